This is an optimization exercise on Yosys and OpenROAD, whose aim is small area, a short achievable clock period and few clock cycles per item, not a production implementation. RTL that was checked went through simulation tests only; none was proved equivalent to the original. Runs are listed by start time; runs that overlapped did not see each other's results, and the first one shown may already differ from the original design. Some runs may be left out. An edit can pass the tests and still lose a function that they never use. The RTL of runs 22, 24 and 30 to 32 was laid out without a check of its function.

<file path="design.v">
module hme_fsearch (
    input  wire         clk,
    input  wire         rst,
    input  wire         start,
    input  wire [4:0]   grid_rows_m1,    
    input  wire [4:0]   grid_cols_m1,    
    output reg          busy,
    output reg          done,
    output wire         ref_req,
    output wire [8:0]   ref_y,
    output wire [8:0]   ref_x,
    input  wire [127:0] ref_row,
    output wire         tgt_req,
    output wire [8:0]   tgt_y,
    output wire [8:0]   tgt_x,
    input  wire [127:0] tgt_row,
    output reg          res_valid,
    output reg  [4:0]   res_mb_row,
    output reg  [4:0]   res_mb_col,
    output reg  [4:0]   res_dy,
    output reg  [4:0]   res_dx,
    output reg  [15:0]  res_cost
);
    localparam S_IDLE  = 2'd0;
    localparam S_SETUP = 2'd1;
    localparam S_RUN   = 2'd2;
    localparam S_DRAIN = 2'd3;
    reg [1:0] state;
    reg [4:0] gr_m1, gc_m1;
    reg [4:0] mb_r, mb_c;
    reg [8:0] py_hi, px_lo, px_hi;
    reg [8:0] py, px;
    reg [3:0] row;
    wire [8:0] ty = {mb_r, 4'd0};
    wire [8:0] tx = {mb_c, 4'd0};
    wire [8:0] y_max = {gr_m1, 4'd0};
    wire [8:0] x_max = {gc_m1, 4'd0};
    wire last_row  = (row == 4'd15);
    wire last_px   = (px == px_hi);
    wire last_py   = (py == py_hi);
    wire last_cand = last_row & last_px & last_py;
    wire last_mb_c = (mb_c == gc_m1);
    wire last_mb_r = (mb_r == gr_m1);
    wire last_mb   = last_mb_c & last_mb_r;
    wire issue = (state == S_RUN);
    assign ref_req = issue;
    assign ref_y   = py + {5'd0, row};
    assign ref_x   = px;
    assign tgt_req = issue;
    assign tgt_y   = ty + {5'd0, row};
    assign tgt_x   = tx;
    reg        d_valid;
    reg        d_first;       
    reg        d_last;        
    reg        d_mb_end;      
    reg        d_all_end;     
    reg [4:0]  d_dy, d_dx;
    reg [4:0]  d_mb_r, d_mb_c;
    reg [11:0] row_sad;
    integer k;
    always @(*) begin
        row_sad = 12'd0;
        for (k = 0; k < 16; k = k + 1) begin
            if (ref_row[8*k +: 8] > tgt_row[8*k +: 8])
                row_sad = row_sad + {4'd0, ref_row[8*k +: 8] - tgt_row[8*k +: 8]};
            else
                row_sad = row_sad + {4'd0, tgt_row[8*k +: 8] - ref_row[8*k +: 8]};
        end
    end
    reg  [15:0] acc;
    wire [15:0] cand_cost = (d_first ? 16'd0 : acc) + {4'd0, row_sad};
    reg         best_valid;
    reg  [15:0] best_cost;
    reg  [4:0]  best_dy, best_dx;
    wire better = !best_valid || (cand_cost < best_cost);
    always @(posedge clk) begin
        if (rst) begin
            state      <= S_IDLE;
            busy       <= 1'b0;
            done       <= 1'b0;
            d_valid    <= 1'b0;
            res_valid  <= 1'b0;
            best_valid <= 1'b0;
        end else begin
            done      <= 1'b0;
            res_valid <= 1'b0;
            case (state)
                S_IDLE: begin
                    if (start) begin
                        gr_m1 <= grid_rows_m1;
                        gc_m1 <= grid_cols_m1;
                        mb_r  <= 5'd0;
                        mb_c  <= 5'd0;
                        busy  <= 1'b1;
                        state <= S_SETUP;
                    end
                end
                S_SETUP: begin
                    px_lo <= (tx >= 9'd8) ? tx - 9'd8 : 9'd0;
                    py_hi <= (ty + 9'd8 <= y_max) ? ty + 9'd8 : y_max;
                    px_hi <= (tx + 9'd8 <= x_max) ? tx + 9'd8 : x_max;
                    py    <= (ty >= 9'd8) ? ty - 9'd8 : 9'd0;
                    px    <= (tx >= 9'd8) ? tx - 9'd8 : 9'd0;
                    row   <= 4'd0;
                    state <= S_RUN;
                end
                S_RUN: begin
                    row <= row + 4'd1;
                    if (last_row) begin
                        if (!last_px) begin
                            px <= px + 9'd1;
                        end else begin
                            px <= px_lo;
                            if (!last_py) begin
                                py <= py + 9'd1;
                            end else begin
                                if (last_mb) begin
                                    state <= S_DRAIN;
                                end else begin
                                    if (last_mb_c) begin
                                        mb_c <= 5'd0;
                                        mb_r <= mb_r + 5'd1;
                                    end else begin
                                        mb_c <= mb_c + 5'd1;
                                    end
                                    state <= S_SETUP;
                                end
                            end
                        end
                    end
                end
                S_DRAIN: begin
                end
            endcase
            d_valid   <= issue;
            d_first   <= (row == 4'd0);
            d_last    <= last_row;
            d_mb_end  <= last_cand;
            d_all_end <= last_cand & last_mb;
            d_dy      <= ty[4:0] - py[4:0];
            d_dx      <= tx[4:0] - px[4:0];
            d_mb_r    <= mb_r;
            d_mb_c    <= mb_c;
            if (d_valid) begin
                acc <= cand_cost;
                if (d_last) begin
                    if (d_mb_end) begin
                        res_valid  <= 1'b1;
                        res_mb_row <= d_mb_r;
                        res_mb_col <= d_mb_c;
                        res_cost   <= better ? cand_cost : best_cost;
                        res_dy     <= better ? d_dy : best_dy;
                        res_dx     <= better ? d_dx : best_dx;
                        best_valid <= 1'b0;
                        if (d_all_end) begin
                            done  <= 1'b1;
                            busy  <= 1'b0;
                            state <= S_IDLE;
                        end
                    end else if (better) begin
                        best_valid <= 1'b1;
                        best_cost  <= cand_cost;
                        best_dy    <= d_dy;
                        best_dx    <= d_dx;
                    end
                end
            end
        end
    end
endmodule
</file>
<file path="run.sh">
#!/bin/bash
# synth_recipe.tcl (not shown) runs the flow's synth.tcl, then flattens the netlist and writes it again
# the make line also repeats each setting of config.mk as NAME=value (left out here)
make -C /OpenROAD-flow-scripts/flow DESIGN_CONFIG=/design/flow/config.mk WORK_HOME=/design/flow/orfs CLKGATE_MAP_FILE= SYNTH_SCRIPT=/design/flow/synth_recipe.tcl finish
</file>
<file path="config.mk">
export PLATFORM = sky130hd
export DESIGN_NAME = hme_fsearch
export DESIGN_NICKNAME = hme_fsearch
export VERILOG_FILES = /design/flow/design.v
export SDC_FILE = /design/flow/constraint.sdc
export NUM_CORES = 4
export LEC_CHECK = 0
export CAP_MARGIN = 20
export CORE_MARGIN = 2
export CORE_UTILIZATION = 25
export PLACE_DENSITY = 0.5
export SLEW_MARGIN = 20
</file>
<file path="constraint.sdc">
create_clock -name core_clock -period 22.0 [get_ports {clk}]
set_input_delay 4.4000 -clock core_clock [delete_from_list [all_inputs] [get_ports {clk}]]
set_output_delay 4.4000 -clock core_clock [all_outputs]
set_load 0.01 [all_outputs]
</file>
==> notes.md, run 1 <==
----------------------------------------------------
[Synthesis]
  Avg Inst Size Synth ... 8.90 µm²
  Synth warnings ... 1
  Gate count of the mapped netlist ... 2670
  Synth Flop Type ... sky130_fd_sc_hd__edfxtp_1
  Post-synthesis instance area ... 23800 µm²
  Number of enable flip-flop cells after synthesis ... 162
  Portion of the post-synthesis area used by sequential elements ... 21.1%
  Asr flop ratio synth ... 0%
  Post-synthesis register bit count ... 169
  Count of unique library cells instantiated by Yosys ... 84

[CTS]
  CTS Hold Bufs ... 0
  Clock sink count ... 169
  Clock tree from TritonCTS ... done
  Insertion delay of the later-clocked pin in the worst-skew pair ... 0.43 ns
  CTS buffer count ... 17
  Clk buf depth ... 2
  Total number of H-tree levels ... 4
  Clock transition at the register clock pins on the worst setup and hold paths after CTS ... 0.07 ns
  Root Buffer ... sky130_fd_sc_hd__clkbuf_16

[Routing]
  Drt wl/cell ... 15.4 µm
  Via count of the routed design ... 19000
  Post-route DRC ... 0
  Per-cell via count in the routed design ... 4.44
  1st-pass router iterations ... 5
  Total Wirelength ... 65700 µm
  Iter 0 DRT Violations ... 953
  Number of nets still failing antenna checks after routing ... 0

[Worst setup path]
  Req. time, crit path ... 22.17 ns
  Startpoint type of the worst setup path ... input pin
  Most frequent CP cell ... sky130_fd_sc_hd__ha_1
  Arrival @ worst endpoint ... 20.76 ns
  Slowest stage delay, CP ... 0.43 ns
  Endpoint class of the critical path ... flip-flop
  CP max stage cell ... sky130_fd_sc_hd__clkdlybuf4s50_1
  Crit path max fanout ... 17
  Critical Setup Path Class ... input pin to flip-flop

[Timing]
  Maximum clock rate ... 48.5 MHz
  Setup TNS ... 0 ns
  Fin crit period ... 20.60 ns
  Minimum setup slack in the final design ... 1.40 ns
  Unrepaired setup endpoints after global routing ... false
  Worst-margin pin slew ... 0.993 ns
  Worst clock skew ... 0.0148 ns
  Worst max-slew margin expressed relative to the limit ... 33.7%
  Count of pins over their slew limit ... 0
  Number of setup violations in the final report ... 0
  Hold Fails Final Rpt ... 0
  Tcrit/Tclk final ... 93.6%

[Global route]
  Largest net degree at the start of global routing ... 27
  Global router's overall resource usage ... 13.2%
  Residual overflow from global routing ... 0
  Number of antenna violations at the first check in global routing ... 12
  Vias in the first global route ... 19100
  Global-route wire length before repair ... 103000 µm

[Die]
  Count of standard-cell rows ... 113
  Overall die height ... 312 µm
  Die area ... 97500 µm²
  Top-level port count ... 346
  Initial core utilization ... 25.1%
  Chip Width ... 312 µm
  Placeable core region ... 94600 µm²

[Run]
  Max-cap check violation count ... 0

[Place]
  Port Buffers ... 341
  Post-DP HPWL ... 56700 µm
  Placer Congestion ... 0.828
  Pre-CTS setup slack ... 0.550 ns

[Finish]
  Area Overhead vs Synth ... 23.5%
  Layout cell share with drive strength beyond 1 ... 4.72%
  Total area of multi-input combinational cells ... 17100 µm²
  Reg area ... 5000 µm²
  Post-layout net count ... 3732
  Count of fill cells added during filler insertion ... 9897

[Outcome]
  Run status ... complete, no violations

[Hold path]
  Path category of the worst min-delay check ... flip-flop to flip-flop

----------------------------------------------------
layer usage:
layer / GRT usage (%) / up-vias / part of all wire, %
met5: 0 / - / 0.079
met4: 1.78 / 8 / 0.67
met3: 2.89 / 29 / 5.7
met2: 22.7 / 288 / 47
met1: 17.2 / 8769 / 46
li1: - / 9922 / -
cells in the final DEF, fill, tap and decap left out, types with 11 or more instances in the layout:
| master | n |
|---|---|
| sky130_fd_sc_hd__ha_1 | 415 |
| sky130_fd_sc_hd__inv_1 | 403 |
| sky130_fd_sc_hd__clkdlybuf4s50_1 | 341 |
| sky130_fd_sc_hd__a21oi_1 | 173 |
| sky130_fd_sc_hd__edfxtp_1 | 162 |
| sky130_fd_sc_hd__xnor2_1 | 161 |
| sky130_fd_sc_hd__nor2_1 | 141 |
| sky130_fd_sc_hd__nand2_1 | 124 |
| sky130_fd_sc_hd__o21ai_0 | 121 |
| sky130_fd_sc_hd__nor2b_1 | 106 |
| sky130_fd_sc_hd__xor2_1 | 97 |
| sky130_fd_sc_hd__a21o_1 | 92 |
| sky130_fd_sc_hd__mux2i_1 | 67 |
| sky130_fd_sc_hd__fa_1 | 49 |
| sky130_fd_sc_hd__mux2_2 | 48 |
| sky130_fd_sc_hd__a211oi_1 | 39 |
| sky130_fd_sc_hd__o21bai_1 | 37 |
| sky130_fd_sc_hd__nand2b_1 | 37 |
| sky130_fd_sc_hd__a221oi_1 | 36 |
| sky130_fd_sc_hd__nand4_1 | 35 |
| sky130_fd_sc_hd__o21a_1 | 34 |
| sky130_fd_sc_hd__nand3_1 | 28 |
| sky130_fd_sc_hd__a221o_1 | 21 |
| sky130_fd_sc_hd__nor3_1 | 19 |
| sky130_fd_sc_hd__clkbuf_16 | 17 |
| sky130_fd_sc_hd__buf_4 | 16 |
| sky130_fd_sc_hd__o211ai_1 | 11 |
| sky130_fd_sc_hd__o22a_1 | 11 |
logic make-up (layout without fill, tap and decap cells):
| kind of cell | count (synthesis) | count (layout) | share of synthesized area, % |
|---|---|---|---|
| mux | 115 | 115 | 5.10 |
| buf+inv | 454 | 792 | 7.25 |
| xor+xnor | 273 | 273 | 10.8 |
| flops | 169 | 169 | 21.1 |
| other cells | 1 | 9 | 0.0158 |
| simple gates | 552 | 552 | 11.8 |
| compound gates | 640 | 640 | 18.0 |
| fa+ha+maj | 466 | 466 | 26.1 |
final timing paths:
kind	end	slack, ns	startpoint	cells past startpoint
min	res_mb_col[1]	0.42	d_mb_c[1]	0
max	best_cost[6]	1.40	ref_row[8]	82
max reg2reg	best_cost[6]	16.53	d_first	25
min reg2reg	res_mb_col[1]	0.42	d_mb_c[1]	0
per-stage QoR:
step	cells	instance area [µm²]	hold slack [ns]	util, %
2_1_floorplan	2673	23800	0.400	-
3_3_place_gp	4245	28700	0.401	30.3
3_5_place_dp	4245	28700	0.406	30.3
4_1_cts	4276	29300	0.422	31.0
5_1_grt	4281	29400	0.429	31.0
6_report	4281	29400	0.421	31.0
critical path: cells and delay by family:
family	cells	cell delay, ns
muxes	2	0.51
adders and majority gates	19	6.04
and+or+nand+nor	21	3.29
xor gates and xnor gates	9	1.56
AOI/OAI and AO/OA	27	4.07
buffers and inverters	4	0.84
final cells by class:
cell class	instances	share of cell area, %
sequential	169	17.0
clock buffer	17	1.45
timing repair buffer	357	12.0
tap	1265	5.39
inverter	404	5.17
multi-input combinational	2050	58.2
clock inverter	14	0.673
antenna	5	0.0426
synthesized netlist by cell type, drive strengths merged (13+ instances only):
cell	count	area, µm²
a211oi	41	318
a21o	92	691
a21oi	174	871
a221o	21	210
a221oi	37	330
buf	16	78.8
clkbuf	34	128
edfxtp	162	4860
fa	49	981
ha	415	5190
inv	403	1510
mux2	48	541
mux2i	67	671
nand2	125	472
nand2b	37	231
nand3	29	150
nand4	35	219
nor2	143	537
nor2b	106	663
nor3	21	110
o211ai	13	108
o21a	35	264
o21ai	131	697
o21bai	37	278
xnor2	168	1520
xor2	98	877
sequential cells by signal (all words and copies together) (netlist names), 6 cells and up:
register	count
best_cost	16
py_hi	6
px_hi	6
px	9
py	9
acc	16
px_lo	6
res_cost	16
what timing repair did:
action,4_1_cts,5_1_grt
setup buffers,0,0
resized for setup,0,6
endpoints found under the setup margin,0,52
Testbench counts, summed over its fixed seeds: cycles 745,490, mbs 298.
Power of run 1 is not shown: default switching activity piles up to over one toggle a cycle in this logic, so the estimate is an artifact.
==> run 2, diff against run 1 <==
==> design.v (replaced) <==
module hme_fsearch (
    input  wire         clk,
    input  wire         rst,
    input  wire         start,
    input  wire [4:0]   grid_rows_m1,    
    input  wire [4:0]   grid_cols_m1,    
    output reg          busy,
    output reg          done,
    output wire         ref_req,
    output wire [8:0]   ref_y,
    output wire [8:0]   ref_x,
    input  wire [127:0] ref_row,
    output wire         tgt_req,
    output wire [8:0]   tgt_y,
    output wire [8:0]   tgt_x,
    input  wire [127:0] tgt_row,
    output reg          res_valid,
    output wire [4:0]   res_mb_row,
    output wire [4:0]   res_mb_col,
    output wire [4:0]   res_dy,
    output wire [4:0]   res_dx,
    output wire [15:0]  res_cost
);
    reg [4:0] gr_m1, gc_m1;
    reg [4:0] mb_r, mb_c;
    reg       run;                     
    wire top   = (mb_r == 5'd0);
    wire bot   = (mb_r == gr_m1);
    wire left  = (mb_c == 5'd0);
    wire right = (mb_c == gc_m1);
    reg        [3:0] g_rad;
    reg signed [4:0] g_a, g_b;
    reg              g_done;
    wire signed [4:0] rp  = {1'b0, g_rad};
    wire signed [4:0] rn  = -rp;
    wire signed [4:0] rp1 = rp + 5'sd1;
    wire signed [4:0] rn1 = -rp1;
    wire signed [4:0] a_hi  = top   ? 5'sd0 : rp;
    wire signed [4:0] b_lo  = right ? 5'sd0 : rn;
    wire signed [4:0] b_hi  = left  ? 5'sd0 : rp;
    wire g_full = (g_a == rp) || (g_a == rn);
    wire g_ok   = !g_done && (g_full || (g_b == rn ? !right : !left));
    wire signed [4:0] a_nx    = g_a + 5'sd1;
    wire              full_nx = (a_nx == rp);
    wire signed [4:0] b_row   = full_nx ? b_lo : (right ? rp : rn);
    wire signed [4:0] a_ring  = bot ? 5'sd0 : rn1;
    wire signed [4:0] b_ring  = bot ? (right ? rp1 : rn1) : (right ? 5'sd0 : rn1);
    reg               r_v, x_v, d_v;
    reg signed [4:0]  r_dy, x_dy, d_dy;
    reg signed [4:0]  r_dx, x_dx, d_dx;
    reg        [3:0]  r_row, x_row, d_row;
    reg        [15:0] r_acc, x_acc, d_acc;
    reg        [11:0] d_sum;
    wire [8:0] ty = {mb_r, 4'd0};
    wire [8:0] tx = {mb_c, 4'd0};
    assign ref_req = r_v;
    assign tgt_req = r_v;
    assign ref_y   = ty + {5'd0, r_row} - {{4{r_dy[4]}}, r_dy};
    assign ref_x   = tx - {{4{r_dx[4]}}, r_dx};
    assign tgt_y   = {mb_r, r_row};
    assign tgt_x   = tx;
    reg [11:0] row_sad;
    reg [8:0]  df;
    integer k;
    always @(*) begin
        row_sad = 12'd0;
        for (k = 0; k < 16; k = k + 1) begin
            df = {1'b0, ref_row[8*k +: 8]} - {1'b0, tgt_row[8*k +: 8]};
            row_sad = row_sad + {4'd0, df[8] ? -df[7:0] : df[7:0]};
        end
    end
    reg        [15:0] best_cost;
    reg signed [4:0]  best_dy, best_dx;
    assign res_mb_row = mb_r;
    assign res_mb_col = mb_c;
    assign res_dy     = best_dy;
    assign res_dx     = best_dx;
    assign res_cost   = best_cost;
    wire [15:0] acc_new = d_acc + {4'd0, d_sum};
    wire ahead = (d_dy > best_dy) || ((d_dy == best_dy) && (d_dx > best_dx));
    wire lose   = (acc_new > best_cost) || ((acc_new == best_cost) && !ahead);
    wire fin    = (d_row == 4'd15);
    wire cont   = d_v && !lose && !fin;
    wire win    = d_v && !lose && fin;
    wire take   = !cont && g_ok;
    wire drained = run && g_done && !r_v && !x_v && !d_v;
    always @(posedge clk) begin
        x_v   <= r_v;
        x_dy  <= r_dy;
        x_dx  <= r_dx;
        x_row <= r_row;
        x_acc <= r_acc;
        d_v   <= x_v;
        d_dy  <= x_dy;
        d_dx  <= x_dx;
        d_row <= x_row;
        d_acc <= x_acc;
        d_sum <= row_sad;
        r_v <= cont || g_ok;
        if (cont) begin
            r_dy  <= d_dy;
            r_dx  <= d_dx;
            r_row <= d_row + 4'd1;
            r_acc <= acc_new;
        end else begin
            r_dy  <= g_a;
            r_dx  <= g_b;
            r_row <= 4'd0;
            r_acc <= 16'd0;
        end
        if (win) begin
            best_cost <= acc_new;
            best_dy   <= d_dy;
            best_dx   <= d_dx;
        end
        if ((take || !g_ok) && !g_done) begin
            if (g_full && g_b != b_hi) begin
                g_b <= g_b + 5'sd1;
            end else if (!g_full && g_b == rn && !left) begin
                g_b <= rp;
            end else if (g_a != a_hi) begin
                g_a <= a_nx;
                g_b <= b_row;
            end else if (g_rad == 4'd8) begin
                g_done <= 1'b1;
            end else begin
                g_rad <= g_rad + 4'd1;
                g_a   <= a_ring;
                g_b   <= b_ring;
            end
        end
        done      <= 1'b0;
        res_valid <= 1'b0;
        if (drained) begin
            run       <= 1'b0;
            res_valid <= 1'b1;
            if (mb_c == gc_m1 && mb_r == gr_m1) begin
                done <= 1'b1;
                busy <= 1'b0;
            end
        end
        if (res_valid && busy) begin
            if (mb_c == gc_m1) begin
                mb_c <= 5'd0;
                mb_r <= mb_r + 5'd1;
            end else begin
                mb_c <= mb_c + 5'd1;
            end
            run       <= 1'b1;
            g_rad     <= 4'd0;
            g_a       <= 5'sd0;
            g_b       <= 5'sd0;
            g_done    <= 1'b0;
            best_cost <= 16'hffff;
        end
        if (start && !busy) begin
            gr_m1     <= grid_rows_m1;
            gc_m1     <= grid_cols_m1;
            mb_r      <= 5'd0;
            mb_c      <= 5'd0;
            busy      <= 1'b1;
            run       <= 1'b1;
            g_rad     <= 4'd0;
            g_a       <= 5'sd0;
            g_b       <= 5'sd0;
            g_done    <= 1'b0;
            best_cost <= 16'hffff;
        end
        if (rst) begin
            busy      <= 1'b0;
            done      <= 1'b0;
            res_valid <= 1'b0;
            run       <= 1'b0;
            g_done    <= 1'b1;
            r_v       <= 1'b0;
            x_v       <= 1'b0;
            d_v       <= 1'b0;
        end
    end
endmodule
==> run 2 against run 1 <==
Final area is 22% lower. Highest routed layer unchanged. Count of clock-buffer cells in the layout is 1 higher. Largest cell class unchanged. Flip-flop and latch count is 1 higher.
==> notes.md, run 2 <==
----------------------------------------------------
[Worst setup path]
  Register-to-register path setup slack ... 16.71 ns (+0.18 ns)
  Critical Setup Path Class ... input pin to flip-flop
  Endpoint class of the critical path ... flip-flop
  Req. time, crit path ... 22.33 ns (+0.16 ns)
  Critical Path Start ... tgt_row[72]
  CP max stage cell ... sky130_fd_sc_hd__fa_1
  Crit path max fanout ... 8 (-9)
  Arrival @ worst endpoint ... 12.28 ns (-8.48 ns)
  Most frequent CP cell ... sky130_fd_sc_hd__fa_1
  R2R Path Start ... d_sum[0]
  Depth of the most critical reg-to-reg path ... 20 (-20%)
  Slowest stage delay, CP ... 0.58 ns (+0.15 ns)
  Startpoint type of the worst setup path ... input pin
  Endpoint of the most critical register-to-register path ... best_cost[15]

[Timing]
  Count of pins over their slew limit ... 0 (unchanged)
  Setup TNS ... 0 ns (unchanged)
  Unrepaired setup endpoints after global routing ... false
  Worst clock skew ... 0.00844 ns (-0.00638 ns)
  Hold Fails Final Rpt ... 0 (unchanged)
  Tcrit/Tclk final ... 54.3% (-39 points)
  Worst-margin pin slew ... 0.861 ns (-0.132 ns)
  Maximum clock rate ... 83.7 MHz (+72%)
  Fin crit period ... 11.95 ns (-8.65 ns)
  Worst max-slew margin expressed relative to the limit ... 41.8% (+8.1 points)
  Minimum setup slack in the final design ... 10.05 ns (+8.65 ns)
  Number of setup violations in the final report ... 0 (unchanged)

[Die]
  Top-level port count ... 346 (unchanged)
  Overall die height ... 273 µm (-13%)
  Initial core utilization ... 25.2% (+0.11 points)
  Placeable core region ... 71500 µm² (-24%)
  Die area ... 74300 µm² (-24%)
  Count of standard-cell rows ... 98 (-13%)
  Chip Width ... 273 µm (-13%)

[Global route]
  Global-route wire length before repair ... 83200 µm (-19%)
  Global router's overall resource usage ... 14.2% (+0.99 points)
  Vias in the first global route ... 15600 (-18%)
  Residual overflow from global routing ... 0 (unchanged)
  Number of antenna violations at the first check in global routing ... 3 (-9)
  Largest net degree at the start of global routing ... 33 (+22%)

[CTS]
  Clock transition at the register clock pins on the worst setup and hold paths after CTS ... 0.07 ns (about the same)
  Post-CTS setup buffer count ... 0 (unchanged)
  CTS buffer count ... 17 (unchanged)
  Post-cts resize count ... 0 (unchanged)
  Clock tree from TritonCTS ... done
  Total number of H-tree levels ... 4 (unchanged)
  Clock sink count ... 170 (+0.59%)
  Root Buffer ... sky130_fd_sc_hd__clkbuf_16
  Insertion delay of the later-clocked pin in the worst-skew pair ... 0.44 ns (about the same)
  CTS Hold Bufs ... 0 (unchanged)
  Clk buf depth ... 2 (unchanged)

[Routing]
  Post-route DRC ... 0 (unchanged)
  Via count of the routed design ... 15000 (-21%)
  Total Wirelength ... 53300 µm (-19%)
  Number of nets still failing antenna checks after routing ... 0 (unchanged)
  Drt wl/cell ... 15.8 µm (+3.1%)
  Iter 0 DRT Violations ... 849 (-11%)
  Per-cell via count in the routed design ... 4.44 (about the same)
  1st-pass router iterations ... 7 (+2)

[Synthesis]
  Synth warnings ... 1 (unchanged)
  Commonest cells in the synthesized netlist ... sky130_fd_sc_hd__inv_1, sky130_fd_sc_hd__ha_1, sky130_fd_sc_hd__dfxtp_1, sky130_fd_sc_hd__xnor2_1, sky130_fd_sc_hd__fa_1
  Post-synthesis instance area ... 18000 µm² (-24%)
  Fraction of the mapped netlist area in compound gates ... 15.0% (-2.9 points)
  Xor and xnor fraction of the mapped netlist area ... 11.8% (+1.0 points)
  Yosys top cell area share ... 16.6% (-5.2 points)
  Largest cells by area after synthesis ... sky130_fd_sc_hd__dfxtp_1, sky130_fd_sc_hd__ha_1, sky130_fd_sc_hd__fa_1, sky130_fd_sc_hd__inv_1, sky130_fd_sc_hd__xnor2_1
  Cell type contributing the most total cell area after synthesis ... sky130_fd_sc_hd__dfxtp_1
  Number of enable flip-flop cells after synthesis ... 20 (-88%)
  Dominant combinational cell family by area after synthesis ... adder cells
  Portion of the post-synthesis area used by sequential elements ... 20.0% (-1.1 points)
  Library cell with the highest instance count after synthesis ... sky130_fd_sc_hd__inv_1
  Portion of netlist area occupied by mux cells ... 1.12% (-4.0 points)
  Asr flop ratio synth ... 0% (unchanged)
  Post-synthesis share of cell area spent on and, or, nand and nor gates ... 12.5% (+0.71 points)
  Post-synthesis register bit count ... 170 (+0.59%)
  Avg Inst Size Synth ... 8.65 µm² (-2.8%)
  Area share of fa/ha/maj cells after synthesis ... 29.6% (+3.5 points)
  Count of unique library cells instantiated by Yosys ... 79 (-6.0%)
  Gate count of the mapped netlist ... 2085 (-22%)
  Synth Flop Type ... sky130_fd_sc_hd__dfxtp_1

[Hold path]
  WHS Endpoint ... d_acc[5]
  Path category of the worst min-delay check ... flip-flop to flip-flop
  Hold-critical path depth ... 0 (unchanged)
  Hold Crit Start ... x_acc[5]

[Finish]
  Count of fill cells added during filler insertion ... 7444 (-25%)
  Most frequent cells in the layout ... sky130_fd_sc_hd__inv_1, sky130_fd_sc_hd__clkdlybuf4s50_1, sky130_fd_sc_hd__ha_1
  Area Overhead vs Synth ... 27.5%
  Utilization of the core after routing ... 32.2% (+1.1 points)
  Layout cell share with drive strength beyond 1 ... 2.69% (-2.0 points)
  Post-layout net count ... 3024 (-19%)
  Most common cell after layout, fill and taps aside ... sky130_fd_sc_hd__inv_1

[Outcome]
  Run status ... complete, no violations

[Place]
  Post-DP HPWL ... 46900 µm (-17%)
  Port Buffers ... 341 (unchanged)
  Pre-CTS setup slack ... 9.58 ns (+9.03 ns)
  Placer Congestion ... 0.855 (+3.3%)

[Run]
  Max-cap check violation count ... 0 (unchanged)

----------------------------------------------------
## run 2: worst max path at each step
stage	endpoint	depth (start not counted)
6_report	d_sum[11]	32
5_1_grt	d_sum[11]	32
4_1_cts	d_sum[11]	32
3_5_place_dp	d_sum[11]	32
3_3_place_gp	d_sum[11]	32
2_1_floorplan	d_sum[11]	32
## run 2: critical path: cells and delay by family
kind	cells	cell delay (ns)
AND/OR/NAND/NOR	2	0.22
adder cells (fa/ha/maj)	9	4.06
XOR/XNOR	1	0.19
AO/OA/AOI/OAI	13	2.58
buffers and inverters	7	0.82
## run 2: metrics by stage
| stage | std cells | area, µm² | hold slack, ns |
|---|---|---|---|
| finish | 3368 | 23000 | 0.325 |
| global route | 3367 | 23000 | 0.329 |
| detailed placement | 3334 | 22400 | 0.312 |
| CTS | 3366 | 23000 | 0.326 |
| floorplan | 2088 | 18000 | 0.310 |
| global placement | 3334 | 22400 | 0.311 |
## run 2: routing by layer
layer	vias to the layer above	part of all wire, %	global-route usage, %
met1	7007	44	17.7
met5	-	0.024	0
li1	7563	-	-
met2	343	50	25.6
met3	52	3.8	2.01
met4	2	1.8	3.35
## run 2: final cells by class
| class | instances | area [µm²] | area share (%) |
|---|---|---|---|
| multi-input cells | 1465 | 12600 | 55.0 |
| flip-flops and latches | 170 | 3600 | 15.7 |
| repair buffers | 344 | 3460 | 15.0 |
| inverters | 406 | 1520 | 6.63 |
| well taps | 950 | 1190 | 5.17 |
| clock buffers | 18 | 439 | 1.91 |
| clock inverters | 14 | 131 | 0.571 |
| diodes | 1 | 2.50 | 0.0109 |
## run 2: cell families after synthesis
group / after synthesis
DFF: 170
and+or+nand+nor: 435
muxes: 19
AOI/OAI and AO/OA: 413
xor gates and xnor gates: 243
adders and majority gates: 351
other: 1
buffers and inverters: 453
Testbench counts for the RTL of run 2, summed over its fixed seeds: cycles 237,719, mbs 298.
Power of run 2 is left out for the same reason.
==> run 3, diff against run 2 <==
--- a/design.v
+++ b/design.v
@@ -51,5 +51,5 @@
     reg        [3:0]  r_row, x_row, d_row;
     reg        [15:0] r_acc, x_acc, d_acc;
-    reg        [11:0] d_sum;
+    reg        [57-1:0] d_cs;
     wire [8:0] ty = {mb_r, 4'd0};
     wire [8:0] tx = {mb_c, 4'd0};
@@ -60,14 +60,536 @@
     assign tgt_y   = {mb_r, r_row};
     assign tgt_x   = tx;
-    reg [11:0] row_sad;
-    reg [8:0]  df;
-    integer k;
-    always @(*) begin
-        row_sad = 12'd0;
-        for (k = 0; k < 16; k = k + 1) begin
-            df = {1'b0, ref_row[8*k +: 8]} - {1'b0, tgt_row[8*k +: 8]};
-            row_sad = row_sad + {4'd0, df[8] ? -df[7:0] : df[7:0]};
-        end
-    end
+    wire [15:0] sg;
+    wire [7:0] df0, ad0;
+    wire [8:0] bw0;
+    assign bw0[0] = 1'b1;
+    assign df0[0] = ref_row[0] ^ ~tgt_row[0] ^ bw0[0];
+    assign bw0[1] = (ref_row[0] & ~tgt_row[0]) | (ref_row[0] & bw0[0]) | (~tgt_row[0] & bw0[0]);
+    assign df0[1] = ref_row[1] ^ ~tgt_row[1] ^ bw0[1];
+    assign bw0[2] = (ref_row[1] & ~tgt_row[1]) | (ref_row[1] & bw0[1]) | (~tgt_row[1] & bw0[1]);
+    assign df0[2] = ref_row[2] ^ ~tgt_row[2] ^ bw0[2];
+    assign bw0[3] = (ref_row[2] & ~tgt_row[2]) | (ref_row[2] & bw0[2]) | (~tgt_row[2] & bw0[2]);
+    assign df0[3] = ref_row[3] ^ ~tgt_row[3] ^ bw0[3];
+    assign bw0[4] = (ref_row[3] & ~tgt_row[3]) | (ref_row[3] & bw0[3]) | (~tgt_row[3] & bw0[3]);
+    assign df0[4] = ref_row[4] ^ ~tgt_row[4] ^ bw0[4];
+    assign bw0[5] = (ref_row[4] & ~tgt_row[4]) | (ref_row[4] & bw0[4]) | (~tgt_row[4] & bw0[4]);
+    assign df0[5] = ref_row[5] ^ ~tgt_row[5] ^ bw0[5];
+    assign bw0[6] = (ref_row[5] & ~tgt_row[5]) | (ref_row[5] & bw0[5]) | (~tgt_row[5] & bw0[5]);
+    assign df0[6] = ref_row[6] ^ ~tgt_row[6] ^ bw0[6];
+    assign bw0[7] = (ref_row[6] & ~tgt_row[6]) | (ref_row[6] & bw0[6]) | (~tgt_row[6] & bw0[6]);
+    assign df0[7] = ref_row[7] ^ ~tgt_row[7] ^ bw0[7];
+    assign bw0[8] = (ref_row[7] & ~tgt_row[7]) | (ref_row[7] & bw0[7]) | (~tgt_row[7] & bw0[7]);
+    assign sg[0] = ~bw0[8];
+    assign ad0 = df0 ^ {8{sg[0]}};
+    wire [7:0] df1, ad1;
+    wire [8:0] bw1;
+    assign bw1[0] = 1'b1;
+    assign df1[0] = ref_row[8] ^ ~tgt_row[8] ^ bw1[0];
+    assign bw1[1] = (ref_row[8] & ~tgt_row[8]) | (ref_row[8] & bw1[0]) | (~tgt_row[8] & bw1[0]);
+    assign df1[1] = ref_row[9] ^ ~tgt_row[9] ^ bw1[1];
+    assign bw1[2] = (ref_row[9] & ~tgt_row[9]) | (ref_row[9] & bw1[1]) | (~tgt_row[9] & bw1[1]);
+    assign df1[2] = ref_row[10] ^ ~tgt_row[10] ^ bw1[2];
+    assign bw1[3] = (ref_row[10] & ~tgt_row[10]) | (ref_row[10] & bw1[2]) | (~tgt_row[10] & bw1[2]);
+    assign df1[3] = ref_row[11] ^ ~tgt_row[11] ^ bw1[3];
+    assign bw1[4] = (ref_row[11] & ~tgt_row[11]) | (ref_row[11] & bw1[3]) | (~tgt_row[11] & bw1[3]);
+    assign df1[4] = ref_row[12] ^ ~tgt_row[12] ^ bw1[4];
+    assign bw1[5] = (ref_row[12] & ~tgt_row[12]) | (ref_row[12] & bw1[4]) | (~tgt_row[12] & bw1[4]);
+    assign df1[5] = ref_row[13] ^ ~tgt_row[13] ^ bw1[5];
+    assign bw1[6] = (ref_row[13] & ~tgt_row[13]) | (ref_row[13] & bw1[5]) | (~tgt_row[13] & bw1[5]);
+    assign df1[6] = ref_row[14] ^ ~tgt_row[14] ^ bw1[6];
+    assign bw1[7] = (ref_row[14] & ~tgt_row[14]) | (ref_row[14] & bw1[6]) | (~tgt_row[14] & bw1[6]);
+    assign df1[7] = ref_row[15] ^ ~tgt_row[15] ^ bw1[7];
+    assign bw1[8] = (ref_row[15] & ~tgt_row[15]) | (ref_row[15] & bw1[7]) | (~tgt_row[15] & bw1[7]);
+    assign sg[1] = ~bw1[8];
+    assign ad1 = df1 ^ {8{sg[1]}};
+    wire [7:0] df2, ad2;
+    wire [8:0] bw2;
+    assign bw2[0] = 1'b1;
+    assign df2[0] = ref_row[16] ^ ~tgt_row[16] ^ bw2[0];
+    assign bw2[1] = (ref_row[16] & ~tgt_row[16]) | (ref_row[16] & bw2[0]) | (~tgt_row[16] & bw2[0]);
+    assign df2[1] = ref_row[17] ^ ~tgt_row[17] ^ bw2[1];
+    assign bw2[2] = (ref_row[17] & ~tgt_row[17]) | (ref_row[17] & bw2[1]) | (~tgt_row[17] & bw2[1]);
+    assign df2[2] = ref_row[18] ^ ~tgt_row[18] ^ bw2[2];
+    assign bw2[3] = (ref_row[18] & ~tgt_row[18]) | (ref_row[18] & bw2[2]) | (~tgt_row[18] & bw2[2]);
+    assign df2[3] = ref_row[19] ^ ~tgt_row[19] ^ bw2[3];
+    assign bw2[4] = (ref_row[19] & ~tgt_row[19]) | (ref_row[19] & bw2[3]) | (~tgt_row[19] & bw2[3]);
+    assign df2[4] = ref_row[20] ^ ~tgt_row[20] ^ bw2[4];
+    assign bw2[5] = (ref_row[20] & ~tgt_row[20]) | (ref_row[20] & bw2[4]) | (~tgt_row[20] & bw2[4]);
+    assign df2[5] = ref_row[21] ^ ~tgt_row[21] ^ bw2[5];
+    assign bw2[6] = (ref_row[21] & ~tgt_row[21]) | (ref_row[21] & bw2[5]) | (~tgt_row[21] & bw2[5]);
+    assign df2[6] = ref_row[22] ^ ~tgt_row[22] ^ bw2[6];
+    assign bw2[7] = (ref_row[22] & ~tgt_row[22]) | (ref_row[22] & bw2[6]) | (~tgt_row[22] & bw2[6]);
+    assign df2[7] = ref_row[23] ^ ~tgt_row[23] ^ bw2[7];
+    assign bw2[8] = (ref_row[23] & ~tgt_row[23]) | (ref_row[23] & bw2[7]) | (~tgt_row[23] & bw2[7]);
+    assign sg[2] = ~bw2[8];
+    assign ad2 = df2 ^ {8{sg[2]}};
+    wire [7:0] df3, ad3;
+    wire [8:0] bw3;
+    assign bw3[0] = 1'b1;
+    assign df3[0] = ref_row[24] ^ ~tgt_row[24] ^ bw3[0];
+    assign bw3[1] = (ref_row[24] & ~tgt_row[24]) | (ref_row[24] & bw3[0]) | (~tgt_row[24] & bw3[0]);
+    assign df3[1] = ref_row[25] ^ ~tgt_row[25] ^ bw3[1];
+    assign bw3[2] = (ref_row[25] & ~tgt_row[25]) | (ref_row[25] & bw3[1]) | (~tgt_row[25] & bw3[1]);
+    assign df3[2] = ref_row[26] ^ ~tgt_row[26] ^ bw3[2];
+    assign bw3[3] = (ref_row[26] & ~tgt_row[26]) | (ref_row[26] & bw3[2]) | (~tgt_row[26] & bw3[2]);
+    assign df3[3] = ref_row[27] ^ ~tgt_row[27] ^ bw3[3];
+    assign bw3[4] = (ref_row[27] & ~tgt_row[27]) | (ref_row[27] & bw3[3]) | (~tgt_row[27] & bw3[3]);
+    assign df3[4] = ref_row[28] ^ ~tgt_row[28] ^ bw3[4];
+    assign bw3[5] = (ref_row[28] & ~tgt_row[28]) | (ref_row[28] & bw3[4]) | (~tgt_row[28] & bw3[4]);
+    assign df3[5] = ref_row[29] ^ ~tgt_row[29] ^ bw3[5];
+    assign bw3[6] = (ref_row[29] & ~tgt_row[29]) | (ref_row[29] & bw3[5]) | (~tgt_row[29] & bw3[5]);
+    assign df3[6] = ref_row[30] ^ ~tgt_row[30] ^ bw3[6];
+    assign bw3[7] = (ref_row[30] & ~tgt_row[30]) | (ref_row[30] & bw3[6]) | (~tgt_row[30] & bw3[6]);
+    assign df3[7] = ref_row[31] ^ ~tgt_row[31] ^ bw3[7];
+    assign bw3[8] = (ref_row[31] & ~tgt_row[31]) | (ref_row[31] & bw3[7]) | (~tgt_row[31] & bw3[7]);
+    assign sg[3] = ~bw3[8];
+    assign ad3 = df3 ^ {8{sg[3]}};
+    wire [7:0] df4, ad4;
+    wire [8:0] bw4;
+    assign bw4[0] = 1'b1;
+    assign df4[0] = ref_row[32] ^ ~tgt_row[32] ^ bw4[0];
+    assign bw4[1] = (ref_row[32] & ~tgt_row[32]) | (ref_row[32] & bw4[0]) | (~tgt_row[32] & bw4[0]);
+    assign df4[1] = ref_row[33] ^ ~tgt_row[33] ^ bw4[1];
+    assign bw4[2] = (ref_row[33] & ~tgt_row[33]) | (ref_row[33] & bw4[1]) | (~tgt_row[33] & bw4[1]);
+    assign df4[2] = ref_row[34] ^ ~tgt_row[34] ^ bw4[2];
+    assign bw4[3] = (ref_row[34] & ~tgt_row[34]) | (ref_row[34] & bw4[2]) | (~tgt_row[34] & bw4[2]);
+    assign df4[3] = ref_row[35] ^ ~tgt_row[35] ^ bw4[3];
+    assign bw4[4] = (ref_row[35] & ~tgt_row[35]) | (ref_row[35] & bw4[3]) | (~tgt_row[35] & bw4[3]);
+    assign df4[4] = ref_row[36] ^ ~tgt_row[36] ^ bw4[4];
+    assign bw4[5] = (ref_row[36] & ~tgt_row[36]) | (ref_row[36] & bw4[4]) | (~tgt_row[36] & bw4[4]);
+    assign df4[5] = ref_row[37] ^ ~tgt_row[37] ^ bw4[5];
+    assign bw4[6] = (ref_row[37] & ~tgt_row[37]) | (ref_row[37] & bw4[5]) | (~tgt_row[37] & bw4[5]);
+    assign df4[6] = ref_row[38] ^ ~tgt_row[38] ^ bw4[6];
+    assign bw4[7] = (ref_row[38] & ~tgt_row[38]) | (ref_row[38] & bw4[6]) | (~tgt_row[38] & bw4[6]);
+    assign df4[7] = ref_row[39] ^ ~tgt_row[39] ^ bw4[7];
+    assign bw4[8] = (ref_row[39] & ~tgt_row[39]) | (ref_row[39] & bw4[7]) | (~tgt_row[39] & bw4[7]);
+    assign sg[4] = ~bw4[8];
+    assign ad4 = df4 ^ {8{sg[4]}};
+    wire [7:0] df5, ad5;
+    wire [8:0] bw5;
+    assign bw5[0] = 1'b1;
+    assign df5[0] = ref_row[40] ^ ~tgt_row[40] ^ bw5[0];
+    assign bw5[1] = (ref_row[40] & ~tgt_row[40]) | (ref_row[40] & bw5[0]) | (~tgt_row[40] & bw5[0]);
+    assign df5[1] = ref_row[41] ^ ~tgt_row[41] ^ bw5[1];
+    assign bw5[2] = (ref_row[41] & ~tgt_row[41]) | (ref_row[41] & bw5[1]) | (~tgt_row[41] & bw5[1]);
+    assign df5[2] = ref_row[42] ^ ~tgt_row[42] ^ bw5[2];
+    assign bw5[3] = (ref_row[42] & ~tgt_row[42]) | (ref_row[42] & bw5[2]) | (~tgt_row[42] & bw5[2]);
+    assign df5[3] = ref_row[43] ^ ~tgt_row[43] ^ bw5[3];
+    assign bw5[4] = (ref_row[43] & ~tgt_row[43]) | (ref_row[43] & bw5[3]) | (~tgt_row[43] & bw5[3]);
+    assign df5[4] = ref_row[44] ^ ~tgt_row[44] ^ bw5[4];
+    assign bw5[5] = (ref_row[44] & ~tgt_row[44]) | (ref_row[44] & bw5[4]) | (~tgt_row[44] & bw5[4]);
+    assign df5[5] = ref_row[45] ^ ~tgt_row[45] ^ bw5[5];
+    assign bw5[6] = (ref_row[45] & ~tgt_row[45]) | (ref_row[45] & bw5[5]) | (~tgt_row[45] & bw5[5]);
+    assign df5[6] = ref_row[46] ^ ~tgt_row[46] ^ bw5[6];
+    assign bw5[7] = (ref_row[46] & ~tgt_row[46]) | (ref_row[46] & bw5[6]) | (~tgt_row[46] & bw5[6]);
+    assign df5[7] = ref_row[47] ^ ~tgt_row[47] ^ bw5[7];
+    assign bw5[8] = (ref_row[47] & ~tgt_row[47]) | (ref_row[47] & bw5[7]) | (~tgt_row[47] & bw5[7]);
+    assign sg[5] = ~bw5[8];
+    assign ad5 = df5 ^ {8{sg[5]}};
+    wire [7:0] df6, ad6;
+    wire [8:0] bw6;
+    assign bw6[0] = 1'b1;
+    assign df6[0] = ref_row[48] ^ ~tgt_row[48] ^ bw6[0];
+    assign bw6[1] = (ref_row[48] & ~tgt_row[48]) | (ref_row[48] & bw6[0]) | (~tgt_row[48] & bw6[0]);
+    assign df6[1] = ref_row[49] ^ ~tgt_row[49] ^ bw6[1];
+    assign bw6[2] = (ref_row[49] & ~tgt_row[49]) | (ref_row[49] & bw6[1]) | (~tgt_row[49] & bw6[1]);
+    assign df6[2] = ref_row[50] ^ ~tgt_row[50] ^ bw6[2];
+    assign bw6[3] = (ref_row[50] & ~tgt_row[50]) | (ref_row[50] & bw6[2]) | (~tgt_row[50] & bw6[2]);
+    assign df6[3] = ref_row[51] ^ ~tgt_row[51] ^ bw6[3];
+    assign bw6[4] = (ref_row[51] & ~tgt_row[51]) | (ref_row[51] & bw6[3]) | (~tgt_row[51] & bw6[3]);
+    assign df6[4] = ref_row[52] ^ ~tgt_row[52] ^ bw6[4];
+    assign bw6[5] = (ref_row[52] & ~tgt_row[52]) | (ref_row[52] & bw6[4]) | (~tgt_row[52] & bw6[4]);
+    assign df6[5] = ref_row[53] ^ ~tgt_row[53] ^ bw6[5];
+    assign bw6[6] = (ref_row[53] & ~tgt_row[53]) | (ref_row[53] & bw6[5]) | (~tgt_row[53] & bw6[5]);
+    assign df6[6] = ref_row[54] ^ ~tgt_row[54] ^ bw6[6];
+    assign bw6[7] = (ref_row[54] & ~tgt_row[54]) | (ref_row[54] & bw6[6]) | (~tgt_row[54] & bw6[6]);
+    assign df6[7] = ref_row[55] ^ ~tgt_row[55] ^ bw6[7];
+    assign bw6[8] = (ref_row[55] & ~tgt_row[55]) | (ref_row[55] & bw6[7]) | (~tgt_row[55] & bw6[7]);
+    assign sg[6] = ~bw6[8];
+    assign ad6 = df6 ^ {8{sg[6]}};
+    wire [7:0] df7, ad7;
+    wire [8:0] bw7;
+    assign bw7[0] = 1'b1;
+    assign df7[0] = ref_row[56] ^ ~tgt_row[56] ^ bw7[0];
+    assign bw7[1] = (ref_row[56] & ~tgt_row[56]) | (ref_row[56] & bw7[0]) | (~tgt_row[56] & bw7[0]);
+    assign df7[1] = ref_row[57] ^ ~tgt_row[57] ^ bw7[1];
+    assign bw7[2] = (ref_row[57] & ~tgt_row[57]) | (ref_row[57] & bw7[1]) | (~tgt_row[57] & bw7[1]);
+    assign df7[2] = ref_row[58] ^ ~tgt_row[58] ^ bw7[2];
+    assign bw7[3] = (ref_row[58] & ~tgt_row[58]) | (ref_row[58] & bw7[2]) | (~tgt_row[58] & bw7[2]);
+    assign df7[3] = ref_row[59] ^ ~tgt_row[59] ^ bw7[3];
+    assign bw7[4] = (ref_row[59] & ~tgt_row[59]) | (ref_row[59] & bw7[3]) | (~tgt_row[59] & bw7[3]);
+    assign df7[4] = ref_row[60] ^ ~tgt_row[60] ^ bw7[4];
+    assign bw7[5] = (ref_row[60] & ~tgt_row[60]) | (ref_row[60] & bw7[4]) | (~tgt_row[60] & bw7[4]);
+    assign df7[5] = ref_row[61] ^ ~tgt_row[61] ^ bw7[5];
+    assign bw7[6] = (ref_row[61] & ~tgt_row[61]) | (ref_row[61] & bw7[5]) | (~tgt_row[61] & bw7[5]);
+    assign df7[6] = ref_row[62] ^ ~tgt_row[62] ^ bw7[6];
+    assign bw7[7] = (ref_row[62] & ~tgt_row[62]) | (ref_row[62] & bw7[6]) | (~tgt_row[62] & bw7[6]);
+    assign df7[7] = ref_row[63] ^ ~tgt_row[63] ^ bw7[7];
+    assign bw7[8] = (ref_row[63] & ~tgt_row[63]) | (ref_row[63] & bw7[7]) | (~tgt_row[63] & bw7[7]);
+    assign sg[7] = ~bw7[8];
+    assign ad7 = df7 ^ {8{sg[7]}};
+    wire [7:0] df8, ad8;
+    wire [8:0] bw8;
+    assign bw8[0] = 1'b1;
+    assign df8[0] = ref_row[64] ^ ~tgt_row[64] ^ bw8[0];
+    assign bw8[1] = (ref_row[64] & ~tgt_row[64]) | (ref_row[64] & bw8[0]) | (~tgt_row[64] & bw8[0]);
+    assign df8[1] = ref_row[65] ^ ~tgt_row[65] ^ bw8[1];
+    assign bw8[2] = (ref_row[65] & ~tgt_row[65]) | (ref_row[65] & bw8[1]) | (~tgt_row[65] & bw8[1]);
+    assign df8[2] = ref_row[66] ^ ~tgt_row[66] ^ bw8[2];
+    assign bw8[3] = (ref_row[66] & ~tgt_row[66]) | (ref_row[66] & bw8[2]) | (~tgt_row[66] & bw8[2]);
+    assign df8[3] = ref_row[67] ^ ~tgt_row[67] ^ bw8[3];
+    assign bw8[4] = (ref_row[67] & ~tgt_row[67]) | (ref_row[67] & bw8[3]) | (~tgt_row[67] & bw8[3]);
+    assign df8[4] = ref_row[68] ^ ~tgt_row[68] ^ bw8[4];
+    assign bw8[5] = (ref_row[68] & ~tgt_row[68]) | (ref_row[68] & bw8[4]) | (~tgt_row[68] & bw8[4]);
+    assign df8[5] = ref_row[69] ^ ~tgt_row[69] ^ bw8[5];
+    assign bw8[6] = (ref_row[69] & ~tgt_row[69]) | (ref_row[69] & bw8[5]) | (~tgt_row[69] & bw8[5]);
+    assign df8[6] = ref_row[70] ^ ~tgt_row[70] ^ bw8[6];
+    assign bw8[7] = (ref_row[70] & ~tgt_row[70]) | (ref_row[70] & bw8[6]) | (~tgt_row[70] & bw8[6]);
+    assign df8[7] = ref_row[71] ^ ~tgt_row[71] ^ bw8[7];
+    assign bw8[8] = (ref_row[71] & ~tgt_row[71]) | (ref_row[71] & bw8[7]) | (~tgt_row[71] & bw8[7]);
+    assign sg[8] = ~bw8[8];
+    assign ad8 = df8 ^ {8{sg[8]}};
+    wire [7:0] df9, ad9;
+    wire [8:0] bw9;
+    assign bw9[0] = 1'b1;
+    assign df9[0] = ref_row[72] ^ ~tgt_row[72] ^ bw9[0];
+    assign bw9[1] = (ref_row[72] & ~tgt_row[72]) | (ref_row[72] & bw9[0]) | (~tgt_row[72] & bw9[0]);
+    assign df9[1] = ref_row[73] ^ ~tgt_row[73] ^ bw9[1];
+    assign bw9[2] = (ref_row[73] & ~tgt_row[73]) | (ref_row[73] & bw9[1]) | (~tgt_row[73] & bw9[1]);
+    assign df9[2] = ref_row[74] ^ ~tgt_row[74] ^ bw9[2];
+    assign bw9[3] = (ref_row[74] & ~tgt_row[74]) | (ref_row[74] & bw9[2]) | (~tgt_row[74] & bw9[2]);
+    assign df9[3] = ref_row[75] ^ ~tgt_row[75] ^ bw9[3];
+    assign bw9[4] = (ref_row[75] & ~tgt_row[75]) | (ref_row[75] & bw9[3]) | (~tgt_row[75] & bw9[3]);
+    assign df9[4] = ref_row[76] ^ ~tgt_row[76] ^ bw9[4];
+    assign bw9[5] = (ref_row[76] & ~tgt_row[76]) | (ref_row[76] & bw9[4]) | (~tgt_row[76] & bw9[4]);
+    assign df9[5] = ref_row[77] ^ ~tgt_row[77] ^ bw9[5];
+    assign bw9[6] = (ref_row[77] & ~tgt_row[77]) | (ref_row[77] & bw9[5]) | (~tgt_row[77] & bw9[5]);
+    assign df9[6] = ref_row[78] ^ ~tgt_row[78] ^ bw9[6];
+    assign bw9[7] = (ref_row[78] & ~tgt_row[78]) | (ref_row[78] & bw9[6]) | (~tgt_row[78] & bw9[6]);
+    assign df9[7] = ref_row[79] ^ ~tgt_row[79] ^ bw9[7];
+    assign bw9[8] = (ref_row[79] & ~tgt_row[79]) | (ref_row[79] & bw9[7]) | (~tgt_row[79] & bw9[7]);
+    assign sg[9] = ~bw9[8];
+    assign ad9 = df9 ^ {8{sg[9]}};
+    wire [7:0] df10, ad10;
+    wire [8:0] bw10;
+    assign bw10[0] = 1'b1;
+    assign df10[0] = ref_row[80] ^ ~tgt_row[80] ^ bw10[0];
+    assign bw10[1] = (ref_row[80] & ~tgt_row[80]) | (ref_row[80] & bw10[0]) | (~tgt_row[80] & bw10[0]);
+    assign df10[1] = ref_row[81] ^ ~tgt_row[81] ^ bw10[1];
+    assign bw10[2] = (ref_row[81] & ~tgt_row[81]) | (ref_row[81] & bw10[1]) | (~tgt_row[81] & bw10[1]);
+    assign df10[2] = ref_row[82] ^ ~tgt_row[82] ^ bw10[2];
+    assign bw10[3] = (ref_row[82] & ~tgt_row[82]) | (ref_row[82] & bw10[2]) | (~tgt_row[82] & bw10[2]);
+    assign df10[3] = ref_row[83] ^ ~tgt_row[83] ^ bw10[3];
+    assign bw10[4] = (ref_row[83] & ~tgt_row[83]) | (ref_row[83] & bw10[3]) | (~tgt_row[83] & bw10[3]);
+    assign df10[4] = ref_row[84] ^ ~tgt_row[84] ^ bw10[4];
+    assign bw10[5] = (ref_row[84] & ~tgt_row[84]) | (ref_row[84] & bw10[4]) | (~tgt_row[84] & bw10[4]);
+    assign df10[5] = ref_row[85] ^ ~tgt_row[85] ^ bw10[5];
+    assign bw10[6] = (ref_row[85] & ~tgt_row[85]) | (ref_row[85] & bw10[5]) | (~tgt_row[85] & bw10[5]);
+    assign df10[6] = ref_row[86] ^ ~tgt_row[86] ^ bw10[6];
+    assign bw10[7] = (ref_row[86] & ~tgt_row[86]) | (ref_row[86] & bw10[6]) | (~tgt_row[86] & bw10[6]);
+    assign df10[7] = ref_row[87] ^ ~tgt_row[87] ^ bw10[7];
+    assign bw10[8] = (ref_row[87] & ~tgt_row[87]) | (ref_row[87] & bw10[7]) | (~tgt_row[87] & bw10[7]);
+    assign sg[10] = ~bw10[8];
+    assign ad10 = df10 ^ {8{sg[10]}};
+    wire [7:0] df11, ad11;
+    wire [8:0] bw11;
+    assign bw11[0] = 1'b1;
+    assign df11[0] = ref_row[88] ^ ~tgt_row[88] ^ bw11[0];
+    assign bw11[1] = (ref_row[88] & ~tgt_row[88]) | (ref_row[88] & bw11[0]) | (~tgt_row[88] & bw11[0]);
+    assign df11[1] = ref_row[89] ^ ~tgt_row[89] ^ bw11[1];
+    assign bw11[2] = (ref_row[89] & ~tgt_row[89]) | (ref_row[89] & bw11[1]) | (~tgt_row[89] & bw11[1]);
+    assign df11[2] = ref_row[90] ^ ~tgt_row[90] ^ bw11[2];
+    assign bw11[3] = (ref_row[90] & ~tgt_row[90]) | (ref_row[90] & bw11[2]) | (~tgt_row[90] & bw11[2]);
+    assign df11[3] = ref_row[91] ^ ~tgt_row[91] ^ bw11[3];
+    assign bw11[4] = (ref_row[91] & ~tgt_row[91]) | (ref_row[91] & bw11[3]) | (~tgt_row[91] & bw11[3]);
+    assign df11[4] = ref_row[92] ^ ~tgt_row[92] ^ bw11[4];
+    assign bw11[5] = (ref_row[92] & ~tgt_row[92]) | (ref_row[92] & bw11[4]) | (~tgt_row[92] & bw11[4]);
+    assign df11[5] = ref_row[93] ^ ~tgt_row[93] ^ bw11[5];
+    assign bw11[6] = (ref_row[93] & ~tgt_row[93]) | (ref_row[93] & bw11[5]) | (~tgt_row[93] & bw11[5]);
+    assign df11[6] = ref_row[94] ^ ~tgt_row[94] ^ bw11[6];
+    assign bw11[7] = (ref_row[94] & ~tgt_row[94]) | (ref_row[94] & bw11[6]) | (~tgt_row[94] & bw11[6]);
+    assign df11[7] = ref_row[95] ^ ~tgt_row[95] ^ bw11[7];
+    assign bw11[8] = (ref_row[95] & ~tgt_row[95]) | (ref_row[95] & bw11[7]) | (~tgt_row[95] & bw11[7]);
+    assign sg[11] = ~bw11[8];
+    assign ad11 = df11 ^ {8{sg[11]}};
+    wire [7:0] df12, ad12;
+    wire [8:0] bw12;
+    assign bw12[0] = 1'b1;
+    assign df12[0] = ref_row[96] ^ ~tgt_row[96] ^ bw12[0];
+    assign bw12[1] = (ref_row[96] & ~tgt_row[96]) | (ref_row[96] & bw12[0]) | (~tgt_row[96] & bw12[0]);
+    assign df12[1] = ref_row[97] ^ ~tgt_row[97] ^ bw12[1];
+    assign bw12[2] = (ref_row[97] & ~tgt_row[97]) | (ref_row[97] & bw12[1]) | (~tgt_row[97] & bw12[1]);
+    assign df12[2] = ref_row[98] ^ ~tgt_row[98] ^ bw12[2];
+    assign bw12[3] = (ref_row[98] & ~tgt_row[98]) | (ref_row[98] & bw12[2]) | (~tgt_row[98] & bw12[2]);
+    assign df12[3] = ref_row[99] ^ ~tgt_row[99] ^ bw12[3];
+    assign bw12[4] = (ref_row[99] & ~tgt_row[99]) | (ref_row[99] & bw12[3]) | (~tgt_row[99] & bw12[3]);
+    assign df12[4] = ref_row[100] ^ ~tgt_row[100] ^ bw12[4];
+    assign bw12[5] = (ref_row[100] & ~tgt_row[100]) | (ref_row[100] & bw12[4]) | (~tgt_row[100] & bw12[4]);
+    assign df12[5] = ref_row[101] ^ ~tgt_row[101] ^ bw12[5];
+    assign bw12[6] = (ref_row[101] & ~tgt_row[101]) | (ref_row[101] & bw12[5]) | (~tgt_row[101] & bw12[5]);
+    assign df12[6] = ref_row[102] ^ ~tgt_row[102] ^ bw12[6];
+    assign bw12[7] = (ref_row[102] & ~tgt_row[102]) | (ref_row[102] & bw12[6]) | (~tgt_row[102] & bw12[6]);
+    assign df12[7] = ref_row[103] ^ ~tgt_row[103] ^ bw12[7];
+    assign bw12[8] = (ref_row[103] & ~tgt_row[103]) | (ref_row[103] & bw12[7]) | (~tgt_row[103] & bw12[7]);
+    assign sg[12] = ~bw12[8];
+    assign ad12 = df12 ^ {8{sg[12]}};
+    wire [7:0] df13, ad13;
+    wire [8:0] bw13;
+    assign bw13[0] = 1'b1;
+    assign df13[0] = ref_row[104] ^ ~tgt_row[104] ^ bw13[0];
+    assign bw13[1] = (ref_row[104] & ~tgt_row[104]) | (ref_row[104] & bw13[0]) | (~tgt_row[104] & bw13[0]);
+    assign df13[1] = ref_row[105] ^ ~tgt_row[105] ^ bw13[1];
+    assign bw13[2] = (ref_row[105] & ~tgt_row[105]) | (ref_row[105] & bw13[1]) | (~tgt_row[105] & bw13[1]);
+    assign df13[2] = ref_row[106] ^ ~tgt_row[106] ^ bw13[2];
+    assign bw13[3] = (ref_row[106] & ~tgt_row[106]) | (ref_row[106] & bw13[2]) | (~tgt_row[106] & bw13[2]);
+    assign df13[3] = ref_row[107] ^ ~tgt_row[107] ^ bw13[3];
+    assign bw13[4] = (ref_row[107] & ~tgt_row[107]) | (ref_row[107] & bw13[3]) | (~tgt_row[107] & bw13[3]);
+    assign df13[4] = ref_row[108] ^ ~tgt_row[108] ^ bw13[4];
+    assign bw13[5] = (ref_row[108] & ~tgt_row[108]) | (ref_row[108] & bw13[4]) | (~tgt_row[108] & bw13[4]);
+    assign df13[5] = ref_row[109] ^ ~tgt_row[109] ^ bw13[5];
+    assign bw13[6] = (ref_row[109] & ~tgt_row[109]) | (ref_row[109] & bw13[5]) | (~tgt_row[109] & bw13[5]);
+    assign df13[6] = ref_row[110] ^ ~tgt_row[110] ^ bw13[6];
+    assign bw13[7] = (ref_row[110] & ~tgt_row[110]) | (ref_row[110] & bw13[6]) | (~tgt_row[110] & bw13[6]);
+    assign df13[7] = ref_row[111] ^ ~tgt_row[111] ^ bw13[7];
+    assign bw13[8] = (ref_row[111] & ~tgt_row[111]) | (ref_row[111] & bw13[7]) | (~tgt_row[111] & bw13[7]);
+    assign sg[13] = ~bw13[8];
+    assign ad13 = df13 ^ {8{sg[13]}};
+    wire [7:0] df14, ad14;
+    wire [8:0] bw14;
+    assign bw14[0] = 1'b1;
+    assign df14[0] = ref_row[112] ^ ~tgt_row[112] ^ bw14[0];
+    assign bw14[1] = (ref_row[112] & ~tgt_row[112]) | (ref_row[112] & bw14[0]) | (~tgt_row[112] & bw14[0]);
+    assign df14[1] = ref_row[113] ^ ~tgt_row[113] ^ bw14[1];
+    assign bw14[2] = (ref_row[113] & ~tgt_row[113]) | (ref_row[113] & bw14[1]) | (~tgt_row[113] & bw14[1]);
+    assign df14[2] = ref_row[114] ^ ~tgt_row[114] ^ bw14[2];
+    assign bw14[3] = (ref_row[114] & ~tgt_row[114]) | (ref_row[114] & bw14[2]) | (~tgt_row[114] & bw14[2]);
+    assign df14[3] = ref_row[115] ^ ~tgt_row[115] ^ bw14[3];
+    assign bw14[4] = (ref_row[115] & ~tgt_row[115]) | (ref_row[115] & bw14[3]) | (~tgt_row[115] & bw14[3]);
+    assign df14[4] = ref_row[116] ^ ~tgt_row[116] ^ bw14[4];
+    assign bw14[5] = (ref_row[116] & ~tgt_row[116]) | (ref_row[116] & bw14[4]) | (~tgt_row[116] & bw14[4]);
+    assign df14[5] = ref_row[117] ^ ~tgt_row[117] ^ bw14[5];
+    assign bw14[6] = (ref_row[117] & ~tgt_row[117]) | (ref_row[117] & bw14[5]) | (~tgt_row[117] & bw14[5]);
+    assign df14[6] = ref_row[118] ^ ~tgt_row[118] ^ bw14[6];
+    assign bw14[7] = (ref_row[118] & ~tgt_row[118]) | (ref_row[118] & bw14[6]) | (~tgt_row[118] & bw14[6]);
+    assign df14[7] = ref_row[119] ^ ~tgt_row[119] ^ bw14[7];
+    assign bw14[8] = (ref_row[119] & ~tgt_row[119]) | (ref_row[119] & bw14[7]) | (~tgt_row[119] & bw14[7]);
+    assign sg[14] = ~bw14[8];
+    assign ad14 = df14 ^ {8{sg[14]}};
+    wire [7:0] df15, ad15;
+    wire [8:0] bw15;
+    assign bw15[0] = 1'b1;
+    assign df15[0] = ref_row[120] ^ ~tgt_row[120] ^ bw15[0];
+    assign bw15[1] = (ref_row[120] & ~tgt_row[120]) | (ref_row[120] & bw15[0]) | (~tgt_row[120] & bw15[0]);
+    assign df15[1] = ref_row[121] ^ ~tgt_row[121] ^ bw15[1];
+    assign bw15[2] = (ref_row[121] & ~tgt_row[121]) | (ref_row[121] & bw15[1]) | (~tgt_row[121] & bw15[1]);
+    assign df15[2] = ref_row[122] ^ ~tgt_row[122] ^ bw15[2];
+    assign bw15[3] = (ref_row[122] & ~tgt_row[122]) | (ref_row[122] & bw15[2]) | (~tgt_row[122] & bw15[2]);
+    assign df15[3] = ref_row[123] ^ ~tgt_row[123] ^ bw15[3];
+    assign bw15[4] = (ref_row[123] & ~tgt_row[123]) | (ref_row[123] & bw15[3]) | (~tgt_row[123] & bw15[3]);
+    assign df15[4] = ref_row[124] ^ ~tgt_row[124] ^ bw15[4];
+    assign bw15[5] = (ref_row[124] & ~tgt_row[124]) | (ref_row[124] & bw15[4]) | (~tgt_row[124] & bw15[4]);
+    assign df15[5] = ref_row[125] ^ ~tgt_row[125] ^ bw15[5];
+    assign bw15[6] = (ref_row[125] & ~tgt_row[125]) | (ref_row[125] & bw15[5]) | (~tgt_row[125] & bw15[5]);
+    assign df15[6] = ref_row[126] ^ ~tgt_row[126] ^ bw15[6];
+    assign bw15[7] = (ref_row[126] & ~tgt_row[126]) | (ref_row[126] & bw15[6]) | (~tgt_row[126] & bw15[6]);
+    assign df15[7] = ref_row[127] ^ ~tgt_row[127] ^ bw15[7];
+    assign bw15[8] = (ref_row[127] & ~tgt_row[127]) | (ref_row[127] & bw15[7]) | (~tgt_row[127] & bw15[7]);
+    assign sg[15] = ~bw15[8];
+    assign ad15 = df15 ^ {8{sg[15]}};
+    wire ps0 = ad0[0] ^ sg[0] ^ ad1[0];
+    wire pc0 = (ad0[0] & sg[0]) | (ad0[0] & ad1[0]) | (sg[0] & ad1[0]);
+    wire ps1 = sg[1] ^ ad2[0] ^ sg[2];
+    wire pc1 = (sg[1] & ad2[0]) | (sg[1] & sg[2]) | (ad2[0] & sg[2]);
+    wire ps2 = ad3[0] ^ sg[3] ^ ad4[0];
+    wire pc2 = (ad3[0] & sg[3]) | (ad3[0] & ad4[0]) | (sg[3] & ad4[0]);
+    wire ps3 = sg[4] ^ ad5[0] ^ sg[5];
+    wire pc3 = (sg[4] & ad5[0]) | (sg[4] & sg[5]) | (ad5[0] & sg[5]);
+    wire ps4 = ad6[0] ^ sg[6] ^ ad7[0];
+    wire pc4 = (ad6[0] & sg[6]) | (ad6[0] & ad7[0]) | (sg[6] & ad7[0]);
+    wire ps5 = sg[7] ^ ad8[0] ^ sg[8];
+    wire pc5 = (sg[7] & ad8[0]) | (sg[7] & sg[8]) | (ad8[0] & sg[8]);
+    wire ps6 = ad9[0] ^ sg[9];
+    wire pc6 = ad9[0] & sg[9];
+    wire ps7 = ad0[1] ^ ad1[1] ^ ad2[1];
+    wire pc7 = (ad0[1] & ad1[1]) | (ad0[1] & ad2[1]) | (ad1[1] & ad2[1]);
+    wire ps8 = ad3[1] ^ ad4[1] ^ ad5[1];
+    wire pc8 = (ad3[1] & ad4[1]) | (ad3[1] & ad5[1]) | (ad4[1] & ad5[1]);
+    wire ps9 = ad10[0] ^ sg[10] ^ ad11[0];
+    wire pc9 = (ad10[0] & sg[10]) | (ad10[0] & ad11[0]) | (sg[10] & ad11[0]);
+    wire ps10 = sg[11] ^ ad12[0] ^ sg[12];
+    wire pc10 = (sg[11] & ad12[0]) | (sg[11] & sg[12]) | (ad12[0] & sg[12]);
+    wire ps11 = ad13[0] ^ sg[13] ^ ad14[0];
+    wire pc11 = (ad13[0] & sg[13]) | (ad13[0] & ad14[0]) | (sg[13] & ad14[0]);
+    wire ps12 = ad6[1] ^ ad7[1] ^ ad8[1];
+    wire pc12 = (ad6[1] & ad7[1]) | (ad6[1] & ad8[1]) | (ad7[1] & ad8[1]);
+    wire ps13 = ad9[1] ^ ad10[1] ^ ad11[1];
+    wire pc13 = (ad9[1] & ad10[1]) | (ad9[1] & ad11[1]) | (ad10[1] & ad11[1]);
+    wire ps14 = ad12[1] ^ ad13[1] ^ ad14[1];
+    wire pc14 = (ad12[1] & ad13[1]) | (ad12[1] & ad14[1]) | (ad13[1] & ad14[1]);
+    wire ps15 = ad15[1] ^ pc0 ^ pc1;
+    wire pc15 = (ad15[1] & pc0) | (ad15[1] & pc1) | (pc0 & pc1);
+    wire ps16 = ps7 ^ ps8;
+    wire pc16 = ps7 & ps8;
+    wire ps17 = ad0[2] ^ ad1[2] ^ ad2[2];
+    wire pc17 = (ad0[2] & ad1[2]) | (ad0[2] & ad2[2]) | (ad1[2] & ad2[2]);
+    wire ps18 = ad3[2] ^ ad4[2] ^ ad5[2];
+    wire pc18 = (ad3[2] & ad4[2]) | (ad3[2] & ad5[2]) | (ad4[2] & ad5[2]);
+    wire ps19 = ad6[2] ^ ad7[2] ^ ad8[2];
+    wire pc19 = (ad6[2] & ad7[2]) | (ad6[2] & ad8[2]) | (ad7[2] & ad8[2]);
+    wire ps20 = ad9[2] ^ ad10[2] ^ ad11[2];
+    wire pc20 = (ad9[2] & ad10[2]) | (ad9[2] & ad11[2]) | (ad10[2] & ad11[2]);
+    wire ps21 = ad12[2] ^ ad13[2] ^ ad14[2];
+    wire pc21 = (ad12[2] & ad13[2]) | (ad12[2] & ad14[2]) | (ad13[2] & ad14[2]);
+    wire ps22 = ad0[3] ^ ad1[3] ^ ad2[3];
+    wire pc22 = (ad0[3] & ad1[3]) | (ad0[3] & ad2[3]) | (ad1[3] & ad2[3]);
+    wire ps23 = ad3[3] ^ ad4[3] ^ ad5[3];
+    wire pc23 = (ad3[3] & ad4[3]) | (ad3[3] & ad5[3]) | (ad4[3] & ad5[3]);
+    wire ps24 = ad6[3] ^ ad7[3] ^ ad8[3];
+    wire pc24 = (ad6[3] & ad7[3]) | (ad6[3] & ad8[3]) | (ad7[3] & ad8[3]);
+    wire ps25 = ad9[3] ^ ad10[3] ^ ad11[3];
+    wire pc25 = (ad9[3] & ad10[3]) | (ad9[3] & ad11[3]) | (ad10[3] & ad11[3]);
+    wire ps26 = ad0[4] ^ ad1[4] ^ ad2[4];
+    wire pc26 = (ad0[4] & ad1[4]) | (ad0[4] & ad2[4]) | (ad1[4] & ad2[4]);
+    wire ps27 = ad3[4] ^ ad4[4] ^ ad5[4];
+    wire pc27 = (ad3[4] & ad4[4]) | (ad3[4] & ad5[4]) | (ad4[4] & ad5[4]);
+    wire ps28 = ad6[4] ^ ad7[4] ^ ad8[4];
+    wire pc28 = (ad6[4] & ad7[4]) | (ad6[4] & ad8[4]) | (ad7[4] & ad8[4]);
+    wire ps29 = ad9[4] ^ ad10[4];
+    wire pc29 = ad9[4] & ad10[4];
+    wire ps30 = ad0[5] ^ ad1[5] ^ ad2[5];
+    wire pc30 = (ad0[5] & ad1[5]) | (ad0[5] & ad2[5]) | (ad1[5] & ad2[5]);
+    wire ps31 = ad3[5] ^ ad4[5] ^ ad5[5];
+    wire pc31 = (ad3[5] & ad4[5]) | (ad3[5] & ad5[5]) | (ad4[5] & ad5[5]);
+    wire ps32 = ad6[5] ^ ad7[5] ^ ad8[5];
+    wire pc32 = (ad6[5] & ad7[5]) | (ad6[5] & ad8[5]) | (ad7[5] & ad8[5]);
+    wire ps33 = ad9[5] ^ ad10[5];
+    wire pc33 = ad9[5] & ad10[5];
+    wire ps34 = ad0[6] ^ ad1[6] ^ ad2[6];
+    wire pc34 = (ad0[6] & ad1[6]) | (ad0[6] & ad2[6]) | (ad1[6] & ad2[6]);
+    wire ps35 = ad3[6] ^ ad4[6] ^ ad5[6];
+    wire pc35 = (ad3[6] & ad4[6]) | (ad3[6] & ad5[6]) | (ad4[6] & ad5[6]);
+    wire ps36 = ad6[6] ^ ad7[6] ^ ad8[6];
+    wire pc36 = (ad6[6] & ad7[6]) | (ad6[6] & ad8[6]) | (ad7[6] & ad8[6]);
+    wire ps37 = ad9[6] ^ ad10[6];
+    wire pc37 = ad9[6] & ad10[6];
+    wire ps38 = ad0[7] ^ ad1[7] ^ ad2[7];
+    wire pc38 = (ad0[7] & ad1[7]) | (ad0[7] & ad2[7]) | (ad1[7] & ad2[7]);
+    wire ps39 = ad3[7] ^ ad4[7] ^ ad5[7];
+    wire pc39 = (ad3[7] & ad4[7]) | (ad3[7] & ad5[7]) | (ad4[7] & ad5[7]);
+    wire ps40 = ad6[7] ^ ad7[7] ^ ad8[7];
+    wire pc40 = (ad6[7] & ad7[7]) | (ad6[7] & ad8[7]) | (ad7[7] & ad8[7]);
+    wire ps41 = ad9[7] ^ ad10[7];
+    wire pc41 = ad9[7] & ad10[7];
+    wire ps42 = sg[14] ^ ad15[0] ^ sg[15];
+    wire pc42 = (sg[14] & ad15[0]) | (sg[14] & sg[15]) | (ad15[0] & sg[15]);
+    wire ps43 = ps0 ^ ps1 ^ ps2;
+    wire pc43 = (ps0 & ps1) | (ps0 & ps2) | (ps1 & ps2);
+    wire ps44 = pc2 ^ pc3 ^ pc4;
+    wire pc44 = (pc2 & pc3) | (pc2 & pc4) | (pc3 & pc4);
+    wire ps45 = pc5 ^ pc6 ^ ps12;
+    wire pc45 = (pc5 & pc6) | (pc5 & ps12) | (pc6 & ps12);
+    wire ps46 = ps13 ^ ps14 ^ ps15;
+    wire pc46 = (ps13 & ps14) | (ps13 & ps15) | (ps14 & ps15);
+    wire ps47 = ad15[2] ^ pc7 ^ pc8;
+    wire pc47 = (ad15[2] & pc7) | (ad15[2] & pc8) | (pc7 & pc8);
+    wire ps48 = ps17 ^ ps18 ^ ps19;
+    wire pc48 = (ps17 & ps18) | (ps17 & ps19) | (ps18 & ps19);
+    wire ps49 = ps20 ^ ps21 ^ pc12;
+    wire pc49 = (ps20 & ps21) | (ps20 & pc12) | (ps21 & pc12);
+    wire ps50 = pc13 ^ pc14;
+    wire pc50 = pc13 & pc14;
+    wire ps51 = ad12[3] ^ ad13[3] ^ ad14[3];
+    wire pc51 = (ad12[3] & ad13[3]) | (ad12[3] & ad14[3]) | (ad13[3] & ad14[3]);
+    wire ps52 = ad15[3] ^ ps22 ^ ps23;
+    wire pc52 = (ad15[3] & ps22) | (ad15[3] & ps23) | (ps22 & ps23);
+    wire ps53 = ps24 ^ ps25 ^ pc17;
+    wire pc53 = (ps24 & ps25) | (ps24 & pc17) | (ps25 & pc17);
+    wire ps54 = pc18 ^ pc19 ^ pc20;
+    wire pc54 = (pc18 & pc19) | (pc18 & pc20) | (pc19 & pc20);
+    wire ps55 = ad11[4] ^ ad12[4] ^ ad13[4];
+    wire pc55 = (ad11[4] & ad12[4]) | (ad11[4] & ad13[4]) | (ad12[4] & ad13[4]);
+    wire ps56 = ad14[4] ^ ad15[4] ^ ps26;
+    wire pc56 = (ad14[4] & ad15[4]) | (ad14[4] & ps26) | (ad15[4] & ps26);
+    wire ps57 = ps27 ^ ps28 ^ ps29;
+    wire pc57 = (ps27 & ps28) | (ps27 & ps29) | (ps28 & ps29);
+    wire ps58 = pc22 ^ pc23 ^ pc24;
+    wire pc58 = (pc22 & pc23) | (pc22 & pc24) | (pc23 & pc24);
+    wire ps59 = ad11[5] ^ ad12[5] ^ ad13[5];
+    wire pc59 = (ad11[5] & ad12[5]) | (ad11[5] & ad13[5]) | (ad12[5] & ad13[5]);
+    wire ps60 = ad14[5] ^ ad15[5] ^ ps30;
+    wire pc60 = (ad14[5] & ad15[5]) | (ad14[5] & ps30) | (ad15[5] & ps30);
+    wire ps61 = ps31 ^ ps32 ^ ps33;
+    wire pc61 = (ps31 & ps32) | (ps31 & ps33) | (ps32 & ps33);
+    wire ps62 = pc26 ^ pc27 ^ pc28;
+    wire pc62 = (pc26 & pc27) | (pc26 & pc28) | (pc27 & pc28);
+    wire ps63 = ad11[6] ^ ad12[6] ^ ad13[6];
+    wire pc63 = (ad11[6] & ad12[6]) | (ad11[6] & ad13[6]) | (ad12[6] & ad13[6]);
+    wire ps64 = ad14[6] ^ ad15[6] ^ ps34;
+    wire pc64 = (ad14[6] & ad15[6]) | (ad14[6] & ps34) | (ad15[6] & ps34);
+    wire ps65 = ps35 ^ ps36 ^ ps37;
+    wire pc65 = (ps35 & ps36) | (ps35 & ps37) | (ps36 & ps37);
+    wire ps66 = pc30 ^ pc31 ^ pc32;
+    wire pc66 = (pc30 & pc31) | (pc30 & pc32) | (pc31 & pc32);
+    wire ps67 = ad11[7] ^ ad12[7] ^ ad13[7];
+    wire pc67 = (ad11[7] & ad12[7]) | (ad11[7] & ad13[7]) | (ad12[7] & ad13[7]);
+    wire ps68 = ad14[7] ^ ad15[7] ^ ps38;
+    wire pc68 = (ad14[7] & ad15[7]) | (ad14[7] & ps38) | (ad15[7] & ps38);
+    wire ps69 = ps39 ^ ps40 ^ ps41;
+    wire pc69 = (ps39 & ps40) | (ps39 & ps41) | (ps40 & ps41);
+    wire ps70 = pc34 ^ pc35 ^ pc36;
+    wire pc70 = (pc34 & pc35) | (pc34 & pc36) | (pc35 & pc36);
+    wire ps71 = ps3 ^ ps4 ^ ps5;
+    wire pc71 = (ps3 & ps4) | (ps3 & ps5) | (ps4 & ps5);
+    wire ps72 = ps6 ^ ps9;
+    wire pc72 = ps6 & ps9;
+    wire ps73 = ps16 ^ pc9 ^ pc10;
+    wire pc73 = (ps16 & pc9) | (ps16 & pc10) | (pc9 & pc10);
+    wire ps74 = pc11 ^ ps44 ^ ps45;
+    wire pc74 = (pc11 & ps44) | (pc11 & ps45) | (ps44 & ps45);
+    wire ps75 = ps46 ^ pc42;
+    wire pc75 = ps46 & pc42;
+    wire ps76 = pc15 ^ pc16 ^ ps47;
+    wire pc76 = (pc15 & pc16) | (pc15 & ps47) | (pc16 & ps47);
+    wire ps77 = ps48 ^ ps49 ^ ps50;
+    wire pc77 = (ps48 & ps49) | (ps48 & ps50) | (ps49 & ps50);
+    wire ps78 = pc44 ^ pc45 ^ pc46;
+    wire pc78 = (pc44 & pc45) | (pc44 & pc46) | (pc45 & pc46);
+    wire ps79 = pc21 ^ ps51 ^ ps52;
+    wire pc79 = (pc21 & ps51) | (pc21 & ps52) | (ps51 & ps52);
+    wire ps80 = ps53 ^ ps54 ^ pc47;
+    wire pc80 = (ps53 & ps54) | (ps53 & pc47) | (ps54 & pc47);
+    wire ps81 = pc48 ^ pc49 ^ pc50;
+    wire pc81 = (pc48 & pc49) | (pc48 & pc50) | (pc49 & pc50);
+    wire ps82 = pc25 ^ ps55 ^ ps56;
+    wire pc82 = (pc25 & ps55) | (pc25 & ps56) | (ps55 & ps56);
+    wire ps83 = ps57 ^ ps58 ^ pc51;
+    wire pc83 = (ps57 & ps58) | (ps57 & pc51) | (ps58 & pc51);
+    wire ps84 = pc52 ^ pc53 ^ pc54;
+    wire pc84 = (pc52 & pc53) | (pc52 & pc54) | (pc53 & pc54);
+    wire ps85 = pc29 ^ ps59 ^ ps60;
+    wire pc85 = (pc29 & ps59) | (pc29 & ps60) | (ps59 & ps60);
+    wire ps86 = ps61 ^ ps62 ^ pc55;
+    wire pc86 = (ps61 & ps62) | (ps61 & pc55) | (ps62 & pc55);
+    wire ps87 = pc56 ^ pc57 ^ pc58;
+    wire pc87 = (pc56 & pc57) | (pc56 & pc58) | (pc57 & pc58);
+    wire ps88 = pc33 ^ ps63 ^ ps64;
+    wire pc88 = (pc33 & ps63) | (pc33 & ps64) | (ps63 & ps64);
+    wire ps89 = ps65 ^ ps66 ^ pc59;
+    wire pc89 = (ps65 & ps66) | (ps65 & pc59) | (ps66 & pc59);
+    wire ps90 = pc60 ^ pc61 ^ pc62;
+    wire pc90 = (pc60 & pc61) | (pc60 & pc62) | (pc61 & pc62);
+    wire ps91 = pc37 ^ ps67 ^ ps68;
+    wire pc91 = (pc37 & ps67) | (pc37 & ps68) | (ps67 & ps68);
+    wire ps92 = ps69 ^ ps70 ^ pc63;
+    wire pc92 = (ps69 & ps70) | (ps69 & pc63) | (ps70 & pc63);
+    wire ps93 = pc64 ^ pc65 ^ pc66;
+    wire pc93 = (pc64 & pc65) | (pc64 & pc66) | (pc65 & pc66);
+    wire ps94 = pc38 ^ pc39 ^ pc40;
+    wire pc94 = (pc38 & pc39) | (pc38 & pc40) | (pc39 & pc40);
+    wire ps95 = pc41 ^ pc67 ^ pc68;
+    wire pc95 = (pc41 & pc67) | (pc41 & pc68) | (pc67 & pc68);
+    wire ps96 = pc69 ^ pc70;
+    wire pc96 = pc69 & pc70;
+    wire [56:0] cs_in = {pc96, pc95, pc94, pc93, pc92, pc91, ps96, ps95, ps94, pc90, pc89, pc88, ps93, ps92, ps91, pc87, pc86, pc85, ps90, ps89, ps88, pc84, pc83, pc82, ps87, ps86, ps85, pc81, pc80, pc79, ps84, ps83, ps82, pc78, pc77, pc76, ps81, ps80, ps79, pc75, pc74, pc73, ps78, ps77, ps76, pc72, pc71, ps75, ps74, ps73, pc43, ps72, ps71, ps43, ps42, ps11, ps10};
     reg        [15:0] best_cost;
     reg signed [4:0]  best_dy, best_dx;
@@ -77,5 +599,109 @@
     assign res_dx     = best_dx;
     assign res_cost   = best_cost;
-    wire [15:0] acc_new = d_acc + {4'd0, d_sum};
+    wire qs0 = d_cs[0] ^ d_cs[1];
+    wire qc0 = d_cs[0] & d_cs[1];
+    wire qs1 = d_cs[6] ^ d_cs[7] ^ d_cs[8];
+    wire qc1 = (d_cs[6] & d_cs[7]) | (d_cs[6] & d_cs[8]) | (d_cs[7] & d_cs[8]);
+    wire qs2 = d_cs[12] ^ d_cs[13] ^ d_cs[14];
+    wire qc2 = (d_cs[12] & d_cs[13]) | (d_cs[12] & d_cs[14]) | (d_cs[13] & d_cs[14]);
+    wire qs3 = d_cs[18] ^ d_cs[19] ^ d_cs[20];
+    wire qc3 = (d_cs[18] & d_cs[19]) | (d_cs[18] & d_cs[20]) | (d_cs[19] & d_cs[20]);
+    wire qs4 = d_cs[24] ^ d_cs[25] ^ d_cs[26];
+    wire qc4 = (d_cs[24] & d_cs[25]) | (d_cs[24] & d_cs[26]) | (d_cs[25] & d_cs[26]);
+    wire qs5 = d_cs[30] ^ d_cs[31] ^ d_cs[32];
+    wire qc5 = (d_cs[30] & d_cs[31]) | (d_cs[30] & d_cs[32]) | (d_cs[31] & d_cs[32]);
+    wire qs6 = d_cs[36] ^ d_cs[37] ^ d_cs[38];
+    wire qc6 = (d_cs[36] & d_cs[37]) | (d_cs[36] & d_cs[38]) | (d_cs[37] & d_cs[38]);
+    wire qs7 = d_cs[42] ^ d_cs[43] ^ d_cs[44];
+    wire qc7 = (d_cs[42] & d_cs[43]) | (d_cs[42] & d_cs[44]) | (d_cs[43] & d_cs[44]);
+    wire qs8 = d_cs[48] ^ d_cs[49] ^ d_cs[50];
+    wire qc8 = (d_cs[48] & d_cs[49]) | (d_cs[48] & d_cs[50]) | (d_cs[49] & d_cs[50]);
+    wire qs9 = d_cs[2] ^ d_cs[3] ^ d_cs[4];
+    wire qc9 = (d_cs[2] & d_cs[3]) | (d_cs[2] & d_cs[4]) | (d_cs[3] & d_cs[4]);
+    wire qs10 = d_cs[9] ^ d_cs[10] ^ d_cs[11];
+    wire qc10 = (d_cs[9] & d_cs[10]) | (d_cs[9] & d_cs[11]) | (d_cs[10] & d_cs[11]);
+    wire qs11 = d_acc[1] ^ qs1;
+    wire qc11 = d_acc[1] & qs1;
+    wire qs12 = d_cs[15] ^ d_cs[16] ^ d_cs[17];
+    wire qc12 = (d_cs[15] & d_cs[16]) | (d_cs[15] & d_cs[17]) | (d_cs[16] & d_cs[17]);
+    wire qs13 = d_acc[2] ^ qs2 ^ qc1;
+    wire qc13 = (d_acc[2] & qs2) | (d_acc[2] & qc1) | (qs2 & qc1);
+    wire qs14 = d_cs[21] ^ d_cs[22] ^ d_cs[23];
+    wire qc14 = (d_cs[21] & d_cs[22]) | (d_cs[21] & d_cs[23]) | (d_cs[22] & d_cs[23]);
+    wire qs15 = d_acc[3] ^ qs3 ^ qc2;
+    wire qc15 = (d_acc[3] & qs3) | (d_acc[3] & qc2) | (qs3 & qc2);
+    wire qs16 = d_cs[27] ^ d_cs[28] ^ d_cs[29];
+    wire qc16 = (d_cs[27] & d_cs[28]) | (d_cs[27] & d_cs[29]) | (d_cs[28] & d_cs[29]);
+    wire qs17 = d_acc[4] ^ qs4 ^ qc3;
+    wire qc17 = (d_acc[4] & qs4) | (d_acc[4] & qc3) | (qs4 & qc3);
+    wire qs18 = d_cs[33] ^ d_cs[34] ^ d_cs[35];
+    wire qc18 = (d_cs[33] & d_cs[34]) | (d_cs[33] & d_cs[35]) | (d_cs[34] & d_cs[35]);
+    wire qs19 = d_acc[5] ^ qs5 ^ qc4;
+    wire qc19 = (d_acc[5] & qs5) | (d_acc[5] & qc4) | (qs5 & qc4);
+    wire qs20 = d_cs[39] ^ d_cs[40] ^ d_cs[41];
+    wire qc20 = (d_cs[39] & d_cs[40]) | (d_cs[39] & d_cs[41]) | (d_cs[40] & d_cs[41]);
+    wire qs21 = d_acc[6] ^ qs6 ^ qc5;
+    wire qc21 = (d_acc[6] & qs6) | (d_acc[6] & qc5) | (qs6 & qc5);
+    wire qs22 = d_cs[45] ^ d_cs[46] ^ d_cs[47];
+    wire qc22 = (d_cs[45] & d_cs[46]) | (d_cs[45] & d_cs[47]) | (d_cs[46] & d_cs[47]);
+    wire qs23 = d_acc[7] ^ qs7 ^ qc6;
+    wire qc23 = (d_acc[7] & qs7) | (d_acc[7] & qc6) | (qs7 & qc6);
+    wire qs24 = d_cs[51] ^ d_cs[52] ^ d_cs[53];
+    wire qc24 = (d_cs[51] & d_cs[52]) | (d_cs[51] & d_cs[53]) | (d_cs[52] & d_cs[53]);
+    wire qs25 = d_acc[8] ^ qs8 ^ qc7;
+    wire qc25 = (d_acc[8] & qs8) | (d_acc[8] & qc7) | (qs8 & qc7);
+    wire qs26 = d_cs[54] ^ d_cs[55] ^ d_cs[56];
+    wire qc26 = (d_cs[54] & d_cs[55]) | (d_cs[54] & d_cs[56]) | (d_cs[55] & d_cs[56]);
+    wire qs27 = d_acc[9] ^ qc8;
+    wire qc27 = d_acc[9] & qc8;
+    wire qs28 = d_cs[5] ^ d_acc[0];
+    wire qc28 = d_cs[5] & d_acc[0];
+    wire qs29 = qc0 ^ qs10 ^ qs11;
+    wire qc29 = (qc0 & qs10) | (qc0 & qs11) | (qs10 & qs11);
+    wire qs30 = qs12 ^ qs13 ^ qc10;
+    wire qc30 = (qs12 & qs13) | (qs12 & qc10) | (qs13 & qc10);
+    wire qs31 = qs14 ^ qs15 ^ qc12;
+    wire qc31 = (qs14 & qs15) | (qs14 & qc12) | (qs15 & qc12);
+    wire qs32 = qs16 ^ qs17 ^ qc14;
+    wire qc32 = (qs16 & qs17) | (qs16 & qc14) | (qs17 & qc14);
+    wire qs33 = qs18 ^ qs19 ^ qc16;
+    wire qc33 = (qs18 & qs19) | (qs18 & qc16) | (qs19 & qc16);
+    wire qs34 = qs20 ^ qs21 ^ qc18;
+    wire qc34 = (qs20 & qs21) | (qs20 & qc18) | (qs21 & qc18);
+    wire qs35 = qs22 ^ qs23 ^ qc20;
+    wire qc35 = (qs22 & qs23) | (qs22 & qc20) | (qs23 & qc20);
+    wire qs36 = qs24 ^ qs25 ^ qc22;
+    wire qc36 = (qs24 & qs25) | (qs24 & qc22) | (qs25 & qc22);
+    wire qs37 = qs26 ^ qs27 ^ qc24;
+    wire qc37 = (qs26 & qs27) | (qs26 & qc24) | (qs27 & qc24);
+    wire qs38 = d_acc[10] ^ qc26;
+    wire qc38 = d_acc[10] & qc26;
+    wire qs39 = qs0 ^ qs9;
+    wire qc39 = qs0 & qs9;
+    wire qs40 = qc9 ^ qs29 ^ qc28;
+    wire qc40 = (qc9 & qs29) | (qc9 & qc28) | (qs29 & qc28);
+    wire qs41 = qc11 ^ qs30 ^ qc29;
+    wire qc41 = (qc11 & qs30) | (qc11 & qc29) | (qs30 & qc29);
+    wire qs42 = qc13 ^ qs31 ^ qc30;
+    wire qc42 = (qc13 & qs31) | (qc13 & qc30) | (qs31 & qc30);
+    wire qs43 = qc15 ^ qs32 ^ qc31;
+    wire qc43 = (qc15 & qs32) | (qc15 & qc31) | (qs32 & qc31);
+    wire qs44 = qc17 ^ qs33 ^ qc32;
+    wire qc44 = (qc17 & qs33) | (qc17 & qc32) | (qs33 & qc32);
+    wire qs45 = qc19 ^ qs34 ^ qc33;
+    wire qc45 = (qc19 & qs34) | (qc19 & qc33) | (qs34 & qc33);
+    wire qs46 = qc21 ^ qs35 ^ qc34;
+    wire qc46 = (qc21 & qs35) | (qc21 & qc34) | (qs35 & qc34);
+    wire qs47 = qc23 ^ qs36 ^ qc35;
+    wire qc47 = (qc23 & qs36) | (qc23 & qc35) | (qs36 & qc35);
+    wire qs48 = qc25 ^ qs37 ^ qc36;
+    wire qc48 = (qc25 & qs37) | (qc25 & qc36) | (qs37 & qc36);
+    wire qs49 = qc27 ^ qs38 ^ qc37;
+    wire qc49 = (qc27 & qs38) | (qc27 & qc37) | (qs38 & qc37);
+    wire qs50 = d_acc[11] ^ qc38;
+    wire qc50 = d_acc[11] & qc38;
+    wire [15:0] acc_a = {d_acc[15], d_acc[14], d_acc[13], d_acc[12], qs50, qs49, qs48, qs47, qs46, qs45, qs44, qs43, qs42, qs41, qs40, qs28};
+    wire [15:0] acc_b = {1'b0, 1'b0, 1'b0, qc50, qc49, qc48, qc47, qc46, qc45, qc44, qc43, qc42, qc41, qc40, qc39, qs39};
+    wire [15:0] acc_new = acc_a + acc_b;
     wire ahead = (d_dy > best_dy) || ((d_dy == best_dy) && (d_dx > best_dx));
     wire lose   = (acc_new > best_cost) || ((acc_new == best_cost) && !ahead);
@@ -96,5 +722,5 @@
         d_row <= x_row;
         d_acc <= x_acc;
-        d_sum <= row_sad;
+        d_cs  <= cs_in;
         r_v <= cont || g_ok;
         if (cont) begin
==> run 3 against run 2 <==
Final cell count is 19% lower. Area after synthesis shrank 9.8%. Maximum frequency up 22%. Clock skew up 0.027 ns. Worst hold slack worse by 0.0025 ns. Critical endpoint is now d_cs[19]. Highest routed layer is now met4. Die area fell by 9.7%. First-iteration DRC count decreased by 49%. Register-to-register slack got worse by 2.0 ns. Final area shrank 7.2%. Global-route usage about the same. Wire length decreased by 11%. Largest cell class unchanged.
==> notes.md, run 3 <==
----------------------------------------------------
[Synthesis]
  Post-synthesis register bit count ... 215 (+26%)
  Asr flop ratio synth ... 0% (unchanged)
  Synth Flop Type ... sky130_fd_sc_hd__dfxtp_1
  Avg Inst Size Synth ... 10.6 µm² (+22%)
  Count of unique library cells instantiated by Yosys ... 83 (+5.1%)
  Commonest cells in the synthesized netlist ... sky130_fd_sc_hd__inv_1, sky130_fd_sc_hd__fa_1, sky130_fd_sc_hd__dfxtp_1, sky130_fd_sc_hd__xor2_1, sky130_fd_sc_hd__ha_1
  Synth warnings ... 1 (unchanged)
  Post-synthesis instance area ... 16300 µm² (-9.8%)
  Portion of the post-synthesis area used by sequential elements ... 27.7% (+7.7 points)
  Cell type contributing the most total cell area after synthesis ... sky130_fd_sc_hd__fa_1
  Yosys top cell area share ... 28.9% (+12 points)
  Number of enable flip-flop cells after synthesis ... 20 (unchanged)
  Gate count of the mapped netlist ... 1540 (-26%)
  Library cell with the highest instance count after synthesis ... sky130_fd_sc_hd__inv_1
  Largest cells by area after synthesis ... sky130_fd_sc_hd__fa_1, sky130_fd_sc_hd__dfxtp_1, sky130_fd_sc_hd__inv_1, sky130_fd_sc_hd__ha_1, sky130_fd_sc_hd__xor2_1

[Hold path]
  Hold Crit Start ... x_row[1]
  Path category of the worst min-delay check ... flip-flop to flip-flop

[CTS]
  Clk buf depth ... 3 (+1)
  Root Buffer ... sky130_fd_sc_hd__clkbuf_16
  CTS Hold Bufs ... 0 (unchanged)
  Post-cts resize count ... 0 (unchanged)
  Clock tree from TritonCTS ... done
  Clock transition at the register clock pins on the worst setup and hold paths after CTS ... 0.06 ns (about the same)
  Clock sink count ... 215 (+26%)
  Total number of H-tree levels ... 1 (-3)
  Post-CTS setup buffer count ... 0 (unchanged)
  Insertion delay of the later-clocked pin in the worst-skew pair ... 0.55 ns (+0.11 ns)
  CTS buffer count ... 25 (+8)

[Die]
  Count of standard-cell rows ... 93 (-5.1%)
  Initial core utilization ... 25.3% (+0.047 points)
  Placeable core region ... 64300 µm² (-10%)
  Die area ... 67100 µm² (-9.7%)
  Chip Width ... 259 µm (-5.0%)
  Overall die height ... 259 µm (-5.0%)
  Top-level port count ... 346 (unchanged)

[Global route]
  Met2 layer usage reported by global route ... 23.8% (-1.7 points)
  Most used routing layer in global routing ... met2
  Global-route wire length before repair ... 72300 µm (-13%)
  Largest net degree at the start of global routing ... 28 (-15%)
  Vias in the first global route ... 12100 (-22%)
  Global router's overall resource usage ... 14.2% (-0.032 points)
  Number of antenna violations at the first check in global routing ... 0 (-3)
  Met3 demand-to-capacity share in global routing ... 2.47% (+0.46 points)
  Residual overflow from global routing ... 0 (unchanged)
  Met1 layer usage reported by global route ... 18.9% (+1.2 points)

[Finish]
  Most common cell after layout, fill and taps aside ... sky130_fd_sc_hd__clkdlybuf4s50_1
  Number of flip-flops under the largest register name ... 57
  Most frequent cells in the layout ... sky130_fd_sc_hd__clkdlybuf4s50_1, sky130_fd_sc_hd__inv_1, sky130_fd_sc_hd__fa_1
  Post-layout net count ... 2453 (-19%)
  Final cell area excluding filler cells ... 21300 µm² (-7.2%)
  Layout cell share with drive strength beyond 1 ... 4.32% (+1.6 points)
  Number of antenna cells inserted ... 0 (-1)
  Area Overhead vs Synth ... 31.1%
  Largest Register ... d_cs
  Count of fill cells added during filler insertion ... 6533 (-12%)

[Worst setup path]
  Critical Path Start ... tgt_row[80]
  Endpoint class of the critical path ... flip-flop
  Crit path max fanout ... 8 (unchanged)
  Arrival @ worst endpoint ... 10.19 ns (-2.09 ns)
  Critical Setup Path Class ... input pin to flip-flop
  Startpoint type of the worst setup path ... input pin
  R2R Path Start ... d_cs[12]
  Req. time, crit path ... 22.43 ns (+0.10 ns)

[Timing]
  Maximum clock rate ... 102 MHz (+22%)
  Worst clock skew ... 0.0357 ns (+0.0273 ns)
  Worst-margin pin slew ... 0.947 ns (+0.0856 ns)
  Fin crit period ... 9.77 ns (-2.18 ns)
  Minimum setup slack in the final design ... 12.23 ns (+2.18 ns)
  Setup TNS ... 0 ns (unchanged)
  Worst max-slew margin expressed relative to the limit ... 36.8% (-5.0 points)
  Count of pins over their slew limit ... 0 (unchanged)
  Unrepaired setup endpoints after global routing ... false
  Number of setup violations in the final report ... 0 (unchanged)
  Hold Fails Final Rpt ... 0 (unchanged)
  Tcrit/Tclk final ... 44.4% (-9.9 points)

[Place]
  Placer Congestion ... 0.920 (+7.6%)
  Port Buffers ... 341 (unchanged)
  Post-DP HPWL ... 42500 µm (-9.4%)
  Cell area reported after detailed placement ... 20500 µm² (-8.6%)
  Pre-CTS setup slack ... 11.61 ns (+2.03 ns)

[Routing]
  Via count of the routed design ... 11200 (-25%)
  Per-cell via count in the routed design ... 4.10 (-7.8%)
  Drt wl/cell ... 17.5 µm (+10%)
  Total Wirelength ... 47700 µm (-11%)
  Iter 0 DRT Violations ... 437 (-49%)
  1st-pass router iterations ... 5 (-2)
  Post-route DRC ... 0 (unchanged)
  Number of nets still failing antenna checks after routing ... 0 (unchanged)

[Run]
  Max-cap check violation count ... 0 (unchanged)

[Outcome]
  Run status ... complete, no violations

----------------------------------------------------
[run 3: layout make-up]
cell class	count	area (µm²)	share of cell area, %
multi-input combinational	931	10200	47.8
sequential	215	4500	21.1
timing repair buffer	346	3450	16.2
inverter	337	1260	5.93
tap	855	1070	5.01
clock buffer	33	717	3.36
clock inverter	12	139	0.651
[run 3: final timing paths]
check	endpoint	slack (ns)	cells past startpoint
setup / recovery	d_cs[19]	12.23	15
hold / removal	d_row[1]	0.32	0
setup reg to reg	best_dy[1]	14.69	25
hold reg to reg	d_row[1]	0.32	0
[run 3: critical path: stages]
cell and delay [ns]:
sky130_fd_sc_hd__clkdlybuf4s50_1 0.46, sky130_fd_sc_hd__ha_1 0.13, sky130_fd_sc_hd__inv_1 0.05, sky130_fd_sc_hd__fa_1 0.39, sky130_fd_sc_hd__fa_1 0.40, sky130_fd_sc_hd__fa_1 0.51, sky130_fd_sc_hd__fa_1 0.46, sky130_fd_sc_hd__fa_1 0.41
sky130_fd_sc_hd__fa_1 0.43, sky130_fd_sc_hd__fa_1 0.69, sky130_fd_sc_hd__xor2_1 0.28, sky130_fd_sc_hd__fa_1 0.55, sky130_fd_sc_hd__fa_1 0.52, sky130_fd_sc_hd__inv_1 0.05, sky130_fd_sc_hd__fa_1 0.46
[run 3: per-stage QoR]
| stage | instances | util [%] | hold WS (ns) |
|---|---|---|---|
| 2_1_floorplan | 1543 | - | 0.310 |
| 3_3_place_gp | 2684 | 31.8 | 0.310 |
| 3_5_place_dp | 2684 | 31.8 | 0.312 |
| 4_1_cts | 2729 | 33.1 | 0.324 |
| 5_1_grt | 2729 | 33.2 | 0.325 |
| 6_report | 2729 | 33.2 | 0.323 |
[run 3: cells by family after synthesis]
logic type | Yosys count | synth area share (%)
xor gates and xnor gates | 191 | 10.4
adders and majority gates | 328 | 36.1
DFF | 215 | 27.7
AOI/OAI and AO/OA | 163 | 7.13
and+or+nand+nor | 219 | 7.13
muxes | 26 | 1.68
other | 1 | 0.0231
buffers and inverters | 397 | 9.84
[run 3: layer usage]
layer | wire [µm] | up-vias
met5 | 0 | -
met4 | 908 | 0
met3 | 2310 | 56
met2 | 22900 | 297
met1 | 21600 | 5431
li1 | - | 5393
Testbench counts for the RTL of run 3, summed over its fixed seeds: cycles 237,719, mbs 298.
Power of run 3 is left out for the same reason.
==> run 4, diff against run 3 <==
--- a/design.v
+++ b/design.v
@@ -64,337 +64,337 @@
     wire [8:0] bw0;
     assign bw0[0] = 1'b1;
-    assign df0[0] = ref_row[0] ^ ~tgt_row[0] ^ bw0[0];
+    assign df0[0] = ref_row[0] ^ ~tgt_row[0];
     assign bw0[1] = (ref_row[0] & ~tgt_row[0]) | (ref_row[0] & bw0[0]) | (~tgt_row[0] & bw0[0]);
-    assign df0[1] = ref_row[1] ^ ~tgt_row[1] ^ bw0[1];
+    assign df0[1] = ref_row[1] ^ ~tgt_row[1];
     assign bw0[2] = (ref_row[1] & ~tgt_row[1]) | (ref_row[1] & bw0[1]) | (~tgt_row[1] & bw0[1]);
-    assign df0[2] = ref_row[2] ^ ~tgt_row[2] ^ bw0[2];
+    assign df0[2] = ref_row[2] ^ ~tgt_row[2];
     assign bw0[3] = (ref_row[2] & ~tgt_row[2]) | (ref_row[2] & bw0[2]) | (~tgt_row[2] & bw0[2]);
-    assign df0[3] = ref_row[3] ^ ~tgt_row[3] ^ bw0[3];
+    assign df0[3] = ref_row[3] ^ ~tgt_row[3];
     assign bw0[4] = (ref_row[3] & ~tgt_row[3]) | (ref_row[3] & bw0[3]) | (~tgt_row[3] & bw0[3]);
-    assign df0[4] = ref_row[4] ^ ~tgt_row[4] ^ bw0[4];
+    assign df0[4] = ref_row[4] ^ ~tgt_row[4];
     assign bw0[5] = (ref_row[4] & ~tgt_row[4]) | (ref_row[4] & bw0[4]) | (~tgt_row[4] & bw0[4]);
-    assign df0[5] = ref_row[5] ^ ~tgt_row[5] ^ bw0[5];
+    assign df0[5] = ref_row[5] ^ ~tgt_row[5];
     assign bw0[6] = (ref_row[5] & ~tgt_row[5]) | (ref_row[5] & bw0[5]) | (~tgt_row[5] & bw0[5]);
-    assign df0[6] = ref_row[6] ^ ~tgt_row[6] ^ bw0[6];
+    assign df0[6] = ref_row[6] ^ ~tgt_row[6];
     assign bw0[7] = (ref_row[6] & ~tgt_row[6]) | (ref_row[6] & bw0[6]) | (~tgt_row[6] & bw0[6]);
-    assign df0[7] = ref_row[7] ^ ~tgt_row[7] ^ bw0[7];
+    assign df0[7] = ref_row[7] ^ ~tgt_row[7];
     assign bw0[8] = (ref_row[7] & ~tgt_row[7]) | (ref_row[7] & bw0[7]) | (~tgt_row[7] & bw0[7]);
     assign sg[0] = ~bw0[8];
-    assign ad0 = df0 ^ {8{sg[0]}};
+    assign ad0 = df0 ^ (bw0[7:0] ^ {8{sg[0]}});
     wire [7:0] df1, ad1;
     wire [8:0] bw1;
     assign bw1[0] = 1'b1;
-    assign df1[0] = ref_row[8] ^ ~tgt_row[8] ^ bw1[0];
+    assign df1[0] = ref_row[8] ^ ~tgt_row[8];
     assign bw1[1] = (ref_row[8] & ~tgt_row[8]) | (ref_row[8] & bw1[0]) | (~tgt_row[8] & bw1[0]);
-    assign df1[1] = ref_row[9] ^ ~tgt_row[9] ^ bw1[1];
+    assign df1[1] = ref_row[9] ^ ~tgt_row[9];
     assign bw1[2] = (ref_row[9] & ~tgt_row[9]) | (ref_row[9] & bw1[1]) | (~tgt_row[9] & bw1[1]);
-    assign df1[2] = ref_row[10] ^ ~tgt_row[10] ^ bw1[2];
+    assign df1[2] = ref_row[10] ^ ~tgt_row[10];
     assign bw1[3] = (ref_row[10] & ~tgt_row[10]) | (ref_row[10] & bw1[2]) | (~tgt_row[10] & bw1[2]);
-    assign df1[3] = ref_row[11] ^ ~tgt_row[11] ^ bw1[3];
+    assign df1[3] = ref_row[11] ^ ~tgt_row[11];
     assign bw1[4] = (ref_row[11] & ~tgt_row[11]) | (ref_row[11] & bw1[3]) | (~tgt_row[11] & bw1[3]);
-    assign df1[4] = ref_row[12] ^ ~tgt_row[12] ^ bw1[4];
+    assign df1[4] = ref_row[12] ^ ~tgt_row[12];
     assign bw1[5] = (ref_row[12] & ~tgt_row[12]) | (ref_row[12] & bw1[4]) | (~tgt_row[12] & bw1[4]);
-    assign df1[5] = ref_row[13] ^ ~tgt_row[13] ^ bw1[5];
+    assign df1[5] = ref_row[13] ^ ~tgt_row[13];
     assign bw1[6] = (ref_row[13] & ~tgt_row[13]) | (ref_row[13] & bw1[5]) | (~tgt_row[13] & bw1[5]);
-    assign df1[6] = ref_row[14] ^ ~tgt_row[14] ^ bw1[6];
+    assign df1[6] = ref_row[14] ^ ~tgt_row[14];
     assign bw1[7] = (ref_row[14] & ~tgt_row[14]) | (ref_row[14] & bw1[6]) | (~tgt_row[14] & bw1[6]);
-    assign df1[7] = ref_row[15] ^ ~tgt_row[15] ^ bw1[7];
+    assign df1[7] = ref_row[15] ^ ~tgt_row[15];
     assign bw1[8] = (ref_row[15] & ~tgt_row[15]) | (ref_row[15] & bw1[7]) | (~tgt_row[15] & bw1[7]);
     assign sg[1] = ~bw1[8];
-    assign ad1 = df1 ^ {8{sg[1]}};
+    assign ad1 = df1 ^ (bw1[7:0] ^ {8{sg[1]}});
     wire [7:0] df2, ad2;
     wire [8:0] bw2;
     assign bw2[0] = 1'b1;
-    assign df2[0] = ref_row[16] ^ ~tgt_row[16] ^ bw2[0];
+    assign df2[0] = ref_row[16] ^ ~tgt_row[16];
     assign bw2[1] = (ref_row[16] & ~tgt_row[16]) | (ref_row[16] & bw2[0]) | (~tgt_row[16] & bw2[0]);
-    assign df2[1] = ref_row[17] ^ ~tgt_row[17] ^ bw2[1];
+    assign df2[1] = ref_row[17] ^ ~tgt_row[17];
     assign bw2[2] = (ref_row[17] & ~tgt_row[17]) | (ref_row[17] & bw2[1]) | (~tgt_row[17] & bw2[1]);
-    assign df2[2] = ref_row[18] ^ ~tgt_row[18] ^ bw2[2];
+    assign df2[2] = ref_row[18] ^ ~tgt_row[18];
     assign bw2[3] = (ref_row[18] & ~tgt_row[18]) | (ref_row[18] & bw2[2]) | (~tgt_row[18] & bw2[2]);
-    assign df2[3] = ref_row[19] ^ ~tgt_row[19] ^ bw2[3];
+    assign df2[3] = ref_row[19] ^ ~tgt_row[19];
     assign bw2[4] = (ref_row[19] & ~tgt_row[19]) | (ref_row[19] & bw2[3]) | (~tgt_row[19] & bw2[3]);
-    assign df2[4] = ref_row[20] ^ ~tgt_row[20] ^ bw2[4];
+    assign df2[4] = ref_row[20] ^ ~tgt_row[20];
     assign bw2[5] = (ref_row[20] & ~tgt_row[20]) | (ref_row[20] & bw2[4]) | (~tgt_row[20] & bw2[4]);
-    assign df2[5] = ref_row[21] ^ ~tgt_row[21] ^ bw2[5];
+    assign df2[5] = ref_row[21] ^ ~tgt_row[21];
     assign bw2[6] = (ref_row[21] & ~tgt_row[21]) | (ref_row[21] & bw2[5]) | (~tgt_row[21] & bw2[5]);
-    assign df2[6] = ref_row[22] ^ ~tgt_row[22] ^ bw2[6];
+    assign df2[6] = ref_row[22] ^ ~tgt_row[22];
     assign bw2[7] = (ref_row[22] & ~tgt_row[22]) | (ref_row[22] & bw2[6]) | (~tgt_row[22] & bw2[6]);
-    assign df2[7] = ref_row[23] ^ ~tgt_row[23] ^ bw2[7];
+    assign df2[7] = ref_row[23] ^ ~tgt_row[23];
     assign bw2[8] = (ref_row[23] & ~tgt_row[23]) | (ref_row[23] & bw2[7]) | (~tgt_row[23] & bw2[7]);
     assign sg[2] = ~bw2[8];
-    assign ad2 = df2 ^ {8{sg[2]}};
+    assign ad2 = df2 ^ (bw2[7:0] ^ {8{sg[2]}});
     wire [7:0] df3, ad3;
     wire [8:0] bw3;
     assign bw3[0] = 1'b1;
-    assign df3[0] = ref_row[24] ^ ~tgt_row[24] ^ bw3[0];
+    assign df3[0] = ref_row[24] ^ ~tgt_row[24];
     assign bw3[1] = (ref_row[24] & ~tgt_row[24]) | (ref_row[24] & bw3[0]) | (~tgt_row[24] & bw3[0]);
-    assign df3[1] = ref_row[25] ^ ~tgt_row[25] ^ bw3[1];
+    assign df3[1] = ref_row[25] ^ ~tgt_row[25];
     assign bw3[2] = (ref_row[25] & ~tgt_row[25]) | (ref_row[25] & bw3[1]) | (~tgt_row[25] & bw3[1]);
-    assign df3[2] = ref_row[26] ^ ~tgt_row[26] ^ bw3[2];
+    assign df3[2] = ref_row[26] ^ ~tgt_row[26];
     assign bw3[3] = (ref_row[26] & ~tgt_row[26]) | (ref_row[26] & bw3[2]) | (~tgt_row[26] & bw3[2]);
-    assign df3[3] = ref_row[27] ^ ~tgt_row[27] ^ bw3[3];
+    assign df3[3] = ref_row[27] ^ ~tgt_row[27];
     assign bw3[4] = (ref_row[27] & ~tgt_row[27]) | (ref_row[27] & bw3[3]) | (~tgt_row[27] & bw3[3]);
-    assign df3[4] = ref_row[28] ^ ~tgt_row[28] ^ bw3[4];
+    assign df3[4] = ref_row[28] ^ ~tgt_row[28];
     assign bw3[5] = (ref_row[28] & ~tgt_row[28]) | (ref_row[28] & bw3[4]) | (~tgt_row[28] & bw3[4]);
-    assign df3[5] = ref_row[29] ^ ~tgt_row[29] ^ bw3[5];
+    assign df3[5] = ref_row[29] ^ ~tgt_row[29];
     assign bw3[6] = (ref_row[29] & ~tgt_row[29]) | (ref_row[29] & bw3[5]) | (~tgt_row[29] & bw3[5]);
-    assign df3[6] = ref_row[30] ^ ~tgt_row[30] ^ bw3[6];
+    assign df3[6] = ref_row[30] ^ ~tgt_row[30];
     assign bw3[7] = (ref_row[30] & ~tgt_row[30]) | (ref_row[30] & bw3[6]) | (~tgt_row[30] & bw3[6]);
-    assign df3[7] = ref_row[31] ^ ~tgt_row[31] ^ bw3[7];
+    assign df3[7] = ref_row[31] ^ ~tgt_row[31];
     assign bw3[8] = (ref_row[31] & ~tgt_row[31]) | (ref_row[31] & bw3[7]) | (~tgt_row[31] & bw3[7]);
     assign sg[3] = ~bw3[8];
-    assign ad3 = df3 ^ {8{sg[3]}};
+    assign ad3 = df3 ^ (bw3[7:0] ^ {8{sg[3]}});
     wire [7:0] df4, ad4;
     wire [8:0] bw4;
     assign bw4[0] = 1'b1;
-    assign df4[0] = ref_row[32] ^ ~tgt_row[32] ^ bw4[0];
+    assign df4[0] = ref_row[32] ^ ~tgt_row[32];
     assign bw4[1] = (ref_row[32] & ~tgt_row[32]) | (ref_row[32] & bw4[0]) | (~tgt_row[32] & bw4[0]);
-    assign df4[1] = ref_row[33] ^ ~tgt_row[33] ^ bw4[1];
+    assign df4[1] = ref_row[33] ^ ~tgt_row[33];
     assign bw4[2] = (ref_row[33] & ~tgt_row[33]) | (ref_row[33] & bw4[1]) | (~tgt_row[33] & bw4[1]);
-    assign df4[2] = ref_row[34] ^ ~tgt_row[34] ^ bw4[2];
+    assign df4[2] = ref_row[34] ^ ~tgt_row[34];
     assign bw4[3] = (ref_row[34] & ~tgt_row[34]) | (ref_row[34] & bw4[2]) | (~tgt_row[34] & bw4[2]);
-    assign df4[3] = ref_row[35] ^ ~tgt_row[35] ^ bw4[3];
+    assign df4[3] = ref_row[35] ^ ~tgt_row[35];
     assign bw4[4] = (ref_row[35] & ~tgt_row[35]) | (ref_row[35] & bw4[3]) | (~tgt_row[35] & bw4[3]);
-    assign df4[4] = ref_row[36] ^ ~tgt_row[36] ^ bw4[4];
+    assign df4[4] = ref_row[36] ^ ~tgt_row[36];
     assign bw4[5] = (ref_row[36] & ~tgt_row[36]) | (ref_row[36] & bw4[4]) | (~tgt_row[36] & bw4[4]);
-    assign df4[5] = ref_row[37] ^ ~tgt_row[37] ^ bw4[5];
+    assign df4[5] = ref_row[37] ^ ~tgt_row[37];
     assign bw4[6] = (ref_row[37] & ~tgt_row[37]) | (ref_row[37] & bw4[5]) | (~tgt_row[37] & bw4[5]);
-    assign df4[6] = ref_row[38] ^ ~tgt_row[38] ^ bw4[6];
+    assign df4[6] = ref_row[38] ^ ~tgt_row[38];
     assign bw4[7] = (ref_row[38] & ~tgt_row[38]) | (ref_row[38] & bw4[6]) | (~tgt_row[38] & bw4[6]);
-    assign df4[7] = ref_row[39] ^ ~tgt_row[39] ^ bw4[7];
+    assign df4[7] = ref_row[39] ^ ~tgt_row[39];
     assign bw4[8] = (ref_row[39] & ~tgt_row[39]) | (ref_row[39] & bw4[7]) | (~tgt_row[39] & bw4[7]);
     assign sg[4] = ~bw4[8];
-    assign ad4 = df4 ^ {8{sg[4]}};
+    assign ad4 = df4 ^ (bw4[7:0] ^ {8{sg[4]}});
     wire [7:0] df5, ad5;
     wire [8:0] bw5;
     assign bw5[0] = 1'b1;
-    assign df5[0] = ref_row[40] ^ ~tgt_row[40] ^ bw5[0];
+    assign df5[0] = ref_row[40] ^ ~tgt_row[40];
     assign bw5[1] = (ref_row[40] & ~tgt_row[40]) | (ref_row[40] & bw5[0]) | (~tgt_row[40] & bw5[0]);
-    assign df5[1] = ref_row[41] ^ ~tgt_row[41] ^ bw5[1];
+    assign df5[1] = ref_row[41] ^ ~tgt_row[41];
     assign bw5[2] = (ref_row[41] & ~tgt_row[41]) | (ref_row[41] & bw5[1]) | (~tgt_row[41] & bw5[1]);
-    assign df5[2] = ref_row[42] ^ ~tgt_row[42] ^ bw5[2];
+    assign df5[2] = ref_row[42] ^ ~tgt_row[42];
     assign bw5[3] = (ref_row[42] & ~tgt_row[42]) | (ref_row[42] & bw5[2]) | (~tgt_row[42] & bw5[2]);
-    assign df5[3] = ref_row[43] ^ ~tgt_row[43] ^ bw5[3];
+    assign df5[3] = ref_row[43] ^ ~tgt_row[43];
     assign bw5[4] = (ref_row[43] & ~tgt_row[43]) | (ref_row[43] & bw5[3]) | (~tgt_row[43] & bw5[3]);
-    assign df5[4] = ref_row[44] ^ ~tgt_row[44] ^ bw5[4];
+    assign df5[4] = ref_row[44] ^ ~tgt_row[44];
     assign bw5[5] = (ref_row[44] & ~tgt_row[44]) | (ref_row[44] & bw5[4]) | (~tgt_row[44] & bw5[4]);
-    assign df5[5] = ref_row[45] ^ ~tgt_row[45] ^ bw5[5];
+    assign df5[5] = ref_row[45] ^ ~tgt_row[45];
     assign bw5[6] = (ref_row[45] & ~tgt_row[45]) | (ref_row[45] & bw5[5]) | (~tgt_row[45] & bw5[5]);
-    assign df5[6] = ref_row[46] ^ ~tgt_row[46] ^ bw5[6];
+    assign df5[6] = ref_row[46] ^ ~tgt_row[46];
     assign bw5[7] = (ref_row[46] & ~tgt_row[46]) | (ref_row[46] & bw5[6]) | (~tgt_row[46] & bw5[6]);
-    assign df5[7] = ref_row[47] ^ ~tgt_row[47] ^ bw5[7];
+    assign df5[7] = ref_row[47] ^ ~tgt_row[47];
     assign bw5[8] = (ref_row[47] & ~tgt_row[47]) | (ref_row[47] & bw5[7]) | (~tgt_row[47] & bw5[7]);
     assign sg[5] = ~bw5[8];
-    assign ad5 = df5 ^ {8{sg[5]}};
+    assign ad5 = df5 ^ (bw5[7:0] ^ {8{sg[5]}});
     wire [7:0] df6, ad6;
     wire [8:0] bw6;
     assign bw6[0] = 1'b1;
-    assign df6[0] = ref_row[48] ^ ~tgt_row[48] ^ bw6[0];
+    assign df6[0] = ref_row[48] ^ ~tgt_row[48];
     assign bw6[1] = (ref_row[48] & ~tgt_row[48]) | (ref_row[48] & bw6[0]) | (~tgt_row[48] & bw6[0]);
-    assign df6[1] = ref_row[49] ^ ~tgt_row[49] ^ bw6[1];
+    assign df6[1] = ref_row[49] ^ ~tgt_row[49];
     assign bw6[2] = (ref_row[49] & ~tgt_row[49]) | (ref_row[49] & bw6[1]) | (~tgt_row[49] & bw6[1]);
-    assign df6[2] = ref_row[50] ^ ~tgt_row[50] ^ bw6[2];
+    assign df6[2] = ref_row[50] ^ ~tgt_row[50];
     assign bw6[3] = (ref_row[50] & ~tgt_row[50]) | (ref_row[50] & bw6[2]) | (~tgt_row[50] & bw6[2]);
-    assign df6[3] = ref_row[51] ^ ~tgt_row[51] ^ bw6[3];
+    assign df6[3] = ref_row[51] ^ ~tgt_row[51];
     assign bw6[4] = (ref_row[51] & ~tgt_row[51]) | (ref_row[51] & bw6[3]) | (~tgt_row[51] & bw6[3]);
-    assign df6[4] = ref_row[52] ^ ~tgt_row[52] ^ bw6[4];
+    assign df6[4] = ref_row[52] ^ ~tgt_row[52];
     assign bw6[5] = (ref_row[52] & ~tgt_row[52]) | (ref_row[52] & bw6[4]) | (~tgt_row[52] & bw6[4]);
-    assign df6[5] = ref_row[53] ^ ~tgt_row[53] ^ bw6[5];
+    assign df6[5] = ref_row[53] ^ ~tgt_row[53];
     assign bw6[6] = (ref_row[53] & ~tgt_row[53]) | (ref_row[53] & bw6[5]) | (~tgt_row[53] & bw6[5]);
-    assign df6[6] = ref_row[54] ^ ~tgt_row[54] ^ bw6[6];
+    assign df6[6] = ref_row[54] ^ ~tgt_row[54];
     assign bw6[7] = (ref_row[54] & ~tgt_row[54]) | (ref_row[54] & bw6[6]) | (~tgt_row[54] & bw6[6]);
-    assign df6[7] = ref_row[55] ^ ~tgt_row[55] ^ bw6[7];
+    assign df6[7] = ref_row[55] ^ ~tgt_row[55];
     assign bw6[8] = (ref_row[55] & ~tgt_row[55]) | (ref_row[55] & bw6[7]) | (~tgt_row[55] & bw6[7]);
     assign sg[6] = ~bw6[8];
-    assign ad6 = df6 ^ {8{sg[6]}};
+    assign ad6 = df6 ^ (bw6[7:0] ^ {8{sg[6]}});
     wire [7:0] df7, ad7;
     wire [8:0] bw7;
     assign bw7[0] = 1'b1;
-    assign df7[0] = ref_row[56] ^ ~tgt_row[56] ^ bw7[0];
+    assign df7[0] = ref_row[56] ^ ~tgt_row[56];
     assign bw7[1] = (ref_row[56] & ~tgt_row[56]) | (ref_row[56] & bw7[0]) | (~tgt_row[56] & bw7[0]);
-    assign df7[1] = ref_row[57] ^ ~tgt_row[57] ^ bw7[1];
+    assign df7[1] = ref_row[57] ^ ~tgt_row[57];
     assign bw7[2] = (ref_row[57] & ~tgt_row[57]) | (ref_row[57] & bw7[1]) | (~tgt_row[57] & bw7[1]);
-    assign df7[2] = ref_row[58] ^ ~tgt_row[58] ^ bw7[2];
+    assign df7[2] = ref_row[58] ^ ~tgt_row[58];
     assign bw7[3] = (ref_row[58] & ~tgt_row[58]) | (ref_row[58] & bw7[2]) | (~tgt_row[58] & bw7[2]);
-    assign df7[3] = ref_row[59] ^ ~tgt_row[59] ^ bw7[3];
+    assign df7[3] = ref_row[59] ^ ~tgt_row[59];
     assign bw7[4] = (ref_row[59] & ~tgt_row[59]) | (ref_row[59] & bw7[3]) | (~tgt_row[59] & bw7[3]);
-    assign df7[4] = ref_row[60] ^ ~tgt_row[60] ^ bw7[4];
+    assign df7[4] = ref_row[60] ^ ~tgt_row[60];
     assign bw7[5] = (ref_row[60] & ~tgt_row[60]) | (ref_row[60] & bw7[4]) | (~tgt_row[60] & bw7[4]);
-    assign df7[5] = ref_row[61] ^ ~tgt_row[61] ^ bw7[5];
+    assign df7[5] = ref_row[61] ^ ~tgt_row[61];
     assign bw7[6] = (ref_row[61] & ~tgt_row[61]) | (ref_row[61] & bw7[5]) | (~tgt_row[61] & bw7[5]);
-    assign df7[6] = ref_row[62] ^ ~tgt_row[62] ^ bw7[6];
+    assign df7[6] = ref_row[62] ^ ~tgt_row[62];
     assign bw7[7] = (ref_row[62] & ~tgt_row[62]) | (ref_row[62] & bw7[6]) | (~tgt_row[62] & bw7[6]);
-    assign df7[7] = ref_row[63] ^ ~tgt_row[63] ^ bw7[7];
+    assign df7[7] = ref_row[63] ^ ~tgt_row[63];
     assign bw7[8] = (ref_row[63] & ~tgt_row[63]) | (ref_row[63] & bw7[7]) | (~tgt_row[63] & bw7[7]);
     assign sg[7] = ~bw7[8];
-    assign ad7 = df7 ^ {8{sg[7]}};
+    assign ad7 = df7 ^ (bw7[7:0] ^ {8{sg[7]}});
     wire [7:0] df8, ad8;
     wire [8:0] bw8;
     assign bw8[0] = 1'b1;
-    assign df8[0] = ref_row[64] ^ ~tgt_row[64] ^ bw8[0];
+    assign df8[0] = ref_row[64] ^ ~tgt_row[64];
     assign bw8[1] = (ref_row[64] & ~tgt_row[64]) | (ref_row[64] & bw8[0]) | (~tgt_row[64] & bw8[0]);
-    assign df8[1] = ref_row[65] ^ ~tgt_row[65] ^ bw8[1];
+    assign df8[1] = ref_row[65] ^ ~tgt_row[65];
     assign bw8[2] = (ref_row[65] & ~tgt_row[65]) | (ref_row[65] & bw8[1]) | (~tgt_row[65] & bw8[1]);
-    assign df8[2] = ref_row[66] ^ ~tgt_row[66] ^ bw8[2];
+    assign df8[2] = ref_row[66] ^ ~tgt_row[66];
     assign bw8[3] = (ref_row[66] & ~tgt_row[66]) | (ref_row[66] & bw8[2]) | (~tgt_row[66] & bw8[2]);
-    assign df8[3] = ref_row[67] ^ ~tgt_row[67] ^ bw8[3];
+    assign df8[3] = ref_row[67] ^ ~tgt_row[67];
     assign bw8[4] = (ref_row[67] & ~tgt_row[67]) | (ref_row[67] & bw8[3]) | (~tgt_row[67] & bw8[3]);
-    assign df8[4] = ref_row[68] ^ ~tgt_row[68] ^ bw8[4];
+    assign df8[4] = ref_row[68] ^ ~tgt_row[68];
     assign bw8[5] = (ref_row[68] & ~tgt_row[68]) | (ref_row[68] & bw8[4]) | (~tgt_row[68] & bw8[4]);
-    assign df8[5] = ref_row[69] ^ ~tgt_row[69] ^ bw8[5];
+    assign df8[5] = ref_row[69] ^ ~tgt_row[69];
     assign bw8[6] = (ref_row[69] & ~tgt_row[69]) | (ref_row[69] & bw8[5]) | (~tgt_row[69] & bw8[5]);
-    assign df8[6] = ref_row[70] ^ ~tgt_row[70] ^ bw8[6];
+    assign df8[6] = ref_row[70] ^ ~tgt_row[70];
     assign bw8[7] = (ref_row[70] & ~tgt_row[70]) | (ref_row[70] & bw8[6]) | (~tgt_row[70] & bw8[6]);
-    assign df8[7] = ref_row[71] ^ ~tgt_row[71] ^ bw8[7];
+    assign df8[7] = ref_row[71] ^ ~tgt_row[71];
     assign bw8[8] = (ref_row[71] & ~tgt_row[71]) | (ref_row[71] & bw8[7]) | (~tgt_row[71] & bw8[7]);
     assign sg[8] = ~bw8[8];
-    assign ad8 = df8 ^ {8{sg[8]}};
+    assign ad8 = df8 ^ (bw8[7:0] ^ {8{sg[8]}});
     wire [7:0] df9, ad9;
     wire [8:0] bw9;
     assign bw9[0] = 1'b1;
-    assign df9[0] = ref_row[72] ^ ~tgt_row[72] ^ bw9[0];
+    assign df9[0] = ref_row[72] ^ ~tgt_row[72];
     assign bw9[1] = (ref_row[72] & ~tgt_row[72]) | (ref_row[72] & bw9[0]) | (~tgt_row[72] & bw9[0]);
-    assign df9[1] = ref_row[73] ^ ~tgt_row[73] ^ bw9[1];
+    assign df9[1] = ref_row[73] ^ ~tgt_row[73];
     assign bw9[2] = (ref_row[73] & ~tgt_row[73]) | (ref_row[73] & bw9[1]) | (~tgt_row[73] & bw9[1]);
-    assign df9[2] = ref_row[74] ^ ~tgt_row[74] ^ bw9[2];
+    assign df9[2] = ref_row[74] ^ ~tgt_row[74];
     assign bw9[3] = (ref_row[74] & ~tgt_row[74]) | (ref_row[74] & bw9[2]) | (~tgt_row[74] & bw9[2]);
-    assign df9[3] = ref_row[75] ^ ~tgt_row[75] ^ bw9[3];
+    assign df9[3] = ref_row[75] ^ ~tgt_row[75];
     assign bw9[4] = (ref_row[75] & ~tgt_row[75]) | (ref_row[75] & bw9[3]) | (~tgt_row[75] & bw9[3]);
-    assign df9[4] = ref_row[76] ^ ~tgt_row[76] ^ bw9[4];
+    assign df9[4] = ref_row[76] ^ ~tgt_row[76];
     assign bw9[5] = (ref_row[76] & ~tgt_row[76]) | (ref_row[76] & bw9[4]) | (~tgt_row[76] & bw9[4]);
-    assign df9[5] = ref_row[77] ^ ~tgt_row[77] ^ bw9[5];
+    assign df9[5] = ref_row[77] ^ ~tgt_row[77];
     assign bw9[6] = (ref_row[77] & ~tgt_row[77]) | (ref_row[77] & bw9[5]) | (~tgt_row[77] & bw9[5]);
-    assign df9[6] = ref_row[78] ^ ~tgt_row[78] ^ bw9[6];
+    assign df9[6] = ref_row[78] ^ ~tgt_row[78];
     assign bw9[7] = (ref_row[78] & ~tgt_row[78]) | (ref_row[78] & bw9[6]) | (~tgt_row[78] & bw9[6]);
-    assign df9[7] = ref_row[79] ^ ~tgt_row[79] ^ bw9[7];
+    assign df9[7] = ref_row[79] ^ ~tgt_row[79];
     assign bw9[8] = (ref_row[79] & ~tgt_row[79]) | (ref_row[79] & bw9[7]) | (~tgt_row[79] & bw9[7]);
     assign sg[9] = ~bw9[8];
-    assign ad9 = df9 ^ {8{sg[9]}};
+    assign ad9 = df9 ^ (bw9[7:0] ^ {8{sg[9]}});
     wire [7:0] df10, ad10;
     wire [8:0] bw10;
     assign bw10[0] = 1'b1;
-    assign df10[0] = ref_row[80] ^ ~tgt_row[80] ^ bw10[0];
+    assign df10[0] = ref_row[80] ^ ~tgt_row[80];
     assign bw10[1] = (ref_row[80] & ~tgt_row[80]) | (ref_row[80] & bw10[0]) | (~tgt_row[80] & bw10[0]);
-    assign df10[1] = ref_row[81] ^ ~tgt_row[81] ^ bw10[1];
+    assign df10[1] = ref_row[81] ^ ~tgt_row[81];
     assign bw10[2] = (ref_row[81] & ~tgt_row[81]) | (ref_row[81] & bw10[1]) | (~tgt_row[81] & bw10[1]);
-    assign df10[2] = ref_row[82] ^ ~tgt_row[82] ^ bw10[2];
+    assign df10[2] = ref_row[82] ^ ~tgt_row[82];
     assign bw10[3] = (ref_row[82] & ~tgt_row[82]) | (ref_row[82] & bw10[2]) | (~tgt_row[82] & bw10[2]);
-    assign df10[3] = ref_row[83] ^ ~tgt_row[83] ^ bw10[3];
+    assign df10[3] = ref_row[83] ^ ~tgt_row[83];
     assign bw10[4] = (ref_row[83] & ~tgt_row[83]) | (ref_row[83] & bw10[3]) | (~tgt_row[83] & bw10[3]);
-    assign df10[4] = ref_row[84] ^ ~tgt_row[84] ^ bw10[4];
+    assign df10[4] = ref_row[84] ^ ~tgt_row[84];
     assign bw10[5] = (ref_row[84] & ~tgt_row[84]) | (ref_row[84] & bw10[4]) | (~tgt_row[84] & bw10[4]);
-    assign df10[5] = ref_row[85] ^ ~tgt_row[85] ^ bw10[5];
+    assign df10[5] = ref_row[85] ^ ~tgt_row[85];
     assign bw10[6] = (ref_row[85] & ~tgt_row[85]) | (ref_row[85] & bw10[5]) | (~tgt_row[85] & bw10[5]);
-    assign df10[6] = ref_row[86] ^ ~tgt_row[86] ^ bw10[6];
+    assign df10[6] = ref_row[86] ^ ~tgt_row[86];
     assign bw10[7] = (ref_row[86] & ~tgt_row[86]) | (ref_row[86] & bw10[6]) | (~tgt_row[86] & bw10[6]);
-    assign df10[7] = ref_row[87] ^ ~tgt_row[87] ^ bw10[7];
+    assign df10[7] = ref_row[87] ^ ~tgt_row[87];
     assign bw10[8] = (ref_row[87] & ~tgt_row[87]) | (ref_row[87] & bw10[7]) | (~tgt_row[87] & bw10[7]);
     assign sg[10] = ~bw10[8];
-    assign ad10 = df10 ^ {8{sg[10]}};
+    assign ad10 = df10 ^ (bw10[7:0] ^ {8{sg[10]}});
     wire [7:0] df11, ad11;
     wire [8:0] bw11;
     assign bw11[0] = 1'b1;
-    assign df11[0] = ref_row[88] ^ ~tgt_row[88] ^ bw11[0];
+    assign df11[0] = ref_row[88] ^ ~tgt_row[88];
     assign bw11[1] = (ref_row[88] & ~tgt_row[88]) | (ref_row[88] & bw11[0]) | (~tgt_row[88] & bw11[0]);
-    assign df11[1] = ref_row[89] ^ ~tgt_row[89] ^ bw11[1];
+    assign df11[1] = ref_row[89] ^ ~tgt_row[89];
     assign bw11[2] = (ref_row[89] & ~tgt_row[89]) | (ref_row[89] & bw11[1]) | (~tgt_row[89] & bw11[1]);
-    assign df11[2] = ref_row[90] ^ ~tgt_row[90] ^ bw11[2];
+    assign df11[2] = ref_row[90] ^ ~tgt_row[90];
     assign bw11[3] = (ref_row[90] & ~tgt_row[90]) | (ref_row[90] & bw11[2]) | (~tgt_row[90] & bw11[2]);
-    assign df11[3] = ref_row[91] ^ ~tgt_row[91] ^ bw11[3];
+    assign df11[3] = ref_row[91] ^ ~tgt_row[91];
     assign bw11[4] = (ref_row[91] & ~tgt_row[91]) | (ref_row[91] & bw11[3]) | (~tgt_row[91] & bw11[3]);
-    assign df11[4] = ref_row[92] ^ ~tgt_row[92] ^ bw11[4];
+    assign df11[4] = ref_row[92] ^ ~tgt_row[92];
     assign bw11[5] = (ref_row[92] & ~tgt_row[92]) | (ref_row[92] & bw11[4]) | (~tgt_row[92] & bw11[4]);
-    assign df11[5] = ref_row[93] ^ ~tgt_row[93] ^ bw11[5];
+    assign df11[5] = ref_row[93] ^ ~tgt_row[93];
     assign bw11[6] = (ref_row[93] & ~tgt_row[93]) | (ref_row[93] & bw11[5]) | (~tgt_row[93] & bw11[5]);
-    assign df11[6] = ref_row[94] ^ ~tgt_row[94] ^ bw11[6];
+    assign df11[6] = ref_row[94] ^ ~tgt_row[94];
     assign bw11[7] = (ref_row[94] & ~tgt_row[94]) | (ref_row[94] & bw11[6]) | (~tgt_row[94] & bw11[6]);
-    assign df11[7] = ref_row[95] ^ ~tgt_row[95] ^ bw11[7];
+    assign df11[7] = ref_row[95] ^ ~tgt_row[95];
     assign bw11[8] = (ref_row[95] & ~tgt_row[95]) | (ref_row[95] & bw11[7]) | (~tgt_row[95] & bw11[7]);
     assign sg[11] = ~bw11[8];
-    assign ad11 = df11 ^ {8{sg[11]}};
+    assign ad11 = df11 ^ (bw11[7:0] ^ {8{sg[11]}});
     wire [7:0] df12, ad12;
     wire [8:0] bw12;
     assign bw12[0] = 1'b1;
-    assign df12[0] = ref_row[96] ^ ~tgt_row[96] ^ bw12[0];
+    assign df12[0] = ref_row[96] ^ ~tgt_row[96];
     assign bw12[1] = (ref_row[96] & ~tgt_row[96]) | (ref_row[96] & bw12[0]) | (~tgt_row[96] & bw12[0]);
-    assign df12[1] = ref_row[97] ^ ~tgt_row[97] ^ bw12[1];
+    assign df12[1] = ref_row[97] ^ ~tgt_row[97];
     assign bw12[2] = (ref_row[97] & ~tgt_row[97]) | (ref_row[97] & bw12[1]) | (~tgt_row[97] & bw12[1]);
-    assign df12[2] = ref_row[98] ^ ~tgt_row[98] ^ bw12[2];
+    assign df12[2] = ref_row[98] ^ ~tgt_row[98];
     assign bw12[3] = (ref_row[98] & ~tgt_row[98]) | (ref_row[98] & bw12[2]) | (~tgt_row[98] & bw12[2]);
-    assign df12[3] = ref_row[99] ^ ~tgt_row[99] ^ bw12[3];
+    assign df12[3] = ref_row[99] ^ ~tgt_row[99];
     assign bw12[4] = (ref_row[99] & ~tgt_row[99]) | (ref_row[99] & bw12[3]) | (~tgt_row[99] & bw12[3]);
-    assign df12[4] = ref_row[100] ^ ~tgt_row[100] ^ bw12[4];
+    assign df12[4] = ref_row[100] ^ ~tgt_row[100];
     assign bw12[5] = (ref_row[100] & ~tgt_row[100]) | (ref_row[100] & bw12[4]) | (~tgt_row[100] & bw12[4]);
-    assign df12[5] = ref_row[101] ^ ~tgt_row[101] ^ bw12[5];
+    assign df12[5] = ref_row[101] ^ ~tgt_row[101];
     assign bw12[6] = (ref_row[101] & ~tgt_row[101]) | (ref_row[101] & bw12[5]) | (~tgt_row[101] & bw12[5]);
-    assign df12[6] = ref_row[102] ^ ~tgt_row[102] ^ bw12[6];
+    assign df12[6] = ref_row[102] ^ ~tgt_row[102];
     assign bw12[7] = (ref_row[102] & ~tgt_row[102]) | (ref_row[102] & bw12[6]) | (~tgt_row[102] & bw12[6]);
-    assign df12[7] = ref_row[103] ^ ~tgt_row[103] ^ bw12[7];
+    assign df12[7] = ref_row[103] ^ ~tgt_row[103];
     assign bw12[8] = (ref_row[103] & ~tgt_row[103]) | (ref_row[103] & bw12[7]) | (~tgt_row[103] & bw12[7]);
     assign sg[12] = ~bw12[8];
-    assign ad12 = df12 ^ {8{sg[12]}};
+    assign ad12 = df12 ^ (bw12[7:0] ^ {8{sg[12]}});
     wire [7:0] df13, ad13;
     wire [8:0] bw13;
     assign bw13[0] = 1'b1;
-    assign df13[0] = ref_row[104] ^ ~tgt_row[104] ^ bw13[0];
+    assign df13[0] = ref_row[104] ^ ~tgt_row[104];
     assign bw13[1] = (ref_row[104] & ~tgt_row[104]) | (ref_row[104] & bw13[0]) | (~tgt_row[104] & bw13[0]);
-    assign df13[1] = ref_row[105] ^ ~tgt_row[105] ^ bw13[1];
+    assign df13[1] = ref_row[105] ^ ~tgt_row[105];
     assign bw13[2] = (ref_row[105] & ~tgt_row[105]) | (ref_row[105] & bw13[1]) | (~tgt_row[105] & bw13[1]);
-    assign df13[2] = ref_row[106] ^ ~tgt_row[106] ^ bw13[2];
+    assign df13[2] = ref_row[106] ^ ~tgt_row[106];
     assign bw13[3] = (ref_row[106] & ~tgt_row[106]) | (ref_row[106] & bw13[2]) | (~tgt_row[106] & bw13[2]);
-    assign df13[3] = ref_row[107] ^ ~tgt_row[107] ^ bw13[3];
+    assign df13[3] = ref_row[107] ^ ~tgt_row[107];
     assign bw13[4] = (ref_row[107] & ~tgt_row[107]) | (ref_row[107] & bw13[3]) | (~tgt_row[107] & bw13[3]);
-    assign df13[4] = ref_row[108] ^ ~tgt_row[108] ^ bw13[4];
+    assign df13[4] = ref_row[108] ^ ~tgt_row[108];
     assign bw13[5] = (ref_row[108] & ~tgt_row[108]) | (ref_row[108] & bw13[4]) | (~tgt_row[108] & bw13[4]);
-    assign df13[5] = ref_row[109] ^ ~tgt_row[109] ^ bw13[5];
+    assign df13[5] = ref_row[109] ^ ~tgt_row[109];
     assign bw13[6] = (ref_row[109] & ~tgt_row[109]) | (ref_row[109] & bw13[5]) | (~tgt_row[109] & bw13[5]);
-    assign df13[6] = ref_row[110] ^ ~tgt_row[110] ^ bw13[6];
+    assign df13[6] = ref_row[110] ^ ~tgt_row[110];
     assign bw13[7] = (ref_row[110] & ~tgt_row[110]) | (ref_row[110] & bw13[6]) | (~tgt_row[110] & bw13[6]);
-    assign df13[7] = ref_row[111] ^ ~tgt_row[111] ^ bw13[7];
+    assign df13[7] = ref_row[111] ^ ~tgt_row[111];
     assign bw13[8] = (ref_row[111] & ~tgt_row[111]) | (ref_row[111] & bw13[7]) | (~tgt_row[111] & bw13[7]);
     assign sg[13] = ~bw13[8];
-    assign ad13 = df13 ^ {8{sg[13]}};
+    assign ad13 = df13 ^ (bw13[7:0] ^ {8{sg[13]}});
     wire [7:0] df14, ad14;
     wire [8:0] bw14;
     assign bw14[0] = 1'b1;
-    assign df14[0] = ref_row[112] ^ ~tgt_row[112] ^ bw14[0];
+    assign df14[0] = ref_row[112] ^ ~tgt_row[112];
     assign bw14[1] = (ref_row[112] & ~tgt_row[112]) | (ref_row[112] & bw14[0]) | (~tgt_row[112] & bw14[0]);
-    assign df14[1] = ref_row[113] ^ ~tgt_row[113] ^ bw14[1];
+    assign df14[1] = ref_row[113] ^ ~tgt_row[113];
     assign bw14[2] = (ref_row[113] & ~tgt_row[113]) | (ref_row[113] & bw14[1]) | (~tgt_row[113] & bw14[1]);
-    assign df14[2] = ref_row[114] ^ ~tgt_row[114] ^ bw14[2];
+    assign df14[2] = ref_row[114] ^ ~tgt_row[114];
     assign bw14[3] = (ref_row[114] & ~tgt_row[114]) | (ref_row[114] & bw14[2]) | (~tgt_row[114] & bw14[2]);
-    assign df14[3] = ref_row[115] ^ ~tgt_row[115] ^ bw14[3];
+    assign df14[3] = ref_row[115] ^ ~tgt_row[115];
     assign bw14[4] = (ref_row[115] & ~tgt_row[115]) | (ref_row[115] & bw14[3]) | (~tgt_row[115] & bw14[3]);
-    assign df14[4] = ref_row[116] ^ ~tgt_row[116] ^ bw14[4];
+    assign df14[4] = ref_row[116] ^ ~tgt_row[116];
     assign bw14[5] = (ref_row[116] & ~tgt_row[116]) | (ref_row[116] & bw14[4]) | (~tgt_row[116] & bw14[4]);
-    assign df14[5] = ref_row[117] ^ ~tgt_row[117] ^ bw14[5];
+    assign df14[5] = ref_row[117] ^ ~tgt_row[117];
     assign bw14[6] = (ref_row[117] & ~tgt_row[117]) | (ref_row[117] & bw14[5]) | (~tgt_row[117] & bw14[5]);
-    assign df14[6] = ref_row[118] ^ ~tgt_row[118] ^ bw14[6];
+    assign df14[6] = ref_row[118] ^ ~tgt_row[118];
     assign bw14[7] = (ref_row[118] & ~tgt_row[118]) | (ref_row[118] & bw14[6]) | (~tgt_row[118] & bw14[6]);
-    assign df14[7] = ref_row[119] ^ ~tgt_row[119] ^ bw14[7];
+    assign df14[7] = ref_row[119] ^ ~tgt_row[119];
     assign bw14[8] = (ref_row[119] & ~tgt_row[119]) | (ref_row[119] & bw14[7]) | (~tgt_row[119] & bw14[7]);
     assign sg[14] = ~bw14[8];
-    assign ad14 = df14 ^ {8{sg[14]}};
+    assign ad14 = df14 ^ (bw14[7:0] ^ {8{sg[14]}});
     wire [7:0] df15, ad15;
     wire [8:0] bw15;
     assign bw15[0] = 1'b1;
-    assign df15[0] = ref_row[120] ^ ~tgt_row[120] ^ bw15[0];
+    assign df15[0] = ref_row[120] ^ ~tgt_row[120];
     assign bw15[1] = (ref_row[120] & ~tgt_row[120]) | (ref_row[120] & bw15[0]) | (~tgt_row[120] & bw15[0]);
-    assign df15[1] = ref_row[121] ^ ~tgt_row[121] ^ bw15[1];
+    assign df15[1] = ref_row[121] ^ ~tgt_row[121];
     assign bw15[2] = (ref_row[121] & ~tgt_row[121]) | (ref_row[121] & bw15[1]) | (~tgt_row[121] & bw15[1]);
-    assign df15[2] = ref_row[122] ^ ~tgt_row[122] ^ bw15[2];
+    assign df15[2] = ref_row[122] ^ ~tgt_row[122];
     assign bw15[3] = (ref_row[122] & ~tgt_row[122]) | (ref_row[122] & bw15[2]) | (~tgt_row[122] & bw15[2]);
-    assign df15[3] = ref_row[123] ^ ~tgt_row[123] ^ bw15[3];
+    assign df15[3] = ref_row[123] ^ ~tgt_row[123];
     assign bw15[4] = (ref_row[123] & ~tgt_row[123]) | (ref_row[123] & bw15[3]) | (~tgt_row[123] & bw15[3]);
-    assign df15[4] = ref_row[124] ^ ~tgt_row[124] ^ bw15[4];
+    assign df15[4] = ref_row[124] ^ ~tgt_row[124];
     assign bw15[5] = (ref_row[124] & ~tgt_row[124]) | (ref_row[124] & bw15[4]) | (~tgt_row[124] & bw15[4]);
-    assign df15[5] = ref_row[125] ^ ~tgt_row[125] ^ bw15[5];
+    assign df15[5] = ref_row[125] ^ ~tgt_row[125];
     assign bw15[6] = (ref_row[125] & ~tgt_row[125]) | (ref_row[125] & bw15[5]) | (~tgt_row[125] & bw15[5]);
-    assign df15[6] = ref_row[126] ^ ~tgt_row[126] ^ bw15[6];
+    assign df15[6] = ref_row[126] ^ ~tgt_row[126];
     assign bw15[7] = (ref_row[126] & ~tgt_row[126]) | (ref_row[126] & bw15[6]) | (~tgt_row[126] & bw15[6]);
-    assign df15[7] = ref_row[127] ^ ~tgt_row[127] ^ bw15[7];
+    assign df15[7] = ref_row[127] ^ ~tgt_row[127];
     assign bw15[8] = (ref_row[127] & ~tgt_row[127]) | (ref_row[127] & bw15[7]) | (~tgt_row[127] & bw15[7]);
     assign sg[15] = ~bw15[8];
-    assign ad15 = df15 ^ {8{sg[15]}};
+    assign ad15 = df15 ^ (bw15[7:0] ^ {8{sg[15]}});
     wire ps0 = ad0[0] ^ sg[0] ^ ad1[0];
     wire pc0 = (ad0[0] & sg[0]) | (ad0[0] & ad1[0]) | (sg[0] & ad1[0]);
==> run 4 against run 3 <==
Critical path depth is 2 lower. Clock skew is 0.023 ns lower. Setup slack better by 1.5 ns. Sequential share of layout area is 1.7 points lower. Final area is 8.7% higher. Maximum frequency is 18% higher. First-iteration DRC count is 44% higher. Non-clock buffer count is 3 higher. Synthesized cell count is 25% higher. Register-to-register slack worse by 0.23 ns. Final cell count is 18% higher. Wire length is 11% higher.
==> notes.md, run 4 <==
----------------------------------------------------
[Timing]
  Hold Fails Final Rpt ... 0 (unchanged)
  Count of pins over their slew limit ... 0 (unchanged)
  Worst max-slew margin expressed relative to the limit ... 31.7% (-5.1 points)
  Setup TNS ... 0 ns (unchanged)
  Number of setup violations in the final report ... 0 (unchanged)
  Worst clock skew ... 0.0127 ns (-0.0230 ns)
  Unrepaired setup endpoints after global routing ... false
  Tcrit/Tclk final ... 37.6% (-6.8 points)
  Fin crit period ... 8.27 ns (-1.50 ns)
  Maximum clock rate ... 121 MHz (+18%)
  Worst-margin pin slew ... 1.02 ns (+0.0751 ns)

[Die]
  Overall die height ... 273 µm (+5.2%)
  Top-level port count ... 346 (unchanged)
  Chip Width ... 273 µm (+5.2%)
  Count of standard-cell rows ... 98 (+5.4%)
  Initial core utilization ... 25.2% (-0.049 points)
  Placeable core region ... 71500 µm² (+11%)
  Die area ... 74300 µm² (+11%)

[Finish]
  Total area of multi-input combinational cells ... 12100 µm² (+18%)
  Area Overhead vs Synth ... 28.6%
  Count of fill cells added during filler insertion ... 7328 (+12%)
  Most common cell after layout, fill and taps aside ... sky130_fd_sc_hd__clkdlybuf4s50_1
  Reg area ... 4500 µm² (unchanged)
  Number of flip-flops under the largest register name ... 57 (unchanged)
  Most frequent cells in the layout ... sky130_fd_sc_hd__clkdlybuf4s50_1, sky130_fd_sc_hd__inv_1, sky130_fd_sc_hd__ha_1
  Post-layout net count ... 2842 (+16%)
  Layout cell share with drive strength beyond 1 ... 4.02% (-0.30 points)
  Largest Register ... d_cs
  Number of antenna cells inserted ... 0 (unchanged)

[Worst setup path]
  Most frequent CP cell ... sky130_fd_sc_hd__fa_1
  Cell breakdown of the critical path ... clkdlybuf4s50_1 -> inv_1 -> ha_1 -> o21bai_1 -> a21oi_1 -> o21bai_1 -> a31oi_1 -> o21ai_1 -> xnor2_1 -> fa_1 -> inv_1 -> fa_1 -> fa_1
  Arrival @ worst endpoint ... 8.67 ns (-1.52 ns)
  CP max stage cell ... sky130_fd_sc_hd__o21ai_1
  Req. time, crit path ... 22.40 ns (-0.03 ns)
  Number of buffer and inverter stages on the critical path ... 3 (unchanged)
  Cell family with most CP delay ... adder cells
  Slowest stage delay, CP ... 0.81 ns (+0.12 ns)
  Crit path max fanout ... 9 (+1)
  Critical Setup Path Class ... input pin to flip-flop
  Startpoint type of the worst setup path ... input pin
  Endpoint class of the critical path ... flip-flop

[Global route]
  Largest net degree at the start of global routing ... 27 (-3.6%)
  Number of antenna violations at the first check in global routing ... 0 (unchanged)
  Global-route wire length before repair ... 79400 µm (+9.8%)
  Global router's overall resource usage ... 13.7% (-0.42 points)
  Vias in the first global route ... 14100 (+17%)
  Residual overflow from global routing ... 0 (unchanged)

[CTS]
  CTS buffer count ... 25 (unchanged)
  Clock transition at the register clock pins on the worst setup and hold paths after CTS ... 0.06 ns (about the same)
  Post-CTS setup buffer count ... 0 (unchanged)
  Total number of H-tree levels ... 1 (unchanged)
  CTS Hold Bufs ... 0 (unchanged)
  Post-cts resize count ... 0 (unchanged)
  Clock tree from TritonCTS ... done
  Clk buf depth ... 3 (unchanged)
  Clock sink count ... 215 (unchanged)
  Root Buffer ... sky130_fd_sc_hd__clkbuf_16
  Insertion delay of the later-clocked pin in the worst-skew pair ... 0.53 ns (-0.02 ns)

[Run]
  Max-cap check violation count ... 0 (unchanged)

[Synthesis]
  Commonest cells in the synthesized netlist ... sky130_fd_sc_hd__inv_1, sky130_fd_sc_hd__ha_1, sky130_fd_sc_hd__xnor2_1, sky130_fd_sc_hd__dfxtp_1, sky130_fd_sc_hd__fa_1
  Count of unique library cells instantiated by Yosys ... 82 (-1.2%)
  Gate count of the mapped netlist ... 1927 (+25%)
  Synth warnings ... 1 (unchanged)
  Yosys top cell area share ... 21.6% (-7.3 points)
  Largest cells by area after synthesis ... sky130_fd_sc_hd__dfxtp_1, sky130_fd_sc_hd__ha_1, sky130_fd_sc_hd__fa_1, sky130_fd_sc_hd__xnor2_1, sky130_fd_sc_hd__inv_1
  Library cell with the highest instance count after synthesis ... sky130_fd_sc_hd__inv_1
  Post-synthesis register bit count ... 215 (unchanged)
  Post-synthesis instance area ... 18000 µm² (+11%)
  Synth Flop Type ... sky130_fd_sc_hd__dfxtp_1
  Portion of the post-synthesis area used by sequential elements ... 25.0% (-2.7 points)
  Number of enable flip-flop cells after synthesis ... 20 (unchanged)
  Cell type contributing the most total cell area after synthesis ... sky130_fd_sc_hd__dfxtp_1
  Avg Inst Size Synth ... 9.36 µm² (-11%)
  Asr flop ratio synth ... 0% (unchanged)

[Routing]
  Number of nets still failing antenna checks after routing ... 0 (unchanged)
  Total Wirelength ... 52900 µm (+11%)
  Per-cell via count in the routed design ... 4.32 (+5.5%)
  Drt wl/cell ... 16.5 µm (-5.8%)
  1st-pass router iterations ... 5 (unchanged)
  Iter 0 DRT Violations ... 628 (+44%)
  Via count of the routed design ... 13900 (+24%)
  Post-route DRC ... 0 (unchanged)

[Place]
  Post-DP HPWL ... 46200 µm (+8.8%)
  Port Buffers ... 341 (unchanged)
  Placer Congestion ... 0.876 (-4.8%)

[Hold path]
  Path category of the worst min-delay check ... flip-flop to flip-flop

[Outcome]
  Run status ... complete, no violations

----------------------------------------------------
==> run 4: area by class of cell <==
cell class                 instances  share of cell area [%]
clock buffer                      33                    2.96
clock inverter                    11                   0.475
inverter                         314                    5.08
multi-input combinational       1340                    52.0
sequential                       215                    19.4
tap                              950                    5.13
timing repair buffer             349                    15.0
==> run 4: logic make-up after synthesis <==
family | after synthesis | share of synthesized area (%)
AO/OA/AOI/OAI | 315 | 11.6
adder cells (fa/ha/maj) | 328 | 27.9
AND/OR/NAND/NOR | 368 | 11.0
flip-flops | 215 | 25.0
buffers and inverters | 375 | 8.38
multiplexers | 37 | 2.10
XOR/XNOR | 288 | 14.0
other | 1 | 0.0208
==> run 4: path summary, 6_finish.rpt <==
check	start	to	slack [ns]	cells past startpoint
max	ref_row[32]	d_cs[13]	13.73	13
max reg2reg	d_cs[12]	best_cost[6]	14.46	25
min	r_acc[1]	x_acc[1]	0.32	0
min reg2reg	r_acc[1]	x_acc[1]	0.32	0
==> run 4: through the flow <==
| step | utilization (%) | std cells | setup WS [ns] | hold slack (ns) | area (µm²) |
|---|---|---|---|---|---|
| final | 32.4 | 3212 | 13.73 | 0.321 | 23200 |
| after CTS | 32.4 | 3212 | 13.71 | 0.321 | 23200 |
| after floorplan | - | 1930 | 14.10 | 0.310 | 18000 |
| after global placement | 31.3 | 3168 | 13.23 | 0.311 | 22400 |
| after detailed placement | 31.3 | 3168 | 13.15 | 0.312 | 22400 |
| after global routing | 32.4 | 3212 | 13.49 | 0.329 | 23200 |
==> run 4: routing by layer <==
| layer | track usage, % | share of wire (%) |
|---|---|---|
| met4 | 2.83 | 1.7 |
| met5 | 0 | 0 |
| met2 | 22.9 | 48 |
| met3 | 1.65 | 3.7 |
| met1 | 19.0 | 47 |
Testbench counts for the RTL of run 4, summed over its fixed seeds: cycles 237,719, mbs 298.
Power of run 4 is not shown: the default activity estimate is doubtful for this run.
==> run 5: too many edits to list; what changed since run 4 <==
design.v: 806 -> 883 lines; modules unchanged: 0
  hme_fsearch: edited, 806 -> 883 lines, shown in part
==> module hme_fsearch, changes in run 5, first 39 of 618 lines <==
@@ -29,21 +29,37 @@
     wire left  = (mb_c == 5'd0);
     wire right = (mb_c == gc_m1);
-    reg        [3:0] g_rad;
-    reg signed [4:0] g_a, g_b;
+    reg              g_ph;             
+    reg              g_wait;           
+    reg              g_new;            
     reg              g_done;
-    wire signed [4:0] rp  = {1'b0, g_rad};
-    wire signed [4:0] rn  = -rp;
-    wire signed [4:0] rp1 = rp + 5'sd1;
-    wire signed [4:0] rn1 = -rp1;
-    wire signed [4:0] a_hi  = top   ? 5'sd0 : rp;
-    wire signed [4:0] b_lo  = right ? 5'sd0 : rn;
-    wire signed [4:0] b_hi  = left  ? 5'sd0 : rp;
-    wire g_full = (g_a == rp) || (g_a == rn);
-    wire g_ok   = !g_done && (g_full || (g_b == rn ? !right : !left));
-    wire signed [4:0] a_nx    = g_a + 5'sd1;
-    wire              full_nx = (a_nx == rp);
-    wire signed [4:0] b_row   = full_nx ? b_lo : (right ? rp : rn);
-    wire signed [4:0] a_ring  = bot ? 5'sd0 : rn1;
-    wire signed [4:0] b_ring  = bot ? (right ? rp1 : rn1) : (right ? 5'sd0 : rn1);
+    reg        [3:0] g_rad;
+    reg signed [4:0] g_a, g_b;         
+    reg signed [4:0] g_cy, g_cx;       
+    wire signed [5:0] g_d  = g_ph ? {2'b00, g_rad} : {g_rad, 2'b00};
+    wire signed [4:0] g_st = g_ph ? 5'sd1 : 5'sd4;
+    wire signed [5:0] a_min = bot   ? 6'sd0 : -6'sd8;
+    wire signed [5:0] a_max = top   ? 6'sd0 :  6'sd8;
+    wire signed [5:0] b_min = right ? 6'sd0 : -6'sd8;
+    wire signed [5:0] b_max = left  ? 6'sd0 :  6'sd8;
+    wire signed [5:0] e_t = g_cy - g_d;
+    wire signed [5:0] e_b = g_cy + g_d;
+    wire signed [5:0] e_l = g_cx - g_d;
+    wire signed [5:0] e_r = g_cx + g_d;
+    wire l_in = (e_l >= b_min);
+    wire r_in = (e_r <= b_max);
+    wire signed [5:0] a_lo = (e_t >= a_min) ? e_t : a_min;
removed: run.sh
==> flow/run.sh (new file) <==
#!/bin/bash
# The standard layout, with the smallest buffer (buf_1) on the ports
# instead of the one buffer_ports picks by default.
set -euo pipefail
cd "$(dirname "$0")/.."
export BUFFER_PORTS_ARGS="-buffer_cell sky130_fd_sc_hd__buf_1"
bash standard.sh > standard.log 2>&1
==> standard.sh (new file) <==
#!/bin/bash
# synth_recipe.tcl (not shown) runs the flow's synth.tcl, then flattens the netlist and writes it again
# the make line also repeats each setting of config.mk as NAME=value (left out here)
make -C /OpenROAD-flow-scripts/flow DESIGN_CONFIG=/design/flow/config.mk WORK_HOME=/design/flow/orfs CLKGATE_MAP_FILE= SYNTH_SCRIPT=/design/flow/synth_recipe.tcl "${@:-finish}"
==> run 5 against run 4 <==
Still clean on timing, DRC and antenna. Wire length rose by 13%. Flip-flop and latch count grew 64. Sequential share of layout area grew 3.8 points. Via count up 12%. Area after synthesis rose by 17%. Register-to-register slack better by 0.24 ns. Critical endpoint is now best_dx[0].
==> notes.md, run 5 <==
----------------------------------------------------
[Place]
  Post-DP HPWL ... 51300 µm (+11%)
  Port Buffers ... 341 (unchanged)
  Placer Congestion ... 0.853 (-2.6%)

[Worst setup path]
  Slowest stage delay, CP ... 0.57 ns (-0.24 ns)
  Cell breakdown of the critical path ... inv_1 -> fa_1 -> fa_1 -> fa_1 -> fa_1 -> inv_1 -> fa_1 -> inv_1 -> fa_1 -> inv_1 -> fa_1 -> ha_1 -> a21o_1 -> a2111oi_0 -> o211ai_1 -> nand3_1 -> o21ai_0 -> xnor2_1 -> nand2_1 -> or2_2 -> inv_1 -> buf_8
  Crit path max fanout ... 18 (+9)
  Startpoint type of the worst setup path ... flip-flop
  Endpoint class of the critical path ... flip-flop
  Arrival @ worst endpoint ... 7.55 ns (-1.12 ns)
  Req. time, crit path ... 22.26 ns (-0.14 ns)
  Most frequent CP cell ... sky130_fd_sc_hd__fa_1
  CP max stage cell ... sky130_fd_sc_hd__fa_1
  Critical Setup Path Class ... flip-flop to flip-flop

[CTS]
  Insertion delay of the later-clocked pin in the worst-skew pair ... 0.56 ns (+0.03 ns)
  Clock sink count ... 279 (+30%)
  CTS Hold Bufs ... 0 (unchanged)
  Clock tree from TritonCTS ... done
  Total number of H-tree levels ... 2 (+1)
  Clock transition at the register clock pins on the worst setup and hold paths after CTS ... 0.06 ns (about the same)
  Post-CTS setup buffer count ... 0 (unchanged)
  Post-cts resize count ... 0 (unchanged)
  CTS buffer count ... 36 (+44%)
  Clk buf depth ... 3 (unchanged)
  Root Buffer ... sky130_fd_sc_hd__clkbuf_16

[Finish]
  Number of flip-flops under the largest register name ... 108 (+89%)
  Post-layout net count ... 3231 (+14%)
  Largest Register ... d_cs
  Area Overhead vs Synth ... 17.9%
  Most common cell after layout, fill and taps aside ... sky130_fd_sc_hd__inv_1
  Most frequent cells in the layout ... sky130_fd_sc_hd__inv_1, sky130_fd_sc_hd__buf_1, sky130_fd_sc_hd__dfxtp_1
  Layout cell share with drive strength beyond 1 ... 4.61% (+0.59 points)
  Number of antenna cells inserted ... 0 (unchanged)

[Synthesis]
  Yosys top cell area share ... 24.5% (+2.9 points)
  Asr flop ratio synth ... 0% (unchanged)
  Number of enable flip-flop cells after synthesis ... 20 (unchanged)
  Post-synthesis instance area ... 21100 µm² (+17%)
  Post-synthesis register bit count ... 279 (+30%)
  Commonest cells in the synthesized netlist ... sky130_fd_sc_hd__inv_1, sky130_fd_sc_hd__dfxtp_1, sky130_fd_sc_hd__ha_1, sky130_fd_sc_hd__xnor2_1, sky130_fd_sc_hd__fa_1
  Avg Inst Size Synth ... 9.48 µm² (+1.3%)
  Gate count of the mapped netlist ... 2230 (+16%)
  Portion of the post-synthesis area used by sequential elements ... 27.4% (+2.4 points)
  Synth warnings ... 1 (unchanged)
  Synth Flop Type ... sky130_fd_sc_hd__dfxtp_1
  Library cell with the highest instance count after synthesis ... sky130_fd_sc_hd__inv_1
  Count of unique library cells instantiated by Yosys ... 91 (+11%)
  Cell type contributing the most total cell area after synthesis ... sky130_fd_sc_hd__dfxtp_1
  Largest cells by area after synthesis ... sky130_fd_sc_hd__dfxtp_1, sky130_fd_sc_hd__ha_1, sky130_fd_sc_hd__fa_1, sky130_fd_sc_hd__xnor2_1, sky130_fd_sc_hd__inv_1

[Die]
  Top-level port count ... 346 (unchanged)
  Overall die height ... 295 µm (+8.1%)
  Initial core utilization ... 25.3% (+0.029 points)
  Chip Width ... 295 µm (+8.1%)
  Count of standard-cell rows ... 106 (+8.2%)
  Placeable core region ... 83700 µm² (+17%)
  Die area ... 86900 µm² (+17%)

[Routing]
  1st-pass router iterations ... 5 (unchanged)
  Total Wirelength ... 59800 µm (+13%)
  Per-cell via count in the routed design ... 4.15 (-4.1%)
  Via count of the routed design ... 15500 (+12%)
  Drt wl/cell ... 16.0 µm (-2.8%)
  Post-route DRC ... 0 (unchanged)
  Number of nets still failing antenna checks after routing ... 0 (unchanged)
  Iter 0 DRT Violations ... 564 (-10%)

[Run]
  Max-cap check violation count ... 0 (unchanged)

[Timing]
  Fin crit period ... 7.30 ns (-0.973 ns)
  Worst max-slew margin expressed relative to the limit ... 28.1% (-3.7 points)
  Count of pins over their slew limit ... 0 (unchanged)
  Hold Fails Final Rpt ... 0 (unchanged)
  Tcrit/Tclk final ... 33.2% (-4.4 points)
  Setup TNS ... 0 ns (unchanged)
  Worst-margin pin slew ... 1.08 ns (+0.0547 ns)
  Worst clock skew ... 0.0167 ns (+0.00395 ns)
  Maximum clock rate ... 137 MHz (+13%)
  Number of setup violations in the final report ... 0 (unchanged)
  Unrepaired setup endpoints after global routing ... false

[Global route]
  Number of antenna violations at the first check in global routing ... 0 (unchanged)
  Residual overflow from global routing ... 0 (unchanged)
  Vias in the first global route ... 16000 (+13%)
  Global router's overall resource usage ... 13.9% (+0.13 points)
  Global-route wire length before repair ... 91400 µm (+15%)
  Largest net degree at the start of global routing ... 33 (+22%)

[Hold path]
  Path category of the worst min-delay check ... flip-flop to flip-flop

[Outcome]
  Run status ... complete, no violations

----------------------------------------------------
-- run 5: per-layer routing --
| metal | wire length [µm] | vias to the layer above | track usage (%) |
|---|---|---|---|
| li1 | - | 7974 | - |
| met1 | 24700 | 7150 | 16.2 |
| met2 | 30800 | 319 | 25.7 |
| met3 | 3080 | 59 | 2.68 |
| met4 | 1180 | 0 | 3.47 |
| met5 | 0 | - | 0 |
-- run 5: worst paths after layout --
kind | to | start | slack [ns] | cells past startpoint
setup / recovery | best_dx[0] | d_cs[52] | 14.70 | 22
hold / removal | x_acc[0] | r_acc[0] | 0.32 | 0
setup reg to reg | best_dx[0] | d_cs[52] | 14.70 | 22
hold reg to reg | x_acc[0] | r_acc[0] | 0.32 | 0
-- run 5: kinds of logic (layout without fill, tap and decap cells) --
| logic type | Yosys count | in the layout | synth area share (%) |
|---|---|---|---|
| flops | 279 | 279 | 27.4 |
| other cells | 1 | 4 | 0.0177 |
| buf+inv | 431 | 802 | 7.98 |
| compound gates | 352 | 352 | 11.3 |
| mux | 37 | 37 | 1.85 |
| fa+ha+maj | 386 | 386 | 27.9 |
| simple gates | 435 | 435 | 10.7 |
| xor+xnor | 309 | 309 | 12.9 |
-- run 5: layout make-up --
class	instances	area, µm²
Tap cell	1134	1420
Clock buffer	42	943
Multi-Input combinational cell	1523	13700
Timing Repair Buffer	350	1360
Sequential cell	279	5790
Inverter	386	1450
Fill cell	8909	58800
Clock inverter	24	285
-- run 5: through the flow --
| stage | std cells | setup slack, ns | cell area [µm²] | utilization, % | hold slack, ns |
|---|---|---|---|---|---|
| floorplan | 2233 | 14.84 | 21100 | - | 0.310 |
| global route | 3738 | 14.10 | 24900 | 29.8 | 0.312 |
| finish | 3738 | 14.70 | 24900 | 29.8 | 0.315 |
| CTS | 3737 | 14.46 | 24900 | 29.8 | 0.317 |
| global placement | 3671 | 14.47 | 23700 | 28.3 | 0.310 |
| detailed placement | 3671 | 14.31 | 23700 | 28.3 | 0.312 |
-- run 5: worst max-delay path, delay by kind of cell, from the launching register on --
| family | cells | cell delay, ns |
|---|---|---|
| adders and majority gates | 8 | 3.78 |
| and+or+nand+nor | 3 | 0.69 |
| xor gates and xnor gates | 1 | 0.24 |
| AOI/OAI and AO/OA | 4 | 1.00 |
| DFF | 1 | 0.32 |
| buffers and inverters | 6 | 0.98 |
Testbench counts for the RTL of run 5, summed over its fixed seeds: cycles 202,040, mbs 298.
Power of run 5 is left out: the tool's default activity adds up to more than one toggle a clock period on the data nets, which glitch-free logic cannot reach.
==> run 6, diff against run 5 <==
==> run.sh (new file) <==
#!/bin/bash
# synth_recipe.tcl (not shown) runs the flow's synth.tcl, then flattens the netlist and writes it again
# the make line also repeats each setting of config.mk as NAME=value (left out here)
make -C /OpenROAD-flow-scripts/flow DESIGN_CONFIG=/design/flow/config.mk WORK_HOME=/design/flow/orfs CLKGATE_MAP_FILE= SYNTH_SCRIPT=/design/flow/synth_recipe.tcl finish
removed: flow/run.sh
removed: standard.sh
==> run 6 against run 5 <==
Still clean on timing, DRC and antenna. Flip-flop and latch count unchanged. Final area grew 8.5%. Sequential share of layout area shrank 1.8 points. Via count about the same. Final cell count down 0.11%. Area after synthesis unchanged. First-iteration DRC count shrank 2.7%. Core utilization is 2.5 points higher. Global-route usage rose by 0.22 points. Non-clock buffer count down 1. Clock skew grew 0.013 ns. Critical path type unchanged. Largest cell class unchanged.
==> notes.md, run 6 <==
----------------------------------------------------
[Outcome]
  Run status ... complete, no violations

[Finish]
  Most common cell after layout, fill and taps aside ... sky130_fd_sc_hd__inv_1
  Number of cells in the finished layout apart from fillers ... 3734 (-0.11%)
  Post-layout net count ... 3229 (-0.062%)
  Most frequent cells in the layout ... sky130_fd_sc_hd__inv_1, sky130_fd_sc_hd__clkdlybuf4s50_1, sky130_fd_sc_hd__dfxtp_1
  Total area of multi-input combinational cells ... 13700 µm² (about the same)
  Number of flip-flops under the largest register name ... 108 (unchanged)
  Number of antenna cells inserted ... 0 (unchanged)
  Layout cell share with drive strength beyond 1 ... 4.46% (-0.15 points)
  Reg area ... 5790 µm² (about the same)
  Area Overhead vs Synth ... 27.9%
  Count of fill cells added during filler insertion ... 8761 (-1.7%)
  Largest Register ... d_cs
  Final cell area excluding filler cells ... 27000 µm² (+8.5%)

[Global route]
  Number of antenna violations at the first check in global routing ... 2 (+2)
  Global-route wire length before repair ... 92700 µm (+1.4%)
  Global router's overall resource usage ... 14.1% (+0.22 points)
  Vias in the first global route ... 16000 (+0.056%)
  Largest net degree at the start of global routing ... 32 (-3.0%)
  Residual overflow from global routing ... 0 (unchanged)

[Routing]
  1st-pass router iterations ... 5 (unchanged)
  Per-cell via count in the routed design ... 4.15 (about the same)
  Post-route DRC ... 0 (unchanged)
  Iter 0 DRT Violations ... 549 (-2.7%)
  Total Wirelength ... 60700 µm (+1.5%)
  Drt wl/cell ... 16.3 µm (+1.6%)
  Via count of the routed design ... 15500 (-0.065%)
  Number of nets still failing antenna checks after routing ... 0 (unchanged)

[CTS]
  CTS buffer count ... 35 (-2.8%)
  Root Buffer ... sky130_fd_sc_hd__clkbuf_16
  Insertion delay of the later-clocked pin in the worst-skew pair ... 0.55 ns (about the same)
  Clock sink count ... 279 (unchanged)
  Post-cts resize count ... 0 (unchanged)
  Post-CTS setup buffer count ... 0 (unchanged)
  Total number of H-tree levels ... 2 (unchanged)
  Clock tree from TritonCTS ... done
  Clk buf depth ... 3 (unchanged)
  CTS Hold Bufs ... 0 (unchanged)
  Clock transition at the register clock pins on the worst setup and hold paths after CTS ... 0.06 ns (about the same)

[Place]
  Post-DP HPWL ... 52200 µm (+1.6%)
  Placer Congestion ... 0.881 (+3.3%)
  Port Buffers ... 341 (unchanged)
  Cell area reported after detailed placement ... 25800 µm² (+9.0%)
  Instance count after placement with tap cells included ... 3671 (unchanged)

[Timing]
  Fin crit period ... 7.68 ns (+0.382 ns)
  Unrepaired setup endpoints after global routing ... false
  Number of setup violations in the final report ... 0 (unchanged)
  Hold Fails Final Rpt ... 0 (unchanged)
  Worst clock skew ... 0.0292 ns (+0.0125 ns)
  Setup TNS ... 0 ns (unchanged)
  Maximum clock rate ... 130 MHz (-5.0%)
  Count of pins over their slew limit ... 0 (unchanged)
  Tcrit/Tclk final ... 34.9% (+1.7 points)
  Worst max-slew margin expressed relative to the limit ... 29.7% (+1.6 points)
  Worst-margin pin slew ... 1.05 ns (-0.0259 ns)

[Worst setup path]
  Endpoint class of the critical path ... flip-flop
  Startpoint type of the worst setup path ... flip-flop
  Crit path max fanout ... 31 (+13)
  Register-to-register path setup slack ... 14.32 ns (-0.38 ns)
  Cell breakdown of the critical path ... inv_1 -> fa_1 -> fa_1 -> fa_1 -> fa_1 -> inv_1 -> fa_1 -> inv_1 -> fa_1 -> inv_1 -> fa_1 -> ha_1 -> a21o_1 -> a2111oi_0 -> o211ai_1 -> nand3_1 -> o21ai_0 -> xnor2_1 -> nand2_1 -> or2_2 -> clkinv_1 -> nor3_1 -> a31oi_1
  Most frequent CP cell ... sky130_fd_sc_hd__fa_1
  CP max stage cell ... sky130_fd_sc_hd__clkinv_1
  Arrival @ worst endpoint ... 8.08 ns (+0.53 ns)
  Critical Setup Path Class ... flip-flop to flip-flop
  Slowest stage delay, CP ... 0.85 ns (+0.28 ns)
  Req. time, crit path ... 22.40 ns (+0.14 ns)
  Depth of the most critical reg-to-reg path ... 23 (+4.5%)

[Die]
  Die area ... 86900 µm² (unchanged)
  Top-level port count ... 346 (unchanged)
  Placeable core region ... 83700 µm² (unchanged)
  Overall die height ... 295 µm (unchanged)
  Chip Width ... 295 µm (unchanged)
  Count of standard-cell rows ... 106 (unchanged)
  Initial core utilization ... 25.3% (unchanged)

[Synthesis]
  Portion of the post-synthesis area used by sequential elements ... 27.4% (unchanged)
  Asr flop ratio synth ... 0% (unchanged)
  Cell type contributing the most total cell area after synthesis ... sky130_fd_sc_hd__dfxtp_1
  Post-synthesis instance area ... 21100 µm² (unchanged)
  Post-synthesis register bit count ... 279 (unchanged)
  Yosys top cell area share ... 24.5% (unchanged)
  Library cell with the highest instance count after synthesis ... sky130_fd_sc_hd__inv_1
  Commonest cells in the synthesized netlist ... sky130_fd_sc_hd__inv_1, sky130_fd_sc_hd__dfxtp_1, sky130_fd_sc_hd__ha_1, sky130_fd_sc_hd__xnor2_1, sky130_fd_sc_hd__fa_1
  Synth warnings ... 1 (unchanged)
  Largest cells by area after synthesis ... sky130_fd_sc_hd__dfxtp_1, sky130_fd_sc_hd__ha_1, sky130_fd_sc_hd__fa_1, sky130_fd_sc_hd__xnor2_1, sky130_fd_sc_hd__inv_1
  Gate count of the mapped netlist ... 2230 (unchanged)
  Avg Inst Size Synth ... 9.48 µm² (unchanged)
  Number of enable flip-flop cells after synthesis ... 20 (unchanged)
  Count of unique library cells instantiated by Yosys ... 91 (unchanged)
  Synth Flop Type ... sky130_fd_sc_hd__dfxtp_1

[Run]
  Max-cap check violation count ... 0 (unchanged)

[Hold path]
  Path category of the worst min-delay check ... flip-flop to flip-flop
  Hold-critical path depth ... 0 (unchanged)

----------------------------------------------------
## run 6: cell counts after synthesis
No cell type changed its count.
## run 6: metrics by stage
stage	setup WS, ns	util (%)	hold WS, ns
2_1_floorplan	14.84	-	0.310
3_3_place_gp	13.87	30.8	0.310
3_5_place_dp	13.83	30.8	0.312
4_1_cts	14.36	32.3	0.314
5_1_grt	13.85	32.3	0.324
6_report	14.32	32.3	0.310
## run 6: final cells by class
class | instances | share of cell area [%]
inverter | 386 | 5.36
tap | 1134 | 5.25
clock inverter | 18 | 0.833
timing repair buffer | 349 | 12.8
multi-input combinational | 1523 | 50.6
clock buffer | 45 | 3.68
sequential | 279 | 21.4
## run 6: routing by layer
| layer | GRT usage (%) | vias to the layer above | wire, µm |
|---|---|---|---|
| met1 | 16.4 | 7166 | 24500 |
| met5 | 0 | - | 27 |
| li1 | - | 7959 | - |
| met4 | 3.46 | 4 | 1360 |
| met2 | 25.8 | 303 | 31200 |
| met3 | 3.30 | 60 | 3650 |
## run 6: path summary, 6_finish.rpt
path	to	from
worst max-delay path	best_cost[14]	d_cs[52]
worst max register to register	best_cost[14]	d_cs[52]
worst min register to register	x_acc[3]	r_acc[3]
worst min-delay path	x_acc[3]	r_acc[3]
## run 6: critical path, delay by kind of cell, from the launching register on
kind	cells	cell delay [ns]
xor gates and xnor gates	1	0.17
and+or+nand+nor	4	1.03
DFF	1	0.31
AOI/OAI and AO/OA	5	1.12
buffers and inverters	5	1.08
adders and majority gates	8	3.80
## run 6: kinds of logic (layout without fill, tap and decap cells)
family / after synthesis / in the layout / synth area share (%)
and+or+nand+nor: 435 / 435 / 10.7
AOI/OAI and AO/OA: 352 / 352 / 11.3
muxes: 37 / 37 / 1.85
adders and majority gates: 386 / 386 / 27.9
DFF: 279 / 279 / 27.4
xor gates and xnor gates: 309 / 309 / 12.9
other: 1 / 4 / 0.0177
buffers and inverters: 431 / 798 / 7.98
Power of run 6 is left out for the same reason.
==> run 7, diff against run 6 <==
==> flow/run.sh (new file) <==
#!/bin/bash
# The standard layout, with the smallest buffer (buf_1) on the ports
# instead of the one buffer_ports picks by default.
set -euo pipefail
cd "$(dirname "$0")/.."
export BUFFER_PORTS_ARGS="-buffer_cell sky130_fd_sc_hd__buf_1"
bash standard.sh > standard.log 2>&1
==> standard.sh (new file) <==
#!/bin/bash
# synth_recipe.tcl (not shown) runs the flow's synth.tcl, then flattens the netlist and writes it again
# the make line also repeats each setting of config.mk as NAME=value (left out here)
make -C /OpenROAD-flow-scripts/flow DESIGN_CONFIG=/design/flow/config.mk WORK_HOME=/design/flow/orfs CLKGATE_MAP_FILE= SYNTH_SCRIPT=/design/flow/synth_recipe.tcl "${@:-finish}"
--- a/config.mk
+++ b/config.mk
@@ -9,4 +9,6 @@
 export CORE_MARGIN = 2
 export CORE_UTILIZATION = 25
+export CTS_BUF_LIST = sky130_fd_sc_hd__clkbuf_8
+export CTS_CLUSTER_SIZE = 20
 export PLACE_DENSITY = 0.5
 export SLEW_MARGIN = 20
removed: run.sh
==> run 7 against run 6 <==
Maximum frequency rose by 5.2%. Die area did not move. Synthesized cell count did not move. Largest cell class unchanged. Highest routed layer is now met4. Critical endpoint is now best_dy[4]. Non-clock buffer count rose by 1. Still clean. Core utilization fell by 2.5 points.
==> notes.md, run 7 <==
----------------------------------------------------
[Synthesis]
  Portion of the post-synthesis area used by sequential elements ... 27.4% (unchanged)
  Avg Inst Size Synth ... 9.48 µm² (unchanged)
  Cell type contributing the most total cell area after synthesis ... sky130_fd_sc_hd__dfxtp_1
  Post-synthesis register bit count ... 279 (unchanged)
  Synth warnings ... 1 (unchanged)
  Commonest cells in the synthesized netlist ... sky130_fd_sc_hd__inv_1, sky130_fd_sc_hd__dfxtp_1, sky130_fd_sc_hd__ha_1, sky130_fd_sc_hd__xnor2_1, sky130_fd_sc_hd__fa_1
  Count of unique library cells instantiated by Yosys ... 91 (unchanged)
  Synth Flop Type ... sky130_fd_sc_hd__dfxtp_1
  Yosys top cell area share ... 24.5% (unchanged)
  Post-synthesis instance area ... 21100 µm² (unchanged)
  Gate count of the mapped netlist ... 2230 (unchanged)
  Library cell with the highest instance count after synthesis ... sky130_fd_sc_hd__inv_1
  Asr flop ratio synth ... 0% (unchanged)
  Largest cells by area after synthesis ... sky130_fd_sc_hd__dfxtp_1, sky130_fd_sc_hd__ha_1, sky130_fd_sc_hd__fa_1, sky130_fd_sc_hd__xnor2_1, sky130_fd_sc_hd__inv_1
  Number of enable flip-flop cells after synthesis ... 20 (unchanged)

[Place]
  Port Buffers ... 341 (unchanged)
  Post-DP HPWL ... 51300 µm (-1.6%)
  Placer Congestion ... 0.853 (-3.2%)

[CTS]
  Clock tree from TritonCTS ... done
  Post-CTS setup buffer count ... 0 (unchanged)
  CTS buffer count ... 55 (+57%)
  Root Buffer ... sky130_fd_sc_hd__clkbuf_8
  Clk buf depth ... 3 (unchanged)
  Total number of H-tree levels ... 2 (unchanged)
  Post-cts resize count ... 0 (unchanged)
  Clock transition at the register clock pins on the worst setup and hold paths after CTS ... 0.06 ns (about the same)
  Clock sink count ... 279 (unchanged)
  Insertion delay of the later-clocked pin in the worst-skew pair ... 0.64 ns (+0.09 ns)
  CTS Hold Bufs ... 0 (unchanged)

[Timing]
  Setup TNS ... 0 ns (unchanged)
  Tcrit/Tclk final ... 33.2% (-1.7 points)
  Worst-margin pin slew ... 1.07 ns (+0.0223 ns)
  Maximum clock rate ... 137 MHz (+5.2%)
  Worst max-slew margin expressed relative to the limit ... 28.2% (-1.5 points)
  Unrepaired setup endpoints after global routing ... false
  Hold Fails Final Rpt ... 0 (unchanged)
  Fin crit period ... 7.30 ns (-0.381 ns)
  Count of pins over their slew limit ... 0 (unchanged)
  Worst clock skew ... 0.0323 ns (+0.00303 ns)
  Number of setup violations in the final report ... 0 (unchanged)

[Finish]
  Most common cell after layout, fill and taps aside ... sky130_fd_sc_hd__inv_1
  Number of antenna cells inserted ... 0 (unchanged)
  Most frequent cells in the layout ... sky130_fd_sc_hd__inv_1, sky130_fd_sc_hd__buf_1, sky130_fd_sc_hd__dfxtp_1
  Largest Register ... d_cs
  Layout cell share with drive strength beyond 1 ... 5.61% (+1.2 points)
  Area Overhead vs Synth ... 18.0%
  Number of flip-flops under the largest register name ... 108 (unchanged)
  Post-layout net count ... 3250 (+0.65%)

[Routing]
  Number of nets still failing antenna checks after routing ... 0 (unchanged)
  Via count of the routed design ... 15600 (+0.70%)
  Post-route DRC ... 0 (unchanged)
  Drt wl/cell ... 16.0 µm (-1.6%)
  Per-cell via count in the routed design ... 4.14 (-0.29%)
  Iter 0 DRT Violations ... 541 (-1.5%)
  Total Wirelength ... 60400 µm (-0.63%)
  1st-pass router iterations ... 7 (+2)

[Global route]
  Global-route wire length before repair ... 91900 µm (-0.83%)
  Largest net degree at the start of global routing ... 33 (+3.1%)
  Global router's overall resource usage ... 13.9% (-0.14 points)
  Residual overflow from global routing ... 0 (unchanged)
  Number of antenna violations at the first check in global routing ... 0 (-2)
  Vias in the first global route ... 16100 (+0.79%)

[Die]
  Initial core utilization ... 25.3% (unchanged)
  Die area ... 86900 µm² (unchanged)
  Overall die height ... 295 µm (unchanged)
  Chip Width ... 295 µm (unchanged)
  Count of standard-cell rows ... 106 (unchanged)
  Placeable core region ... 83700 µm² (unchanged)
  Top-level port count ... 346 (unchanged)

[Worst setup path]
  Critical Setup Path Class ... flip-flop to flip-flop
  Arrival @ worst endpoint ... 7.62 ns (-0.46 ns)
  Endpoint class of the critical path ... flip-flop
  Req. time, crit path ... 22.32 ns (-0.08 ns)
  Startpoint type of the worst setup path ... flip-flop
  Crit path max fanout ... 18 (-42%)

[Hold path]
  Path category of the worst min-delay check ... flip-flop to flip-flop

[Run]
  Max-cap check violation count ... 0 (unchanged)

[Outcome]
  Run status ... complete, no violations

----------------------------------------------------
## run 7: logic make-up after synthesis
logic type | count (synthesis) | synth area share, %
simple gates | 435 | 10.7
buf+inv | 431 | 7.98
fa+ha+maj | 386 | 27.9
compound gates | 352 | 11.3
xor+xnor | 309 | 12.9
flops | 279 | 27.4
mux | 37 | 1.85
other cells | 1 | 0.0177
## run 7: path summary, 6_finish.rpt
path	end	cells after the start	slack (ns)	from
setup / recovery	best_dy[4]	22	14.70	d_cs[52]
hold / removal	x_acc[11]	0	0.31	r_acc[11]
setup reg to reg	best_dy[4]	22	14.70	d_cs[52]
hold reg to reg	x_acc[11]	0	0.31	r_acc[11]
## run 7: metrics by stage
stage	cells	hold slack [ns]	util, %	worst slack, ns	area, µm²
after floorplan	2233	0.310	-	14.84	21100
after global placement	3671	0.310	28.3	14.47	23700
after detailed placement	3671	0.312	28.3	14.31	23700
after CTS	3770	0.318	29.8	14.46	24900
after global routing	3771	0.326	29.8	14.11	24900
final	3771	0.310	29.8	14.70	24900
## run 7: metal layers
layer,global-route usage [%],vias to the layer above,part of all wire (%)
met5,0,-,0
met2,25.8,335,52
li1,-,8016,-
met3,2.65,52,5.0
met4,3.41,0,1.6
met1,16.4,7197,42
## run 7: worst max-delay path: stages, from the launching register on
cell and delay, ns:
sky130_fd_sc_hd__dfxtp_1 0.32, sky130_fd_sc_hd__inv_1 0.08, sky130_fd_sc_hd__fa_1 0.57, sky130_fd_sc_hd__fa_1 0.45, sky130_fd_sc_hd__fa_1 0.43, sky130_fd_sc_hd__fa_1 0.53, sky130_fd_sc_hd__inv_1 0.06, sky130_fd_sc_hd__fa_1 0.49
sky130_fd_sc_hd__inv_1 0.05, sky130_fd_sc_hd__fa_1 0.49, sky130_fd_sc_hd__inv_1 0.07, sky130_fd_sc_hd__fa_1 0.47, sky130_fd_sc_hd__ha_1 0.33, sky130_fd_sc_hd__a21o_1 0.21, sky130_fd_sc_hd__a2111oi_0 0.51, sky130_fd_sc_hd__o211ai_1 0.15
sky130_fd_sc_hd__nand3_1 0.16, sky130_fd_sc_hd__o21ai_0 0.13, sky130_fd_sc_hd__xnor2_1 0.24, sky130_fd_sc_hd__nand2_1 0.11, sky130_fd_sc_hd__or2_2 0.41, sky130_fd_sc_hd__inv_1 0.49, sky130_fd_sc_hd__buf_8 0.24
## run 7: layout make-up
| class | instances | area [µm²] |
|---|---|---|
| fill | 8929 | 58800 |
| multi-input combinational | 1523 | 13700 |
| sequential | 279 | 5790 |
| inverter | 386 | 1450 |
| clock buffer | 70 | 963 |
| timing repair buffer | 350 | 1360 |
| tap | 1134 | 1420 |
| clock inverter | 29 | 280 |
Power of run 7 is left out for the same reason.
==> run 8, diff against run 7 <==
--- a/config.mk
+++ b/config.mk
@@ -8,7 +8,7 @@
 export CAP_MARGIN = 20
 export CORE_MARGIN = 2
-export CORE_UTILIZATION = 25
-export CTS_BUF_LIST = sky130_fd_sc_hd__clkbuf_8
-export CTS_CLUSTER_SIZE = 20
-export PLACE_DENSITY = 0.5
+export CORE_UTILIZATION = 50
+export CTS_BUF_LIST = sky130_fd_sc_hd__clkbuf_4
+export CTS_CLUSTER_SIZE = 12
+export PLACE_DENSITY = 0.65
 export SLEW_MARGIN = 20
==> run 8 against run 7 <==
Still clean on timing, DRC and antenna. Sequential share of layout area grew 1.0 points. Final cell count is 15% lower. Setup slack lost 0.15 ns. Global-route usage rose by 12 points. Worst hold slack worse by 0.012 ns. First-iteration DRC count grew 8.5%. Synthesized cell count is the same. Final area decreased by 4.3%. Critical path depth is 1 higher. Largest cell class unchanged.
==> notes.md, run 8 <==
----------------------------------------------------
[Timing]
  Count of pins over their slew limit ... 0 (unchanged)
  Worst-margin pin slew ... 1.05 ns (-0.0260 ns)
  Unrepaired setup endpoints after global routing ... false
  Number of setup violations in the final report ... 0 (unchanged)
  Minimum setup slack in the final design ... 14.55 ns (-0.147 ns)
  Worst clock skew ... 0.0539 ns (+0.0216 ns)
  Tcrit/Tclk final ... 33.8% (+0.67 points)
  Worst max-slew margin expressed relative to the limit ... 30.0% (+1.8 points)
  Hold WS ... 0.298 ns (-0.0117 ns)
  Setup TNS ... 0 ns (unchanged)
  Hold Fails Final Rpt ... 0 (unchanged)
  Fin crit period ... 7.45 ns (+0.147 ns)
  Maximum clock rate ... 134 MHz (-2.0%)

[Global route]
  Residual overflow from global routing ... 0 (unchanged)
  Largest net degree at the start of global routing ... 33 (unchanged)
  Number of antenna violations at the first check in global routing ... 1 (+1)
  Global-route wire length before repair ... 89300 µm (-2.8%)
  Vias in the first global route ... 17100 (+5.9%)
  Global router's overall resource usage ... 26.1% (+12 points)

[Synthesis]
  Commonest cells in the synthesized netlist ... sky130_fd_sc_hd__inv_1, sky130_fd_sc_hd__dfxtp_1, sky130_fd_sc_hd__ha_1, sky130_fd_sc_hd__xnor2_1, sky130_fd_sc_hd__fa_1
  Xor and xnor fraction of the mapped netlist area ... 12.9% (unchanged)
  Asr flop ratio synth ... 0% (unchanged)
  Cell type contributing the most total cell area after synthesis ... sky130_fd_sc_hd__dfxtp_1
  Number of enable flip-flop cells after synthesis ... 20 (unchanged)
  Synth Flop Type ... sky130_fd_sc_hd__dfxtp_1
  Fraction of the mapped netlist area in compound gates ... 11.3% (unchanged)
  Area share of fa/ha/maj cells after synthesis ... 27.9% (unchanged)
  Portion of netlist area occupied by mux cells ... 1.85% (unchanged)
  Post-synthesis register bit count ... 279 (unchanged)
  Post-synthesis instance area ... 21100 µm² (unchanged)
  Yosys top cell area share ... 24.5% (unchanged)
  Count of unique library cells instantiated by Yosys ... 91 (unchanged)
  Gate count of the mapped netlist ... 2230 (unchanged)
  Library cell with the highest instance count after synthesis ... sky130_fd_sc_hd__inv_1
  Largest cells by area after synthesis ... sky130_fd_sc_hd__dfxtp_1, sky130_fd_sc_hd__ha_1, sky130_fd_sc_hd__fa_1, sky130_fd_sc_hd__xnor2_1, sky130_fd_sc_hd__inv_1
  Avg Inst Size Synth ... 9.48 µm² (unchanged)
  Dominant combinational cell family by area after synthesis ... adder cells
  Synth warnings ... 1 (unchanged)
  Portion of the post-synthesis area used by sequential elements ... 27.4% (unchanged)
  Post-synthesis share of cell area spent on and, or, nand and nor gates ... 10.7% (unchanged)

[CTS]
  Post-cts resize count ... 0 (unchanged)
  CTS buffer count ... 76 (+38%)
  Root Buffer ... sky130_fd_sc_hd__clkbuf_4
  Post-CTS setup buffer count ... 0 (unchanged)
  Clock sink count ... 279 (unchanged)
  Insertion delay of the later-clocked pin in the worst-skew pair ... 0.73 ns (+0.09 ns)
  CTS Hold Bufs ... 0 (unchanged)
  Clk buf depth ... 3 (unchanged)
  Total number of H-tree levels ... 3 (+1)
  Clock transition at the register clock pins on the worst setup and hold paths after CTS ... 0.07 ns (about the same)
  Clock tree from TritonCTS ... done

[Finish]
  Post-layout net count ... 3270 (+0.62%)
  Most frequent cells in the layout ... sky130_fd_sc_hd__inv_1, sky130_fd_sc_hd__buf_1, sky130_fd_sc_hd__dfxtp_1
  Most common cell after layout, fill and taps aside ... sky130_fd_sc_hd__inv_1
  Reg area ... 5790 µm² (unchanged)
  Count of fill cells added during filler insertion ... 3861 (-57%)
  Number of flip-flops under the largest register name ... 108 (unchanged)
  Final cell area excluding filler cells ... 23900 µm² (-4.3%)
  Total area of multi-input combinational cells ... 13700 µm² (unchanged)
  Layout cell share with drive strength beyond 1 ... 6.48% (+0.87 points)
  Largest Register ... d_cs
  Area Overhead vs Synth ... 12.9%

[Die]
  Top-level port count ... 346 (unchanged)
  Placeable core region ... 41900 µm² (-50%)
  Overall die height ... 210 µm (-29%)
  Die area ... 43900 µm² (-49%)
  Initial core utilization ... 50.5% (+25 points)
  Chip Width ... 210 µm (-29%)
  Count of standard-cell rows ... 75 (-29%)

[Routing]
  Post-route DRC ... 0 (unchanged)
  Total Wirelength ... 56800 µm (-5.8%)
  Drt wl/cell ... 17.7 µm (+11%)
  Number of nets still failing antenna checks after routing ... 0 (unchanged)
  Per-cell via count in the routed design ... 5.07 (+23%)
  Iter 0 DRT Violations ... 587 (+8.5%)
  Via count of the routed design ... 16300 (+4.3%)
  1st-pass router iterations ... 7 (unchanged)

[Worst setup path]
  Endpoint class of the critical path ... flip-flop
  Arrival @ worst endpoint ... 8.00 ns (+0.38 ns)
  Startpoint type of the worst setup path ... flip-flop
  Critical Setup Path Class ... flip-flop to flip-flop
  Req. time, crit path ... 22.55 ns (+0.23 ns)
  Crit path max fanout ... 31 (+13)

[Place]
  Cell area reported after detailed placement ... 22900 µm² (-3.1%)
  Post-DP HPWL ... 48100 µm (-6.3%)
  Pre-CTS setup slack ... 14.34 ns (+0.0359 ns)
  Placer Congestion ... 0.932 (+9.2%)
  Port Buffers ... 341 (unchanged)

[Outcome]
  Run status ... complete, no violations

[Run]
  Max-cap check violation count ... 0 (unchanged)

[Hold path]
  Path category of the worst min-delay check ... flip-flop to flip-flop

----------------------------------------------------
-- run 8: cell counts after synthesis --
Identical to the previous run, type by type.
-- run 8: metal layers --
| layer | GRT usage (%) | up-vias | routed length (µm) |
|---|---|---|---|
| li1 | - | 8089 | - |
| met1 | 31.8 | 7764 | 24600 |
| met2 | 47.6 | 367 | 28800 |
| met3 | 4.13 | 55 | 2320 |
| met4 | 7.53 | 0 | 1070 |
| met5 | 0 | - | 0 |
-- run 8: kinds of logic after synthesis --
family	count (synthesis)
xor+xnor	309
simple gates	435
buf+inv	431
flops	279
compound gates	352
fa+ha+maj	386
mux	37
other cells	1
-- run 8: cell type report --
cell class | instances | area share (%)
well taps | 539 | 2.83
clock buffers | 107 | 3.37
flip-flops and latches | 279 | 24.2
repair buffers | 349 | 5.61
diodes | 1 | 0.0105
clock inverters | 26 | 0.540
inverters | 386 | 6.07
multi-input cells | 1523 | 57.3
-- run 8: worst paths after layout --
check / startpoint / end / slack (ns) / cells after the start
setup reg to reg: d_cs[65] / best_cost[14] / 14.55 / 23
hold / removal: x_dy[2] / d_dy[2] / 0.30 / 0
setup / recovery: d_cs[65] / best_cost[14] / 14.55 / 23
hold reg to reg: x_dy[2] / d_dy[2] / 0.30 / 0
-- run 8: metrics by stage --
stage	instances	utilization (%)
after floorplan	2233	-
after global placement	3076	54.8
after detailed placement	3076	54.8
after CTS	3209	57.0
after global routing	3210	57.0
final	3210	57.0
-- run 8: worst max-delay path, cell delays in order, from the launching register on --
cell and delay [ns]:
sky130_fd_sc_hd__dfxtp_1 0.31, sky130_fd_sc_hd__inv_1 0.05, sky130_fd_sc_hd__fa_1 0.55, sky130_fd_sc_hd__fa_1 0.45, sky130_fd_sc_hd__fa_1 0.50, sky130_fd_sc_hd__fa_1 0.51, sky130_fd_sc_hd__inv_1 0.05, sky130_fd_sc_hd__fa_1 0.47
sky130_fd_sc_hd__inv_1 0.05, sky130_fd_sc_hd__fa_1 0.49, sky130_fd_sc_hd__inv_1 0.06, sky130_fd_sc_hd__fa_1 0.45, sky130_fd_sc_hd__ha_1 0.33, sky130_fd_sc_hd__a21o_1 0.21, sky130_fd_sc_hd__a2111oi_0 0.40, sky130_fd_sc_hd__o211ai_1 0.15
sky130_fd_sc_hd__nand3_1 0.15, sky130_fd_sc_hd__o21ai_0 0.12, sky130_fd_sc_hd__xnor2_1 0.19, sky130_fd_sc_hd__nand2_1 0.11, sky130_fd_sc_hd__or2_2 0.29, sky130_fd_sc_hd__clkinv_1 0.85, sky130_fd_sc_hd__nor3_1 0.45, sky130_fd_sc_hd__a31oi_1 0.07
Power of run 8 is left out for the same reason.
==> run 9, diff against run 8 <==
--- a/config.mk
+++ b/config.mk
@@ -8,7 +8,7 @@
 export CAP_MARGIN = 20
 export CORE_MARGIN = 2
-export CORE_UTILIZATION = 50
-export CTS_BUF_LIST = sky130_fd_sc_hd__clkbuf_4
-export CTS_CLUSTER_SIZE = 12
-export PLACE_DENSITY = 0.65
+export CORE_UTILIZATION = 25
+export CTS_CLUSTER_DIAMETER = 100
+export CTS_CLUSTER_SIZE = 35
+export PLACE_DENSITY = 0.5
 export SLEW_MARGIN = 20
==> run 9 against run 8 <==
Still clean on timing, DRC and antenna. Maximum frequency rose by 2.1%. Count of clock-buffer cells in the layout fell by 87. Core utilization fell by 28 points. Register-to-register slack improved by 0.16 ns. Final area rose by 2.4%. Via count fell by 5.7%. Non-clock buffer count rose by 1. Setup slack improved by 0.16 ns. Final cell count rose by 15%.
==> notes.md, run 9 <==
----------------------------------------------------
[CTS]
  Insertion delay of the later-clocked pin in the worst-skew pair ... 0.55 ns (-0.18 ns)
  Clock sink count ... 279 (unchanged)
  Root Buffer ... sky130_fd_sc_hd__clkbuf_16
  CTS Hold Bufs ... 0 (unchanged)
  Clock transition at the register clock pins on the worst setup and hold paths after CTS ... 0.11 ns (+0.04 ns)
  Post-cts resize count ... 0 (unchanged)
  Clk buf depth ... 3 (unchanged)
  Clock tree from TritonCTS ... done
  Post-CTS setup buffer count ... 0 (unchanged)
  CTS buffer count ... 19 (-75%)
  Total number of H-tree levels ... 1 (-2)

[Synthesis]
  Area share of fa/ha/maj cells after synthesis ... 27.9% (unchanged)
  Portion of the post-synthesis area used by sequential elements ... 27.4% (unchanged)
  Xor and xnor fraction of the mapped netlist area ... 12.9% (unchanged)
  Synth warnings ... 1 (unchanged)
  Portion of netlist area occupied by mux cells ... 1.85% (unchanged)
  Largest cells by area after synthesis ... sky130_fd_sc_hd__dfxtp_1, sky130_fd_sc_hd__ha_1, sky130_fd_sc_hd__fa_1, sky130_fd_sc_hd__xnor2_1, sky130_fd_sc_hd__inv_1
  Count of unique library cells instantiated by Yosys ... 91 (unchanged)
  Cell type contributing the most total cell area after synthesis ... sky130_fd_sc_hd__dfxtp_1
  Synth Flop Type ... sky130_fd_sc_hd__dfxtp_1
  Dominant combinational cell family by area after synthesis ... adder cells
  Post-synthesis register bit count ... 279 (unchanged)
  Post-synthesis share of cell area spent on and, or, nand and nor gates ... 10.7% (unchanged)
  Gate count of the mapped netlist ... 2230 (unchanged)
  Avg Inst Size Synth ... 9.48 µm² (unchanged)
  Asr flop ratio synth ... 0% (unchanged)
  Yosys top cell area share ... 24.5% (unchanged)
  Commonest cells in the synthesized netlist ... sky130_fd_sc_hd__inv_1, sky130_fd_sc_hd__dfxtp_1, sky130_fd_sc_hd__ha_1, sky130_fd_sc_hd__xnor2_1, sky130_fd_sc_hd__fa_1
  Number of enable flip-flop cells after synthesis ... 20 (unchanged)
  Fraction of the mapped netlist area in compound gates ... 11.3% (unchanged)
  Post-synthesis instance area ... 21100 µm² (unchanged)
  Library cell with the highest instance count after synthesis ... sky130_fd_sc_hd__inv_1

[Finish]
  Largest Register ... d_cs
  Area Overhead vs Synth ... 15.6%
  Utilization of the core after routing ... 29.2% (-28 points)
  Final cell area excluding filler cells ... 24400 µm² (+2.4%)
  Reg area ... 5790 µm² (unchanged)
  Number of antenna cells inserted ... 0 (-1)
  Most common cell after layout, fill and taps aside ... sky130_fd_sc_hd__inv_1
  Count of fill cells added during filler insertion ... 8943 (+130%)
  Most frequent cells in the layout ... sky130_fd_sc_hd__inv_1, sky130_fd_sc_hd__buf_1, sky130_fd_sc_hd__dfxtp_1
  Total area of multi-input combinational cells ... 13700 µm² (unchanged)
  Layout cell share with drive strength beyond 1 ... 3.58% (-2.9 points)
  Number of flip-flops under the largest register name ... 108 (unchanged)
  Post-layout net count ... 3214 (-1.7%)

[Place]
  Cell area reported after detailed placement ... 23700 µm² (+3.2%)
  Port Buffers ... 341 (unchanged)
  Placer Congestion ... 0.853 (-8.4%)
  Post-DP HPWL ... 51300 µm (+6.8%)

[Routing]
  Drt wl/cell ... 16.0 µm (-9.7%)
  Via count of the routed design ... 15400 (-5.7%)
  1st-pass router iterations ... 7 (unchanged)
  Per-cell via count in the routed design ... 4.14 (-18%)
  Number of nets still failing antenna checks after routing ... 0 (unchanged)
  Total Wirelength ... 59300 µm (+4.3%)
  Iter 0 DRT Violations ... 545 (-7.2%)
  Post-route DRC ... 0 (unchanged)

[Worst setup path]
  Critical Setup Path Class ... flip-flop to flip-flop
  Endpoint class of the critical path ... flip-flop
  R2R Path Start ... d_cs[78]
  Register-to-register path setup slack ... 14.71 ns (+0.16 ns)
  Crit path max fanout ... 18 (-42%)
  Startpoint type of the worst setup path ... flip-flop
  Depth of the most critical reg-to-reg path ... 22 (-4.3%)
  Arrival @ worst endpoint ... 7.56 ns (-0.44 ns)
  Endpoint of the most critical register-to-register path ... best_dx[1]
  Req. time, crit path ... 22.27 ns (-0.28 ns)

[Global route]
  Vias in the first global route ... 15700 (-7.8%)
  Global router's overall resource usage ... 13.6% (-12 points)
  Residual overflow from global routing ... 0 (unchanged)
  Largest net degree at the start of global routing ... 35 (+6.1%)
  Number of antenna violations at the first check in global routing ... 0 (-1)
  Global-route wire length before repair ... 90400 µm (+1.1%)

[Hold path]
  Hold Crit Start ... r_acc[1]
  Hold-critical path depth ... 0 (unchanged)
  Path category of the worst min-delay check ... flip-flop to flip-flop
  WHS Endpoint ... x_acc[1]

[Die]
  Chip Width ... 295 µm (+41%)
  Placeable core region ... 83700 µm² (+100%)
  Die area ... 86900 µm² (+98%)
  Initial core utilization ... 25.3% (-25 points)
  Count of standard-cell rows ... 106 (+41%)
  Top-level port count ... 346 (unchanged)
  Overall die height ... 295 µm (+41%)

[Run]
  Max-cap check violation count ... 0 (unchanged)

[Timing]
  Worst-margin pin slew ... 1.09 ns (+0.0402 ns)
  Count of pins over their slew limit ... 0 (unchanged)
  Fin crit period ... 7.29 ns (-0.157 ns)
  Number of setup violations in the final report ... 0 (unchanged)
  Hold Fails Final Rpt ... 0 (unchanged)
  Maximum clock rate ... 137 MHz (+2.1%)
  Worst clock skew ... 0.0272 ns (-0.0267 ns)
  Worst max-slew margin expressed relative to the limit ... 27.3% (-2.7 points)
  Setup TNS ... 0 ns (unchanged)
  Tcrit/Tclk final ... 33.1% (-0.71 points)
  Unrepaired setup endpoints after global routing ... false

[Outcome]
  Run status ... complete, no violations

----------------------------------------------------
run 9: cell count changes in the layout (fill, tap and decap cells not counted), sizes merged:
cell / change
buf: +1
bufinv: -1
inv: +3
clkbuf: -87
clkinv: -14
diode: -1
run 9: cell families (layout without fill, tap and decap cells):
| kind of cell | count (synthesis) | in the layout |
|---|---|---|
| AND/OR/NAND/NOR | 435 | 435 |
| buffers and inverters | 431 | 770 |
| adder cells (fa/ha/maj) | 386 | 386 |
| AO/OA/AOI/OAI | 352 | 352 |
| XOR/XNOR | 309 | 309 |
| flip-flops | 279 | 279 |
| multiplexers | 37 | 37 |
| other | 1 | 4 |
run 9: cell type report:
type                            count  area share, %
Clock inverter                     14           1.07
Clock buffer                       20           2.00
Inverter                          386           5.93
Timing Repair Buffer              350           5.54
Multi-Input combinational cell   1523           56.0
Sequential cell                   279           23.7
Tap cell                         1134           5.80
run 9: how the worst max path moves through the flow:
stage / start / slack [ns] / to / cells after the start
after floorplan: tgt_row[1] / 14.84 / d_cs[22] / 13
after global placement: tgt_row[73] / 14.47 / d_cs[32] / 13
after detailed placement: tgt_row[73] / 14.31 / d_cs[19] / 13
after CTS: d_cs[78] / 14.47 / best_dx[0] / 21
after global routing: d_cs[78] / 14.11 / best_dx[2] / 22
final: d_cs[78] / 14.71 / best_dx[1] / 22
run 9: stage by stage:
step           cells  setup WS, ns  hold WS, ns
4_1_cts         3705         14.47        0.327
3_3_place_gp    3671         14.47        0.310
2_1_floorplan   2233         14.84        0.310
6_report        3706         14.71        0.331
3_5_place_dp    3671         14.31        0.312
5_1_grt         3706         14.11        0.321
run 9: per-layer routing:
metal	part of all wire [%]	wire length, µm	vias to the layer above	track usage [%]
li1	-	-	7917	-
met1	42	25100	7104	16.4
met2	52	30700	299	25.5
met3	4.3	2570	35	2.15
met4	1.4	853	0	2.38
met5	0	0	-	0
run 9: worst max-delay path, cell delays in order (launching register included):
cell	delay [ns]
sky130_fd_sc_hd__dfxtp_1	0.32
sky130_fd_sc_hd__inv_1	0.05
sky130_fd_sc_hd__fa_1	0.52
sky130_fd_sc_hd__inv_1	0.07
sky130_fd_sc_hd__fa_1	0.46
sky130_fd_sc_hd__fa_1	0.54
sky130_fd_sc_hd__fa_1	0.45
sky130_fd_sc_hd__fa_1	0.54
sky130_fd_sc_hd__inv_1	0.05
sky130_fd_sc_hd__fa_1	0.50
sky130_fd_sc_hd__inv_1	0.07
sky130_fd_sc_hd__fa_1	0.46
sky130_fd_sc_hd__ha_1	0.23
sky130_fd_sc_hd__or2_2	0.32
sky130_fd_sc_hd__a2111oi_0	0.48
sky130_fd_sc_hd__o211ai_1	0.15
sky130_fd_sc_hd__nand3_1	0.16
sky130_fd_sc_hd__o21ai_0	0.13
sky130_fd_sc_hd__xnor2_1	0.24
sky130_fd_sc_hd__nand2_1	0.12
sky130_fd_sc_hd__or2_2	0.41
sky130_fd_sc_hd__inv_1	0.48
sky130_fd_sc_hd__buf_8	0.24
Power of run 9 is left out for the same reason.
==> run 10, diff against run 9 <==
--- a/design.v
+++ b/design.v
@@ -849,4 +849,6 @@
             g_done    <= 1'b0;
             best_cost <= 16'hffff;
+            best_dy   <= 5'sd0;
+            best_dx   <= 5'sd0;
         end
         if (start && !busy) begin
@@ -867,4 +869,6 @@
             g_done    <= 1'b0;
             best_cost <= 16'hffff;
+            best_dy   <= 5'sd0;
+            best_dx   <= 5'sd0;
         end
         if (rst) begin
--- a/config.mk
+++ b/config.mk
@@ -9,6 +9,6 @@
 export CORE_MARGIN = 2
 export CORE_UTILIZATION = 25
-export CTS_CLUSTER_DIAMETER = 100
-export CTS_CLUSTER_SIZE = 35
+export CTS_CLUSTER_DIAMETER = 80
+export CTS_CLUSTER_SIZE = 30
 export PLACE_DENSITY = 0.5
 export SLEW_MARGIN = 20
==> run 10 against run 9 <==
Area after synthesis down 1.0%. Non-clock buffer count up 5. Still clean on timing, DRC and antenna. Maximum frequency down 1.8%. Wire length up 0.30%. Register-to-register slack worse by 0.13 ns. Die area down 0.98%. Critical path depth unchanged. Clock skew up 0.0079 ns.
==> notes.md, run 10 <==
----------------------------------------------------
[Global route]
  Global router's overall resource usage ... 13.5% (-0.13 points)
  Largest net degree at the start of global routing ... 44 (+26%)
  Vias in the first global route ... 14900 (-5.4%)
  Residual overflow from global routing ... 0 (unchanged)
  Global-route wire length before repair ... 88300 µm (-2.3%)
  Number of antenna violations at the first check in global routing ... 7 (+7)

[Die]
  Initial core utilization ... 25.1% (-0.13 points)
  Placeable core region ... 83300 µm² (-0.48%)
  Overall die height ... 293 µm (-0.49%)
  Count of standard-cell rows ... 106 (unchanged)
  Die area ... 86000 µm² (-0.98%)
  Chip Width ... 293 µm (-0.49%)
  Top-level port count ... 346 (unchanged)

[Synthesis]
  Asr flop ratio synth ... 0% (unchanged)
  Cell type contributing the most total cell area after synthesis ... sky130_fd_sc_hd__dfxtp_1
  Portion of the post-synthesis area used by sequential elements ... 27.2% (-0.20 points)
  Synth Flop Type ... sky130_fd_sc_hd__dfxtp_1
  Post-synthesis register bit count ... 279 (unchanged)
  Gate count of the mapped netlist ... 2197 (-1.5%)
  Commonest cells in the synthesized netlist ... sky130_fd_sc_hd__inv_1, sky130_fd_sc_hd__dfxtp_1, sky130_fd_sc_hd__ha_1, sky130_fd_sc_hd__xnor2_1, sky130_fd_sc_hd__nor2_1
  Largest cells by area after synthesis ... sky130_fd_sc_hd__dfxtp_1, sky130_fd_sc_hd__ha_1, sky130_fd_sc_hd__fa_1, sky130_fd_sc_hd__xnor2_1, sky130_fd_sc_hd__inv_1
  Number of enable flip-flop cells after synthesis ... 10 (-50%)
  Avg Inst Size Synth ... 9.52 µm² (+0.49%)
  Yosys top cell area share ... 25.7% (+1.2 points)
  Post-synthesis instance area ... 20900 µm² (-1.0%)
  Count of unique library cells instantiated by Yosys ... 88 (-3.3%)
  Library cell with the highest instance count after synthesis ... sky130_fd_sc_hd__inv_1
  Synth warnings ... 1 (unchanged)

[Worst setup path]
  CP max stage cell ... sky130_fd_sc_hd__or4_1
  Endpoint of the most critical register-to-register path ... g_a[4]
  Startpoint type of the worst setup path ... flip-flop
  Total stage count of the critical path ... 22 (unchanged)
  Depth of the most critical reg-to-reg path ... 22 (unchanged)
  Slowest stage delay, CP ... 0.73 ns (+0.19 ns)
  Endpoint class of the critical path ... flip-flop
  Number of buffer and inverter stages on the critical path ... 4 (-2)
  Register-to-register path setup slack ... 14.58 ns (-0.13 ns)
  Critical Setup Path Class ... flip-flop to flip-flop
  Arrival @ worst endpoint ... 7.87 ns (+0.31 ns)
  R2R Path Start ... d_cs[79]
  Cell family with most CP delay ... adder cells
  Most frequent CP cell ... sky130_fd_sc_hd__fa_1
  Req. time, crit path ... 22.45 ns (+0.18 ns)
  Cell breakdown of the critical path ... inv_1 -> fa_1 -> inv_1 -> fa_1 -> fa_1 -> fa_1 -> fa_1 -> inv_1 -> fa_1 -> inv_1 -> fa_1 -> ha_1 -> a21o_1 -> a311oi_1 -> o221ai_1 -> a311o_1 -> a21oi_2 -> nand4b_2 -> o21ai_0 -> or4_1 -> mux2i_1 -> nor2_1
  Crit path max fanout ... 7 (-11)

[CTS]
  Insertion delay of the later-clocked pin in the worst-skew pair ... 0.57 ns (+0.02 ns)
  Post-cts resize count ... 0 (unchanged)
  Clock transition at the register clock pins on the worst setup and hold paths after CTS ... 0.11 ns (about the same)
  CTS Hold Bufs ... 0 (unchanged)
  Clk buf depth ... 3 (unchanged)
  Clock sink count ... 279 (unchanged)
  Post-CTS setup buffer count ... 0 (unchanged)
  Root Buffer ... sky130_fd_sc_hd__clkbuf_16
  Total number of H-tree levels ... 1 (unchanged)
  CTS buffer count ... 21 (+2)
  Clock tree from TritonCTS ... done

[Finish]
  Number of flip-flops under the largest register name ... 108 (unchanged)
  Most common cell after layout, fill and taps aside ... sky130_fd_sc_hd__inv_1
  Layout cell share with drive strength beyond 1 ... 3.85% (+0.28 points)
  Largest Register ... d_cs
  Count of fill cells added during filler insertion ... 8948 (+0.056%)
  Post-layout net count ... 3185 (-0.90%)
  Most frequent cells in the layout ... sky130_fd_sc_hd__inv_1, sky130_fd_sc_hd__buf_1, sky130_fd_sc_hd__dfxtp_1
  Area Overhead vs Synth ... 15.8%

[Timing]
  Maximum clock rate ... 135 MHz (-1.8%)
  Count of pins over their slew limit ... 0 (unchanged)
  Fin crit period ... 7.42 ns (+0.134 ns)
  Worst clock skew ... 0.0350 ns (+0.00785 ns)
  Unrepaired setup endpoints after global routing ... false
  Tcrit/Tclk final ... 33.7% (+0.61 points)
  Setup TNS ... 0 ns (unchanged)
  Number of setup violations in the final report ... 0 (unchanged)
  Hold Fails Final Rpt ... 0 (unchanged)
  Worst max-slew margin expressed relative to the limit ... 31.2% (+3.8 points)
  Worst-margin pin slew ... 1.03 ns (-0.0579 ns)

[Outcome]
  Run status ... complete, no violations

[Run]
  Max-cap check violation count ... 0 (unchanged)

[Hold path]
  WHS Endpoint ... d_acc[12]
  Hold Crit Start ... x_acc[12]
  Hold-critical path depth ... 0 (unchanged)
  Path category of the worst min-delay check ... flip-flop to flip-flop

[Routing]
  1st-pass router iterations ... 5 (-2)
  Per-cell via count in the routed design ... 4.20 (+1.4%)
  Drt wl/cell ... 16.4 µm (+2.5%)
  Post-route DRC ... 0 (unchanged)
  Via count of the routed design ... 15200 (-0.85%)
  Total Wirelength ... 59400 µm (+0.30%)
  Iter 0 DRT Violations ... 703 (+29%)
  Number of nets still failing antenna checks after routing ... 0 (unchanged)

[Place]
  Port Buffers ... 341 (unchanged)
  Placer Congestion ... 0.848 (-0.66%)
  Post-DP HPWL ... 51300 µm (-0.13%)

----------------------------------------------------
## run 10: routing by layer
layer	vias up	part of all wire [%]	GRT usage, %
met5	-	0.074	0
met3	52	4.5	2.45
met2	232	45	21.4
met1	7186	48	19.0
li1	7749	-	-
met4	6	1.8	2.85
## run 10: final cells by class
cell class | instances | area [µm²] | area share [%]
diodes | 1 | 2.50 | 0.0103
repair buffers | 355 | 1390 | 5.71
well taps | 1080 | 1350 | 5.57
multi-input cells | 1494 | 13600 | 56.0
flip-flops and latches | 279 | 5690 | 23.5
inverters | 379 | 1420 | 5.87
clock buffers | 21 | 526 | 2.17
clock inverters | 16 | 293 | 1.21
## run 10: worst max-delay path by stage
stage / startpoint / to / slack [ns]
after floorplan: tgt_row[1] / d_cs[22] / 14.84
after global placement: ref_row[8] / d_cs[22] / 14.45
after detailed placement: tgt_row[49] / d_cs[59] / 14.40
after CTS: d_cs[79] / g_a[4] / 14.58
after global routing: d_cs[79] / g_a[1] / 14.31
final: d_cs[79] / g_a[4] / 14.58
## run 10: metrics by stage
step | std cells | worst slack, ns | hold slack [ns] | cell area [µm²] | utilization [%]
finish | 3625 | 14.58 | 0.305 | 24200 | 29.1
global route | 3625 | 14.31 | 0.303 | 24200 | 29.1
CTS | 3624 | 14.58 | 0.301 | 24200 | 29.1
detailed placement | 3587 | 14.40 | 0.312 | 23400 | 28.1
global placement | 3587 | 14.45 | 0.310 | 23400 | 28.1
floorplan | 2200 | 14.84 | 0.310 | 20900 | -
## run 10: cells by family after synthesis
kind of cell	share of synthesized area (%)
AO/OA/AOI/OAI	10.3
XOR/XNOR	13.7
adder cells (fa/ha/maj)	28.1
buffers and inverters	8.04
flip-flops	27.2
multiplexers	2.69
other	0.0179
AND/OR/NAND/NOR	10.0
## run 10: worst reg2reg max path, stage by stage (launching register included)
cell	delay, ns
sky130_fd_sc_hd__dfxtp_1	0.44
sky130_fd_sc_hd__inv_1	0.12
sky130_fd_sc_hd__fa_1	0.51
sky130_fd_sc_hd__inv_1	0.05
sky130_fd_sc_hd__fa_1	0.45
sky130_fd_sc_hd__fa_1	0.49
sky130_fd_sc_hd__fa_1	0.43
sky130_fd_sc_hd__fa_1	0.54
sky130_fd_sc_hd__inv_1	0.05
sky130_fd_sc_hd__fa_1	0.49
sky130_fd_sc_hd__inv_1	0.06
sky130_fd_sc_hd__fa_1	0.45
sky130_fd_sc_hd__ha_1	0.34
sky130_fd_sc_hd__a21o_1	0.18
sky130_fd_sc_hd__a311oi_1	0.36
sky130_fd_sc_hd__o221ai_1	0.26
sky130_fd_sc_hd__a311o_1	0.41
sky130_fd_sc_hd__a21oi_2	0.15
sky130_fd_sc_hd__nand4b_2	0.26
sky130_fd_sc_hd__o21ai_0	0.24
sky130_fd_sc_hd__or4_1	0.73
sky130_fd_sc_hd__mux2i_1	0.24
sky130_fd_sc_hd__nor2_1	0.06
Testbench counts for the RTL of run 10, summed over its fixed seeds: cycles 202,040, mbs 298.
Power of run 10 is left out for the same reason.
==> run 11, diff against run 10 <==
--- a/design.v
+++ b/design.v
@@ -46,8 +46,10 @@
     wire signed [5:0] e_l = g_cx - g_d;
     wire signed [5:0] e_r = g_cx + g_d;
+    wire t_in  = (e_t >= a_min);
+    wire bt_in = (e_b <= a_max);
     wire l_in = (e_l >= b_min);
     wire r_in = (e_r <= b_max);
-    wire signed [5:0] a_lo = (e_t >= a_min) ? e_t : a_min;
-    wire signed [5:0] a_hi = (e_b <= a_max) ? e_b : a_max;
+    wire signed [5:0] a_lo = t_in  ? e_t : a_min;
+    wire signed [5:0] a_hi = bt_in ? e_b : a_max;
     wire signed [5:0] b_lo = l_in ? e_l : b_min;
     wire signed [5:0] b_hi = r_in ? e_r : b_max;
@@ -59,7 +61,11 @@
                   (g_b == -5'sd4 || g_b == 5'sd0 || g_b == 5'sd4);
     wire g_ok   = !g_done && !g_wait && !g_new && in_win && !(g_ph && coarse);
-    wire signed [5:0] a_nx   = g_new ? a_lo : g_a + g_st;
-    wire              full_nx = (a_nx == e_t) || (a_nx == e_b);
-    wire signed [5:0] b_nx   = full_nx ? b_lo : (l_in ? e_l : e_r);
+    wire              s_out   = !l_in && !r_in;
+    wire signed [5:0] a_inc   = g_a + g_st;
+    wire signed [5:0] a_nx    = g_new ? ((s_out && !t_in) ? e_b : a_lo)
+                                      : (s_out ? e_b : a_inc);
+    wire              more    = s_out ? (g_a == e_t[4:0] && bt_in) : (g_a != a_hi[4:0]);
+    wire              full_nx = g_new ? (t_in || s_out) : (s_out || a_inc == e_b);
+    wire signed [5:0] b_nx    = full_nx ? b_lo : (l_in ? e_l : e_r);
     reg               r_v, x_v, d_v;
     reg signed [4:0]  r_dy, x_dy, d_dy;
@@ -809,5 +815,5 @@
             end else if (!g_full && g_b == e_l[4:0] && r_in) begin
                 g_b <= e_r[4:0];
-            end else if (g_a != a_hi[4:0]) begin
+            end else if (more) begin
                 g_a <= a_nx[4:0];
                 g_b <= b_nx[4:0];
==> run 11 against run 10 <==
Final area is 1.7% higher. Core utilization is 0.25 points higher. Worst hold slack better by 0.024 ns. Area after synthesis is 1.6% higher. Sequential share of layout area is 0.39 points lower. Setup slack better by 0.26 ns. Critical path type is now flip-flop to output pin. Wire length is 0.66% lower. Highest routed layer unchanged. Via count is 1.4% higher. First-iteration DRC count is 26% lower. Maximum frequency is 3.6% higher.
==> notes.md, run 11 <==
----------------------------------------------------
[Worst setup path]
  Startpoint type of the worst setup path ... flip-flop
  Endpoint class of the critical path ... output pin
  Req. time, crit path ... 17.60 ns (-4.85 ns)
  Arrival @ worst endpoint ... 2.76 ns (-5.11 ns)
  Critical Setup Path Class ... flip-flop to output pin
  Crit path max fanout ... 3 (-4)
  Depth of the most critical reg-to-reg path ... 19 (-14%)

[Finish]
  Reg area ... 5690 µm² (unchanged)
  Number of antenna cells inserted ... 0 (-1)
  Number of flip-flops under the largest register name ... 108 (unchanged)
  Total area of multi-input combinational cells ... 13900 µm² (+2.3%)
  Count of fill cells added during filler insertion ... 8946 (-0.022%)
  Most common cell after layout, fill and taps aside ... sky130_fd_sc_hd__inv_1
  Largest Register ... d_cs
  Post-layout net count ... 3228 (+1.4%)
  Most frequent cells in the layout ... sky130_fd_sc_hd__inv_1, sky130_fd_sc_hd__buf_1, sky130_fd_sc_hd__dfxtp_1
  Area Overhead vs Synth ... 16.0%
  Layout cell share with drive strength beyond 1 ... 4.48% (+0.63 points)

[Global route]
  Vias in the first global route ... 15600 (+5.1%)
  Global router's overall resource usage ... 13.4% (-0.054 points)
  Largest net degree at the start of global routing ... 44 (unchanged)
  Number of antenna violations at the first check in global routing ... 1 (-6)
  Residual overflow from global routing ... 0 (unchanged)
  Global-route wire length before repair ... 90200 µm (+2.1%)

[Timing]
  Unrepaired setup endpoints after global routing ... false
  Minimum setup slack in the final design ... 14.84 ns (+0.259 ns)
  Hold WS ... 0.329 ns (+0.0237 ns)
  Worst max-slew margin expressed relative to the limit ... 30.2% (-1.0 points)
  Maximum clock rate ... 140 MHz (+3.6%)
  Number of setup violations in the final report ... 0 (unchanged)
  Worst-margin pin slew ... 1.04 ns (+0.0122 ns)
  Worst clock skew ... 0.0255 ns (-0.00956 ns)
  Setup TNS ... 0 ns (unchanged)
  Fin crit period ... 7.16 ns (-0.259 ns)
  Hold Fails Final Rpt ... 0 (unchanged)
  Tcrit/Tclk final ... 32.6% (-1.2 points)
  Count of pins over their slew limit ... 0 (unchanged)

[Synthesis]
  Post-synthesis instance area ... 21300 µm² (+1.6%)
  Synth warnings ... 1 (unchanged)
  Synth Flop Type ... sky130_fd_sc_hd__dfxtp_1
  Library cell with the highest instance count after synthesis ... sky130_fd_sc_hd__inv_1
  Portion of the post-synthesis area used by sequential elements ... 26.7% (-0.42 points)
  Yosys top cell area share ... 25.3% (-0.40 points)
  Commonest cells in the synthesized netlist ... sky130_fd_sc_hd__inv_1, sky130_fd_sc_hd__dfxtp_1, sky130_fd_sc_hd__ha_1, sky130_fd_sc_hd__xnor2_1, sky130_fd_sc_hd__nor2_1
  Gate count of the mapped netlist ... 2247 (+2.3%)
  Number of enable flip-flop cells after synthesis ... 10 (unchanged)
  Avg Inst Size Synth ... 9.46 µm² (-0.69%)
  Post-synthesis register bit count ... 279 (unchanged)
  Asr flop ratio synth ... 0% (unchanged)
  Cell type contributing the most total cell area after synthesis ... sky130_fd_sc_hd__dfxtp_1
  Largest cells by area after synthesis ... sky130_fd_sc_hd__dfxtp_1, sky130_fd_sc_hd__ha_1, sky130_fd_sc_hd__fa_1, sky130_fd_sc_hd__xnor2_1, sky130_fd_sc_hd__inv_1
  Count of unique library cells instantiated by Yosys ... 92 (+4.5%)

[Place]
  Placer Congestion ... 0.857 (+1.1%)
  Pre-CTS setup slack ... 14.31 ns (-0.0869 ns)
  Post-DP HPWL ... 50800 µm (-0.82%)
  Port Buffers ... 341 (unchanged)

[Die]
  Initial core utilization ... 25.3% (+0.19 points)
  Die area ... 87400 µm² (+1.5%)
  Top-level port count ... 346 (unchanged)
  Chip Width ... 296 µm (+0.77%)
  Count of standard-cell rows ... 106 (unchanged)
  Overall die height ... 296 µm (+0.77%)
  Placeable core region ... 84000 µm² (+0.80%)

[CTS]
  CTS buffer count ... 23 (+9.5%)
  Insertion delay of the later-clocked pin in the worst-skew pair ... 0.58 ns (about the same)
  Total number of H-tree levels ... 1 (unchanged)
  Root Buffer ... sky130_fd_sc_hd__clkbuf_16
  CTS Hold Bufs ... 0 (unchanged)
  Post-CTS setup buffer count ... 0 (unchanged)
  Clock sink count ... 279 (unchanged)
  Clock tree from TritonCTS ... done
  Post-cts resize count ... 0 (unchanged)
  Clk buf depth ... 3 (unchanged)
  Clock transition at the register clock pins on the worst setup and hold paths after CTS ... 0.09 ns (-0.02 ns)

[Routing]
  Via count of the routed design ... 15400 (+1.4%)
  1st-pass router iterations ... 5 (unchanged)
  Per-cell via count in the routed design ... 4.15 (-1.3%)
  Total Wirelength ... 59000 µm (-0.66%)
  Drt wl/cell ... 15.9 µm (-3.3%)
  Number of nets still failing antenna checks after routing ... 0 (unchanged)
  Post-route DRC ... 0 (unchanged)
  Iter 0 DRT Violations ... 522 (-26%)

[Outcome]
  Run status ... complete, no violations

[Hold path]
  Path category of the worst min-delay check ... flip-flop to flip-flop
  Hold-critical path depth ... 0 (unchanged)

[Run]
  Max-cap check violation count ... 0 (unchanged)

----------------------------------------------------
[run 11: cell count changes in the layout (fill, tap and decap cells not counted), sizes merged, moves of 8 or more]
cell   change
nor3      +12
or3        +8
nand2     +24
nor2      -11
nor2b      +8
[run 11: path summary, 6_finish.rpt]
| kind | from | end | slack, ns |
|---|---|---|---|
| worst max-delay path | r_dy[1] | ref_y[7] | 14.84 |
| worst min-delay path | x_acc[4] | d_acc[4] | 0.33 |
| worst max register to register | d_cs[52] | best_dy[3] | 14.91 |
| worst min register to register | x_acc[4] | d_acc[4] | 0.33 |
[run 11: routing by layer]
layer / wire [µm] / global-route usage, % / part of all wire (%) / vias to the layer above
li1: - / - / - / 7957
met3: 3020 / 2.74 / 5.1 / 42
met1: 25700 / 16.6 / 44 / 7127
met4: 1090 / 2.60 / 1.8 / 2
met2: 29200 / 24.1 / 49 / 304
met5: 13 / 0 / 0.022 / -
[run 11: cell families after synthesis]
family,after synthesis,synth area share (%)
AND/OR/NAND/NOR,449,10.9
buffers and inverters,432,8.00
adder cells (fa/ha/maj),387,27.8
AO/OA/AOI/OAI,339,11.1
XOR/XNOR,311,13.0
flip-flops,279,26.7
multiplexers,49,2.41
other,1,0.0176
[run 11: through the flow]
step	instance area [µm²]	cells	utilization [%]
3_5_place_dp	23800	3681	28.3
5_1_grt	24600	3723	29.4
4_1_cts	24600	3723	29.4
6_report	24600	3723	29.4
2_1_floorplan	21300	2250	-
3_3_place_gp	23800	3681	28.3
[run 11: layout make-up]
cell class                 instances  area share, %
clock buffer                      24           2.44
clock inverter                    18           1.15
inverter                         379           5.77
multi-input combinational       1539           56.3
sequential                       279           23.1
tap                             1134           5.76
timing repair buffer             350           5.47
[run 11: worst max-delay path, stage by stage, from the launching register on]
cell                       delay, ns
sky130_fd_sc_hd__dfxtp_1        0.42
sky130_fd_sc_hd__inv_1          0.06
sky130_fd_sc_hd__ha_1           0.26
sky130_fd_sc_hd__nor2b_1        0.12
sky130_fd_sc_hd__o21ai_0        0.16
sky130_fd_sc_hd__nand2b_1       0.11
sky130_fd_sc_hd__a21o_1         0.19
sky130_fd_sc_hd__a21o_1         0.20
sky130_fd_sc_hd__a21o_1         0.18
sky130_fd_sc_hd__a21oi_1        0.19
sky130_fd_sc_hd__xnor2_1        0.14
sky130_fd_sc_hd__buf_1          0.16
Testbench counts for the RTL of run 11, summed over its fixed seeds: cycles 198,758, mbs 298.
Power of run 11 is left out for the same reason.
==> run 12, diff against run 11 <==
--- a/flow/run.sh
+++ b/flow/run.sh
@@ -5,3 +5,4 @@
 cd "$(dirname "$0")/.."
 export BUFFER_PORTS_ARGS="-buffer_cell sky130_fd_sc_hd__buf_1"
+export SETUP_SLACK_MARGIN=14.6
 bash standard.sh > standard.log 2>&1
==> run 12 against run 11 <==
First-iteration DRC count grew 4.2%. Via count is essentially flat. Final area is essentially flat. Critical endpoint is now ref_y[8]. Largest cell class unchanged. Area after synthesis is the same. Register-to-register slack gained 0.14 ns. Non-clock buffer count is the same. Die area is the same. Setup slack gained 0.049 ns.
==> notes.md, run 12 <==
----------------------------------------------------
[Outcome]
  Run status ... complete, no violations

[Hold path]
  WHS Endpoint ... d_acc[0]
  Hold-critical path depth ... 0 (unchanged)
  Hold Crit Start ... x_acc[0]
  Path category of the worst min-delay check ... flip-flop to flip-flop

[Synthesis]
  Library cell with the highest instance count after synthesis ... sky130_fd_sc_hd__inv_1
  Asr flop ratio synth ... 0% (unchanged)
  Synth Flop Type ... sky130_fd_sc_hd__dfxtp_1
  Avg Inst Size Synth ... 9.46 µm² (unchanged)
  Number of enable flip-flop cells after synthesis ... 10 (unchanged)
  Synth warnings ... 1 (unchanged)
  Count of unique library cells instantiated by Yosys ... 92 (unchanged)
  Cell type contributing the most total cell area after synthesis ... sky130_fd_sc_hd__dfxtp_1
  Post-synthesis instance area ... 21300 µm² (unchanged)
  Commonest cells in the synthesized netlist ... sky130_fd_sc_hd__inv_1, sky130_fd_sc_hd__dfxtp_1, sky130_fd_sc_hd__ha_1, sky130_fd_sc_hd__xnor2_1, sky130_fd_sc_hd__nor2_1
  Yosys top cell area share ... 25.3% (unchanged)
  Largest cells by area after synthesis ... sky130_fd_sc_hd__dfxtp_1, sky130_fd_sc_hd__ha_1, sky130_fd_sc_hd__fa_1, sky130_fd_sc_hd__xnor2_1, sky130_fd_sc_hd__inv_1
  Portion of the post-synthesis area used by sequential elements ... 26.7% (unchanged)
  Gate count of the mapped netlist ... 2247 (unchanged)
  Post-synthesis register bit count ... 279 (unchanged)

[Finish]
  Most frequent cells in the layout ... sky130_fd_sc_hd__inv_1, sky130_fd_sc_hd__buf_1, sky130_fd_sc_hd__dfxtp_1
  Most common cell after layout, fill and taps aside ... sky130_fd_sc_hd__inv_1
  Number of antenna cells inserted ... 0 (unchanged)
  Final cell area excluding filler cells ... 24700 µm² (about the same)
  Layout cell share with drive strength beyond 1 ... 4.52% (+0.039 points)
  Post-layout net count ... 3228 (unchanged)
  Total area of multi-input combinational cells ... 13900 µm² (about the same)
  Count of fill cells added during filler insertion ... 8946 (unchanged)
  Number of flip-flops under the largest register name ... 108 (unchanged)
  Number of cells in the finished layout apart from fillers ... 3723 (unchanged)
  Largest Register ... d_cs
  Area Overhead vs Synth ... 16.0% (about the same)
  Reg area ... 5690 µm² (about the same)

[Worst setup path]
  Endpoint class of the critical path ... output pin
  Register-to-register path setup slack ... 15.05 ns (+0.14 ns)
  Req. time, crit path ... 17.60 ns (about the same)
  Crit path max fanout ... 2 (-1)
  Endpoint of the most critical register-to-register path ... g_rad[0]
  R2R Path Start ... d_cs[52]
  Arrival @ worst endpoint ... 2.72 ns (-0.04 ns)
  Critical Setup Path Class ... flip-flop to output pin
  Depth of the most critical reg-to-reg path ... 20 (+1)
  Startpoint type of the worst setup path ... flip-flop

[Routing]
  Iter 0 DRT Violations ... 544 (+4.2%)
  Via count of the routed design ... 15400 (-0.084%)
  Drt wl/cell ... 15.8 µm (-0.10%)
  Post-route DRC ... 0 (unchanged)
  1st-pass router iterations ... 5 (unchanged)
  Per-cell via count in the routed design ... 4.14 (about the same)
  Number of nets still failing antenna checks after routing ... 0 (unchanged)
  Total Wirelength ... 59000 µm (-0.10%)

[CTS]
  Total number of H-tree levels ... 1 (unchanged)
  Clock transition at the register clock pins on the worst setup and hold paths after CTS ... 0.08 ns (about the same)
  CTS Hold Bufs ... 0 (unchanged)
  Clock sink count ... 279 (unchanged)
  Clock tree from TritonCTS ... done
  Clk buf depth ... 3 (unchanged)
  Insertion delay of the later-clocked pin in the worst-skew pair ... 0.58 ns (about the same)
  Root Buffer ... sky130_fd_sc_hd__clkbuf_16
  CTS buffer count ... 23 (unchanged)

[Die]
  Placeable core region ... 84000 µm² (unchanged)
  Count of standard-cell rows ... 106 (unchanged)
  Initial core utilization ... 25.3% (unchanged)
  Die area ... 87400 µm² (unchanged)
  Top-level port count ... 346 (unchanged)
  Chip Width ... 296 µm (unchanged)
  Overall die height ... 296 µm (unchanged)

[Place]
  Port Buffers ... 341 (unchanged)
  Placer Congestion ... 0.857 (unchanged)
  Cell area reported after detailed placement ... 23800 µm² (unchanged)
  Instance count after placement with tap cells included ... 3681 (unchanged)
  Post-DP HPWL ... 50800 µm (unchanged)

[Timing]
  Maximum clock rate ... 141 MHz (+0.69%)
  Number of setup violations in the final report ... 0 (unchanged)
  Setup TNS ... 0 ns (unchanged)
  Count of pins over their slew limit ... 0 (unchanged)
  Hold WS ... 0.328 ns (-0.000791 ns)
  Tcrit/Tclk final ... 32.3% (-0.22 points)
  Unrepaired setup endpoints after global routing ... false
  Hold Fails Final Rpt ... 0 (unchanged)
  Fin crit period ... 7.12 ns (-0.0488 ns)
  Worst-margin pin slew ... 1.09 ns (+0.0439 ns)
  Worst clock skew ... 0.0245 ns (-0.000978 ns)
  Worst max-slew margin expressed relative to the limit ... 27.2% (-2.9 points)

[Global route]
  Global-route wire length before repair ... 90200 µm (unchanged)
  Residual overflow from global routing ... 0 (unchanged)
  Largest net degree at the start of global routing ... 44 (unchanged)
  Vias in the first global route ... 15600 (unchanged)
  Number of antenna violations at the first check in global routing ... 1 (unchanged)
  Global router's overall resource usage ... 13.4% (unchanged)

[Run]
  Max-cap check violation count ... 0 (unchanged)

----------------------------------------------------
[run 12: cells by family after synthesis]
family / after synthesis / share of synthesized area [%]
compound gates: 339 / 11.1
xor+xnor: 311 / 13.0
fa+ha+maj: 387 / 27.8
buf+inv: 432 / 8.00
flops: 279 / 26.7
mux: 49 / 2.41
other cells: 1 / 0.0176
simple gates: 449 / 10.9
[run 12: area by class of cell]
cell class	instances	area share, %
clock buffers	24	2.44
clock inverters	18	1.15
inverters	379	5.77
multi-input cells	1539	56.4
flip-flops and latches	279	23.1
well taps	1134	5.75
repair buffers	350	5.47
[run 12: worst max-delay path by stage]
stage / from / depth (start not counted) / end / slack, ns
3_5_place_dp: tgt_row[17] / 14 / d_cs[22] / 14.31
5_1_grt: d_cs[66] / 20 / g_rad[1] / 14.63
2_1_floorplan: tgt_row[1] / 13 / d_cs[22] / 14.84
4_1_cts: r_dy[1] / 11 / ref_y[7] / 14.74
6_report: r_dy[0] / 11 / ref_y[8] / 14.88
3_3_place_gp: tgt_row[17] / 14 / d_cs[22] / 14.36
[run 12: worst max-delay path, cell delays in order (launching register included)]
cell and delay (ns):
sky130_fd_sc_hd__dfxtp_1 0.37, sky130_fd_sc_hd__ha_1 0.20, sky130_fd_sc_hd__fa_1 0.22, sky130_fd_sc_hd__nor2b_1 0.06, sky130_fd_sc_hd__o21ai_0 0.16, sky130_fd_sc_hd__nand2b_1 0.11, sky130_fd_sc_hd__a21o_1 0.19, sky130_fd_sc_hd__a21o_1 0.20
sky130_fd_sc_hd__a21o_1 0.18, sky130_fd_sc_hd__a21oi_1 0.16, sky130_fd_sc_hd__xnor2_1 0.14, sky130_fd_sc_hd__buf_1 0.17
[run 12: per-layer routing]
layer	vias up	wire length (µm)	global-route usage, %
met5	-	13	0
met4	2	1010	2.60
met3	43	2930	2.74
met2	288	29300	24.1
met1	7133	25800	16.6
li1	7953	-	-
[run 12: metrics by stage]
step / utilization [%] / setup slack (ns)
after detailed placement: 28.3 / 14.31
after global routing: 29.4 / 14.63
final: 29.4 / 14.88
after global placement: 28.3 / 14.36
after CTS: 29.4 / 14.74
after floorplan: - / 14.84
[run 12: timing repair]
| item | CTS | global route |
|---|---|---|
| setup buffers | 0 | 0 |
| setup endpoints to repair | 0 | 26 |
| gates resized for setup | 0 | 3 |
Power of run 12 is left out for the same reason.
==> run 13, diff against run 12 <==
--- a/flow/run.sh
+++ b/flow/run.sh
@@ -5,4 +5,4 @@
 cd "$(dirname "$0")/.."
 export BUFFER_PORTS_ARGS="-buffer_cell sky130_fd_sc_hd__buf_1"
-export SETUP_SLACK_MARGIN=14.6
+export SETUP_SLACK_MARGIN=15.2
 bash standard.sh > standard.log 2>&1
==> run 13 against run 12 <==
Still clean. Maximum frequency grew 3.8%. Area after synthesis stayed put. Critical path depth unchanged. Final area rose by 3.0%. Register-to-register slack better by 0.43 ns. Flip-flop and latch count did not move. Synthesized cell count stayed put. Global-route usage increased by 0.22 points.
==> notes.md, run 13 <==
----------------------------------------------------
[Synthesis]
  Post-synthesis register bit count ... 279 (unchanged)
  Commonest cells in the synthesized netlist ... sky130_fd_sc_hd__inv_1, sky130_fd_sc_hd__dfxtp_1, sky130_fd_sc_hd__ha_1, sky130_fd_sc_hd__xnor2_1, sky130_fd_sc_hd__nor2_1
  Count of unique library cells instantiated by Yosys ... 92 (unchanged)
  Largest cells by area after synthesis ... sky130_fd_sc_hd__dfxtp_1, sky130_fd_sc_hd__ha_1, sky130_fd_sc_hd__fa_1, sky130_fd_sc_hd__xnor2_1, sky130_fd_sc_hd__inv_1
  Asr flop ratio synth ... 0% (unchanged)
  Synth warnings ... 1 (unchanged)
  Gate count of the mapped netlist ... 2247 (unchanged)
  Cell type contributing the most total cell area after synthesis ... sky130_fd_sc_hd__dfxtp_1
  Avg Inst Size Synth ... 9.46 µm² (unchanged)
  Portion of the post-synthesis area used by sequential elements ... 26.7% (unchanged)
  Synth Flop Type ... sky130_fd_sc_hd__dfxtp_1
  Yosys top cell area share ... 25.3% (unchanged)
  Post-synthesis instance area ... 21300 µm² (unchanged)
  Library cell with the highest instance count after synthesis ... sky130_fd_sc_hd__inv_1
  Number of enable flip-flop cells after synthesis ... 10 (unchanged)

[CTS]
  Total number of H-tree levels ... 1 (unchanged)
  Clock sink count ... 279 (unchanged)
  Root Buffer ... sky130_fd_sc_hd__clkbuf_16
  Clock tree from TritonCTS ... done
  Insertion delay of the later-clocked pin in the worst-skew pair ... 0.59 ns (about the same)
  Clk buf depth ... 3 (unchanged)
  Clock transition at the register clock pins on the worst setup and hold paths after CTS ... 0.09 ns (about the same)
  CTS buffer count ... 25 (+8.7%)
  CTS Hold Bufs ... 0 (unchanged)

[Timing]
  Worst-margin pin slew ... 1.08 ns (-0.00730 ns)
  Fin crit period ... 6.86 ns (-0.260 ns)
  Number of setup violations in the final report ... 0 (unchanged)
  Unrepaired setup endpoints after global routing ... true
  Count of pins over their slew limit ... 0 (unchanged)
  Hold Fails Final Rpt ... 0 (unchanged)
  Worst clock skew ... 0.0437 ns (+0.0192 ns)
  Setup TNS ... 0 ns (unchanged)
  Tcrit/Tclk final ... 31.2% (-1.2 points)
  Maximum clock rate ... 146 MHz (+3.8%)
  Worst max-slew margin expressed relative to the limit ... 27.9% (+0.66 points)

[Die]
  Die area ... 87400 µm² (unchanged)
  Count of standard-cell rows ... 106 (unchanged)
  Placeable core region ... 84000 µm² (unchanged)
  Overall die height ... 296 µm (unchanged)
  Initial core utilization ... 25.3% (unchanged)
  Top-level port count ... 346 (unchanged)
  Chip Width ... 296 µm (unchanged)

[Hold path]
  Path category of the worst min-delay check ... flip-flop to flip-flop
  Hold Crit Start ... x_acc[10]

[Routing]
  Iter 0 DRT Violations ... 530 (-2.6%)
  Total Wirelength ... 59900 µm (+1.6%)
  Per-cell via count in the routed design ... 4.19 (+1.2%)
  Post-route DRC ... 0 (unchanged)
  Drt wl/cell ... 15.9 µm (+0.54%)
  1st-pass router iterations ... 5 (unchanged)
  Via count of the routed design ... 15800 (+2.3%)
  Number of nets still failing antenna checks after routing ... 0 (unchanged)

[Worst setup path]
  Endpoint class of the critical path ... output pin
  Critical Setup Path Class ... flip-flop to output pin
  R2R Path Start ... d_cs[67]
  Startpoint type of the worst setup path ... flip-flop
  Critical Path Start ... r_dy[0]
  Req. time, crit path ... 17.60 ns (about the same)
  Crit path max fanout ... 2 (unchanged)
  Arrival @ worst endpoint ... 2.46 ns (-0.26 ns)

[Finish]
  Number of flip-flops under the largest register name ... 108 (unchanged)
  Post-layout net count ... 3265 (+1.1%)
  Layout cell share with drive strength beyond 1 ... 8.60% (+4.1 points)
  Count of fill cells added during filler insertion ... 8976 (+0.34%)
  Number of antenna cells inserted ... 0 (unchanged)
  Reg area ... 5700 µm² (+0.26%)
  Most common cell after layout, fill and taps aside ... sky130_fd_sc_hd__inv_1
  Most frequent cells in the layout ... sky130_fd_sc_hd__inv_1, sky130_fd_sc_hd__buf_1, sky130_fd_sc_hd__dfxtp_1
  Area Overhead vs Synth ... 19.5%
  Largest Register ... d_cs
  Total area of multi-input combinational cells ... 14300 µm² (+3.0%)

[Place]
  Post-DP HPWL ... 51000 µm (+0.26%)
  Port Buffers ... 341 (unchanged)
  Placer Congestion ... 0.868 (+1.3%)

[Outcome]
  Run status ... complete, no violations

[Global route]
  Met1 layer usage reported by global route ... 16.6% (-0.046 points)
  Vias in the first global route ... 16100 (+3.1%)
  Global router's overall resource usage ... 13.7% (+0.22 points)
  Residual overflow from global routing ... 0 (unchanged)
  Global-route wire length before repair ... 91700 µm (+1.6%)
  Met3 demand-to-capacity share in global routing ... 2.35% (-0.39 points)
  Number of antenna violations at the first check in global routing ... 0 (-1)
  Largest net degree at the start of global routing ... 42 (-4.5%)
  Met2 layer usage reported by global route ... 25.3% (+1.2 points)
  Most used routing layer in global routing ... met2

[Run]
  Max-cap check violation count ... 0 (unchanged)

----------------------------------------------------
run 13: cell count changes in the layout (fill, tap and decap cells not counted), moves of 7 or more:
cell / before / now
sky130_fd_sc_hd__a21oi_1: 111 / 86
sky130_fd_sc_hd__a21oi_2: 6 / 17
sky130_fd_sc_hd__ha_4: 0 / 8
sky130_fd_sc_hd__a21oi_4: 0 / 14
sky130_fd_sc_hd__buf_2: 0 / 7
sky130_fd_sc_hd__buf_4: 9 / 39
sky130_fd_sc_hd__dfxtp_1: 268 / 260
sky130_fd_sc_hd__buf_1: 341 / 333
sky130_fd_sc_hd__o21bai_1: 53 / 45
sky130_fd_sc_hd__ha_1: 246 / 236
run 13: worst max-delay path, stage by stage (launching register included):
cell and delay [ns]:
sky130_fd_sc_hd__dfxtp_4 0.38, sky130_fd_sc_hd__ha_4 0.14, sky130_fd_sc_hd__fa_2 0.20, sky130_fd_sc_hd__nor2b_1 0.05
sky130_fd_sc_hd__o21ai_1 0.13, sky130_fd_sc_hd__nand2b_1 0.09, sky130_fd_sc_hd__a21o_1 0.18, sky130_fd_sc_hd__a21o_1 0.16
sky130_fd_sc_hd__a21o_1 0.16, sky130_fd_sc_hd__a21oi_2 0.13, sky130_fd_sc_hd__xnor2_1 0.13, sky130_fd_sc_hd__buf_2 0.15
run 13: kinds of logic after synthesis:
group,after synthesis,share of synthesized area (%)
flip-flops,279,26.7
XOR/XNOR,311,13.0
multiplexers,49,2.41
buffers and inverters,432,8.00
other,1,0.0176
AO/OA/AOI/OAI,339,11.1
adder cells (fa/ha/maj),387,27.8
AND/OR/NAND/NOR,449,10.9
run 13: metrics by stage:
| stage | instance area, µm² | hold WS [ns] | cells | util, % | setup slack, ns |
|---|---|---|---|---|---|
| 3_5_place_dp | 23900 | 0.312 | 3677 | 28.5 | 14.30 |
| 3_3_place_gp | 23900 | 0.310 | 3677 | 28.5 | 14.38 |
| 2_1_floorplan | 21500 | 0.310 | 2250 | - | 15.11 |
| 6_report | 25400 | 0.319 | 3762 | 30.3 | 15.14 |
| 5_1_grt | 25400 | 0.307 | 3762 | 30.3 | 14.99 |
| 4_1_cts | 25100 | 0.314 | 3739 | 29.9 | 15.10 |
run 13: per-layer routing:
layer	share of wire, %	routed length, µm
met5	0	0
met4	1.8	1050
met3	4.0	2390
met2	51	30600
met1	43	25900
run 13: final timing paths:
path                            cells after the start         to  slack [ns]
worst min-delay path                                0  d_acc[10]        0.32
worst min register to register                      0  d_acc[10]        0.32
worst max register to register                     21   g_rad[3]       15.48
worst max-delay path                               11   ref_y[8]       15.14
run 13: area by class of cell:
class | instances | area share (%)
Multi-Input combinational cell | 1540 | 56.3
Sequential cell | 279 | 22.4
Timing Repair Buffer | 384 | 6.41
Inverter | 379 | 5.68
Tap cell | 1134 | 5.58
Clock buffer | 25 | 2.46
Clock inverter | 21 | 1.10
run 13: what timing repair did:
| action | 4_1_cts | 5_1_grt |
|---|---|---|
| cloned | 1 | 0 |
| pin swaps | 16 | 18 |
| setup buffers | 15 | 23 |
| endpoints found under the setup margin | 80 | 83 |
| hold endpoints to repair | 0 | 0 |
| gates resized for setup | 36 | 31 |
Power of run 13 is left out for the same reason.
==> run 14, diff against run 13 <==
--- a/design.v
+++ b/design.v
@@ -69,6 +69,8 @@
     wire signed [5:0] b_nx    = full_nx ? b_lo : (l_in ? e_l : e_r);
     reg               r_v, x_v, d_v;
-    reg signed [4:0]  r_dy, x_dy, d_dy;
-    reg signed [4:0]  r_dx, x_dx, d_dx;
+    reg signed [5:0]  r_u;
+    reg signed [4:0]  r_nx;
+    reg signed [4:0]  x_dy, d_dy;
+    reg signed [4:0]  x_dx, d_dx;
     reg        [3:0]  r_row, x_row, d_row;
     reg        [15:0] r_acc, x_acc, d_acc;
@@ -78,6 +80,9 @@
     assign ref_req = r_v;
     assign tgt_req = r_v;
-    assign ref_y   = ty + {5'd0, r_row} - {{4{r_dy[4]}}, r_dy};
-    assign ref_x   = tx - {{4{r_dx[4]}}, r_dx};
+    wire [4:0] mb_r_m1 = mb_r - 5'd1;
+    wire [4:0] mb_r_p1 = mb_r + 5'd1;
+    wire [4:0] mb_c_m1 = mb_c - 5'd1;
+    assign ref_y   = {r_u[5] ? mb_r_m1 : (r_u[4] ? mb_r_p1 : mb_r), r_u[3:0]};
+    assign ref_x   = {r_nx[4] ? mb_c_m1 : mb_c, r_nx[3:0]};
     assign tgt_y   = {mb_r, r_row};
     assign tgt_x   = tx;
@@ -767,9 +772,13 @@
     wire win    = d_v && !lose && fin;
     wire take   = !cont && g_ok;
+    wire signed [5:0] u_cont  = {2'b00, d_row} + 6'sd1 - {d_dy[4], d_dy};
+    wire signed [4:0] nx_cont = ~d_dx + 5'sd1;
+    wire signed [5:0] u_take  = 6'sd0 - {g_a[4], g_a};
+    wire signed [4:0] nx_take = 5'sd0 - g_b;
     wire drained = run && g_done && !r_v && !x_v && !d_v;
     always @(posedge clk) begin
         x_v   <= r_v;
-        x_dy  <= r_dy;
-        x_dx  <= r_dx;
+        x_dy  <= r_row - r_u[4:0];
+        x_dx  <= 5'sd0 - r_nx;
         x_row <= r_row;
         x_acc <= r_acc;
@@ -782,11 +791,11 @@
         r_v <= cont || g_ok;
         if (cont) begin
-            r_dy  <= d_dy;
-            r_dx  <= d_dx;
+            r_u   <= u_cont;
+            r_nx  <= nx_cont;
             r_row <= d_row + 4'd1;
             r_acc <= acc_new;
         end else begin
-            r_dy  <= g_a;
-            r_dx  <= g_b;
+            r_u   <= u_take;
+            r_nx  <= nx_take;
             r_row <= 4'd0;
             r_acc <= 16'd0;
--- a/flow/run.sh
+++ b/flow/run.sh
@@ -5,4 +5,4 @@
 cd "$(dirname "$0")/.."
 export BUFFER_PORTS_ARGS="-buffer_cell sky130_fd_sc_hd__buf_1"
-export SETUP_SLACK_MARGIN=15.2
+export SETUP_SLACK_MARGIN=15.6
 bash standard.sh > standard.log 2>&1
==> run 14 against run 13 <==
Critical path type is now flip-flop to flip-flop. Via count rose by 3.6%. Maximum frequency rose by 3.8%. Critical endpoint is now g_a[0]. Setup slack improved by 0.25 ns.
==> notes.md, run 14 <==
----------------------------------------------------
[Place]
  Instance count after placement with tap cells included ... 3768 (+2.5%)
  Placer Congestion ... 0.867 (about the same)
  Port Buffers ... 341 (unchanged)
  Post-DP HPWL ... 52600 µm (+3.2%)

[Synthesis]
  Fraction of the mapped netlist area in compound gates ... 10.8% (-0.33 points)
  Xor and xnor fraction of the mapped netlist area ... 13.1% (+0.053 points)
  Post-synthesis register bit count ... 280 (+0.36%)
  Yosys top cell area share ... 25.1% (-0.25 points)
  Library cell with the highest instance count after synthesis ... sky130_fd_sc_hd__inv_1
  Synth warnings ... 1 (unchanged)
  Avg Inst Size Synth ... 9.20 µm² (-2.8%)
  Area share of fa/ha/maj cells after synthesis ... 27.7% (-0.055 points)
  Synth Flop Type ... sky130_fd_sc_hd__dfxtp_1
  Dominant combinational cell family by area after synthesis ... adder cells
  Portion of the post-synthesis area used by sequential elements ... 26.5% (-0.27 points)
  Gate count of the mapped netlist ... 2343 (+4.3%)
  Asr flop ratio synth ... 0% (unchanged)
  Cell type contributing the most total cell area after synthesis ... sky130_fd_sc_hd__dfxtp_1
  Portion of netlist area occupied by mux cells ... 2.27% (-0.14 points)
  Number of enable flip-flop cells after synthesis ... 10 (unchanged)
  Commonest cells in the synthesized netlist ... sky130_fd_sc_hd__inv_1, sky130_fd_sc_hd__dfxtp_1, sky130_fd_sc_hd__ha_1, sky130_fd_sc_hd__xnor2_1, sky130_fd_sc_hd__nor2_1
  Post-synthesis instance area ... 21500 µm² (+1.4%)
  Largest cells by area after synthesis ... sky130_fd_sc_hd__dfxtp_1, sky130_fd_sc_hd__ha_1, sky130_fd_sc_hd__fa_1, sky130_fd_sc_hd__xnor2_1, sky130_fd_sc_hd__inv_1
  Count of unique library cells instantiated by Yosys ... 88 (-4.3%)
  Post-synthesis share of cell area spent on and, or, nand and nor gates ... 10.7% (-0.21 points)

[Timing]
  Unrepaired setup endpoints after global routing ... true
  Count of pins over their slew limit ... 0 (unchanged)
  Worst max-slew margin expressed relative to the limit ... 26.4% (-1.4 points)
  Maximum clock rate ... 151 MHz (+3.8%)
  Worst clock skew ... 0.0243 ns (-0.0194 ns)
  Worst-margin pin slew ... 1.10 ns (+0.0212 ns)
  Fin crit period ... 6.61 ns (-0.248 ns)
  Number of setup violations in the final report ... 0 (unchanged)
  Hold Fails Final Rpt ... 0 (unchanged)
  Tcrit/Tclk final ... 30.0% (-1.1 points)
  Setup TNS ... 0 ns (unchanged)
  Hold WS ... 0.331 ns (+0.0118 ns)

[Routing]
  1st-pass router iterations ... 5 (unchanged)
  Per-cell via count in the routed design ... 4.21 (+0.39%)
  Drt wl/cell ... 16.4 µm (+2.8%)
  Total Wirelength ... 63600 µm (+6.1%)
  Iter 0 DRT Violations ... 599 (+13%)
  Number of nets still failing antenna checks after routing ... 0 (unchanged)
  Via count of the routed design ... 16300 (+3.6%)
  Post-route DRC ... 0 (unchanged)

[CTS]
  Clock tree from TritonCTS ... done
  Total number of H-tree levels ... 1 (unchanged)
  Clock sink count ... 280 (+0.36%)
  Root Buffer ... sky130_fd_sc_hd__clkbuf_16
  Clock transition at the register clock pins on the worst setup and hold paths after CTS ... 0.08 ns (about the same)
  CTS buffer count ... 22 (-12%)
  Clk buf depth ... 3 (unchanged)
  CTS Hold Bufs ... 0 (unchanged)
  Insertion delay of the later-clocked pin in the worst-skew pair ... 0.56 ns (-0.03 ns)

[Die]
  Overall die height ... 298 µm (+0.68%)
  Die area ... 88600 µm² (+1.4%)
  Initial core utilization ... 25.3% (-0.048 points)
  Count of standard-cell rows ... 107 (+0.94%)
  Placeable core region ... 85300 µm² (+1.6%)
  Chip Width ... 298 µm (+0.68%)
  Top-level port count ... 346 (unchanged)

[Finish]
  Most frequent cells in the layout ... sky130_fd_sc_hd__inv_1, sky130_fd_sc_hd__buf_1, sky130_fd_sc_hd__dfxtp_1
  Utilization of the core after routing ... 32.0% (+1.7 points)
  Number of flip-flops under the largest register name ... 108 (unchanged)
  Most common cell after layout, fill and taps aside ... sky130_fd_sc_hd__inv_1
  Layout cell share with drive strength beyond 1 ... 15.2% (+6.6 points)
  Largest Register ... d_cs
  Post-layout net count ... 3381 (+3.6%)
  Total area of multi-input combinational cells ... 15600 µm² (+8.7%)
  Count of fill cells added during filler insertion ... 8977 (+0.011%)
  Area Overhead vs Synth ... 26.5%
  Reg area ... 5720 µm² (+0.33%)
  Number of cells in the finished layout apart from fillers ... 3881 (+3.2%)

[Worst setup path]
  Endpoint class of the critical path ... flip-flop
  Cell breakdown of the critical path ... inv_2 -> fa_1 -> inv_2 -> fa_1 -> fa_1 -> fa_1 -> fa_1 -> fa_1 -> inv_1 -> fa_1 -> inv_2 -> ha_4 -> nor4bb_4 -> o311ai_1 -> a22oi_1 -> mux2_4 -> o211ai_1 -> buf_6 -> buf_12 -> o22ai_4 -> a211oi_4 -> buf_12 -> mux2i_2 -> nor2_1
  Crit path max fanout ... 8 (+6)
  Req. time, crit path ... 22.41 ns (+4.81 ns)
  CP max stage cell ... sky130_fd_sc_hd__fa_1
  Arrival @ worst endpoint ... 7.01 ns (+4.55 ns)
  Depth of the most critical reg-to-reg path ... 24 (+14%)
  Slowest stage delay, CP ... 0.54 ns (+0.16 ns)
  Most frequent CP cell ... sky130_fd_sc_hd__fa_1
  Critical Setup Path Class ... flip-flop to flip-flop
  Startpoint type of the worst setup path ... flip-flop

[Run]
  Max-cap check violation count ... 0 (unchanged)

[Global route]
  Global-route wire length before repair ... 95200 µm (+3.9%)
  Global router's overall resource usage ... 13.9% (+0.23 points)
  Residual overflow from global routing ... 0 (unchanged)
  Number of antenna violations at the first check in global routing ... 2 (+2)
  Largest net degree at the start of global routing ... 39 (-7.1%)
  Vias in the first global route ... 16500 (+2.5%)

[Hold path]
  Hold-critical path depth ... 0 (unchanged)
  Path category of the worst min-delay check ... flip-flop to flip-flop

[Outcome]
  Run status ... complete, no violations

----------------------------------------------------
-- run 14: cell count changes after synthesis, moves of 10 or more --
cell                      previous run  this run
sky130_fd_sc_hd__o21ai_0            28        42
sky130_fd_sc_hd__or3_1              15         5
sky130_fd_sc_hd__xor2_1            107       123
sky130_fd_sc_hd__inv_1             379       415
sky130_fd_sc_hd__nor2_1            145       164
sky130_fd_sc_hd__a21oi_1           111       130
-- run 14: worst max-delay path, delay by kind of cell (launching register included) --
| family | cells | cell delay, ns |
|---|---|---|
| adders and majority gates | 8 | 3.72 |
| AOI/OAI and AO/OA | 5 | 1.00 |
| buffers and inverters | 7 | 0.63 |
| and+or+nand+nor | 2 | 0.24 |
| muxes | 2 | 0.54 |
| DFF | 1 | 0.33 |
-- run 14: what timing repair did --
item                       4_1_cts  5_1_grt
gates cloned                     5        5
gates resized for setup         73      150
setup buffers                   30       32
pin swaps                       39       83
setup endpoints to repair      129      112
-- run 14: final cells by class --
cell class,instances,share of cell area (%)
clock buffer,25,2.21
inverter,417,6.32
antenna,2,0.0184
timing repair buffer,409,7.34
multi-input combinational,1590,57.1
tap,1144,5.25
clock inverter,14,0.826
sequential,280,21.0
-- run 14: cells by family (layout without fill, tap and decap cells) --
family / after synthesis / count (layout)
other: 1 / 6
muxes: 47 / 47
adders and majority gates: 392 / 392
and+or+nand+nor: 467 / 474
xor gates and xnor gates: 319 / 319
DFF: 280 / 280
buffers and inverters: 484 / 865
AOI/OAI and AO/OA: 353 / 354
-- run 14: through the flow --
stage | setup slack, ns | cell area [µm²]
2_1_floorplan | 15.15 | 22600
3_5_place_dp | 14.45 | 25000
4_1_cts | 15.39 | 26400
5_1_grt | 15.08 | 27300
6_report | 15.39 | 27300
3_3_place_gp | 14.54 | 25000
-- run 14: final timing paths --
kind / startpoint / end / slack [ns]
setup / recovery: d_cs[39] / g_a[0] / 15.39
setup reg to reg: d_cs[39] / g_a[0] / 15.39
hold / removal: x_dy[2] / d_dy[2] / 0.33
hold reg to reg: x_dy[2] / d_dy[2] / 0.33
-- run 14: per-layer routing --
layer / share of wire [%] / vias to the layer above / GRT usage, %
li1: - / 8304 / -
met1: 42 / 7658 / 16.8
met2: 52 / 312 / 26.0
met3: 3.8 / 60 / 2.06
met4: 1.8 / 0 / 2.48
met5: 0 / - / 0
Testbench counts for the RTL of run 14, summed over its fixed seeds: cycles 198,758, mbs 298.
Power of run 14 is left out for the same reason.
==> run 15, diff against run 14 <==
--- a/flow/run.sh
+++ b/flow/run.sh
@@ -5,4 +5,3 @@
 cd "$(dirname "$0")/.."
 export BUFFER_PORTS_ARGS="-buffer_cell sky130_fd_sc_hd__buf_1"
-export SETUP_SLACK_MARGIN=15.6
 bash standard.sh > standard.log 2>&1
==> run 15 against run 14 <==
Still clean. Maximum frequency fell by 13%. Worst hold slack got worse by 0.013 ns. Clock skew rose by 0.0076 ns. Count of clock-buffer cells in the layout rose by 1. Synthesized cell count did not move. Global-route usage fell by 0.35 points. Die area did not move. Via count fell by 2.9%. Core utilization fell by 2.8 points. Flip-flop and latch count did not move. Wire length fell by 5.1%. First-iteration DRC count rose by 9.7%. Critical endpoint is now g_rad[2]. Largest cell class unchanged. Highest routed layer is now met5.
==> notes.md, run 15 <==
----------------------------------------------------
[Routing]
  Met3 Wirelength ... 2600 µm (+8.8%)
  1st-pass router iterations ... 5 (unchanged)
  Routed length on met1 ... 25600 µm (-4.3%)
  Post-route DRC ... 0 (unchanged)
  Via count of the routed design ... 15900 (-2.9%)
  Number of nets still failing antenna checks after routing ... 0 (unchanged)
  Top sig layer ... met5
  Drt wl/cell ... 15.8 µm (-3.6%)
  Per-cell via count in the routed design ... 4.15 (-1.3%)
  Total Wirelength ... 60300 µm (-5.1%)
  Iter 0 DRT Violations ... 657 (+9.7%)
  DR WL met2 ... 30800 µm (-7.4%)

[Timing]
  Setup TNS ... 0 ns (unchanged)
  Unrepaired setup endpoints after global routing ... false
  Number of setup violations in the final report ... 0 (unchanged)
  Worst-margin pin slew ... 1.08 ns (-0.0240 ns)
  Count of pins over their slew limit ... 0 (unchanged)
  Maximum clock rate ... 132 MHz (-13%)
  Worst max-slew margin expressed relative to the limit ... 28.0% (+1.6 points)
  Tcrit/Tclk final ... 34.6% (+4.5 points)
  Worst clock skew ... 0.0319 ns (+0.00761 ns)
  Hold WS ... 0.318 ns (-0.0127 ns)
  Fin crit period ... 7.60 ns (+0.994 ns)
  Hold Fails Final Rpt ... 0 (unchanged)

[Synthesis]
  Synth warnings ... 1 (unchanged)
  Post-synthesis register bit count ... 280 (unchanged)
  Largest cells by area after synthesis ... sky130_fd_sc_hd__dfxtp_1, sky130_fd_sc_hd__ha_1, sky130_fd_sc_hd__fa_1, sky130_fd_sc_hd__xnor2_1, sky130_fd_sc_hd__inv_1
  Count of unique library cells instantiated by Yosys ... 88 (unchanged)
  Yosys top cell area share ... 25.1% (unchanged)
  Synth Flop Type ... sky130_fd_sc_hd__dfxtp_1
  Asr flop ratio synth ... 0% (unchanged)
  Portion of the post-synthesis area used by sequential elements ... 26.5% (unchanged)
  Gate count of the mapped netlist ... 2343 (unchanged)
  Number of enable flip-flop cells after synthesis ... 10 (unchanged)
  Avg Inst Size Synth ... 9.20 µm² (unchanged)
  Library cell with the highest instance count after synthesis ... sky130_fd_sc_hd__inv_1
  Commonest cells in the synthesized netlist ... sky130_fd_sc_hd__inv_1, sky130_fd_sc_hd__dfxtp_1, sky130_fd_sc_hd__ha_1, sky130_fd_sc_hd__xnor2_1, sky130_fd_sc_hd__nor2_1
  Post-synthesis instance area ... 21500 µm² (unchanged)
  Cell type contributing the most total cell area after synthesis ... sky130_fd_sc_hd__dfxtp_1

[Worst setup path]
  Req. time, crit path ... 22.46 ns (+0.05 ns)
  Cell breakdown of the critical path ... inv_1 -> fa_1 -> inv_1 -> fa_1 -> fa_1 -> fa_1 -> fa_1 -> fa_1 -> inv_1 -> fa_1 -> inv_1 -> ha_1 -> nor4bb_1 -> o311ai_0 -> a22oi_1 -> mux2_2 -> o211ai_1 -> buf_4 -> o22ai_1 -> a2111oi_4 -> a21oi_1 -> a31o_2
  Most frequent CP cell ... sky130_fd_sc_hd__fa_1
  CP max stage cell ... sky130_fd_sc_hd__fa_1
  Critical Setup Path Class ... flip-flop to flip-flop
  Startpoint type of the worst setup path ... flip-flop
  Arrival @ worst endpoint ... 8.06 ns (+1.05 ns)
  Register-to-register path setup slack ... 14.40 ns (-0.99 ns)
  R2R Path Start ... d_cs[39]
  Endpoint class of the critical path ... flip-flop
  Slowest stage delay, CP ... 0.57 ns (+0.03 ns)
  Crit path max fanout ... 34 (+26)
  Depth of the most critical reg-to-reg path ... 22 (-8.3%)
  Endpoint of the most critical register-to-register path ... g_rad[2]

[Global route]
  Largest net degree at the start of global routing ... 42 (+7.7%)
  Vias in the first global route ... 16200 (-1.9%)
  Residual overflow from global routing ... 0 (unchanged)
  Number of antenna violations at the first check in global routing ... 2 (unchanged)
  Global-route wire length before repair ... 93200 µm (-2.1%)
  Global router's overall resource usage ... 13.5% (-0.35 points)

[Finish]
  Number of flip-flops under the largest register name ... 108 (unchanged)
  Post-layout net count ... 3317 (-1.9%)
  Most frequent cells in the layout ... sky130_fd_sc_hd__inv_1, sky130_fd_sc_hd__buf_1, sky130_fd_sc_hd__dfxtp_1
  Largest Register ... d_cs
  Reg area ... 5710 µm² (-0.26%)
  Total area of multi-input combinational cells ... 13900 µm² (-10%)
  Most common cell after layout, fill and taps aside ... sky130_fd_sc_hd__inv_1
  Area Overhead vs Synth ... 15.6%
  Layout cell share with drive strength beyond 1 ... 3.40% (-12 points)
  Count of fill cells added during filler insertion ... 9214 (+2.6%)

[CTS]
  Clock sink count ... 280 (unchanged)
  Post-cts resize count ... 0 (-100%)
  Post-CTS setup buffer count ... 0 (-100%)
  Insertion delay of the later-clocked pin in the worst-skew pair ... 0.58 ns (+0.02 ns)
  CTS buffer count ... 24 (+9.1%)
  Clock transition at the register clock pins on the worst setup and hold paths after CTS ... 0.11 ns (+0.03 ns)
  Total number of H-tree levels ... 1 (unchanged)
  Root Buffer ... sky130_fd_sc_hd__clkbuf_16
  Clk buf depth ... 3 (unchanged)
  CTS Hold Bufs ... 0 (unchanged)
  Clock tree from TritonCTS ... done

[Hold path]
  WHS Endpoint ... d_row[3]
  Hold-critical path depth ... 0 (unchanged)
  Hold Crit Start ... x_row[3]
  Path category of the worst min-delay check ... flip-flop to flip-flop

[Die]
  Count of standard-cell rows ... 107 (unchanged)
  Die area ... 88600 µm² (unchanged)
  Initial core utilization ... 25.3% (unchanged)
  Chip Width ... 298 µm (unchanged)
  Top-level port count ... 346 (unchanged)
  Overall die height ... 298 µm (unchanged)
  Placeable core region ... 85300 µm² (unchanged)

[Outcome]
  Run status ... complete, no violations

[Place]
  Post-DP HPWL ... 51700 µm (-1.8%)
  Placer Congestion ... 0.854 (-1.5%)
  Port Buffers ... 341 (unchanged)

[Run]
  Max-cap check violation count ... 0 (unchanged)

----------------------------------------------------
[run 15: cell counts after synthesis]
Identical to the previous run, type by type.
[run 15: worst max path at each step]
| stage | from | to |
|---|---|---|
| after global placement | tgt_row[1] | d_cs[22] |
| after global routing | d_cs[39] | g_a[0] |
| after detailed placement | tgt_row[1] | d_cs[22] |
| final | d_cs[39] | g_rad[2] |
| after CTS | d_cs[39] | g_rad[2] |
| after floorplan | tgt_row[1] | d_cs[22] |
[run 15: cells by family after synthesis]
family / Yosys count / synth area share, %
simple gates: 467 / 10.7
fa+ha+maj: 392 / 27.7
xor+xnor: 319 / 13.1
compound gates: 353 / 10.8
other cells: 1 / 0.0174
mux: 47 / 2.27
buf+inv: 484 / 8.95
flops: 280 / 26.5
[run 15: metrics by stage]
step                      util [%]  setup slack (ns)  cells  cell area [µm²]
after floorplan                  -             14.84   2346            21600
after global placement        28.1             14.17   3774            24000
after detailed placement      28.1             14.11   3774            24000
after CTS                     29.2             14.37   3818            24900
after global routing          29.2             13.99   3818            24900
final                         29.2             14.40   3820            24900
[run 15: area by class of cell]
class                   instances  area share [%]
clock buffers                  26            2.53
diodes                          2          0.0201
multi-input cells            1582            55.9
repair buffers                351            5.44
clock inverters                18            1.16
well taps                    1144            5.75
flip-flops and latches        280            22.9
inverters                     417            6.28
[run 15: layer usage]
layer | vias up | track usage [%]
met1 | 7322 | 16.3
li1 | 8159 | -
met4 | 2 | 2.72
met5 | - | 0
met2 | 318 | 25.0
met3 | 64 | 2.36
[run 15: critical path: cells and delay by family (launching register included)]
family / cells / cell delay [ns]
and+or+nand+nor: 1 / 0.24
adders and majority gates: 8 / 3.85
AOI/OAI and AO/OA: 7 / 1.97
muxes: 1 / 0.38
DFF: 1 / 0.32
buffers and inverters: 5 / 0.69
Power of run 15 is left out for the same reason.
==> run 16, diff against run 15 <==
--- a/flow/run.sh
+++ b/flow/run.sh
@@ -5,3 +5,4 @@
 cd "$(dirname "$0")/.."
 export BUFFER_PORTS_ARGS="-buffer_cell sky130_fd_sc_hd__buf_1"
+export SETUP_SLACK_MARGIN=15.0
 bash standard.sh > standard.log 2>&1
==> run 16 against run 15 <==
Still clean on timing, DRC and antenna. Sequential share of layout area is 0.22 points lower. Area after synthesis stayed put. Global-route usage is 0.21 points higher. Worst hold slack better by 0.0020 ns. Maximum frequency is 11% higher. Final cell count is 0.29% higher. Flip-flop and latch count stayed put. Core utilization is 0.28 points higher. First-iteration DRC count is 13% lower. Setup slack better by 0.78 ns. Largest cell class unchanged.
==> notes.md, run 16 <==
----------------------------------------------------
[Worst setup path]
  Endpoint class of the critical path ... flip-flop
  Cell breakdown of the critical path ... buf_1 -> inv_1 -> ha_1 -> o21bai_1 -> a21oi_1 -> o21bai_1 -> a21oi_1 -> a21oi_1 -> nor2_1 -> o21bai_1 -> a21oi_4 -> xnor2_1 -> fa_1 -> ha_1
  Number of buffer and inverter stages on the critical path ... 2 (-3)
  Cell family with most CP delay ... compound AO/OA/AOI/OAI gates
  Arrival @ worst endpoint ... 7.30 ns (-0.76 ns)
  Crit path max fanout ... 7 (-79%)
  Register-to-register path setup slack ... 15.26 ns (+0.86 ns)
  Req. time, crit path ... 22.48 ns (+0.02 ns)
  CP max stage cell ... sky130_fd_sc_hd__fa_1
  Startpoint type of the worst setup path ... input pin
  Critical Setup Path Class ... input pin to flip-flop
  Slowest stage delay, CP ... 0.53 ns (-0.04 ns)

[Routing]
  Via count of the routed design ... 16100 (+1.7%)
  Iter 0 DRT Violations ... 573 (-13%)
  1st-pass router iterations ... 5 (unchanged)
  Post-route DRC ... 0 (unchanged)
  Drt wl/cell ... 16.1 µm (+2.2%)
  Per-cell via count in the routed design ... 4.21 (+1.4%)
  Total Wirelength ... 61800 µm (+2.4%)
  Number of nets still failing antenna checks after routing ... 0 (unchanged)

[Outcome]
  Run status ... complete, no violations

[Die]
  Overall die height ... 298 µm (unchanged)
  Die area ... 88600 µm² (unchanged)
  Top-level port count ... 346 (unchanged)
  Placeable core region ... 85300 µm² (unchanged)
  Chip Width ... 298 µm (unchanged)
  Count of standard-cell rows ... 107 (unchanged)
  Initial core utilization ... 25.3% (unchanged)

[Timing]
  Number of setup violations in the final report ... 0 (unchanged)
  Setup TNS ... 0 ns (unchanged)
  Count of pins over their slew limit ... 0 (unchanged)
  Unrepaired setup endpoints after global routing ... true
  Worst-margin pin slew ... 0.887 ns (-0.188 ns)
  Fin crit period ... 6.82 ns (-0.779 ns)
  Worst clock skew ... 0.0424 ns (+0.0105 ns)
  Tcrit/Tclk final ... 31.0% (-3.5 points)
  Maximum clock rate ... 147 MHz (+11%)
  Worst max-slew margin expressed relative to the limit ... 39.3% (+11 points)
  Hold Fails Final Rpt ... 0 (unchanged)

[Finish]
  Largest Register ... d_cs
  Most frequent cells in the layout ... sky130_fd_sc_hd__inv_1, sky130_fd_sc_hd__buf_1, sky130_fd_sc_hd__dfxtp_1
  Most common cell after layout, fill and taps aside ... sky130_fd_sc_hd__inv_1
  Count of fill cells added during filler insertion ... 9221 (+0.076%)
  Area Overhead vs Synth ... 16.7%
  Layout cell share with drive strength beyond 1 ... 4.62% (+1.2 points)
  Post-layout net count ... 3330 (+0.39%)
  Number of flip-flops under the largest register name ... 108 (unchanged)

[CTS]
  Clock tree from TritonCTS ... done
  Clk buf depth ... 3 (unchanged)
  Clock transition at the register clock pins on the worst setup and hold paths after CTS ... 0.11 ns (about the same)
  Insertion delay of the later-clocked pin in the worst-skew pair ... 0.58 ns (about the same)
  Root Buffer ... sky130_fd_sc_hd__clkbuf_16
  CTS buffer count ... 23 (-4.2%)
  CTS Hold Bufs ... 0 (unchanged)
  Clock sink count ... 280 (unchanged)
  Total number of H-tree levels ... 1 (unchanged)

[Global route]
  Vias in the first global route ... 16300 (+0.60%)
  Global router's overall resource usage ... 13.7% (+0.21 points)
  Global-route wire length before repair ... 94200 µm (+1.1%)
  Number of antenna violations at the first check in global routing ... 1 (-1)
  Residual overflow from global routing ... 0 (unchanged)
  Largest net degree at the start of global routing ... 42 (unchanged)

[Synthesis]
  Synth Flop Type ... sky130_fd_sc_hd__dfxtp_1
  Cell type contributing the most total cell area after synthesis ... sky130_fd_sc_hd__dfxtp_1
  Number of enable flip-flop cells after synthesis ... 10 (unchanged)
  Post-synthesis register bit count ... 280 (unchanged)
  Post-synthesis instance area ... 21500 µm² (unchanged)
  Portion of the post-synthesis area used by sequential elements ... 26.5% (unchanged)
  Count of unique library cells instantiated by Yosys ... 88 (unchanged)
  Commonest cells in the synthesized netlist ... sky130_fd_sc_hd__inv_1, sky130_fd_sc_hd__dfxtp_1, sky130_fd_sc_hd__ha_1, sky130_fd_sc_hd__xnor2_1, sky130_fd_sc_hd__nor2_1
  Gate count of the mapped netlist ... 2343 (unchanged)
  Asr flop ratio synth ... 0% (unchanged)
  Synth warnings ... 1 (unchanged)
  Largest cells by area after synthesis ... sky130_fd_sc_hd__dfxtp_1, sky130_fd_sc_hd__ha_1, sky130_fd_sc_hd__fa_1, sky130_fd_sc_hd__xnor2_1, sky130_fd_sc_hd__inv_1
  Yosys top cell area share ... 25.1% (unchanged)
  Avg Inst Size Synth ... 9.20 µm² (unchanged)
  Library cell with the highest instance count after synthesis ... sky130_fd_sc_hd__inv_1

[Run]
  Max-cap check violation count ... 0 (unchanged)

[Place]
  Port Buffers ... 341 (unchanged)
  Post-DP HPWL ... 52600 µm (+1.9%)
  Placer Congestion ... 0.863 (+0.99%)

[Hold path]
  Path category of the worst min-delay check ... flip-flop to flip-flop

----------------------------------------------------
==> run 16: cell count changes in the layout (fill, tap and decap cells not counted), moves of 2 or more <==
cell                        change
sky130_fd_sc_hd__clkinv_16      +2
sky130_fd_sc_hd__clkbuf_16      -2
sky130_fd_sc_hd__buf_4          +9
sky130_fd_sc_hd__a21oi_1       -12
sky130_fd_sc_hd__a21oi_4        +5
sky130_fd_sc_hd__inv_12         -5
sky130_fd_sc_hd__a21oi_2        +7
sky130_fd_sc_hd__clkinv_8       +4
==> run 16: kinds of logic (layout without fill, tap and decap cells) <==
| kind of cell | count (synthesis) | after routing | share of synthesized area (%) |
|---|---|---|---|
| adder cells (fa/ha/maj) | 392 | 392 | 27.7 |
| AO/OA/AOI/OAI | 353 | 353 | 10.8 |
| XOR/XNOR | 319 | 319 | 13.1 |
| other | 1 | 5 | 0.0174 |
| buffers and inverters | 484 | 822 | 8.95 |
| AND/OR/NAND/NOR | 467 | 469 | 10.7 |
| flip-flops | 280 | 280 | 26.5 |
| multiplexers | 47 | 47 | 2.27 |
==> run 16: per-stage QoR <==
| step | cell area (µm²) | setup slack (ns) | hold WS (ns) | util [%] | cells |
|---|---|---|---|---|---|
| floorplan | 21600 | 15.03 | 0.310 | - | 2346 |
| global placement | 24000 | 14.17 | 0.310 | 28.1 | 3770 |
| detailed placement | 24000 | 14.17 | 0.312 | 28.1 | 3770 |
| CTS | 25000 | 15.00 | 0.323 | 29.3 | 3820 |
| global route | 25200 | 14.91 | 0.334 | 29.5 | 3830 |
| finish | 25200 | 15.18 | 0.320 | 29.5 | 3831 |
==> run 16: final cells by class <==
class | count | area, µm² | share of cell area (%)
timing repair buffer | 363 | 1460 | 5.80
tap | 1144 | 1430 | 5.69
multi-input combinational | 1584 | 14100 | 56.1
sequential | 280 | 5710 | 22.7
inverter | 417 | 1570 | 6.22
clock inverter | 19 | 315 | 1.25
antenna | 1 | 2.50 | 0.00995
clock buffer | 23 | 576 | 2.29
==> run 16: timing repair <==
action / CTS / global route
endpoints found under the setup margin: 55 / 64
setup buffers: 7 / 6
cloned: 1 / 2
pin swaps: 3 / 9
resized for setup: 6 / 21
==> run 16: layer usage <==
metal / share of wire, % / up-vias / GRT usage [%]
li1: - / 8203 / -
met2: 52 / 325 / 25.9
met3: 4.3 / 47 / 2.20
met1: 42 / 7564 / 16.6
met5: 0.018 / - / 0
met4: 1.2 / 2 / 1.86
==> run 16: path summary, 6_finish.rpt <==
check | from | end | cells past startpoint
hold reg to reg | x_acc[9] | d_acc[9] | 0
hold / removal | x_acc[9] | d_acc[9] | 0
setup reg to reg | d_cs[91] | g_rad[0] | 23
setup / recovery | ref_row[0] | d_cs[22] | 14
Power of run 16 is left out for the same reason.
==> run 17, diff against run 16 <==
--- a/flow/run.sh
+++ b/flow/run.sh
@@ -5,4 +5,4 @@
 cd "$(dirname "$0")/.."
 export BUFFER_PORTS_ARGS="-buffer_cell sky130_fd_sc_hd__buf_1"
-export SETUP_SLACK_MARGIN=15.0
+export SETUP_SLACK_MARGIN=15.2
 bash standard.sh > standard.log 2>&1
==> run 17 against run 16 <==
Still clean on timing, DRC and antenna. Count of clock-buffer cells in the layout decreased by 1. Final area grew 1.1%. Wire length is 0.62% lower. Setup slack gained 0.14 ns. Clock skew fell by 0.0036 ns. Sequential share of layout area shrank 0.24 points. Maximum frequency up 2.1%. Area after synthesis unchanged. Via count decreased by 0.31%. Global-route usage shrank 0.14 points. Synthesized cell count stayed put. Critical path depth rose by 8.
==> notes.md, run 17 <==
----------------------------------------------------
[Timing]
  Fin crit period ... 6.68 ns (-0.142 ns)
  Tcrit/Tclk final ... 30.4% (-0.64 points)
  Hold WS ... 0.328 ns (+0.00772 ns)
  Unrepaired setup endpoints after global routing ... true
  Count of pins over their slew limit ... 0 (unchanged)
  Worst max-slew margin expressed relative to the limit ... 30.0% (-9.3 points)
  Setup TNS ... 0 ns (unchanged)
  Worst clock skew ... 0.0388 ns (-0.00365 ns)
  Minimum setup slack in the final design ... 15.32 ns (+0.142 ns)
  Number of setup violations in the final report ... 0 (unchanged)
  Hold Fails Final Rpt ... 0 (unchanged)
  Worst-margin pin slew ... 1.05 ns (+0.159 ns)
  Maximum clock rate ... 150 MHz (+2.1%)

[Synthesis]
  Post-synthesis instance area ... 21500 µm² (unchanged)
  Portion of the post-synthesis area used by sequential elements ... 26.5% (unchanged)
  Portion of netlist area occupied by mux cells ... 2.27% (unchanged)
  Post-synthesis share of cell area spent on and, or, nand and nor gates ... 10.7% (unchanged)
  Asr flop ratio synth ... 0% (unchanged)
  Commonest cells in the synthesized netlist ... sky130_fd_sc_hd__inv_1, sky130_fd_sc_hd__dfxtp_1, sky130_fd_sc_hd__ha_1, sky130_fd_sc_hd__xnor2_1, sky130_fd_sc_hd__nor2_1
  Count of unique library cells instantiated by Yosys ... 88 (unchanged)
  Post-synthesis register bit count ... 280 (unchanged)
  Yosys top cell area share ... 25.1% (unchanged)
  Largest cells by area after synthesis ... sky130_fd_sc_hd__dfxtp_1, sky130_fd_sc_hd__ha_1, sky130_fd_sc_hd__fa_1, sky130_fd_sc_hd__xnor2_1, sky130_fd_sc_hd__inv_1
  Fraction of the mapped netlist area in compound gates ... 10.8% (unchanged)
  Dominant combinational cell family by area after synthesis ... adder cells
  Synth warnings ... 1 (unchanged)
  Library cell with the highest instance count after synthesis ... sky130_fd_sc_hd__inv_1
  Cell type contributing the most total cell area after synthesis ... sky130_fd_sc_hd__dfxtp_1
  Gate count of the mapped netlist ... 2343 (unchanged)
  Area share of fa/ha/maj cells after synthesis ... 27.7% (unchanged)
  Number of enable flip-flop cells after synthesis ... 10 (unchanged)
  Avg Inst Size Synth ... 9.20 µm² (unchanged)
  Xor and xnor fraction of the mapped netlist area ... 13.1% (unchanged)
  Synth Flop Type ... sky130_fd_sc_hd__dfxtp_1

[CTS]
  CTS Hold Bufs ... 0 (unchanged)
  Clk buf depth ... 3 (unchanged)
  Clock sink count ... 280 (unchanged)
  Root Buffer ... sky130_fd_sc_hd__clkbuf_16
  Insertion delay of the later-clocked pin in the worst-skew pair ... 0.58 ns (about the same)
  Total number of H-tree levels ... 1 (unchanged)
  Clock transition at the register clock pins on the worst setup and hold paths after CTS ... 0.09 ns (-0.02 ns)
  CTS buffer count ... 22 (-4.3%)
  Clock tree from TritonCTS ... done

[Die]
  Top-level port count ... 346 (unchanged)
  Initial core utilization ... 25.3% (unchanged)
  Chip Width ... 298 µm (unchanged)
  Overall die height ... 298 µm (unchanged)
  Count of standard-cell rows ... 107 (unchanged)
  Placeable core region ... 85300 µm² (unchanged)
  Die area ... 88600 µm² (unchanged)

[Place]
  Port Buffers ... 341 (unchanged)
  Instance count after placement with tap cells included ... 3770 (unchanged)
  Post-DP HPWL ... 51900 µm (-1.4%)
  Pre-CTS setup slack ... 14.43 ns (+0.261 ns)
  Placer Congestion ... 0.858 (-0.52%)

[Worst setup path]
  Endpoint class of the critical path ... flip-flop
  Slowest stage delay, CP ... 0.57 ns (+0.04 ns)
  R2R Path Start ... d_cs[39]
  Critical Setup Path Class ... flip-flop to flip-flop
  Cell breakdown of the critical path ... inv_2 -> fa_1 -> inv_2 -> fa_1 -> fa_1 -> fa_1 -> fa_1 -> fa_1 -> inv_2 -> fa_1 -> inv_2 -> ha_4 -> nor4bb_4 -> o311ai_1 -> a22oi_1 -> mux2_4 -> o211ai_1 -> buf_6 -> o21ai_2 -> or4_4 -> mux2i_1 -> nor2_1
  Cell family with most CP delay ... adder cells
  Critical Path Start ... d_cs[39]
  CP max stage cell ... sky130_fd_sc_hd__fa_1
  Startpoint type of the worst setup path ... flip-flop
  Arrival @ worst endpoint ... 7.09 ns (-0.21 ns)
  Req. time, crit path ... 22.41 ns (-0.07 ns)
  Number of buffer and inverter stages on the critical path ... 5 (+3)
  Most frequent CP cell ... sky130_fd_sc_hd__fa_1
  Crit path max fanout ... 5 (-2)

[Global route]
  Vias in the first global route ... 16500 (+1.5%)
  Global router's overall resource usage ... 13.6% (-0.14 points)
  Largest net degree at the start of global routing ... 39 (-7.1%)
  Global-route wire length before repair ... 93500 µm (-0.78%)
  Number of antenna violations at the first check in global routing ... 0 (-1)
  Residual overflow from global routing ... 0 (unchanged)

[Finish]
  Number of flip-flops under the largest register name ... 108 (unchanged)
  Post-layout net count ... 3343 (+0.39%)
  Largest Register ... d_cs
  Most common cell after layout, fill and taps aside ... sky130_fd_sc_hd__inv_1
  Area Overhead vs Synth ... 18.0%
  Number of cells in the finished layout apart from fillers ... 3841 (+0.26%)
  Count of fill cells added during filler insertion ... 9113 (-1.2%)
  Most frequent cells in the layout ... sky130_fd_sc_hd__inv_1, sky130_fd_sc_hd__buf_1, sky130_fd_sc_hd__dfxtp_1
  Layout cell share with drive strength beyond 1 ... 6.27% (+1.6 points)
  Number of antenna cells inserted ... 0 (-1)

[Routing]
  Per-cell via count in the routed design ... 4.19 (-0.57%)
  Post-route DRC ... 0 (unchanged)
  1st-pass router iterations ... 5 (unchanged)
  Total Wirelength ... 61400 µm (-0.62%)
  Via count of the routed design ... 16100 (-0.31%)
  Iter 0 DRT Violations ... 648 (+13%)
  Number of nets still failing antenna checks after routing ... 0 (unchanged)
  Drt wl/cell ... 16.0 µm (-0.88%)

[Outcome]
  Run status ... complete, no violations

[Run]
  Max-cap check violation count ... 0 (unchanged)

[Hold path]
  Path category of the worst min-delay check ... flip-flop to flip-flop
  Hold Crit Start ... x_dx[2]

----------------------------------------------------
[run 17: cell counts after synthesis]
No cell type changed its count.
[run 17: cell type report]
type	count	area, µm²	area share, %
clock buffers	22	551	2.16
clock inverters	17	259	1.02
inverters	417	1580	6.21
multi-input cells	1584	14300	56.3
flip-flops and latches	280	5710	22.4
well taps	1144	1430	5.63
repair buffers	377	1600	6.27
[run 17: per-stage QoR]
| step | cell area, µm² | utilization [%] |
|---|---|---|
| finish | 25400 | 29.8 |
| global route | 25400 | 29.8 |
| global placement | 24200 | 28.3 |
| detailed placement | 24200 | 28.3 |
| floorplan | 21800 | - |
| CTS | 25200 | 29.5 |
[run 17: worst register-to-register path: stages (launching register included)]
cell and delay, ns:
sky130_fd_sc_hd__dfxtp_2 0.33, sky130_fd_sc_hd__inv_2 0.03, sky130_fd_sc_hd__fa_1 0.55, sky130_fd_sc_hd__inv_2 0.06
sky130_fd_sc_hd__fa_1 0.49, sky130_fd_sc_hd__fa_1 0.57, sky130_fd_sc_hd__fa_1 0.43, sky130_fd_sc_hd__fa_1 0.48
sky130_fd_sc_hd__fa_1 0.54, sky130_fd_sc_hd__inv_2 0.05, sky130_fd_sc_hd__fa_1 0.49, sky130_fd_sc_hd__inv_2 0.05
sky130_fd_sc_hd__ha_4 0.27, sky130_fd_sc_hd__nor4bb_4 0.18, sky130_fd_sc_hd__o311ai_1 0.13, sky130_fd_sc_hd__a22oi_1 0.31
sky130_fd_sc_hd__mux2_4 0.34, sky130_fd_sc_hd__o211ai_1 0.24, sky130_fd_sc_hd__buf_6 0.19, sky130_fd_sc_hd__o21ai_2 0.08
sky130_fd_sc_hd__or4_4 0.55, sky130_fd_sc_hd__mux2i_1 0.15, sky130_fd_sc_hd__nor2_1 0.05
[run 17: cell families after synthesis]
logic type,count (synthesis)
xor+xnor,319
simple gates,467
mux,47
other cells,1
compound gates,353
buf+inv,484
fa+ha+maj,392
flops,280
[run 17: per-layer routing]
layer,vias up,global-route usage [%],wire length [µm]
met5,-,0,0
met4,0,2.62,1250
met3,51,2.26,2900
met2,326,25.6,31400
met1,7502,16.1,25800
li1,8212,-,-
[run 17: final timing paths]
| check | endpoint | slack [ns] | cells after the start |
|---|---|---|---|
| setup / recovery | g_rad[0] | 15.32 | 22 |
| hold / removal | d_dx[2] | 0.33 | 0 |
| setup reg to reg | g_rad[0] | 15.32 | 22 |
| hold reg to reg | d_dx[2] | 0.33 | 0 |
[run 17: timing repair]
| action | in CTS | in global routing |
|---|---|---|
| setup endpoints to repair | 50 | 78 |
| gates resized for setup | 13 | 36 |
| setup buffers | 15 | 14 |
| gates cloned | 2 | 1 |
| pin swaps | 13 | 12 |
Power of run 17 is left out for the same reason.
==> run 18: too many edits to list; what changed since run 17 <==
design.v: 902 -> 932 lines; modules unchanged: 0
  hme_fsearch: edited, 902 -> 932 lines, shown in part
==> module hme_fsearch, changes in run 18, first 28 of 533 lines <==
@@ -517,254 +517,284 @@
     assign res_cost   = best_cost;
     wire ahead = (d_dy > best_dy) || ((d_dy == best_dy) && (d_dx > best_dx));
-    wire qs0 = d_cs[0] ^ d_cs[1];
-    wire qc0 = d_cs[0] & d_cs[1];
+    wire qs0 = d_cs[0] ^ d_cs[1] ^ d_cs[2];
+    wire qc0 = (d_cs[0] & d_cs[1]) | (d_cs[0] & d_cs[2]) | (d_cs[1] & d_cs[2]);
     wire qs1 = d_cs[13] ^ d_cs[14] ^ d_cs[15];
     wire qc1 = (d_cs[13] & d_cs[14]) | (d_cs[13] & d_cs[15]) | (d_cs[14] & d_cs[15]);
-    wire qs2 = d_cs[26] ^ d_cs[27] ^ d_cs[28];
-    wire qc2 = (d_cs[26] & d_cs[27]) | (d_cs[26] & d_cs[28]) | (d_cs[27] & d_cs[28]);
-    wire qs3 = d_cs[39] ^ d_cs[40] ^ d_cs[41];
-    wire qc3 = (d_cs[39] & d_cs[40]) | (d_cs[39] & d_cs[41]) | (d_cs[40] & d_cs[41]);
-    wire qs4 = d_cs[52] ^ d_cs[53] ^ d_cs[54];
-    wire qc4 = (d_cs[52] & d_cs[53]) | (d_cs[52] & d_cs[54]) | (d_cs[53] & d_cs[54]);
-    wire qs5 = d_cs[65] ^ d_cs[66] ^ d_cs[67];
-    wire qc5 = (d_cs[65] & d_cs[66]) | (d_cs[65] & d_cs[67]) | (d_cs[66] & d_cs[67]);
-    wire qs6 = d_cs[78] ^ d_cs[79] ^ d_cs[80];
-    wire qc6 = (d_cs[78] & d_cs[79]) | (d_cs[78] & d_cs[80]) | (d_cs[79] & d_cs[80]);
-    wire qs7 = d_cs[91] ^ d_cs[92] ^ d_cs[93];
-    wire qc7 = (d_cs[91] & d_cs[92]) | (d_cs[91] & d_cs[93]) | (d_cs[92] & d_cs[93]);
-    wire qs8 = d_cs[2] ^ d_cs[3] ^ d_cs[4];
-    wire qc8 = (d_cs[2] & d_cs[3]) | (d_cs[2] & d_cs[4]) | (d_cs[3] & d_cs[4]);
-    wire qs9 = d_cs[5] ^ d_cs[6] ^ d_cs[7];
-    wire qc9 = (d_cs[5] & d_cs[6]) | (d_cs[5] & d_cs[7]) | (d_cs[6] & d_cs[7]);
-    wire qs10 = d_cs[16] ^ d_cs[17] ^ d_cs[18];
-    wire qc10 = (d_cs[16] & d_cs[17]) | (d_cs[16] & d_cs[18]) | (d_cs[17] & d_cs[18]);
-    wire qs11 = d_cs[19] ^ d_cs[20] ^ d_cs[21];
==> run 18 against run 17 <==
Still clean on timing, DRC and antenna. Die area grew 0.93%. Synthesized cell count decreased by 1.3%. Maximum frequency grew 0.73%. Setup slack improved by 0.048 ns. Area after synthesis grew 0.94%. Count of clock-buffer cells in the layout is 1 higher. Global-route usage hardly changed. Final area is 0.17% higher. Largest cell class unchanged.
==> notes.md, run 18 <==
----------------------------------------------------
[Die]
  Initial core utilization ... 25.2% (-0.12 points)
  Top-level port count ... 346 (unchanged)
  Count of standard-cell rows ... 108 (+0.93%)
  Die area ... 89400 µm² (+0.93%)
  Chip Width ... 299 µm (+0.46%)
  Overall die height ... 299 µm (+0.46%)
  Placeable core region ... 86500 µm² (+1.4%)

[Worst setup path]
  Slowest stage delay, CP ... 0.47 ns (-0.10 ns)
  Cell breakdown of the critical path ... buf_1 -> inv_1 -> ha_1 -> o21bai_4 -> a21oi_2 -> o21bai_1 -> a21oi_1 -> a21oi_1 -> nor2_1 -> o21bai_1 -> a21oi_4 -> xnor2_1 -> fa_1 -> ha_1
  Arrival @ worst endpoint ... 7.09 ns (about the same)
  Endpoint class of the critical path ... flip-flop
  CP max stage cell ... sky130_fd_sc_hd__fa_1
  Critical Setup Path Class ... input pin to flip-flop
  Startpoint type of the worst setup path ... input pin
  Req. time, crit path ... 22.46 ns (+0.05 ns)
  Register-to-register path setup slack ... 15.54 ns (+0.22 ns)
  Crit path max fanout ... 7 (+2)

[CTS]
  Insertion delay of the later-clocked pin in the worst-skew pair ... 0.57 ns (about the same)
  Root Buffer ... sky130_fd_sc_hd__clkbuf_16
  CTS Hold Bufs ... 0 (unchanged)
  Total number of H-tree levels ... 1 (unchanged)
  Clock transition at the register clock pins on the worst setup and hold paths after CTS ... 0.09 ns (about the same)
  Clk buf depth ... 3 (unchanged)
  CTS buffer count ... 22 (unchanged)
  Clock sink count ... 280 (unchanged)
  Clock tree from TritonCTS ... done

[Global route]
  Residual overflow from global routing ... 0 (unchanged)
  Number of antenna violations at the first check in global routing ... 12 (+12)
  Global-route wire length before repair ... 93500 µm (about the same)
  Largest net degree at the start of global routing ... 49 (+26%)
  Global router's overall resource usage ... 13.6% (+0.015 points)
  Vias in the first global route ... 16300 (-1.6%)

[Synthesis]
  Avg Inst Size Synth ... 9.40 µm² (+2.2%)
  Area share of fa/ha/maj cells after synthesis ... 28.7% (+0.96 points)
  Post-synthesis share of cell area spent on and, or, nand and nor gates ... 10.5% (-0.24 points)
  Count of unique library cells instantiated by Yosys ... 96 (+9.1%)
  Portion of netlist area occupied by mux cells ... 1.93% (-0.34 points)
  Number of enable flip-flop cells after synthesis ... 10 (unchanged)
  Yosys top cell area share ... 24.8% (-0.23 points)
  Post-synthesis instance area ... 21800 µm² (+0.94%)
  Largest cells by area after synthesis ... sky130_fd_sc_hd__dfxtp_1, sky130_fd_sc_hd__ha_1, sky130_fd_sc_hd__fa_1, sky130_fd_sc_hd__xnor2_1, sky130_fd_sc_hd__inv_1
  Cell type contributing the most total cell area after synthesis ... sky130_fd_sc_hd__dfxtp_1
  Portion of the post-synthesis area used by sequential elements ... 26.2% (-0.25 points)
  Commonest cells in the synthesized netlist ... sky130_fd_sc_hd__inv_1, sky130_fd_sc_hd__dfxtp_1, sky130_fd_sc_hd__ha_1, sky130_fd_sc_hd__xnor2_1, sky130_fd_sc_hd__nor2_1
  Synth warnings ... 1 (unchanged)
  Xor and xnor fraction of the mapped netlist area ... 13.3% (+0.20 points)
  Library cell with the highest instance count after synthesis ... sky130_fd_sc_hd__inv_1
  Fraction of the mapped netlist area in compound gates ... 11.3% (+0.51 points)
  Post-synthesis register bit count ... 280 (unchanged)
  Asr flop ratio synth ... 0% (unchanged)
  Dominant combinational cell family by area after synthesis ... adder cells
  Gate count of the mapped netlist ... 2313 (-1.3%)
  Synth Flop Type ... sky130_fd_sc_hd__dfxtp_1

[Routing]
  Per-cell via count in the routed design ... 4.19 (+0.10%)
  Drt wl/cell ... 16.1 µm (+0.83%)
  Post-route DRC ... 0 (unchanged)
  Number of nets still failing antenna checks after routing ... 0 (unchanged)
  1st-pass router iterations ... 5 (unchanged)
  Via count of the routed design ... 16000 (-0.65%)
  Total Wirelength ... 61400 µm (about the same)
  Iter 0 DRT Violations ... 572 (-12%)

[Finish]
  Number of flip-flops under the largest register name ... 108 (unchanged)
  Number of antenna cells inserted ... 0 (unchanged)
  Post-layout net count ... 3316 (-0.81%)
  Largest Register ... d_cs
  Most common cell after layout, fill and taps aside ... sky130_fd_sc_hd__inv_1
  Area Overhead vs Synth ... 17.1%
  Layout cell share with drive strength beyond 1 ... 5.91% (-0.36 points)
  Most frequent cells in the layout ... sky130_fd_sc_hd__inv_1, sky130_fd_sc_hd__buf_1, sky130_fd_sc_hd__dfxtp_1
  Count of fill cells added during filler insertion ... 9333 (+2.4%)

[Timing]
  Unrepaired setup endpoints after global routing ... false
  Number of setup violations in the final report ... 0 (unchanged)
  Tcrit/Tclk final ... 30.1% (-0.22 points)
  Hold WS ... 0.328 ns (+0.000879 ns)
  Setup TNS ... 0 ns (unchanged)
  Worst max-slew margin expressed relative to the limit ... 43.9% (+14 points)
  Worst-margin pin slew ... 0.836 ns (-0.210 ns)
  Hold Fails Final Rpt ... 0 (unchanged)
  Fin crit period ... 6.63 ns (-0.0484 ns)
  Maximum clock rate ... 151 MHz (+0.73%)
  Worst clock skew ... 0.0306 ns (-0.00816 ns)
  Count of pins over their slew limit ... 0 (unchanged)

[Run]
  Max-cap check violation count ... 0 (unchanged)

[Outcome]
  Run status ... complete, no violations

[Hold path]
  Path category of the worst min-delay check ... flip-flop to flip-flop

[Place]
  Placer Congestion ... 0.825 (-3.9%)
  Port Buffers ... 341 (unchanged)
  Post-DP HPWL ... 53100 µm (+2.3%)

----------------------------------------------------
-- run 18: kinds of logic (layout without fill, tap and decap cells) --
logic type                 count (synthesis)  after routing
AOI/OAI and AO/OA                        360            360
adders and majority gates                406            406
buffers and inverters                    437            778
and+or+nand+nor                          464            464
muxes                                     40             40
DFF                                      280            280
xor gates and xnor gates                 325            325
other                                      1              4
-- run 18: path summary, 6_finish.rpt --
kind,startpoint,end,cells after the start
hold reg to reg,x_dx[3],d_dx[3],0
setup reg to reg,d_cs[91],g_rad[3],19
hold / removal,x_dx[3],d_dx[3],0
setup / recovery,ref_row[0],d_cs[22],14
-- run 18: final cells by class --
type / count / area (µm²) / share of cell area, %
Timing Repair Buffer: 361 / 1430 / 5.62
Sequential cell: 280 / 5710 / 22.4
Clock inverter: 17 / 223 / 0.874
Inverter: 377 / 1440 / 5.63
Multi-Input combinational cell: 1599 / 14700 / 57.5
Tap cell: 1155 / 1450 / 5.67
Clock buffer: 23 / 576 / 2.26
-- run 18: critical path, delay by kind of cell --
| family | cells | cell delay [ns] |
|---|---|---|
| adders and majority gates | 3 | 1.00 |
| buffers and inverters | 2 | 0.18 |
| and+or+nand+nor | 1 | 0.08 |
| xor gates and xnor gates | 1 | 0.23 |
| AOI/OAI and AO/OA | 7 | 1.19 |
-- run 18: metrics by stage --
| step | util, % | instances | setup slack, ns | area, µm² |
|---|---|---|---|---|
| global placement | 28.2 | 3756 | 14.50 | 24400 |
| global route | 29.5 | 3812 | 15.21 | 25500 |
| finish | 29.5 | 3812 | 15.37 | 25500 |
| detailed placement | 28.2 | 3756 | 14.47 | 24400 |
| floorplan | - | 2316 | 15.11 | 22000 |
| CTS | 29.2 | 3796 | 15.20 | 25200 |
-- run 18: routing by layer --
layer	track usage (%)	wire length (µm)
met1	15.8	25300
met2	25.7	32100
met3	2.80	2690
met4	2.52	1180
met5	0	141
-- run 18: what timing repair did --
item / in CTS / in global routing
pin swaps: 0 / 8
endpoints found under the setup margin: 8 / 67
setup buffers: 0 / 16
resized for setup: 4 / 21
Testbench counts for the RTL of run 18, summed over its fixed seeds: cycles 198,758, mbs 298.
Power of run 18 is left out for the same reason.
==> run 19, diff against run 18 <==
--- a/flow/run.sh
+++ b/flow/run.sh
@@ -6,3 +6,4 @@
 export BUFFER_PORTS_ARGS="-buffer_cell sky130_fd_sc_hd__buf_1"
 export SETUP_SLACK_MARGIN=15.2
+export CTS_ARGS="-sink_clustering_enable -repair_clock_nets -sink_clustering_size 30 -sink_clustering_max_diameter 80 -dont_use_dummy_load"
 bash standard.sh > standard.log 2>&1
==> run 19 against run 18 <==
Critical endpoint unchanged. Register-to-register slack gained 0.02 ns. Clock skew is 0.023 ns higher. Global-route usage is essentially flat. Core utilization is 0.27 points lower. Final cell count decreased by 0.47%. Worst hold slack worse by 0.0054 ns. Via count decreased by 0.46%. Wire length is essentially flat. Non-clock buffer count did not move. Flip-flop and latch count stayed put.
==> notes.md, run 19 <==
----------------------------------------------------
[Worst setup path]
  Critical Setup Path Class ... input pin to flip-flop
  Crit path max fanout ... 7 (unchanged)
  Cell breakdown of the critical path ... buf_1 -> inv_1 -> ha_1 -> o21bai_4 -> a21oi_2 -> o21bai_1 -> a21oi_1 -> a21oi_1 -> nor2_1 -> o21bai_1 -> a21oi_4 -> xnor2_1 -> fa_1 -> ha_1
  Critical Path Start ... ref_row[0]
  Req. time, crit path ... 22.46 ns (about the same)
  Arrival @ worst endpoint ... 7.08 ns (about the same)
  Startpoint type of the worst setup path ... input pin
  R2R Path Start ... d_cs[91]
  Endpoint class of the critical path ... flip-flop
  Slowest stage delay, CP ... 0.48 ns (about the same)
  CP max stage cell ... sky130_fd_sc_hd__fa_1

[Synthesis]
  Number of enable flip-flop cells after synthesis ... 10 (unchanged)
  Library cell with the highest instance count after synthesis ... sky130_fd_sc_hd__inv_1
  Synth Flop Type ... sky130_fd_sc_hd__dfxtp_1
  Cell type contributing the most total cell area after synthesis ... sky130_fd_sc_hd__dfxtp_1
  Post-synthesis share of cell area spent on and, or, nand and nor gates ... 10.5% (unchanged)
  Post-synthesis register bit count ... 280 (unchanged)
  Portion of the post-synthesis area used by sequential elements ... 26.2% (unchanged)
  Commonest cells in the synthesized netlist ... sky130_fd_sc_hd__inv_1, sky130_fd_sc_hd__dfxtp_1, sky130_fd_sc_hd__ha_1, sky130_fd_sc_hd__xnor2_1, sky130_fd_sc_hd__nor2_1
  Synth warnings ... 1 (unchanged)
  Asr flop ratio synth ... 0% (unchanged)
  Fraction of the mapped netlist area in compound gates ... 11.3% (unchanged)
  Xor and xnor fraction of the mapped netlist area ... 13.3% (unchanged)
  Avg Inst Size Synth ... 9.40 µm² (unchanged)
  Post-synthesis instance area ... 21800 µm² (unchanged)
  Portion of netlist area occupied by mux cells ... 1.93% (unchanged)
  Largest cells by area after synthesis ... sky130_fd_sc_hd__dfxtp_1, sky130_fd_sc_hd__ha_1, sky130_fd_sc_hd__fa_1, sky130_fd_sc_hd__xnor2_1, sky130_fd_sc_hd__inv_1
  Area share of fa/ha/maj cells after synthesis ... 28.7% (unchanged)
  Gate count of the mapped netlist ... 2313 (unchanged)
  Yosys top cell area share ... 24.8% (unchanged)
  Dominant combinational cell family by area after synthesis ... adder cells
  Count of unique library cells instantiated by Yosys ... 96 (unchanged)

[Hold path]
  Hold Crit Start ... r_acc[9]
  Path category of the worst min-delay check ... flip-flop to flip-flop

[Routing]
  Per-cell via count in the routed design ... 4.19 (about the same)
  Number of nets still failing antenna checks after routing ... 0 (unchanged)
  Via count of the routed design ... 15900 (-0.46%)
  Total Wirelength ... 61400 µm (about the same)
  Iter 0 DRT Violations ... 563 (-1.6%)
  Drt wl/cell ... 16.2 µm (+0.38%)
  Post-route DRC ... 0 (unchanged)
  1st-pass router iterations ... 5 (unchanged)

[Outcome]
  Run status ... complete, no violations

[Global route]
  Residual overflow from global routing ... 0 (unchanged)
  Global-route wire length before repair ... 93400 µm (-0.10%)
  Number of antenna violations at the first check in global routing ... 12 (unchanged)
  Vias in the first global route ... 16300 (-0.19%)
  Global router's overall resource usage ... 13.6% (about the same)
  Largest net degree at the start of global routing ... 49 (unchanged)

[CTS]
  CTS Hold Bufs ... 0 (unchanged)
  Clock tree from TritonCTS ... done
  Insertion delay of the later-clocked pin in the worst-skew pair ... 0.56 ns (about the same)
  Root Buffer ... sky130_fd_sc_hd__clkbuf_16
  CTS buffer count ... 22 (unchanged)
  Clk buf depth ... 3 (unchanged)
  Total number of H-tree levels ... 1 (unchanged)
  Clock sink count ... 280 (unchanged)
  Clock transition at the register clock pins on the worst setup and hold paths after CTS ... 0.09 ns (about the same)

[Die]
  Die area ... 89400 µm² (unchanged)
  Placeable core region ... 86500 µm² (unchanged)
  Count of standard-cell rows ... 108 (unchanged)
  Chip Width ... 299 µm (unchanged)
  Overall die height ... 299 µm (unchanged)
  Initial core utilization ... 25.2% (unchanged)
  Top-level port count ... 346 (unchanged)

[Timing]
  Unrepaired setup endpoints after global routing ... false
  Tcrit/Tclk final ... 30.1% (-0.047 points)
  Hold Fails Final Rpt ... 0 (unchanged)
  Count of pins over their slew limit ... 0 (unchanged)
  Fin crit period ... 6.62 ns (-0.0104 ns)
  Worst-margin pin slew ... 0.864 ns (+0.0280 ns)
  Worst max-slew margin expressed relative to the limit ... 42.0% (-1.9 points)
  Setup TNS ... 0 ns (unchanged)
  Worst clock skew ... 0.0536 ns (+0.0231 ns)
  Maximum clock rate ... 151 MHz (+0.16%)
  Number of setup violations in the final report ... 0 (unchanged)

[Finish]
  Count of fill cells added during filler insertion ... 9350 (+0.18%)
  Largest Register ... d_cs
  Final cell area excluding filler cells ... 25200 µm² (-0.91%)
  Layout cell share with drive strength beyond 1 ... 5.27% (-0.64 points)
  Number of antenna cells inserted ... 0 (unchanged)
  Post-layout net count ... 3316 (unchanged)
  Reg area ... 5710 µm² (unchanged)
  Most common cell after layout, fill and taps aside ... sky130_fd_sc_hd__inv_1
  Area Overhead vs Synth ... 16.0%
  Most frequent cells in the layout ... sky130_fd_sc_hd__inv_1, sky130_fd_sc_hd__buf_1, sky130_fd_sc_hd__dfxtp_1
  Number of cells in the finished layout apart from fillers ... 3794 (-0.47%)
  Utilization of the core after routing ... 29.2% (-0.27 points)
  Total area of multi-input combinational cells ... 14700 µm² (+0.11%)
  Number of flip-flops under the largest register name ... 108 (unchanged)

[Place]
  Placer Congestion ... 0.825 (unchanged)
  Post-DP HPWL ... 53100 µm (unchanged)
  Instance count after placement with tap cells included ... 3756 (unchanged)
  Cell area reported after detailed placement ... 24400 µm² (unchanged)
  Port Buffers ... 341 (unchanged)

[Run]
  Max-cap check violation count ... 0 (unchanged)

----------------------------------------------------
run 19: cell count changes in the layout (fill, tap and decap cells not counted):
cell,previous run,this run
sky130_fd_sc_hd__a21oi_2,11,10
sky130_fd_sc_hd__a21oi_4,15,16
sky130_fd_sc_hd__a31oi_2,1,0
sky130_fd_sc_hd__a31oi_4,0,1
sky130_fd_sc_hd__bufinv_16,1,0
sky130_fd_sc_hd__clkbuf_16,23,22
sky130_fd_sc_hd__clkinv_16,1,0
sky130_fd_sc_hd__clkinv_8,2,0
sky130_fd_sc_hd__clkinvlp_4,2,0
sky130_fd_sc_hd__inv_16,1,0
sky130_fd_sc_hd__inv_4,2,1
sky130_fd_sc_hd__inv_6,6,1
sky130_fd_sc_hd__inv_8,4,0
run 19: cell families after synthesis:
kind of cell | count (synthesis)
AND/OR/NAND/NOR | 464
buffers and inverters | 437
adder cells (fa/ha/maj) | 406
AO/OA/AOI/OAI | 360
XOR/XNOR | 325
flip-flops | 280
multiplexers | 40
other | 1
run 19: critical path: cells and delay by family:
kind            cells  cell delay [ns]
compound gates      7             1.18
xor+xnor            1             0.23
fa+ha+maj           3             1.00
buf+inv             2             0.18
simple gates        1             0.08
run 19: final cells by class:
type / instances / share of cell area (%)
flip-flops and latches: 280 / 22.6
well taps: 1155 / 5.72
repair buffers: 361 / 5.67
inverters: 377 / 5.69
multi-input cells: 1599 / 58.1
clock buffers: 22 / 2.18
run 19: routing by layer:
layer	vias up	global-route usage, %	part of all wire (%)
met5	-	0	0.21
met2	264	25.7	52
li1	8134	-	-
met1	7416	15.8	41
met4	24	2.69	2.1
met3	74	2.68	4.5
run 19: repair_timing:
item | in CTS | in global routing
endpoints found under the setup margin | 8 | 68
setup buffers | 0 | 16
pin swaps | 0 | 8
gates resized for setup | 4 | 23
run 19: path summary, 6_finish.rpt:
| kind | to | slack [ns] | cells after the start |
|---|---|---|---|
| max | d_cs[22] | 15.38 | 14 |
| min | x_acc[9] | 0.32 | 0 |
| max reg2reg | g_rad[3] | 15.56 | 19 |
| min reg2reg | x_acc[9] | 0.32 | 0 |
run 19: stage by stage:
stage	hold slack [ns]	setup WS [ns]
after floorplan	0.310	15.11
after global placement	0.310	14.50
after detailed placement	0.312	14.47
after CTS	0.328	15.20
after global routing	0.334	15.19
final	0.323	15.38
Power of run 19 is left out for the same reason.
==> run 20, diff against run 19 <==
--- a/flow/run.sh
+++ b/flow/run.sh
@@ -1,5 +1,13 @@
 #!/bin/bash
-# The standard layout, with the smallest buffer (buf_1) on the ports
-# instead of the one buffer_ports picks by default.
+# The standard layout (standard.sh, unchanged scripts) with three
+# layout choices:
+#  - the smallest buffer (buf_1) on the ports instead of the one
+#    buffer_ports picks by default;
+#  - timing repair aimed at a setup slack of 15.2 ns on the 22 ns clock, so
+#    that the resizer sizes up the critical paths (the clock and the
+#    constraints are the design's);
+#  - clock tree: sinks clustered 30 to a buffer, no dummy loads.
+# Each tool's output is in the ORFS logs under orfs/logs; make's own output
+# is in standard.log.
 set -euo pipefail
 cd "$(dirname "$0")/.."
--- a/config.mk
+++ b/config.mk
@@ -9,6 +9,4 @@
 export CORE_MARGIN = 2
 export CORE_UTILIZATION = 25
-export CTS_CLUSTER_DIAMETER = 80
-export CTS_CLUSTER_SIZE = 30
 export PLACE_DENSITY = 0.5
 export SLEW_MARGIN = 20
==> run 20 against run 19 <==
Non-clock buffer count stayed put. Synthesized cell count is the same. Critical endpoint unchanged. Count of clock-buffer cells in the layout unchanged. Largest cell class unchanged. Core utilization did not move. Highest routed layer unchanged. Global-route usage stayed put. Final area unchanged. Final cell count did not move. Critical path depth is the same. Sequential share of layout area is the same. Wire length unchanged. Setup slack stayed put.
==> notes.md, run 20 <==
----------------------------------------------------
[Outcome]
  Run status ... complete, no violations

[Timing]
  Fin crit period ... 6.62 ns (unchanged)
  Maximum clock rate ... 151 MHz (unchanged)
  Setup TNS ... 0 ns (unchanged)
  Tcrit/Tclk final ... 30.1% (unchanged)
  Unrepaired setup endpoints after global routing ... false
  Worst-margin pin slew ... 0.864 ns (unchanged)
  Worst max-slew margin expressed relative to the limit ... 42.0% (unchanged)
  Number of setup violations in the final report ... 0 (unchanged)
  Count of pins over their slew limit ... 0 (unchanged)
  Worst clock skew ... 0.0536 ns (unchanged)
  Hold Fails Final Rpt ... 0 (unchanged)

[CTS]
  Clk buf depth ... 3 (unchanged)
  Root Buffer ... sky130_fd_sc_hd__clkbuf_16
  CTS buffer count ... 22 (unchanged)
  Clock transition at the register clock pins on the worst setup and hold paths after CTS ... 0.09 ns (about the same)
  Clock sink count ... 280 (unchanged)
  Insertion delay of the later-clocked pin in the worst-skew pair ... 0.56 ns (about the same)
  CTS Hold Bufs ... 0 (unchanged)
  Clock tree from TritonCTS ... done
  Total number of H-tree levels ... 1 (unchanged)

[Worst setup path]
  Endpoint of the most critical register-to-register path ... g_rad[3]
  R2R Path Start ... d_cs[91]
  Startpoint type of the worst setup path ... input pin
  Depth of the most critical reg-to-reg path ... 19 (unchanged)
  Number of buffer and inverter stages on the critical path ... 2 (unchanged)
  CP max stage cell ... sky130_fd_sc_hd__fa_1
  Critical Path Start ... ref_row[0]
  Cell breakdown of the critical path ... buf_1 -> inv_1 -> ha_1 -> o21bai_4 -> a21oi_2 -> o21bai_1 -> a21oi_1 -> a21oi_1 -> nor2_1 -> o21bai_1 -> a21oi_4 -> xnor2_1 -> fa_1 -> ha_1
  Total stage count of the critical path ... 14 (unchanged)
  Capturing element of the worst setup path ... d_cs[22]
  Arrival @ worst endpoint ... 7.08 ns (about the same)
  Req. time, crit path ... 22.46 ns (about the same)
  Slowest stage delay, CP ... 0.48 ns (about the same)
  Cell family with most CP delay ... compound AO/OA/AOI/OAI gates
  Crit path max fanout ... 7 (unchanged)
  Critical Setup Path Class ... input pin to flip-flop
  Register-to-register path setup slack ... 15.56 ns (about the same)
  Endpoint class of the critical path ... flip-flop

[Synthesis]
  Synth warnings ... 1 (unchanged)
  Count of unique library cells instantiated by Yosys ... 96 (unchanged)
  Post-synthesis instance area ... 21800 µm² (unchanged)
  Largest cells by area after synthesis ... sky130_fd_sc_hd__dfxtp_1, sky130_fd_sc_hd__ha_1, sky130_fd_sc_hd__fa_1, sky130_fd_sc_hd__xnor2_1, sky130_fd_sc_hd__inv_1
  Avg Inst Size Synth ... 9.40 µm² (unchanged)
  Number of enable flip-flop cells after synthesis ... 10 (unchanged)
  Post-synthesis register bit count ... 280 (unchanged)
  Cell type contributing the most total cell area after synthesis ... sky130_fd_sc_hd__dfxtp_1
  Synth Flop Type ... sky130_fd_sc_hd__dfxtp_1
  Commonest cells in the synthesized netlist ... sky130_fd_sc_hd__inv_1, sky130_fd_sc_hd__dfxtp_1, sky130_fd_sc_hd__ha_1, sky130_fd_sc_hd__xnor2_1, sky130_fd_sc_hd__nor2_1
  Gate count of the mapped netlist ... 2313 (unchanged)
  Library cell with the highest instance count after synthesis ... sky130_fd_sc_hd__inv_1
  Yosys top cell area share ... 24.8% (unchanged)
  Portion of the post-synthesis area used by sequential elements ... 26.2% (unchanged)
  Asr flop ratio synth ... 0% (unchanged)

[Finish]
  Most common cell after layout, fill and taps aside ... sky130_fd_sc_hd__inv_1
  Post-layout net count ... 3316 (unchanged)
  Number of antenna cells inserted ... 0 (unchanged)
  Layout cell share with drive strength beyond 1 ... 5.27% (unchanged)
  Area Overhead vs Synth ... 16.0% (unchanged)
  Most frequent cells in the layout ... sky130_fd_sc_hd__inv_1, sky130_fd_sc_hd__buf_1, sky130_fd_sc_hd__dfxtp_1
  Number of flip-flops under the largest register name ... 108 (unchanged)
  Largest Register ... d_cs
  Number of cells in the finished layout apart from fillers ... 3794 (unchanged)

[Place]
  Placer Congestion ... 0.825 (unchanged)
  Post-DP HPWL ... 53100 µm (unchanged)
  Port Buffers ... 341 (unchanged)
  Instance count after placement with tap cells included ... 3756 (unchanged)

[Global route]
  Residual overflow from global routing ... 0 (unchanged)
  Largest net degree at the start of global routing ... 49 (unchanged)
  Global router's overall resource usage ... 13.6% (unchanged)
  Number of antenna violations at the first check in global routing ... 12 (unchanged)
  Vias in the first global route ... 16300 (unchanged)
  Global-route wire length before repair ... 93400 µm (unchanged)

[Hold path]
  Path category of the worst min-delay check ... flip-flop to flip-flop

[Routing]
  Per-cell via count in the routed design ... 4.19 (unchanged)
  Via count of the routed design ... 15900 (unchanged)
  Post-route DRC ... 0 (unchanged)
  Iter 0 DRT Violations ... 563 (unchanged)
  Number of nets still failing antenna checks after routing ... 0 (unchanged)
  Total Wirelength ... 61400 µm (unchanged)
  Drt wl/cell ... 16.2 µm (unchanged)
  1st-pass router iterations ... 5 (unchanged)

[Die]
  Placeable core region ... 86500 µm² (unchanged)
  Count of standard-cell rows ... 108 (unchanged)
  Initial core utilization ... 25.2% (unchanged)
  Overall die height ... 299 µm (unchanged)
  Top-level port count ... 346 (unchanged)
  Die area ... 89400 µm² (unchanged)
  Chip Width ... 299 µm (unchanged)

[Run]
  Max-cap check violation count ... 0 (unchanged)

----------------------------------------------------
[run 20: per-layer routing]
layer / track usage [%] / part of all wire, % / vias to the layer above
met1: 15.8 / 41 / 7416
li1: - / - / 8134
met4: 2.69 / 2.1 / 24
met3: 2.68 / 4.5 / 74
met5: 0 / 0.21 / -
met2: 25.7 / 52 / 264
[run 20: cell families (layout without fill, tap and decap cells)]
logic type      count (synthesis)  after routing  synth area share, %
simple gates                  464            464                 10.5
buf+inv                       437            760                 8.10
fa+ha+maj                     406            406                 28.7
compound gates                360            360                 11.3
xor+xnor                      325            325                 13.3
flops                         280            280                 26.2
mux                            40             40                 1.93
other cells                     1              4               0.0172
[run 20: through the flow]
step | setup slack [ns] | area, µm² | util [%] | hold slack [ns]
finish | 15.38 | 25200 | 29.2 | 0.323
global route | 15.19 | 25200 | 29.2 | 0.334
CTS | 15.20 | 25000 | 28.9 | 0.328
detailed placement | 14.47 | 24400 | 28.2 | 0.312
global placement | 14.50 | 24400 | 28.2 | 0.310
floorplan | 15.11 | 22000 | - | 0.310
[run 20: worst register-to-register path: cells and delay by family (launching register included)]
kind | cells | cell delay (ns)
simple gates | 1 | 0.38
fa+ha+maj | 7 | 3.52
compound gates | 8 | 1.88
flops | 1 | 0.31
buf+inv | 3 | 0.25
[run 20: cell type report]
type	instances	area (µm²)
Fill cell	9350	61200
Sequential cell	280	5710
Tap cell	1155	1450
Timing Repair Buffer	361	1430
Inverter	377	1440
Multi-Input combinational cell	1599	14700
Clock buffer	22	551
[run 20: what timing repair did]
item | CTS | global route
endpoints found under the setup margin | 8 | 68
endpoints found under the hold margin | 0 | 0
gates cloned | 0 | 0
pin swaps | 0 | 8
setup buffers | 0 | 16
gates resized for setup | 4 | 23
[run 20: worst min path at each step]
stage | endpoint | depth (start not counted) | slack, ns | startpoint
3_5_place_dp | x_acc[13] | 0 | 0.31 | r_acc[13]
2_1_floorplan | d_acc[0] | 0 | 0.31 | x_acc[0]
4_1_cts | x_acc[9] | 0 | 0.33 | r_acc[9]
5_1_grt | d_dx[4] | 0 | 0.33 | x_dx[4]
6_report | x_acc[9] | 0 | 0.32 | r_acc[9]
3_3_place_gp | d_acc[12] | 0 | 0.31 | x_acc[12]
Power of run 20 is left out for the same reason.
==> run 21, diff against run 20 <==
--- a/config.mk
+++ b/config.mk
@@ -8,5 +8,5 @@
 export CAP_MARGIN = 20
 export CORE_MARGIN = 2
-export CORE_UTILIZATION = 25
-export PLACE_DENSITY = 0.5
+export CORE_UTILIZATION = 45
+export PLACE_DENSITY = 0.65
 export SLEW_MARGIN = 20
==> run 21 against run 20 <==
Still clean. Via count is 3.0% higher. Non-clock buffer count is 10 higher. Maximum frequency decreased by 0.42%. Area after synthesis unchanged. Highest routed layer unchanged.
==> notes.md, run 21 <==
----------------------------------------------------
[Outcome]
  Run status ... complete, no violations

[Worst setup path]
  Endpoint class of the critical path ... flip-flop
  Endpoint of the most critical register-to-register path ... g_rad[3]
  Depth of the most critical reg-to-reg path ... 19 (unchanged)
  Req. time, crit path ... 22.43 ns (-0.03 ns)
  Arrival @ worst endpoint ... 7.08 ns (about the same)
  Critical Setup Path Class ... input pin to flip-flop
  Register-to-register path setup slack ... 15.52 ns (-0.04 ns)
  R2R Path Start ... d_cs[91]
  Startpoint type of the worst setup path ... input pin
  Crit path max fanout ... 9 (+2)
  Capturing element of the worst setup path ... d_cs[22]
  Critical Path Start ... ref_row[32]

[Die]
  Die area ... 50100 µm² (-44%)
  Chip Width ... 224 µm (-25%)
  Top-level port count ... 346 (unchanged)
  Placeable core region ... 47700 µm² (-45%)
  Count of standard-cell rows ... 80 (-26%)
  Initial core utilization ... 45.6% (+20 points)
  Overall die height ... 224 µm (-25%)

[Finish]
  Most common cell after layout, fill and taps aside ... sky130_fd_sc_hd__inv_1
  Post-layout net count ... 3323 (+0.21%)
  Layout cell share with drive strength beyond 1 ... 5.52% (+0.25 points)
  Area Overhead vs Synth ... 12.9%
  Count of fill cells added during filler insertion ... 4421 (-53%)
  Most frequent cells in the layout ... sky130_fd_sc_hd__inv_1, sky130_fd_sc_hd__buf_1, sky130_fd_sc_hd__dfxtp_1
  Largest Register ... d_cs
  Reg area ... 5710 µm² (unchanged)
  Number of flip-flops under the largest register name ... 108 (unchanged)
  Total area of multi-input combinational cells ... 14600 µm² (-0.22%)

[Routing]
  Iter 0 DRT Violations ... 668 (+19%)
  Post-route DRC ... 0 (unchanged)
  1st-pass router iterations ... 5 (unchanged)
  Drt wl/cell ... 17.0 µm (+5.0%)
  Number of nets still failing antenna checks after routing ... 0 (unchanged)
  Via count of the routed design ... 16400 (+3.0%)
  Per-cell via count in the routed design ... 5.02 (+20%)
  Total Wirelength ... 55400 µm (-9.6%)

[Synthesis]
  Largest cells by area after synthesis ... sky130_fd_sc_hd__dfxtp_1, sky130_fd_sc_hd__ha_1, sky130_fd_sc_hd__fa_1, sky130_fd_sc_hd__xnor2_1, sky130_fd_sc_hd__inv_1
  Count of unique library cells instantiated by Yosys ... 96 (unchanged)
  Synth warnings ... 1 (unchanged)
  Cell type contributing the most total cell area after synthesis ... sky130_fd_sc_hd__dfxtp_1
  Post-synthesis instance area ... 21800 µm² (unchanged)
  Synth Flop Type ... sky130_fd_sc_hd__dfxtp_1
  Asr flop ratio synth ... 0% (unchanged)
  Yosys top cell area share ... 24.8% (unchanged)
  Portion of the post-synthesis area used by sequential elements ... 26.2% (unchanged)
  Gate count of the mapped netlist ... 2313 (unchanged)
  Number of enable flip-flop cells after synthesis ... 10 (unchanged)
  Post-synthesis register bit count ... 280 (unchanged)
  Commonest cells in the synthesized netlist ... sky130_fd_sc_hd__inv_1, sky130_fd_sc_hd__dfxtp_1, sky130_fd_sc_hd__ha_1, sky130_fd_sc_hd__xnor2_1, sky130_fd_sc_hd__nor2_1
  Library cell with the highest instance count after synthesis ... sky130_fd_sc_hd__inv_1
  Avg Inst Size Synth ... 9.40 µm² (unchanged)

[Place]
  Placer Congestion ... 0.910 (+10%)
  Port Buffers ... 341 (unchanged)
  Post-DP HPWL ... 47400 µm (-11%)

[Timing]
  Unrepaired setup endpoints after global routing ... true
  Fin crit period ... 6.65 ns (+0.0277 ns)
  Tcrit/Tclk final ... 30.2% (+0.13 points)
  Number of setup violations in the final report ... 0 (unchanged)
  Setup TNS ... 0 ns (unchanged)
  Worst-margin pin slew ... 1.01 ns (+0.142 ns)
  Worst clock skew ... 0.0814 ns (+0.0278 ns)
  Count of pins over their slew limit ... 0 (unchanged)
  Worst max-slew margin expressed relative to the limit ... 32.7% (-9.4 points)
  Maximum clock rate ... 150 MHz (-0.42%)
  Hold Fails Final Rpt ... 0 (unchanged)

[CTS]
  CTS buffer count ... 19 (-14%)
  Clock sink count ... 280 (unchanged)
  Clk buf depth ... 3 (unchanged)
  Root Buffer ... sky130_fd_sc_hd__clkbuf_16
  Clock tree from TritonCTS ... done
  Insertion delay of the later-clocked pin in the worst-skew pair ... 0.56 ns (about the same)
  Total number of H-tree levels ... 1 (unchanged)
  Clock transition at the register clock pins on the worst setup and hold paths after CTS ... 0.10 ns (about the same)

[Global route]
  Global-route wire length before repair ... 88200 µm (-5.6%)
  Vias in the first global route ... 17300 (+6.4%)
  Residual overflow from global routing ... 0 (unchanged)
  Global router's overall resource usage ... 22.3% (+8.7 points)
  Largest net degree at the start of global routing ... 49 (unchanged)
  Number of antenna violations at the first check in global routing ... 8 (-4)

[Run]
  Max-cap check violation count ... 0 (unchanged)

[Hold path]
  Path category of the worst min-delay check ... flip-flop to flip-flop

----------------------------------------------------
run 21: cell counts after synthesis:
No cell type changed its count.
run 21: metal layers:
layer,vias to the layer above,part of all wire (%),global-route usage [%]
met1,7772,40,25.8
met2,368,51,41.6
li1,8149,-,-
met3,86,5.9,4.68
met4,8,2.8,5.70
met5,-,0.085,0
run 21: logic make-up after synthesis:
kind of cell    Yosys count  share of synthesized area (%)
simple gates            464                           10.5
xor+xnor                325                           13.3
mux                      40                           1.93
fa+ha+maj               406                           28.7
other cells               1                         0.0172
buf+inv                 437                           8.10
compound gates          360                           11.3
flops                   280                           26.2
run 21: cell type report:
type | instances | share of cell area (%)
sequential | 280 | 23.2
inverter | 377 | 5.84
antenna | 4 | 0.0408
clock buffer | 19 | 1.94
tap | 615 | 3.13
timing repair buffer | 371 | 6.19
multi-input combinational | 1599 | 59.6
run 21: worst min path at each step:
stage / from / endpoint / slack (ns) / cells past startpoint
after floorplan: x_acc[0] / d_acc[0] / 0.31 / 0
after global placement: r_acc[13] / x_acc[13] / 0.31 / 0
after detailed placement: x_acc[2] / d_acc[2] / 0.31 / 0
after CTS: x_dy[1] / d_dy[1] / 0.29 / 0
after global routing: x_dy[1] / d_dy[1] / 0.31 / 0
final: x_dy[1] / d_dy[1] / 0.29 / 0
run 21: worst max-delay path, stage by stage:
cell and delay, ns:
sky130_fd_sc_hd__buf_1 0.09, sky130_fd_sc_hd__inv_1 0.05, sky130_fd_sc_hd__ha_1 0.21, sky130_fd_sc_hd__o21bai_1 0.25, sky130_fd_sc_hd__a21o_1 0.20, sky130_fd_sc_hd__a21oi_1 0.11, sky130_fd_sc_hd__o21bai_2 0.22, sky130_fd_sc_hd__a21oi_2 0.11
sky130_fd_sc_hd__o21bai_2 0.22, sky130_fd_sc_hd__a21oi_4 0.09, sky130_fd_sc_hd__buf_12 0.15, sky130_fd_sc_hd__xnor2_1 0.22, sky130_fd_sc_hd__fa_1 0.47, sky130_fd_sc_hd__ha_1 0.30
run 21: metrics by stage:
step	util (%)	hold WS (ns)	cell area, µm²	cells	setup slack (ns)
after CTS	50.8	0.289	24200	3235	15.22
after global routing	51.4	0.306	24500	3261	15.20
after global placement	49.7	0.310	23700	3216	14.57
after detailed placement	49.7	0.312	23700	3216	14.47
after floorplan	-	0.310	22000	2316	15.11
final	51.4	0.288	24600	3265	15.35
run 21: repair_timing:
item	4_1_cts	5_1_grt
setup buffers	0	26
cloned	0	0
hold buffers	0	0
setup endpoints to repair	16	32
pin swaps	0	8
gates resized for setup	7	19
Power of run 21 is left out for the same reason.
--- run 22: outline of the changes from run 21 ---
design.v: 932 -> 938 lines; modules unchanged: 0
  hme_fsearch: edited, 932 -> 938 lines, shown in part
==> module hme_fsearch as of run 22, first 50 of 938 lines <==
module hme_fsearch (
    input  wire         clk,
    input  wire         rst,
    input  wire         start,
    input  wire [4:0]   grid_rows_m1,    
    input  wire [4:0]   grid_cols_m1,    
    output reg          busy,
    output reg          done,
    output wire         ref_req,
    output wire [8:0]   ref_y,
    output wire [8:0]   ref_x,
    input  wire [127:0] ref_row,
    output wire         tgt_req,
    output wire [8:0]   tgt_y,
    output wire [8:0]   tgt_x,
    input  wire [127:0] tgt_row,
    output reg          res_valid,
    output wire [4:0]   res_mb_row,
    output wire [4:0]   res_mb_col,
    output wire [4:0]   res_dy,
    output wire [4:0]   res_dx,
    output wire [15:0]  res_cost
);
    reg [4:0] gr_m1, gc_m1;
    reg [4:0] mb_r, mb_c;
    reg       run;                     
    wire top   = (mb_r == 5'd0);
    wire bot   = (mb_r == gr_m1);
    wire left  = (mb_c == 5'd0);
    wire right = (mb_c == gc_m1);
    reg              g_ph;             
    reg              g_wait;           
    reg              g_new;            
    reg              g_done;
    reg        [3:0] g_rad;
    reg signed [4:0] g_a, g_b;         
    reg signed [4:0] g_cy, g_cx;       
    wire signed [5:0] g_d  = g_ph ? {2'b00, g_rad} : {g_rad, 2'b00};
    wire signed [4:0] g_st = g_ph ? 5'sd1 : 5'sd4;
    wire signed [5:0] a_min = bot   ? 6'sd0 : -6'sd8;
    wire signed [5:0] a_max = top   ? 6'sd0 :  6'sd8;
    wire signed [5:0] b_min = right ? 6'sd0 : -6'sd8;
    wire signed [5:0] b_max = left  ? 6'sd0 :  6'sd8;
    wire signed [5:0] e_t = g_cy - g_d;
    wire signed [5:0] e_b = g_cy + g_d;
    wire signed [5:0] e_l = g_cx - g_d;
    wire signed [5:0] e_r = g_cx + g_d;
    wire t_in  = (e_t >= a_min);
    wire bt_in = (e_b <= a_max);
    wire l_in = (e_l >= b_min);
--- a/config.mk
+++ b/config.mk
@@ -8,5 +8,5 @@
 export CAP_MARGIN = 20
 export CORE_MARGIN = 2
-export CORE_UTILIZATION = 45
-export PLACE_DENSITY = 0.65
+export CORE_UTILIZATION = 25
+export PLACE_DENSITY = 0.5
 export SLEW_MARGIN = 20
==> run 22 against run 21 <==
Still clean. Final area grew 5.3%. First-iteration DRC count increased by 3.4%. Clock skew rose by 0.0074 ns. Setup slack better by 0.059 ns. Sequential share of layout area rose by 0.45 points. Via count increased by 0.66%. Worst hold slack better by 0.024 ns. Register-to-register slack got worse by 0.09 ns. Synthesized cell count up 5.0%. Critical endpoint is now d_cs[29]. Largest cell class unchanged.
==> notes.md, run 22 <==
----------------------------------------------------
[Worst setup path]
  Endpoint class of the critical path ... flip-flop
  Depth of the most critical reg-to-reg path ... 19 (unchanged)
  Critical Setup Path Class ... input pin to flip-flop
  R2R Path Start ... d_cs[96]
  Most frequent CP cell ... sky130_fd_sc_hd__a21oi_1
  Startpoint type of the worst setup path ... input pin
  Slowest stage delay, CP ... 0.73 ns (+0.26 ns)
  Cell family with most CP delay ... compound AO/OA/AOI/OAI gates
  Number of buffer and inverter stages on the critical path ... 2 (-1)
  Arrival @ worst endpoint ... 7.04 ns (-0.04 ns)
  Crit path max fanout ... 8 (-1)
  Endpoint of the most critical register-to-register path ... g_done
  CP max stage cell ... sky130_fd_sc_hd__a21oi_1
  Register-to-register path setup slack ... 15.43 ns (-0.09 ns)
  Cell breakdown of the critical path ... buf_1 -> inv_1 -> ha_1 -> o21bai_1 -> a21oi_1 -> o21bai_1 -> a21oi_1 -> a21oi_1 -> nor2_1 -> o21bai_1 -> a21oi_1 -> xnor2_1 -> ha_1
  Req. time, crit path ... 22.45 ns (+0.02 ns)

[CTS]
  Clock transition at the register clock pins on the worst setup and hold paths after CTS ... 0.07 ns (-0.03 ns)
  Clock sink count ... 301 (+7.5%)
  Clk buf depth ... 3 (unchanged)
  Root Buffer ... sky130_fd_sc_hd__clkbuf_16
  Total number of H-tree levels ... 1 (unchanged)
  Insertion delay of the later-clocked pin in the worst-skew pair ... 0.59 ns (+0.03 ns)
  CTS Hold Bufs ... 0 (unchanged)
  CTS buffer count ... 26 (+7)
  Clock tree from TritonCTS ... done

[Hold path]
  Path category of the worst min-delay check ... flip-flop to flip-flop
  Hold Crit Start ... r_acc[9]
  Hold-critical path depth ... 0 (unchanged)
  WHS Endpoint ... x_acc[9]

[Finish]
  Count of fill cells added during filler insertion ... 9484 (+110%)
  Area Overhead vs Synth ... 15.1%
  Number of antenna cells inserted ... 0 (-4)
  Most common cell after layout, fill and taps aside ... sky130_fd_sc_hd__inv_1
  Most frequent cells in the layout ... sky130_fd_sc_hd__inv_1, sky130_fd_sc_hd__buf_1, sky130_fd_sc_hd__dfxtp_1
  Number of flip-flops under the largest register name ... 129 (+19%)
  Final cell area excluding filler cells ... 25900 µm² (+5.3%)
  Layout cell share with drive strength beyond 1 ... 3.71% (-1.8 points)
  Post-layout net count ... 3432 (+3.3%)
  Largest Register ... d_cs

[Die]
  Count of standard-cell rows ... 109 (+36%)
  Overall die height ... 304 µm (+36%)
  Placeable core region ... 88800 µm² (+86%)
  Initial core utilization ... 25.3% (-20 points)
  Chip Width ... 304 µm (+36%)
  Die area ... 92300 µm² (+84%)
  Top-level port count ... 346 (unchanged)

[Outcome]
  Run status ... complete, no violations

[Global route]
  Number of antenna violations at the first check in global routing ... 1 (-7)
  Global-route wire length before repair ... 95100 µm (+7.9%)
  Global router's overall resource usage ... 13.2% (-9.2 points)
  Largest net degree at the start of global routing ... 49 (unchanged)
  Vias in the first global route ... 16700 (-3.7%)
  Residual overflow from global routing ... 0 (unchanged)

[Synthesis]
  Largest cells by area after synthesis ... sky130_fd_sc_hd__dfxtp_1, sky130_fd_sc_hd__ha_1, sky130_fd_sc_hd__fa_1, sky130_fd_sc_hd__xnor2_1, sky130_fd_sc_hd__inv_1
  Asr flop ratio synth ... 0% (unchanged)
  Synth Flop Type ... sky130_fd_sc_hd__dfxtp_1
  Library cell with the highest instance count after synthesis ... sky130_fd_sc_hd__inv_1
  Number of enable flip-flop cells after synthesis ... 10 (unchanged)
  Synth warnings ... 1 (unchanged)
  Yosys top cell area share ... 25.9% (+1.1 points)
  Count of unique library cells instantiated by Yosys ... 84 (-13%)
  Commonest cells in the synthesized netlist ... sky130_fd_sc_hd__inv_1, sky130_fd_sc_hd__dfxtp_1, sky130_fd_sc_hd__ha_1, sky130_fd_sc_hd__xnor2_1, sky130_fd_sc_hd__fa_1
  Post-synthesis register bit count ... 301 (+7.5%)
  Post-synthesis instance area ... 22500 µm² (+3.3%)
  Gate count of the mapped netlist ... 2429 (+5.0%)
  Cell type contributing the most total cell area after synthesis ... sky130_fd_sc_hd__dfxtp_1
  Avg Inst Size Synth ... 9.25 µm² (-1.6%)
  Portion of the post-synthesis area used by sequential elements ... 27.3% (+1.0 points)

[Run]
  Max-cap check violation count ... 0 (unchanged)

[Routing]
  Total Wirelength ... 61100 µm (+10%)
  Routed length on met1 ... 26400 µm (+18%)
  DR WL met2 ... 31300 µm (+11%)
  Via count of the routed design ... 16500 (+0.66%)
  Top sig layer ... met4
  Per-cell via count in the routed design ... 4.21 (-16%)
  Post-route DRC ... 0 (unchanged)
  Iter 0 DRT Violations ... 691 (+3.4%)
  1st-pass router iterations ... 5 (unchanged)
  Number of nets still failing antenna checks after routing ... 0 (unchanged)
  Drt wl/cell ... 15.6 µm (-8.1%)
  Met3 Wirelength ... 2770 µm (-16%)

[Timing]
  Worst max-slew margin expressed relative to the limit ... 33.9% (+1.2 points)
  Hold Fails Final Rpt ... 0 (unchanged)
  Count of pins over their slew limit ... 0 (unchanged)
  Maximum clock rate ... 152 MHz (+0.90%)
  Unrepaired setup endpoints after global routing ... true
  Worst-margin pin slew ... 0.988 ns (-0.0185 ns)
  Number of setup violations in the final report ... 0 (unchanged)
  Fin crit period ... 6.59 ns (-0.0592 ns)
  Worst clock skew ... 0.0887 ns (+0.00735 ns)
  Tcrit/Tclk final ... 30.0% (-0.27 points)
  Setup TNS ... 0 ns (unchanged)

[Place]
  Cell area reported after detailed placement ... 25000 µm² (+5.3%)
  Port Buffers ... 341 (unchanged)
  Post-DP HPWL ... 52300 µm (+10%)
  Placer Congestion ... 0.861 (-5.4%)

----------------------------------------------------
-- run 22: cell count changes after synthesis, sizes merged, moves of 7 or more --
cell / delta
inv: +79
o21ai: +14
xnor2: -12
a31oi: -7
xor2: +11
nor3: +16
mux2i: +7
dfxtp: +21
nand3: +8
-- run 22: routing by layer --
layer / vias to the layer above / GRT usage, %
li1: 8401 / -
met1: 7706 / 16.1
met2: 340 / 24.5
met3: 44 / 2.17
met4: 0 / 1.77
met5: - / 0
-- run 22: what timing repair did --
item / CTS / global route
setup buffers: 2 / 4
pin swaps: 2 / 4
endpoints found under the setup margin: 35 / 31
gates resized for setup: 14 / 20
gates cloned: 0 / 2
-- run 22: logic make-up after synthesis --
family                   share of synthesized area (%)
buffers and inverters                             9.11
AND/OR/NAND/NOR                                   10.6
adder cells (fa/ha/maj)                           28.1
AO/OA/AOI/OAI                                     10.1
XOR/XNOR                                          12.9
flip-flops                                        27.3
multiplexers                                      1.98
other                                           0.0167
-- run 22: worst max-delay path by stage --
stage,from,to,cells past startpoint
after floorplan,ref_row[8],d_cs[20],10
after global placement,ref_row[8],d_cs[59],11
after global routing,d_cs[96],g_done,19
after CTS,d_cs[80],g_done,20
final,tgt_row[97],d_cs[29],13
after detailed placement,ref_row[8],d_cs[20],11
-- run 22: area by class of cell --
type                    instances  area (µm²)  area share [%]
clock buffers                  26         651            2.52
multi-input cells            1612       14500            56.0
flip-flops and latches        301        6130            23.7
repair buffers                355        1430            5.54
inverters                     456        1710            6.62
well taps                    1165        1460            5.64
-- run 22: stage by stage --
stage	instances	util, %	setup WS [ns]	hold slack (ns)
after floorplan	2432	-	15.21	0.310
after global placement	3881	28.1	14.71	0.310
after detailed placement	3881	28.1	14.65	0.312
after CTS	3909	28.9	15.25	0.312
after global routing	3915	29.1	15.15	0.313
final	3915	29.1	15.41	0.312
Power of run 22 is left out for the same reason.
==> run 23, diff against run 22 <==
==> design.v: back to that of run 18 <==
--- a/flow/run.sh
+++ b/flow/run.sh
@@ -13,5 +13,5 @@
 cd "$(dirname "$0")/.."
 export BUFFER_PORTS_ARGS="-buffer_cell sky130_fd_sc_hd__buf_1"
-export SETUP_SLACK_MARGIN=15.2
+export SETUP_SLACK_MARGIN=15.35
 export CTS_ARGS="-sink_clustering_enable -repair_clock_nets -sink_clustering_size 30 -sink_clustering_max_diameter 80 -dont_use_dummy_load"
 bash standard.sh > standard.log 2>&1
--- a/config.mk
+++ b/config.mk
@@ -11,2 +11,3 @@
 export PLACE_DENSITY = 0.5
 export SLEW_MARGIN = 20
+export TNS_END_PERCENT = 5
==> run 23 against run 22 <==
Still clean on timing, DRC and antenna. Core utilization grew 0.17 points. Flip-flop and latch count shrank 21. Maximum frequency is essentially flat. Setup slack is essentially flat. Clock skew shrank 0.0050 ns. Via count shrank 3.3%. Non-clock buffer count grew 15. Global-route usage grew 0.64 points. Sequential share of layout area shrank 1.2 points. Register-to-register slack gained 0.15 ns. Die area shrank 3.2%. Critical path type unchanged.
==> notes.md, run 23 <==
----------------------------------------------------
[Timing]
  Minimum setup slack in the final design ... 15.41 ns (-0.000300 ns)
  Worst max-slew margin expressed relative to the limit ... 42.5% (+8.6 points)
  Maximum clock rate ... 152 MHz (about the same)
  Fin crit period ... 6.59 ns (+0.000300 ns)
  Worst-margin pin slew ... 0.857 ns (-0.130 ns)
  Count of pins over their slew limit ... 0 (unchanged)
  Tcrit/Tclk final ... 30.0% (about the same)
  Hold Fails Final Rpt ... 0 (unchanged)
  Number of setup violations in the final report ... 0 (unchanged)
  Setup TNS ... 0 ns (unchanged)
  Worst clock skew ... 0.0837 ns (-0.00502 ns)
  Unrepaired setup endpoints after global routing ... true

[CTS]
  Total number of H-tree levels ... 1 (unchanged)
  CTS buffer count ... 22 (-15%)
  Clock transition at the register clock pins on the worst setup and hold paths after CTS ... 0.09 ns (+0.02 ns)
  Insertion delay of the later-clocked pin in the worst-skew pair ... 0.58 ns (about the same)
  Clock tree from TritonCTS ... done
  Clk buf depth ... 3 (unchanged)
  Clock sink count ... 280 (-7.0%)
  Root Buffer ... sky130_fd_sc_hd__clkbuf_16

[Finish]
  Number of antenna cells inserted ... 0 (unchanged)
  Post-layout net count ... 3325 (-3.1%)
  Most common cell after layout, fill and taps aside ... sky130_fd_sc_hd__inv_1
  Most frequent cells in the layout ... sky130_fd_sc_hd__inv_1, sky130_fd_sc_hd__buf_1, sky130_fd_sc_hd__dfxtp_1
  Number of cells in the finished layout apart from fillers ... 3803 (-2.9%)
  Count of fill cells added during filler insertion ... 9294 (-2.0%)
  Largest Register ... d_cs
  Layout cell share with drive strength beyond 1 ... 5.74% (+2.0 points)
  Number of flip-flops under the largest register name ... 108 (-16%)
  Area Overhead vs Synth ... 16.5%

[Worst setup path]
  Register-to-register path setup slack ... 15.58 ns (+0.15 ns)
  Endpoint of the most critical register-to-register path ... best_cost[15]
  Depth of the most critical reg-to-reg path ... 19 (unchanged)
  R2R Path Start ... d_cs[52]
  Endpoint class of the critical path ... flip-flop
  Req. time, crit path ... 22.42 ns (-0.03 ns)
  Startpoint type of the worst setup path ... input pin
  Critical Setup Path Class ... input pin to flip-flop
  Crit path max fanout ... 2 (-6)
  Arrival @ worst endpoint ... 7.01 ns (-0.03 ns)

[Outcome]
  Run status ... complete, no violations

[Die]
  Placeable core region ... 86500 µm² (-2.6%)
  Die area ... 89400 µm² (-3.2%)
  Chip Width ... 299 µm (-1.6%)
  Initial core utilization ... 25.2% (-0.16 points)
  Count of standard-cell rows ... 108 (-0.92%)
  Top-level port count ... 346 (unchanged)
  Overall die height ... 299 µm (-1.6%)

[Routing]
  1st-pass router iterations ... 5 (unchanged)
  Post-route DRC ... 0 (unchanged)
  Drt wl/cell ... 16.3 µm (+4.2%)
  Iter 0 DRT Violations ... 573 (-17%)
  Total Wirelength ... 61900 µm (+1.2%)
  Via count of the routed design ... 15900 (-3.3%)
  Per-cell via count in the routed design ... 4.19 (-0.45%)
  Number of nets still failing antenna checks after routing ... 0 (unchanged)

[Synthesis]
  Asr flop ratio synth ... 0% (unchanged)
  Largest cells by area after synthesis ... sky130_fd_sc_hd__dfxtp_1, sky130_fd_sc_hd__ha_1, sky130_fd_sc_hd__fa_1, sky130_fd_sc_hd__xnor2_1, sky130_fd_sc_hd__inv_1
  Gate count of the mapped netlist ... 2313 (-4.8%)
  Library cell with the highest instance count after synthesis ... sky130_fd_sc_hd__inv_1
  Post-synthesis instance area ... 21800 µm² (-3.2%)
  Cell type contributing the most total cell area after synthesis ... sky130_fd_sc_hd__dfxtp_1
  Post-synthesis register bit count ... 280 (-7.0%)
  Count of unique library cells instantiated by Yosys ... 96 (+14%)
  Synth warnings ... 1 (unchanged)
  Avg Inst Size Synth ... 9.40 µm² (+1.7%)
  Commonest cells in the synthesized netlist ... sky130_fd_sc_hd__inv_1, sky130_fd_sc_hd__dfxtp_1, sky130_fd_sc_hd__ha_1, sky130_fd_sc_hd__xnor2_1, sky130_fd_sc_hd__nor2_1
  Portion of the post-synthesis area used by sequential elements ... 26.2% (-1.0 points)
  Yosys top cell area share ... 24.8% (-1.1 points)
  Synth Flop Type ... sky130_fd_sc_hd__dfxtp_1
  Number of enable flip-flop cells after synthesis ... 10 (unchanged)

[Place]
  Placer Congestion ... 0.829 (-3.7%)
  Instance count after placement with tap cells included ... 3756 (-3.2%)
  Post-DP HPWL ... 53000 µm (+1.5%)
  Pre-CTS setup slack ... 14.30 ns (-0.345 ns)
  Port Buffers ... 341 (unchanged)

[Hold path]
  Hold Crit Start ... r_acc[3]
  Path category of the worst min-delay check ... flip-flop to flip-flop
  WHS Endpoint ... x_acc[3]
  Hold-critical path depth ... 0 (unchanged)

[Run]
  Max-cap check violation count ... 0 (unchanged)

[Global route]
  Vias in the first global route ... 16400 (-1.3%)
  Largest net degree at the start of global routing ... 49 (unchanged)
  Global-route wire length before repair ... 94800 µm (-0.38%)
  Residual overflow from global routing ... 0 (unchanged)
  Global router's overall resource usage ... 13.8% (+0.64 points)
  Number of antenna violations at the first check in global routing ... 10 (+9)

----------------------------------------------------
-- run 23: changes by cell type in the layout (fill, tap and decap cells not counted), sizes merged, moves of 7 or more --
cell   delta
inv      -79
dfxtp    -21
buf      +17
nor3     -16
o21ai    -14
xnor2    +12
xor2     -11
nand3     -8
a31oi     +7
mux2i     -7
-- run 23: cells by family (layout without fill, tap and decap cells) --
logic type	after synthesis	after routing	share of synthesized area [%]
AOI/OAI and AO/OA	360	360	11.3
muxes	40	40	1.93
xor gates and xnor gates	325	325	13.3
and+or+nand+nor	464	464	10.5
buffers and inverters	437	769	8.10
adders and majority gates	406	406	28.7
DFF	280	280	26.2
other	1	4	0.0172
-- run 23: how the worst max path moves through the flow --
stage | to | startpoint | cells past startpoint
final | d_cs[98] | ref_row[64] | 13
after floorplan | d_cs[22] | tgt_row[41] | 13
after CTS | d_cs[22] | ref_row[9] | 12
after detailed placement | d_cs[46] | tgt_row[81] | 13
after global routing | d_cs[98] | ref_row[48] | 13
after global placement | d_cs[19] | tgt_row[81] | 13
-- run 23: critical path, cell delays in order --
cell                       delay (ns)
sky130_fd_sc_hd__buf_1           0.12
sky130_fd_sc_hd__inv_1           0.06
sky130_fd_sc_hd__ha_1            0.21
sky130_fd_sc_hd__o21bai_1        0.28
sky130_fd_sc_hd__a21oi_1         0.16
sky130_fd_sc_hd__o21bai_1        0.25
sky130_fd_sc_hd__a21oi_1         0.15
sky130_fd_sc_hd__a21oi_1         0.16
sky130_fd_sc_hd__nor2_1          0.09
sky130_fd_sc_hd__o21bai_2        0.23
sky130_fd_sc_hd__mux2i_1         0.25
sky130_fd_sc_hd__xor2_1          0.19
sky130_fd_sc_hd__fa_1            0.44
-- run 23: layout make-up --
| class | count | area [µm²] | area share, % |
|---|---|---|---|
| Clock buffer | 22 | 551 | 2.17 |
| Multi-Input combinational cell | 1599 | 14700 | 58.0 |
| Sequential cell | 280 | 5710 | 22.5 |
| Inverter | 377 | 1440 | 5.66 |
| Tap cell | 1155 | 1450 | 5.70 |
| Timing Repair Buffer | 370 | 1510 | 5.96 |
-- run 23: repair_timing --
item                       4_1_cts  5_1_grt
resized for setup               14       27
setup endpoints to repair       52       90
hold buffers                     0        0
pin swaps                        1       11
setup buffers                    0       25
-- run 23: metrics by stage --
| step | utilization [%] | cell area [µm²] | hold WS (ns) |
|---|---|---|---|
| after floorplan | - | 21900 | 0.310 |
| after CTS | 28.9 | 25000 | 0.324 |
| after global placement | 28.2 | 24400 | 0.310 |
| final | 29.3 | 25300 | 0.317 |
| after global routing | 29.3 | 25300 | 0.330 |
| after detailed placement | 28.2 | 24400 | 0.312 |
-- run 23: metal layers --
| layer | share of wire (%) | up-vias | track usage (%) |
|---|---|---|---|
| li1 | - | 8145 | - |
| met1 | 40 | 7410 | 15.9 |
| met2 | 53 | 299 | 26.1 |
| met3 | 4.8 | 73 | 2.83 |
| met4 | 2.0 | 20 | 2.76 |
| met5 | 0.19 | - | 0 |
Testbench counts for the RTL of run 23, summed over its fixed seeds: cycles 198,758, mbs 298.
Power of run 23 is left out for the same reason.
==> run 24, diff against run 23 <==
--- a/design.v
+++ b/design.v
@@ -30,5 +30,4 @@
     wire right = (mb_c == gc_m1);
     reg              g_ph;             
-    reg              g_wait;           
     reg              g_new;            
     reg              g_done;
@@ -60,5 +59,5 @@
     wire coarse = (g_a == -5'sd4 || g_a == 5'sd0 || g_a == 5'sd4) &&
                   (g_b == -5'sd4 || g_b == 5'sd0 || g_b == 5'sd4);
-    wire g_ok   = !g_done && !g_wait && !g_new && in_win && !(g_ph && coarse);
+    wire g_ok   = !g_done && !g_new && in_win && !(g_ph && coarse);
     wire              s_out   = !l_in && !r_in;
     wire signed [5:0] a_inc   = g_a + g_st;
@@ -69,4 +68,5 @@
     wire signed [5:0] b_nx    = full_nx ? b_lo : (l_in ? e_l : e_r);
     reg               r_v, x_v, d_v;
+    reg               r_c, x_c, d_c;       
     reg signed [5:0]  r_u;
     reg signed [4:0]  r_nx;
@@ -454,8 +454,8 @@
     wire ps14 = ad12[1] ^ ad13[1] ^ ad14[1];
     wire pc14 = (ad12[1] & ad13[1]) | (ad12[1] & ad14[1]) | (ad13[1] & ad14[1]);
-    wire ps15 = ad15[1] ^ pc0 ^ pc1;
-    wire pc15 = (ad15[1] & pc0) | (ad15[1] & pc1) | (pc0 & pc1);
-    wire ps16 = ps7 ^ ps8;
-    wire pc16 = ps7 & ps8;
+    wire ps15 = ad15[1] ^ pc6 ^ pc0;
+    wire pc15 = (ad15[1] & pc6) | (ad15[1] & pc0) | (pc6 & pc0);
+    wire ps16 = pc1 ^ pc2;
+    wire pc16 = pc1 & pc2;
     wire ps17 = ad0[2] ^ ad1[2] ^ ad2[2];
     wire pc17 = (ad0[2] & ad1[2]) | (ad0[2] & ad2[2]) | (ad1[2] & ad2[2]);
@@ -508,5 +508,5 @@
     wire ps41 = ad9[7] ^ ad10[7];
     wire pc41 = ad9[7] & ad10[7];
-    wire [107:0] cs_in = {pc41, pc40, pc39, pc38, pc37, pc36, pc35, pc34, ps41, ps40, ps39, ps38, ad15[7], ad14[7], ad13[7], ad12[7], ad11[7], pc33, pc32, pc31, pc30, ps37, ps36, ps35, ps34, ad15[6], ad14[6], ad13[6], ad12[6], ad11[6], pc29, pc28, pc27, pc26, ps33, ps32, ps31, ps30, ad15[5], ad14[5], ad13[5], ad12[5], ad11[5], pc25, pc24, pc23, pc22, ps29, ps28, ps27, ps26, ad15[4], ad14[4], ad13[4], ad12[4], ad11[4], pc21, pc20, pc19, pc18, pc17, ps25, ps24, ps23, ps22, ad15[3], ad14[3], ad13[3], ad12[3], pc16, pc15, pc14, pc13, pc12, ps21, ps20, ps19, ps18, ps17, pc8, pc7, ad15[2], pc11, pc10, pc9, ps16, ps15, ps14, ps13, ps12, pc6, pc5, pc4, pc3, pc2, ps11, ps10, ps9, ps6, ps5, ps4, ps3, ps2, ps1, ps0, sg[15], ad15[0], sg[14]};
+    wire [107:0] cs_in = {pc41, pc40, pc39, pc38, pc37, pc36, pc35, pc34, ps41, ps40, ps39, ps38, ad15[7], ad14[7], ad13[7], ad12[7], ad11[7], pc33, pc32, pc31, pc30, ps37, ps36, ps35, ps34, ad15[6], ad14[6], ad13[6], ad12[6], ad11[6], pc29, pc28, pc27, pc26, ps33, ps32, ps31, ps30, ad15[5], ad14[5], ad13[5], ad12[5], ad11[5], pc25, pc24, pc23, pc22, ps29, ps28, ps27, ps26, ad15[4], ad14[4], ad13[4], ad12[4], ad11[4], pc21, pc20, pc19, pc18, pc17, ps25, ps24, ps23, ps22, ad15[3], ad14[3], ad13[3], ad12[3], pc16, pc15, pc14, pc13, pc12, ps21, ps20, ps19, ps18, ps17, pc8, pc7, ad15[2], pc11, pc10, pc9, ps16, ps15, ps14, ps13, ps12, ps8, ps7, pc5, pc4, pc3, ps11, ps10, ps9, ps5, ps4, ps3, ps2, ps1, ps0, ps6, sg[15], ad15[0], sg[14]};
     reg        [15:0] best_cost;
     reg signed [4:0]  best_dy, best_dx;
@@ -563,6 +563,6 @@
     wire qs22 = d_cs[38] ^ d_acc[2] ^ ~best_cost[2];
     wire qc22 = (d_cs[38] & d_acc[2]) | (d_cs[38] & ~best_cost[2]) | (d_acc[2] & ~best_cost[2]);
-    wire qs23 = qs3 ^ qs4;
-    wire qc23 = qs3 & qs4;
+    wire qs23 = qc2 ^ qc1;
+    wire qc23 = qc2 & qc1;
     wire qs24 = d_cs[45] ^ d_cs[46] ^ d_cs[47];
     wire qc24 = (d_cs[45] & d_cs[46]) | (d_cs[45] & d_cs[47]) | (d_cs[46] & d_cs[47]);
@@ -571,6 +571,6 @@
     wire qs26 = d_cs[51] ^ d_acc[3] ^ ~best_cost[3];
     wire qc26 = (d_cs[51] & d_acc[3]) | (d_cs[51] & ~best_cost[3]) | (d_acc[3] & ~best_cost[3]);
-    wire qs27 = qs5 ^ qs6 ^ qc3;
-    wire qc27 = (qs5 & qs6) | (qs5 & qc3) | (qs6 & qc3);
+    wire qs27 = qc3 ^ qc4 ^ qs5;
+    wire qc27 = (qc3 & qc4) | (qc3 & qs5) | (qc4 & qs5);
     wire qs28 = d_cs[58] ^ d_cs[59] ^ d_cs[60];
     wire qc28 = (d_cs[58] & d_cs[59]) | (d_cs[58] & d_cs[60]) | (d_cs[59] & d_cs[60]);
@@ -579,6 +579,6 @@
     wire qs30 = d_cs[64] ^ d_acc[4] ^ ~best_cost[4];
     wire qc30 = (d_cs[64] & d_acc[4]) | (d_cs[64] & ~best_cost[4]) | (d_acc[4] & ~best_cost[4]);
-    wire qs31 = qs7 ^ qs8 ^ qc5;
-    wire qc31 = (qs7 & qs8) | (qs7 & qc5) | (qs8 & qc5);
+    wire qs31 = qc5 ^ qc6 ^ qs7;
+    wire qc31 = (qc5 & qc6) | (qc5 & qs7) | (qc6 & qs7);
     wire qs32 = d_cs[71] ^ d_cs[72] ^ d_cs[73];
     wire qc32 = (d_cs[71] & d_cs[72]) | (d_cs[71] & d_cs[73]) | (d_cs[72] & d_cs[73]);
@@ -587,6 +587,6 @@
     wire qs34 = d_cs[77] ^ d_acc[5] ^ ~best_cost[5];
     wire qc34 = (d_cs[77] & d_acc[5]) | (d_cs[77] & ~best_cost[5]) | (d_acc[5] & ~best_cost[5]);
-    wire qs35 = qs9 ^ qs10 ^ qc7;
-    wire qc35 = (qs9 & qs10) | (qs9 & qc7) | (qs10 & qc7);
+    wire qs35 = qc7 ^ qc8 ^ qs9;
+    wire qc35 = (qc7 & qc8) | (qc7 & qs9) | (qc8 & qs9);
     wire qs36 = d_cs[84] ^ d_cs[85] ^ d_cs[86];
     wire qc36 = (d_cs[84] & d_cs[85]) | (d_cs[84] & d_cs[86]) | (d_cs[85] & d_cs[86]);
@@ -595,6 +595,6 @@
     wire qs38 = d_cs[90] ^ d_acc[6] ^ ~best_cost[6];
     wire qc38 = (d_cs[90] & d_acc[6]) | (d_cs[90] & ~best_cost[6]) | (d_acc[6] & ~best_cost[6]);
-    wire qs39 = qs11 ^ qs12 ^ qc9;
-    wire qc39 = (qs11 & qs12) | (qs11 & qc9) | (qs12 & qc9);
+    wire qs39 = qc9 ^ qc10 ^ qs11;
+    wire qc39 = (qc9 & qc10) | (qc9 & qs11) | (qc10 & qs11);
     wire qs40 = d_cs[97] ^ d_cs[98] ^ d_cs[99];
     wire qc40 = (d_cs[97] & d_cs[98]) | (d_cs[97] & d_cs[99]) | (d_cs[98] & d_cs[99]);
@@ -603,6 +603,6 @@
     wire qs42 = d_cs[103] ^ d_acc[7] ^ ~best_cost[7];
     wire qc42 = (d_cs[103] & d_acc[7]) | (d_cs[103] & ~best_cost[7]) | (d_acc[7] & ~best_cost[7]);
-    wire qs43 = qs13 ^ qs14 ^ qc11;
-    wire qc43 = (qs13 & qs14) | (qs13 & qc11) | (qs14 & qc11);
+    wire qs43 = qc11 ^ qc12 ^ qs13;
+    wire qc43 = (qc11 & qc12) | (qc11 & qs13) | (qc12 & qs13);
     wire qs44 = d_cs[104] ^ d_cs[105] ^ d_cs[106];
     wire qc44 = (d_cs[104] & d_cs[105]) | (d_cs[104] & d_cs[106]) | (d_cs[105] & d_cs[106]);
@@ -613,140 +613,140 @@
     wire qs47 = d_cs[12] ^ d_acc[0];
     wire qc47 = d_cs[12] & d_acc[0];
-    wire qs48 = ~best_cost[1] ^ qs1 ^ qs2;
-    wire qc48 = (~best_cost[1] & qs1) | (~best_cost[1] & qs2) | (qs1 & qs2);
-    wire qs49 = qc0 ^ qs17 ^ qs18;
-    wire qc49 = (qc0 & qs17) | (qc0 & qs18) | (qs17 & qs18);
-    wire qs50 = qs19 ^ qc15;
-    wire qc50 = qs19 & qc15;
-    wire qs51 = qc1 ^ qc2 ^ qs20;
-    wire qc51 = (qc1 & qc2) | (qc1 & qs20) | (qc2 & qs20);
-    wire qs52 = qs21 ^ qs22 ^ qs23;
-    wire qc52 = (qs21 & qs22) | (qs21 & qs23) | (qs22 & qs23);
-    wire qs53 = qc17 ^ qc18 ^ qc19;
-    wire qc53 = (qc17 & qc18) | (qc17 & qc19) | (qc18 & qc19);
-    wire qs54 = qc4 ^ qs24 ^ qs25;
-    wire qc54 = (qc4 & qs24) | (qc4 & qs25) | (qs24 & qs25);
-    wire qs55 = qs26 ^ qs27 ^ qc20;
-    wire qc55 = (qs26 & qs27) | (qs26 & qc20) | (qs27 & qc20);
-    wire qs56 = qc21 ^ qc22 ^ qc23;
-    wire qc56 = (qc21 & qc22) | (qc21 & qc23) | (qc22 & qc23);
-    wire qs57 = qc6 ^ qs28 ^ qs29;
-    wire qc57 = (qc6 & qs28) | (qc6 & qs29) | (qs28 & qs29);
-    wire qs58 = qs30 ^ qs31 ^ qc24;
-    wire qc58 = (qs30 & qs31) | (qs30 & qc24) | (qs31 & qc24);
-    wire qs59 = qc25 ^ qc26 ^ qc27;
-    wire qc59 = (qc25 & qc26) | (qc25 & qc27) | (qc26 & qc27);
-    wire qs60 = qc8 ^ qs32 ^ qs33;
-    wire qc60 = (qc8 & qs32) | (qc8 & qs33) | (qs32 & qs33);
-    wire qs61 = qs34 ^ qs35 ^ qc28;
-    wire qc61 = (qs34 & qs35) | (qs34 & qc28) | (qs35 & qc28);
-    wire qs62 = qc29 ^ qc30 ^ qc31;
-    wire qc62 = (qc29 & qc30) | (qc29 & qc31) | (qc30 & qc31);
-    wire qs63 = qc10 ^ qs36 ^ qs37;
-    wire qc63 = (qc10 & qs36) | (qc10 & qs37) | (qs36 & qs37);
-    wire qs64 = qs38 ^ qs39 ^ qc32;
-    wire qc64 = (qs38 & qs39) | (qs38 & qc32) | (qs39 & qc32);
-    wire qs65 = qc33 ^ qc34 ^ qc35;
-    wire qc65 = (qc33 & qc34) | (qc33 & qc35) | (qc34 & qc35);
-    wire qs66 = qc12 ^ qs40 ^ qs41;
-    wire qc66 = (qc12 & qs40) | (qc12 & qs41) | (qs40 & qs41);
-    wire qs67 = qs42 ^ qs43 ^ qc36;
-    wire qc67 = (qs42 & qs43) | (qs42 & qc36) | (qs43 & qc36);
-    wire qs68 = qc37 ^ qc38 ^ qc39;
-    wire qc68 = (qc37 & qc38) | (qc37 & qc39) | (qc38 & qc39);
-    wire qs69 = ~best_cost[8] ^ qc13 ^ qc14;
-    wire qc69 = (~best_cost[8] & qc13) | (~best_cost[8] & qc14) | (qc13 & qc14);
-    wire qs70 = qs44 ^ qs45 ^ qc40;
-    wire qc70 = (qs44 & qs45) | (qs44 & qc40) | (qs45 & qc40);
-    wire qs71 = qc41 ^ qc42 ^ qc43;
-    wire qc71 = (qc41 & qc42) | (qc41 & qc43) | (qc42 & qc43);
+    wire qs48 = ~best_cost[1] ^ qs2 ^ qc0;
+    wire qc48 = (~best_cost[1] & qs2) | (~best_cost[1] & qc0) | (qs2 & qc0);
+    wire qs49 = qc15 ^ qc16 ^ qs1;
+    wire qc49 = (qc15 & qc16) | (qc15 & qs1) | (qc16 & qs1);
+    wire qs50 = qs17 ^ qs18;
+    wire qc50 = qs17 & qs18;
+    wire qs51 = qc17 ^ qc18 ^ qc19;
+    wire qc51 = (qc17 & qc18) | (qc17 & qc19) | (qc18 & qc19);
+    wire qs52 = qs3 ^ qs4 ^ qs20;
+    wire qc52 = (qs3 & qs4) | (qs3 & qs20) | (qs4 & qs20);
+    wire qs53 = qs21 ^ qs22 ^ qs23;
+    wire qc53 = (qs21 & qs22) | (qs21 & qs23) | (qs22 & qs23);
+    wire qs54 = qc20 ^ qc21 ^ qc22;
+    wire qc54 = (qc20 & qc21) | (qc20 & qc22) | (qc21 & qc22);
+    wire qs55 = qs6 ^ qs24 ^ qs25;
+    wire qc55 = (qs6 & qs24) | (qs6 & qs25) | (qs24 & qs25);
+    wire qs56 = qs26 ^ qc23 ^ qs27;
+    wire qc56 = (qs26 & qc23) | (qs26 & qs27) | (qc23 & qs27);
+    wire qs57 = qc24 ^ qc25 ^ qc26;
+    wire qc57 = (qc24 & qc25) | (qc24 & qc26) | (qc25 & qc26);
+    wire qs58 = qs8 ^ qs28 ^ qs29;
+    wire qc58 = (qs8 & qs28) | (qs8 & qs29) | (qs28 & qs29);
+    wire qs59 = qs30 ^ qc27 ^ qs31;
+    wire qc59 = (qs30 & qc27) | (qs30 & qs31) | (qc27 & qs31);
+    wire qs60 = qc28 ^ qc29 ^ qc30;
+    wire qc60 = (qc28 & qc29) | (qc28 & qc30) | (qc29 & qc30);
+    wire qs61 = qs10 ^ qs32 ^ qs33;
+    wire qc61 = (qs10 & qs32) | (qs10 & qs33) | (qs32 & qs33);
+    wire qs62 = qs34 ^ qc31 ^ qs35;
+    wire qc62 = (qs34 & qc31) | (qs34 & qs35) | (qc31 & qs35);
+    wire qs63 = qc32 ^ qc33 ^ qc34;
+    wire qc63 = (qc32 & qc33) | (qc32 & qc34) | (qc33 & qc34);
+    wire qs64 = qs12 ^ qs36 ^ qs37;
+    wire qc64 = (qs12 & qs36) | (qs12 & qs37) | (qs36 & qs37);
+    wire qs65 = qs38 ^ qc35 ^ qs39;
+    wire qc65 = (qs38 & qc35) | (qs38 & qs39) | (qc35 & qs39);
+    wire qs66 = qc36 ^ qc37 ^ qc38;
+    wire qc66 = (qc36 & qc37) | (qc36 & qc38) | (qc37 & qc38);
+    wire qs67 = qs14 ^ qs40 ^ qs41;
+    wire qc67 = (qs14 & qs40) | (qs14 & qs41) | (qs40 & qs41);
+    wire qs68 = qs42 ^ qc39 ^ qs43;
+    wire qc68 = (qs42 & qc39) | (qs42 & qs43) | (qc39 & qs43);
+    wire qs69 = ~best_cost[8] ^ qs45 ^ qc13;
+    wire qc69 = (~best_cost[8] & qs45) | (~best_cost[8] & qc13) | (qs45 & qc13);
+    wire qs70 = qc14 ^ qc40 ^ qc41;
+    wire qc70 = (qc14 & qc40) | (qc14 & qc41) | (qc40 & qc41);
+    wire qs71 = qc42 ^ qs44 ^ qc43;
+    wire qc71 = (qc42 & qs44) | (qc42 & qc43) | (qs44 & qc43);
     wire qs72 = d_acc[9] ^ ~best_cost[9];
     wire qc72 = d_acc[9] & ~best_cost[9];
-    wire qs73 = ~best_cost[0] ^ qs0 ^ qs15;
-    wire qc73 = (~best_cost[0] & qs0) | (~best_cost[0] & qs15) | (qs0 & qs15);
-    wire qs74 = qc16 ^ qs48 ^ qs49;
-    wire qc74 = (qc16 & qs48) | (qc16 & qs49) | (qs48 & qs49);
-    wire qs75 = qs50 ^ qc46;
-    wire qc75 = qs50 & qc46;
-    wire qs76 = qs51 ^ qs52 ^ qs53;
-    wire qc76 = (qs51 & qs52) | (qs51 & qs53) | (qs52 & qs53);
-    wire qs77 = qc48 ^ qc49 ^ qc50;
-    wire qc77 = (qc48 & qc49) | (qc48 & qc50) | (qc49 & qc50);
-    wire qs78 = qs54 ^ qs55 ^ qs56;
-    wire qc78 = (qs54 & qs55) | (qs54 & qs56) | (qs55 & qs56);
-    wire qs79 = qc51 ^ qc52 ^ qc53;
-    wire qc79 = (qc51 & qc52) | (qc51 & qc53) | (qc52 & qc53);
-    wire qs80 = qs57 ^ qs58 ^ qs59;
-    wire qc80 = (qs57 & qs58) | (qs57 & qs59) | (qs58 & qs59);
-    wire qs81 = qc54 ^ qc55 ^ qc56;
-    wire qc81 = (qc54 & qc55) | (qc54 & qc56) | (qc55 & qc56);
-    wire qs82 = qs60 ^ qs61 ^ qs62;
-    wire qc82 = (qs60 & qs61) | (qs60 & qs62) | (qs61 & qs62);
-    wire qs83 = qc57 ^ qc58 ^ qc59;
-    wire qc83 = (qc57 & qc58) | (qc57 & qc59) | (qc58 & qc59);
-    wire qs84 = qs63 ^ qs64 ^ qs65;
-    wire qc84 = (qs63 & qs64) | (qs63 & qs65) | (qs64 & qs65);
-    wire qs85 = qc60 ^ qc61 ^ qc62;
-    wire qc85 = (qc60 & qc61) | (qc60 & qc62) | (qc61 & qc62);
-    wire qs86 = qs66 ^ qs67 ^ qs68;
-    wire qc86 = (qs66 & qs67) | (qs66 & qs68) | (qs67 & qs68);
-    wire qs87 = qc63 ^ qc64 ^ qc65;
-    wire qc87 = (qc63 & qc64) | (qc63 & qc65) | (qc64 & qc65);
-    wire qs88 = qs69 ^ qs70 ^ qs71;
-    wire qc88 = (qs69 & qs70) | (qs69 & qs71) | (qs70 & qs71);
-    wire qs89 = qc66 ^ qc67 ^ qc68;
-    wire qc89 = (qc66 & qc67) | (qc66 & qc68) | (qc67 & qc68);
-    wire qs90 = qc44 ^ qc45 ^ qs72;
-    wire qc90 = (qc44 & qc45) | (qc44 & qs72) | (qc45 & qs72);
+    wire qs73 = ~best_cost[0] ^ qs47 ^ qs0;
+    wire qc73 = (~best_cost[0] & qs47) | (~best_cost[0] & qs0) | (qs47 & qs0);
+    wire qs74 = qc47 ^ qc46 ^ qs19;
+    wire qc74 = (qc47 & qc46) | (qc47 & qs19) | (qc46 & qs19);
+    wire qs75 = qs50 ^ qs48;
+    wire qc75 = qs50 & qs48;
+    wire qs76 = qc50 ^ qc48 ^ qs51;
+    wire qc76 = (qc50 & qc48) | (qc50 & qs51) | (qc48 & qs51);
+    wire qs77 = qc49 ^ qs52 ^ qs53;
+    wire qc77 = (qc49 & qs52) | (qc49 & qs53) | (qs52 & qs53);
+    wire qs78 = qc51 ^ qs54 ^ qc52;
+    wire qc78 = (qc51 & qs54) | (qc51 & qc52) | (qs54 & qc52);
+    wire qs79 = qs55 ^ qc53 ^ qs56;
+    wire qc79 = (qs55 & qc53) | (qs55 & qs56) | (qc53 & qs56);
+    wire qs80 = qc54 ^ qs57 ^ qc55;
+    wire qc80 = (qc54 & qs57) | (qc54 & qc55) | (qs57 & qc55);
+    wire qs81 = qs58 ^ qc56 ^ qs59;
+    wire qc81 = (qs58 & qc56) | (qs58 & qs59) | (qc56 & qs59);
+    wire qs82 = qc57 ^ qs60 ^ qc58;
+    wire qc82 = (qc57 & qs60) | (qc57 & qc58) | (qs60 & qc58);
+    wire qs83 = qs61 ^ qc59 ^ qs62;
+    wire qc83 = (qs61 & qc59) | (qs61 & qs62) | (qc59 & qs62);
+    wire qs84 = qc60 ^ qs63 ^ qc61;
+    wire qc84 = (qc60 & qs63) | (qc60 & qc61) | (qs63 & qc61);
+    wire qs85 = qs64 ^ qc62 ^ qs65;
+    wire qc85 = (qs64 & qc62) | (qs64 & qs65) | (qc62 & qs65);
+    wire qs86 = qc63 ^ qs66 ^ qc64;
+    wire qc86 = (qc63 & qs66) | (qc63 & qc64) | (qs66 & qc64);
+    wire qs87 = qs67 ^ qc65 ^ qs68;
+    wire qc87 = (qs67 & qc65) | (qs67 & qs68) | (qc65 & qs68);
+    wire qs88 = qc66 ^ qs69 ^ qs70;
+    wire qc88 = (qc66 & qs69) | (qc66 & qs70) | (qs69 & qs70);
+    wire qs89 = qc67 ^ qs71 ^ qc68;
+    wire qc89 = (qc67 & qs71) | (qc67 & qc68) | (qs71 & qc68);
+    wire qs90 = qc45 ^ qs72 ^ qc44;
+    wire qc90 = (qc45 & qs72) | (qc45 & qc44) | (qs72 & qc44);
     wire qs91 = qc69 ^ qc70 ^ qc71;
     wire qc91 = (qc69 & qc70) | (qc69 & qc71) | (qc70 & qc71);
     wire qs92 = d_acc[10] ^ ~best_cost[10];
     wire qc92 = d_acc[10] & ~best_cost[10];
-    wire qs93 = qs16 ^ qs46;
-    wire qc93 = qs16 & qs46;
-    wire qs94 = qc47 ^ qs74 ^ qs75;
-    wire qc94 = (qc47 & qs74) | (qc47 & qs75) | (qs74 & qs75);
-    wire qs95 = qs76 ^ qs77 ^ qc74;
-    wire qc95 = (qs76 & qs77) | (qs76 & qc74) | (qs77 & qc74);
-    wire qs96 = qs78 ^ qs79 ^ qc76;
-    wire qc96 = (qs78 & qs79) | (qs78 & qc76) | (qs79 & qc76);
-    wire qs97 = qs80 ^ qs81 ^ qc78;
-    wire qc97 = (qs80 & qs81) | (qs80 & qc78) | (qs81 & qc78);
-    wire qs98 = qs82 ^ qs83 ^ qc80;
-    wire qc98 = (qs82 & qs83) | (qs82 & qc80) | (qs83 & qc80);
-    wire qs99 = qs84 ^ qs85 ^ qc82;
-    wire qc99 = (qs84 & qs85) | (qs84 & qc82) | (qs85 & qc82);
-    wire qs100 = qs86 ^ qs87 ^ qc84;
-    wire qc100 = (qs86 & qs87) | (qs86 & qc84) | (qs87 & qc84);
-    wire qs101 = qs88 ^ qs89 ^ qc86;
-    wire qc101 = (qs88 & qs89) | (qs88 & qc86) | (qs89 & qc86);
-    wire qs102 = qs90 ^ qs91 ^ qc88;
-    wire qc102 = (qs90 & qs91) | (qs90 & qc88) | (qs91 & qc88);
+    wire qs93 = qs15 ^ qs16;
+    wire qc93 = qs15 & qs16;
+    wire qs94 = qc73 ^ qs49 ^ qs74;
+    wire qc94 = (qc73 & qs49) | (qc73 & qs74) | (qs49 & qs74);
+    wire qs95 = qc74 ^ qc75 ^ qs76;
+    wire qc95 = (qc74 & qc75) | (qc74 & qs76) | (qc75 & qs76);
+    wire qs96 = qc76 ^ qs78 ^ qc77;
+    wire qc96 = (qc76 & qs78) | (qc76 & qc77) | (qs78 & qc77);
+    wire qs97 = qc78 ^ qs80 ^ qc79;
+    wire qc97 = (qc78 & qs80) | (qc78 & qc79) | (qs80 & qc79);
+    wire qs98 = qc80 ^ qs82 ^ qc81;
+    wire qc98 = (qc80 & qs82) | (qc80 & qc81) | (qs82 & qc81);
+    wire qs99 = qc82 ^ qs84 ^ qc83;
+    wire qc99 = (qc82 & qs84) | (qc82 & qc83) | (qs84 & qc83);
+    wire qs100 = qc84 ^ qs86 ^ qc85;
+    wire qc100 = (qc84 & qs86) | (qc84 & qc85) | (qs86 & qc85);
+    wire qs101 = qc86 ^ qs88 ^ qs89;
+    wire qc101 = (qc86 & qs88) | (qc86 & qs89) | (qs88 & qs89);
+    wire qs102 = qs90 ^ qc88 ^ qs91;
+    wire qc102 = (qs90 & qc88) | (qs90 & qs91) | (qc88 & qs91);
     wire qs103 = qc72 ^ qs92 ^ qc90;
     wire qc103 = (qc72 & qs92) | (qc72 & qc90) | (qs92 & qc90);
     wire qs104 = d_acc[11] ^ ~best_cost[11];
     wire qc104 = d_acc[11] & ~best_cost[11];
-    wire qs105 = qs47 ^ qs73;
-    wire qc105 = qs47 & qs73;
-    wire qs106 = qc73 ^ qs94 ^ qc93;
-    wire qc106 = (qc73 & qs94) | (qc73 & qc93) | (qs94 & qc93);
-    wire qs107 = qc75 ^ qs95 ^ qc94;
-    wire qc107 = (qc75 & qs95) | (qc75 & qc94) | (qs95 & qc94);
-    wire qs108 = qc77 ^ qs96 ^ qc95;
-    wire qc108 = (qc77 & qs96) | (qc77 & qc95) | (qs96 & qc95);
-    wire qs109 = qc79 ^ qs97 ^ qc96;
-    wire qc109 = (qc79 & qs97) | (qc79 & qc96) | (qs97 & qc96);
-    wire qs110 = qc81 ^ qs98 ^ qc97;
-    wire qc110 = (qc81 & qs98) | (qc81 & qc97) | (qs98 & qc97);
-    wire qs111 = qc83 ^ qs99 ^ qc98;
-    wire qc111 = (qc83 & qs99) | (qc83 & qc98) | (qs99 & qc98);
-    wire qs112 = qc85 ^ qs100 ^ qc99;
-    wire qc112 = (qc85 & qs100) | (qc85 & qc99) | (qs100 & qc99);
-    wire qs113 = qc87 ^ qs101 ^ qc100;
-    wire qc113 = (qc87 & qs101) | (qc87 & qc100) | (qs101 & qc100);
+    wire qs105 = qs46 ^ qs93;
+    wire qc105 = qs46 & qs93;
+    wire qs106 = qc93 ^ qs75 ^ qs94;
+    wire qc106 = (qc93 & qs75) | (qc93 & qs94) | (qs75 & qs94);
+    wire qs107 = qc94 ^ qs77 ^ qs95;
+    wire qc107 = (qc94 & qs77) | (qc94 & qs95) | (qs77 & qs95);
+    wire qs108 = qc95 ^ qs79 ^ qs96;
+    wire qc108 = (qc95 & qs79) | (qc95 & qs96) | (qs79 & qs96);
+    wire qs109 = qs81 ^ qc96 ^ qs97;
+    wire qc109 = (qs81 & qc96) | (qs81 & qs97) | (qc96 & qs97);
+    wire qs110 = qs83 ^ qc97 ^ qs98;
+    wire qc110 = (qs83 & qc97) | (qs83 & qs98) | (qc97 & qs98);
+    wire qs111 = qs85 ^ qc98 ^ qs99;
+    wire qc111 = (qs85 & qc98) | (qs85 & qs99) | (qc98 & qs99);
+    wire qs112 = qs87 ^ qc99 ^ qs100;
+    wire qc112 = (qs87 & qc99) | (qs87 & qs100) | (qc99 & qs100);
+    wire qs113 = qc87 ^ qc100 ^ qs101;
+    wire qc113 = (qc87 & qc100) | (qc87 & qs101) | (qc100 & qs101);
     wire qs114 = qc89 ^ qs102 ^ qc101;
     wire qc114 = (qc89 & qs102) | (qc89 & qc101) | (qs102 & qc101);
-    wire qs115 = qc91 ^ qs103 ^ qc102;
-    wire qc115 = (qc91 & qs103) | (qc91 & qc102) | (qs103 & qc102);
+    wire qs115 = qs103 ^ qc91 ^ qc102;
+    wire qc115 = (qs103 & qc91) | (qs103 & qc102) | (qc91 & qc102);
     wire qs116 = qc92 ^ qs104 ^ qc103;
     wire qc116 = (qc92 & qs104) | (qc92 & qc103) | (qs104 & qc103);
@@ -759,5 +759,5 @@
     wire qs120 = d_acc[15] ^ ~best_cost[15];
     wire qc120 = d_acc[15] & ~best_cost[15];
-    wire [16:0] lt_a = {qc120, qs120, qs119, qs118, qs117, qs116, qs115, qs114, qs113, qs112, qs111, qs110, qs109, qs108, qs107, qs106, qs93};
+    wire [16:0] lt_a = {qc120, qs120, qs119, qs118, qs117, qs116, qs115, qs114, qs113, qs112, qs111, qs110, qs109, qs108, qs107, qs106, qs73};
     wire [16:0] lt_b = {1'b0, qc119, qc118, qc117, qc116, qc115, qc114, qc113, qc112, qc111, qc110, qc109, qc108, qc107, qc106, qc105, qs105};
     wire [16:0] lose_t = lt_a + lt_b + {16'd0, !ahead};
@@ -809,4 +809,5 @@
     always @(posedge clk) begin
         x_v   <= r_v;
+        x_c   <= r_c;
         x_dy  <= r_row - r_u[4:0];
         x_dx  <= 5'sd0 - r_nx;
@@ -814,4 +815,5 @@
         x_acc <= r_acc;
         d_v   <= x_v;
+        d_c   <= x_c;
         d_dy  <= x_dy;
         d_dx  <= x_dx;
@@ -824,4 +826,5 @@
             r_nx  <= nx_cont;
             r_row <= d_row + 4'd1;
+            r_c   <= d_c;
             r_acc <= acc_new;
         end else begin
@@ -829,4 +832,5 @@
             r_nx  <= nx_take;
             r_row <= 4'd0;
+            r_c   <= !g_ph;
             r_acc <= 16'd0;
         end
@@ -836,17 +840,14 @@
             best_dx   <= d_dx;
         end
-        if (g_new) begin
+        if (g_ph && win && d_c) begin
+            g_cy   <= d_dy;
+            g_cx   <= d_dx;
+            g_rad  <= 4'd1;
+            g_new  <= 1'b1;
+            g_done <= 1'b0;
+        end else if (g_new) begin
             g_new <= 1'b0;
             g_a   <= a_nx[4:0];
             g_b   <= b_nx[4:0];
-        end else if (g_wait) begin
-            if (!r_v && !x_v && !d_v) begin
-                g_wait <= 1'b0;
-                g_ph   <= 1'b1;
-                g_cy   <= best_dy;
-                g_cx   <= best_dx;
-                g_rad  <= 4'd1;
-                g_new  <= 1'b1;
-            end
         end else if ((take || !g_ok) && !g_done) begin
             if (g_full && g_b != b_hi[4:0]) begin
@@ -861,5 +862,9 @@
                 g_new <= 1'b1;
             end else if (!g_ph) begin
-                g_wait <= 1'b1;
+                g_ph  <= 1'b1;
+                g_cy  <= win ? d_dy : best_dy;
+                g_cx  <= win ? d_dx : best_dx;
+                g_rad <= 4'd1;
+                g_new <= 1'b1;
             end else begin
                 g_done <= 1'b1;
@@ -885,5 +890,4 @@
             run       <= 1'b1;
             g_ph      <= 1'b0;
-            g_wait    <= 1'b0;
             g_new     <= 1'b0;
             g_rad     <= 4'd0;
@@ -905,5 +909,4 @@
             run       <= 1'b1;
             g_ph      <= 1'b0;
-            g_wait    <= 1'b0;
             g_new     <= 1'b0;
             g_rad     <= 4'd0;
@@ -923,5 +926,4 @@
             run       <= 1'b0;
             g_done    <= 1'b1;
-            g_wait    <= 1'b0;
             g_new     <= 1'b0;
             r_v       <= 1'b0;
--- a/flow/run.sh
+++ b/flow/run.sh
@@ -13,5 +13,5 @@
 cd "$(dirname "$0")/.."
 export BUFFER_PORTS_ARGS="-buffer_cell sky130_fd_sc_hd__buf_1"
-export SETUP_SLACK_MARGIN=15.35
+export SETUP_SLACK_MARGIN=15.2
 export CTS_ARGS="-sink_clustering_enable -repair_clock_nets -sink_clustering_size 30 -sink_clustering_max_diameter 80 -dont_use_dummy_load"
 bash standard.sh > standard.log 2>&1
--- a/config.mk
+++ b/config.mk
@@ -11,3 +11,2 @@
 export PLACE_DENSITY = 0.5
 export SLEW_MARGIN = 20
-export TNS_END_PERCENT = 5
==> run 24 against run 23 <==
Non-clock buffer count fell by 9. Global-route usage fell by 0.20 points. Sequential share of layout area rose by 0.20 points. Final area fell by 0.18%. First-iteration DRC count fell by 9.6%. Still clean on timing, DRC and antenna. Via count rose by 0.60%.
==> notes.md, run 24 <==
----------------------------------------------------
[Outcome]
  Run status ... complete, no violations

[Synthesis]
  Library cell with the highest instance count after synthesis ... sky130_fd_sc_hd__inv_1
  Yosys top cell area share ... 24.9% (+0.097 points)
  Post-synthesis instance area ... 21800 µm² (+0.35%)
  Gate count of the mapped netlist ... 2312 (-0.043%)
  Largest cells by area after synthesis ... sky130_fd_sc_hd__dfxtp_1, sky130_fd_sc_hd__ha_1, sky130_fd_sc_hd__fa_1, sky130_fd_sc_hd__xnor2_1, sky130_fd_sc_hd__inv_1
  Commonest cells in the synthesized netlist ... sky130_fd_sc_hd__inv_1, sky130_fd_sc_hd__dfxtp_1, sky130_fd_sc_hd__ha_1, sky130_fd_sc_hd__xnor2_1, sky130_fd_sc_hd__fa_1
  Number of enable flip-flop cells after synthesis ... 10 (unchanged)
  Synth Flop Type ... sky130_fd_sc_hd__dfxtp_1
  Synth warnings ... 1 (unchanged)
  Asr flop ratio synth ... 0% (unchanged)
  Cell type contributing the most total cell area after synthesis ... sky130_fd_sc_hd__dfxtp_1
  Count of unique library cells instantiated by Yosys ... 80 (-17%)
  Post-synthesis register bit count ... 282 (+0.71%)
  Avg Inst Size Synth ... 9.44 µm² (+0.39%)
  Portion of the post-synthesis area used by sequential elements ... 26.3% (+0.092 points)

[Worst setup path]
  Critical Setup Path Class ... input pin to flip-flop
  Critical Path Start ... ref_row[48]
  Endpoint class of the critical path ... flip-flop
  Depth of the most critical reg-to-reg path ... 22 (+3)
  Req. time, crit path ... 22.42 ns (about the same)
  Arrival @ worst endpoint ... 7.03 ns (+0.02 ns)
  Endpoint of the most critical register-to-register path ... g_b[0]
  Capturing element of the worst setup path ... d_cs[98]
  Cell breakdown of the critical path ... buf_1 -> inv_1 -> ha_1 -> o21bai_1 -> a21oi_1 -> o21bai_1 -> a21oi_1 -> a21oi_1 -> nor2_1 -> o21bai_1 -> mux2i_1 -> xor2_1 -> fa_1
  Slowest stage delay, CP ... 0.44 ns (about the same)
  Register-to-register path setup slack ... 15.48 ns (-0.10 ns)
  R2R Path Start ... d_cs[65]
  CP max stage cell ... sky130_fd_sc_hd__fa_1
  Crit path max fanout ... 2 (unchanged)
  Startpoint type of the worst setup path ... input pin

[Timing]
  Count of pins over their slew limit ... 0 (unchanged)
  Hold Fails Final Rpt ... 0 (unchanged)
  Worst clock skew ... 0.0647 ns (-0.0190 ns)
  Worst max-slew margin expressed relative to the limit ... 36.7% (-5.8 points)
  Worst-margin pin slew ... 0.949 ns (+0.0916 ns)
  Fin crit period ... 6.61 ns (+0.0168 ns)
  Setup TNS ... 0 ns (unchanged)
  Unrepaired setup endpoints after global routing ... true
  Number of setup violations in the final report ... 0 (unchanged)
  Tcrit/Tclk final ... 30.0% (+0.076 points)
  Maximum clock rate ... 151 MHz (-0.26%)

[Die]
  Die area ... 89700 µm² (+0.35%)
  Initial core utilization ... 25.2% (+0.049 points)
  Overall die height ... 299 µm (+0.17%)
  Chip Width ... 299 µm (+0.17%)
  Placeable core region ... 86600 µm² (+0.16%)
  Count of standard-cell rows ... 108 (unchanged)
  Top-level port count ... 346 (unchanged)

[Global route]
  Largest net degree at the start of global routing ... 34 (-31%)
  Number of antenna violations at the first check in global routing ... 7 (-3)
  Vias in the first global route ... 16400 (-0.47%)
  Global-route wire length before repair ... 94500 µm (-0.31%)
  Residual overflow from global routing ... 0 (unchanged)
  Global router's overall resource usage ... 13.6% (-0.20 points)

[Routing]
  Drt wl/cell ... 16.3 µm (-0.13%)
  Per-cell via count in the routed design ... 4.22 (+0.70%)
  Number of nets still failing antenna checks after routing ... 0 (unchanged)
  1st-pass router iterations ... 5 (unchanged)
  Via count of the routed design ... 16000 (+0.60%)
  Iter 0 DRT Violations ... 518 (-9.6%)
  Total Wirelength ... 61700 µm (-0.24%)
  Post-route DRC ... 0 (unchanged)

[Place]
  Placer Congestion ... 0.829 (about the same)
  Cell area reported after detailed placement ... 24400 µm² (about the same)
  Instance count after placement with tap cells included ... 3759 (+0.080%)
  Port Buffers ... 341 (unchanged)
  Post-DP HPWL ... 53200 µm (+0.23%)

[Finish]
  Number of flip-flops under the largest register name ... 108 (unchanged)
  Final cell area excluding filler cells ... 25300 µm² (-0.18%)
  Post-layout net count ... 3318 (-0.21%)
  Most common cell after layout, fill and taps aside ... sky130_fd_sc_hd__inv_1
  Most frequent cells in the layout ... sky130_fd_sc_hd__inv_1, sky130_fd_sc_hd__buf_1, sky130_fd_sc_hd__dfxtp_1
  Layout cell share with drive strength beyond 1 ... 4.88% (-0.86 points)
  Number of cells in the finished layout apart from fillers ... 3799 (-0.11%)
  Utilization of the core after routing ... 29.2% (-0.099 points)
  Largest Register ... d_cs
  Total area of multi-input combinational cells ... 14600 µm² (-0.57%)
  Area Overhead vs Synth ... 15.9%
  Reg area ... 5750 µm² (+0.70%)
  Count of fill cells added during filler insertion ... 9262 (-0.34%)

[CTS]
  Clock tree from TritonCTS ... done
  CTS buffer count ... 25 (+14%)
  Root Buffer ... sky130_fd_sc_hd__clkbuf_16
  Insertion delay of the later-clocked pin in the worst-skew pair ... 0.58 ns (about the same)
  CTS Hold Bufs ... 0 (unchanged)
  Total number of H-tree levels ... 1 (unchanged)
  Clock transition at the register clock pins on the worst setup and hold paths after CTS ... 0.10 ns (about the same)
  Clock sink count ... 282 (+0.71%)
  Clk buf depth ... 3 (unchanged)

[Run]
  Max-cap check violation count ... 0 (unchanged)

[Hold path]
  Path category of the worst min-delay check ... flip-flop to flip-flop

----------------------------------------------------
## run 24: what timing repair did
| action | in CTS | in global routing |
|---|---|---|
| gates resized for setup | 15 | 22 |
| setup buffers | 0 | 12 |
| pin swaps | 0 | 6 |
| cloned | 0 | 2 |
| setup endpoints to repair | 50 | 71 |
## run 24: stage by stage
step           worst slack (ns)  hold WS, ns
2_1_floorplan             15.17        0.310
3_3_place_gp              14.41        0.310
3_5_place_dp              14.33        0.312
4_1_cts                   15.20        0.268
5_1_grt                   15.16        0.269
6_report                  15.39        0.278
## run 24: kinds of logic after synthesis
kind of cell | Yosys count | share of synthesized area (%)
xor gates and xnor gates | 324 | 13.3
DFF | 282 | 26.3
AOI/OAI and AO/OA | 346 | 10.6
muxes | 47 | 2.42
other | 1 | 0.0172
adders and majority gates | 404 | 28.5
and+or+nand+nor | 469 | 10.9
buffers and inverters | 439 | 8.05
## run 24: worst max-delay path: cells and delay by family
kind                     cells  cell delay [ns]
XOR/XNOR                     1             0.22
buffers and inverters        2             0.11
multiplexers                 1             0.26
adder cells (fa/ha/maj)      2             0.65
AO/OA/AOI/OAI                6             1.31
AND/OR/NAND/NOR              1             0.08
## run 24: metal layers
metal	vias up	global-route usage (%)	part of all wire (%)	routed length, µm
met3	66	2.51	5.0	3070
met2	349	25.2	51	31200
met1	7443	16.5	43	26500
li1	8172	-	-	-
met5	-	0	0.12	73
met4	12	2.12	1.4	895
## run 24: cell type report
type                    count  area share (%)
diodes                      1         0.00989
clock buffers              25            2.47
inverters                 379            5.62
multi-input cells        1596            57.8
flip-flops and latches    282            22.7
well taps                1155            5.71
repair buffers            361            5.71
## run 24: how the worst min path moves through the flow
stage / startpoint / to / slack (ns) / cells past startpoint
6_report: r_acc[11] / x_acc[11] / 0.28 / 0
5_1_grt: x_acc[10] / d_acc[10] / 0.27 / 0
4_1_cts: r_acc[11] / x_acc[11] / 0.27 / 0
3_5_place_dp: x_dx[2] / d_dx[2] / 0.31 / 0
3_3_place_gp: x_row[3] / d_row[3] / 0.31 / 0
2_1_floorplan: x_acc[0] / d_acc[0] / 0.31 / 0
Power of run 24 is left out for the same reason.
==> run 25, diff against run 24 <==
--- a/design.v
+++ b/design.v
@@ -30,4 +30,5 @@
     wire right = (mb_c == gc_m1);
     reg              g_ph;             
+    reg              g_wait;           
     reg              g_new;            
     reg              g_done;
@@ -59,5 +60,5 @@
     wire coarse = (g_a == -5'sd4 || g_a == 5'sd0 || g_a == 5'sd4) &&
                   (g_b == -5'sd4 || g_b == 5'sd0 || g_b == 5'sd4);
-    wire g_ok   = !g_done && !g_new && in_win && !(g_ph && coarse);
+    wire g_ok   = !g_done && !g_wait && !g_new && in_win && !(g_ph && coarse);
     wire              s_out   = !l_in && !r_in;
     wire signed [5:0] a_inc   = g_a + g_st;
@@ -68,5 +69,4 @@
     wire signed [5:0] b_nx    = full_nx ? b_lo : (l_in ? e_l : e_r);
     reg               r_v, x_v, d_v;
-    reg               r_c, x_c, d_c;       
     reg signed [5:0]  r_u;
     reg signed [4:0]  r_nx;
@@ -809,5 +809,4 @@
     always @(posedge clk) begin
         x_v   <= r_v;
-        x_c   <= r_c;
         x_dy  <= r_row - r_u[4:0];
         x_dx  <= 5'sd0 - r_nx;
@@ -815,5 +814,4 @@
         x_acc <= r_acc;
         d_v   <= x_v;
-        d_c   <= x_c;
         d_dy  <= x_dy;
         d_dx  <= x_dx;
@@ -826,5 +824,4 @@
             r_nx  <= nx_cont;
             r_row <= d_row + 4'd1;
-            r_c   <= d_c;
             r_acc <= acc_new;
         end else begin
@@ -832,5 +829,4 @@
             r_nx  <= nx_take;
             r_row <= 4'd0;
-            r_c   <= !g_ph;
             r_acc <= 16'd0;
         end
@@ -840,14 +836,17 @@
             best_dx   <= d_dx;
         end
-        if (g_ph && win && d_c) begin
-            g_cy   <= d_dy;
-            g_cx   <= d_dx;
-            g_rad  <= 4'd1;
-            g_new  <= 1'b1;
-            g_done <= 1'b0;
-        end else if (g_new) begin
+        if (g_new) begin
             g_new <= 1'b0;
             g_a   <= a_nx[4:0];
             g_b   <= b_nx[4:0];
+        end else if (g_wait) begin
+            if (!r_v && !x_v && !d_v) begin
+                g_wait <= 1'b0;
+                g_ph   <= 1'b1;
+                g_cy   <= best_dy;
+                g_cx   <= best_dx;
+                g_rad  <= 4'd1;
+                g_new  <= 1'b1;
+            end
         end else if ((take || !g_ok) && !g_done) begin
             if (g_full && g_b != b_hi[4:0]) begin
@@ -862,9 +861,5 @@
                 g_new <= 1'b1;
             end else if (!g_ph) begin
-                g_ph  <= 1'b1;
-                g_cy  <= win ? d_dy : best_dy;
-                g_cx  <= win ? d_dx : best_dx;
-                g_rad <= 4'd1;
-                g_new <= 1'b1;
+                g_wait <= 1'b1;
             end else begin
                 g_done <= 1'b1;
@@ -890,4 +885,5 @@
             run       <= 1'b1;
             g_ph      <= 1'b0;
+            g_wait    <= 1'b0;
             g_new     <= 1'b0;
             g_rad     <= 4'd0;
@@ -909,4 +905,5 @@
             run       <= 1'b1;
             g_ph      <= 1'b0;
+            g_wait    <= 1'b0;
             g_new     <= 1'b0;
             g_rad     <= 4'd0;
@@ -926,4 +923,5 @@
             run       <= 1'b0;
             g_done    <= 1'b1;
+            g_wait    <= 1'b0;
             g_new     <= 1'b0;
             r_v       <= 1'b0;
==> run 25 against run 24 <==
First-iteration DRC count increased by 15%. Via count is 0.41% lower. Global-route usage up 0.091 points. Still clean. Worst hold slack gained 0.026 ns. Count of clock-buffer cells in the layout did not move. Clock skew grew 0.0088 ns. Final area decreased by 1.2%. Maximum frequency fell by 0.25%. Highest routed layer is now met4. Largest cell class unchanged. Core utilization down 0.30 points. Critical path type unchanged. Die area down 0.27%. Area after synthesis shrank 0.27%. Final cell count about the same.
==> notes.md, run 25 <==
----------------------------------------------------
[Die]
  Initial core utilization ... 25.2% (-0.029 points)
  Overall die height ... 299 µm (-0.13%)
  Chip Width ... 299 µm (-0.13%)
  Top-level port count ... 346 (unchanged)
  Die area ... 89500 µm² (-0.27%)
  Placeable core region ... 86500 µm² (-0.16%)
  Count of standard-cell rows ... 108 (unchanged)

[Routing]
  1st-pass router iterations ... 5 (unchanged)
  Iter 0 DRT Violations ... 596 (+15%)
  Via count of the routed design ... 16000 (-0.41%)
  Post-route DRC ... 0 (unchanged)
  Number of nets still failing antenna checks after routing ... 0 (unchanged)
  Total Wirelength ... 61700 µm (about the same)
  Drt wl/cell ... 16.2 µm (-0.14%)
  Per-cell via count in the routed design ... 4.20 (-0.46%)

[CTS]
  CTS buffer count ... 25 (unchanged)
  CTS Hold Bufs ... 0 (unchanged)
  Insertion delay of the later-clocked pin in the worst-skew pair ... 0.59 ns (about the same)
  Clock transition at the register clock pins on the worst setup and hold paths after CTS ... 0.08 ns (-0.02 ns)
  Total number of H-tree levels ... 1 (unchanged)
  Clk buf depth ... 3 (unchanged)
  Clock tree from TritonCTS ... done
  Post-CTS setup buffer count ... 0 (unchanged)
  Root Buffer ... sky130_fd_sc_hd__clkbuf_16
  Clock sink count ... 280 (-0.71%)

[Outcome]
  Run status ... complete, no violations

[Synthesis]
  Count of unique library cells instantiated by Yosys ... 89 (+11%)
  Commonest cells in the synthesized netlist ... sky130_fd_sc_hd__inv_1, sky130_fd_sc_hd__dfxtp_1, sky130_fd_sc_hd__ha_1, sky130_fd_sc_hd__xnor2_1, sky130_fd_sc_hd__nor2_1
  Largest cells by area after synthesis ... sky130_fd_sc_hd__dfxtp_1, sky130_fd_sc_hd__ha_1, sky130_fd_sc_hd__fa_1, sky130_fd_sc_hd__xnor2_1, sky130_fd_sc_hd__inv_1
  Post-synthesis register bit count ... 280 (-0.71%)
  Number of enable flip-flop cells after synthesis ... 10 (unchanged)
  Dominant combinational cell family by area after synthesis ... adder cells
  Library cell with the highest instance count after synthesis ... sky130_fd_sc_hd__inv_1
  Portion of netlist area occupied by mux cells ... 2.08% (-0.34 points)
  Avg Inst Size Synth ... 9.33 µm² (-1.2%)
  Yosys top cell area share ... 24.8% (-0.12 points)
  Cell type contributing the most total cell area after synthesis ... sky130_fd_sc_hd__dfxtp_1
  Gate count of the mapped netlist ... 2334 (+0.95%)
  Xor and xnor fraction of the mapped netlist area ... 13.3% (+0.053 points)
  Post-synthesis share of cell area spent on and, or, nand and nor gates ... 10.8% (-0.097 points)
  Synth warnings ... 1 (unchanged)
  Fraction of the mapped netlist area in compound gates ... 10.8% (+0.20 points)
  Synth Flop Type ... sky130_fd_sc_hd__dfxtp_1
  Portion of the post-synthesis area used by sequential elements ... 26.2% (-0.11 points)
  Area share of fa/ha/maj cells after synthesis ... 28.6% (+0.19 points)
  Asr flop ratio synth ... 0% (unchanged)
  Post-synthesis instance area ... 21800 µm² (-0.27%)

[Timing]
  Worst max-slew margin expressed relative to the limit ... 32.8% (-3.9 points)
  Number of setup violations in the final report ... 0 (unchanged)
  Unrepaired setup endpoints after global routing ... true
  Maximum clock rate ... 151 MHz (-0.25%)
  Hold Fails Final Rpt ... 0 (unchanged)
  Tcrit/Tclk final ... 30.1% (+0.075 points)
  Count of pins over their slew limit ... 0 (unchanged)
  Worst clock skew ... 0.0735 ns (+0.00877 ns)
  Fin crit period ... 6.62 ns (+0.0166 ns)
  Worst-margin pin slew ... 1.01 ns (+0.0559 ns)
  Setup TNS ... 0 ns (unchanged)

[Global route]
  Most used routing layer in global routing ... met2
  Met3 demand-to-capacity share in global routing ... 2.67% (+0.16 points)
  Vias in the first global route ... 16400 (+0.15%)
  Met1 layer usage reported by global route ... 16.4% (-0.098 points)
  Global-route wire length before repair ... 94600 µm (+0.12%)
  Global router's overall resource usage ... 13.7% (+0.091 points)
  Residual overflow from global routing ... 0 (unchanged)
  Largest net degree at the start of global routing ... 36 (+5.9%)
  Number of antenna violations at the first check in global routing ... 0 (-7)
  Met2 layer usage reported by global route ... 24.9% (-0.24 points)

[Run]
  Max-cap check violation count ... 0 (unchanged)

[Worst setup path]
  Depth of the most critical reg-to-reg path ... 21 (-4.5%)
  Critical Setup Path Class ... input pin to flip-flop
  R2R Path Start ... d_cs[52]
  Register-to-register path setup slack ... 15.55 ns (+0.07 ns)
  Critical Path Start ... ref_row[72]
  Startpoint type of the worst setup path ... input pin
  Crit path max fanout ... 7 (+5)
  Capturing element of the worst setup path ... d_cs[32]
  Req. time, crit path ... 22.44 ns (+0.02 ns)
  Endpoint class of the critical path ... flip-flop
  Endpoint of the most critical register-to-register path ... g_rad[3]
  Arrival @ worst endpoint ... 7.06 ns (+0.03 ns)

[Finish]
  Largest Register ... d_cs
  Post-layout net count ... 3323 (+0.15%)
  Most frequent cells in the layout ... sky130_fd_sc_hd__inv_1, sky130_fd_sc_hd__buf_1, sky130_fd_sc_hd__dfxtp_1
  Number of antenna cells inserted ... 0 (-1)
  Number of flip-flops under the largest register name ... 108 (unchanged)
  Area Overhead vs Synth ... 14.8%
  Layout cell share with drive strength beyond 1 ... 3.29% (-1.6 points)
  Most common cell after layout, fill and taps aside ... sky130_fd_sc_hd__inv_1

[Place]
  Port Buffers ... 341 (unchanged)
  Placer Congestion ... 0.849 (+2.4%)
  Post-DP HPWL ... 52500 µm (-1.2%)

[Hold path]
  Path category of the worst min-delay check ... flip-flop to flip-flop

----------------------------------------------------
-- run 25: how the worst min path moves through the flow --
stage	start	cells after the start	slack, ns	end
floorplan	x_acc[0]	0	0.31	d_acc[0]
global placement	x_acc[6]	0	0.31	d_acc[6]
detailed placement	x_acc[8]	0	0.31	d_acc[8]
CTS	x_acc[7]	0	0.30	d_acc[7]
global route	r_acc[2]	0	0.31	x_acc[2]
finish	x_acc[7]	0	0.30	d_acc[7]
-- run 25: area by class of cell --
class	count	area [µm²]
fillers	9298	61500
repair buffers	349	1350
inverters	380	1430
flip-flops and latches	280	5710
well taps	1155	1450
multi-input cells	1612	14400
clock buffers	25	626
-- run 25: critical path: stages --
cell and delay [ns]:
sky130_fd_sc_hd__buf_1 0.07, sky130_fd_sc_hd__inv_1 0.04, sky130_fd_sc_hd__ha_1 0.21, sky130_fd_sc_hd__o21bai_1 0.23, sky130_fd_sc_hd__a21oi_1 0.13, sky130_fd_sc_hd__o21bai_1 0.36
sky130_fd_sc_hd__a21oi_1 0.20, sky130_fd_sc_hd__a21oi_1 0.16, sky130_fd_sc_hd__nor2_1 0.08, sky130_fd_sc_hd__o21bai_1 0.30, sky130_fd_sc_hd__a21oi_4 0.17, sky130_fd_sc_hd__xnor2_1 0.26
sky130_fd_sc_hd__fa_1 0.44
-- run 25: kinds of logic after synthesis --
| kind of cell | count (synthesis) |
|---|---|
| other cells | 1 |
| compound gates | 355 |
| simple gates | 477 |
| flops | 280 |
| fa+ha+maj | 406 |
| mux | 44 |
| buf+inv | 445 |
| xor+xnor | 326 |
-- run 25: repair_timing --
| item | 4_1_cts | 5_1_grt |
|---|---|---|
| endpoints found under the setup margin | 19 | 28 |
| gates resized for setup | 4 | 11 |
| pin swaps | 0 | 1 |
-- run 25: metrics by stage --
| step | cells | area, µm² | setup WS (ns) | hold slack, ns | util, % |
|---|---|---|---|---|---|
| floorplan | 2337 | 21800 | 15.18 | 0.310 | - |
| global placement | 3776 | 24300 | 14.58 | 0.310 | 28.1 |
| detailed placement | 3776 | 24300 | 14.53 | 0.312 | 28.1 |
| CTS | 3801 | 24900 | 15.20 | 0.301 | 28.8 |
| global route | 3801 | 25000 | 15.19 | 0.305 | 28.9 |
| finish | 3801 | 25000 | 15.38 | 0.304 | 28.9 |
-- run 25: routing by layer --
metal / vias to the layer above / part of all wire [%]
met5: - / 0
met4: 0 / 2.6
met3: 59 / 4.9
met2: 333 / 50
met1: 7412 / 42
li1: 8173 / -
Testbench counts for the RTL of run 25, summed over its fixed seeds: cycles 198,758, mbs 298.
Power of run 25 is left out for the same reason.
==> run 26, diff against run 25 <==
--- a/flow/run.sh
+++ b/flow/run.sh
@@ -13,5 +13,5 @@
 cd "$(dirname "$0")/.."
 export BUFFER_PORTS_ARGS="-buffer_cell sky130_fd_sc_hd__buf_1"
-export SETUP_SLACK_MARGIN=15.2
+export SETUP_SLACK_MARGIN=15.4
 export CTS_ARGS="-sink_clustering_enable -repair_clock_nets -sink_clustering_size 30 -sink_clustering_max_diameter 80 -dont_use_dummy_load"
 bash standard.sh > standard.log 2>&1
==> run 26 against run 25 <==
Wire length rose by 1.4%. Non-clock buffer count rose by 6. Critical path depth fell by 2. Maximum frequency rose by 3.2%. Via count rose by 0.30%. Worst hold slack improved by 0.015 ns. Final area rose by 1.2%. Core utilization rose by 0.34 points. Still clean on timing, DRC and antenna. Die area did not move. Register-to-register slack improved by 0.30 ns.
==> notes.md, run 26 <==
----------------------------------------------------
[Routing]
  Number of nets still failing antenna checks after routing ... 0 (unchanged)
  Via count of the routed design ... 16000 (+0.30%)
  Total Wirelength ... 62500 µm (+1.4%)
  Post-route DRC ... 0 (unchanged)
  Iter 0 DRT Violations ... 629 (+5.5%)
  Per-cell via count in the routed design ... 4.21 (+0.12%)
  1st-pass router iterations ... 5 (unchanged)
  Drt wl/cell ... 16.4 µm (+1.2%)

[Synthesis]
  Cell type contributing the most total cell area after synthesis ... sky130_fd_sc_hd__dfxtp_1
  Post-synthesis register bit count ... 280 (unchanged)
  Count of unique library cells instantiated by Yosys ... 89 (unchanged)
  Number of enable flip-flop cells after synthesis ... 10 (unchanged)
  Asr flop ratio synth ... 0% (unchanged)
  Commonest cells in the synthesized netlist ... sky130_fd_sc_hd__inv_1, sky130_fd_sc_hd__dfxtp_1, sky130_fd_sc_hd__ha_1, sky130_fd_sc_hd__xnor2_1, sky130_fd_sc_hd__nor2_1
  Synth warnings ... 1 (unchanged)
  Gate count of the mapped netlist ... 2334 (unchanged)
  Synth Flop Type ... sky130_fd_sc_hd__dfxtp_1
  Portion of the post-synthesis area used by sequential elements ... 26.2% (unchanged)
  Library cell with the highest instance count after synthesis ... sky130_fd_sc_hd__inv_1
  Post-synthesis instance area ... 21800 µm² (unchanged)
  Largest cells by area after synthesis ... sky130_fd_sc_hd__dfxtp_1, sky130_fd_sc_hd__ha_1, sky130_fd_sc_hd__fa_1, sky130_fd_sc_hd__xnor2_1, sky130_fd_sc_hd__inv_1
  Avg Inst Size Synth ... 9.33 µm² (unchanged)
  Yosys top cell area share ... 24.8% (unchanged)

[CTS]
  Total number of H-tree levels ... 1 (unchanged)
  CTS Hold Bufs ... 0 (unchanged)
  Root Buffer ... sky130_fd_sc_hd__clkbuf_16
  Clock transition at the register clock pins on the worst setup and hold paths after CTS ... 0.07 ns (about the same)
  CTS buffer count ... 24 (-4.0%)
  Clk buf depth ... 3 (unchanged)
  Insertion delay of the later-clocked pin in the worst-skew pair ... 0.58 ns (about the same)
  Clock sink count ... 280 (unchanged)
  Clock tree from TritonCTS ... done

[Worst setup path]
  Number of buffer and inverter stages on the critical path ... 2 (unchanged)
  Req. time, crit path ... 22.43 ns (about the same)
  Endpoint of the most critical register-to-register path ... best_cost[15]
  Endpoint class of the critical path ... flip-flop
  Register-to-register path setup slack ... 15.85 ns (+0.30 ns)
  Depth of the most critical reg-to-reg path ... 19 (-9.5%)
  Arrival @ worst endpoint ... 6.85 ns (-0.21 ns)
  Most frequent CP cell ... sky130_fd_sc_hd__o21bai_1
  CP max stage cell ... sky130_fd_sc_hd__fa_1
  Slowest stage delay, CP ... 0.48 ns (+0.04 ns)
  Cell family with most CP delay ... compound AO/OA/AOI/OAI gates
  R2R Path Start ... d_cs[39]
  Critical Setup Path Class ... input pin to flip-flop
  Startpoint type of the worst setup path ... input pin
  Cell breakdown of the critical path ... buf_1 -> inv_1 -> ha_1 -> o21bai_1 -> a21o_1 -> a21oi_1 -> o21bai_1 -> a21oi_2 -> o21ai_4 -> xnor2_1 -> fa_1
  Crit path max fanout ... 9 (+2)
  Capturing element of the worst setup path ... d_cs[32]
  Total stage count of the critical path ... 11 (-2)
  Critical Path Start ... ref_row[88]

[Finish]
  Largest Register ... d_cs
  Most frequent cells in the layout ... sky130_fd_sc_hd__inv_1, sky130_fd_sc_hd__buf_1, sky130_fd_sc_hd__dfxtp_1
  Layout cell share with drive strength beyond 1 ... 5.05% (+1.8 points)
  Utilization of the core after routing ... 29.2% (+0.34 points)
  Post-layout net count ... 3328 (+0.15%)
  Final cell area excluding filler cells ... 25300 µm² (+1.2%)
  Count of fill cells added during filler insertion ... 9295 (-0.032%)
  Number of flip-flops under the largest register name ... 108 (unchanged)
  Area Overhead vs Synth ... 16.1%
  Most common cell after layout, fill and taps aside ... sky130_fd_sc_hd__inv_1

[Place]
  Port Buffers ... 341 (unchanged)
  Cell area reported after detailed placement ... 24500 µm² (+0.95%)
  Placer Congestion ... 0.865 (+1.9%)
  Post-DP HPWL ... 53500 µm (+1.9%)

[Timing]
  Worst clock skew ... 0.0887 ns (+0.0152 ns)
  Setup TNS ... 0 ns (unchanged)
  Maximum clock rate ... 156 MHz (+3.2%)
  Worst max-slew margin expressed relative to the limit ... 31.4% (-1.3 points)
  Worst-margin pin slew ... 1.03 ns (+0.0200 ns)
  Unrepaired setup endpoints after global routing ... true
  Hold Fails Final Rpt ... 0 (unchanged)
  Count of pins over their slew limit ... 0 (unchanged)
  Fin crit period ... 6.42 ns (-0.205 ns)
  Number of setup violations in the final report ... 0 (unchanged)
  Tcrit/Tclk final ... 29.2% (-0.93 points)

[Global route]
  Largest net degree at the start of global routing ... 42 (+17%)
  Residual overflow from global routing ... 0 (unchanged)
  Global router's overall resource usage ... 13.9% (+0.21 points)
  Number of antenna violations at the first check in global routing ... 3 (+3)
  Global-route wire length before repair ... 95900 µm (+1.4%)
  Vias in the first global route ... 16300 (-0.32%)

[Die]
  Overall die height ... 299 µm (unchanged)
  Die area ... 89500 µm² (unchanged)
  Top-level port count ... 346 (unchanged)
  Chip Width ... 299 µm (unchanged)
  Placeable core region ... 86500 µm² (unchanged)
  Count of standard-cell rows ... 108 (unchanged)
  Initial core utilization ... 25.2% (unchanged)

[Outcome]
  Run status ... complete, no violations

[Hold path]
  Hold-critical path depth ... 0 (unchanged)
  Path category of the worst min-delay check ... flip-flop to flip-flop

[Run]
  Max-cap check violation count ... 0 (unchanged)

----------------------------------------------------
## run 26: worst min path at each step
| stage | startpoint | endpoint |
|---|---|---|
| after detailed placement | x_dx[2] | d_dx[2] |
| after global routing | x_acc[9] | d_acc[9] |
| after floorplan | x_acc[0] | d_acc[0] |
| after global placement | x_acc[12] | d_acc[12] |
| final | x_acc[9] | d_acc[9] |
| after CTS | x_acc[9] | d_acc[9] |
## run 26: through the flow
step | hold WS (ns) | std cells | setup slack [ns]
6_report | 0.319 | 3808 | 15.58
5_1_grt | 0.326 | 3808 | 15.38
3_5_place_dp | 0.312 | 3774 | 14.75
4_1_cts | 0.314 | 3798 | 15.44
3_3_place_gp | 0.310 | 3774 | 14.79
2_1_floorplan | 0.310 | 2337 | 15.37
## run 26: area by class of cell
type / instances / area, µm² / share of cell area (%)
Antenna cell: 2 / 5.00 / 0.0198
Clock buffer: 24 / 601 / 2.38
Inverter: 380 / 1440 / 5.70
Multi-Input combinational cell: 1612 / 14700 / 58.1
Sequential cell: 280 / 5710 / 22.6
Tap cell: 1155 / 1450 / 5.72
Timing Repair Buffer: 355 / 1390 / 5.49
## run 26: timing repair
item | in CTS | in global routing
setup buffers | 0 | 8
gates resized for setup | 3 | 15
pin swaps | 0 | 7
setup endpoints to repair | 4 | 54
## run 26: layer usage
layer | GRT usage (%) | up-vias | wire length, µm
met5 | 0 | - | 0
met4 | 3.06 | 0 | 1400
met3 | 2.52 | 67 | 2910
met2 | 25.2 | 322 | 31400
met1 | 17.1 | 7455 | 26800
li1 | - | 8181 | -
## run 26: kinds of logic (layout without fill, tap and decap cells)
kind of cell	after synthesis	count (layout)	synth area share [%]
AO/OA/AOI/OAI	355	355	10.8
XOR/XNOR	326	326	13.3
adder cells (fa/ha/maj)	406	406	28.6
buffers and inverters	445	759	8.16
flip-flops	280	280	26.2
multiplexers	44	44	2.08
other	1	6	0.0172
AND/OR/NAND/NOR	477	477	10.8
Power of run 26 is left out for the same reason.
==> run 27, diff against run 26 <==
--- a/flow/run.sh
+++ b/flow/run.sh
@@ -13,5 +13,5 @@
 cd "$(dirname "$0")/.."
 export BUFFER_PORTS_ARGS="-buffer_cell sky130_fd_sc_hd__buf_1"
-export SETUP_SLACK_MARGIN=15.4
+export SETUP_SLACK_MARGIN=15.6
 export CTS_ARGS="-sink_clustering_enable -repair_clock_nets -sink_clustering_size 30 -sink_clustering_max_diameter 80 -dont_use_dummy_load"
 bash standard.sh > standard.log 2>&1
==> run 27 against run 26 <==
Die area stayed put. Still clean on timing, DRC and antenna. Wire length is 2.2% higher. First-iteration DRC count is 9.5% higher. Worst hold slack worse by 0.047 ns. Count of clock-buffer cells in the layout is 3 lower.
==> notes.md, run 27 <==
----------------------------------------------------
[Outcome]
  Run status ... complete, no violations

[Hold path]
  Path category of the worst min-delay check ... flip-flop to flip-flop

[Place]
  Post-DP HPWL ... 54400 µm (+1.7%)
  Placer Congestion ... 0.836 (-3.4%)
  Port Buffers ... 341 (unchanged)

[Timing]
  Worst clock skew ... 0.0535 ns (-0.0352 ns)
  Maximum clock rate ... 158 MHz (+1.4%)
  Worst max-slew margin expressed relative to the limit ... 43.9% (+12 points)
  Number of setup violations in the final report ... 0 (unchanged)
  Setup TNS ... 0 ns (unchanged)
  Worst-margin pin slew ... 0.841 ns (-0.184 ns)
  Unrepaired setup endpoints after global routing ... true
  Count of pins over their slew limit ... 0 (unchanged)
  Fin crit period ... 6.33 ns (-0.0909 ns)
  Hold Fails Final Rpt ... 0 (unchanged)
  Tcrit/Tclk final ... 28.8% (-0.41 points)

[Die]
  Top-level port count ... 346 (unchanged)
  Chip Width ... 299 µm (unchanged)
  Initial core utilization ... 25.2% (unchanged)
  Overall die height ... 299 µm (unchanged)
  Die area ... 89500 µm² (unchanged)
  Placeable core region ... 86500 µm² (unchanged)
  Count of standard-cell rows ... 108 (unchanged)

[Worst setup path]
  Req. time, crit path ... 22.45 ns (+0.02 ns)
  Number of buffer and inverter stages on the critical path ... 2 (unchanged)
  Most frequent CP cell ... sky130_fd_sc_hd__o21bai_1
  Critical Setup Path Class ... input pin to flip-flop
  CP max stage cell ... sky130_fd_sc_hd__fa_2
  Cell family with most CP delay ... compound AO/OA/AOI/OAI gates
  Cell breakdown of the critical path ... buf_1 -> inv_1 -> ha_1 -> o21bai_1 -> a21o_1 -> a21oi_1 -> o21bai_1 -> a21oi_2 -> o21ai_4 -> xnor2_1 -> fa_2
  Slowest stage delay, CP ... 0.49 ns (about the same)
  Crit path max fanout ... 9 (unchanged)
  Arrival @ worst endpoint ... 6.78 ns (-0.07 ns)
  Endpoint class of the critical path ... flip-flop
  Startpoint type of the worst setup path ... input pin

[Finish]
  Area Overhead vs Synth ... 21.2%
  Largest Register ... d_cs
  Most frequent cells in the layout ... sky130_fd_sc_hd__inv_1, sky130_fd_sc_hd__buf_1, sky130_fd_sc_hd__dfxtp_1
  Most common cell after layout, fill and taps aside ... sky130_fd_sc_hd__inv_1
  Count of fill cells added during filler insertion ... 9183 (-1.2%)
  Number of flip-flops under the largest register name ... 108 (unchanged)
  Layout cell share with drive strength beyond 1 ... 10.6% (+5.6 points)
  Post-layout net count ... 3343 (+0.45%)

[Synthesis]
  Portion of the post-synthesis area used by sequential elements ... 26.2% (unchanged)
  Number of enable flip-flop cells after synthesis ... 10 (unchanged)
  Largest cells by area after synthesis ... sky130_fd_sc_hd__dfxtp_1, sky130_fd_sc_hd__ha_1, sky130_fd_sc_hd__fa_1, sky130_fd_sc_hd__xnor2_1, sky130_fd_sc_hd__inv_1
  Post-synthesis register bit count ... 280 (unchanged)
  Gate count of the mapped netlist ... 2334 (unchanged)
  Count of unique library cells instantiated by Yosys ... 89 (unchanged)
  Asr flop ratio synth ... 0% (unchanged)
  Synth Flop Type ... sky130_fd_sc_hd__dfxtp_1
  Synth warnings ... 1 (unchanged)
  Yosys top cell area share ... 24.8% (unchanged)
  Cell type contributing the most total cell area after synthesis ... sky130_fd_sc_hd__dfxtp_1
  Commonest cells in the synthesized netlist ... sky130_fd_sc_hd__inv_1, sky130_fd_sc_hd__dfxtp_1, sky130_fd_sc_hd__ha_1, sky130_fd_sc_hd__xnor2_1, sky130_fd_sc_hd__nor2_1
  Avg Inst Size Synth ... 9.33 µm² (unchanged)
  Library cell with the highest instance count after synthesis ... sky130_fd_sc_hd__inv_1
  Post-synthesis instance area ... 21800 µm² (unchanged)

[CTS]
  Insertion delay of the later-clocked pin in the worst-skew pair ... 0.56 ns (-0.02 ns)
  Clock sink count ... 280 (unchanged)
  Root Buffer ... sky130_fd_sc_hd__clkbuf_16
  Clock transition at the register clock pins on the worst setup and hold paths after CTS ... 0.11 ns (+0.04 ns)
  CTS Hold Bufs ... 0 (unchanged)
  Clk buf depth ... 3 (unchanged)
  CTS buffer count ... 21 (-13%)
  Clock tree from TritonCTS ... done
  Total number of H-tree levels ... 1 (unchanged)

[Global route]
  Global-route wire length before repair ... 96700 µm (+0.86%)
  Residual overflow from global routing ... 0 (unchanged)
  Number of antenna violations at the first check in global routing ... 8 (+5)
  Global router's overall resource usage ... 14.1% (+0.20 points)
  Largest net degree at the start of global routing ... 37 (-12%)
  Vias in the first global route ... 16600 (+1.7%)

[Routing]
  1st-pass router iterations ... 5 (unchanged)
  Via count of the routed design ... 16200 (+1.3%)
  Post-route DRC ... 0 (unchanged)
  Per-cell via count in the routed design ... 4.24 (+0.83%)
  Total Wirelength ... 63900 µm (+2.2%)
  Drt wl/cell ... 16.7 µm (+1.8%)
  Iter 0 DRT Violations ... 689 (+9.5%)
  Number of nets still failing antenna checks after routing ... 0 (unchanged)

[Run]
  Max-cap check violation count ... 0 (unchanged)

----------------------------------------------------
==> run 27: cell counts after synthesis <==
Identical to the previous run, type by type.
==> run 27: layout make-up <==
| type | count | area [µm²] | area share (%) |
|---|---|---|---|
| Multi-Input combinational cell | 1612 | 15500 | 58.6 |
| Sequential cell | 280 | 5710 | 21.7 |
| Timing Repair Buffer | 373 | 1650 | 6.23 |
| Inverter | 380 | 1580 | 6.00 |
| Tap cell | 1155 | 1450 | 5.48 |
| Clock buffer | 21 | 526 | 1.99 |
| Antenna cell | 3 | 7.51 | 0.0284 |
==> run 27: per-layer routing <==
metal	up-vias	GRT usage (%)	share of wire, %
met4	8	2.57	1.8
met1	7623	16.9	42
met3	56	2.44	4.6
met5	-	0	0.056
met2	322	26.3	51
li1	8217	-	-
==> run 27: kinds of logic after synthesis <==
kind of cell,share of synthesized area [%]
flip-flops,26.2
adder cells (fa/ha/maj),28.6
multiplexers,2.08
XOR/XNOR,13.3
buffers and inverters,8.16
AO/OA/AOI/OAI,10.8
AND/OR/NAND/NOR,10.8
other,0.0172
==> run 27: per-stage QoR <==
step                cell area, µm²  instances  util (%)  hold WS [ns]  setup WS (ns)
floorplan                    22800       2337         -         0.310          15.38
global placement             25200       3772      29.1         0.310          14.56
detailed placement           25200       3772      29.1         0.312          14.47
CTS                          26100       3811      30.1         0.285          15.60
global route                 26400       3821      30.5         0.287          15.55
finish                       26400       3824      30.5         0.272          15.67
==> run 27: timing repair <==
action | CTS | global route
setup buffers | 18 | 10
hold endpoints to repair | 0 | 0
pin swaps | 18 | 24
setup endpoints to repair | 93 | 60
gates resized for setup | 33 | 61
==> run 27: path summary, 6_finish.rpt <==
check	start	end	slack, ns	cells after the start
hold / removal	x_acc[11]	d_acc[11]	0.27	0
setup reg to reg	d_cs[79]	g_rad[3]	15.89	20
setup / recovery	ref_row[88]	d_cs[32]	15.67	11
hold reg to reg	x_acc[11]	d_acc[11]	0.27	0
==> run 27: worst reg2reg max path: cells and delay by family (launching register included) <==
kind | cells | cell delay, ns
compound gates | 4 | 0.89
fa+ha+maj | 7 | 2.95
buf+inv | 4 | 0.28
flops | 1 | 0.34
simple gates | 5 | 1.55
Power of run 27 is left out for the same reason.
==> run 28, diff against run 27 <==
--- a/flow/run.sh
+++ b/flow/run.sh
@@ -4,5 +4,5 @@
 #  - the smallest buffer (buf_1) on the ports instead of the one
 #    buffer_ports picks by default;
-#  - timing repair aimed at a setup slack of 15.2 ns on the 22 ns clock, so
+#  - timing repair aimed at a setup slack of 15.4 ns on the 22 ns clock, so
 #    that the resizer sizes up the critical paths (the clock and the
 #    constraints are the design's);
@@ -13,5 +13,5 @@
 cd "$(dirname "$0")/.."
 export BUFFER_PORTS_ARGS="-buffer_cell sky130_fd_sc_hd__buf_1"
-export SETUP_SLACK_MARGIN=15.6
+export SETUP_SLACK_MARGIN=15.4
 export CTS_ARGS="-sink_clustering_enable -repair_clock_nets -sink_clustering_size 30 -sink_clustering_max_diameter 80 -dont_use_dummy_load"
 bash standard.sh > standard.log 2>&1
==> run 28 against run 27 <==
Still clean. Global-route usage down 0.20 points. Flip-flop and latch count unchanged. Non-clock buffer count is 18 lower. Sequential share of layout area is 0.92 points higher. Wire length decreased by 2.2%. Core utilization shrank 1.3 points. Largest cell class unchanged.
==> notes.md, run 28 <==
----------------------------------------------------
[Synthesis]
  Number of enable flip-flop cells after synthesis ... 10 (unchanged)
  Asr flop ratio synth ... 0% (unchanged)
  Cell type contributing the most total cell area after synthesis ... sky130_fd_sc_hd__dfxtp_1
  Post-synthesis register bit count ... 280 (unchanged)
  Portion of netlist area occupied by mux cells ... 2.08% (unchanged)
  Area share of fa/ha/maj cells after synthesis ... 28.6% (unchanged)
  Yosys top cell area share ... 24.8% (unchanged)
  Post-synthesis share of cell area spent on and, or, nand and nor gates ... 10.8% (unchanged)
  Synth Flop Type ... sky130_fd_sc_hd__dfxtp_1
  Dominant combinational cell family by area after synthesis ... adder cells
  Fraction of the mapped netlist area in compound gates ... 10.8% (unchanged)
  Gate count of the mapped netlist ... 2334 (unchanged)
  Count of unique library cells instantiated by Yosys ... 89 (unchanged)
  Xor and xnor fraction of the mapped netlist area ... 13.3% (unchanged)
  Library cell with the highest instance count after synthesis ... sky130_fd_sc_hd__inv_1
  Post-synthesis instance area ... 21800 µm² (unchanged)
  Largest cells by area after synthesis ... sky130_fd_sc_hd__dfxtp_1, sky130_fd_sc_hd__ha_1, sky130_fd_sc_hd__fa_1, sky130_fd_sc_hd__xnor2_1, sky130_fd_sc_hd__inv_1
  Portion of the post-synthesis area used by sequential elements ... 26.2% (unchanged)
  Commonest cells in the synthesized netlist ... sky130_fd_sc_hd__inv_1, sky130_fd_sc_hd__dfxtp_1, sky130_fd_sc_hd__ha_1, sky130_fd_sc_hd__xnor2_1, sky130_fd_sc_hd__nor2_1
  Synth warnings ... 1 (unchanged)
  Avg Inst Size Synth ... 9.33 µm² (unchanged)

[Global route]
  Vias in the first global route ... 16300 (-1.7%)
  Largest net degree at the start of global routing ... 42 (+14%)
  Number of antenna violations at the first check in global routing ... 3 (-5)
  Global router's overall resource usage ... 13.9% (-0.20 points)
  Residual overflow from global routing ... 0 (unchanged)
  Global-route wire length before repair ... 95900 µm (-0.86%)

[Worst setup path]
  Capturing element of the worst setup path ... d_cs[32]
  Cell breakdown of the critical path ... buf_1 -> inv_1 -> ha_1 -> o21bai_1 -> a21o_1 -> a21oi_1 -> o21bai_1 -> a21oi_2 -> o21ai_4 -> xnor2_1 -> fa_1
  Depth of the most critical reg-to-reg path ... 19 (-5.0%)
  Req. time, crit path ... 22.43 ns (-0.02 ns)
  Most frequent CP cell ... sky130_fd_sc_hd__o21bai_1
  Register-to-register path setup slack ... 15.85 ns (-0.04 ns)
  R2R Path Start ... d_cs[39]
  Arrival @ worst endpoint ... 6.85 ns (+0.07 ns)
  Number of buffer and inverter stages on the critical path ... 2 (unchanged)
  CP max stage cell ... sky130_fd_sc_hd__fa_1
  Endpoint of the most critical register-to-register path ... best_cost[15]
  Crit path max fanout ... 9 (unchanged)
  Endpoint class of the critical path ... flip-flop
  Critical Path Start ... ref_row[88]
  Cell family with most CP delay ... compound AO/OA/AOI/OAI gates
  Slowest stage delay, CP ... 0.48 ns (about the same)
  Startpoint type of the worst setup path ... input pin
  Critical Setup Path Class ... input pin to flip-flop
  Total stage count of the critical path ... 11 (unchanged)

[CTS]
  Root Buffer ... sky130_fd_sc_hd__clkbuf_16
  Insertion delay of the later-clocked pin in the worst-skew pair ... 0.58 ns (+0.02 ns)
  Clock transition at the register clock pins on the worst setup and hold paths after CTS ... 0.07 ns (-0.04 ns)
  Clock tree from TritonCTS ... done
  CTS buffer count ... 24 (+14%)
  Total number of H-tree levels ... 1 (unchanged)
  Clk buf depth ... 3 (unchanged)
  CTS Hold Bufs ... 0 (unchanged)
  Clock sink count ... 280 (unchanged)

[Routing]
  Per-cell via count in the routed design ... 4.21 (-0.82%)
  Via count of the routed design ... 16000 (-1.2%)
  Number of nets still failing antenna checks after routing ... 0 (unchanged)
  Drt wl/cell ... 16.4 µm (-1.8%)
  Total Wirelength ... 62500 µm (-2.2%)
  Iter 0 DRT Violations ... 629 (-8.7%)
  Post-route DRC ... 0 (unchanged)
  1st-pass router iterations ... 5 (unchanged)

[Run]
  Max-cap check violation count ... 0 (unchanged)

[Finish]
  Largest Register ... d_cs
  Number of flip-flops under the largest register name ... 108 (unchanged)
  Most common cell after layout, fill and taps aside ... sky130_fd_sc_hd__inv_1
  Area Overhead vs Synth ... 16.1%
  Layout cell share with drive strength beyond 1 ... 5.05% (-5.6 points)
  Count of fill cells added during filler insertion ... 9295 (+1.2%)
  Most frequent cells in the layout ... sky130_fd_sc_hd__inv_1, sky130_fd_sc_hd__buf_1, sky130_fd_sc_hd__dfxtp_1
  Post-layout net count ... 3328 (-0.45%)

[Timing]
  Setup TNS ... 0 ns (unchanged)
  Hold Fails Final Rpt ... 0 (unchanged)
  Worst max-slew margin expressed relative to the limit ... 31.4% (-12 points)
  Tcrit/Tclk final ... 29.2% (+0.41 points)
  Number of setup violations in the final report ... 0 (unchanged)
  Count of pins over their slew limit ... 0 (unchanged)
  Fin crit period ... 6.42 ns (+0.0909 ns)
  Worst-margin pin slew ... 1.03 ns (+0.184 ns)
  Unrepaired setup endpoints after global routing ... true
  Maximum clock rate ... 156 MHz (-1.4%)
  Worst clock skew ... 0.0887 ns (+0.0352 ns)

[Die]
  Placeable core region ... 86500 µm² (unchanged)
  Chip Width ... 299 µm (unchanged)
  Count of standard-cell rows ... 108 (unchanged)
  Initial core utilization ... 25.2% (unchanged)
  Die area ... 89500 µm² (unchanged)
  Overall die height ... 299 µm (unchanged)
  Top-level port count ... 346 (unchanged)

[Hold path]
  Hold-critical path depth ... 0 (unchanged)
  Path category of the worst min-delay check ... flip-flop to flip-flop

[Place]
  Port Buffers ... 341 (unchanged)
  Post-DP HPWL ... 53500 µm (-1.6%)
  Placer Congestion ... 0.865 (+3.5%)

[Outcome]
  Run status ... complete, no violations

----------------------------------------------------
-- run 28: changes by cell type in the layout (fill, tap and decap cells not counted), sizes merged --
cell,delta
buf,-16
clkbuf,+1
diode,-1
-- run 28: stage by stage --
| step | util (%) | worst slack (ns) | hold WS [ns] | std cells | area [µm²] |
|---|---|---|---|---|---|
| finish | 29.2 | 15.58 | 0.319 | 3808 | 25300 |
| global route | 29.2 | 15.38 | 0.326 | 3808 | 25300 |
| CTS | 29.1 | 15.44 | 0.314 | 3798 | 25100 |
| detailed placement | 28.3 | 14.75 | 0.312 | 3774 | 24500 |
| global placement | 28.3 | 14.79 | 0.310 | 3774 | 24500 |
| floorplan | - | 15.37 | 0.310 | 2337 | 22100 |
-- run 28: cell type report --
type | count | area [µm²] | share of cell area [%]
Multi-Input combinational cell | 1612 | 14700 | 58.1
Timing Repair Buffer | 355 | 1390 | 5.49
Tap cell | 1155 | 1450 | 5.72
Antenna cell | 2 | 5.00 | 0.0198
Clock buffer | 24 | 601 | 2.38
Inverter | 380 | 1440 | 5.70
Sequential cell | 280 | 5710 | 22.6
-- run 28: cell families (layout without fill, tap and decap cells) --
group / Yosys count / count (layout)
AO/OA/AOI/OAI: 355 / 355
XOR/XNOR: 326 / 326
adder cells (fa/ha/maj): 406 / 406
buffers and inverters: 445 / 759
flip-flops: 280 / 280
multiplexers: 44 / 44
other: 1 / 6
AND/OR/NAND/NOR: 477 / 477
-- run 28: how the worst min path moves through the flow --
stage | from | end | slack, ns
2_1_floorplan | x_acc[0] | d_acc[0] | 0.31
5_1_grt | x_acc[9] | d_acc[9] | 0.33
6_report | x_acc[9] | d_acc[9] | 0.32
3_3_place_gp | x_acc[12] | d_acc[12] | 0.31
3_5_place_dp | x_dx[2] | d_dx[2] | 0.31
4_1_cts | x_acc[9] | d_acc[9] | 0.31
-- run 28: repair_timing --
item,4_1_cts,5_1_grt
setup endpoints to repair,4,54
setup buffers,0,8
pin swaps,0,7
gates resized for setup,3,15
-- run 28: routing by layer --
metal  share of wire (%)  track usage [%]  vias to the layer above
li1                    -                -                     8181
met1                  43             17.1                     7455
met2                  50             25.2                      322
met3                 4.7             2.52                       67
met4                 2.2             3.06                        0
met5                   0                0                        -
Power of run 28 is left out for the same reason.
==> run 29, diff against run 28 <==
--- a/flow/run.sh
+++ b/flow/run.sh
@@ -4,5 +4,5 @@
 #  - the smallest buffer (buf_1) on the ports instead of the one
 #    buffer_ports picks by default;
-#  - timing repair aimed at a setup slack of 15.4 ns on the 22 ns clock, so
+#  - timing repair aimed at a setup slack of 15.2 ns on the 22 ns clock, so
 #    that the resizer sizes up the critical paths (the clock and the
 #    constraints are the design's);
@@ -13,5 +13,5 @@
 cd "$(dirname "$0")/.."
 export BUFFER_PORTS_ARGS="-buffer_cell sky130_fd_sc_hd__buf_1"
-export SETUP_SLACK_MARGIN=15.4
+export SETUP_SLACK_MARGIN=15.5
 export CTS_ARGS="-sink_clustering_enable -repair_clock_nets -sink_clustering_size 30 -sink_clustering_max_diameter 80 -dont_use_dummy_load"
 bash standard.sh > standard.log 2>&1
==> run 29 against run 28 <==
Critical path depth grew 2. First-iteration DRC count shrank 9.7%. Via count grew 1.0%. Die area is the same. Worst hold slack is essentially flat. Maximum frequency grew 0.73%. Global-route usage is essentially flat.
==> notes.md, run 29 <==
----------------------------------------------------
[Outcome]
  Run status ... complete, no violations

[Synthesis]
  Post-synthesis instance area ... 21800 µm² (unchanged)
  Xor and xnor fraction of the mapped netlist area ... 13.3% (unchanged)
  Library cell with the highest instance count after synthesis ... sky130_fd_sc_hd__inv_1
  Yosys top cell area share ... 24.8% (unchanged)
  Post-synthesis register bit count ... 280 (unchanged)
  Area share of fa/ha/maj cells after synthesis ... 28.6% (unchanged)
  Portion of netlist area occupied by mux cells ... 2.08% (unchanged)
  Synth Flop Type ... sky130_fd_sc_hd__dfxtp_1
  Portion of the post-synthesis area used by sequential elements ... 26.2% (unchanged)
  Cell type contributing the most total cell area after synthesis ... sky130_fd_sc_hd__dfxtp_1
  Asr flop ratio synth ... 0% (unchanged)
  Avg Inst Size Synth ... 9.33 µm² (unchanged)
  Gate count of the mapped netlist ... 2334 (unchanged)
  Post-synthesis share of cell area spent on and, or, nand and nor gates ... 10.8% (unchanged)
  Number of enable flip-flop cells after synthesis ... 10 (unchanged)
  Fraction of the mapped netlist area in compound gates ... 10.8% (unchanged)
  Largest cells by area after synthesis ... sky130_fd_sc_hd__dfxtp_1, sky130_fd_sc_hd__ha_1, sky130_fd_sc_hd__fa_1, sky130_fd_sc_hd__xnor2_1, sky130_fd_sc_hd__inv_1
  Synth warnings ... 1 (unchanged)
  Dominant combinational cell family by area after synthesis ... adder cells
  Count of unique library cells instantiated by Yosys ... 89 (unchanged)
  Commonest cells in the synthesized netlist ... sky130_fd_sc_hd__inv_1, sky130_fd_sc_hd__dfxtp_1, sky130_fd_sc_hd__ha_1, sky130_fd_sc_hd__xnor2_1, sky130_fd_sc_hd__nor2_1

[Worst setup path]
  Arrival @ worst endpoint ... 6.84 ns (about the same)
  CP max stage cell ... sky130_fd_sc_hd__fa_2
  Crit path max fanout ... 7 (-2)
  Endpoint class of the critical path ... flip-flop
  Cell breakdown of the critical path ... buf_2 -> inv_12 -> ha_4 -> o21bai_4 -> a21oi_2 -> o21bai_1 -> a21oi_2 -> a21oi_1 -> nor2_1 -> o21bai_1 -> a21oi_4 -> xnor2_1 -> fa_2
  Startpoint type of the worst setup path ... input pin
  Slowest stage delay, CP ... 0.52 ns (+0.04 ns)
  Register-to-register path setup slack ... 15.84 ns (about the same)
  Req. time, crit path ... 22.47 ns (+0.04 ns)
  Critical Setup Path Class ... input pin to flip-flop

[Routing]
  Via count of the routed design ... 16200 (+1.0%)
  Post-route DRC ... 0 (unchanged)
  Number of nets still failing antenna checks after routing ... 0 (unchanged)
  Drt wl/cell ... 16.4 µm (about the same)
  Per-cell via count in the routed design ... 4.24 (+0.69%)
  Iter 0 DRT Violations ... 568 (-9.7%)
  1st-pass router iterations ... 5 (unchanged)
  Total Wirelength ... 62800 µm (+0.43%)

[Finish]
  Layout cell share with drive strength beyond 1 ... 7.65% (+2.6 points)
  Area Overhead vs Synth ... 19.2%
  Number of flip-flops under the largest register name ... 108 (unchanged)
  Number of antenna cells inserted ... 0 (-2)
  Most common cell after layout, fill and taps aside ... sky130_fd_sc_hd__inv_1
  Most frequent cells in the layout ... sky130_fd_sc_hd__inv_1, sky130_fd_sc_hd__buf_1, sky130_fd_sc_hd__dfxtp_1
  Post-layout net count ... 3343 (+0.45%)
  Largest Register ... d_cs

[Timing]
  Worst clock skew ... 0.0915 ns (+0.00284 ns)
  Hold Fails Final Rpt ... 0 (unchanged)
  Number of setup violations in the final report ... 0 (unchanged)
  Tcrit/Tclk final ... 29.0% (-0.21 points)
  Hold WS ... 0.319 ns (-0.000326 ns)
  Worst-margin pin slew ... 1.03 ns (+0.00236 ns)
  Setup TNS ... 0 ns (unchanged)
  Worst max-slew margin expressed relative to the limit ... 31.3% (-0.16 points)
  Maximum clock rate ... 157 MHz (+0.73%)
  Count of pins over their slew limit ... 0 (unchanged)
  Unrepaired setup endpoints after global routing ... false
  Fin crit period ... 6.37 ns (-0.0469 ns)

[Hold path]
  Path category of the worst min-delay check ... flip-flop to flip-flop

[Die]
  Chip Width ... 299 µm (unchanged)
  Initial core utilization ... 25.2% (unchanged)
  Top-level port count ... 346 (unchanged)
  Count of standard-cell rows ... 108 (unchanged)
  Overall die height ... 299 µm (unchanged)
  Die area ... 89500 µm² (unchanged)
  Placeable core region ... 86500 µm² (unchanged)

[Global route]
  Number of antenna violations at the first check in global routing ... 0 (-3)
  Met2 layer usage reported by global route ... 25.6% (+0.45 points)
  Met3 demand-to-capacity share in global routing ... 2.04% (-0.47 points)
  Most used routing layer in global routing ... met2
  Met1 layer usage reported by global route ... 17.1% (+0.097 points)
  Largest net degree at the start of global routing ... 42 (unchanged)
  Global router's overall resource usage ... 13.9% (-0.032 points)
  Global-route wire length before repair ... 95500 µm (-0.43%)
  Vias in the first global route ... 16300 (-0.17%)
  Residual overflow from global routing ... 0 (unchanged)

[Place]
  Post-DP HPWL ... 53700 µm (+0.28%)
  Placer Congestion ... 0.879 (+1.5%)
  Port Buffers ... 341 (unchanged)

[CTS]
  CTS buffer count ... 25 (+4.2%)
  Clock transition at the register clock pins on the worst setup and hold paths after CTS ... 0.09 ns (+0.02 ns)
  Insertion delay of the later-clocked pin in the worst-skew pair ... 0.60 ns (+0.02 ns)
  Clk buf depth ... 3 (unchanged)
  CTS Hold Bufs ... 0 (unchanged)
  Total number of H-tree levels ... 1 (unchanged)
  Root Buffer ... sky130_fd_sc_hd__clkbuf_16
  Clock sink count ... 280 (unchanged)
  Clock tree from TritonCTS ... done

[Run]
  Max-cap check violation count ... 0 (unchanged)

----------------------------------------------------
run 29: final timing paths:
kind,startpoint,end,depth (start not counted)
max,tgt_row[105],d_cs[33],13
min,r_acc[3],x_acc[3],0
max reg2reg,d_cs[78],g_rad[3],21
min reg2reg,r_acc[3],x_acc[3],0
run 29: metal layers:
metal,part of all wire (%),routed length [µm],vias up
met5,0,0,-
met3,4.0,2480,45
li1,-,-,8220
met4,1.6,976,0
met1,43,27200,7627
met2,51,32100,298
run 29: cell families after synthesis:
| family | count (synthesis) |
|---|---|
| simple gates | 477 |
| buf+inv | 445 |
| fa+ha+maj | 406 |
| compound gates | 355 |
| xor+xnor | 326 |
| flops | 280 |
| mux | 44 |
| other cells | 1 |
run 29: final cells by class:
type | count | area, µm²
multi-input combinational | 1612 | 15100
tap | 1155 | 1450
fill | 9210 | 60500
timing repair buffer | 369 | 1570
inverter | 380 | 1530
sequential | 280 | 5710
clock buffer | 25 | 626
run 29: stage by stage:
stage          instances  area [µm²]  setup WS, ns  util [%]
3_3_place_gp        3774       24900         14.60      28.8
5_1_grt             3821       25900         15.50      30.0
2_1_floorplan       2337       22500         15.38         -
6_report            3821       25900         15.63      30.0
4_1_cts             3802       25700         15.49      29.7
3_5_place_dp        3774       24900         14.58      28.8
run 29: critical path: cells and delay by family:
kind | cells | cell delay, ns
compound gates | 7 | 1.16
xor+xnor | 1 | 0.23
fa+ha+maj | 2 | 0.66
buf+inv | 2 | 0.20
simple gates | 1 | 0.19
run 29: timing repair:
item / CTS / global route
setup endpoints to repair: 35 / 120
setup buffers: 3 / 19
gates resized for setup: 14 / 22
pin swaps: 2 / 11
Power of run 29 is left out for the same reason.
==> run 30, diff against run 29 <==
==> design.v: back to that of run 24 <==
--- a/flow/run.sh
+++ b/flow/run.sh
@@ -4,5 +4,5 @@
 #  - the smallest buffer (buf_1) on the ports instead of the one
 #    buffer_ports picks by default;
-#  - timing repair aimed at a setup slack of 15.2 ns on the 22 ns clock, so
+#  - timing repair aimed at a setup slack of 15.4 ns on the 22 ns clock, so
 #    that the resizer sizes up the critical paths (the clock and the
 #    constraints are the design's);
@@ -13,5 +13,5 @@
 cd "$(dirname "$0")/.."
 export BUFFER_PORTS_ARGS="-buffer_cell sky130_fd_sc_hd__buf_1"
-export SETUP_SLACK_MARGIN=15.5
+export SETUP_SLACK_MARGIN=15.4
 export CTS_ARGS="-sink_clustering_enable -repair_clock_nets -sink_clustering_size 30 -sink_clustering_max_diameter 80 -dont_use_dummy_load"
 bash standard.sh > standard.log 2>&1
==> run 30 against run 29 <==
Final cell count fell by 0.34%. Via count fell by 1.1%. Sequential share of layout area rose by 0.18 points. Maximum frequency fell by 1.5%. Global-route usage fell by 0.40 points. Count of clock-buffer cells in the layout fell by 1. Worst hold slack barely moved. Register-to-register slack got worse by 0.18 ns. Setup slack got worse by 0.098 ns. Die area rose by 0.27%. Clock skew rose by 0.0077 ns. Synthesized cell count fell by 0.94%. Critical path type unchanged. Highest routed layer unchanged.
==> notes.md, run 30 <==
----------------------------------------------------
[Outcome]
  Run status ... complete, no violations

[Timing]
  Fin crit period ... 6.47 ns (+0.0977 ns)
  Worst clock skew ... 0.0993 ns (+0.00774 ns)
  Maximum clock rate ... 155 MHz (-1.5%)
  Count of pins over their slew limit ... 0 (unchanged)
  Tcrit/Tclk final ... 29.4% (+0.44 points)
  Worst max-slew margin expressed relative to the limit ... 38.7% (+7.5 points)
  Hold Fails Final Rpt ... 0 (unchanged)
  Worst-margin pin slew ... 0.918 ns (-0.110 ns)
  Number of setup violations in the final report ... 0 (unchanged)
  Setup TNS ... 0 ns (unchanged)
  Unrepaired setup endpoints after global routing ... true

[Global route]
  Met1 layer usage reported by global route ... 16.9% (-0.27 points)
  Residual overflow from global routing ... 0 (unchanged)
  Met2 layer usage reported by global route ... 24.9% (-0.74 points)
  Largest net degree at the start of global routing ... 34 (-19%)
  Number of antenna violations at the first check in global routing ... 1 (+1)
  Most used routing layer in global routing ... met2
  Global-route wire length before repair ... 93500 µm (-2.1%)
  Global router's overall resource usage ... 13.5% (-0.40 points)
  Met3 demand-to-capacity share in global routing ... 1.99% (-0.058 points)
  Vias in the first global route ... 16200 (-0.56%)

[Routing]
  Total Wirelength ... 61200 µm (-2.6%)
  Number of nets still failing antenna checks after routing ... 0 (unchanged)
  Per-cell via count in the routed design ... 4.20 (-0.79%)
  Post-route DRC ... 0 (unchanged)
  Via count of the routed design ... 16000 (-1.1%)
  1st-pass router iterations ... 5 (unchanged)
  Iter 0 DRT Violations ... 619 (+9.0%)
  Drt wl/cell ... 16.1 µm (-2.2%)

[Finish]
  Number of antenna cells inserted ... 0 (unchanged)
  Reg area ... 5750 µm² (+0.55%)
  Count of fill cells added during filler insertion ... 9192 (-0.20%)
  Post-layout net count ... 3328 (-0.45%)
  Total area of multi-input combinational cells ... 15000 µm² (-0.18%)
  Most common cell after layout, fill and taps aside ... sky130_fd_sc_hd__inv_1
  Most frequent cells in the layout ... sky130_fd_sc_hd__inv_1, sky130_fd_sc_hd__buf_1, sky130_fd_sc_hd__dfxtp_1
  Number of flip-flops under the largest register name ... 108 (unchanged)
  Layout cell share with drive strength beyond 1 ... 7.80% (+0.15 points)
  Area Overhead vs Synth ... 18.5%
  Largest Register ... d_cs

[CTS]
  CTS Hold Bufs ... 0 (unchanged)
  Clock transition at the register clock pins on the worst setup and hold paths after CTS ... 0.11 ns (+0.02 ns)
  Clock tree from TritonCTS ... done
  Clock sink count ... 282 (+0.71%)
  Total number of H-tree levels ... 1 (unchanged)
  CTS buffer count ... 24 (-4.0%)
  Insertion delay of the later-clocked pin in the worst-skew pair ... 0.59 ns (about the same)
  Clk buf depth ... 3 (unchanged)
  Root Buffer ... sky130_fd_sc_hd__clkbuf_16

[Worst setup path]
  Depth of the most critical reg-to-reg path ... 19 (-9.5%)
  Req. time, crit path ... 22.49 ns (+0.02 ns)
  Endpoint class of the critical path ... flip-flop
  Critical Setup Path Class ... input pin to flip-flop
  CP max stage cell ... sky130_fd_sc_hd__fa_1
  Arrival @ worst endpoint ... 6.96 ns (+0.12 ns)
  Slowest stage delay, CP ... 0.49 ns (-0.03 ns)
  Cell breakdown of the critical path ... buf_1 -> inv_1 -> ha_1 -> o21bai_1 -> a21o_1 -> a21oi_2 -> o21bai_1 -> a21oi_2 -> o21bai_2 -> a21oi_4 -> xnor2_1 -> fa_1
  Crit path max fanout ... 9 (+2)
  Register-to-register path setup slack ... 15.66 ns (-0.18 ns)
  Startpoint type of the worst setup path ... input pin
  Endpoint of the most critical register-to-register path ... g_rad[1]
  R2R Path Start ... d_cs[52]

[Synthesis]
  Library cell with the highest instance count after synthesis ... sky130_fd_sc_hd__inv_1
  Commonest cells in the synthesized netlist ... sky130_fd_sc_hd__inv_1, sky130_fd_sc_hd__dfxtp_1, sky130_fd_sc_hd__ha_1, sky130_fd_sc_hd__xnor2_1, sky130_fd_sc_hd__fa_1
  Post-synthesis register bit count ... 282 (+0.71%)
  Avg Inst Size Synth ... 9.44 µm² (+1.2%)
  Asr flop ratio synth ... 0% (unchanged)
  Synth warnings ... 1 (unchanged)
  Post-synthesis instance area ... 21800 µm² (+0.27%)
  Number of enable flip-flop cells after synthesis ... 10 (unchanged)
  Count of unique library cells instantiated by Yosys ... 80 (-10%)
  Cell type contributing the most total cell area after synthesis ... sky130_fd_sc_hd__dfxtp_1
  Gate count of the mapped netlist ... 2312 (-0.94%)
  Synth Flop Type ... sky130_fd_sc_hd__dfxtp_1
  Largest cells by area after synthesis ... sky130_fd_sc_hd__dfxtp_1, sky130_fd_sc_hd__ha_1, sky130_fd_sc_hd__fa_1, sky130_fd_sc_hd__xnor2_1, sky130_fd_sc_hd__inv_1
  Yosys top cell area share ... 24.9% (+0.12 points)
  Portion of the post-synthesis area used by sequential elements ... 26.3% (+0.11 points)

[Hold path]
  Path category of the worst min-delay check ... flip-flop to flip-flop
  Hold-critical path depth ... 0 (unchanged)
  Hold Crit Start ... r_acc[5]
  WHS Endpoint ... x_acc[5]

[Place]
  Port Buffers ... 341 (unchanged)
  Post-DP HPWL ... 52700 µm (-1.9%)
  Placer Congestion ... 0.861 (-2.0%)

[Die]
  Overall die height ... 299 µm (+0.13%)
  Die area ... 89700 µm² (+0.27%)
  Chip Width ... 299 µm (+0.13%)
  Count of standard-cell rows ... 108 (unchanged)
  Top-level port count ... 346 (unchanged)
  Initial core utilization ... 25.2% (+0.029 points)
  Placeable core region ... 86600 µm² (+0.16%)

[Run]
  Max-cap check violation count ... 0 (unchanged)

----------------------------------------------------
-- run 30: cell count changes in the layout (fill, tap and decap cells not counted), sizes merged, moves of 6 or more --
cell	delta
nand2	-21
nor2	-14
o21ai	-14
mux2	+12
nand3	+12
mux2i	-9
buf	+8
and2	+6
o21bai	+6
-- run 30: how the worst max path moves through the flow --
stage / end / slack (ns) / start / depth (start not counted)
after CTS: d_cs[30] / 15.41 / tgt_row[41] / 13
after detailed placement: d_cs[44] / 14.51 / tgt_row[25] / 13
after global placement: d_cs[30] / 14.55 / tgt_row[25] / 13
final: d_cs[32] / 15.53 / ref_row[88] / 12
after floorplan: d_cs[21] / 15.27 / tgt_row[9] / 12
after global routing: g_rad[1] / 15.33 / d_cs[65] / 21
-- run 30: cell type report --
class,count,area share (%)
Timing Repair Buffer,373,6.12
Sequential cell,282,22.2
Clock buffer,24,2.32
Multi-Input combinational cell,1595,58.1
Inverter,379,5.67
Tap cell,1155,5.59
-- run 30: worst max-delay path: cells and delay by family --
family	cells	cell delay (ns)
adder cells (fa/ha/maj)	2	0.70
XOR/XNOR	1	0.45
AO/OA/AOI/OAI	7	1.29
buffers and inverters	2	0.11
-- run 30: metal layers --
metal	part of all wire, %	up-vias	wire, µm
met4	1.1	0	702
met5	0	-	0
met3	4.1	37	2510
li1	-	8197	-
met2	51	302	31000
met1	44	7472	26900
-- run 30: cell families after synthesis --
logic type / Yosys count / share of synthesized area (%)
AO/OA/AOI/OAI: 346 / 10.6
XOR/XNOR: 324 / 13.3
adder cells (fa/ha/maj): 404 / 28.5
buffers and inverters: 439 / 8.05
flip-flops: 282 / 26.3
multiplexers: 47 / 2.42
other: 1 / 0.0172
AND/OR/NAND/NOR: 469 / 10.9
-- run 30: per-stage QoR --
step                hold WS [ns]  area [µm²]  setup slack (ns)  utilization [%]  instances
floorplan                  0.310       22400             15.27                -       2315
global placement           0.310       24800             14.55             28.6       3758
detailed placement         0.312       24800             14.51             28.6       3758
CTS                        0.321       25600             15.41             29.5       3787
global route               0.331       25900             15.33             29.9       3808
finish                     0.319       25900             15.53             29.9       3808
-- run 30: what timing repair did --
action | CTS | global route
resized for setup | 16 | 24
pin swaps | 4 | 12
cloned | 1 | 0
setup buffers | 4 | 21
endpoints found under the setup margin | 68 | 74
Power of run 30 is left out for the same reason.
## Run 31: large edit since run 30, in outline
design.v: 934 -> 932 lines; modules unchanged: 0
  hme_fsearch: edited, 934 -> 932 lines, shown in part
==> module hme_fsearch, changes in run 31, first 29 of 600 lines <==
@@ -30,4 +30,5 @@
     wire right = (mb_c == gc_m1);
     reg              g_ph;             
+    reg              g_wait;           
     reg              g_new;            
     reg              g_done;
@@ -59,5 +60,5 @@
     wire coarse = (g_a == -5'sd4 || g_a == 5'sd0 || g_a == 5'sd4) &&
                   (g_b == -5'sd4 || g_b == 5'sd0 || g_b == 5'sd4);
-    wire g_ok   = !g_done && !g_new && in_win && !(g_ph && coarse);
+    wire g_ok   = !g_done && !g_wait && !g_new && in_win && !(g_ph && coarse);
     wire              s_out   = !l_in && !r_in;
     wire signed [5:0] a_inc   = g_a + g_st;
@@ -68,5 +69,4 @@
     wire signed [5:0] b_nx    = full_nx ? b_lo : (l_in ? e_l : e_r);
     reg               r_v, x_v, d_v;
-    reg               r_c, x_c, d_c;       
     reg signed [5:0]  r_u;
     reg signed [4:0]  r_nx;
@@ -75,5 +75,5 @@
     reg        [3:0]  r_row, x_row, d_row;
     reg        [15:0] r_acc, x_acc, d_acc;
-    reg        [108-1:0] d_cs;
+    reg        [80-1:0] d_cs;
     wire [8:0] ty = {mb_r, 4'd0};
     wire [8:0] tx = {mb_c, 4'd0};
@@ -508,5 +508,63 @@
     wire ps41 = ad9[7] ^ ad10[7];
     wire pc41 = ad9[7] & ad10[7];
==> run 31 against run 30 <==
Still clean on timing, DRC and antenna. Maximum frequency down 3.7%. Worst hold slack worse by 0.0089 ns. Core utilization up 1.9 points. Register-to-register slack better by 0.15 ns. Non-clock buffer count up 59. Count of clock-buffer cells in the layout down 1. Critical path depth up 4. Critical endpoint is now d_cs[31].
==> notes.md, run 31 <==
----------------------------------------------------
[Timing]
  Setup TNS ... 0 ns (unchanged)
  Count of pins over their slew limit ... 0 (unchanged)
  Tcrit/Tclk final ... 30.5% (+1.1 points)
  Number of setup violations in the final report ... 0 (unchanged)
  Worst-margin pin slew ... 0.962 ns (+0.0446 ns)
  Maximum clock rate ... 149 MHz (-3.7%)
  Hold Fails Final Rpt ... 0 (unchanged)
  Unrepaired setup endpoints after global routing ... true
  Fin crit period ... 6.72 ns (+0.250 ns)
  Worst clock skew ... 0.0581 ns (-0.0412 ns)
  Worst max-slew margin expressed relative to the limit ... 35.6% (-3.1 points)

[Hold path]
  Hold Crit Start ... x_acc[10]
  Path category of the worst min-delay check ... flip-flop to flip-flop

[Synthesis]
  Asr flop ratio synth ... 0% (unchanged)
  Synth Flop Type ... sky130_fd_sc_hd__dfxtp_1
  Portion of the post-synthesis area used by sequential elements ... 24.3% (-2.1 points)
  Commonest cells in the synthesized netlist ... sky130_fd_sc_hd__inv_1, sky130_fd_sc_hd__ha_1, sky130_fd_sc_hd__dfxtp_1, sky130_fd_sc_hd__xnor2_1, sky130_fd_sc_hd__nor2_1
  Count of unique library cells instantiated by Yosys ... 81 (+1.3%)
  Yosys top cell area share ... 22.8% (-2.1 points)
  Largest cells by area after synthesis ... sky130_fd_sc_hd__dfxtp_1, sky130_fd_sc_hd__ha_1, sky130_fd_sc_hd__fa_1, sky130_fd_sc_hd__xnor2_1, sky130_fd_sc_hd__inv_1
  Number of enable flip-flop cells after synthesis ... 10 (unchanged)
  Synth warnings ... 1 (unchanged)
  Post-synthesis instance area ... 21200 µm² (-2.8%)
  Gate count of the mapped netlist ... 2304 (-0.35%)
  Avg Inst Size Synth ... 9.21 µm² (-2.5%)
  Post-synthesis register bit count ... 252 (-11%)
  Library cell with the highest instance count after synthesis ... sky130_fd_sc_hd__inv_1
  Cell type contributing the most total cell area after synthesis ... sky130_fd_sc_hd__dfxtp_1

[Global route]
  Most used routing layer in global routing ... met2
  Number of antenna violations at the first check in global routing ... 2 (+1)
  Vias in the first global route ... 16600 (+2.2%)
  Global-route wire length before repair ... 93500 µm (about the same)
  Met1 layer usage reported by global route ... 16.3% (-0.54 points)
  Met3 demand-to-capacity share in global routing ... 2.61% (+0.62 points)
  Residual overflow from global routing ... 0 (unchanged)
  Global router's overall resource usage ... 13.9% (+0.48 points)
  Met2 layer usage reported by global route ... 26.2% (+1.3 points)
  Largest net degree at the start of global routing ... 42 (+24%)

[Routing]
  Number of nets still failing antenna checks after routing ... 0 (unchanged)
  Via count of the routed design ... 16200 (+1.1%)
  Per-cell via count in the routed design ... 4.22 (+0.36%)
  Post-route DRC ... 0 (unchanged)
  1st-pass router iterations ... 4 (-1)
  Iter 0 DRT Violations ... 543 (-12%)
  Drt wl/cell ... 16.0 µm (-0.67%)
  Total Wirelength ... 61200 µm (about the same)

[Worst setup path]
  CP max stage cell ... sky130_fd_sc_hd__fa_2
  Slowest stage delay, CP ... 0.54 ns (+0.05 ns)
  Crit path max fanout ... 7 (-2)
  Arrival @ worst endpoint ... 7.21 ns (+0.25 ns)
  Most frequent CP cell ... sky130_fd_sc_hd__a21oi_2
  Cell family with most CP delay ... adder cells
  Req. time, crit path ... 22.49 ns (about the same)
  Number of buffer and inverter stages on the critical path ... 4 (+2)
  Cell breakdown of the critical path ... buf_1 -> inv_1 -> ha_2 -> o21bai_4 -> a21oi_2 -> o21bai_1 -> a21oi_2 -> a21oi_2 -> nor2_2 -> o21bai_4 -> a21oi_4 -> buf_12 -> xnor2_4 -> fa_2 -> inv_1 -> fa_2
  R2R Path Start ... g_ph
  Startpoint type of the worst setup path ... input pin
  Critical Setup Path Class ... input pin to flip-flop
  Endpoint class of the critical path ... flip-flop
  Critical Path Start ... tgt_row[25]

[CTS]
  Clock sink count ... 252 (-11%)
  Clk buf depth ... 3 (unchanged)
  Root Buffer ... sky130_fd_sc_hd__clkbuf_16
  CTS buffer count ... 23 (-4.2%)
  Clock transition at the register clock pins on the worst setup and hold paths after CTS ... 0.08 ns (-0.03 ns)
  Clock tree from TritonCTS ... done
  Insertion delay of the later-clocked pin in the worst-skew pair ... 0.57 ns (-0.02 ns)
  Total number of H-tree levels ... 1 (unchanged)

[Die]
  Die area ... 87200 µm² (-2.8%)
  Placeable core region ... 83800 µm² (-3.2%)
  Overall die height ... 295 µm (-1.4%)
  Chip Width ... 295 µm (-1.4%)
  Count of standard-cell rows ... 106 (-1.9%)
  Top-level port count ... 346 (unchanged)
  Initial core utilization ... 25.3% (+0.10 points)

[Place]
  Cell area reported after detailed placement ... 24600 µm² (-0.93%)
  Post-DP HPWL ... 51600 µm (-2.0%)
  Placer Congestion ... 0.853 (-0.88%)
  Instance count after placement with tap cells included ... 3727 (-0.82%)
  Port Buffers ... 341 (unchanged)

[Finish]
  Post-layout net count ... 3378 (+1.5%)
  Most frequent cells in the layout ... sky130_fd_sc_hd__inv_1, sky130_fd_sc_hd__buf_1, sky130_fd_sc_hd__dfxtp_1
  Layout cell share with drive strength beyond 1 ... 15.5% (+7.7 points)
  Final cell area excluding filler cells ... 26600 µm² (+2.8%)
  Number of flip-flops under the largest register name ... 80 (-26%)
  Count of fill cells added during filler insertion ... 8985 (-2.3%)
  Largest Register ... d_cs
  Most common cell after layout, fill and taps aside ... sky130_fd_sc_hd__inv_1
  Area Overhead vs Synth ... 25.4%
  Number of cells in the finished layout apart from fillers ... 3837 (+0.76%)

[Outcome]
  Run status ... complete, no violations

[Run]
  Max-cap check violation count ... 0 (unchanged)

----------------------------------------------------
run 31: changes by cell type after synthesis, moves of 10 or more:
| cell | change |
|---|---|
| sky130_fd_sc_hd__inv_1 | +17 |
| sky130_fd_sc_hd__o21ai_0 | +10 |
| sky130_fd_sc_hd__dfxtp_1 | -30 |
| sky130_fd_sc_hd__nand2_1 | +22 |
| sky130_fd_sc_hd__mux2i_1 | +10 |
run 31: area by class of cell:
class                      count  area [µm²]  share of cell area, %
inverter                     396        1550                   5.84
tap                         1134        1420                   5.33
antenna                        1        2.50                0.00941
multi-input combinational   1599       15800                   59.4
sequential                   252        5150                   19.3
timing repair buffer         432        2120                   7.96
clock buffer                  23         576                   2.16
run 31: metrics by stage:
| step | hold slack (ns) | worst slack [ns] | util [%] |
|---|---|---|---|
| after CTS | 0.309 | 15.34 | 31.0 |
| final | 0.310 | 15.28 | 31.7 |
| after floorplan | 0.310 | 14.88 | - |
| after detailed placement | 0.312 | 14.30 | 29.3 |
| after global placement | 0.310 | 14.34 | 29.3 |
| after global routing | 0.321 | 15.15 | 31.7 |
run 31: worst paths after layout:
| check | endpoint | slack [ns] | depth (start not counted) |
|---|---|---|---|
| setup / recovery | d_cs[31] | 15.28 | 16 |
| hold / removal | d_acc[10] | 0.31 | 0 |
| setup reg to reg | g_b[1] | 15.81 | 19 |
| hold reg to reg | d_acc[10] | 0.31 | 0 |
run 31: logic make-up after synthesis:
kind of cell	share of synthesized area, %
mux	2.08
buf+inv	8.53
compound gates	10.9
flops	24.3
other cells	0.0177
simple gates	10.9
fa+ha+maj	29.3
xor+xnor	14.1
run 31: timing repair:
action                                  in CTS  in global routing
cloned                                       0                  0
endpoints found under the setup margin      45                 66
pin swaps                                   71                 77
gates resized for setup                     71                101
hold buffers                                 0                  0
setup buffers                               58                 28
run 31: metal layers:
layer | share of wire, % | vias up
li1 | - | 8217
met1 | 41 | 7604
met2 | 52 | 306
met3 | 4.9 | 59
met4 | 2.2 | 2
met5 | 0.031 | -
run 31: worst reg2reg max path: stages, from the launching register on:
cell and delay [ns]:
sky130_fd_sc_hd__dfxtp_1 0.69, sky130_fd_sc_hd__inv_1 0.38, sky130_fd_sc_hd__a21boi_0 0.69, sky130_fd_sc_hd__ha_1 0.49, sky130_fd_sc_hd__a21oi_1 0.17, sky130_fd_sc_hd__o21ai_0 0.15, sky130_fd_sc_hd__a21o_1 0.20, sky130_fd_sc_hd__a21oi_1 0.17
sky130_fd_sc_hd__xnor2_1 0.10, sky130_fd_sc_hd__ha_1 0.34, sky130_fd_sc_hd__nor2b_1 0.12, sky130_fd_sc_hd__a31oi_1 0.10, sky130_fd_sc_hd__or2_2 0.42, sky130_fd_sc_hd__nor4_4 0.48, sky130_fd_sc_hd__mux2i_1 0.32, sky130_fd_sc_hd__o22a_1 0.29
sky130_fd_sc_hd__or3b_1 0.38, sky130_fd_sc_hd__a31o_1 0.34, sky130_fd_sc_hd__o211ai_1 0.14, sky130_fd_sc_hd__o211a_1 0.17
Power of run 31 is left out for the same reason.
==> run 32, diff against run 31 <==
--- a/design.v
+++ b/design.v
@@ -75,5 +75,5 @@
     reg        [3:0]  r_row, x_row, d_row;
     reg        [15:0] r_acc, x_acc, d_acc;
-    reg        [80-1:0] d_cs;
+    reg        [94-1:0] d_cs;
     wire [8:0] ty = {mb_r, 4'd0};
     wire [8:0] tx = {mb_c, 4'd0};
@@ -510,61 +510,33 @@
     wire ps42 = sg[14] ^ ad15[0] ^ sg[15];
     wire pc42 = (sg[14] & ad15[0]) | (sg[14] & sg[15]) | (ad15[0] & sg[15]);
-    wire ps43 = ps6 ^ ps0 ^ ps1;
-    wire pc43 = (ps6 & ps0) | (ps6 & ps1) | (ps0 & ps1);
-    wire ps44 = pc3 ^ pc4 ^ pc5;
-    wire pc44 = (pc3 & pc4) | (pc3 & pc5) | (pc4 & pc5);
-    wire ps45 = pc9 ^ pc10 ^ pc11;
-    wire pc45 = (pc9 & pc10) | (pc9 & pc11) | (pc10 & pc11);
-    wire ps46 = ps7 ^ ps8 ^ ps12;
-    wire pc46 = (ps7 & ps8) | (ps7 & ps12) | (ps8 & ps12);
-    wire ps47 = ad15[2] ^ pc7 ^ pc8;
-    wire pc47 = (ad15[2] & pc7) | (ad15[2] & pc8) | (pc7 & pc8);
-    wire ps48 = pc12 ^ pc13 ^ pc14;
-    wire pc48 = (pc12 & pc13) | (pc12 & pc14) | (pc13 & pc14);
-    wire ps49 = ps17 ^ ps18 ^ ps19;
-    wire pc49 = (ps17 & ps18) | (ps17 & ps19) | (ps18 & ps19);
-    wire ps50 = ps20 ^ ps21;
-    wire pc50 = ps20 & ps21;
-    wire ps51 = ad12[3] ^ ad13[3] ^ ad14[3];
-    wire pc51 = (ad12[3] & ad13[3]) | (ad12[3] & ad14[3]) | (ad13[3] & ad14[3]);
-    wire ps52 = ad15[3] ^ pc17 ^ pc18;
-    wire pc52 = (ad15[3] & pc17) | (ad15[3] & pc18) | (pc17 & pc18);
-    wire ps53 = pc19 ^ pc20 ^ pc21;
-    wire pc53 = (pc19 & pc20) | (pc19 & pc21) | (pc20 & pc21);
-    wire ps54 = ps22 ^ ps23 ^ ps24;
-    wire pc54 = (ps22 & ps23) | (ps22 & ps24) | (ps23 & ps24);
-    wire ps55 = ad11[4] ^ ad12[4] ^ ad13[4];
-    wire pc55 = (ad11[4] & ad12[4]) | (ad11[4] & ad13[4]) | (ad12[4] & ad13[4]);
-    wire ps56 = ad14[4] ^ ad15[4] ^ ps29;
-    wire pc56 = (ad14[4] & ad15[4]) | (ad14[4] & ps29) | (ad15[4] & ps29);
-    wire ps57 = pc22 ^ pc23 ^ pc24;
-    wire pc57 = (pc22 & pc23) | (pc22 & pc24) | (pc23 & pc24);
-    wire ps58 = pc25 ^ ps26 ^ ps27;
-    wire pc58 = (pc25 & ps26) | (pc25 & ps27) | (ps26 & ps27);
-    wire ps59 = ad11[5] ^ ad12[5] ^ ad13[5];
-    wire pc59 = (ad11[5] & ad12[5]) | (ad11[5] & ad13[5]) | (ad12[5] & ad13[5]);
-    wire ps60 = ad14[5] ^ ad15[5] ^ pc29;
-    wire pc60 = (ad14[5] & ad15[5]) | (ad14[5] & pc29) | (ad15[5] & pc29);
-    wire ps61 = ps33 ^ pc26 ^ pc27;
-    wire pc61 = (ps33 & pc26) | (ps33 & pc27) | (pc26 & pc27);
-    wire ps62 = pc28 ^ ps30 ^ ps31;
-    wire pc62 = (pc28 & ps30) | (pc28 & ps31) | (ps30 & ps31);
-    wire ps63 = ad11[6] ^ ad12[6] ^ ad13[6];
-    wire pc63 = (ad11[6] & ad12[6]) | (ad11[6] & ad13[6]) | (ad12[6] & ad13[6]);
-    wire ps64 = ad14[6] ^ ad15[6] ^ pc33;
-    wire pc64 = (ad14[6] & ad15[6]) | (ad14[6] & pc33) | (ad15[6] & pc33);
-    wire ps65 = ps37 ^ pc30 ^ pc31;
-    wire pc65 = (ps37 & pc30) | (ps37 & pc31) | (pc30 & pc31);
-    wire ps66 = pc32 ^ ps34 ^ ps35;
-    wire pc66 = (pc32 & ps34) | (pc32 & ps35) | (ps34 & ps35);
-    wire ps67 = ad11[7] ^ ad12[7] ^ ad13[7];
-    wire pc67 = (ad11[7] & ad12[7]) | (ad11[7] & ad13[7]) | (ad12[7] & ad13[7]);
-    wire ps68 = ad14[7] ^ ad15[7] ^ pc37;
-    wire pc68 = (ad14[7] & ad15[7]) | (ad14[7] & pc37) | (ad15[7] & pc37);
-    wire ps69 = ps41 ^ pc34 ^ pc35;
-    wire pc69 = (ps41 & pc34) | (ps41 & pc35) | (pc34 & pc35);
-    wire ps70 = pc36 ^ ps38 ^ ps39;
-    wire pc70 = (pc36 & ps38) | (pc36 & ps39) | (ps38 & ps39);
-    wire [79:0] cs_in = {pc70, pc69, pc68, pc67, pc40, pc39, pc38, pc41, pc66, pc65, pc64, pc63, ps70, ps69, ps68, ps67, ps40, pc62, pc61, pc60, pc59, ps66, ps65, ps64, ps63, ps36, pc58, pc57, pc56, pc55, ps62, ps61, ps60, ps59, ps32, pc54, pc53, pc52, pc51, ps58, ps57, ps56, ps55, ps28, pc50, pc49, pc48, pc47, ps54, ps53, ps52, ps51, ps25, pc46, pc45, pc44, ps50, ps49, ps48, ps47, pc15, pc16, pc43, pc42, ps46, ps45, ps44, ps15, ps16, ps14, ps13, ps43, ps42, ps11, ps10, ps9, ps5, ps4, ps3, ps2};
+    wire ps43 = pc3 ^ pc4 ^ pc5;
+    wire pc43 = (pc3 & pc4) | (pc3 & pc5) | (pc4 & pc5);
+    wire ps44 = pc9 ^ pc10;
+    wire pc44 = pc9 & pc10;
+    wire ps45 = ad15[2] ^ pc7 ^ pc8;
+    wire pc45 = (ad15[2] & pc7) | (ad15[2] & pc8) | (pc7 & pc8);
+    wire ps46 = pc12 ^ pc13 ^ pc14;
+    wire pc46 = (pc12 & pc13) | (pc12 & pc14) | (pc13 & pc14);
+    wire ps47 = ad12[3] ^ ad13[3] ^ ad14[3];
+    wire pc47 = (ad12[3] & ad13[3]) | (ad12[3] & ad14[3]) | (ad13[3] & ad14[3]);
+    wire ps48 = ad15[3] ^ pc17 ^ pc18;
+    wire pc48 = (ad15[3] & pc17) | (ad15[3] & pc18) | (pc17 & pc18);
+    wire ps49 = ad11[4] ^ ad12[4] ^ ad13[4];
+    wire pc49 = (ad11[4] & ad12[4]) | (ad11[4] & ad13[4]) | (ad12[4] & ad13[4]);
+    wire ps50 = ad14[4] ^ ad15[4] ^ ps29;
+    wire pc50 = (ad14[4] & ad15[4]) | (ad14[4] & ps29) | (ad15[4] & ps29);
+    wire ps51 = ad11[5] ^ ad12[5] ^ ad13[5];
+    wire pc51 = (ad11[5] & ad12[5]) | (ad11[5] & ad13[5]) | (ad12[5] & ad13[5]);
+    wire ps52 = ad14[5] ^ ad15[5] ^ pc29;
+    wire pc52 = (ad14[5] & ad15[5]) | (ad14[5] & pc29) | (ad15[5] & pc29);
+    wire ps53 = ad11[6] ^ ad12[6] ^ ad13[6];
+    wire pc53 = (ad11[6] & ad12[6]) | (ad11[6] & ad13[6]) | (ad12[6] & ad13[6]);
+    wire ps54 = ad14[6] ^ ad15[6] ^ pc33;
+    wire pc54 = (ad14[6] & ad15[6]) | (ad14[6] & pc33) | (ad15[6] & pc33);
+    wire ps55 = ad11[7] ^ ad12[7] ^ ad13[7];
+    wire pc55 = (ad11[7] & ad12[7]) | (ad11[7] & ad13[7]) | (ad12[7] & ad13[7]);
+    wire ps56 = ad14[7] ^ ad15[7] ^ pc37;
+    wire pc56 = (ad14[7] & ad15[7]) | (ad14[7] & pc37) | (ad15[7] & pc37);
+    wire [93:0] cs_in = {pc56, pc55, pc40, pc39, pc38, pc41, pc54, pc53, ps56, ps55, ps40, ps39, ps38, pc36, pc35, pc34, ps41, pc52, pc51, ps54, ps53, ps36, ps35, ps34, pc32, pc31, pc30, ps37, pc50, pc49, ps52, ps51, ps32, ps31, ps30, pc28, pc27, pc26, ps33, pc48, pc47, ps50, ps49, ps28, ps27, ps26, pc25, pc24, pc23, pc22, pc46, pc45, ps48, ps47, ps25, ps24, ps23, ps22, pc21, pc20, pc19, pc44, pc43, ps46, ps45, pc15, pc16, ps21, ps20, ps19, ps18, ps17, pc42, ps44, ps43, ps15, ps16, ps14, ps13, ps12, ps8, ps7, pc11, ps42, ps11, ps10, ps9, ps5, ps4, ps3, ps2, ps1, ps0, ps6};
     reg        [15:0] best_cost;
     reg signed [4:0]  best_dy, best_dx;
@@ -577,188 +549,216 @@
     wire qs0 = d_cs[0] ^ d_cs[1] ^ d_cs[2];
     wire qc0 = (d_cs[0] & d_cs[1]) | (d_cs[0] & d_cs[2]) | (d_cs[1] & d_cs[2]);
-    wire qs1 = d_cs[9] ^ d_cs[10] ^ d_cs[11];
-    wire qc1 = (d_cs[9] & d_cs[10]) | (d_cs[9] & d_cs[11]) | (d_cs[10] & d_cs[11]);
-    wire qs2 = d_cs[12] ^ d_cs[13];
-    wire qc2 = d_cs[12] & d_cs[13];
-    wire qs3 = d_cs[18] ^ d_cs[19] ^ d_cs[20];
-    wire qc3 = (d_cs[18] & d_cs[19]) | (d_cs[18] & d_cs[20]) | (d_cs[19] & d_cs[20]);
-    wire qs4 = d_cs[21] ^ d_cs[22] ^ d_cs[23];
-    wire qc4 = (d_cs[21] & d_cs[22]) | (d_cs[21] & d_cs[23]) | (d_cs[22] & d_cs[23]);
-    wire qs5 = d_cs[27] ^ d_cs[28] ^ d_cs[29];
-    wire qc5 = (d_cs[27] & d_cs[28]) | (d_cs[27] & d_cs[29]) | (d_cs[28] & d_cs[29]);
-    wire qs6 = d_cs[30] ^ d_cs[31] ^ d_cs[32];
-    wire qc6 = (d_cs[30] & d_cs[31]) | (d_cs[30] & d_cs[32]) | (d_cs[31] & d_cs[32]);
-    wire qs7 = d_cs[36] ^ d_cs[37] ^ d_cs[38];
-    wire qc7 = (d_cs[36] & d_cs[37]) | (d_cs[36] & d_cs[38]) | (d_cs[37] & d_cs[38]);
-    wire qs8 = d_cs[39] ^ d_cs[40] ^ d_cs[41];
-    wire qc8 = (d_cs[39] & d_cs[40]) | (d_cs[39] & d_cs[41]) | (d_cs[40] & d_cs[41]);
-    wire qs9 = d_cs[45] ^ d_cs[46] ^ d_cs[47];
-    wire qc9 = (d_cs[45] & d_cs[46]) | (d_cs[45] & d_cs[47]) | (d_cs[46] & d_cs[47]);
-    wire qs10 = d_cs[48] ^ d_cs[49] ^ d_cs[50];
-    wire qc10 = (d_cs[48] & d_cs[49]) | (d_cs[48] & d_cs[50]) | (d_cs[49] & d_cs[50]);
-    wire qs11 = d_cs[54] ^ d_cs[55] ^ d_cs[56];
-    wire qc11 = (d_cs[54] & d_cs[55]) | (d_cs[54] & d_cs[56]) | (d_cs[55] & d_cs[56]);
-    wire qs12 = d_cs[57] ^ d_cs[58] ^ d_cs[59];
-    wire qc12 = (d_cs[57] & d_cs[58]) | (d_cs[57] & d_cs[59]) | (d_cs[58] & d_cs[59]);
-    wire qs13 = d_cs[63] ^ d_cs[64] ^ d_cs[65];
-    wire qc13 = (d_cs[63] & d_cs[64]) | (d_cs[63] & d_cs[65]) | (d_cs[64] & d_cs[65]);
-    wire qs14 = d_cs[66] ^ d_cs[67] ^ d_cs[68];
-    wire qc14 = (d_cs[66] & d_cs[67]) | (d_cs[66] & d_cs[68]) | (d_cs[67] & d_cs[68]);
-    wire qs15 = d_cs[72] ^ d_cs[73] ^ d_cs[74];
-    wire qc15 = (d_cs[72] & d_cs[73]) | (d_cs[72] & d_cs[74]) | (d_cs[73] & d_cs[74]);
-    wire qs16 = d_cs[75] ^ d_cs[76];
-    wire qc16 = d_cs[75] & d_cs[76];
-    wire qs17 = d_cs[3] ^ d_cs[4] ^ d_cs[5];
-    wire qc17 = (d_cs[3] & d_cs[4]) | (d_cs[3] & d_cs[5]) | (d_cs[4] & d_cs[5]);
-    wire qs18 = d_cs[6] ^ d_cs[7];
-    wire qc18 = d_cs[6] & d_cs[7];
-    wire qs19 = d_cs[14] ^ d_cs[15] ^ d_cs[16];
-    wire qc19 = (d_cs[14] & d_cs[15]) | (d_cs[14] & d_cs[16]) | (d_cs[15] & d_cs[16]);
-    wire qs20 = d_cs[17] ^ d_acc[1] ^ ~best_cost[1];
-    wire qc20 = (d_cs[17] & d_acc[1]) | (d_cs[17] & ~best_cost[1]) | (d_acc[1] & ~best_cost[1]);
-    wire qs21 = qs2 ^ qc0;
-    wire qc21 = qs2 & qc0;
-    wire qs22 = d_cs[24] ^ d_cs[25] ^ d_cs[26];
-    wire qc22 = (d_cs[24] & d_cs[25]) | (d_cs[24] & d_cs[26]) | (d_cs[25] & d_cs[26]);
-    wire qs23 = d_acc[2] ^ ~best_cost[2] ^ qc2;
-    wire qc23 = (d_acc[2] & ~best_cost[2]) | (d_acc[2] & qc2) | (~best_cost[2] & qc2);
-    wire qs24 = qc1 ^ qs3 ^ qs4;
-    wire qc24 = (qc1 & qs3) | (qc1 & qs4) | (qs3 & qs4);
-    wire qs25 = d_cs[33] ^ d_cs[34] ^ d_cs[35];
-    wire qc25 = (d_cs[33] & d_cs[34]) | (d_cs[33] & d_cs[35]) | (d_cs[34] & d_cs[35]);
-    wire qs26 = d_acc[3] ^ ~best_cost[3] ^ qc3;
-    wire qc26 = (d_acc[3] & ~best_cost[3]) | (d_acc[3] & qc3) | (~best_cost[3] & qc3);
-    wire qs27 = qc4 ^ qs5 ^ qs6;
-    wire qc27 = (qc4 & qs5) | (qc4 & qs6) | (qs5 & qs6);
-    wire qs28 = d_cs[42] ^ d_cs[43] ^ d_cs[44];
-    wire qc28 = (d_cs[42] & d_cs[43]) | (d_cs[42] & d_cs[44]) | (d_cs[43] & d_cs[44]);
-    wire qs29 = d_acc[4] ^ ~best_cost[4] ^ qc5;
-    wire qc29 = (d_acc[4] & ~best_cost[4]) | (d_acc[4] & qc5) | (~best_cost[4] & qc5);
-    wire qs30 = qc6 ^ qs7 ^ qs8;
-    wire qc30 = (qc6 & qs7) | (qc6 & qs8) | (qs7 & qs8);
-    wire qs31 = d_cs[51] ^ d_cs[52] ^ d_cs[53];
-    wire qc31 = (d_cs[51] & d_cs[52]) | (d_cs[51] & d_cs[53]) | (d_cs[52] & d_cs[53]);
-    wire qs32 = d_acc[5] ^ ~best_cost[5] ^ qc7;
-    wire qc32 = (d_acc[5] & ~best_cost[5]) | (d_acc[5] & qc7) | (~best_cost[5] & qc7);
-    wire qs33 = qc8 ^ qs9 ^ qs10;
-    wire qc33 = (qc8 & qs9) | (qc8 & qs10) | (qs9 & qs10);
-    wire qs34 = d_cs[60] ^ d_cs[61] ^ d_cs[62];
-    wire qc34 = (d_cs[60] & d_cs[61]) | (d_cs[60] & d_cs[62]) | (d_cs[61] & d_cs[62]);
-    wire qs35 = d_acc[6] ^ ~best_cost[6] ^ qc9;
-    wire qc35 = (d_acc[6] & ~best_cost[6]) | (d_acc[6] & qc9) | (~best_cost[6] & qc9);
-    wire qs36 = qc10 ^ qs11 ^ qs12;
-    wire qc36 = (qc10 & qs11) | (qc10 & qs12) | (qs11 & qs12);
-    wire qs37 = d_cs[69] ^ d_cs[70] ^ d_cs[71];
-    wire qc37 = (d_cs[69] & d_cs[70]) | (d_cs[69] & d_cs[71]) | (d_cs[70] & d_cs[71]);
-    wire qs38 = d_acc[7] ^ ~best_cost[7] ^ qc11;
-    wire qc38 = (d_acc[7] & ~best_cost[7]) | (d_acc[7] & qc11) | (~best_cost[7] & qc11);
-    wire qs39 = qc12 ^ qs13 ^ qs14;
-    wire qc39 = (qc12 & qs13) | (qc12 & qs14) | (qs13 & qs14);
-    wire qs40 = d_cs[77] ^ d_cs[78] ^ d_cs[79];
-    wire qc40 = (d_cs[77] & d_cs[78]) | (d_cs[77] & d_cs[79]) | (d_cs[78] & d_cs[79]);
-    wire qs41 = d_acc[8] ^ ~best_cost[8] ^ qs16;
-    wire qc41 = (d_acc[8] & ~best_cost[8]) | (d_acc[8] & qs16) | (~best_cost[8] & qs16);
-    wire qs42 = qc13 ^ qc14 ^ qs15;
-    wire qc42 = (qc13 & qc14) | (qc13 & qs15) | (qc14 & qs15);
-    wire qs43 = d_acc[9] ^ ~best_cost[9];
-    wire qc43 = d_acc[9] & ~best_cost[9];
-    wire qs44 = d_cs[8] ^ d_acc[0] ^ ~best_cost[0];
-    wire qc44 = (d_cs[8] & d_acc[0]) | (d_cs[8] & ~best_cost[0]) | (d_acc[0] & ~best_cost[0]);
-    wire qs45 = qc18 ^ qc17 ^ qs1;
-    wire qc45 = (qc18 & qc17) | (qc18 & qs1) | (qc17 & qs1);
-    wire qs46 = qs19 ^ qs20;
-    wire qc46 = qs19 & qs20;
-    wire qs47 = qc19 ^ qc20 ^ qs22;
-    wire qc47 = (qc19 & qc20) | (qc19 & qs22) | (qc20 & qs22);
-    wire qs48 = qc21 ^ qs23 ^ qs24;
-    wire qc48 = (qc21 & qs23) | (qc21 & qs24) | (qs23 & qs24);
-    wire qs49 = qc22 ^ qs25 ^ qc23;
-    wire qc49 = (qc22 & qs25) | (qc22 & qc23) | (qs25 & qc23);
-    wire qs50 = qs26 ^ qc24 ^ qs27;
-    wire qc50 = (qs26 & qc24) | (qs26 & qs27) | (qc24 & qs27);
-    wire qs51 = qc25 ^ qs28 ^ qc26;
-    wire qc51 = (qc25 & qs28) | (qc25 & qc26) | (qs28 & qc26);
-    wire qs52 = qs29 ^ qc27 ^ qs30;
-    wire qc52 = (qs29 & qc27) | (qs29 & qs30) | (qc27 & qs30);
-    wire qs53 = qc28 ^ qs31 ^ qc29;
-    wire qc53 = (qc28 & qs31) | (qc28 & qc29) | (qs31 & qc29);
-    wire qs54 = qs32 ^ qc30 ^ qs33;
-    wire qc54 = (qs32 & qc30) | (qs32 & qs33) | (qc30 & qs33);
-    wire qs55 = qc31 ^ qs34 ^ qc32;
-    wire qc55 = (qc31 & qs34) | (qc31 & qc32) | (qs34 & qc32);
-    wire qs56 = qs35 ^ qc33 ^ qs36;
-    wire qc56 = (qs35 & qc33) | (qs35 & qs36) | (qc33 & qs36);
-    wire qs57 = qc34 ^ qs37 ^ qc35;
-    wire qc57 = (qc34 & qs37) | (qc34 & qc35) | (qs37 & qc35);
-    wire qs58 = qs38 ^ qc36 ^ qs39;
-    wire qc58 = (qs38 & qc36) | (qs38 & qs39) | (qc36 & qs39);
-    wire qs59 = qc37 ^ qs40 ^ qs41;
-    wire qc59 = (qc37 & qs40) | (qc37 & qs41) | (qs40 & qs41);
-    wire qs60 = qc38 ^ qc39 ^ qs42;
-    wire qc60 = (qc38 & qc39) | (qc38 & qs42) | (qc39 & qs42);
-    wire qs61 = qc16 ^ qs43 ^ qc15;
-    wire qc61 = (qc16 & qs43) | (qc16 & qc15) | (qs43 & qc15);
-    wire qs62 = qc40 ^ qc41 ^ qc42;
-    wire qc62 = (qc40 & qc41) | (qc40 & qc42) | (qc41 & qc42);
-    wire qs63 = d_acc[10] ^ ~best_cost[10];
-    wire qc63 = d_acc[10] & ~best_cost[10];
-    wire qs64 = qs18 ^ qs0;
-    wire qc64 = qs18 & qs0;
-    wire qs65 = qc44 ^ qs21 ^ qs46;
-    wire qc65 = (qc44 & qs21) | (qc44 & qs46) | (qs21 & qs46);
-    wire qs66 = qc46 ^ qc45 ^ qs47;
-    wire qc66 = (qc46 & qc45) | (qc46 & qs47) | (qc45 & qs47);
-    wire qs67 = qc47 ^ qs49 ^ qc48;
-    wire qc67 = (qc47 & qs49) | (qc47 & qc48) | (qs49 & qc48);
-    wire qs68 = qc49 ^ qs51 ^ qc50;
-    wire qc68 = (qc49 & qs51) | (qc49 & qc50) | (qs51 & qc50);
-    wire qs69 = qc51 ^ qs53 ^ qc52;
-    wire qc69 = (qc51 & qs53) | (qc51 & qc52) | (qs53 & qc52);
-    wire qs70 = qc53 ^ qs55 ^ qc54;
-    wire qc70 = (qc53 & qs55) | (qc53 & qc54) | (qs55 & qc54);
-    wire qs71 = qc55 ^ qs57 ^ qc56;
-    wire qc71 = (qc55 & qs57) | (qc55 & qc56) | (qs57 & qc56);
-    wire qs72 = qc57 ^ qs59 ^ qc58;
-    wire qc72 = (qc57 & qs59) | (qc57 & qc58) | (qs59 & qc58);
-    wire qs73 = qs61 ^ qc59 ^ qs62;
-    wire qc73 = (qs61 & qc59) | (qs61 & qs62) | (qc59 & qs62);
-    wire qs74 = qc43 ^ qs63 ^ qc61;
-    wire qc74 = (qc43 & qs63) | (qc43 & qc61) | (qs63 & qc61);
-    wire qs75 = d_acc[11] ^ ~best_cost[11];
-    wire qc75 = d_acc[11] & ~best_cost[11];
-    wire qs76 = qs17 ^ qs44;
-    wire qc76 = qs17 & qs44;
-    wire qs77 = qc64 ^ qs45 ^ qs65;
-    wire qc77 = (qc64 & qs45) | (qc64 & qs65) | (qs45 & qs65);
-    wire qs78 = qc65 ^ qs48 ^ qs66;
-    wire qc78 = (qc65 & qs48) | (qc65 & qs66) | (qs48 & qs66);
-    wire qs79 = qc66 ^ qs50 ^ qs67;
-    wire qc79 = (qc66 & qs50) | (qc66 & qs67) | (qs50 & qs67);
-    wire qs80 = qs52 ^ qc67 ^ qs68;
-    wire qc80 = (qs52 & qc67) | (qs52 & qs68) | (qc67 & qs68);
-    wire qs81 = qs54 ^ qc68 ^ qs69;
-    wire qc81 = (qs54 & qc68) | (qs54 & qs69) | (qc68 & qs69);
-    wire qs82 = qs56 ^ qc69 ^ qs70;
-    wire qc82 = (qs56 & qc69) | (qs56 & qs70) | (qc69 & qs70);
-    wire qs83 = qs58 ^ qc70 ^ qs71;
-    wire qc83 = (qs58 & qc70) | (qs58 & qs71) | (qc70 & qs71);
-    wire qs84 = qs60 ^ qc71 ^ qs72;
-    wire qc84 = (qs60 & qc71) | (qs60 & qs72) | (qc71 & qs72);
-    wire qs85 = qc60 ^ qc72 ^ qs73;
-    wire qc85 = (qc60 & qc72) | (qc60 & qs73) | (qc72 & qs73);
-    wire qs86 = qc62 ^ qs74 ^ qc73;
-    wire qc86 = (qc62 & qs74) | (qc62 & qc73) | (qs74 & qc73);
-    wire qs87 = qc63 ^ qs75 ^ qc74;
-    wire qc87 = (qc63 & qs75) | (qc63 & qc74) | (qs75 & qc74);
-    wire qs88 = d_acc[12] ^ ~best_cost[12] ^ qc75;
-    wire qc88 = (d_acc[12] & ~best_cost[12]) | (d_acc[12] & qc75) | (~best_cost[12] & qc75);
-    wire qs89 = d_acc[13] ^ ~best_cost[13];
-    wire qc89 = d_acc[13] & ~best_cost[13];
-    wire qs90 = d_acc[14] ^ ~best_cost[14];
-    wire qc90 = d_acc[14] & ~best_cost[14];
-    wire qs91 = d_acc[15] ^ ~best_cost[15];
-    wire qc91 = d_acc[15] & ~best_cost[15];
-    wire [16:0] lt_a = {qc91, qs91, qs90, qs89, qs88, qs87, qs86, qs85, qs84, qs83, qs82, qs81, qs80, qs79, qs78, qs77, qs64};
-    wire [16:0] lt_b = {1'b0, qc90, qc89, qc88, qc87, qc86, qc85, qc84, qc83, qc82, qc81, qc80, qc79, qc78, qc77, qc76, qs76};
+    wire qs1 = d_cs[3] ^ d_cs[4] ^ d_cs[5];
+    wire qc1 = (d_cs[3] & d_cs[4]) | (d_cs[3] & d_cs[5]) | (d_cs[4] & d_cs[5]);
+    wire qs2 = d_cs[11] ^ d_cs[12] ^ d_cs[13];
+    wire qc2 = (d_cs[11] & d_cs[12]) | (d_cs[11] & d_cs[13]) | (d_cs[12] & d_cs[13]);
+    wire qs3 = d_cs[14] ^ d_cs[15] ^ d_cs[16];
+    wire qc3 = (d_cs[14] & d_cs[15]) | (d_cs[14] & d_cs[16]) | (d_cs[15] & d_cs[16]);
+    wire qs4 = d_cs[17] ^ d_cs[18] ^ d_cs[19];
+    wire qc4 = (d_cs[17] & d_cs[18]) | (d_cs[17] & d_cs[19]) | (d_cs[18] & d_cs[19]);
+    wire qs5 = d_cs[22] ^ d_cs[23] ^ d_cs[24];
+    wire qc5 = (d_cs[22] & d_cs[23]) | (d_cs[22] & d_cs[24]) | (d_cs[23] & d_cs[24]);
+    wire qs6 = d_cs[25] ^ d_cs[26] ^ d_cs[27];
+    wire qc6 = (d_cs[25] & d_cs[26]) | (d_cs[25] & d_cs[27]) | (d_cs[26] & d_cs[27]);
+    wire qs7 = d_cs[28] ^ d_cs[29] ^ d_cs[30];
+    wire qc7 = (d_cs[28] & d_cs[29]) | (d_cs[28] & d_cs[30]) | (d_cs[29] & d_cs[30]);
+    wire qs8 = d_cs[31] ^ d_cs[32];
+    wire qc8 = d_cs[31] & d_cs[32];
+    wire qs9 = d_cs[33] ^ d_cs[34] ^ d_cs[35];
+    wire qc9 = (d_cs[33] & d_cs[34]) | (d_cs[33] & d_cs[35]) | (d_cs[34] & d_cs[35]);
+    wire qs10 = d_cs[36] ^ d_cs[37] ^ d_cs[38];
+    wire qc10 = (d_cs[36] & d_cs[37]) | (d_cs[36] & d_cs[38]) | (d_cs[37] & d_cs[38]);
+    wire qs11 = d_cs[39] ^ d_cs[40] ^ d_cs[41];
+    wire qc11 = (d_cs[39] & d_cs[40]) | (d_cs[39] & d_cs[41]) | (d_cs[40] & d_cs[41]);
+    wire qs12 = d_cs[42] ^ d_cs[43] ^ d_acc[3];
+    wire qc12 = (d_cs[42] & d_cs[43]) | (d_cs[42] & d_acc[3]) | (d_cs[43] & d_acc[3]);
+    wire qs13 = d_cs[44] ^ d_cs[45] ^ d_cs[46];
+    wire qc13 = (d_cs[44] & d_cs[45]) | (d_cs[44] & d_cs[46]) | (d_cs[45] & d_cs[46]);
+    wire qs14 = d_cs[47] ^ d_cs[48] ^ d_cs[49];
+    wire qc14 = (d_cs[47] & d_cs[48]) | (d_cs[47] & d_cs[49]) | (d_cs[48] & d_cs[49]);
+    wire qs15 = d_cs[50] ^ d_cs[51] ^ d_cs[52];
+    wire qc15 = (d_cs[50] & d_cs[51]) | (d_cs[50] & d_cs[52]) | (d_cs[51] & d_cs[52]);
+    wire qs16 = d_cs[53] ^ d_cs[54] ^ d_acc[4];
+    wire qc16 = (d_cs[53] & d_cs[54]) | (d_cs[53] & d_acc[4]) | (d_cs[54] & d_acc[4]);
+    wire qs17 = d_cs[55] ^ d_cs[56] ^ d_cs[57];
+    wire qc17 = (d_cs[55] & d_cs[56]) | (d_cs[55] & d_cs[57]) | (d_cs[56] & d_cs[57]);
+    wire qs18 = d_cs[58] ^ d_cs[59] ^ d_cs[60];
+    wire qc18 = (d_cs[58] & d_cs[59]) | (d_cs[58] & d_cs[60]) | (d_cs[59] & d_cs[60]);
+    wire qs19 = d_cs[61] ^ d_cs[62] ^ d_cs[63];
+    wire qc19 = (d_cs[61] & d_cs[62]) | (d_cs[61] & d_cs[63]) | (d_cs[62] & d_cs[63]);
+    wire qs20 = d_cs[64] ^ d_cs[65] ^ d_acc[5];
+    wire qc20 = (d_cs[64] & d_cs[65]) | (d_cs[64] & d_acc[5]) | (d_cs[65] & d_acc[5]);
+    wire qs21 = d_cs[66] ^ d_cs[67] ^ d_cs[68];
+    wire qc21 = (d_cs[66] & d_cs[67]) | (d_cs[66] & d_cs[68]) | (d_cs[67] & d_cs[68]);
+    wire qs22 = d_cs[69] ^ d_cs[70] ^ d_cs[71];
+    wire qc22 = (d_cs[69] & d_cs[70]) | (d_cs[69] & d_cs[71]) | (d_cs[70] & d_cs[71]);
+    wire qs23 = d_cs[72] ^ d_cs[73] ^ d_cs[74];
+    wire qc23 = (d_cs[72] & d_cs[73]) | (d_cs[72] & d_cs[74]) | (d_cs[73] & d_cs[74]);
+    wire qs24 = d_cs[75] ^ d_cs[76] ^ d_acc[6];
+    wire qc24 = (d_cs[75] & d_cs[76]) | (d_cs[75] & d_acc[6]) | (d_cs[76] & d_acc[6]);
+    wire qs25 = d_cs[77] ^ d_cs[78] ^ d_cs[79];
+    wire qc25 = (d_cs[77] & d_cs[78]) | (d_cs[77] & d_cs[79]) | (d_cs[78] & d_cs[79]);
+    wire qs26 = d_cs[80] ^ d_cs[81] ^ d_cs[82];
+    wire qc26 = (d_cs[80] & d_cs[81]) | (d_cs[80] & d_cs[82]) | (d_cs[81] & d_cs[82]);
+    wire qs27 = d_cs[83] ^ d_cs[84] ^ d_cs[85];
+    wire qc27 = (d_cs[83] & d_cs[84]) | (d_cs[83] & d_cs[85]) | (d_cs[84] & d_cs[85]);
+    wire qs28 = d_cs[86] ^ d_cs[87] ^ d_acc[7];
+    wire qc28 = (d_cs[86] & d_cs[87]) | (d_cs[86] & d_acc[7]) | (d_cs[87] & d_acc[7]);
+    wire qs29 = d_cs[88] ^ d_cs[89] ^ d_cs[90];
+    wire qc29 = (d_cs[88] & d_cs[89]) | (d_cs[88] & d_cs[90]) | (d_cs[89] & d_cs[90]);
+    wire qs30 = d_cs[91] ^ d_cs[92];
+    wire qc30 = d_cs[91] & d_cs[92];
+    wire qs31 = d_cs[6] ^ d_cs[7] ^ d_cs[8];
+    wire qc31 = (d_cs[6] & d_cs[7]) | (d_cs[6] & d_cs[8]) | (d_cs[7] & d_cs[8]);
+    wire qs32 = d_cs[9] ^ d_cs[10];
+    wire qc32 = d_cs[9] & d_cs[10];
+    wire qs33 = d_cs[20] ^ d_cs[21] ^ d_acc[1];
+    wire qc33 = (d_cs[20] & d_cs[21]) | (d_cs[20] & d_acc[1]) | (d_cs[21] & d_acc[1]);
+    wire qs34 = ~best_cost[1] ^ qc0 ^ qc1;
+    wire qc34 = (~best_cost[1] & qc0) | (~best_cost[1] & qc1) | (qc0 & qc1);
+    wire qs35 = qs2 ^ qs3;
+    wire qc35 = qs2 & qs3;
+    wire qs36 = d_acc[2] ^ ~best_cost[2] ^ qs8;
+    wire qc36 = (d_acc[2] & ~best_cost[2]) | (d_acc[2] & qs8) | (~best_cost[2] & qs8);
+    wire qs37 = qc2 ^ qc3 ^ qc4;
+    wire qc37 = (qc2 & qc3) | (qc2 & qc4) | (qc3 & qc4);
+    wire qs38 = qs5 ^ qs6 ^ qs7;
+    wire qc38 = (qs5 & qs6) | (qs5 & qs7) | (qs6 & qs7);
+    wire qs39 = ~best_cost[3] ^ qc8 ^ qc5;
+    wire qc39 = (~best_cost[3] & qc8) | (~best_cost[3] & qc5) | (qc8 & qc5);
+    wire qs40 = qc6 ^ qc7 ^ qs9;
+    wire qc40 = (qc6 & qc7) | (qc6 & qs9) | (qc7 & qs9);
+    wire qs41 = qs10 ^ qs11 ^ qs12;
+    wire qc41 = (qs10 & qs11) | (qs10 & qs12) | (qs11 & qs12);
+    wire qs42 = ~best_cost[4] ^ qc9 ^ qc10;
+    wire qc42 = (~best_cost[4] & qc9) | (~best_cost[4] & qc10) | (qc9 & qc10);
+    wire qs43 = qc11 ^ qc12 ^ qs13;
+    wire qc43 = (qc11 & qc12) | (qc11 & qs13) | (qc12 & qs13);
+    wire qs44 = qs14 ^ qs15 ^ qs16;
+    wire qc44 = (qs14 & qs15) | (qs14 & qs16) | (qs15 & qs16);
+    wire qs45 = ~best_cost[5] ^ qc13 ^ qc14;
+    wire qc45 = (~best_cost[5] & qc13) | (~best_cost[5] & qc14) | (qc13 & qc14);
+    wire qs46 = qc15 ^ qc16 ^ qs17;
+    wire qc46 = (qc15 & qc16) | (qc15 & qs17) | (qc16 & qs17);
+    wire qs47 = qs18 ^ qs19 ^ qs20;
+    wire qc47 = (qs18 & qs19) | (qs18 & qs20) | (qs19 & qs20);
+    wire qs48 = ~best_cost[6] ^ qc17 ^ qc18;
+    wire qc48 = (~best_cost[6] & qc17) | (~best_cost[6] & qc18) | (qc17 & qc18);
+    wire qs49 = qc19 ^ qc20 ^ qs21;
+    wire qc49 = (qc19 & qc20) | (qc19 & qs21) | (qc20 & qs21);
+    wire qs50 = qs22 ^ qs23 ^ qs24;
+    wire qc50 = (qs22 & qs23) | (qs22 & qs24) | (qs23 & qs24);
+    wire qs51 = ~best_cost[7] ^ qc21 ^ qc22;
+    wire qc51 = (~best_cost[7] & qc21) | (~best_cost[7] & qc22) | (qc21 & qc22);
+    wire qs52 = qc23 ^ qc24 ^ qs25;
+    wire qc52 = (qc23 & qc24) | (qc23 & qs25) | (qc24 & qs25);
+    wire qs53 = qs26 ^ qs27 ^ qs28;
+    wire qc53 = (qs26 & qs27) | (qs26 & qs28) | (qs27 & qs28);
+    wire qs54 = d_cs[93] ^ d_acc[8] ^ ~best_cost[8];
+    wire qc54 = (d_cs[93] & d_acc[8]) | (d_cs[93] & ~best_cost[8]) | (d_acc[8] & ~best_cost[8]);
+    wire qs55 = qs30 ^ qc25 ^ qc26;
+    wire qc55 = (qs30 & qc25) | (qs30 & qc26) | (qc25 & qc26);
+    wire qs56 = qc27 ^ qc28 ^ qs29;
+    wire qc56 = (qc27 & qc28) | (qc27 & qs29) | (qc28 & qs29);
+    wire qs57 = d_acc[9] ^ ~best_cost[9];
+    wire qc57 = d_acc[9] & ~best_cost[9];
+    wire qs58 = d_acc[0] ^ ~best_cost[0] ^ qs32;
+    wire qc58 = (d_acc[0] & ~best_cost[0]) | (d_acc[0] & qs32) | (~best_cost[0] & qs32);
+    wire qs59 = qc32 ^ qc31 ^ qs4;
+    wire qc59 = (qc32 & qc31) | (qc32 & qs4) | (qc31 & qs4);
+    wire qs60 = qs33 ^ qs35;
+    wire qc60 = qs33 & qs35;
+    wire qs61 = qc33 ^ qc35 ^ qs36;
+    wire qc61 = (qc33 & qc35) | (qc33 & qs36) | (qc35 & qs36);
+    wire qs62 = qc34 ^ qs37 ^ qs38;
+    wire qc62 = (qc34 & qs37) | (qc34 & qs38) | (qs37 & qs38);
+    wire qs63 = qc36 ^ qc37 ^ qs39;
+    wire qc63 = (qc36 & qc37) | (qc36 & qs39) | (qc37 & qs39);
+    wire qs64 = qc38 ^ qs40 ^ qs41;
+    wire qc64 = (qc38 & qs40) | (qc38 & qs41) | (qs40 & qs41);
+    wire qs65 = qc39 ^ qs42 ^ qc40;
+    wire qc65 = (qc39 & qs42) | (qc39 & qc40) | (qs42 & qc40);
+    wire qs66 = qc41 ^ qs43 ^ qs44;
+    wire qc66 = (qc41 & qs43) | (qc41 & qs44) | (qs43 & qs44);
+    wire qs67 = qc42 ^ qs45 ^ qc43;
+    wire qc67 = (qc42 & qs45) | (qc42 & qc43) | (qs45 & qc43);
+    wire qs68 = qc44 ^ qs46 ^ qs47;
+    wire qc68 = (qc44 & qs46) | (qc44 & qs47) | (qs46 & qs47);
+    wire qs69 = qc45 ^ qs48 ^ qc46;
+    wire qc69 = (qc45 & qs48) | (qc45 & qc46) | (qs48 & qc46);
+    wire qs70 = qc47 ^ qs49 ^ qs50;
+    wire qc70 = (qc47 & qs49) | (qc47 & qs50) | (qs49 & qs50);
+    wire qs71 = qc48 ^ qs51 ^ qc49;
+    wire qc71 = (qc48 & qs51) | (qc48 & qc49) | (qs51 & qc49);
+    wire qs72 = qc50 ^ qs52 ^ qs53;
+    wire qc72 = (qc50 & qs52) | (qc50 & qs53) | (qs52 & qs53);
+    wire qs73 = qs54 ^ qc51 ^ qs55;
+    wire qc73 = (qs54 & qc51) | (qs54 & qs55) | (qc51 & qs55);
+    wire qs74 = qc52 ^ qc53 ^ qs56;
+    wire qc74 = (qc52 & qc53) | (qc52 & qs56) | (qc53 & qs56);
+    wire qs75 = qc30 ^ qs57 ^ qc29;
+    wire qc75 = (qc30 & qs57) | (qc30 & qc29) | (qs57 & qc29);
+    wire qs76 = qc54 ^ qc55 ^ qc56;
+    wire qc76 = (qc54 & qc55) | (qc54 & qc56) | (qc55 & qc56);
+    wire qs77 = d_acc[10] ^ ~best_cost[10];
+    wire qc77 = d_acc[10] & ~best_cost[10];
+    wire qs78 = qs0 ^ qs1;
+    wire qc78 = qs0 & qs1;
+    wire qs79 = qc58 ^ qs34 ^ qs59;
+    wire qc79 = (qc58 & qs34) | (qc58 & qs59) | (qs34 & qs59);
+    wire qs80 = qc59 ^ qc60 ^ qs61;
+    wire qc80 = (qc59 & qc60) | (qc59 & qs61) | (qc60 & qs61);
+    wire qs81 = qc61 ^ qs63 ^ qc62;
+    wire qc81 = (qc61 & qs63) | (qc61 & qc62) | (qs63 & qc62);
+    wire qs82 = qc63 ^ qs65 ^ qc64;
+    wire qc82 = (qc63 & qs65) | (qc63 & qc64) | (qs65 & qc64);
+    wire qs83 = qc65 ^ qs67 ^ qc66;
+    wire qc83 = (qc65 & qs67) | (qc65 & qc66) | (qs67 & qc66);
+    wire qs84 = qc67 ^ qs69 ^ qc68;
+    wire qc84 = (qc67 & qs69) | (qc67 & qc68) | (qs69 & qc68);
+    wire qs85 = qc69 ^ qs71 ^ qc70;
+    wire qc85 = (qc69 & qs71) | (qc69 & qc70) | (qs71 & qc70);
+    wire qs86 = qc71 ^ qs73 ^ qc72;
+    wire qc86 = (qc71 & qs73) | (qc71 & qc72) | (qs73 & qc72);
+    wire qs87 = qs75 ^ qc73 ^ qs76;
+    wire qc87 = (qs75 & qc73) | (qs75 & qs76) | (qc73 & qs76);
+    wire qs88 = qc57 ^ qs77 ^ qc75;
+    wire qc88 = (qc57 & qs77) | (qc57 & qc75) | (qs77 & qc75);
+    wire qs89 = d_acc[11] ^ ~best_cost[11];
+    wire qc89 = d_acc[11] & ~best_cost[11];
+    wire qs90 = qs31 ^ qs58;
+    wire qc90 = qs31 & qs58;
+    wire qs91 = qc78 ^ qs60 ^ qs79;
+    wire qc91 = (qc78 & qs60) | (qc78 & qs79) | (qs60 & qs79);
+    wire qs92 = qc79 ^ qs62 ^ qs80;
+    wire qc92 = (qc79 & qs62) | (qc79 & qs80) | (qs62 & qs80);
+    wire qs93 = qs64 ^ qc80 ^ qs81;
+    wire qc93 = (qs64 & qc80) | (qs64 & qs81) | (qc80 & qs81);
+    wire qs94 = qs66 ^ qc81 ^ qs82;
+    wire qc94 = (qs66 & qc81) | (qs66 & qs82) | (qc81 & qs82);
+    wire qs95 = qs68 ^ qc82 ^ qs83;
+    wire qc95 = (qs68 & qc82) | (qs68 & qs83) | (qc82 & qs83);
+    wire qs96 = qs70 ^ qc83 ^ qs84;
+    wire qc96 = (qs70 & qc83) | (qs70 & qs84) | (qc83 & qs84);
+    wire qs97 = qs72 ^ qc84 ^ qs85;
+    wire qc97 = (qs72 & qc84) | (qs72 & qs85) | (qc84 & qs85);
+    wire qs98 = qs74 ^ qc85 ^ qs86;
+    wire qc98 = (qs74 & qc85) | (qs74 & qs86) | (qc85 & qs86);
+    wire qs99 = qc74 ^ qc86 ^ qs87;
+    wire qc99 = (qc74 & qc86) | (qc74 & qs87) | (qc86 & qs87);
+    wire qs100 = qc76 ^ qs88 ^ qc87;
+    wire qc100 = (qc76 & qs88) | (qc76 & qc87) | (qs88 & qc87);
+    wire qs101 = qc77 ^ qs89 ^ qc88;
+    wire qc101 = (qc77 & qs89) | (qc77 & qc88) | (qs89 & qc88);
+    wire qs102 = d_acc[12] ^ ~best_cost[12] ^ qc89;
+    wire qc102 = (d_acc[12] & ~best_cost[12]) | (d_acc[12] & qc89) | (~best_cost[12] & qc89);
+    wire qs103 = d_acc[13] ^ ~best_cost[13];
+    wire qc103 = d_acc[13] & ~best_cost[13];
+    wire qs104 = d_acc[14] ^ ~best_cost[14];
+    wire qc104 = d_acc[14] & ~best_cost[14];
+    wire qs105 = d_acc[15] ^ ~best_cost[15];
+    wire qc105 = d_acc[15] & ~best_cost[15];
+    wire [16:0] lt_a = {qc105, qs105, qs104, qs103, qs102, qs101, qs100, qs99, qs98, qs97, qs96, qs95, qs94, qs93, qs92, qs91, qs78};
+    wire [16:0] lt_b = {1'b0, qc104, qc103, qc102, qc101, qc100, qc99, qc98, qc97, qc96, qc95, qc94, qc93, qc92, qc91, qc90, qs90};
     wire [16:0] lose_t = lt_a + lt_b + {16'd0, !ahead};
     wire as0 = lt_a[0] ^ lt_b[0] ^ best_cost[0];
==> run 32 against run 31 <==
First-iteration DRC count fell by 7.4%. Largest cell class unchanged. Die area up 1.4%. Core utilization shrank 1.2 points. Via count shrank 0.89%. Setup slack gained 0.20 ns. Highest routed layer is now met4. Non-clock buffer count decreased by 41.
==> notes.md, run 32 <==
----------------------------------------------------
[Outcome]
  Run status ... complete, no violations

[Synthesis]
  Largest cells by area after synthesis ... sky130_fd_sc_hd__dfxtp_1, sky130_fd_sc_hd__ha_1, sky130_fd_sc_hd__fa_1, sky130_fd_sc_hd__xnor2_1, sky130_fd_sc_hd__inv_1
  Post-synthesis instance area ... 21500 µm² (+1.5%)
  Library cell with the highest instance count after synthesis ... sky130_fd_sc_hd__inv_1
  Avg Inst Size Synth ... 9.40 µm² (+2.1%)
  Count of unique library cells instantiated by Yosys ... 93 (+15%)
  Post-synthesis register bit count ... 266 (+5.6%)
  Portion of the post-synthesis area used by sequential elements ... 25.2% (+0.95 points)
  Synth Flop Type ... sky130_fd_sc_hd__dfxtp_1
  Synth warnings ... 1 (unchanged)
  Yosys top cell area share ... 23.8% (+0.97 points)
  Number of enable flip-flop cells after synthesis ... 10 (unchanged)
  Commonest cells in the synthesized netlist ... sky130_fd_sc_hd__inv_1, sky130_fd_sc_hd__dfxtp_1, sky130_fd_sc_hd__ha_1, sky130_fd_sc_hd__xnor2_1, sky130_fd_sc_hd__fa_1
  Asr flop ratio synth ... 0% (unchanged)
  Gate count of the mapped netlist ... 2290 (-0.61%)
  Cell type contributing the most total cell area after synthesis ... sky130_fd_sc_hd__dfxtp_1

[Global route]
  Vias in the first global route ... 16200 (-2.0%)
  Number of antenna violations at the first check in global routing ... 0 (-2)
  Residual overflow from global routing ... 0 (unchanged)
  Global-route wire length before repair ... 95700 µm (+2.4%)
  Largest net degree at the start of global routing ... 37 (-12%)
  Global router's overall resource usage ... 14.0% (+0.033 points)

[CTS]
  Clock sink count ... 266 (+5.6%)
  Clock tree from TritonCTS ... done
  CTS buffer count ... 23 (unchanged)
  Total number of H-tree levels ... 1 (unchanged)
  Root Buffer ... sky130_fd_sc_hd__clkbuf_16
  Insertion delay of the later-clocked pin in the worst-skew pair ... 0.59 ns (+0.02 ns)
  Clock transition at the register clock pins on the worst setup and hold paths after CTS ... 0.11 ns (+0.03 ns)
  Clk buf depth ... 3 (unchanged)

[Finish]
  Reg area ... 5430 µm² (+5.4%)
  Number of flip-flops under the largest register name ... 94 (+18%)
  Count of fill cells added during filler insertion ... 9073 (+0.98%)
  Area Overhead vs Synth ... 20.9%
  Most frequent cells in the layout ... sky130_fd_sc_hd__inv_1, sky130_fd_sc_hd__buf_1, sky130_fd_sc_hd__dfxtp_1
  Layout cell share with drive strength beyond 1 ... 11.5% (-4.0 points)
  Total area of multi-input combinational cells ... 15400 µm² (-2.5%)
  Post-layout net count ... 3321 (-1.7%)
  Number of antenna cells inserted ... 0 (-1)
  Most common cell after layout, fill and taps aside ... sky130_fd_sc_hd__inv_1
  Largest Register ... d_cs

[Die]
  Initial core utilization ... 25.2% (-0.068 points)
  Placeable core region ... 85300 µm² (+1.7%)
  Die area ... 88400 µm² (+1.4%)
  Top-level port count ... 346 (unchanged)
  Overall die height ... 297 µm (+0.72%)
  Count of standard-cell rows ... 107 (+0.94%)
  Chip Width ... 297 µm (+0.72%)

[Worst setup path]
  Number of buffer and inverter stages on the critical path ... 3 (-1)
  Cell breakdown of the critical path ... buf_1 -> inv_1 -> ha_1 -> o21bai_1 -> a21o_1 -> a21oi_4 -> o21bai_2 -> a21oi_2 -> o21bai_2 -> a21oi_4 -> buf_4 -> xnor2_2 -> mux2_2 -> ha_1
  Register-to-register path setup slack ... 15.99 ns (+0.18 ns)
  Critical Setup Path Class ... input pin to flip-flop
  R2R Path Start ... d_cs[77]
  Cell family with most CP delay ... compound AO/OA/AOI/OAI gates
  Arrival @ worst endpoint ... 7.02 ns (-0.19 ns)
  CP max stage cell ... sky130_fd_sc_hd__a21oi_4
  Endpoint class of the critical path ... flip-flop
  Depth of the most critical reg-to-reg path ... 19 (unchanged)
  Startpoint type of the worst setup path ... input pin
  Endpoint of the most critical register-to-register path ... r_u[1]
  Slowest stage delay, CP ... 0.31 ns (-0.23 ns)
  Req. time, crit path ... 22.50 ns (about the same)
  Crit path max fanout ... 5 (-2)

[Timing]
  Unrepaired setup endpoints after global routing ... true
  Number of setup violations in the final report ... 0 (unchanged)
  Fin crit period ... 6.52 ns (-0.201 ns)
  Worst max-slew margin expressed relative to the limit ... 34.9% (-0.70 points)
  Worst-margin pin slew ... 0.969 ns (+0.00663 ns)
  Maximum clock rate ... 153 MHz (+3.1%)
  Tcrit/Tclk final ... 29.6% (-0.91 points)
  Hold Fails Final Rpt ... 0 (unchanged)
  Count of pins over their slew limit ... 0 (unchanged)
  Worst clock skew ... 0.0950 ns (+0.0369 ns)
  Setup TNS ... 0 ns (unchanged)

[Routing]
  Post-route DRC ... 0 (unchanged)
  Number of nets still failing antenna checks after routing ... 0 (unchanged)
  Total Wirelength ... 62400 µm (+1.9%)
  Iter 0 DRT Violations ... 503 (-7.4%)
  Drt wl/cell ... 16.5 µm (+3.2%)
  1st-pass router iterations ... 5 (+1)
  Via count of the routed design ... 16000 (-0.89%)
  Per-cell via count in the routed design ... 4.23 (+0.37%)

[Hold path]
  Hold Crit Start ... x_acc[14]
  WHS Endpoint ... d_acc[14]
  Path category of the worst min-delay check ... flip-flop to flip-flop
  Hold-critical path depth ... 0 (unchanged)

[Place]
  Post-DP HPWL ... 53300 µm (+3.3%)
  Placer Congestion ... 0.844 (-1.1%)
  Port Buffers ... 341 (unchanged)

[Run]
  Max-cap check violation count ... 0 (unchanged)

----------------------------------------------------
run 32: cell types whose count changed in the layout (fill, tap and decap cells not counted), moves of 9 or more:
cell                      delta
sky130_fd_sc_hd__fa_2       -13
sky130_fd_sc_hd__buf_4      -40
sky130_fd_sc_hd__xnor2_2    -10
sky130_fd_sc_hd__a21oi_2    -10
sky130_fd_sc_hd__fa_1       +13
sky130_fd_sc_hd__xnor2_1    +12
sky130_fd_sc_hd__dfxtp_1    +15
sky130_fd_sc_hd__inv_1      -10
sky130_fd_sc_hd__inv_2      -21
sky130_fd_sc_hd__xor2_1     +12
sky130_fd_sc_hd__ha_1        +9
sky130_fd_sc_hd__o21ai_0     -9
run 32: repair_timing:
| item | in CTS | in global routing |
|---|---|---|
| cloned | 0 | 0 |
| setup buffers | 28 | 15 |
| hold endpoints to repair | 0 | 0 |
| gates resized for setup | 17 | 42 |
| pin swaps | 17 | 29 |
| hold buffers | 0 | 0 |
| endpoints found under the setup margin | 54 | 53 |
run 32: cells by family (layout without fill, tap and decap cells):
logic type | Yosys count | after routing | synth area share [%]
compound gates | 339 | 339 | 10.8
mux | 47 | 47 | 2.26
buf+inv | 427 | 779 | 8.21
simple gates | 477 | 477 | 11.1
flops | 266 | 266 | 25.2
xor+xnor | 328 | 328 | 13.5
fa+ha+maj | 405 | 405 | 28.9
other cells | 1 | 4 | 0.0174
run 32: layout make-up:
type	instances	share of cell area (%)
inverter	365	5.56
sequential	266	20.9
clock buffer	23	2.21
tap	1144	5.50
timing repair buffer	391	6.73
multi-input combinational	1600	59.1
run 32: how the worst max path moves through the flow:
stage                       startpoint       end  depth (start not counted)
after floorplan           tgt_row[105]  d_cs[30]                         13
after global placement    tgt_row[105]  d_cs[30]                         13
after detailed placement  tgt_row[105]  d_cs[30]                         13
after CTS                  tgt_row[49]  d_cs[30]                         14
after global routing       tgt_row[89]  d_cs[20]                         14
final                      tgt_row[89]  d_cs[20]                         14
run 32: per-stage QoR:
stage               hold slack, ns  util (%)  instances  instance area (µm²)  setup WS [ns]
finish                       0.259      30.5       3789                26000          15.48
global placement             0.310      29.1       3723                24800          14.43
detailed placement           0.312      29.1       3723                24800          14.43
floorplan                    0.310         -       2293                22400          15.10
CTS                          0.257      30.2       3774                25700          15.39
global route                 0.265      30.5       3789                26000          15.35
run 32: routing by layer:
metal	global-route usage (%)	vias up	share of wire, %
li1	-	8146	-
met1	17.2	7535	43
met2	25.9	314	51
met3	1.93	49	3.7
met4	2.56	0	1.9
met5	0	-	0
Power of run 32 is left out for the same reason.

afterwards: timing with drivers on the ports:
The results above use ideal ports. As a check the final layouts listed here were re-extracted and re-timed, cells and wires unchanged.
Step 1 assumes that a clkbuf_16 drives the clock port and a buf_2 every other input.
Step 2 times the ports against the registers' clock, not the clock port: input delays grow and output delays shrink by t, the midpoint of the rising clock arrivals with the driver on.
Slacks: ideal ports / drivers / drivers and shift; pairs: ideal ports / drivers.
run	t (ns)	setup WS [ns]	worst setup path at the end	cell pins on the clock port's net
run 1	0.464	1.402 / 1.419 / 0.955	input to register	1
run 2	0.490	10.052 / 10.068 / 9.578	input to register	1
run 3	0.578	12.234 / 12.244 / 11.666	input to register	1
run 4	0.571	13.729 / 13.755 / 13.184	input to register	1
run 5	0.617	14.702 / 14.702 / 14.397	input to register	1
run 6	0.601	14.320 / 14.320 / 13.894	input to register	1
run 7	0.684	14.701 / 14.701 / 14.353	input to register	1
run 8	0.758	14.554 / 14.554 / 14.402	input to register	1
run 9	0.609	14.711 / 14.711 / 14.404	input to register	1
run 10	0.602	14.577 / 14.577 / 14.421	input to register	1
run 11	0.627	14.836 / 14.776 / 14.332	input to register	1
run 12	0.627	14.885 / 14.825 / 14.331	input to register	1
run 13	0.628	15.144 / 15.082 / 14.760	input to register	1
run 14	0.610	15.392 / 15.392 / 15.031	input to register	1
run 15	0.618	14.399 / 14.399 / 14.165	input to register	1
run 16	0.621	15.177 / 15.215 / 14.593	input to register	1
run 17	0.619	15.319 / 15.319 / 14.777	input to register	1
run 18	0.611	15.368 / 15.405 / 14.794	input to register	1
run 19	0.590	15.378 / 15.410 / 14.820	input to register	1
run 20	0.590	15.378 / 15.410 / 14.820	input to register	1
run 21	0.569	15.350 / 15.381 / 14.812	input to register	1
run 22	0.606	15.410 / 15.431 / 14.838	input to register	1
run 23	0.599	15.409 / 15.448 / 14.850	input to register	1
run 24	0.605	15.392 / 15.411 / 14.806	input to register	1
run 25	0.612	15.376 / 15.411 / 14.799	input to register	1
run 26	0.595	15.581 / 15.554 / 15.016	input to register	1
run 27	0.593	15.672 / 15.669 / 15.120	input to register	1
run 28	0.595	15.581 / 15.554 / 15.016	input to register	1
run 29	0.620	15.628 / 15.614 / 15.050	input to register	1
run 30	0.608	15.530 / 15.565 / 14.962	input to register	1
run 31	0.597	15.280 / 15.318 / 14.721	input to register	1
run 32	0.611	15.482 / 15.520 / 14.911	input to register	1
After both steps setup and hold are still met in every run listed. For run 24, which loses most, drivers alone change the setup slack by +0.019 ns; drivers and shift together by -0.586 ns.
